This design comes from an exercise in tuning for small area, a short achievable clock period and few clock cycles per item on the open sky130 flow, not from production work.
RTL that was checked went through simulation tests only; none was proved equivalent to the original.
Order is by start time. A run may have started before the one above it ended, and the first run may already hold edits.
The series may have gaps, and a smaller design here may also do less where the tests do not look.
No functional check of the RTL was part of runs 2, 3 and 5.
No activity file was given, so power comes from the tool's default toggle rates.

`flow/run.sh`:
```
#!/bin/bash
# synth_recipe.tcl (not shown) runs the flow's synth.tcl, then flattens the netlist and writes it again
# the make line also repeats each setting of config.mk as NAME=value (left out here)
make -C /OpenROAD-flow-scripts/flow DESIGN_CONFIG=/design/flow/config.mk WORK_HOME=/design/flow/orfs CLKGATE_MAP_FILE= SYNTH_SCRIPT=/design/flow/synth_recipe.tcl finish
```
`flow/config.mk`:
```
export PLATFORM = sky130hd
export DESIGN_NAME = sensor_decode
export DESIGN_NICKNAME = sensor_decode
export VERILOG_FILES = /design/flow/design.v
export SDC_FILE = /design/flow/constraint.sdc
export NUM_CORES = 4
export LEC_CHECK = 0
export CAP_MARGIN = 20
export CORE_MARGIN = 2
export CORE_UTILIZATION = 40
export SLEW_MARGIN = 20
```
`flow/constraint.sdc`:
```
create_clock -name core_clock -period 35.0 [get_ports {clk}]
set_input_delay 7.0000 -clock core_clock [delete_from_list [all_inputs] [get_ports {clk}]]
set_output_delay 7.0000 -clock core_clock [all_outputs]
set_load 0.01 [all_outputs]
```
`flow/design.v`:
```
module u16_to_f64 (
    input  wire [15:0] n,
    output reg  [63:0] y
);
    reg [3:0]  lz;
    reg [15:0] norm;
    integer    i;
    always @* begin
        lz = 4'd0;
        for (i = 0; i < 16; i = i + 1)
            if (n[i]) lz = 4'd15 - i[3:0];
        norm = n << lz;
        if (n == 16'd0)
            y = 64'd0;
        else
            y = {1'b0, 11'd1023 + 11'd15 - {7'd0, lz}, norm[14:0], 37'd0};
    end
endmodule
module fp64_mul (
    input  wire [63:0] a,
    input  wire [63:0] b,
    output reg  [63:0] y
);
    wire        sa = a[63];
    wire        sb = b[63];
    wire [10:0] ea = a[62:52];
    wire [10:0] eb = b[62:52];
    wire        za = (ea == 11'd0);
    wire        zb = (eb == 11'd0);
    wire [52:0] ma = {~za, a[51:0]};
    wire [52:0] mb = {~zb, b[51:0]};
    wire [105:0] prod = ma * mb;
    reg  [52:0] mant;
    reg         guard, sticky;
    reg  [12:0] exp;
    reg  [53:0] rounded;
    always @* begin
        exp = {2'b00, ea} + {2'b00, eb} - 13'd1023;
        if (prod[105]) begin
            mant   = prod[105:53];
            guard  = prod[52];
            sticky = |prod[51:0];
            exp    = exp + 13'd1;
        end else begin
            mant   = prod[104:52];
            guard  = prod[51];
            sticky = |prod[50:0];
        end
        rounded = {1'b0, mant} + {53'd0, guard & (sticky | mant[0])};
        if (rounded[53]) begin
            rounded = rounded >> 1;
            exp     = exp + 13'd1;
        end
        if (za || zb)
            y = {sa ^ sb, 63'd0};
        else
            y = {sa ^ sb, exp[10:0], rounded[51:0]};
    end
endmodule
module fp64_add (
    input  wire [63:0] a,
    input  wire [63:0] b,
    output reg  [63:0] y
);
    wire        za = (a[62:52] == 11'd0);
    wire        zb = (b[62:52] == 11'd0);
    wire        swap = (b[62:0] > a[62:0]);
    wire [63:0] x = swap ? b : a;
    wire [63:0] w = swap ? a : b;
    wire        zx = swap ? zb : za;
    wire        zw = swap ? za : zb;
    wire [10:0] ex = x[62:52];
    wire [10:0] ew = w[62:52];
    wire [52:0] mx = {~zx, x[51:0]};
    wire [52:0] mw = {~zw, w[51:0]};
    wire [10:0] diff  = ex - ew;
    wire [5:0]  shamt = (diff > 11'd63) ? 6'd63 : diff[5:0];
    wire [55:0]  xm      = {mx, 3'b000};
    wire [119:0] wsh     = {mw, 3'b000, 64'd0} >> shamt;
    wire [55:0]  wm      = {wsh[119:65], wsh[64] | (|wsh[63:0])};
    wire         sub     = x[63] ^ w[63];
    wire [56:0]  sum     = sub ? ({1'b0, xm} - {1'b0, wm}) : ({1'b0, xm} + {1'b0, wm});
    reg  [55:0] norm;
    reg  [12:0] exp;
    reg  [5:0]  lz;
    reg  [53:0] rounded;
    reg         inc;
    integer     i;
    always @* begin
        exp = {2'b00, ex};
        lz  = 6'd0;
        if (sum[56]) begin
            norm = {sum[56:2], sum[1] | sum[0]};
            exp  = exp + 13'd1;
        end else begin
            for (i = 0; i < 56; i = i + 1)
                if (sum[i]) lz = 6'd55 - i[5:0];
            norm = sum[55:0] << lz;
            exp  = exp - {7'd0, lz};
        end
        inc     = norm[2] & (norm[1] | norm[0] | norm[3]);
        rounded = {1'b0, norm[55:3]} + {53'd0, inc};
        if (rounded[53]) begin
            rounded = rounded >> 1;
            exp     = exp + 13'd1;
        end
        if (zx && zw)
            y = {x[63] & w[63], 63'd0};
        else if (zw)
            y = x;
        else if (sum == 57'd0)
            y = 64'd0;
        else
            y = {x[63], exp[10:0], rounded[51:0]};
    end
endmodule
module sensor_decode (
    input  wire        clk,
    input  wire        rst,
    input  wire        in_valid,
    output wire        in_ready,
    input  wire [15:0] in_cmd,
    input  wire [7:0]  in_len,
    input  wire [7:0]  in_b0,
    input  wire [7:0]  in_b1,
    input  wire [7:0]  in_b2,
    output reg         out_valid,
    input  wire        out_ready,
    output reg  [7:0]  out_status,
    output reg  [7:0]  out_unit,
    output reg  [63:0] out_f64,
    output reg  [15:0] out_int
);
    localparam [15:0] CMD_HUMIDITY = 16'h2000;
    localparam [15:0] CMD_TEMP_C   = 16'h2100;
    localparam [15:0] CMD_ADC12    = 16'h2200;
    localparam [15:0] CMD_ADC10    = 16'h2300;
    localparam [7:0] ST_OK            = 8'd0;
    localparam [7:0] ST_INVALID_INPUT = 8'd2;
    localparam [7:0] UNIT_CELSIUS   = 8'd0;
    localparam [7:0] UNIT_HUMIDITY  = 8'd1;
    localparam [7:0] UNIT_ADC_COUNT = 8'd3;
    localparam [63:0] F64_M6     = 64'hC018000000000000;   
    localparam [63:0] F64_125    = 64'h405F400000000000;   
    localparam [63:0] F64_M46_85 = 64'hC0476CCCCCCCCCCD;   
    localparam [63:0] F64_175_72 = 64'h4065F70A3D70A3D7;   
    wire is_hum  = (in_cmd == CMD_HUMIDITY);
    wire is_temp = (in_cmd == CMD_TEMP_C);
    wire is_a12  = (in_cmd == CMD_ADC12);
    wire is_a10  = (in_cmd == CMD_ADC10);
    wire is_flt  = is_hum | is_temp;
    wire is_adc  = is_a12 | is_a10;
    wire len_ok = is_flt ? (in_len == 8'd2) : (in_len == 8'd3);
    wire [63:0] raw_f64;
    u16_to_f64 u_cvt (.n({in_b0, in_b1}), .y(raw_f64));
    wire [63:0] ratio = (raw_f64 == 64'd0) ? 64'd0
                      : {raw_f64[63], raw_f64[62:52] - 11'd16, raw_f64[51:0]};
    wire [63:0] scale  = is_temp ? F64_175_72 : F64_125;
    wire [63:0] offset = is_temp ? F64_M46_85 : F64_M6;
    wire [63:0] prod;
    wire [63:0] value;
    fp64_mul u_mul (.a(scale),  .b(ratio), .y(prod));
    fp64_add u_add (.a(offset), .b(prod),  .y(value));
    wire [15:0] adc = is_a12 ? {4'd0, in_b1[3:0], in_b2} : {6'd0, in_b1[1:0], in_b2};
    assign in_ready = ~out_valid | out_ready;
    wire   accept   = in_valid & in_ready;
    always @(posedge clk) begin
        if (rst) begin
            out_valid <= 1'b0;
        end else if (accept) begin
            out_valid <= is_flt | is_adc;
        end else if (out_ready) begin
            out_valid <= 1'b0;
        end
    end
    always @(posedge clk) begin
        if (accept) begin
            out_status <= len_ok ? ST_OK : ST_INVALID_INPUT;
            out_unit   <= is_temp ? UNIT_CELSIUS : is_hum ? UNIT_HUMIDITY : UNIT_ADC_COUNT;
            out_f64    <= value;
            out_int    <= adc;
        end
    end
endmodule
```
==> flow_summary.ini, run 1 <==
[run_status]
outcome = finished clean

[flow_run]
max_cap_check_violation_count = 0

[logic_synthesis]
simple_gate_fraction_of_synth_area = 0.235
synth-compound-area-share = 0.300
synthesized_area_per_cell_um2 = 7.41
proportion_of_synthesized_area_in_mux_cells = 0.0367
yosysUniqueCellTypes = 144
number_of_register_bits_inferred_by_synthesis = 80
yosys_warnings = 4
synthFlopType = edfxtp_1
synth_sequential_area_ratio = 0.0531
ys_top_cells_by_area = ha_1 14%, fa_1 12%, edfxtp_1 5.3%
synthDominantCellAreaShare = 0.137
combinational_family_with_the_most_area_after_synthesis = compound AO/OA/AOI/OAI gates
synthesis.area_um2 = 45100
yosysMostFrequentCell = nand2_1
postSynth.asyncResetShare = 0
number_of_flops_mapped_to_enable_cells_by_yosys = 79
netlist_top_cells_count = 521 x nand2_1, 509 x nor2_1, 494 x ha_1
yosys.area.top_type = ha_1
synth_fa_ha_area_frac = 0.253
syn_inst_count = 6083
synth_xor_area_frac = 0.0454

[grt]
grt_antenna_before_repair = 2
grt_remaining_overflow = 0
global_router_s_overall_resource_usage = 0.396
grt_pass1_vias = 50400
grt_pass1_wl_um = 347000
grt_start_max_net_pins = 83

[timing]
relSlewSlack = 0.177
totalNegativeSetupSlack_ps = 0
final.min_clock_period_ps = 33650
final_report_setup_violation_count = 0
layout_setup_ws_ps = 1350
crit_share_post_route = 0.961
tightestPinTransition_ps = 1200
maxClockFrequency_mhz = 29.7
drv_slew = 0
timing.clock.skew_ps = 6.37
timing.final.hold_violations = 0

[routing]
detail_route.wirelength.met1_um = 103000
drcViolationCount = 0
drt_wl_total_um = 237000
drt_first_iter_violations = 6760
detail-route-antenna-nets = 0
post_drt_via_cell_ratio = 6.62
route.vias.total = 53300
routed-wl-met2_um = 95200
drt_pass_1_iters = 7
met3RoutedLength_um = 26200
detail_route.wl_per_cell_um = 29.4
top_layer_used = met5

[floorplanning]
num_rows = 123
core_area_um2 = 112000
floorplan.die_area_um2 = 115000
chipWidth_um = 340
floorplan.io_pins = 150
fp.dieH_um = 340
floorplan.initialDensity = 0.402

[placement]
gp_routability_congestion = 1.03
port_buffers = 132
post-place-ws_ps = 409
placedInstanceArea_um2 = 52000
post-dp-hpwl_um = 200000

[clock_network]
numCtsBuffers = 9
clk_pin_slew_ps = 60
cts.path.max_buffers = 2
cts-root-buf = clkbuf_16
clock_sink_count = 80
insertion_delay_ps = 340
clock_tree_from_tritoncts = done
cts.htree.levels = 3

[worst_setup_path]
cp_slowest_stage_delay_ps = 720
crit_buf_inv = 14
critical_path.most_common_cell = a21oi_1
path_class = in2reg
crit_family = compound AO/OA/AOI/OAI gates
worst-path-max-fanout = 24
cp_data_arrival_time_ps = 33830
endpoint_kind = flop
worstSetupStartpointType = input port
cpMaxStageDelayCell = fa_1
critical_path_required_ps = 35180

[final_layout]
drive_above_1_share = 0.149
final_design_area_no_fill_um2 = 52600
finish.utilization = 0.470
finalNetCount = 7352
syn2layout_area_growth_pct = 16.7

[worst_hold_path]
worst_hold_path_type = reg2reg
-- sequential cells by signal, indices dropped and copies added (netlist names) --
name and flops:
out_f64 64, out_int 12, out_status 1, out_unit 2, out_valid 1
-- layout make-up --
cell class                 count  area [um^2]
multi-input combinational   5189        39600
timing repair buffer         815         6700
sequential                    80         2390
antenna                        3         7.51
tap                         1500         1880
inverter                     451         1690
clock inverter                 7         77.6
clock buffer                   9          225
fill                       11600        59400
-- per-stage QoR --
stage               instances  hold slack [ps]
CTS                      8048              537
detailed placement       8032              526
global placement         8032              512
finish                   8054              531
floorplan                6099              589
global route             8051              576
-- metal layers --
| layer | vias up | global-route usage |
|---|---|---|
| met5 | - | 0 |
| met4 | 2 | 0.166 |
| met3 | 506 | 0.0819 |
| met2 | 3250 | 0.569 |
| met1 | 25900 | 0.570 |
| li1 | 23600 | - |
-- what timing repair did --
item	CTS	global route
setup endpoints to repair	0	63
resized for setup	0	43
hold buffers	0	0
setup buffers	0	3
-- final timing paths --
kind,endpoint,cells after the start,from,slack [ps]
min,out_valid,2,out_valid,530
max,out_f64[60],104,in_b1[1],1350
min reg2reg,out_valid,2,out_valid,530
max reg2reg,out_f64[10],2,out_valid,33340
-- worst min-delay path, delay by kind of cell (launching register included) --
family             cells  cell delay [ps]
and+or+nand+nor        1              110
AOI/OAI and AO/OA      1               70
DFF                    1              310
-- kinds of logic (layout without fill, tap and decap cells) --
| kind of cell | after synthesis | count (layout) |
|---|---|---|
| AOI/OAI and AO/OA | 1954 | 1954 |
| xor gates and xnor gates | 232 | 232 |
| adders and majority gates | 754 | 754 |
| buffers and inverters | 830 | 1282 |
| DFF | 80 | 80 |
| muxes | 141 | 141 |
| other | 2 | 21 |
| and+or+nand+nor | 2090 | 2090 |
-- cells in the final DEF (no fill, tap or decap), types with 99 or more instances in the layout --
master | netlist | layout
fa_1 | 260 | 260
o21ai_0 | 335 | 335
a21o_1 | 102 | 102
a21oi_1 | 410 | 406
ha_1 | 494 | 489
nand2_1 | 521 | 518
o211ai_1 | 115 | 115
xnor2_1 | 131 | 129
nand4_1 | 117 | 117
inv_1 | 446 | 446
nor2_1 | 509 | 504
nand3_1 | 209 | 209
buf_4 | 36 | 663
clkdlybuf4s50_1 | 0 | 132
xor2_1 | 99 | 99
nor3_1 | 170 | 162
mux2i_1 | 102 | 102
Testbench counts, summed over its fixed seeds: cycles 32,008, items 32,000.
Power of run 1 is left out: the tool's default activity adds up to more than one toggle a clock period on the data nets, which glitch-free logic cannot reach.
==> run 2, diff against run 1 <==
==> flow/design.v (replaced) <==
module sd_front (
    input  wire [15:0] raw,
    input  wire        temp,
    input  wire        hum,
    output wire [53:0] nb,
    output wire        z,
    output wire [4:0]  lz,
    output wire        n
);
    wire [15:0] m;
    assign m[0]  = raw >= 16'd2;
    assign m[1]  = raw >= 16'd3;
    assign m[2]  = raw >= 16'd6;
    assign m[3]  = raw >= 16'd12;
    assign m[4]  = raw >= 16'd24;
    assign m[5]  = raw >= 16'd47;
    assign m[6]  = raw >= 16'd94;
    assign m[7]  = raw >= 16'd187;
    assign m[8]  = raw >= 16'd373;
    assign m[9]  = raw >= 16'd746;
    assign m[10] = raw >= 16'd1492;
    assign m[11] = raw >= 16'd2984;
    assign m[12] = raw >= 16'd5968;
    assign m[13] = raw >= 16'd11935;
    assign m[14] = raw >= 16'd23870;
    assign m[15] = raw >= 16'd47739;
    wire [15:0] mt = m & {16{temp}};
    assign n = temp ? (raw < 16'd17474) : (raw < 16'd3146);
    wire [68:0] x, y;
    sd_prod u_prod (.raw(raw), .temp(temp), .hum(hum), .mt(mt), .x(x), .y(y));
    wire [68:0] q = x + y;
    sd_norm u_norm (.q(q), .mt(mt), .temp(temp), .n(n), .nb(nb), .z(z), .lz(lz));
endmodule
module sd_prod (
    input  wire [15:0] raw,
    input  wire        temp,
    input  wire        hum,
    input  wire [15:0] mt,
    output wire [68:0] x,
    output wire [68:0] y
);
wire [15:0] rt  = raw & {16{temp}};
wire [15:0] rh  = raw & {16{hum}};
wire [15:0] inj = mt & ~{1'b0, mt[15:1]};
wire pp1, pp2, pp3, pp4, pp5, pp6, pp7, pp8, pp9, pp10, pp11, pp12, pp13, pp14, pp15, pp16;
wire pp17, pp18, pp19, pp20, pp21, pp22, pp23, pp24, pp25, pp26, pp27, pp28, pp29, pp30, pp31, pp32;
wire pp33, pp34, pp35, pp36, pp37, pp38, pp39, pp40, pp41, pp42, pp43, pp44, pp45, pp46, pp47, pp48;
wire pp49, pp50, pp51, pp52, pp53, pp54, pp55, pp56, pp57, pp58, pp59, pp60, pp61, pp62, pp63, pp64;
wire pp65, pp66, pp67, pp68, pp69, pp70, pp71, pp72, pp73, pp74, pp75, pp76, pp77, pp78, pp79, pp80;
wire pp81, pp82, pp83, pp84, pp85, pp86, pp87, pp88, pp89, pp90, pp91, pp92, pp93, pp94, pp95, pp96;
wire pp97, pp98, pp99, pp100, pp101, pp102, pp103, pp104, pp105, pp106, pp107, pp108, pp109, pp110, pp111, pp112;
wire pp113, pp114, pp115, pp116, pp117, pp118, pp119, pp120, pp121, pp122, pp123, pp124, pp125, pp126, pp127, pp128;
wire pp129, pp130, pp131, pp132, pp133, pp134, pp135, pp136, pp137, pp138, pp139, pp140, pp141, pp142, pp143, pp144;
wire pp145, pp146, pp147, pp148, pp149, pp150, pp151, pp152, pp153, pp154, pp155, pp156, pp157, pp158, pp159, pp160;
wire pp161, pp162, pp163, pp164, pp165, pp166, pp167, pp168, pp169, pp170, pp171, pp172, pp173, pp174, pp175, pp176;
wire pp177, pp178, pp179, pp180, pp181, pp182, pp183, pp184, pp185, pp186, pp187, pp188, pp189, pp190, pp191, pp192;
wire pp193, pp194, pp195, pp196, pp197, pp198, pp199, pp200, pp201, pp202, pp203, pp204, pp205, pp206, pp207, pp208;
wire pp209, pp210, pp211, pp212, pp213, pp214, pp215, pp216, pp217, pp218, pp219, pp220, pp221, pp222, pp223, pp224;
wire pp225, pp226, pp227, pp228, pp229, pp230, pp231, pp232, pp233, pp234, pp235, pp236, pp237, pp238, pp239, pp240;
wire pp241, pp242, pp243, pp244, pp245, pp246, pp247, pp248, pp249, pp250, pp251, pp252, pp253, pp254, pp255, pp256;
wire pp257, pp258, pp259, pp260, pp261, pp262, pp263, pp264, pp265, pp266, pp267, pp268, pp269, pp270, pp271, pp272;
wire pp273, pp274, pp275, pp276, pp277, pp278, pp279, pp280, pp281, pp282, pp283, pp284, pp285, pp286, pp287, pp288;
wire pp289, pp290, pp291, pp292, pp293, pp294, pp295, pp296, pp297, pp298, pp299, pp300, pp301, pp302, pp303, pp304;
wire pp305, pp306, pp307, pp308, pp309, pp310, pp311, pp312, pp313, pp314, pp315, pp316, pp317, pp318, pp319, pp320;
wire pp321, pp322, pp323, pp324, pp325, pp326, pp327, pp328, pp329, pp330, pp331, pp332, pp333, pp334, pp335, pp336;
wire pp337, pp338, pp339, pp340, pp341, pp342, pp343, pp344, pp345, pp346, pp347, pp348, pp349, pp350, pp351, pp352;
wire pp353, pp354, pp355, pp356, pp357, pp358, pp359, pp360, pp361, pp362, pp363, pp364, pp365, pp366, pp367, pp368;
wire pp369, pp370, pp371, pp372, pp373, pp374, pp375, pp376, pp377, pp378, pp379, pp380, pp381, pp382, pp383, pp384;
wire pp385, pp386, pp387, pp388, pp389, pp390, pp391, pp392, pp393, pp394, pp395, pp396, pp397, pp398, pp399, pp400;
wire pp401, pp402, pp403, pp404, pp405, pp406, pp407, pp408, pp409, pp410, pp411, pp412, pp413, pp414, pp415, pp416;
wire pp417, pp418, pp419, pp420, pp421, pp422, pp423, pp424, pp425, pp426, pp427, pp428, pp429, pp430, pp431, pp432;
wire pp433, pp434, pp435, pp436, pp437, pp438, pp439, pp440, pp441, pp442, pp443, pp444, pp445, pp446, pp447, pp448;
wire pp449, pp450, pp451, pp452, pp453, pp454, pp455, pp456, pp457, pp458, pp459, pp460, pp461, pp462, pp463, pp464;
wire pp465, pp466, pp467, pp468, pp469, pp470, pp471, pp472, pp473, pp474, pp475, pp476, pp477, pp478, pp479, pp480;
wire pp481, pp482, pp483, pp484, pp485, pp486, pp487, pp488, pp489, pp490, pp491, pp492, pp493, pp494, pp495, pp496;
wire pp497, pp498, pp499, pp500, pp501, pp502, pp503, pp504, pp505, pp506, pp507, pp508, pp509, pp510, pp511, pp512;
wire pp513, pp514, pp515, pp516, pp517, pp518, pp519, pp520, pp521, pp522, pp523, pp524, pp525, pp526, pp527, pp528;
wire pp529, pp530, pp531, pp532, pp533, pp534, pp535, pp536, pp537, pp538, pp539, pp540, pp541, pp542, pp543, pp544;
wire pp545, pp546, pp547, pp548, pp549, pp550, pp551, pp552, pp553, pp554, pp555, pp556, pp557, pp558, pp559, pp560;
wire pp561, pp562, pp563, pp564, pp565, pp566, pp567, pp568, pp569, pp570, pp571, pp572, pp573, pp574;
sd_fa ppf1 (.a(~rt[14]), .b(~rt[11]), .c(~rt[9]), .s(pp1), .co(pp2));
sd_fa ppf2 (.a(~rt[15]), .b(~rt[12]), .c(~rt[10]), .s(pp3), .co(pp4));
sd_ha pph1 (.a(rt[5]), .b(rt[2]), .s(pp5), .co(pp6));
sd_fa ppf3 (.a(~rt[13]), .b(~rt[11]), .c(rt[6]), .s(pp7), .co(pp8));
assign pp9 = ~(~rt[14]);
assign pp10 = ~rt[14];
sd_ha pph2 (.a(~rt[15]), .b(~rt[13]), .s(pp11), .co(pp12));
assign pp13 = ~(rt[15]);
assign pp14 = rt[15];
sd_ha pph3 (.a(rt[13]), .b(rt[11]), .s(pp15), .co(pp16));
sd_ha pph4 (.a(rt[14]), .b(rt[12]), .s(pp17), .co(pp18));
sd_ha pph5 (.a(~rt[15]), .b(~rt[12]), .s(pp19), .co(pp20));
assign pp21 = ~(~rt[13]);
assign pp22 = ~rt[13];
assign pp23 = ~(~rt[14]);
assign pp24 = ~rt[14];
sd_ha pph6 (.a(~rt[15]), .b(~rt[13]), .s(pp25), .co(pp26));
sd_ha pph7 (.a(rt[14]), .b(rt[12]), .s(pp27), .co(pp28));
sd_fa ppf4 (.a(rt[15]), .b(rt[13]), .c(~rt[8]), .s(pp29), .co(pp30));
assign pp31 = ~(rt[14] ^ ~rt[9]);
assign pp32 = rt[14] | ~rt[9];
sd_fa ppf5 (.a(rt[15]), .b(~rt[10]), .c(~rt[7]), .s(pp33), .co(pp34));
sd_fa ppf6 (.a(~rt[11]), .b(~rt[8]), .c(~rt[2]), .s(pp35), .co(pp36));
sd_fa ppf7 (.a(~rt[12]), .b(~rt[9]), .c(~rt[3]), .s(pp37), .co(pp38));
sd_ha pph8 (.a(~rt[1]), .b(rh[7]), .s(pp39), .co(pp40));
sd_fa ppf8 (.a(~rt[13]), .b(~rt[10]), .c(~rt[4]), .s(pp41), .co(pp42));
sd_fa ppf9 (.a(~rt[2]), .b(rt[0]), .c(rh[8]), .s(pp43), .co(pp44));
sd_fa ppf10 (.a(~rt[14]), .b(~rt[11]), .c(~rt[5]), .s(pp45), .co(pp46));
sd_fa ppf11 (.a(~rt[3]), .b(rt[1]), .c(rh[9]), .s(pp47), .co(pp48));
sd_ha pph9 (.a(~rh[7]), .b(rh[2]), .s(pp49), .co(pp50));
sd_fa ppf12 (.a(~rt[15]), .b(~rt[12]), .c(~rt[6]), .s(pp51), .co(pp52));
sd_fa ppf13 (.a(~rt[4]), .b(rt[2]), .c(rh[10]), .s(pp53), .co(pp54));
sd_fa ppf14 (.a(~rh[8]), .b(rh[3]), .c(temp), .s(pp55), .co(pp56));
assign pp57 = ~(~rt[13] ^ ~rt[7]);
assign pp58 = ~rt[13] | ~rt[7];
sd_fa ppf15 (.a(~rt[5]), .b(rt[3]), .c(rh[11]), .s(pp59), .co(pp60));
sd_ha pph10 (.a(~rh[9]), .b(rh[4]), .s(pp61), .co(pp62));
assign pp63 = ~(~rt[14] ^ ~rt[8]);
assign pp64 = ~rt[14] | ~rt[8];
sd_fa ppf16 (.a(~rt[6]), .b(rt[4]), .c(rh[12]), .s(pp65), .co(pp66));
sd_ha pph11 (.a(~rh[10]), .b(rh[5]), .s(pp67), .co(pp68));
sd_fa ppf17 (.a(~rt[15]), .b(~rt[9]), .c(~rt[7]), .s(pp69), .co(pp70));
sd_fa ppf18 (.a(rt[5]), .b(rh[13]), .c(~rh[11]), .s(pp71), .co(pp72));
sd_ha pph12 (.a(rh[6]), .b(~temp), .s(pp73), .co(pp74));
sd_fa ppf19 (.a(~rt[10]), .b(~rt[8]), .c(rt[6]), .s(pp75), .co(pp76));
sd_fa ppf20 (.a(rh[14]), .b(~rh[12]), .c(rh[7]), .s(pp77), .co(pp78));
assign pp79 = ~(~rt[11] ^ ~rt[9]);
assign pp80 = ~rt[11] | ~rt[9];
sd_ha pph13 (.a(rt[7]), .b(rh[15]), .s(pp81), .co(pp82));
sd_fa ppf21 (.a(~rt[12]), .b(~rt[10]), .c(rt[8]), .s(pp83), .co(pp84));
assign pp85 = ~(~rt[5]);
assign pp86 = ~rt[5];
sd_ha pph14 (.a(~rt[6]), .b(~rt[3]), .s(pp87), .co(pp88));
sd_ha pph15 (.a(~rt[7]), .b(~rt[4]), .s(pp89), .co(pp90));
sd_ha pph16 (.a(~rt[8]), .b(~rt[5]), .s(pp91), .co(pp92));
sd_ha pph17 (.a(~rt[9]), .b(~rt[6]), .s(pp93), .co(pp94));
sd_fa ppf22 (.a(~rt[10]), .b(~rt[7]), .c(~rt[5]), .s(pp95), .co(pp96));
sd_fa ppf23 (.a(~rt[11]), .b(~rt[8]), .c(~rt[6]), .s(pp97), .co(pp98));
sd_fa ppf24 (.a(~rt[12]), .b(~rt[9]), .c(~rt[7]), .s(pp99), .co(pp100));
sd_fa ppf25 (.a(~rt[13]), .b(~rt[10]), .c(~rt[8]), .s(pp101), .co(pp102));
sd_ha pph18 (.a(rt[3]), .b(rt[0]), .s(pp103), .co(pp104));
sd_fa ppf26 (.a(rt[4]), .b(rt[1]), .c(inj[14]), .s(pp105), .co(pp106));
sd_fa ppf27 (.a(~mt[14]), .b(~temp), .c(pp1), .s(pp107), .co(pp108));
sd_fa ppf28 (.a(rt[0]), .b(inj[15]), .c(~mt[15]), .s(pp109), .co(pp110));
sd_fa ppf29 (.a(pp2), .b(pp3), .c(pp5), .s(pp111), .co(pp112));
sd_fa ppf30 (.a(rt[3]), .b(rt[1]), .c(temp), .s(pp113), .co(pp114));
sd_fa ppf31 (.a(pp4), .b(pp6), .c(pp7), .s(pp115), .co(pp116));
sd_fa ppf32 (.a(~rt[12]), .b(rt[7]), .c(rt[4]), .s(pp117), .co(pp118));
sd_fa ppf33 (.a(rt[2]), .b(pp8), .c(pp9), .s(pp119), .co(pp120));
sd_fa ppf34 (.a(rt[8]), .b(rt[5]), .c(rt[3]), .s(pp121), .co(pp122));
sd_fa ppf35 (.a(~temp), .b(pp10), .c(pp11), .s(pp123), .co(pp124));
sd_fa ppf36 (.a(~rt[14]), .b(rt[9]), .c(rt[6]), .s(pp125), .co(pp126));
sd_ha pph19 (.a(rt[4]), .b(pp12), .s(pp127), .co(pp128));
sd_fa ppf37 (.a(~rt[15]), .b(rt[10]), .c(rt[7]), .s(pp129), .co(pp130));
sd_fa ppf38 (.a(rt[5]), .b(~rt[0]), .c(temp), .s(pp131), .co(pp132));
assign pp133 = ~(rt[11] ^ rt[8]);
assign pp134 = rt[11] | rt[8];
sd_ha pph20 (.a(rt[6]), .b(~rt[1]), .s(pp135), .co(pp136));
sd_fa ppf39 (.a(rt[12]), .b(rt[9]), .c(rt[7]), .s(pp137), .co(pp138));
sd_ha pph21 (.a(~rt[2]), .b(~temp), .s(pp139), .co(pp140));
sd_fa ppf40 (.a(rt[13]), .b(rt[10]), .c(rt[8]), .s(pp141), .co(pp142));
sd_ha pph22 (.a(~rt[3]), .b(~rt[0]), .s(pp143), .co(pp144));
sd_fa ppf41 (.a(rt[14]), .b(rt[11]), .c(rt[9]), .s(pp145), .co(pp146));
sd_fa ppf42 (.a(~rt[4]), .b(~rt[1]), .c(temp), .s(pp147), .co(pp148));
sd_fa ppf43 (.a(rt[12]), .b(rt[10]), .c(~rt[5]), .s(pp149), .co(pp150));
sd_fa ppf44 (.a(~rt[2]), .b(~rt[0]), .c(pp13), .s(pp151), .co(pp152));
sd_fa ppf45 (.a(~rt[6]), .b(~rt[3]), .c(~rt[1]), .s(pp153), .co(pp154));
sd_fa ppf46 (.a(temp), .b(pp14), .c(pp15), .s(pp155), .co(pp156));
sd_fa ppf47 (.a(~rt[7]), .b(~rt[4]), .c(~rt[2]), .s(pp157), .co(pp158));
sd_fa ppf48 (.a(temp), .b(pp16), .c(pp17), .s(pp159), .co(pp160));
sd_fa ppf49 (.a(rt[15]), .b(rt[13]), .c(~rt[8]), .s(pp161), .co(pp162));
sd_fa ppf50 (.a(~rt[5]), .b(~rt[3]), .c(pp18), .s(pp163), .co(pp164));
sd_fa ppf51 (.a(rt[14]), .b(~rt[9]), .c(~rt[6]), .s(pp165), .co(pp166));
sd_fa ppf52 (.a(rt[15]), .b(~rt[10]), .c(~rt[7]), .s(pp167), .co(pp168));
sd_ha pph23 (.a(~rt[5]), .b(rt[0]), .s(pp169), .co(pp170));
sd_fa ppf53 (.a(~rt[11]), .b(~rt[8]), .c(~rt[6]), .s(pp171), .co(pp172));
sd_ha pph24 (.a(rt[1]), .b(temp), .s(pp173), .co(pp174));
sd_fa ppf54 (.a(~rt[12]), .b(~rt[9]), .c(~rt[7]), .s(pp175), .co(pp176));
sd_fa ppf55 (.a(~rt[13]), .b(~rt[10]), .c(~rt[8]), .s(pp177), .co(pp178));
sd_fa ppf56 (.a(~rt[14]), .b(~rt[11]), .c(~rt[9]), .s(pp179), .co(pp180));
sd_ha pph25 (.a(rt[4]), .b(rt[1]), .s(pp181), .co(pp182));
sd_fa ppf57 (.a(~rt[10]), .b(rt[5]), .c(rt[2]), .s(pp183), .co(pp184));
sd_fa ppf58 (.a(rt[0]), .b(temp), .c(pp19), .s(pp185), .co(pp186));
sd_fa ppf59 (.a(~rt[11]), .b(rt[6]), .c(rt[3]), .s(pp187), .co(pp188));
sd_fa ppf60 (.a(rt[1]), .b(pp20), .c(pp21), .s(pp189), .co(pp190));
sd_fa ppf61 (.a(~rt[12]), .b(rt[7]), .c(rt[4]), .s(pp191), .co(pp192));
sd_fa ppf62 (.a(rt[2]), .b(pp22), .c(pp23), .s(pp193), .co(pp194));
sd_fa ppf63 (.a(rt[8]), .b(rt[5]), .c(rt[3]), .s(pp195), .co(pp196));
sd_fa ppf64 (.a(~temp), .b(pp24), .c(pp25), .s(pp197), .co(pp198));
sd_fa ppf65 (.a(~rt[14]), .b(rt[9]), .c(rt[6]), .s(pp199), .co(pp200));
sd_ha pph26 (.a(rt[4]), .b(pp26), .s(pp201), .co(pp202));
sd_fa ppf66 (.a(~rt[15]), .b(rt[10]), .c(rt[7]), .s(pp203), .co(pp204));
sd_fa ppf67 (.a(rt[5]), .b(~rt[0]), .c(temp), .s(pp205), .co(pp206));
assign pp207 = ~(rt[11] ^ rt[8]);
assign pp208 = rt[11] | rt[8];
sd_ha pph27 (.a(rt[6]), .b(~rt[1]), .s(pp209), .co(pp210));
sd_fa ppf68 (.a(rt[12]), .b(rt[9]), .c(rt[7]), .s(pp211), .co(pp212));
sd_ha pph28 (.a(~rt[2]), .b(~temp), .s(pp213), .co(pp214));
sd_fa ppf69 (.a(rt[13]), .b(rt[10]), .c(rt[8]), .s(pp215), .co(pp216));
sd_ha pph29 (.a(~rt[3]), .b(~rt[0]), .s(pp217), .co(pp218));
sd_fa ppf70 (.a(rt[14]), .b(rt[11]), .c(rt[9]), .s(pp219), .co(pp220));
sd_fa ppf71 (.a(~rt[4]), .b(~rt[1]), .c(temp), .s(pp221), .co(pp222));
sd_fa ppf72 (.a(rt[15]), .b(rt[12]), .c(rt[10]), .s(pp223), .co(pp224));
sd_fa ppf73 (.a(~rt[5]), .b(~rt[2]), .c(rh[0]), .s(pp225), .co(pp226));
sd_fa ppf74 (.a(rt[13]), .b(rt[11]), .c(~rt[6]), .s(pp227), .co(pp228));
sd_fa ppf75 (.a(~rt[3]), .b(rh[1]), .c(temp), .s(pp229), .co(pp230));
sd_fa ppf76 (.a(~rt[7]), .b(~rt[4]), .c(rh[2]), .s(pp231), .co(pp232));
sd_fa ppf77 (.a(~rh[0]), .b(~temp), .c(pp27), .s(pp233), .co(pp234));
sd_fa ppf78 (.a(~rt[5]), .b(rh[3]), .c(~rh[1]), .s(pp235), .co(pp236));
sd_fa ppf79 (.a(temp), .b(pp28), .c(pp29), .s(pp237), .co(pp238));
sd_fa ppf80 (.a(~rt[6]), .b(~rt[0]), .c(rh[4]), .s(pp239), .co(pp240));
sd_fa ppf81 (.a(~rh[2]), .b(pp30), .c(pp31), .s(pp241), .co(pp242));
sd_fa ppf82 (.a(~rt[1]), .b(rh[5]), .c(~rh[3]), .s(pp243), .co(pp244));
sd_fa ppf83 (.a(temp), .b(pp32), .c(pp33), .s(pp245), .co(pp246));
sd_fa ppf84 (.a(~rt[0]), .b(rh[6]), .c(~rh[4]), .s(pp247), .co(pp248));
sd_fa ppf85 (.a(~temp), .b(pp34), .c(pp35), .s(pp249), .co(pp250));
sd_fa ppf86 (.a(~rh[5]), .b(rh[0]), .c(temp), .s(pp251), .co(pp252));
sd_fa ppf87 (.a(pp36), .b(pp37), .c(pp39), .s(pp253), .co(pp254));
sd_fa ppf88 (.a(~rh[6]), .b(rh[1]), .c(pp38), .s(pp255), .co(pp256));
sd_fa ppf89 (.a(pp40), .b(pp41), .c(pp43), .s(pp257), .co(pp258));
sd_fa ppf90 (.a(temp), .b(pp42), .c(pp44), .s(pp259), .co(pp260));
sd_fa ppf91 (.a(pp45), .b(pp47), .c(pp49), .s(pp261), .co(pp262));
sd_fa ppf92 (.a(pp46), .b(pp48), .c(pp50), .s(pp263), .co(pp264));
sd_fa ppf93 (.a(pp51), .b(pp53), .c(pp55), .s(pp265), .co(pp266));
sd_fa ppf94 (.a(pp52), .b(pp54), .c(pp56), .s(pp267), .co(pp268));
sd_fa ppf95 (.a(pp57), .b(pp59), .c(pp61), .s(pp269), .co(pp270));
sd_fa ppf96 (.a(pp58), .b(pp60), .c(pp62), .s(pp271), .co(pp272));
sd_fa ppf97 (.a(pp63), .b(pp65), .c(pp67), .s(pp273), .co(pp274));
sd_fa ppf98 (.a(pp64), .b(pp66), .c(pp68), .s(pp275), .co(pp276));
sd_fa ppf99 (.a(pp69), .b(pp71), .c(pp73), .s(pp277), .co(pp278));
sd_fa ppf100 (.a(temp), .b(pp70), .c(pp72), .s(pp279), .co(pp280));
sd_fa ppf101 (.a(pp74), .b(pp75), .c(pp77), .s(pp281), .co(pp282));
sd_fa ppf102 (.a(~rh[13]), .b(rh[8]), .c(pp76), .s(pp283), .co(pp284));
sd_fa ppf103 (.a(pp78), .b(pp79), .c(pp81), .s(pp285), .co(pp286));
sd_fa ppf104 (.a(~rh[14]), .b(rh[9]), .c(~temp), .s(pp287), .co(pp288));
sd_fa ppf105 (.a(pp80), .b(pp82), .c(pp83), .s(pp289), .co(pp290));
sd_fa ppf106 (.a(~rt[13]), .b(~rt[11]), .c(rt[9]), .s(pp291), .co(pp292));
sd_fa ppf107 (.a(~rh[15]), .b(rh[10]), .c(pp84), .s(pp293), .co(pp294));
assign pp295 = ~(~rt[14] ^ ~rt[12]);
assign pp296 = ~rt[14] | ~rt[12];
sd_ha pph30 (.a(rt[10]), .b(rh[11]), .s(pp297), .co(pp298));
sd_fa ppf108 (.a(~rt[15]), .b(~rt[13]), .c(rt[11]), .s(pp299), .co(pp300));
sd_ha pph31 (.a(rh[12]), .b(temp), .s(pp301), .co(pp302));
sd_fa ppf109 (.a(~rt[14]), .b(rt[12]), .c(rh[13]), .s(pp303), .co(pp304));
assign pp305 = ~(~rt[15]);
assign pp306 = ~rt[15];
assign pp307 = ~(~rt[3]);
assign pp308 = ~rt[3];
sd_ha pph32 (.a(~rt[4]), .b(~rt[1]), .s(pp309), .co(pp310));
sd_fa ppf110 (.a(~rt[2]), .b(~rt[0]), .c(inj[5]), .s(pp311), .co(pp312));
sd_fa ppf111 (.a(~rt[1]), .b(inj[6]), .c(pp86), .s(pp313), .co(pp314));
sd_fa ppf112 (.a(~rt[2]), .b(inj[7]), .c(pp88), .s(pp315), .co(pp316));
sd_fa ppf113 (.a(~rt[3]), .b(inj[8]), .c(pp90), .s(pp317), .co(pp318));
sd_fa ppf114 (.a(~rt[4]), .b(inj[9]), .c(pp92), .s(pp319), .co(pp320));
sd_fa ppf115 (.a(rt[0]), .b(inj[10]), .c(pp94), .s(pp321), .co(pp322));
sd_fa ppf116 (.a(rt[1]), .b(inj[11]), .c(pp96), .s(pp323), .co(pp324));
sd_fa ppf117 (.a(rt[2]), .b(inj[12]), .c(pp98), .s(pp325), .co(pp326));
sd_fa ppf118 (.a(inj[13]), .b(pp100), .c(pp101), .s(pp327), .co(pp328));
sd_fa ppf119 (.a(pp102), .b(pp104), .c(pp105), .s(pp329), .co(pp330));
sd_fa ppf120 (.a(pp106), .b(pp108), .c(pp109), .s(pp331), .co(pp332));
sd_fa ppf121 (.a(pp110), .b(pp112), .c(pp113), .s(pp333), .co(pp334));
sd_fa ppf122 (.a(pp114), .b(pp116), .c(pp117), .s(pp335), .co(pp336));
sd_fa ppf123 (.a(pp118), .b(pp120), .c(pp121), .s(pp337), .co(pp338));
sd_fa ppf124 (.a(pp122), .b(pp124), .c(pp125), .s(pp339), .co(pp340));
sd_fa ppf125 (.a(pp126), .b(pp128), .c(pp129), .s(pp341), .co(pp342));
sd_fa ppf126 (.a(pp130), .b(pp132), .c(pp133), .s(pp343), .co(pp344));
sd_fa ppf127 (.a(pp134), .b(pp136), .c(pp137), .s(pp345), .co(pp346));
sd_fa ppf128 (.a(pp138), .b(pp140), .c(pp141), .s(pp347), .co(pp348));
sd_fa ppf129 (.a(pp142), .b(pp144), .c(pp145), .s(pp349), .co(pp350));
sd_fa ppf130 (.a(pp146), .b(pp148), .c(pp149), .s(pp351), .co(pp352));
sd_fa ppf131 (.a(pp150), .b(pp152), .c(pp153), .s(pp353), .co(pp354));
sd_fa ppf132 (.a(pp154), .b(pp156), .c(pp157), .s(pp355), .co(pp356));
sd_fa ppf133 (.a(pp158), .b(pp160), .c(pp161), .s(pp357), .co(pp358));
sd_fa ppf134 (.a(~rt[4]), .b(pp162), .c(pp164), .s(pp359), .co(pp360));
sd_fa ppf135 (.a(temp), .b(pp166), .c(pp167), .s(pp361), .co(pp362));
sd_fa ppf136 (.a(pp168), .b(pp170), .c(pp171), .s(pp363), .co(pp364));
sd_fa ppf137 (.a(rt[2]), .b(pp172), .c(pp174), .s(pp365), .co(pp366));
sd_fa ppf138 (.a(rt[3]), .b(rt[0]), .c(pp176), .s(pp367), .co(pp368));
sd_fa ppf139 (.a(temp), .b(pp178), .c(pp179), .s(pp369), .co(pp370));
sd_fa ppf140 (.a(pp180), .b(pp182), .c(pp183), .s(pp371), .co(pp372));
sd_fa ppf141 (.a(pp184), .b(pp186), .c(pp187), .s(pp373), .co(pp374));
sd_fa ppf142 (.a(pp188), .b(pp190), .c(pp191), .s(pp375), .co(pp376));
sd_fa ppf143 (.a(pp192), .b(pp194), .c(pp195), .s(pp377), .co(pp378));
sd_fa ppf144 (.a(pp196), .b(pp198), .c(pp199), .s(pp379), .co(pp380));
sd_fa ppf145 (.a(pp200), .b(pp202), .c(pp203), .s(pp381), .co(pp382));
sd_fa ppf146 (.a(pp204), .b(pp206), .c(pp207), .s(pp383), .co(pp384));
sd_fa ppf147 (.a(pp208), .b(pp210), .c(pp211), .s(pp385), .co(pp386));
sd_fa ppf148 (.a(pp212), .b(pp214), .c(pp215), .s(pp387), .co(pp388));
sd_fa ppf149 (.a(pp216), .b(pp218), .c(pp219), .s(pp389), .co(pp390));
sd_fa ppf150 (.a(pp220), .b(pp222), .c(pp223), .s(pp391), .co(pp392));
sd_fa ppf151 (.a(pp224), .b(pp226), .c(pp227), .s(pp393), .co(pp394));
sd_fa ppf152 (.a(pp228), .b(pp230), .c(pp231), .s(pp395), .co(pp396));
sd_fa ppf153 (.a(pp232), .b(pp234), .c(pp235), .s(pp397), .co(pp398));
sd_fa ppf154 (.a(pp236), .b(pp238), .c(pp239), .s(pp399), .co(pp400));
sd_fa ppf155 (.a(pp240), .b(pp242), .c(pp243), .s(pp401), .co(pp402));
sd_fa ppf156 (.a(pp244), .b(pp246), .c(pp247), .s(pp403), .co(pp404));
sd_fa ppf157 (.a(pp248), .b(pp250), .c(pp251), .s(pp405), .co(pp406));
sd_fa ppf158 (.a(pp252), .b(pp254), .c(pp255), .s(pp407), .co(pp408));
sd_fa ppf159 (.a(pp256), .b(pp258), .c(pp259), .s(pp409), .co(pp410));
sd_fa ppf160 (.a(pp260), .b(pp262), .c(pp263), .s(pp411), .co(pp412));
sd_fa ppf161 (.a(pp264), .b(pp266), .c(pp267), .s(pp413), .co(pp414));
sd_fa ppf162 (.a(pp268), .b(pp270), .c(pp271), .s(pp415), .co(pp416));
sd_fa ppf163 (.a(pp272), .b(pp274), .c(pp275), .s(pp417), .co(pp418));
sd_fa ppf164 (.a(pp276), .b(pp278), .c(pp279), .s(pp419), .co(pp420));
sd_fa ppf165 (.a(pp280), .b(pp282), .c(pp283), .s(pp421), .co(pp422));
sd_fa ppf166 (.a(pp284), .b(pp286), .c(pp287), .s(pp423), .co(pp424));
sd_fa ppf167 (.a(pp288), .b(pp290), .c(pp291), .s(pp425), .co(pp426));
sd_fa ppf168 (.a(pp292), .b(pp294), .c(pp295), .s(pp427), .co(pp428));
sd_fa ppf169 (.a(pp296), .b(pp298), .c(pp299), .s(pp429), .co(pp430));
sd_fa ppf170 (.a(temp), .b(pp300), .c(pp302), .s(pp431), .co(pp432));
sd_fa ppf171 (.a(rt[13]), .b(rh[14]), .c(pp304), .s(pp433), .co(pp434));
sd_fa ppf172 (.a(rt[14]), .b(rh[15]), .c(temp), .s(pp435), .co(pp436));
assign pp437 = ~(~rt[0]);
assign pp438 = ~rt[0];
sd_ha pph33 (.a(~rt[1]), .b(inj[1]), .s(pp439), .co(pp440));
sd_ha pph34 (.a(~rt[2]), .b(inj[2]), .s(pp441), .co(pp442));
sd_fa ppf173 (.a(~rt[0]), .b(inj[3]), .c(pp307), .s(pp443), .co(pp444));
sd_fa ppf174 (.a(inj[4]), .b(pp308), .c(pp309), .s(pp445), .co(pp446));
sd_fa ppf175 (.a(pp85), .b(pp310), .c(pp311), .s(pp447), .co(pp448));
sd_fa ppf176 (.a(pp87), .b(pp312), .c(pp313), .s(pp449), .co(pp450));
sd_fa ppf177 (.a(pp89), .b(pp314), .c(pp315), .s(pp451), .co(pp452));
sd_fa ppf178 (.a(pp91), .b(pp316), .c(pp317), .s(pp453), .co(pp454));
sd_fa ppf179 (.a(pp93), .b(pp318), .c(pp319), .s(pp455), .co(pp456));
sd_fa ppf180 (.a(pp95), .b(pp320), .c(pp321), .s(pp457), .co(pp458));
sd_fa ppf181 (.a(pp97), .b(pp322), .c(pp323), .s(pp459), .co(pp460));
sd_fa ppf182 (.a(pp99), .b(pp324), .c(pp325), .s(pp461), .co(pp462));
sd_fa ppf183 (.a(pp103), .b(pp326), .c(pp327), .s(pp463), .co(pp464));
sd_fa ppf184 (.a(pp107), .b(pp328), .c(pp329), .s(pp465), .co(pp466));
sd_fa ppf185 (.a(pp111), .b(pp330), .c(pp331), .s(pp467), .co(pp468));
sd_fa ppf186 (.a(pp115), .b(pp332), .c(pp333), .s(pp469), .co(pp470));
sd_fa ppf187 (.a(pp119), .b(pp334), .c(pp335), .s(pp471), .co(pp472));
sd_fa ppf188 (.a(pp123), .b(pp336), .c(pp337), .s(pp473), .co(pp474));
sd_fa ppf189 (.a(pp127), .b(pp338), .c(pp339), .s(pp475), .co(pp476));
sd_fa ppf190 (.a(pp131), .b(pp340), .c(pp341), .s(pp477), .co(pp478));
sd_fa ppf191 (.a(pp135), .b(pp342), .c(pp343), .s(pp479), .co(pp480));
sd_fa ppf192 (.a(pp139), .b(pp344), .c(pp345), .s(pp481), .co(pp482));
sd_fa ppf193 (.a(pp143), .b(pp346), .c(pp347), .s(pp483), .co(pp484));
sd_fa ppf194 (.a(pp147), .b(pp348), .c(pp349), .s(pp485), .co(pp486));
sd_fa ppf195 (.a(pp151), .b(pp350), .c(pp351), .s(pp487), .co(pp488));
sd_fa ppf196 (.a(pp155), .b(pp352), .c(pp353), .s(pp489), .co(pp490));
sd_fa ppf197 (.a(pp159), .b(pp354), .c(pp355), .s(pp491), .co(pp492));
sd_fa ppf198 (.a(pp163), .b(pp356), .c(pp357), .s(pp493), .co(pp494));
sd_fa ppf199 (.a(pp165), .b(pp358), .c(pp359), .s(pp495), .co(pp496));
sd_fa ppf200 (.a(pp169), .b(pp360), .c(pp361), .s(pp497), .co(pp498));
sd_fa ppf201 (.a(pp173), .b(pp362), .c(pp363), .s(pp499), .co(pp500));
sd_fa ppf202 (.a(pp175), .b(pp364), .c(pp365), .s(pp501), .co(pp502));
sd_fa ppf203 (.a(pp177), .b(pp366), .c(pp367), .s(pp503), .co(pp504));
sd_fa ppf204 (.a(pp181), .b(pp368), .c(pp369), .s(pp505), .co(pp506));
sd_fa ppf205 (.a(pp185), .b(pp370), .c(pp371), .s(pp507), .co(pp508));
sd_fa ppf206 (.a(pp189), .b(pp372), .c(pp373), .s(pp509), .co(pp510));
sd_fa ppf207 (.a(pp193), .b(pp374), .c(pp375), .s(pp511), .co(pp512));
sd_fa ppf208 (.a(pp197), .b(pp376), .c(pp377), .s(pp513), .co(pp514));
sd_fa ppf209 (.a(pp201), .b(pp378), .c(pp379), .s(pp515), .co(pp516));
sd_fa ppf210 (.a(pp205), .b(pp380), .c(pp381), .s(pp517), .co(pp518));
sd_fa ppf211 (.a(pp209), .b(pp382), .c(pp383), .s(pp519), .co(pp520));
sd_fa ppf212 (.a(pp213), .b(pp384), .c(pp385), .s(pp521), .co(pp522));
sd_fa ppf213 (.a(pp217), .b(pp386), .c(pp387), .s(pp523), .co(pp524));
sd_fa ppf214 (.a(pp221), .b(pp388), .c(pp389), .s(pp525), .co(pp526));
sd_fa ppf215 (.a(pp225), .b(pp390), .c(pp391), .s(pp527), .co(pp528));
sd_fa ppf216 (.a(pp229), .b(pp392), .c(pp393), .s(pp529), .co(pp530));
sd_fa ppf217 (.a(pp233), .b(pp394), .c(pp395), .s(pp531), .co(pp532));
sd_fa ppf218 (.a(pp237), .b(pp396), .c(pp397), .s(pp533), .co(pp534));
sd_fa ppf219 (.a(pp241), .b(pp398), .c(pp399), .s(pp535), .co(pp536));
sd_fa ppf220 (.a(pp245), .b(pp400), .c(pp401), .s(pp537), .co(pp538));
sd_fa ppf221 (.a(pp249), .b(pp402), .c(pp403), .s(pp539), .co(pp540));
sd_fa ppf222 (.a(pp253), .b(pp404), .c(pp405), .s(pp541), .co(pp542));
sd_fa ppf223 (.a(pp257), .b(pp406), .c(pp407), .s(pp543), .co(pp544));
sd_fa ppf224 (.a(pp261), .b(pp408), .c(pp409), .s(pp545), .co(pp546));
sd_fa ppf225 (.a(pp265), .b(pp410), .c(pp411), .s(pp547), .co(pp548));
sd_fa ppf226 (.a(pp269), .b(pp412), .c(pp413), .s(pp549), .co(pp550));
sd_fa ppf227 (.a(pp273), .b(pp414), .c(pp415), .s(pp551), .co(pp552));
sd_fa ppf228 (.a(pp277), .b(pp416), .c(pp417), .s(pp553), .co(pp554));
sd_fa ppf229 (.a(pp281), .b(pp418), .c(pp419), .s(pp555), .co(pp556));
sd_fa ppf230 (.a(pp285), .b(pp420), .c(pp421), .s(pp557), .co(pp558));
sd_fa ppf231 (.a(pp289), .b(pp422), .c(pp423), .s(pp559), .co(pp560));
sd_fa ppf232 (.a(pp293), .b(pp424), .c(pp425), .s(pp561), .co(pp562));
sd_fa ppf233 (.a(pp297), .b(pp426), .c(pp427), .s(pp563), .co(pp564));
sd_fa ppf234 (.a(pp301), .b(pp428), .c(pp429), .s(pp565), .co(pp566));
sd_fa ppf235 (.a(pp303), .b(pp430), .c(pp431), .s(pp567), .co(pp568));
sd_fa ppf236 (.a(pp305), .b(pp432), .c(pp433), .s(pp569), .co(pp570));
sd_fa ppf237 (.a(pp306), .b(pp434), .c(pp435), .s(pp571), .co(pp572));
sd_fa ppf238 (.a(rt[15]), .b(~temp), .c(pp436), .s(pp573), .co(pp574));
assign x[0] = inj[0];
assign y[0] = pp437;
assign x[1] = pp438;
assign y[1] = pp439;
assign x[2] = pp440;
assign y[2] = pp441;
assign x[3] = pp442;
assign y[3] = pp443;
assign x[4] = pp444;
assign y[4] = pp445;
assign x[5] = pp446;
assign y[5] = pp447;
assign x[6] = pp448;
assign y[6] = pp449;
assign x[7] = pp450;
assign y[7] = pp451;
assign x[8] = pp452;
assign y[8] = pp453;
assign x[9] = pp454;
assign y[9] = pp455;
assign x[10] = pp456;
assign y[10] = pp457;
assign x[11] = pp458;
assign y[11] = pp459;
assign x[12] = pp460;
assign y[12] = pp461;
assign x[13] = pp462;
assign y[13] = pp463;
assign x[14] = pp464;
assign y[14] = pp465;
assign x[15] = pp466;
assign y[15] = pp467;
assign x[16] = pp468;
assign y[16] = pp469;
assign x[17] = pp470;
assign y[17] = pp471;
assign x[18] = pp472;
assign y[18] = pp473;
assign x[19] = pp474;
assign y[19] = pp475;
assign x[20] = pp476;
assign y[20] = pp477;
assign x[21] = pp478;
assign y[21] = pp479;
assign x[22] = pp480;
assign y[22] = pp481;
assign x[23] = pp482;
assign y[23] = pp483;
assign x[24] = pp484;
assign y[24] = pp485;
assign x[25] = pp486;
assign y[25] = pp487;
assign x[26] = pp488;
assign y[26] = pp489;
assign x[27] = pp490;
assign y[27] = pp491;
assign x[28] = pp492;
assign y[28] = pp493;
assign x[29] = pp494;
assign y[29] = pp495;
assign x[30] = pp496;
assign y[30] = pp497;
assign x[31] = pp498;
assign y[31] = pp499;
assign x[32] = pp500;
assign y[32] = pp501;
assign x[33] = pp502;
assign y[33] = pp503;
assign x[34] = pp504;
assign y[34] = pp505;
assign x[35] = pp506;
assign y[35] = pp507;
assign x[36] = pp508;
assign y[36] = pp509;
assign x[37] = pp510;
assign y[37] = pp511;
assign x[38] = pp512;
assign y[38] = pp513;
assign x[39] = pp514;
assign y[39] = pp515;
assign x[40] = pp516;
assign y[40] = pp517;
assign x[41] = pp518;
assign y[41] = pp519;
assign x[42] = pp520;
assign y[42] = pp521;
assign x[43] = pp522;
assign y[43] = pp523;
assign x[44] = pp524;
assign y[44] = pp525;
assign x[45] = pp526;
assign y[45] = pp527;
assign x[46] = pp528;
assign y[46] = pp529;
assign x[47] = pp530;
assign y[47] = pp531;
assign x[48] = pp532;
assign y[48] = pp533;
assign x[49] = pp534;
assign y[49] = pp535;
assign x[50] = pp536;
assign y[50] = pp537;
assign x[51] = pp538;
assign y[51] = pp539;
assign x[52] = pp540;
assign y[52] = pp541;
assign x[53] = pp542;
assign y[53] = pp543;
assign x[54] = pp544;
assign y[54] = pp545;
assign x[55] = pp546;
assign y[55] = pp547;
assign x[56] = pp548;
assign y[56] = pp549;
assign x[57] = pp550;
assign y[57] = pp551;
assign x[58] = pp552;
assign y[58] = pp553;
assign x[59] = pp554;
assign y[59] = pp555;
assign x[60] = pp556;
assign y[60] = pp557;
assign x[61] = pp558;
assign y[61] = pp559;
assign x[62] = pp560;
assign y[62] = pp561;
assign x[63] = pp562;
assign y[63] = pp563;
assign x[64] = pp564;
assign y[64] = pp565;
assign x[65] = pp566;
assign y[65] = pp567;
assign x[66] = pp568;
assign y[66] = pp569;
assign x[67] = pp570;
assign y[67] = pp571;
assign x[68] = pp572;
assign y[68] = pp573;
endmodule
module sd_fa (input wire a, input wire b, input wire c, output wire s, output wire co);
    assign s  = a ^ b ^ c;
    assign co = (a & b) | (a & c) | (b & c);
endmodule
module sd_ha (input wire a, input wire b, output wire s, output wire co);
    assign s  = a ^ b;
    assign co = a & b;
endmodule
module sd_norm (
    input  wire [68:0] q,
    input  wire [15:0] mt,
    input  wire        temp,
    input  wire        n,
    output wire [53:0] nb,
    output wire        z,
    output wire [4:0]  lz
);
    wire        tie = temp & mt[0] & ~|(q[15:0] & mt);
    wire [16:0] at  = {mt, 1'b1} & ~{1'b0, mt};
    wire [16:0] el  = (q[16:0] & ~{1'b0, mt} & ~(at & {17{tie}}))
                    | {1'b0, mt[15:14], 14'd0};
    wire [68:0] e   = {q[68:17], el};
    wire [21:0] top = e[68:47] ^ {22{n}};
    reg  [4:0]  c;
    integer i;
    always @* begin
        c = 5'd21;
        for (i = 0; i < 22; i = i + 1)
            if (top[i]) c = 21 - i;
    end
    assign lz = c;
    wire [68:0] s16 = lz[4] ? {e[52:0], 16'd0} : e;
    wire [68:0] s8  = lz[3] ? {e[60:0], 8'd0}  : s16;
    wire [68:0] s4  = lz[2] ? {s8[64:0], 4'd0} : s8;
    wire [68:0] s2  = lz[1] ? {s4[66:0], 2'd0} : s4;
    wire [68:15] s1 = lz[0] ? s2[67:14]        : s2[68:15];
    assign nb = s1;
    reg  [14:0] por;
    always @* begin
        por[0] = e[0];
        for (i = 1; i < 15; i = i + 1)
            por[i] = por[i-1] | e[i];
    end
    reg zz;
    always @* begin
        zz = 1'b1;
        for (i = 0; i < 15; i = i + 1)
            if (lz == i[4:0]) zz = ~por[14-i];
    end
    assign z = zz;
endmodule
module sd_pack (
    input  wire [53:0] nb,
    input  wire        z,
    input  wire [4:0]  lz,
    input  wire        n,
    output wire [63:0] y
);
    wire [53:0] v   = nb ^ {54{n}};
    wire        stk = n ? ~z : ~z;                   
    wire        grd = n ? (z ^ v[0]) : v[0];
    wire        ca  = n & z & v[0];
    wire        inc = ca | (grd & (stk | v[1]));
    wire [10:0] ex  = 11'd1030 - {6'd0, lz};
    wire [62:0] r   = {ex, v[52:1]} + {62'd0, inc};
    assign y = {n, r};
endmodule
module sensor_decode (
    input  wire        clk,
    input  wire        rst,
    input  wire        in_valid,
    output wire        in_ready,
    input  wire [15:0] in_cmd,
    input  wire [7:0]  in_len,
    input  wire [7:0]  in_b0,
    input  wire [7:0]  in_b1,
    input  wire [7:0]  in_b2,
    output reg         out_valid,
    input  wire        out_ready,
    output wire [7:0]  out_status,
    output wire [7:0]  out_unit,
    output wire [63:0] out_f64,
    output wire [15:0] out_int
);
    wire        is_dec = (in_cmd[15:10] == 6'b001000) && (in_cmd[7:0] == 8'd0);
    wire [1:0]  op     = in_cmd[9:8];
    wire        len_ok = op[1] ? (in_len == 8'd3) : (in_len == 8'd2);
    wire [15:0] opnd   = op[1] ? {4'd0, in_b1[3:2] & {2{~op[0]}}, in_b1[1:0], in_b2}
                               : {in_b0, in_b1};
    reg         s1_v, sk_v;
    reg  [15:0] s1_d, sk_d;
    reg  [1:0]  s1_op, sk_op;
    reg         s1_bad, sk_bad;
    assign in_ready = ~sk_v;
    wire   take     = in_valid & ~sk_v & is_dec;    
    wire   adv      = ~out_valid | out_ready;        
    always @(posedge clk) begin
        if (rst) begin
            s1_v <= 1'b0;
            sk_v <= 1'b0;
        end else if (adv) begin
            s1_v <= sk_v | take;
            sk_v <= 1'b0;
        end else if (take) begin
            sk_v <= 1'b1;
        end
    end
    always @(posedge clk) begin
        if (adv) begin
            s1_d   <= sk_v ? sk_d   : opnd;
            s1_op  <= sk_v ? sk_op  : op;
            s1_bad <= sk_v ? sk_bad : ~len_ok;
        end
        if (~sk_v) begin
            sk_d   <= opnd;
            sk_op  <= op;
            sk_bad <= ~len_ok;
        end
    end
    wire [53:0] f_nb;
    wire        f_z, f_n;
    wire [4:0]  f_lz;
    sd_front u_front (.raw(s1_d), .temp(s1_op == 2'd1), .hum(s1_op == 2'd0),
                      .nb(f_nb), .z(f_z), .lz(f_lz), .n(f_n));
    reg  [53:0] r_nb;
    reg         r_z, r_n;
    reg  [4:0]  r_lz;
    reg  [1:0]  r_unit;
    reg         r_bad;
    always @(posedge clk) begin
        if (rst)
            out_valid <= 1'b0;
        else if (adv)
            out_valid <= s1_v;
    end
    always @(posedge clk) begin
        if (adv) begin
            r_nb   <= s1_op[1] ? {37'd0, s1_d, 1'b0} : f_nb;
            r_z    <= f_z;
            r_n    <= f_n & ~s1_op[1];
            r_lz   <= f_lz;
            r_unit <= {s1_op[1], s1_op != 2'd1};
            r_bad  <= s1_bad;
        end
    end
    sd_pack u_pack (.nb(r_nb), .z(r_z), .lz(r_lz), .n(r_n), .y(out_f64));
    assign out_status = {6'd0, r_bad, 1'b0};
    assign out_unit   = {6'd0, r_unit};
    assign out_int    = r_nb[16:1];
endmodule
==> flow_summary.ini, run 2 <==
[final_layout]
regMostFlops = r_nb
layout_common_cells = 388 x inv_1, 221 x nand2_1, 193 x fa_1
mostFrequentLayoutCell = inv_1
drive_above_1_share = 0.0517
syn2layout_area_growth_pct = 8.78
finalNetCount = 3076
filler_cell_count = 5439
largest_register_ff_count = 37
antennaDiodeCount = 0

[timing]
totalNegativeSetupSlack_ps = 0
final.min_clock_period_ps = 12590
timing.final.hold_violations = 0
tightestPinTransition_ps = 1100
relSlewSlack = 0.262
drv_slew = 0
crit_share_post_route = 0.360
maxClockFrequency_mhz = 79.4
grt_setup_unrepaired = false
timing.clock.skew_ps = 18.5
final_report_setup_violation_count = 0

[worst_setup_path]
endpoint_kind = output port
critical_path_required_ps = 28000
path_class = reg2out
worst-path-max-fanout = 39
worstSetupStartpointType = flop
cp_data_arrival_time_ps = 5590

[clock_network]
cts.path.max_buffers = 2
cts-root-buf = clkbuf_16
numCtsBuffers = 9
insertion_delay_ps = 380
ctsResizeCount = 0
clock_sink_count = 104
clk_pin_slew_ps = 80
clock_tree_from_tritoncts = done
post-cts-setup-buffer-count = 0
cts.htree.levels = 3
cts_hold_buf = 0

[logic_synthesis]
postSynth.asyncResetShare = 0
number_of_register_bits_inferred_by_synthesis = 104
syn_inst_count = 2720
synthesis.area_um2 = 21800
synthDominantCellAreaShare = 0.178
synthesized_area_per_cell_um2 = 8.00
netlist_top_cells_count = 388 x inv_1, 221 x nand2_1, 193 x fa_1
yosysMostFrequentCell = inv_1
synthFlopType = edfxtp_1
yosys.area.top_type = fa_1
yosysUniqueCellTypes = 114
number_of_flops_mapped_to_enable_cells_by_yosys = 82
yosys_warnings = 2
ys_top_cells_by_area = fa_1 18%, edfxtp_1 11%, inv_1 6.7%
synth_sequential_area_ratio = 0.133

[routing]
post_drt_via_cell_ratio = 5.95
route.vias.total = 20400
drt_wl_total_um = 75100
detail_route.wl_per_cell_um = 21.9
drcViolationCount = 0
detail-route-antenna-nets = 0
drt_first_iter_violations = 1938
drt_pass_1_iters = 7

[grt]
grt_remaining_overflow = 0
grt_antenna_before_repair = 0
grt_pass1_vias = 19600
grt_start_max_net_pins = 74
global_router_s_overall_resource_usage = 0.263
grt_pass1_wl_um = 116000

[floorplanning]
floorplan.die_area_um2 = 56300
fp.dieH_um = 237
core_area_um2 = 53800
num_rows = 85
floorplan.io_pins = 150
floorplan.initialDensity = 0.404
chipWidth_um = 237

[placement]
gp_routability_congestion = 0.982
post-dp-hpwl_um = 61800
port_buffers = 136

[flow_run]
max_cap_check_violation_count = 0

[run_status]
outcome = finished clean

[worst_hold_path]
worst_hold_path_type = reg2reg
run 2: metrics by stage:
step	instances	worst slack, ps	instance area [um^2]	util	hold WS, ps
6_report	3424	22410	23700	0.440	435
5_1_grt	3424	21930	23700	0.440	446
4_1_cts	3424	22320	23700	0.440	440
3_5_place_dp	3408	22760	23400	0.434	420
3_3_place_gp	3408	22890	23400	0.434	404
2_1_floorplan	2732	22450	21800	-	400
run 2: path summary, 6_finish.rpt:
kind	start	endpoint	slack, ps	depth (start not counted)
setup reg to reg	s1_op[1]	out_int[3]	24210	32
hold / removal	s1_bad	r_bad	430	0
hold reg to reg	s1_bad	r_bad	430	0
setup / recovery	r_n	out_f64[61]	22410	17
run 2: area by class of cell:
cell class              count  area, um^2  area share
multi-input cells        2051       16500       0.699
repair buffers            164        1570      0.0664
clock inverters             7        86.3     0.00365
well taps                 696         871      0.0368
inverters                 393        1480      0.0624
clock buffers               9         225     0.00951
flip-flops and latches    104        2900       0.123
run 2: kinds of logic after synthesis:
logic type,after synthesis,share of synthesized area
simple gates,768,0.179
compound gates,708,0.222
buf+inv,577,0.110
fa+ha+maj,301,0.240
xor+xnor,149,0.0603
mux,112,0.0555
flops,104,0.133
other cells,1,0.000172
run 2: routing by layer:
layer  wire [um]  up-vias  part of all wire  track usage
met5           0        -                 0            0
met4        1850        0             0.025       0.0709
met3        4890       89             0.065       0.0282
met2       33700      789              0.45        0.414
met1       34700    10000              0.46        0.382
li1            -     9467                 -            -
run 2: critical path, cell delays in order, from the launching register on:
cell	delay, ps
edfxtp_1	330
buf_4	360
nor4b_1	400
mux2i_1	150
nand3b_1	270
or2_2	380
nor2_1	220
and3_1	240
and2_1	240
nand3_1	290
nor3_1	520
nand2_1	200
nor2_1	280
nand4_1	170
nor3_1	320
and3b_1	250
a21oi_1	80
clkdlybuf4s50_1	500
Power of run 2 is not shown: the default activity estimate is doubtful for this run.
==> run 3, diff against run 2 <==
==> flow/design.v (replaced) <==
module sd_front (
    input  wire [15:0] raw,
    input  wire        temp,
    input  wire        hum,
    output wire [68:0] e,
    output wire        n
);
    wire [15:0] m;
    assign m[0]  = raw >= 16'd2;
    assign m[1]  = raw >= 16'd3;
    assign m[2]  = raw >= 16'd6;
    assign m[3]  = raw >= 16'd12;
    assign m[4]  = raw >= 16'd24;
    assign m[5]  = raw >= 16'd47;
    assign m[6]  = raw >= 16'd94;
    assign m[7]  = raw >= 16'd187;
    assign m[8]  = raw >= 16'd373;
    assign m[9]  = raw >= 16'd746;
    assign m[10] = raw >= 16'd1492;
    assign m[11] = raw >= 16'd2984;
    assign m[12] = raw >= 16'd5968;
    assign m[13] = raw >= 16'd11935;
    assign m[14] = raw >= 16'd23870;
    assign m[15] = raw >= 16'd47739;
    wire [15:0] mt = m & {16{temp}};
    assign n = temp ? (raw < 16'd17474) : (raw < 16'd3146);
    wire [68:0] x, y, q;
    sd_prod  u_prod (.raw(raw), .temp(temp), .hum(hum), .mt(mt), .x(x), .y(y));
    sd_add69 u_add  (.a(x), .b(y), .s(q));
    wire        tie = temp & mt[0] & ~|(q[15:0] & mt);
    wire [16:0] at  = {mt, 1'b1} & ~{1'b0, mt};
    wire [16:0] el  = (q[16:0] & ~{1'b0, mt} & ~(at & {17{tie}}))
                    | {1'b0, mt[15:14], 14'd0};
    assign e = {q[68:17], el};
endmodule
module sd_prod (
    input  wire [15:0] raw,
    input  wire        temp,
    input  wire        hum,
    input  wire [15:0] mt,
    output wire [68:0] x,
    output wire [68:0] y
);
wire [15:0] rt  = raw & {16{temp}};
wire [15:0] rh  = raw & {16{hum}};
wire [15:0] inj = mt & ~{1'b0, mt[15:1]};
wire pp1, pp2, pp3, pp4, pp5, pp6, pp7, pp8, pp9, pp10, pp11, pp12, pp13, pp14, pp15, pp16;
wire pp17, pp18, pp19, pp20, pp21, pp22, pp23, pp24, pp25, pp26, pp27, pp28, pp29, pp30, pp31, pp32;
wire pp33, pp34, pp35, pp36, pp37, pp38, pp39, pp40, pp41, pp42, pp43, pp44, pp45, pp46, pp47, pp48;
wire pp49, pp50, pp51, pp52, pp53, pp54, pp55, pp56, pp57, pp58, pp59, pp60, pp61, pp62, pp63, pp64;
wire pp65, pp66, pp67, pp68, pp69, pp70, pp71, pp72, pp73, pp74, pp75, pp76, pp77, pp78, pp79, pp80;
wire pp81, pp82, pp83, pp84, pp85, pp86, pp87, pp88, pp89, pp90, pp91, pp92, pp93, pp94, pp95, pp96;
wire pp97, pp98, pp99, pp100, pp101, pp102, pp103, pp104, pp105, pp106, pp107, pp108, pp109, pp110, pp111, pp112;
wire pp113, pp114, pp115, pp116, pp117, pp118, pp119, pp120, pp121, pp122, pp123, pp124, pp125, pp126, pp127, pp128;
wire pp129, pp130, pp131, pp132, pp133, pp134, pp135, pp136, pp137, pp138, pp139, pp140, pp141, pp142, pp143, pp144;
wire pp145, pp146, pp147, pp148, pp149, pp150, pp151, pp152, pp153, pp154, pp155, pp156, pp157, pp158, pp159, pp160;
wire pp161, pp162, pp163, pp164, pp165, pp166, pp167, pp168, pp169, pp170, pp171, pp172, pp173, pp174, pp175, pp176;
wire pp177, pp178, pp179, pp180, pp181, pp182, pp183, pp184, pp185, pp186, pp187, pp188, pp189, pp190, pp191, pp192;
wire pp193, pp194, pp195, pp196, pp197, pp198, pp199, pp200, pp201, pp202, pp203, pp204, pp205, pp206, pp207, pp208;
wire pp209, pp210, pp211, pp212, pp213, pp214, pp215, pp216, pp217, pp218, pp219, pp220, pp221, pp222, pp223, pp224;
wire pp225, pp226, pp227, pp228, pp229, pp230, pp231, pp232, pp233, pp234, pp235, pp236, pp237, pp238, pp239, pp240;
wire pp241, pp242, pp243, pp244, pp245, pp246, pp247, pp248, pp249, pp250, pp251, pp252, pp253, pp254, pp255, pp256;
wire pp257, pp258, pp259, pp260, pp261, pp262, pp263, pp264, pp265, pp266, pp267, pp268, pp269, pp270, pp271, pp272;
wire pp273, pp274, pp275, pp276, pp277, pp278, pp279, pp280, pp281, pp282, pp283, pp284, pp285, pp286, pp287, pp288;
wire pp289, pp290, pp291, pp292, pp293, pp294, pp295, pp296, pp297, pp298, pp299, pp300, pp301, pp302, pp303, pp304;
wire pp305, pp306, pp307, pp308, pp309, pp310, pp311, pp312, pp313, pp314, pp315, pp316, pp317, pp318, pp319, pp320;
wire pp321, pp322, pp323, pp324, pp325, pp326, pp327, pp328, pp329, pp330, pp331, pp332, pp333, pp334, pp335, pp336;
wire pp337, pp338, pp339, pp340, pp341, pp342, pp343, pp344, pp345, pp346, pp347, pp348, pp349, pp350, pp351, pp352;
wire pp353, pp354, pp355, pp356, pp357, pp358, pp359, pp360, pp361, pp362, pp363, pp364, pp365, pp366, pp367, pp368;
wire pp369, pp370, pp371, pp372, pp373, pp374, pp375, pp376, pp377, pp378, pp379, pp380, pp381, pp382, pp383, pp384;
wire pp385, pp386, pp387, pp388, pp389, pp390, pp391, pp392, pp393, pp394, pp395, pp396, pp397, pp398, pp399, pp400;
wire pp401, pp402, pp403, pp404, pp405, pp406, pp407, pp408, pp409, pp410, pp411, pp412, pp413, pp414, pp415, pp416;
wire pp417, pp418, pp419, pp420, pp421, pp422, pp423, pp424, pp425, pp426, pp427, pp428, pp429, pp430, pp431, pp432;
wire pp433, pp434, pp435, pp436, pp437, pp438, pp439, pp440, pp441, pp442, pp443, pp444, pp445, pp446, pp447, pp448;
wire pp449, pp450, pp451, pp452, pp453, pp454, pp455, pp456, pp457, pp458, pp459, pp460, pp461, pp462, pp463, pp464;
wire pp465, pp466, pp467, pp468, pp469, pp470, pp471, pp472, pp473, pp474, pp475, pp476, pp477, pp478, pp479, pp480;
wire pp481, pp482, pp483, pp484, pp485, pp486, pp487, pp488, pp489, pp490, pp491, pp492, pp493, pp494, pp495, pp496;
sd_fa ppf1 (.a(~rt[14]), .b(~rt[11]), .c(~rt[9]), .s(pp1), .co(pp2));
sd_fa ppf2 (.a(~rt[15]), .b(~rt[12]), .c(~rt[10]), .s(pp3), .co(pp4));
sd_ha pph1 (.a(rt[5]), .b(rt[2]), .s(pp5), .co(pp6));
sd_fa ppf3 (.a(~rt[13]), .b(~rt[11]), .c(rt[6]), .s(pp7), .co(pp8));
assign pp9 = ~(~rt[14]);
assign pp10 = ~rt[14];
sd_ha pph2 (.a(~rt[15]), .b(~rt[13]), .s(pp11), .co(pp12));
assign pp13 = ~(rt[15]);
assign pp14 = rt[15];
sd_ha pph3 (.a(rt[13]), .b(rt[11]), .s(pp15), .co(pp16));
sd_ha pph4 (.a(rt[14]), .b(rt[12]), .s(pp17), .co(pp18));
sd_ha pph5 (.a(~rt[15]), .b(~rt[12]), .s(pp19), .co(pp20));
assign pp21 = ~(~rt[13]);
assign pp22 = ~rt[13];
assign pp23 = ~(~rt[14]);
assign pp24 = ~rt[14];
sd_ha pph6 (.a(~rt[15]), .b(~rt[13]), .s(pp25), .co(pp26));
sd_ha pph7 (.a(rh[7]), .b(~(rt[12] | rh[5])), .s(pp27), .co(pp28));
sd_ha pph8 (.a((rt[0] | rh[8])), .b(~(rt[13] | rh[6])), .s(pp29), .co(pp30));
sd_fa ppf4 (.a((rt[1] | rh[9])), .b(~(rt[14] | rh[7])), .c(rh[2]), .s(pp31), .co(pp32));
sd_fa ppf5 (.a((rt[2] | rh[10])), .b(~(rt[15] | rh[8])), .c(rh[3]), .s(pp33), .co(pp34));
assign pp35 = ~((rt[3] | rh[11]));
assign pp36 = (rt[3] | rh[11]);
assign pp37 = ~((rt[4] | rh[12]));
assign pp38 = (rt[4] | rh[12]);
sd_ha pph9 (.a((rt[5] | rh[13])), .b(~(rt[15] | rh[11])), .s(pp39), .co(pp40));
assign pp41 = ~(~rt[5]);
assign pp42 = ~rt[5];
sd_ha pph10 (.a(~rt[6]), .b(~rt[3]), .s(pp43), .co(pp44));
sd_ha pph11 (.a(~rt[7]), .b(~rt[4]), .s(pp45), .co(pp46));
sd_ha pph12 (.a(~rt[8]), .b(~rt[5]), .s(pp47), .co(pp48));
sd_ha pph13 (.a(~rt[9]), .b(~rt[6]), .s(pp49), .co(pp50));
sd_fa ppf6 (.a(~rt[10]), .b(~rt[7]), .c(~rt[5]), .s(pp51), .co(pp52));
sd_fa ppf7 (.a(~rt[11]), .b(~rt[8]), .c(~rt[6]), .s(pp53), .co(pp54));
sd_fa ppf8 (.a(~rt[12]), .b(~rt[9]), .c(~rt[7]), .s(pp55), .co(pp56));
sd_fa ppf9 (.a(~rt[13]), .b(~rt[10]), .c(~rt[8]), .s(pp57), .co(pp58));
sd_ha pph14 (.a(rt[3]), .b(rt[0]), .s(pp59), .co(pp60));
sd_fa ppf10 (.a(rt[4]), .b(rt[1]), .c(inj[14]), .s(pp61), .co(pp62));
sd_fa ppf11 (.a(~mt[14]), .b(~temp), .c(pp1), .s(pp63), .co(pp64));
sd_fa ppf12 (.a(rt[0]), .b(inj[15]), .c(~mt[15]), .s(pp65), .co(pp66));
sd_fa ppf13 (.a(pp2), .b(pp3), .c(pp5), .s(pp67), .co(pp68));
sd_fa ppf14 (.a(rt[3]), .b(rt[1]), .c(temp), .s(pp69), .co(pp70));
sd_fa ppf15 (.a(pp4), .b(pp6), .c(pp7), .s(pp71), .co(pp72));
sd_fa ppf16 (.a(~rt[12]), .b(rt[7]), .c(rt[4]), .s(pp73), .co(pp74));
sd_fa ppf17 (.a(rt[2]), .b(pp8), .c(pp9), .s(pp75), .co(pp76));
sd_fa ppf18 (.a(rt[8]), .b(rt[5]), .c(rt[3]), .s(pp77), .co(pp78));
sd_fa ppf19 (.a(~temp), .b(pp10), .c(pp11), .s(pp79), .co(pp80));
sd_fa ppf20 (.a(~rt[14]), .b(rt[9]), .c(rt[6]), .s(pp81), .co(pp82));
sd_ha pph15 (.a(rt[4]), .b(pp12), .s(pp83), .co(pp84));
sd_fa ppf21 (.a(~rt[15]), .b(rt[10]), .c(rt[7]), .s(pp85), .co(pp86));
sd_fa ppf22 (.a(rt[5]), .b(~rt[0]), .c(temp), .s(pp87), .co(pp88));
assign pp89 = ~(rt[11] ^ rt[8]);
assign pp90 = rt[11] | rt[8];
sd_ha pph16 (.a(rt[6]), .b(~rt[1]), .s(pp91), .co(pp92));
sd_fa ppf23 (.a(rt[12]), .b(rt[9]), .c(rt[7]), .s(pp93), .co(pp94));
sd_ha pph17 (.a(~rt[2]), .b(~temp), .s(pp95), .co(pp96));
sd_fa ppf24 (.a(rt[13]), .b(rt[10]), .c(rt[8]), .s(pp97), .co(pp98));
sd_ha pph18 (.a(~rt[3]), .b(~rt[0]), .s(pp99), .co(pp100));
sd_fa ppf25 (.a(rt[14]), .b(rt[11]), .c(rt[9]), .s(pp101), .co(pp102));
sd_fa ppf26 (.a(~rt[4]), .b(~rt[1]), .c(temp), .s(pp103), .co(pp104));
sd_fa ppf27 (.a(rt[12]), .b(rt[10]), .c(~rt[5]), .s(pp105), .co(pp106));
sd_fa ppf28 (.a(~rt[2]), .b(~rt[0]), .c(pp13), .s(pp107), .co(pp108));
sd_fa ppf29 (.a(~rt[6]), .b(~rt[3]), .c(~rt[1]), .s(pp109), .co(pp110));
sd_fa ppf30 (.a(temp), .b(pp14), .c(pp15), .s(pp111), .co(pp112));
sd_fa ppf31 (.a(~rt[7]), .b(~rt[4]), .c(~rt[2]), .s(pp113), .co(pp114));
sd_fa ppf32 (.a(temp), .b(pp16), .c(pp17), .s(pp115), .co(pp116));
sd_fa ppf33 (.a(rt[15]), .b(rt[13]), .c(~rt[8]), .s(pp117), .co(pp118));
sd_fa ppf34 (.a(~rt[5]), .b(~rt[3]), .c(pp18), .s(pp119), .co(pp120));
sd_fa ppf35 (.a(rt[14]), .b(~rt[9]), .c(~rt[6]), .s(pp121), .co(pp122));
sd_fa ppf36 (.a(rt[15]), .b(~rt[10]), .c(~rt[7]), .s(pp123), .co(pp124));
sd_ha pph19 (.a(~rt[5]), .b(rt[0]), .s(pp125), .co(pp126));
sd_fa ppf37 (.a(~rt[11]), .b(~rt[8]), .c(~rt[6]), .s(pp127), .co(pp128));
sd_ha pph20 (.a(rt[1]), .b(temp), .s(pp129), .co(pp130));
sd_fa ppf38 (.a(~rt[12]), .b(~rt[9]), .c(~rt[7]), .s(pp131), .co(pp132));
sd_fa ppf39 (.a(~rt[13]), .b(~rt[10]), .c(~rt[8]), .s(pp133), .co(pp134));
sd_fa ppf40 (.a(~rt[14]), .b(~rt[11]), .c(~rt[9]), .s(pp135), .co(pp136));
sd_ha pph21 (.a(rt[4]), .b(rt[1]), .s(pp137), .co(pp138));
sd_fa ppf41 (.a(~rt[10]), .b(rt[5]), .c(rt[2]), .s(pp139), .co(pp140));
sd_fa ppf42 (.a(rt[0]), .b(temp), .c(pp19), .s(pp141), .co(pp142));
sd_fa ppf43 (.a(~rt[11]), .b(rt[6]), .c(rt[3]), .s(pp143), .co(pp144));
sd_fa ppf44 (.a(rt[1]), .b(pp20), .c(pp21), .s(pp145), .co(pp146));
sd_fa ppf45 (.a(~rt[12]), .b(rt[7]), .c(rt[4]), .s(pp147), .co(pp148));
sd_fa ppf46 (.a(rt[2]), .b(pp22), .c(pp23), .s(pp149), .co(pp150));
sd_fa ppf47 (.a(rt[8]), .b(rt[5]), .c(rt[3]), .s(pp151), .co(pp152));
sd_fa ppf48 (.a(~temp), .b(pp24), .c(pp25), .s(pp153), .co(pp154));
sd_fa ppf49 (.a(~rt[14]), .b(rt[9]), .c(rt[6]), .s(pp155), .co(pp156));
sd_ha pph22 (.a(rt[4]), .b(pp26), .s(pp157), .co(pp158));
sd_fa ppf50 (.a(~rt[15]), .b(rt[10]), .c(rt[7]), .s(pp159), .co(pp160));
sd_fa ppf51 (.a(rt[5]), .b(~rt[0]), .c(temp), .s(pp161), .co(pp162));
assign pp163 = ~(rt[11] ^ rt[8]);
assign pp164 = rt[11] | rt[8];
sd_ha pph23 (.a(rt[6]), .b(~rt[1]), .s(pp165), .co(pp166));
sd_fa ppf52 (.a(rt[12]), .b(rt[9]), .c(rt[7]), .s(pp167), .co(pp168));
sd_ha pph24 (.a(~rt[2]), .b(~temp), .s(pp169), .co(pp170));
sd_fa ppf53 (.a(rt[13]), .b(rt[10]), .c(rt[8]), .s(pp171), .co(pp172));
sd_ha pph25 (.a(~rt[3]), .b(~rt[0]), .s(pp173), .co(pp174));
sd_fa ppf54 (.a(rt[14]), .b(rt[11]), .c(rt[9]), .s(pp175), .co(pp176));
sd_fa ppf55 (.a(~rt[4]), .b(~rt[1]), .c(temp), .s(pp177), .co(pp178));
sd_fa ppf56 (.a((rt[15] | rh[0])), .b(rt[12]), .c(rt[10]), .s(pp179), .co(pp180));
sd_ha pph26 (.a(~rt[5]), .b(~rt[2]), .s(pp181), .co(pp182));
sd_fa ppf57 (.a((rt[13] | rh[1])), .b(rt[11]), .c(~rt[6]), .s(pp183), .co(pp184));
sd_ha pph27 (.a(~rt[3]), .b(temp), .s(pp185), .co(pp186));
sd_fa ppf58 (.a((rt[14] | rh[2])), .b(~(rt[7] | rh[0])), .c(rt[12]), .s(pp187), .co(pp188));
sd_ha pph28 (.a(~rt[4]), .b(temp), .s(pp189), .co(pp190));
sd_fa ppf59 (.a((rt[15] | rh[3])), .b(~(rt[8] | rh[1])), .c(rt[13]), .s(pp191), .co(pp192));
assign pp193 = ~((rt[14] | rh[4]) ^ ~(rt[9] | rh[2]));
assign pp194 = (rt[14] | rh[4]) | ~(rt[9] | rh[2]);
sd_fa ppf60 (.a((rt[15] | rh[5])), .b(~(rt[10] | rh[3])), .c(~rt[7]), .s(pp195), .co(pp196));
sd_fa ppf61 (.a(rh[6]), .b(~(rt[11] | rh[4])), .c(~rt[8]), .s(pp197), .co(pp198));
sd_ha pph29 (.a(~rt[2]), .b(~rt[0]), .s(pp199), .co(pp200));
sd_fa ppf62 (.a(rh[0]), .b(~rt[9]), .c(~rt[3]), .s(pp201), .co(pp202));
sd_fa ppf63 (.a(~rt[1]), .b(temp), .c(pp27), .s(pp203), .co(pp204));
sd_fa ppf64 (.a(rh[1]), .b(~rt[10]), .c(~rt[4]), .s(pp205), .co(pp206));
sd_fa ppf65 (.a(~rt[2]), .b(pp28), .c(pp29), .s(pp207), .co(pp208));
sd_fa ppf66 (.a(~rt[11]), .b(~rt[5]), .c(~rt[3]), .s(pp209), .co(pp210));
sd_fa ppf67 (.a(temp), .b(pp30), .c(pp31), .s(pp211), .co(pp212));
sd_fa ppf68 (.a(~rt[12]), .b(~rt[6]), .c(~rt[4]), .s(pp213), .co(pp214));
sd_fa ppf69 (.a(temp), .b(pp32), .c(pp33), .s(pp215), .co(pp216));
sd_fa ppf70 (.a(~(rt[13] | rh[9])), .b(rh[4]), .c(~rt[7]), .s(pp217), .co(pp218));
sd_fa ppf71 (.a(~rt[5]), .b(pp34), .c(pp35), .s(pp219), .co(pp220));
sd_fa ppf72 (.a(~(rt[14] | rh[10])), .b(rh[5]), .c(~rt[8]), .s(pp221), .co(pp222));
sd_fa ppf73 (.a(~rt[6]), .b(pp36), .c(pp37), .s(pp223), .co(pp224));
sd_fa ppf74 (.a(rh[6]), .b(~rt[9]), .c(~rt[7]), .s(pp225), .co(pp226));
sd_fa ppf75 (.a(~temp), .b(pp38), .c(pp39), .s(pp227), .co(pp228));
sd_fa ppf76 (.a((rt[6] | rh[14])), .b(~(rt[10] | rh[12])), .c(rh[7]), .s(pp229), .co(pp230));
sd_fa ppf77 (.a(~rt[8]), .b(temp), .c(pp40), .s(pp231), .co(pp232));
assign pp233 = ~((rt[7] | rh[15]) ^ ~(rt[11] | rh[13]));
assign pp234 = (rt[7] | rh[15]) | ~(rt[11] | rh[13]);
sd_ha pph30 (.a(rh[8]), .b(~rt[9]), .s(pp235), .co(pp236));
sd_fa ppf78 (.a(~(rt[12] | rh[14])), .b((rt[8] | rh[9])), .c(~rt[10]), .s(pp237), .co(pp238));
assign pp239 = ~(~rt[3]);
assign pp240 = ~rt[3];
sd_ha pph31 (.a(~rt[4]), .b(~rt[1]), .s(pp241), .co(pp242));
sd_fa ppf79 (.a(~rt[2]), .b(~rt[0]), .c(inj[5]), .s(pp243), .co(pp244));
sd_fa ppf80 (.a(~rt[1]), .b(inj[6]), .c(pp42), .s(pp245), .co(pp246));
sd_fa ppf81 (.a(~rt[2]), .b(inj[7]), .c(pp44), .s(pp247), .co(pp248));
sd_fa ppf82 (.a(~rt[3]), .b(inj[8]), .c(pp46), .s(pp249), .co(pp250));
sd_fa ppf83 (.a(~rt[4]), .b(inj[9]), .c(pp48), .s(pp251), .co(pp252));
sd_fa ppf84 (.a(rt[0]), .b(inj[10]), .c(pp50), .s(pp253), .co(pp254));
sd_fa ppf85 (.a(rt[1]), .b(inj[11]), .c(pp52), .s(pp255), .co(pp256));
sd_fa ppf86 (.a(rt[2]), .b(inj[12]), .c(pp54), .s(pp257), .co(pp258));
sd_fa ppf87 (.a(inj[13]), .b(pp56), .c(pp57), .s(pp259), .co(pp260));
sd_fa ppf88 (.a(pp58), .b(pp60), .c(pp61), .s(pp261), .co(pp262));
sd_fa ppf89 (.a(pp62), .b(pp64), .c(pp65), .s(pp263), .co(pp264));
sd_fa ppf90 (.a(pp66), .b(pp68), .c(pp69), .s(pp265), .co(pp266));
sd_fa ppf91 (.a(pp70), .b(pp72), .c(pp73), .s(pp267), .co(pp268));
sd_fa ppf92 (.a(pp74), .b(pp76), .c(pp77), .s(pp269), .co(pp270));
sd_fa ppf93 (.a(pp78), .b(pp80), .c(pp81), .s(pp271), .co(pp272));
sd_fa ppf94 (.a(pp82), .b(pp84), .c(pp85), .s(pp273), .co(pp274));
sd_fa ppf95 (.a(pp86), .b(pp88), .c(pp89), .s(pp275), .co(pp276));
sd_fa ppf96 (.a(pp90), .b(pp92), .c(pp93), .s(pp277), .co(pp278));
sd_fa ppf97 (.a(pp94), .b(pp96), .c(pp97), .s(pp279), .co(pp280));
sd_fa ppf98 (.a(pp98), .b(pp100), .c(pp101), .s(pp281), .co(pp282));
sd_fa ppf99 (.a(pp102), .b(pp104), .c(pp105), .s(pp283), .co(pp284));
sd_fa ppf100 (.a(pp106), .b(pp108), .c(pp109), .s(pp285), .co(pp286));
sd_fa ppf101 (.a(pp110), .b(pp112), .c(pp113), .s(pp287), .co(pp288));
sd_fa ppf102 (.a(pp114), .b(pp116), .c(pp117), .s(pp289), .co(pp290));
sd_fa ppf103 (.a(~rt[4]), .b(pp118), .c(pp120), .s(pp291), .co(pp292));
sd_fa ppf104 (.a(temp), .b(pp122), .c(pp123), .s(pp293), .co(pp294));
sd_fa ppf105 (.a(pp124), .b(pp126), .c(pp127), .s(pp295), .co(pp296));
sd_fa ppf106 (.a(rt[2]), .b(pp128), .c(pp130), .s(pp297), .co(pp298));
sd_fa ppf107 (.a(rt[3]), .b(rt[0]), .c(pp132), .s(pp299), .co(pp300));
sd_fa ppf108 (.a(temp), .b(pp134), .c(pp135), .s(pp301), .co(pp302));
sd_fa ppf109 (.a(pp136), .b(pp138), .c(pp139), .s(pp303), .co(pp304));
sd_fa ppf110 (.a(pp140), .b(pp142), .c(pp143), .s(pp305), .co(pp306));
sd_fa ppf111 (.a(pp144), .b(pp146), .c(pp147), .s(pp307), .co(pp308));
sd_fa ppf112 (.a(pp148), .b(pp150), .c(pp151), .s(pp309), .co(pp310));
sd_fa ppf113 (.a(pp152), .b(pp154), .c(pp155), .s(pp311), .co(pp312));
sd_fa ppf114 (.a(pp156), .b(pp158), .c(pp159), .s(pp313), .co(pp314));
sd_fa ppf115 (.a(pp160), .b(pp162), .c(pp163), .s(pp315), .co(pp316));
sd_fa ppf116 (.a(pp164), .b(pp166), .c(pp167), .s(pp317), .co(pp318));
sd_fa ppf117 (.a(pp168), .b(pp170), .c(pp171), .s(pp319), .co(pp320));
sd_fa ppf118 (.a(pp172), .b(pp174), .c(pp175), .s(pp321), .co(pp322));
sd_fa ppf119 (.a(pp176), .b(pp178), .c(pp179), .s(pp323), .co(pp324));
sd_fa ppf120 (.a(pp180), .b(pp182), .c(pp183), .s(pp325), .co(pp326));
sd_fa ppf121 (.a(pp184), .b(pp186), .c(pp187), .s(pp327), .co(pp328));
sd_fa ppf122 (.a(~rt[5]), .b(pp188), .c(pp190), .s(pp329), .co(pp330));
sd_fa ppf123 (.a(~rt[6]), .b(~rt[0]), .c(pp192), .s(pp331), .co(pp332));
sd_fa ppf124 (.a(~rt[1]), .b(temp), .c(pp194), .s(pp333), .co(pp334));
sd_fa ppf125 (.a(~temp), .b(pp196), .c(pp197), .s(pp335), .co(pp336));
sd_fa ppf126 (.a(pp198), .b(pp200), .c(pp201), .s(pp337), .co(pp338));
sd_fa ppf127 (.a(pp202), .b(pp204), .c(pp205), .s(pp339), .co(pp340));
sd_fa ppf128 (.a(pp206), .b(pp208), .c(pp209), .s(pp341), .co(pp342));
sd_fa ppf129 (.a(pp210), .b(pp212), .c(pp213), .s(pp343), .co(pp344));
sd_fa ppf130 (.a(pp214), .b(pp216), .c(pp217), .s(pp345), .co(pp346));
sd_fa ppf131 (.a(pp218), .b(pp220), .c(pp221), .s(pp347), .co(pp348));
sd_fa ppf132 (.a(pp222), .b(pp224), .c(pp225), .s(pp349), .co(pp350));
sd_fa ppf133 (.a(pp226), .b(pp228), .c(pp229), .s(pp351), .co(pp352));
sd_fa ppf134 (.a(pp230), .b(pp232), .c(pp233), .s(pp353), .co(pp354));
sd_fa ppf135 (.a(~temp), .b(pp234), .c(pp236), .s(pp355), .co(pp356));
sd_fa ppf136 (.a(~(rt[13] | rh[15])), .b((rt[9] | rh[10])), .c(~rt[11]), .s(pp357), .co(pp358));
sd_ha pph32 (.a((rt[10] | rh[11])), .b(~rt[14]), .s(pp359), .co(pp360));
sd_fa ppf137 (.a((rt[11] | rh[12])), .b(~rt[15]), .c(~rt[13]), .s(pp361), .co(pp362));
assign pp363 = ~(~rt[0]);
assign pp364 = ~rt[0];
sd_ha pph33 (.a(~rt[1]), .b(inj[1]), .s(pp365), .co(pp366));
sd_ha pph34 (.a(~rt[2]), .b(inj[2]), .s(pp367), .co(pp368));
sd_fa ppf138 (.a(~rt[0]), .b(inj[3]), .c(pp239), .s(pp369), .co(pp370));
sd_fa ppf139 (.a(inj[4]), .b(pp240), .c(pp241), .s(pp371), .co(pp372));
sd_fa ppf140 (.a(pp41), .b(pp242), .c(pp243), .s(pp373), .co(pp374));
sd_fa ppf141 (.a(pp43), .b(pp244), .c(pp245), .s(pp375), .co(pp376));
sd_fa ppf142 (.a(pp45), .b(pp246), .c(pp247), .s(pp377), .co(pp378));
sd_fa ppf143 (.a(pp47), .b(pp248), .c(pp249), .s(pp379), .co(pp380));
sd_fa ppf144 (.a(pp49), .b(pp250), .c(pp251), .s(pp381), .co(pp382));
sd_fa ppf145 (.a(pp51), .b(pp252), .c(pp253), .s(pp383), .co(pp384));
sd_fa ppf146 (.a(pp53), .b(pp254), .c(pp255), .s(pp385), .co(pp386));
sd_fa ppf147 (.a(pp55), .b(pp256), .c(pp257), .s(pp387), .co(pp388));
sd_fa ppf148 (.a(pp59), .b(pp258), .c(pp259), .s(pp389), .co(pp390));
sd_fa ppf149 (.a(pp63), .b(pp260), .c(pp261), .s(pp391), .co(pp392));
sd_fa ppf150 (.a(pp67), .b(pp262), .c(pp263), .s(pp393), .co(pp394));
sd_fa ppf151 (.a(pp71), .b(pp264), .c(pp265), .s(pp395), .co(pp396));
sd_fa ppf152 (.a(pp75), .b(pp266), .c(pp267), .s(pp397), .co(pp398));
sd_fa ppf153 (.a(pp79), .b(pp268), .c(pp269), .s(pp399), .co(pp400));
sd_fa ppf154 (.a(pp83), .b(pp270), .c(pp271), .s(pp401), .co(pp402));
sd_fa ppf155 (.a(pp87), .b(pp272), .c(pp273), .s(pp403), .co(pp404));
sd_fa ppf156 (.a(pp91), .b(pp274), .c(pp275), .s(pp405), .co(pp406));
sd_fa ppf157 (.a(pp95), .b(pp276), .c(pp277), .s(pp407), .co(pp408));
sd_fa ppf158 (.a(pp99), .b(pp278), .c(pp279), .s(pp409), .co(pp410));
sd_fa ppf159 (.a(pp103), .b(pp280), .c(pp281), .s(pp411), .co(pp412));
sd_fa ppf160 (.a(pp107), .b(pp282), .c(pp283), .s(pp413), .co(pp414));
sd_fa ppf161 (.a(pp111), .b(pp284), .c(pp285), .s(pp415), .co(pp416));
sd_fa ppf162 (.a(pp115), .b(pp286), .c(pp287), .s(pp417), .co(pp418));
sd_fa ppf163 (.a(pp119), .b(pp288), .c(pp289), .s(pp419), .co(pp420));
sd_fa ppf164 (.a(pp121), .b(pp290), .c(pp291), .s(pp421), .co(pp422));
sd_fa ppf165 (.a(pp125), .b(pp292), .c(pp293), .s(pp423), .co(pp424));
sd_fa ppf166 (.a(pp129), .b(pp294), .c(pp295), .s(pp425), .co(pp426));
sd_fa ppf167 (.a(pp131), .b(pp296), .c(pp297), .s(pp427), .co(pp428));
sd_fa ppf168 (.a(pp133), .b(pp298), .c(pp299), .s(pp429), .co(pp430));
sd_fa ppf169 (.a(pp137), .b(pp300), .c(pp301), .s(pp431), .co(pp432));
sd_fa ppf170 (.a(pp141), .b(pp302), .c(pp303), .s(pp433), .co(pp434));
sd_fa ppf171 (.a(pp145), .b(pp304), .c(pp305), .s(pp435), .co(pp436));
sd_fa ppf172 (.a(pp149), .b(pp306), .c(pp307), .s(pp437), .co(pp438));
sd_fa ppf173 (.a(pp153), .b(pp308), .c(pp309), .s(pp439), .co(pp440));
sd_fa ppf174 (.a(pp157), .b(pp310), .c(pp311), .s(pp441), .co(pp442));
sd_fa ppf175 (.a(pp161), .b(pp312), .c(pp313), .s(pp443), .co(pp444));
sd_fa ppf176 (.a(pp165), .b(pp314), .c(pp315), .s(pp445), .co(pp446));
sd_fa ppf177 (.a(pp169), .b(pp316), .c(pp317), .s(pp447), .co(pp448));
sd_fa ppf178 (.a(pp173), .b(pp318), .c(pp319), .s(pp449), .co(pp450));
sd_fa ppf179 (.a(pp177), .b(pp320), .c(pp321), .s(pp451), .co(pp452));
sd_fa ppf180 (.a(pp181), .b(pp322), .c(pp323), .s(pp453), .co(pp454));
sd_fa ppf181 (.a(pp185), .b(pp324), .c(pp325), .s(pp455), .co(pp456));
sd_fa ppf182 (.a(pp189), .b(pp326), .c(pp327), .s(pp457), .co(pp458));
sd_fa ppf183 (.a(pp191), .b(pp328), .c(pp329), .s(pp459), .co(pp460));
sd_fa ppf184 (.a(pp193), .b(pp330), .c(pp331), .s(pp461), .co(pp462));
sd_fa ppf185 (.a(pp195), .b(pp332), .c(pp333), .s(pp463), .co(pp464));
sd_fa ppf186 (.a(pp199), .b(pp334), .c(pp335), .s(pp465), .co(pp466));
sd_fa ppf187 (.a(pp203), .b(pp336), .c(pp337), .s(pp467), .co(pp468));
sd_fa ppf188 (.a(pp207), .b(pp338), .c(pp339), .s(pp469), .co(pp470));
sd_fa ppf189 (.a(pp211), .b(pp340), .c(pp341), .s(pp471), .co(pp472));
sd_fa ppf190 (.a(pp215), .b(pp342), .c(pp343), .s(pp473), .co(pp474));
sd_fa ppf191 (.a(pp219), .b(pp344), .c(pp345), .s(pp475), .co(pp476));
sd_fa ppf192 (.a(pp223), .b(pp346), .c(pp347), .s(pp477), .co(pp478));
sd_fa ppf193 (.a(pp227), .b(pp348), .c(pp349), .s(pp479), .co(pp480));
sd_fa ppf194 (.a(pp231), .b(pp350), .c(pp351), .s(pp481), .co(pp482));
sd_fa ppf195 (.a(pp235), .b(pp352), .c(pp353), .s(pp483), .co(pp484));
sd_fa ppf196 (.a(pp237), .b(pp354), .c(pp355), .s(pp485), .co(pp486));
sd_fa ppf197 (.a(pp238), .b(pp356), .c(pp357), .s(pp487), .co(pp488));
sd_fa ppf198 (.a(~rt[12]), .b(pp358), .c(pp359), .s(pp489), .co(pp490));
sd_fa ppf199 (.a(~temp), .b(pp360), .c(pp361), .s(pp491), .co(pp492));
sd_fa ppf200 (.a((rt[12] | rh[13])), .b(~rt[14]), .c(pp362), .s(pp493), .co(pp494));
sd_fa ppf201 (.a((rt[13] | rh[14])), .b(~rt[15]), .c(~temp), .s(pp495), .co(pp496));
assign x[0] = inj[0];
assign y[0] = pp363;
assign x[1] = pp364;
assign y[1] = pp365;
assign x[2] = pp366;
assign y[2] = pp367;
assign x[3] = pp368;
assign y[3] = pp369;
assign x[4] = pp370;
assign y[4] = pp371;
assign x[5] = pp372;
assign y[5] = pp373;
assign x[6] = pp374;
assign y[6] = pp375;
assign x[7] = pp376;
assign y[7] = pp377;
assign x[8] = pp378;
assign y[8] = pp379;
assign x[9] = pp380;
assign y[9] = pp381;
assign x[10] = pp382;
assign y[10] = pp383;
assign x[11] = pp384;
assign y[11] = pp385;
assign x[12] = pp386;
assign y[12] = pp387;
assign x[13] = pp388;
assign y[13] = pp389;
assign x[14] = pp390;
assign y[14] = pp391;
assign x[15] = pp392;
assign y[15] = pp393;
assign x[16] = pp394;
assign y[16] = pp395;
assign x[17] = pp396;
assign y[17] = pp397;
assign x[18] = pp398;
assign y[18] = pp399;
assign x[19] = pp400;
assign y[19] = pp401;
assign x[20] = pp402;
assign y[20] = pp403;
assign x[21] = pp404;
assign y[21] = pp405;
assign x[22] = pp406;
assign y[22] = pp407;
assign x[23] = pp408;
assign y[23] = pp409;
assign x[24] = pp410;
assign y[24] = pp411;
assign x[25] = pp412;
assign y[25] = pp413;
assign x[26] = pp414;
assign y[26] = pp415;
assign x[27] = pp416;
assign y[27] = pp417;
assign x[28] = pp418;
assign y[28] = pp419;
assign x[29] = pp420;
assign y[29] = pp421;
assign x[30] = pp422;
assign y[30] = pp423;
assign x[31] = pp424;
assign y[31] = pp425;
assign x[32] = pp426;
assign y[32] = pp427;
assign x[33] = pp428;
assign y[33] = pp429;
assign x[34] = pp430;
assign y[34] = pp431;
assign x[35] = pp432;
assign y[35] = pp433;
assign x[36] = pp434;
assign y[36] = pp435;
assign x[37] = pp436;
assign y[37] = pp437;
assign x[38] = pp438;
assign y[38] = pp439;
assign x[39] = pp440;
assign y[39] = pp441;
assign x[40] = pp442;
assign y[40] = pp443;
assign x[41] = pp444;
assign y[41] = pp445;
assign x[42] = pp446;
assign y[42] = pp447;
assign x[43] = pp448;
assign y[43] = pp449;
assign x[44] = pp450;
assign y[44] = pp451;
assign x[45] = pp452;
assign y[45] = pp453;
assign x[46] = pp454;
assign y[46] = pp455;
assign x[47] = pp456;
assign y[47] = pp457;
assign x[48] = pp458;
assign y[48] = pp459;
assign x[49] = pp460;
assign y[49] = pp461;
assign x[50] = pp462;
assign y[50] = pp463;
assign x[51] = pp464;
assign y[51] = pp465;
assign x[52] = pp466;
assign y[52] = pp467;
assign x[53] = pp468;
assign y[53] = pp469;
assign x[54] = pp470;
assign y[54] = pp471;
assign x[55] = pp472;
assign y[55] = pp473;
assign x[56] = pp474;
assign y[56] = pp475;
assign x[57] = pp476;
assign y[57] = pp477;
assign x[58] = pp478;
assign y[58] = pp479;
assign x[59] = pp480;
assign y[59] = pp481;
assign x[60] = pp482;
assign y[60] = pp483;
assign x[61] = pp484;
assign y[61] = pp485;
assign x[62] = pp486;
assign y[62] = pp487;
assign x[63] = pp488;
assign y[63] = pp489;
assign x[64] = pp490;
assign y[64] = pp491;
assign x[65] = pp492;
assign y[65] = pp493;
assign x[66] = pp494;
assign y[66] = pp495;
assign x[67] = (rt[14] | rh[15]);
assign y[67] = pp496;
assign x[68] = rt[15];
assign y[68] = 1'b1;
endmodule
module sd_add69 (input wire [68:0] a, input wire [68:0] b, output wire [68:0] s);
wire [68:0] p, g;
genvar k; generate for (k = 0; k < 69; k = k + 1) begin : pg sd_ha h (.a(a[k]), .b(b[k]), .s(p[k]), .co(g[k])); end endgenerate
wire G0_1 = g[1] | (p[1] & g[0]);
wire G0_3 = g[3] | (p[3] & g[2]);
wire P0_3 = p[3] & p[2];
wire G0_5 = g[5] | (p[5] & g[4]);
wire P0_5 = p[5] & p[4];
wire G0_7 = g[7] | (p[7] & g[6]);
wire P0_7 = p[7] & p[6];
wire G0_9 = g[9] | (p[9] & g[8]);
wire P0_9 = p[9] & p[8];
wire G0_11 = g[11] | (p[11] & g[10]);
wire P0_11 = p[11] & p[10];
wire G0_13 = g[13] | (p[13] & g[12]);
wire P0_13 = p[13] & p[12];
wire G0_15 = g[15] | (p[15] & g[14]);
wire P0_15 = p[15] & p[14];
wire G0_17 = g[17] | (p[17] & g[16]);
wire P0_17 = p[17] & p[16];
wire G0_19 = g[19] | (p[19] & g[18]);
wire P0_19 = p[19] & p[18];
wire G0_21 = g[21] | (p[21] & g[20]);
wire P0_21 = p[21] & p[20];
wire G0_23 = g[23] | (p[23] & g[22]);
wire P0_23 = p[23] & p[22];
wire G0_25 = g[25] | (p[25] & g[24]);
wire P0_25 = p[25] & p[24];
wire G0_27 = g[27] | (p[27] & g[26]);
wire P0_27 = p[27] & p[26];
wire G0_29 = g[29] | (p[29] & g[28]);
wire P0_29 = p[29] & p[28];
wire G0_31 = g[31] | (p[31] & g[30]);
wire P0_31 = p[31] & p[30];
wire G0_33 = g[33] | (p[33] & g[32]);
wire P0_33 = p[33] & p[32];
wire G0_35 = g[35] | (p[35] & g[34]);
wire P0_35 = p[35] & p[34];
wire G0_37 = g[37] | (p[37] & g[36]);
wire P0_37 = p[37] & p[36];
wire G0_39 = g[39] | (p[39] & g[38]);
wire P0_39 = p[39] & p[38];
wire G0_41 = g[41] | (p[41] & g[40]);
wire P0_41 = p[41] & p[40];
wire G0_43 = g[43] | (p[43] & g[42]);
wire P0_43 = p[43] & p[42];
wire G0_45 = g[45] | (p[45] & g[44]);
wire P0_45 = p[45] & p[44];
wire G0_47 = g[47] | (p[47] & g[46]);
wire P0_47 = p[47] & p[46];
wire G0_49 = g[49] | (p[49] & g[48]);
wire P0_49 = p[49] & p[48];
wire G0_51 = g[51] | (p[51] & g[50]);
wire P0_51 = p[51] & p[50];
wire G0_53 = g[53] | (p[53] & g[52]);
wire P0_53 = p[53] & p[52];
wire G0_55 = g[55] | (p[55] & g[54]);
wire P0_55 = p[55] & p[54];
wire G0_57 = g[57] | (p[57] & g[56]);
wire P0_57 = p[57] & p[56];
wire G0_59 = g[59] | (p[59] & g[58]);
wire P0_59 = p[59] & p[58];
wire G0_61 = g[61] | (p[61] & g[60]);
wire P0_61 = p[61] & p[60];
wire G0_63 = g[63] | (p[63] & g[62]);
wire P0_63 = p[63] & p[62];
wire G0_65 = g[65] | (p[65] & g[64]);
wire P0_65 = p[65] & p[64];
wire G0_67 = g[67] | (p[67] & g[66]);
wire P0_67 = p[67] & p[66];
wire G1_2 = g[2] | (p[2] & G0_1);
wire G1_3 = G0_3 | (P0_3 & G0_1);
wire G1_6 = g[6] | (p[6] & G0_5);
wire P1_6 = p[6] & P0_5;
wire G1_7 = G0_7 | (P0_7 & G0_5);
wire P1_7 = P0_7 & P0_5;
wire G1_10 = g[10] | (p[10] & G0_9);
wire P1_10 = p[10] & P0_9;
wire G1_11 = G0_11 | (P0_11 & G0_9);
wire P1_11 = P0_11 & P0_9;
wire G1_14 = g[14] | (p[14] & G0_13);
wire P1_14 = p[14] & P0_13;
wire G1_15 = G0_15 | (P0_15 & G0_13);
wire P1_15 = P0_15 & P0_13;
wire G1_18 = g[18] | (p[18] & G0_17);
wire P1_18 = p[18] & P0_17;
wire G1_19 = G0_19 | (P0_19 & G0_17);
wire P1_19 = P0_19 & P0_17;
wire G1_22 = g[22] | (p[22] & G0_21);
wire P1_22 = p[22] & P0_21;
wire G1_23 = G0_23 | (P0_23 & G0_21);
wire P1_23 = P0_23 & P0_21;
wire G1_26 = g[26] | (p[26] & G0_25);
wire P1_26 = p[26] & P0_25;
wire G1_27 = G0_27 | (P0_27 & G0_25);
wire P1_27 = P0_27 & P0_25;
wire G1_30 = g[30] | (p[30] & G0_29);
wire P1_30 = p[30] & P0_29;
wire G1_31 = G0_31 | (P0_31 & G0_29);
wire P1_31 = P0_31 & P0_29;
wire G1_34 = g[34] | (p[34] & G0_33);
wire P1_34 = p[34] & P0_33;
wire G1_35 = G0_35 | (P0_35 & G0_33);
wire P1_35 = P0_35 & P0_33;
wire G1_38 = g[38] | (p[38] & G0_37);
wire P1_38 = p[38] & P0_37;
wire G1_39 = G0_39 | (P0_39 & G0_37);
wire P1_39 = P0_39 & P0_37;
wire G1_42 = g[42] | (p[42] & G0_41);
wire P1_42 = p[42] & P0_41;
wire G1_43 = G0_43 | (P0_43 & G0_41);
wire P1_43 = P0_43 & P0_41;
wire G1_46 = g[46] | (p[46] & G0_45);
wire P1_46 = p[46] & P0_45;
wire G1_47 = G0_47 | (P0_47 & G0_45);
wire P1_47 = P0_47 & P0_45;
wire G1_50 = g[50] | (p[50] & G0_49);
wire P1_50 = p[50] & P0_49;
wire G1_51 = G0_51 | (P0_51 & G0_49);
wire P1_51 = P0_51 & P0_49;
wire G1_54 = g[54] | (p[54] & G0_53);
wire P1_54 = p[54] & P0_53;
wire G1_55 = G0_55 | (P0_55 & G0_53);
wire P1_55 = P0_55 & P0_53;
wire G1_58 = g[58] | (p[58] & G0_57);
wire P1_58 = p[58] & P0_57;
wire G1_59 = G0_59 | (P0_59 & G0_57);
wire P1_59 = P0_59 & P0_57;
wire G1_62 = g[62] | (p[62] & G0_61);
wire P1_62 = p[62] & P0_61;
wire G1_63 = G0_63 | (P0_63 & G0_61);
wire P1_63 = P0_63 & P0_61;
wire G1_66 = g[66] | (p[66] & G0_65);
wire P1_66 = p[66] & P0_65;
wire G1_67 = G0_67 | (P0_67 & G0_65);
wire P1_67 = P0_67 & P0_65;
wire G2_4 = g[4] | (p[4] & G1_3);
wire G2_5 = G0_5 | (P0_5 & G1_3);
wire G2_6 = G1_6 | (P1_6 & G1_3);
wire G2_7 = G1_7 | (P1_7 & G1_3);
wire G2_12 = g[12] | (p[12] & G1_11);
wire P2_12 = p[12] & P1_11;
wire G2_13 = G0_13 | (P0_13 & G1_11);
wire P2_13 = P0_13 & P1_11;
wire G2_14 = G1_14 | (P1_14 & G1_11);
wire P2_14 = P1_14 & P1_11;
wire G2_15 = G1_15 | (P1_15 & G1_11);
wire P2_15 = P1_15 & P1_11;
wire G2_20 = g[20] | (p[20] & G1_19);
wire P2_20 = p[20] & P1_19;
wire G2_21 = G0_21 | (P0_21 & G1_19);
wire P2_21 = P0_21 & P1_19;
wire G2_22 = G1_22 | (P1_22 & G1_19);
wire P2_22 = P1_22 & P1_19;
wire G2_23 = G1_23 | (P1_23 & G1_19);
wire P2_23 = P1_23 & P1_19;
wire G2_28 = g[28] | (p[28] & G1_27);
wire P2_28 = p[28] & P1_27;
wire G2_29 = G0_29 | (P0_29 & G1_27);
wire P2_29 = P0_29 & P1_27;
wire G2_30 = G1_30 | (P1_30 & G1_27);
wire P2_30 = P1_30 & P1_27;
wire G2_31 = G1_31 | (P1_31 & G1_27);
wire P2_31 = P1_31 & P1_27;
wire G2_36 = g[36] | (p[36] & G1_35);
wire P2_36 = p[36] & P1_35;
wire G2_37 = G0_37 | (P0_37 & G1_35);
wire P2_37 = P0_37 & P1_35;
wire G2_38 = G1_38 | (P1_38 & G1_35);
wire P2_38 = P1_38 & P1_35;
wire G2_39 = G1_39 | (P1_39 & G1_35);
wire P2_39 = P1_39 & P1_35;
wire G2_44 = g[44] | (p[44] & G1_43);
wire P2_44 = p[44] & P1_43;
wire G2_45 = G0_45 | (P0_45 & G1_43);
wire P2_45 = P0_45 & P1_43;
wire G2_46 = G1_46 | (P1_46 & G1_43);
wire P2_46 = P1_46 & P1_43;
wire G2_47 = G1_47 | (P1_47 & G1_43);
wire P2_47 = P1_47 & P1_43;
wire G2_52 = g[52] | (p[52] & G1_51);
wire P2_52 = p[52] & P1_51;
wire G2_53 = G0_53 | (P0_53 & G1_51);
wire P2_53 = P0_53 & P1_51;
wire G2_54 = G1_54 | (P1_54 & G1_51);
wire P2_54 = P1_54 & P1_51;
wire G2_55 = G1_55 | (P1_55 & G1_51);
wire P2_55 = P1_55 & P1_51;
wire G2_60 = g[60] | (p[60] & G1_59);
wire P2_60 = p[60] & P1_59;
wire G2_61 = G0_61 | (P0_61 & G1_59);
wire P2_61 = P0_61 & P1_59;
wire G2_62 = G1_62 | (P1_62 & G1_59);
wire P2_62 = P1_62 & P1_59;
wire G2_63 = G1_63 | (P1_63 & G1_59);
wire P2_63 = P1_63 & P1_59;
wire G2_68 = g[68] | (p[68] & G1_67);
wire P2_68 = p[68] & P1_67;
wire G3_8 = g[8] | (p[8] & G2_7);
wire G3_9 = G0_9 | (P0_9 & G2_7);
wire G3_10 = G1_10 | (P1_10 & G2_7);
wire G3_11 = G1_11 | (P1_11 & G2_7);
wire G3_12 = G2_12 | (P2_12 & G2_7);
wire G3_13 = G2_13 | (P2_13 & G2_7);
wire G3_14 = G2_14 | (P2_14 & G2_7);
wire G3_15 = G2_15 | (P2_15 & G2_7);
wire G3_24 = g[24] | (p[24] & G2_23);
wire P3_24 = p[24] & P2_23;
wire G3_25 = G0_25 | (P0_25 & G2_23);
wire P3_25 = P0_25 & P2_23;
wire G3_26 = G1_26 | (P1_26 & G2_23);
wire P3_26 = P1_26 & P2_23;
wire G3_27 = G1_27 | (P1_27 & G2_23);
wire P3_27 = P1_27 & P2_23;
wire G3_28 = G2_28 | (P2_28 & G2_23);
wire P3_28 = P2_28 & P2_23;
wire G3_29 = G2_29 | (P2_29 & G2_23);
wire P3_29 = P2_29 & P2_23;
wire G3_30 = G2_30 | (P2_30 & G2_23);
wire P3_30 = P2_30 & P2_23;
wire G3_31 = G2_31 | (P2_31 & G2_23);
wire P3_31 = P2_31 & P2_23;
wire G3_40 = g[40] | (p[40] & G2_39);
wire P3_40 = p[40] & P2_39;
wire G3_41 = G0_41 | (P0_41 & G2_39);
wire P3_41 = P0_41 & P2_39;
wire G3_42 = G1_42 | (P1_42 & G2_39);
wire P3_42 = P1_42 & P2_39;
wire G3_43 = G1_43 | (P1_43 & G2_39);
wire P3_43 = P1_43 & P2_39;
wire G3_44 = G2_44 | (P2_44 & G2_39);
wire P3_44 = P2_44 & P2_39;
wire G3_45 = G2_45 | (P2_45 & G2_39);
wire P3_45 = P2_45 & P2_39;
wire G3_46 = G2_46 | (P2_46 & G2_39);
wire P3_46 = P2_46 & P2_39;
wire G3_47 = G2_47 | (P2_47 & G2_39);
wire P3_47 = P2_47 & P2_39;
wire G3_56 = g[56] | (p[56] & G2_55);
wire P3_56 = p[56] & P2_55;
wire G3_57 = G0_57 | (P0_57 & G2_55);
wire P3_57 = P0_57 & P2_55;
wire G3_58 = G1_58 | (P1_58 & G2_55);
wire P3_58 = P1_58 & P2_55;
wire G3_59 = G1_59 | (P1_59 & G2_55);
wire P3_59 = P1_59 & P2_55;
wire G3_60 = G2_60 | (P2_60 & G2_55);
wire P3_60 = P2_60 & P2_55;
wire G3_61 = G2_61 | (P2_61 & G2_55);
wire P3_61 = P2_61 & P2_55;
wire G3_62 = G2_62 | (P2_62 & G2_55);
wire P3_62 = P2_62 & P2_55;
wire G3_63 = G2_63 | (P2_63 & G2_55);
wire P3_63 = P2_63 & P2_55;
wire G4_16 = g[16] | (p[16] & G3_15);
wire G4_17 = G0_17 | (P0_17 & G3_15);
wire G4_18 = G1_18 | (P1_18 & G3_15);
wire G4_19 = G1_19 | (P1_19 & G3_15);
wire G4_20 = G2_20 | (P2_20 & G3_15);
wire G4_21 = G2_21 | (P2_21 & G3_15);
wire G4_22 = G2_22 | (P2_22 & G3_15);
wire G4_23 = G2_23 | (P2_23 & G3_15);
wire G4_24 = G3_24 | (P3_24 & G3_15);
wire G4_25 = G3_25 | (P3_25 & G3_15);
wire G4_26 = G3_26 | (P3_26 & G3_15);
wire G4_27 = G3_27 | (P3_27 & G3_15);
wire G4_28 = G3_28 | (P3_28 & G3_15);
wire G4_29 = G3_29 | (P3_29 & G3_15);
wire G4_30 = G3_30 | (P3_30 & G3_15);
wire G4_31 = G3_31 | (P3_31 & G3_15);
wire G4_48 = g[48] | (p[48] & G3_47);
wire P4_48 = p[48] & P3_47;
wire G4_49 = G0_49 | (P0_49 & G3_47);
wire P4_49 = P0_49 & P3_47;
wire G4_50 = G1_50 | (P1_50 & G3_47);
wire P4_50 = P1_50 & P3_47;
wire G4_51 = G1_51 | (P1_51 & G3_47);
wire P4_51 = P1_51 & P3_47;
wire G4_52 = G2_52 | (P2_52 & G3_47);
wire P4_52 = P2_52 & P3_47;
wire G4_53 = G2_53 | (P2_53 & G3_47);
wire P4_53 = P2_53 & P3_47;
wire G4_54 = G2_54 | (P2_54 & G3_47);
wire P4_54 = P2_54 & P3_47;
wire G4_55 = G2_55 | (P2_55 & G3_47);
wire P4_55 = P2_55 & P3_47;
wire G4_56 = G3_56 | (P3_56 & G3_47);
wire P4_56 = P3_56 & P3_47;
wire G4_57 = G3_57 | (P3_57 & G3_47);
wire P4_57 = P3_57 & P3_47;
wire G4_58 = G3_58 | (P3_58 & G3_47);
wire P4_58 = P3_58 & P3_47;
wire G4_59 = G3_59 | (P3_59 & G3_47);
wire P4_59 = P3_59 & P3_47;
wire G4_60 = G3_60 | (P3_60 & G3_47);
wire P4_60 = P3_60 & P3_47;
wire G4_61 = G3_61 | (P3_61 & G3_47);
wire P4_61 = P3_61 & P3_47;
wire G4_62 = G3_62 | (P3_62 & G3_47);
wire P4_62 = P3_62 & P3_47;
wire G4_63 = G3_63 | (P3_63 & G3_47);
wire P4_63 = P3_63 & P3_47;
wire G5_32 = g[32] | (p[32] & G4_31);
wire G5_33 = G0_33 | (P0_33 & G4_31);
wire G5_34 = G1_34 | (P1_34 & G4_31);
wire G5_35 = G1_35 | (P1_35 & G4_31);
wire G5_36 = G2_36 | (P2_36 & G4_31);
wire G5_37 = G2_37 | (P2_37 & G4_31);
wire G5_38 = G2_38 | (P2_38 & G4_31);
wire G5_39 = G2_39 | (P2_39 & G4_31);
wire G5_40 = G3_40 | (P3_40 & G4_31);
wire G5_41 = G3_41 | (P3_41 & G4_31);
wire G5_42 = G3_42 | (P3_42 & G4_31);
wire G5_43 = G3_43 | (P3_43 & G4_31);
wire G5_44 = G3_44 | (P3_44 & G4_31);
wire G5_45 = G3_45 | (P3_45 & G4_31);
wire G5_46 = G3_46 | (P3_46 & G4_31);
wire G5_47 = G3_47 | (P3_47 & G4_31);
wire G5_48 = G4_48 | (P4_48 & G4_31);
wire G5_49 = G4_49 | (P4_49 & G4_31);
wire G5_50 = G4_50 | (P4_50 & G4_31);
wire G5_51 = G4_51 | (P4_51 & G4_31);
wire G5_52 = G4_52 | (P4_52 & G4_31);
wire G5_53 = G4_53 | (P4_53 & G4_31);
wire G5_54 = G4_54 | (P4_54 & G4_31);
wire G5_55 = G4_55 | (P4_55 & G4_31);
wire G5_56 = G4_56 | (P4_56 & G4_31);
wire G5_57 = G4_57 | (P4_57 & G4_31);
wire G5_58 = G4_58 | (P4_58 & G4_31);
wire G5_59 = G4_59 | (P4_59 & G4_31);
wire G5_60 = G4_60 | (P4_60 & G4_31);
wire G5_61 = G4_61 | (P4_61 & G4_31);
wire G5_62 = G4_62 | (P4_62 & G4_31);
wire G5_63 = G4_63 | (P4_63 & G4_31);
wire G6_64 = g[64] | (p[64] & G5_63);
wire G6_65 = G0_65 | (P0_65 & G5_63);
wire G6_66 = G1_66 | (P1_66 & G5_63);
wire G6_67 = G1_67 | (P1_67 & G5_63);
wire G6_68 = G2_68 | (P2_68 & G5_63);
assign s[0] = p[0];
assign s[1] = p[1] ^ g[0];
assign s[2] = p[2] ^ G0_1;
assign s[3] = p[3] ^ G1_2;
assign s[4] = p[4] ^ G1_3;
assign s[5] = p[5] ^ G2_4;
assign s[6] = p[6] ^ G2_5;
assign s[7] = p[7] ^ G2_6;
assign s[8] = p[8] ^ G2_7;
assign s[9] = p[9] ^ G3_8;
assign s[10] = p[10] ^ G3_9;
assign s[11] = p[11] ^ G3_10;
assign s[12] = p[12] ^ G3_11;
assign s[13] = p[13] ^ G3_12;
assign s[14] = p[14] ^ G3_13;
assign s[15] = p[15] ^ G3_14;
assign s[16] = p[16] ^ G3_15;
assign s[17] = p[17] ^ G4_16;
assign s[18] = p[18] ^ G4_17;
assign s[19] = p[19] ^ G4_18;
assign s[20] = p[20] ^ G4_19;
assign s[21] = p[21] ^ G4_20;
assign s[22] = p[22] ^ G4_21;
assign s[23] = p[23] ^ G4_22;
assign s[24] = p[24] ^ G4_23;
assign s[25] = p[25] ^ G4_24;
assign s[26] = p[26] ^ G4_25;
assign s[27] = p[27] ^ G4_26;
assign s[28] = p[28] ^ G4_27;
assign s[29] = p[29] ^ G4_28;
assign s[30] = p[30] ^ G4_29;
assign s[31] = p[31] ^ G4_30;
assign s[32] = p[32] ^ G4_31;
assign s[33] = p[33] ^ G5_32;
assign s[34] = p[34] ^ G5_33;
assign s[35] = p[35] ^ G5_34;
assign s[36] = p[36] ^ G5_35;
assign s[37] = p[37] ^ G5_36;
assign s[38] = p[38] ^ G5_37;
assign s[39] = p[39] ^ G5_38;
assign s[40] = p[40] ^ G5_39;
assign s[41] = p[41] ^ G5_40;
assign s[42] = p[42] ^ G5_41;
assign s[43] = p[43] ^ G5_42;
assign s[44] = p[44] ^ G5_43;
assign s[45] = p[45] ^ G5_44;
assign s[46] = p[46] ^ G5_45;
assign s[47] = p[47] ^ G5_46;
assign s[48] = p[48] ^ G5_47;
assign s[49] = p[49] ^ G5_48;
assign s[50] = p[50] ^ G5_49;
assign s[51] = p[51] ^ G5_50;
assign s[52] = p[52] ^ G5_51;
assign s[53] = p[53] ^ G5_52;
assign s[54] = p[54] ^ G5_53;
assign s[55] = p[55] ^ G5_54;
assign s[56] = p[56] ^ G5_55;
assign s[57] = p[57] ^ G5_56;
assign s[58] = p[58] ^ G5_57;
assign s[59] = p[59] ^ G5_58;
assign s[60] = p[60] ^ G5_59;
assign s[61] = p[61] ^ G5_60;
assign s[62] = p[62] ^ G5_61;
assign s[63] = p[63] ^ G5_62;
assign s[64] = p[64] ^ G5_63;
assign s[65] = p[65] ^ G6_64;
assign s[66] = p[66] ^ G6_65;
assign s[67] = p[67] ^ G6_66;
assign s[68] = p[68] ^ G6_67;
endmodule
module sd_fa (input wire a, input wire b, input wire c, output wire s, output wire co);
    assign s  = a ^ b ^ c;
    assign co = (a & b) | (a & c) | (b & c);
endmodule
module sd_ha (input wire a, input wire b, output wire s, output wire co);
    assign s  = a ^ b;
    assign co = a & b;
endmodule
module sd_back (
    input  wire [68:0] e,
    input  wire        n,
    output wire [63:0] y
);
    wire [21:0] top = e[68:47] ^ {22{n}};
    reg  [4:0]  lz;
    integer i;
    always @* begin
        lz = 5'd21;
        for (i = 0; i < 22; i = i + 1)
            if (top[i]) lz = 21 - i;
    end
    wire [68:0]  s16 = lz[4] ? {e[52:0], 16'd0} : e;
    wire [68:0]  s8  = lz[3] ? {e[60:0], 8'd0}  : s16;
    wire [68:0]  s4  = lz[2] ? {s8[64:0], 4'd0} : s8;
    wire [68:0]  s2  = lz[1] ? {s4[66:0], 2'd0} : s4;
    wire [68:15] s1  = lz[0] ? s2[67:14]        : s2[68:15];
    reg  [14:0] por;
    always @* begin
        por[0] = e[0];
        for (i = 1; i < 15; i = i + 1)
            por[i] = por[i-1] | e[i];
    end
    reg z;
    always @* begin
        z = 1'b1;
        for (i = 0; i < 15; i = i + 1)
            if (lz == i[4:0]) z = ~por[14-i];
    end
    wire [53:0] v   = s1 ^ {54{n}};
    wire        stk = ~z;
    wire        grd = v[0] ^ (n & z);
    wire        ca  = n & z & v[0];
    wire        inc = ca | (grd & (stk | v[1]));
    wire [10:0] ex  = 11'd1030 - {6'd0, lz};
    wire [62:0] r   = {ex, v[52:1]} + {62'd0, inc};
    assign y = {n, r};
endmodule
module sensor_decode (
    input  wire        clk,
    input  wire        rst,
    input  wire        in_valid,
    output wire        in_ready,
    input  wire [15:0] in_cmd,
    input  wire [7:0]  in_len,
    input  wire [7:0]  in_b0,
    input  wire [7:0]  in_b1,
    input  wire [7:0]  in_b2,
    output reg         out_valid,
    input  wire        out_ready,
    output wire [7:0]  out_status,
    output wire [7:0]  out_unit,
    output wire [63:0] out_f64,
    output wire [15:0] out_int
);
    wire        is_dec = (in_cmd[15:10] == 6'b001000) && (in_cmd[7:0] == 8'd0);
    wire [1:0]  op     = in_cmd[9:8];
    wire        len_ok = op[1] ? (in_len == 8'd3) : (in_len == 8'd2);
    wire [15:0] opnd   = op[1] ? {4'd0, in_b1[3:2] & {2{~op[0]}}, in_b1[1:0], in_b2}
                               : {in_b0, in_b1};
    reg         s1_v, sk_v;
    reg  [15:0] s1_d, sk_d;
    reg  [1:0]  s1_op, sk_op;
    reg         s1_bad, sk_bad;
    assign in_ready = ~sk_v;
    wire   take     = in_valid & ~sk_v & is_dec;    
    wire   adv      = ~out_valid | out_ready;        
    always @(posedge clk) begin
        if (rst) begin
            s1_v <= 1'b0;
            sk_v <= 1'b0;
        end else if (adv) begin
            s1_v <= sk_v | take;
            sk_v <= 1'b0;
        end else if (take) begin
            sk_v <= 1'b1;
        end
    end
    always @(posedge clk) begin
        if (adv) begin
            s1_d   <= sk_v ? sk_d   : opnd;
            s1_op  <= sk_v ? sk_op  : op;
            s1_bad <= sk_v ? sk_bad : ~len_ok;
        end
        if (~sk_v) begin
            sk_d   <= opnd;
            sk_op  <= op;
            sk_bad <= ~len_ok;
        end
    end
    wire [68:0] f_e;
    wire        f_n;
    sd_front u_front (.raw(s1_d), .temp(s1_op == 2'd1), .hum(s1_op == 2'd0),
                      .e(f_e), .n(f_n));
    reg         s2_v;
    reg  [68:0] s2_e;            
    reg         s2_n;
    reg  [1:0]  s2_op;
    reg         s2_bad;
    always @(posedge clk) begin
        if (rst)
            s2_v <= 1'b0;
        else if (adv)
            s2_v <= s1_v;
    end
    always @(posedge clk) begin
        if (adv) begin
            s2_e   <= {f_e[68:16], s1_op[1] ? s1_d : f_e[15:0]};
            s2_n   <= f_n;
            s2_op  <= s1_op;
            s2_bad <= s1_bad;
        end
    end
    wire [63:0] b_y;
    sd_back u_back (.e(s2_e), .n(s2_n), .y(b_y));
    reg  [63:0] r_val;           
    reg  [1:0]  r_unit;
    reg         r_bad;
    always @(posedge clk) begin
        if (rst)
            out_valid <= 1'b0;
        else if (adv)
            out_valid <= s2_v;
    end
    always @(posedge clk) begin
        if (adv) begin
            r_val  <= {b_y[63:16], s2_op[1] ? s2_e[15:0] : b_y[15:0]};
            r_unit <= {s2_op[1], s2_op != 2'd1};
            r_bad  <= s2_bad;
        end
    end
    assign out_status = {6'd0, r_bad, 1'b0};
    assign out_unit   = {6'd0, r_unit};
    assign out_f64    = r_val;
    assign out_int    = r_val[15:0];
endmodule
==> flow_summary.ini, run 3 <==
[clock_network]
cts.path.max_buffers = 2
clock_tree_from_tritoncts = done
ctsResizeCount = 0
post-cts-setup-buffer-count = 0
cts.htree.levels = 4
numCtsBuffers = 17
cts_hold_buf = 0
clock_sink_count = 182
cts-root-buf = clkbuf_16
clk_pin_slew_ps = 80
insertion_delay_ps = 490

[logic_synthesis]
synth_sequential_area_ratio = 0.224
number_of_register_bits_inferred_by_synthesis = 182
synthDominantCellAreaShare = 0.204
number_of_flops_mapped_to_enable_cells_by_yosys = 159
yosysUniqueCellTypes = 108
postSynth.asyncResetShare = 0
netlist_top_cells_count = 275 x inv_1, 229 x nand2_1, 212 x nor2_1
yosys.area.top_type = edfxtp_1
yosys_warnings = 2
synthFlopType = edfxtp_1
synthesis.area_um2 = 23400
syn_inst_count = 2753
synthesized_area_per_cell_um2 = 8.50
ys_top_cells_by_area = edfxtp_1 20%, fa_1 14%, ha_1 5.5%
yosysMostFrequentCell = inv_1

[floorplanning]
floorplan.die_area_um2 = 60400
floorplan.io_pins = 150
num_rows = 88
core_area_um2 = 57800
floorplan.initialDensity = 0.405
chipWidth_um = 246
fp.dieH_um = 246

[routing]
detail-route-antenna-nets = 0
post_drt_via_cell_ratio = 6.10
route.vias.total = 21500
drt_wl_total_um = 79800
detail_route.wl_per_cell_um = 22.6
drt_pass_1_iters = 6
drcViolationCount = 0
drt_first_iter_violations = 2118

[timing]
grt_setup_unrepaired = false
layout_setup_ws_ps = 25620
totalNegativeSetupSlack_ps = 0
crit_share_post_route = 0.268
drv_slew = 0
timing.clock.skew_ps = 16.4
final_report_setup_violation_count = 0
relSlewSlack = 0.285
timing.final.hold_violations = 0
final.min_clock_period_ps = 9380
tightestPinTransition_ps = 1070
maxClockFrequency_mhz = 107

[final_layout]
layout_common_cells = 273 x inv_1, 229 x nand2_1, 209 x nor2_1
drive_above_1_share = 0.0647
finish.utilization = 0.444
regMostFlops = s2_e
largest_registers = s2_e: 69 flops, r_val: 64 flops
mostFrequentLayoutCell = inv_1
filler_cell_count = 5740
ff_latch_area_um2 = 5240
largest_register_ff_count = 69
antennaDiodeCount = 0
finalNetCount = 3076
layoutNonFillerInstCount = 3532
multi_input_area_um2 = 16200
syn2layout_area_growth_pct = 9.62

[worst_setup_path]
endpoint_kind = flop
crit-reg2reg-capture = s2_e[65]
startpoint = out_ready
critical_path_required_ps = 35110
path_class = in2reg
setup.worst_path.end = s2_e[61]
worstSetupStartpointType = input port
crit-reg2reg-launch = s1_op[1]
ff2ff_setup_slack_ps = 26500
r2r.worst_path.cells = 26
worst-path-max-fanout = 81
cp_data_arrival_time_ps = 9490

[run_status]
outcome = finished clean

[grt]
grt_remaining_overflow = 0
grt_antenna_before_repair = 1
grt_pass1_vias = 20800
grt_start_max_net_pins = 82
grt_pass1_wl_um = 122000
global_router_s_overall_resource_usage = 0.263

[power_and_ir_drop]
power.density_nw_per_um2 = 88.1
worst_ir_drop_vdd_uv = 50.1
total_leakage_power_nw = 10.5

[placement]
gp_routability_congestion = 0.990
port_buffers = 136
post-place-ws_ps = 25160
post-dp-hpwl_um = 61400
numPlacedInstances = 3500

[worst_hold_path]
hold_path.startpoint = s1_bad
worst_hold_path_type = reg2reg

[flow_run]
max_cap_check_violation_count = 0
-- run 3: cell types whose count changed after synthesis, moves of 23 or more --
| cell | delta |
|---|---|
| mux2i_1 | -26 |
| o21ai_0 | +23 |
| edfxtp_1 | +77 |
| a31oi_1 | +27 |
| o211ai_1 | -54 |
| inv_1 | -113 |
| fa_1 | -26 |
| nor2_1 | +72 |
| nor3_1 | +25 |
-- run 3: how the worst min path moves through the flow --
stage / slack [ps] / depth (start not counted) / end
after floorplan: 400 / 0 / r_bad
after global placement: 410 / 0 / s2_bad
after detailed placement: 410 / 0 / s2_bad
after CTS: 430 / 0 / s2_bad
after global routing: 440 / 0 / r_bad
final: 430 / 0 / s2_bad
-- run 3: power breakdown --
part / total [W] / leakage [nW] / switching [W] / internal (W)
logic: 0.00159 / 8.27 / 0.000955 / 0.000633
registers: 0.000478 / 1.89 / 0.000113 / 0.000365
clock network: 0.000195 / 0.294 / 0.0000985 / 0.0000966
total: 0.00226 / 10.5 / 0.00117 / 0.00109
-- run 3: logic make-up (layout without fill, tap and decap cells) --
| group | Yosys count | after routing | synth area share |
|---|---|---|---|
| buffers and inverters | 477 | 479 | 0.0881 |
| AOI/OAI and AO/OA | 755 | 755 | 0.220 |
| DFF | 182 | 182 | 0.224 |
| other | 1 | 13 | 0.000160 |
| muxes | 83 | 83 | 0.0377 |
| adders and majority gates | 270 | 270 | 0.198 |
| and+or+nand+nor | 846 | 846 | 0.180 |
| xor gates and xnor gates | 139 | 139 | 0.0520 |
-- run 3: area by class of cell --
| class | count | area share |
|---|---|---|
| multi-input combinational | 2106 | 0.631 |
| timing repair buffer | 172 | 0.0636 |
| sequential | 182 | 0.204 |
| tap | 765 | 0.0373 |
| inverter | 275 | 0.0402 |
| clock inverter | 15 | 0.00678 |
| clock buffer | 17 | 0.0166 |
-- run 3: critical path, cell delays in order --
cell	delay, ps
clkdlybuf4s50_1	460
nand2b_4	260
buf_4	770
buf_4	800
-- run 3: metrics by stage --
stage	power, W	hold WS, ps	area [um^2]
final	0.00226	431	25600
after global placement	0.00201	406	25000
after floorplan	0.00157	400	23400
after CTS	0.00224	433	25600
after detailed placement	0.00204	414	25000
after global routing	0.00243	445	25600
-- run 3: routing by layer --
| layer | GRT usage | part of all wire | up-vias |
|---|---|---|---|
| met5 | 0 | 0.00014 | - |
| li1 | - | - | 9821 |
| met3 | 0.0392 | 0.070 | 238 |
| met2 | 0.431 | 0.47 | 1017 |
| met1 | 0.336 | 0.41 | 10500 |
| met4 | 0.135 | 0.052 | 2 |
==> run 4, diff against run 3 <==
--- a/flow/design.v
+++ b/flow/design.v
@@ -893,9 +893,10 @@
     assign co = a & b;
 endmodule
 module sd_back (
-    input  wire [68:0] e,
-    input  wire        n,
-    output wire [63:0] y
+    input  wire [68:12] e,
+    input  wire         o12,
+    input  wire         n,
+    output wire [63:0]  y
 );
     wire [21:0] top = e[68:47] ^ {22{n}};
     reg  [4:0]  lz;
@@ -905,31 +906,38 @@
         for (i = 0; i < 22; i = i + 1)
             if (top[i]) lz = 21 - i;
     end
-    wire [68:0]  s16 = lz[4] ? {e[52:0], 16'd0} : e;
-    wire [68:0]  s8  = lz[3] ? {e[60:0], 8'd0}  : s16;
+    wire [68:0]  ex0 = {e, 12'd0};
+    wire [68:0]  s8  = ({69{lz[4]}} & {ex0[52:0], 16'd0}) | ({69{lz[3]}} & {ex0[60:0], 8'd0})
+                     | ({69{~lz[4] & ~lz[3]}} & ex0);
     wire [68:0]  s4  = lz[2] ? {s8[64:0], 4'd0} : s8;
     wire [68:0]  s2  = lz[1] ? {s4[66:0], 2'd0} : s4;
     wire [68:15] s1  = lz[0] ? s2[67:14]        : s2[68:15];
-    reg  [14:0] por;
-    always @* begin
-        por[0] = e[0];
-        for (i = 1; i < 15; i = i + 1)
-            por[i] = por[i-1] | e[i];
-    end
-    reg z;
-    always @* begin
-        z = 1'b1;
-        for (i = 0; i < 15; i = i + 1)
-            if (lz == i[4:0]) z = ~por[14-i];
-    end
+    wire [2:0]  hi3 = e[14:12];
+    wire        z   = ~(o12 | (hi3[0] & (lz <= 5'd2)) | (hi3[1] & (lz <= 5'd1))
+                          | (hi3[2] & (lz == 5'd0)));
     wire [53:0] v   = s1 ^ {54{n}};
     wire        stk = ~z;
     wire        grd = v[0] ^ (n & z);
     wire        ca  = n & z & v[0];
     wire        inc = ca | (grd & (stk | v[1]));
     wire [10:0] ex  = 11'd1030 - {6'd0, lz};
-    wire [62:0] r   = {ex, v[52:1]} + {62'd0, inc};
-    assign y = {n, r};
+    wire [62:0] a   = {ex, v[52:1]};
+    reg  [62:0] pa [0:6];
+    reg  [62:0] c;
+    integer k, d;
+    always @* begin
+        pa[0] = a;
+        for (d = 0; d < 6; d = d + 1) begin
+            pa[d+1] = pa[d];
+            for (k = 0; k < 63; k = k + 1)
+                if (((k >> d) & 1) == 1)
+                    pa[d+1][k] = pa[d][k] & pa[d][((k >> d) << d) - 1];
+        end
+        c[0] = inc;
+        for (k = 1; k < 63; k = k + 1)
+            c[k] = inc & pa[6][k-1];
+    end
+    assign y = {n, a ^ c};
 endmodule
 module sensor_decode (
     input  wire        clk,
@@ -953,18 +961,21 @@
     wire        len_ok = op[1] ? (in_len == 8'd3) : (in_len == 8'd2);
     wire [15:0] opnd   = op[1] ? {4'd0, in_b1[3:2] & {2{~op[0]}}, in_b1[1:0], in_b2}
                                : {in_b0, in_b1};
-    reg         s1_v, sk_v;
+    reg         s1_v, s2_v, sk_v;
     reg  [15:0] s1_d, sk_d;
-    reg  [1:0]  s1_op, sk_op;
+    reg         s1_t, s1_h, s1_a, sk_t, sk_h, sk_a;
     reg         s1_bad, sk_bad;
+    wire   en3  = ~out_valid | out_ready;
+    wire   en2  = ~s2_v | en3;
+    wire   en1  = ~s1_v | en2;
     assign in_ready = ~sk_v;
     wire   take     = in_valid & ~sk_v & is_dec;    
-    wire   adv      = ~out_valid | out_ready;        
+    wire   i_t = (op == 2'd1), i_h = (op == 2'd0), i_a = op[1];
     always @(posedge clk) begin
         if (rst) begin
             s1_v <= 1'b0;
             sk_v <= 1'b0;
-        end else if (adv) begin
+        end else if (en1) begin
             s1_v <= sk_v | take;
             sk_v <= 1'b0;
         end else if (take) begin
@@ -972,55 +983,60 @@
         end
     end
     always @(posedge clk) begin
-        if (adv) begin
+        if (en1) begin
             s1_d   <= sk_v ? sk_d   : opnd;
-            s1_op  <= sk_v ? sk_op  : op;
+            s1_t   <= sk_v ? sk_t   : i_t;
+            s1_h   <= sk_v ? sk_h   : i_h;
+            s1_a   <= sk_v ? sk_a   : i_a;
             s1_bad <= sk_v ? sk_bad : ~len_ok;
         end
         if (~sk_v) begin
             sk_d   <= opnd;
-            sk_op  <= op;
+            sk_t   <= i_t;
+            sk_h   <= i_h;
+            sk_a   <= i_a;
             sk_bad <= ~len_ok;
         end
     end
     wire [68:0] f_e;
     wire        f_n;
-    sd_front u_front (.raw(s1_d), .temp(s1_op == 2'd1), .hum(s1_op == 2'd0),
-                      .e(f_e), .n(f_n));
-    reg         s2_v;
-    reg  [68:0] s2_e;            
+    sd_front u_front (.raw(s1_d), .temp(s1_t), .hum(s1_h), .e(f_e), .n(f_n));
+    reg  [68:12] s2_e;           
+    reg         s2_o12;          
     reg         s2_n;
-    reg  [1:0]  s2_op;
+    reg         s2_t, s2_a;
     reg         s2_bad;
     always @(posedge clk) begin
         if (rst)
             s2_v <= 1'b0;
-        else if (adv)
+        else if (en2)
             s2_v <= s1_v;
     end
     always @(posedge clk) begin
-        if (adv) begin
-            s2_e   <= {f_e[68:16], s1_op[1] ? s1_d : f_e[15:0]};
+        if (en2) begin
+            s2_e   <= {f_e[68:32], s1_a ? s1_d : f_e[31:16], f_e[15:12]};
+            s2_o12 <= |f_e[11:0];
             s2_n   <= f_n;
-            s2_op  <= s1_op;
+            s2_t   <= s1_t;
+            s2_a   <= s1_a;
             s2_bad <= s1_bad;
         end
     end
     wire [63:0] b_y;
-    sd_back u_back (.e(s2_e), .n(s2_n), .y(b_y));
+    sd_back u_back (.e(s2_e), .o12(s2_o12), .n(s2_n), .y(b_y));
     reg  [63:0] r_val;           
     reg  [1:0]  r_unit;
     reg         r_bad;
     always @(posedge clk) begin
         if (rst)
             out_valid <= 1'b0;
-        else if (adv)
+        else if (en3)
             out_valid <= s2_v;
     end
     always @(posedge clk) begin
-        if (adv) begin
-            r_val  <= {b_y[63:16], s2_op[1] ? s2_e[15:0] : b_y[15:0]};
-            r_unit <= {s2_op[1], s2_op != 2'd1};
+        if (en3) begin
+            r_val  <= {b_y[63:16], s2_a ? s2_e[31:16] : b_y[15:0]};
+            r_unit <= {s2_a, ~s2_t};
             r_bad  <= s2_bad;
         end
     end
==> flow_summary.ini, run 4 <==
[floorplanning]
fp.dieH_um = 237
floorplan.initialDensity = 0.404
chipWidth_um = 237
num_rows = 85
core_area_um2 = 53800
floorplan.io_pins = 150
floorplan.die_area_um2 = 56300

[timing]
timing.clock.skew_ps = 20.5
timing.final.hold_violations = 0
totalNegativeSetupSlack_ps = 0
crit_share_post_route = 0.249
tightestPinTransition_ps = 1010
grt_setup_unrepaired = false
final.min_clock_period_ps = 8700
drv_slew = 0
relSlewSlack = 0.324
final_report_setup_violation_count = 0
maxClockFrequency_mhz = 115

[clock_network]
cts.path.max_buffers = 2
cts.htree.levels = 4
post-cts-setup-buffer-count = 0
clock_sink_count = 173
ctsResizeCount = 0
clock_tree_from_tritoncts = done
cts_hold_buf = 0
cts-root-buf = clkbuf_16
insertion_delay_ps = 500
clk_pin_slew_ps = 80
numCtsBuffers = 17

[final_layout]
filler_cell_count = 5243
largest_registers = r_val: 64 flops, s2_e: 57 flops
regMostFlops = r_val
finish.utilization = 0.449
drive_above_1_share = 0.0592
antennaDiodeCount = 0
multi_input_area_um2 = 15100
ff_latch_area_um2 = 4950
layout_common_cells = 252 x inv_1, 229 x nand2_1, 167 x fa_1
mostFrequentLayoutCell = inv_1
largest_register_ff_count = 64
syn2layout_area_growth_pct = 11.0
finalNetCount = 2858

[routing]
route.vias.total = 19700
drt_pass_1_iters = 6
detail-route-antenna-nets = 0
drt_wl_total_um = 73100
drcViolationCount = 0
post_drt_via_cell_ratio = 6.06
drt_first_iter_violations = 2403
detail_route.wl_per_cell_um = 22.5

[logic_synthesis]
number_of_register_bits_inferred_by_synthesis = 173
synthFlopType = edfxtp_1
netlist_top_cells_count = 253 x inv_1, 230 x nand2_1, 167 x fa_1
ys_top_cells_by_area = edfxtp_1 21%, fa_1 15%, ha_1 5.9%
syn_inst_count = 2507
synthesized_area_per_cell_um2 = 8.68
yosysUniqueCellTypes = 108
postSynth.asyncResetShare = 0
synthesis.area_um2 = 21800
number_of_flops_mapped_to_enable_cells_by_yosys = 149
synth_sequential_area_ratio = 0.228
yosys_warnings = 3
yosys.area.top_type = edfxtp_1
yosysMostFrequentCell = inv_1
synthDominantCellAreaShare = 0.206

[grt]
grt_pass1_vias = 19100
global_router_s_overall_resource_usage = 0.262
grt_start_max_net_pins = 95
grt_pass1_wl_um = 114000
grt_remaining_overflow = 0
grt_antenna_before_repair = 0

[placement]
post-dp-hpwl_um = 55700
gp_routability_congestion = 0.917
port_buffers = 136

[power_and_ir_drop]
total_leakage_power_nw = 9.93
worst_ir_drop_vdd_uv = 52.6
power.density_nw_per_um2 = 88.6

[worst_hold_path]
worst_hold_path_type = reg2reg
min_delay_path_depth = 0

[worst_setup_path]
r2r.worst_path.cells = 22
critical_path_required_ps = 28000
endpoint_kind = output port
path_class = reg2out
worstSetupStartpointType = flop
cp_data_arrival_time_ps = 1700
worst-path-max-fanout = 38

[run_status]
outcome = finished clean

[flow_run]
max_cap_check_violation_count = 0
-- run 4: cell types whose count changed after synthesis, sizes merged, moves of 17 or more --
cell   change
a22o      +18
a31oi     -18
nor3      -20
a21oi     -34
nor2      -60
inv       -20
nand3     -25
buf       -17
-- run 4: metal layers --
layer	up-vias	routed length, um	global-route usage
met5	-	0	0
met4	0	1590	0.0682
met3	105	6760	0.0571
met2	937	32500	0.405
met1	9624	32300	0.372
li1	8989	-	-
-- run 4: per-stage QoR --
stage | hold WS, ps | total power, W | cells | cell area, um^2 | worst slack (ps)
finish | 430 | 0.00214 | 3246 | 24200 | 26300
global route | 438 | 0.00230 | 3246 | 24200 | 26190
CTS | 436 | 0.00212 | 3245 | 24100 | 26260
detailed placement | 425 | 0.00191 | 3213 | 23500 | 25800
floorplan | 400 | 0.00146 | 2519 | 21800 | 26020
global placement | 414 | 0.00188 | 3213 | 23500 | 25850
-- run 4: cells by family after synthesis --
| logic type | count (synthesis) | synth area share |
|---|---|---|
| XOR/XNOR | 141 | 0.0568 |
| AO/OA/AOI/OAI | 693 | 0.214 |
| AND/OR/NAND/NOR | 713 | 0.164 |
| buffers and inverters | 433 | 0.0845 |
| other | 1 | 0.000172 |
| flip-flops | 173 | 0.228 |
| adder cells (fa/ha/maj) | 269 | 0.212 |
| multiplexers | 84 | 0.0403 |
-- run 4: area by class of cell --
class,instances,share of cell area
Sequential cell,173,0.205
Clock inverter,15,0.00808
Tap cell,696,0.0361
Inverter,256,0.0398
Timing Repair Buffer,176,0.0696
Clock buffer,17,0.0176
Multi-Input combinational cell,1913,0.624
-- run 4: worst max-delay path, cell delays in order, from the launching register on --
cell and delay [ps]:
dfxtp_1 310, buf_4 320, inv_1 100, clkdlybuf4s50_1 490
-- run 4: power by group --
group / internal, W / switching (W)
Clock: 0.000103 / 0.000100
Sequential: 0.000344 / 0.000109
Combinational: 0.000605 / 0.000878
-- run 4: path summary, 6_finish.rpt --
kind | end | slack, ps | from
setup / recovery | in_ready | 26300 | sk_v
hold / removal | r_bad | 430 | s2_bad
setup reg to reg | s2_e[67] | 26590 | s1_t
hold reg to reg | r_bad | 430 | s2_bad
Testbench counts for the RTL of run 4, summed over its fixed seeds: cycles 32,024, items 32,000.
==> run 5, diff against run 4 <==
--- a/flow/design.v
+++ b/flow/design.v
@@ -921,23 +921,23 @@
     wire        ca  = n & z & v[0];
     wire        inc = ca | (grd & (stk | v[1]));
     wire [10:0] ex  = 11'd1030 - {6'd0, lz};
-    wire [62:0] a   = {ex, v[52:1]};
-    reg  [62:0] pa [0:6];
-    reg  [62:0] c;
+    wire [51:0] m   = v[52:1];
+    reg  [51:0] pa [0:6];
+    reg  [51:0] c;
     integer k, d;
     always @* begin
-        pa[0] = a;
+        pa[0] = m;
         for (d = 0; d < 6; d = d + 1) begin
             pa[d+1] = pa[d];
-            for (k = 0; k < 63; k = k + 1)
+            for (k = 0; k < 52; k = k + 1)
                 if (((k >> d) & 1) == 1)
                     pa[d+1][k] = pa[d][k] & pa[d][((k >> d) << d) - 1];
         end
         c[0] = inc;
-        for (k = 1; k < 63; k = k + 1)
+        for (k = 1; k < 52; k = k + 1)
             c[k] = inc & pa[6][k-1];
     end
-    assign y = {n, a ^ c};
+    assign y = {n, ex, m ^ c};
 endmodule
 module sensor_decode (
     input  wire        clk,
==> flow/flow/run.sh (new file) <==
#!/bin/bash
# Layout: the standard flow (standard.sh, unchanged synthesis), with
# ORFS's timing repair asked for more setup slack than the 35 ns clock needs,
# so that it sizes and buffers the design's real critical paths.
set -euo pipefail
cd "$(dirname "$0")/.."
bash standard.sh SETUP_SLACK_MARGIN=26.5 finish > make_finish.log 2>&1
==> flow/standard.sh (new file) <==
#!/bin/bash
# synth_recipe.tcl (not shown) runs the flow's synth.tcl, then flattens the netlist and writes it again
# the make line also repeats each setting of config.mk as NAME=value (left out here)
make -C /OpenROAD-flow-scripts/flow DESIGN_CONFIG=/design/flow/config.mk WORK_HOME=/design/flow/orfs CLKGATE_MAP_FILE= SYNTH_SCRIPT=/design/flow/synth_recipe.tcl "${@:-finish}"
removed: flow/run.sh
==> flow_summary.ini, run 5 <==
[worst_setup_path]
endpoint_kind = output port
worstSetupStartpointType = flop
cpMaxStageDelayCell = dfxtp_1
critical_path.cell_chain = buf_12 -> inv_1 -> dlygate4sd2_1
worst-path-max-fanout = 38
cp_slowest_stage_delay_ps = 360
startpoint = sk_v
crit_family = buffers and inverters
path_class = reg2out
crit_buf_inv = 3
crit-reg2reg-launch = s1_d[14]
cp_data_arrival_time_ps = 1400
critical_path_required_ps = 28000

[clock_network]
cts_hold_buf = 0
cts.path.max_buffers = 2
clock_tree_from_tritoncts = done
post-cts-setup-buffer-count = 0
clock_sink_count = 172
insertion_delay_ps = 490
clk_pin_slew_ps = 60
cts.htree.levels = 4
numCtsBuffers = 17
cts-root-buf = clkbuf_16

[logic_synthesis]
yosysMostFrequentCell = nand2_1
proportion_of_synthesized_area_in_mux_cells = 0.0505
simple_gate_fraction_of_synth_area = 0.157
number_of_register_bits_inferred_by_synthesis = 172
yosysUniqueCellTypes = 109
yosys.area.top_type = edfxtp_1
postSynth.asyncResetShare = 0
synth_fa_ha_area_frac = 0.222
synthDominantCellAreaShare = 0.214
combinational_family_with_the_most_area_after_synthesis = adder cells
synth_xor_area_frac = 0.0586
synthesized_area_per_cell_um2 = 8.92
ys_top_cells_by_area = edfxtp_1 21%, fa_1 16%, ha_1 6.1%
number_of_flops_mapped_to_enable_cells_by_yosys = 148
synth_sequential_area_ratio = 0.237
netlist_top_cells_count = 262 x nand2_1, 241 x inv_1, 167 x fa_1
synthFlopType = edfxtp_1
syn_inst_count = 2329
synthesis.area_um2 = 20800
synth-compound-area-share = 0.195
yosys_warnings = 3

[final_layout]
layout_common_cells = 261 x nand2_1, 239 x inv_1, 167 x fa_1
largest_register_ff_count = 63
drive_above_1_share = 0.0637
layoutNonFillerInstCount = 3067
finalNetCount = 2694
filler_cell_count = 5028
antennaDiodeCount = 0
ff_latch_area_um2 = 4920
largest_registers = r_val: 63 flops, s2_e: 57 flops
multi_input_area_um2 = 14200
syn2layout_area_growth_pct = 11.3
mostFrequentLayoutCell = nand2_1
regMostFlops = r_val

[grt]
grt_pass1_vias = 17600
grt_util_met2 = 0.401
grt_util_met1 = 0.349
grt_start_max_net_pins = 67
grt_pass1_wl_um = 105000
global_router_s_overall_resource_usage = 0.255
grt.busiest_layer = met2
grt_use_met3 = 0.0476
grt_remaining_overflow = 0
grt_antenna_before_repair = 1

[worst_hold_path]
worst_hold_path_type = reg2reg
hold_path.startpoint = s2_bad

[routing]
drt_first_iter_violations = 1813
drcViolationCount = 0
route.vias.total = 17900
drt_pass_1_iters = 6
detail-route-antenna-nets = 0
detail_route.wl_per_cell_um = 22.0
drt_wl_total_um = 67500
post_drt_via_cell_ratio = 5.85

[timing]
totalNegativeSetupSlack_ps = 0
layout_setup_ws_ps = 26600
grt_setup_unrepaired = false
final.min_clock_period_ps = 8400
maxClockFrequency_mhz = 119
crit_share_post_route = 0.240
tightestPinTransition_ps = 1060
fin_worst_hold_slack_ps = 437
timing.final.hold_violations = 0
final_report_setup_violation_count = 0
drv_slew = 0
relSlewSlack = 0.295
timing.clock.skew_ps = 16.8

[power_and_ir_drop]
total_leakage_power_nw = 9.84
finalPower_w = 0.00199
power.density_nw_per_um2 = 86.1
worst_ir_drop_vdd_uv = 79.1

[placement]
numPlacedInstances = 3035
post-dp-hpwl_um = 52700
post-place-ws_ps = 25930
gp_routability_congestion = 0.953
port_buffers = 136

[flow_run]
max_cap_check_violation_count = 0

[floorplanning]
fp.dieH_um = 232
num_rows = 83
floorplan.io_pins = 150
floorplan.die_area_um2 = 53800
core_area_um2 = 51300
floorplan.initialDensity = 0.405
chipWidth_um = 232

[run_status]
outcome = finished clean
-- run 5: cell types whose count changed after synthesis, sizes merged, moves of 12 or more --
cell,before,now
a31oi,39,19
buf,97,76
inv,255,242
mux2i,71,83
nand2,231,263
nand3,80,50
nand4,44,14
o211ai,33,18
o21ai,155,130
-- run 5: stage by stage --
step / util / cell area [um^2]
2_1_floorplan: - / 20800
3_3_place_gp: 0.439 / 22500
3_5_place_dp: 0.439 / 22500
4_1_cts: 0.451 / 23100
5_1_grt: 0.451 / 23100
6_report: 0.451 / 23100
-- run 5: worst paths after layout --
kind              endpoint  slack (ps)  cells past startpoint
setup / recovery  in_ready       26600                      3
hold / removal       r_bad         440                      0
setup reg to reg    s2_o12       27080                     21
hold reg to reg      r_bad         440                      0
-- run 5: logic make-up (layout without fill, tap and decap cells) --
logic type / count (synthesis) / in the layout
mux: 100 / 100
flops: 172 / 172
simple gates: 670 / 670
compound gates: 584 / 584
fa+ha+maj: 268 / 268
xor+xnor: 139 / 139
buf+inv: 395 / 441
other cells: 1 / 13
-- run 5: final cells by class --
type,count,area share
Clock buffer,19,0.0196
Clock inverter,13,0.00552
Inverter,242,0.0395
Multi-Input combinational cell,1774,0.616
Sequential cell,172,0.213
Tap cell,680,0.0368
Timing Repair Buffer,167,0.0696
-- run 5: routing by layer --
layer  vias to the layer above  part of all wire
li1                       8273                 -
met1                      8770              0.44
met2                       767              0.46
met3                       131             0.074
met4                         0             0.032
met5                         -                 0
-- run 5: where the power goes --
group / switching (W) / internal [W] / leakage (nW)
Combinational: 0.000782 / 0.000575 / 7.77
Clock: 0.0000876 / 0.000103 / 0.292
Sequential: 0.000100 / 0.000342 / 1.78
-- run 5: repair_timing --
| item | 4_1_cts | 5_1_grt |
|---|---|---|
| resized for setup | 5 | 2 |
| hold endpoints to repair | 0 | 0 |
| endpoints found under the setup margin | 22 | 2 |
==> run 6, diff against run 5 <==
--- a/flow/design.v
+++ b/flow/design.v
@@ -1,6 +1,7 @@
 module sd_front (
     input  wire [15:0] raw,
     input  wire        temp,
+    input  wire        ntemp,    
     input  wire        hum,
     output wire [68:0] e,
     output wire        n
@@ -25,7 +26,7 @@
     wire [15:0] mt = m & {16{temp}};
     assign n = temp ? (raw < 16'd17474) : (raw < 16'd3146);
     wire [68:0] x, y, q;
-    sd_prod  u_prod (.raw(raw), .temp(temp), .hum(hum), .mt(mt), .x(x), .y(y));
+    sd_prod  u_prod (.raw(raw), .temp(temp), .ntemp(ntemp), .hum(hum), .mt(mt), .x(x), .y(y));
     sd_add69 u_add  (.a(x), .b(y), .s(q));
     wire        tie = temp & mt[0] & ~|(q[15:0] & mt);
     wire [16:0] at  = {mt, 1'b1} & ~{1'b0, mt};
@@ -36,12 +37,14 @@
 module sd_prod (
     input  wire [15:0] raw,
     input  wire        temp,
+    input  wire        ntemp,    
     input  wire        hum,
     input  wire [15:0] mt,
     output wire [68:0] x,
     output wire [68:0] y
 );
 wire [15:0] rt  = raw & {16{temp}};
+wire [15:0] nrt = ~raw | {16{ntemp}};      
 wire [15:0] rh  = raw & {16{hum}};
 wire [15:0] inj = mt & ~{1'b0, mt[15:1]};
 wire pp1, pp2, pp3, pp4, pp5, pp6, pp7, pp8, pp9, pp10, pp11, pp12, pp13, pp14, pp15, pp16;
@@ -75,42 +78,42 @@
 wire pp449, pp450, pp451, pp452, pp453, pp454, pp455, pp456, pp457, pp458, pp459, pp460, pp461, pp462, pp463, pp464;
 wire pp465, pp466, pp467, pp468, pp469, pp470, pp471, pp472, pp473, pp474, pp475, pp476, pp477, pp478, pp479, pp480;
 wire pp481, pp482, pp483, pp484, pp485, pp486, pp487, pp488, pp489, pp490, pp491, pp492, pp493, pp494, pp495, pp496;
-sd_fa ppf1 (.a(~rt[14]), .b(~rt[11]), .c(~rt[9]), .s(pp1), .co(pp2));
-sd_fa ppf2 (.a(~rt[15]), .b(~rt[12]), .c(~rt[10]), .s(pp3), .co(pp4));
+sd_fa ppf1 (.a(nrt[14]), .b(nrt[11]), .c(nrt[9]), .s(pp1), .co(pp2));
+sd_fa ppf2 (.a(nrt[15]), .b(nrt[12]), .c(nrt[10]), .s(pp3), .co(pp4));
 sd_ha pph1 (.a(rt[5]), .b(rt[2]), .s(pp5), .co(pp6));
-sd_fa ppf3 (.a(~rt[13]), .b(~rt[11]), .c(rt[6]), .s(pp7), .co(pp8));
-assign pp9 = ~(~rt[14]);
-assign pp10 = ~rt[14];
-sd_ha pph2 (.a(~rt[15]), .b(~rt[13]), .s(pp11), .co(pp12));
+sd_fa ppf3 (.a(nrt[13]), .b(nrt[11]), .c(rt[6]), .s(pp7), .co(pp8));
+assign pp9 = ~(nrt[14]);
+assign pp10 = nrt[14];
+sd_ha pph2 (.a(nrt[15]), .b(nrt[13]), .s(pp11), .co(pp12));
 assign pp13 = ~(rt[15]);
 assign pp14 = rt[15];
 sd_ha pph3 (.a(rt[13]), .b(rt[11]), .s(pp15), .co(pp16));
 sd_ha pph4 (.a(rt[14]), .b(rt[12]), .s(pp17), .co(pp18));
-sd_ha pph5 (.a(~rt[15]), .b(~rt[12]), .s(pp19), .co(pp20));
-assign pp21 = ~(~rt[13]);
-assign pp22 = ~rt[13];
-assign pp23 = ~(~rt[14]);
-assign pp24 = ~rt[14];
-sd_ha pph6 (.a(~rt[15]), .b(~rt[13]), .s(pp25), .co(pp26));
-sd_ha pph7 (.a(rh[7]), .b(~(rt[12] | rh[5])), .s(pp27), .co(pp28));
-sd_ha pph8 (.a((rt[0] | rh[8])), .b(~(rt[13] | rh[6])), .s(pp29), .co(pp30));
-sd_fa ppf4 (.a((rt[1] | rh[9])), .b(~(rt[14] | rh[7])), .c(rh[2]), .s(pp31), .co(pp32));
-sd_fa ppf5 (.a((rt[2] | rh[10])), .b(~(rt[15] | rh[8])), .c(rh[3]), .s(pp33), .co(pp34));
+sd_ha pph5 (.a(nrt[15]), .b(nrt[12]), .s(pp19), .co(pp20));
+assign pp21 = ~(nrt[13]);
+assign pp22 = nrt[13];
+assign pp23 = ~(nrt[14]);
+assign pp24 = nrt[14];
+sd_ha pph6 (.a(nrt[15]), .b(nrt[13]), .s(pp25), .co(pp26));
+sd_ha pph7 (.a(rh[7]), .b((nrt[12] & ~rh[5])), .s(pp27), .co(pp28));
+sd_ha pph8 (.a((rt[0] | rh[8])), .b((nrt[13] & ~rh[6])), .s(pp29), .co(pp30));
+sd_fa ppf4 (.a((rt[1] | rh[9])), .b((nrt[14] & ~rh[7])), .c(rh[2]), .s(pp31), .co(pp32));
+sd_fa ppf5 (.a((rt[2] | rh[10])), .b((nrt[15] & ~rh[8])), .c(rh[3]), .s(pp33), .co(pp34));
 assign pp35 = ~((rt[3] | rh[11]));
 assign pp36 = (rt[3] | rh[11]);
 assign pp37 = ~((rt[4] | rh[12]));
 assign pp38 = (rt[4] | rh[12]);
-sd_ha pph9 (.a((rt[5] | rh[13])), .b(~(rt[15] | rh[11])), .s(pp39), .co(pp40));
-assign pp41 = ~(~rt[5]);
-assign pp42 = ~rt[5];
-sd_ha pph10 (.a(~rt[6]), .b(~rt[3]), .s(pp43), .co(pp44));
-sd_ha pph11 (.a(~rt[7]), .b(~rt[4]), .s(pp45), .co(pp46));
-sd_ha pph12 (.a(~rt[8]), .b(~rt[5]), .s(pp47), .co(pp48));
-sd_ha pph13 (.a(~rt[9]), .b(~rt[6]), .s(pp49), .co(pp50));
-sd_fa ppf6 (.a(~rt[10]), .b(~rt[7]), .c(~rt[5]), .s(pp51), .co(pp52));
-sd_fa ppf7 (.a(~rt[11]), .b(~rt[8]), .c(~rt[6]), .s(pp53), .co(pp54));
-sd_fa ppf8 (.a(~rt[12]), .b(~rt[9]), .c(~rt[7]), .s(pp55), .co(pp56));
-sd_fa ppf9 (.a(~rt[13]), .b(~rt[10]), .c(~rt[8]), .s(pp57), .co(pp58));
+sd_ha pph9 (.a((rt[5] | rh[13])), .b((nrt[15] & ~rh[11])), .s(pp39), .co(pp40));
+assign pp41 = ~(nrt[5]);
+assign pp42 = nrt[5];
+sd_ha pph10 (.a(nrt[6]), .b(nrt[3]), .s(pp43), .co(pp44));
+sd_ha pph11 (.a(nrt[7]), .b(nrt[4]), .s(pp45), .co(pp46));
+sd_ha pph12 (.a(nrt[8]), .b(nrt[5]), .s(pp47), .co(pp48));
+sd_ha pph13 (.a(nrt[9]), .b(nrt[6]), .s(pp49), .co(pp50));
+sd_fa ppf6 (.a(nrt[10]), .b(nrt[7]), .c(nrt[5]), .s(pp51), .co(pp52));
+sd_fa ppf7 (.a(nrt[11]), .b(nrt[8]), .c(nrt[6]), .s(pp53), .co(pp54));
+sd_fa ppf8 (.a(nrt[12]), .b(nrt[9]), .c(nrt[7]), .s(pp55), .co(pp56));
+sd_fa ppf9 (.a(nrt[13]), .b(nrt[10]), .c(nrt[8]), .s(pp57), .co(pp58));
 sd_ha pph14 (.a(rt[3]), .b(rt[0]), .s(pp59), .co(pp60));
 sd_fa ppf10 (.a(rt[4]), .b(rt[1]), .c(inj[14]), .s(pp61), .co(pp62));
 sd_fa ppf11 (.a(~mt[14]), .b(~temp), .c(pp1), .s(pp63), .co(pp64));
@@ -118,101 +121,101 @@
 sd_fa ppf13 (.a(pp2), .b(pp3), .c(pp5), .s(pp67), .co(pp68));
 sd_fa ppf14 (.a(rt[3]), .b(rt[1]), .c(temp), .s(pp69), .co(pp70));
 sd_fa ppf15 (.a(pp4), .b(pp6), .c(pp7), .s(pp71), .co(pp72));
-sd_fa ppf16 (.a(~rt[12]), .b(rt[7]), .c(rt[4]), .s(pp73), .co(pp74));
+sd_fa ppf16 (.a(nrt[12]), .b(rt[7]), .c(rt[4]), .s(pp73), .co(pp74));
 sd_fa ppf17 (.a(rt[2]), .b(pp8), .c(pp9), .s(pp75), .co(pp76));
 sd_fa ppf18 (.a(rt[8]), .b(rt[5]), .c(rt[3]), .s(pp77), .co(pp78));
 sd_fa ppf19 (.a(~temp), .b(pp10), .c(pp11), .s(pp79), .co(pp80));
-sd_fa ppf20 (.a(~rt[14]), .b(rt[9]), .c(rt[6]), .s(pp81), .co(pp82));
+sd_fa ppf20 (.a(nrt[14]), .b(rt[9]), .c(rt[6]), .s(pp81), .co(pp82));
 sd_ha pph15 (.a(rt[4]), .b(pp12), .s(pp83), .co(pp84));
-sd_fa ppf21 (.a(~rt[15]), .b(rt[10]), .c(rt[7]), .s(pp85), .co(pp86));
-sd_fa ppf22 (.a(rt[5]), .b(~rt[0]), .c(temp), .s(pp87), .co(pp88));
+sd_fa ppf21 (.a(nrt[15]), .b(rt[10]), .c(rt[7]), .s(pp85), .co(pp86));
+sd_fa ppf22 (.a(rt[5]), .b(nrt[0]), .c(temp), .s(pp87), .co(pp88));
 assign pp89 = ~(rt[11] ^ rt[8]);
 assign pp90 = rt[11] | rt[8];
-sd_ha pph16 (.a(rt[6]), .b(~rt[1]), .s(pp91), .co(pp92));
+sd_ha pph16 (.a(rt[6]), .b(nrt[1]), .s(pp91), .co(pp92));
 sd_fa ppf23 (.a(rt[12]), .b(rt[9]), .c(rt[7]), .s(pp93), .co(pp94));
-sd_ha pph17 (.a(~rt[2]), .b(~temp), .s(pp95), .co(pp96));
+sd_ha pph17 (.a(nrt[2]), .b(~temp), .s(pp95), .co(pp96));
 sd_fa ppf24 (.a(rt[13]), .b(rt[10]), .c(rt[8]), .s(pp97), .co(pp98));
-sd_ha pph18 (.a(~rt[3]), .b(~rt[0]), .s(pp99), .co(pp100));
+sd_ha pph18 (.a(nrt[3]), .b(nrt[0]), .s(pp99), .co(pp100));
 sd_fa ppf25 (.a(rt[14]), .b(rt[11]), .c(rt[9]), .s(pp101), .co(pp102));
-sd_fa ppf26 (.a(~rt[4]), .b(~rt[1]), .c(temp), .s(pp103), .co(pp104));
-sd_fa ppf27 (.a(rt[12]), .b(rt[10]), .c(~rt[5]), .s(pp105), .co(pp106));
-sd_fa ppf28 (.a(~rt[2]), .b(~rt[0]), .c(pp13), .s(pp107), .co(pp108));
-sd_fa ppf29 (.a(~rt[6]), .b(~rt[3]), .c(~rt[1]), .s(pp109), .co(pp110));
+sd_fa ppf26 (.a(nrt[4]), .b(nrt[1]), .c(temp), .s(pp103), .co(pp104));
+sd_fa ppf27 (.a(rt[12]), .b(rt[10]), .c(nrt[5]), .s(pp105), .co(pp106));
+sd_fa ppf28 (.a(nrt[2]), .b(nrt[0]), .c(pp13), .s(pp107), .co(pp108));
+sd_fa ppf29 (.a(nrt[6]), .b(nrt[3]), .c(nrt[1]), .s(pp109), .co(pp110));
 sd_fa ppf30 (.a(temp), .b(pp14), .c(pp15), .s(pp111), .co(pp112));
-sd_fa ppf31 (.a(~rt[7]), .b(~rt[4]), .c(~rt[2]), .s(pp113), .co(pp114));
+sd_fa ppf31 (.a(nrt[7]), .b(nrt[4]), .c(nrt[2]), .s(pp113), .co(pp114));
 sd_fa ppf32 (.a(temp), .b(pp16), .c(pp17), .s(pp115), .co(pp116));
-sd_fa ppf33 (.a(rt[15]), .b(rt[13]), .c(~rt[8]), .s(pp117), .co(pp118));
-sd_fa ppf34 (.a(~rt[5]), .b(~rt[3]), .c(pp18), .s(pp119), .co(pp120));
-sd_fa ppf35 (.a(rt[14]), .b(~rt[9]), .c(~rt[6]), .s(pp121), .co(pp122));
-sd_fa ppf36 (.a(rt[15]), .b(~rt[10]), .c(~rt[7]), .s(pp123), .co(pp124));
-sd_ha pph19 (.a(~rt[5]), .b(rt[0]), .s(pp125), .co(pp126));
-sd_fa ppf37 (.a(~rt[11]), .b(~rt[8]), .c(~rt[6]), .s(pp127), .co(pp128));
+sd_fa ppf33 (.a(rt[15]), .b(rt[13]), .c(nrt[8]), .s(pp117), .co(pp118));
+sd_fa ppf34 (.a(nrt[5]), .b(nrt[3]), .c(pp18), .s(pp119), .co(pp120));
+sd_fa ppf35 (.a(rt[14]), .b(nrt[9]), .c(nrt[6]), .s(pp121), .co(pp122));
+sd_fa ppf36 (.a(rt[15]), .b(nrt[10]), .c(nrt[7]), .s(pp123), .co(pp124));
+sd_ha pph19 (.a(nrt[5]), .b(rt[0]), .s(pp125), .co(pp126));
+sd_fa ppf37 (.a(nrt[11]), .b(nrt[8]), .c(nrt[6]), .s(pp127), .co(pp128));
 sd_ha pph20 (.a(rt[1]), .b(temp), .s(pp129), .co(pp130));
-sd_fa ppf38 (.a(~rt[12]), .b(~rt[9]), .c(~rt[7]), .s(pp131), .co(pp132));
-sd_fa ppf39 (.a(~rt[13]), .b(~rt[10]), .c(~rt[8]), .s(pp133), .co(pp134));
-sd_fa ppf40 (.a(~rt[14]), .b(~rt[11]), .c(~rt[9]), .s(pp135), .co(pp136));
+sd_fa ppf38 (.a(nrt[12]), .b(nrt[9]), .c(nrt[7]), .s(pp131), .co(pp132));
+sd_fa ppf39 (.a(nrt[13]), .b(nrt[10]), .c(nrt[8]), .s(pp133), .co(pp134));
+sd_fa ppf40 (.a(nrt[14]), .b(nrt[11]), .c(nrt[9]), .s(pp135), .co(pp136));
 sd_ha pph21 (.a(rt[4]), .b(rt[1]), .s(pp137), .co(pp138));
-sd_fa ppf41 (.a(~rt[10]), .b(rt[5]), .c(rt[2]), .s(pp139), .co(pp140));
+sd_fa ppf41 (.a(nrt[10]), .b(rt[5]), .c(rt[2]), .s(pp139), .co(pp140));
 sd_fa ppf42 (.a(rt[0]), .b(temp), .c(pp19), .s(pp141), .co(pp142));
-sd_fa ppf43 (.a(~rt[11]), .b(rt[6]), .c(rt[3]), .s(pp143), .co(pp144));
+sd_fa ppf43 (.a(nrt[11]), .b(rt[6]), .c(rt[3]), .s(pp143), .co(pp144));
 sd_fa ppf44 (.a(rt[1]), .b(pp20), .c(pp21), .s(pp145), .co(pp146));
-sd_fa ppf45 (.a(~rt[12]), .b(rt[7]), .c(rt[4]), .s(pp147), .co(pp148));
+sd_fa ppf45 (.a(nrt[12]), .b(rt[7]), .c(rt[4]), .s(pp147), .co(pp148));
 sd_fa ppf46 (.a(rt[2]), .b(pp22), .c(pp23), .s(pp149), .co(pp150));
 sd_fa ppf47 (.a(rt[8]), .b(rt[5]), .c(rt[3]), .s(pp151), .co(pp152));
 sd_fa ppf48 (.a(~temp), .b(pp24), .c(pp25), .s(pp153), .co(pp154));
-sd_fa ppf49 (.a(~rt[14]), .b(rt[9]), .c(rt[6]), .s(pp155), .co(pp156));
+sd_fa ppf49 (.a(nrt[14]), .b(rt[9]), .c(rt[6]), .s(pp155), .co(pp156));
 sd_ha pph22 (.a(rt[4]), .b(pp26), .s(pp157), .co(pp158));
-sd_fa ppf50 (.a(~rt[15]), .b(rt[10]), .c(rt[7]), .s(pp159), .co(pp160));
-sd_fa ppf51 (.a(rt[5]), .b(~rt[0]), .c(temp), .s(pp161), .co(pp162));
+sd_fa ppf50 (.a(nrt[15]), .b(rt[10]), .c(rt[7]), .s(pp159), .co(pp160));
+sd_fa ppf51 (.a(rt[5]), .b(nrt[0]), .c(temp), .s(pp161), .co(pp162));
 assign pp163 = ~(rt[11] ^ rt[8]);
 assign pp164 = rt[11] | rt[8];
-sd_ha pph23 (.a(rt[6]), .b(~rt[1]), .s(pp165), .co(pp166));
+sd_ha pph23 (.a(rt[6]), .b(nrt[1]), .s(pp165), .co(pp166));
 sd_fa ppf52 (.a(rt[12]), .b(rt[9]), .c(rt[7]), .s(pp167), .co(pp168));
-sd_ha pph24 (.a(~rt[2]), .b(~temp), .s(pp169), .co(pp170));
+sd_ha pph24 (.a(nrt[2]), .b(~temp), .s(pp169), .co(pp170));
 sd_fa ppf53 (.a(rt[13]), .b(rt[10]), .c(rt[8]), .s(pp171), .co(pp172));
-sd_ha pph25 (.a(~rt[3]), .b(~rt[0]), .s(pp173), .co(pp174));
+sd_ha pph25 (.a(nrt[3]), .b(nrt[0]), .s(pp173), .co(pp174));
 sd_fa ppf54 (.a(rt[14]), .b(rt[11]), .c(rt[9]), .s(pp175), .co(pp176));
-sd_fa ppf55 (.a(~rt[4]), .b(~rt[1]), .c(temp), .s(pp177), .co(pp178));
+sd_fa ppf55 (.a(nrt[4]), .b(nrt[1]), .c(temp), .s(pp177), .co(pp178));
 sd_fa ppf56 (.a((rt[15] | rh[0])), .b(rt[12]), .c(rt[10]), .s(pp179), .co(pp180));
-sd_ha pph26 (.a(~rt[5]), .b(~rt[2]), .s(pp181), .co(pp182));
-sd_fa ppf57 (.a((rt[13] | rh[1])), .b(rt[11]), .c(~rt[6]), .s(pp183), .co(pp184));
-sd_ha pph27 (.a(~rt[3]), .b(temp), .s(pp185), .co(pp186));
-sd_fa ppf58 (.a((rt[14] | rh[2])), .b(~(rt[7] | rh[0])), .c(rt[12]), .s(pp187), .co(pp188));
-sd_ha pph28 (.a(~rt[4]), .b(temp), .s(pp189), .co(pp190));
-sd_fa ppf59 (.a((rt[15] | rh[3])), .b(~(rt[8] | rh[1])), .c(rt[13]), .s(pp191), .co(pp192));
-assign pp193 = ~((rt[14] | rh[4]) ^ ~(rt[9] | rh[2]));
-assign pp194 = (rt[14] | rh[4]) | ~(rt[9] | rh[2]);
-sd_fa ppf60 (.a((rt[15] | rh[5])), .b(~(rt[10] | rh[3])), .c(~rt[7]), .s(pp195), .co(pp196));
-sd_fa ppf61 (.a(rh[6]), .b(~(rt[11] | rh[4])), .c(~rt[8]), .s(pp197), .co(pp198));
-sd_ha pph29 (.a(~rt[2]), .b(~rt[0]), .s(pp199), .co(pp200));
-sd_fa ppf62 (.a(rh[0]), .b(~rt[9]), .c(~rt[3]), .s(pp201), .co(pp202));
-sd_fa ppf63 (.a(~rt[1]), .b(temp), .c(pp27), .s(pp203), .co(pp204));
-sd_fa ppf64 (.a(rh[1]), .b(~rt[10]), .c(~rt[4]), .s(pp205), .co(pp206));
-sd_fa ppf65 (.a(~rt[2]), .b(pp28), .c(pp29), .s(pp207), .co(pp208));
-sd_fa ppf66 (.a(~rt[11]), .b(~rt[5]), .c(~rt[3]), .s(pp209), .co(pp210));
+sd_ha pph26 (.a(nrt[5]), .b(nrt[2]), .s(pp181), .co(pp182));
+sd_fa ppf57 (.a((rt[13] | rh[1])), .b(rt[11]), .c(nrt[6]), .s(pp183), .co(pp184));
+sd_ha pph27 (.a(nrt[3]), .b(temp), .s(pp185), .co(pp186));
+sd_fa ppf58 (.a((rt[14] | rh[2])), .b((nrt[7] & ~rh[0])), .c(rt[12]), .s(pp187), .co(pp188));
+sd_ha pph28 (.a(nrt[4]), .b(temp), .s(pp189), .co(pp190));
+sd_fa ppf59 (.a((rt[15] | rh[3])), .b((nrt[8] & ~rh[1])), .c(rt[13]), .s(pp191), .co(pp192));
+assign pp193 = ~((rt[14] | rh[4]) ^ (nrt[9] & ~rh[2]));
+assign pp194 = (rt[14] | rh[4]) | (nrt[9] & ~rh[2]);
+sd_fa ppf60 (.a((rt[15] | rh[5])), .b((nrt[10] & ~rh[3])), .c(nrt[7]), .s(pp195), .co(pp196));
+sd_fa ppf61 (.a(rh[6]), .b((nrt[11] & ~rh[4])), .c(nrt[8]), .s(pp197), .co(pp198));
+sd_ha pph29 (.a(nrt[2]), .b(nrt[0]), .s(pp199), .co(pp200));
+sd_fa ppf62 (.a(rh[0]), .b(nrt[9]), .c(nrt[3]), .s(pp201), .co(pp202));
+sd_fa ppf63 (.a(nrt[1]), .b(temp), .c(pp27), .s(pp203), .co(pp204));
+sd_fa ppf64 (.a(rh[1]), .b(nrt[10]), .c(nrt[4]), .s(pp205), .co(pp206));
+sd_fa ppf65 (.a(nrt[2]), .b(pp28), .c(pp29), .s(pp207), .co(pp208));
+sd_fa ppf66 (.a(nrt[11]), .b(nrt[5]), .c(nrt[3]), .s(pp209), .co(pp210));
 sd_fa ppf67 (.a(temp), .b(pp30), .c(pp31), .s(pp211), .co(pp212));
-sd_fa ppf68 (.a(~rt[12]), .b(~rt[6]), .c(~rt[4]), .s(pp213), .co(pp214));
+sd_fa ppf68 (.a(nrt[12]), .b(nrt[6]), .c(nrt[4]), .s(pp213), .co(pp214));
 sd_fa ppf69 (.a(temp), .b(pp32), .c(pp33), .s(pp215), .co(pp216));
-sd_fa ppf70 (.a(~(rt[13] | rh[9])), .b(rh[4]), .c(~rt[7]), .s(pp217), .co(pp218));
-sd_fa ppf71 (.a(~rt[5]), .b(pp34), .c(pp35), .s(pp219), .co(pp220));
-sd_fa ppf72 (.a(~(rt[14] | rh[10])), .b(rh[5]), .c(~rt[8]), .s(pp221), .co(pp222));
-sd_fa ppf73 (.a(~rt[6]), .b(pp36), .c(pp37), .s(pp223), .co(pp224));
-sd_fa ppf74 (.a(rh[6]), .b(~rt[9]), .c(~rt[7]), .s(pp225), .co(pp226));
+sd_fa ppf70 (.a((nrt[13] & ~rh[9])), .b(rh[4]), .c(nrt[7]), .s(pp217), .co(pp218));
+sd_fa ppf71 (.a(nrt[5]), .b(pp34), .c(pp35), .s(pp219), .co(pp220));
+sd_fa ppf72 (.a((nrt[14] & ~rh[10])), .b(rh[5]), .c(nrt[8]), .s(pp221), .co(pp222));
+sd_fa ppf73 (.a(nrt[6]), .b(pp36), .c(pp37), .s(pp223), .co(pp224));
+sd_fa ppf74 (.a(rh[6]), .b(nrt[9]), .c(nrt[7]), .s(pp225), .co(pp226));
 sd_fa ppf75 (.a(~temp), .b(pp38), .c(pp39), .s(pp227), .co(pp228));
-sd_fa ppf76 (.a((rt[6] | rh[14])), .b(~(rt[10] | rh[12])), .c(rh[7]), .s(pp229), .co(pp230));
-sd_fa ppf77 (.a(~rt[8]), .b(temp), .c(pp40), .s(pp231), .co(pp232));
-assign pp233 = ~((rt[7] | rh[15]) ^ ~(rt[11] | rh[13]));
-assign pp234 = (rt[7] | rh[15]) | ~(rt[11] | rh[13]);
-sd_ha pph30 (.a(rh[8]), .b(~rt[9]), .s(pp235), .co(pp236));
-sd_fa ppf78 (.a(~(rt[12] | rh[14])), .b((rt[8] | rh[9])), .c(~rt[10]), .s(pp237), .co(pp238));
-assign pp239 = ~(~rt[3]);
-assign pp240 = ~rt[3];
-sd_ha pph31 (.a(~rt[4]), .b(~rt[1]), .s(pp241), .co(pp242));
-sd_fa ppf79 (.a(~rt[2]), .b(~rt[0]), .c(inj[5]), .s(pp243), .co(pp244));
-sd_fa ppf80 (.a(~rt[1]), .b(inj[6]), .c(pp42), .s(pp245), .co(pp246));
-sd_fa ppf81 (.a(~rt[2]), .b(inj[7]), .c(pp44), .s(pp247), .co(pp248));
-sd_fa ppf82 (.a(~rt[3]), .b(inj[8]), .c(pp46), .s(pp249), .co(pp250));
-sd_fa ppf83 (.a(~rt[4]), .b(inj[9]), .c(pp48), .s(pp251), .co(pp252));
+sd_fa ppf76 (.a((rt[6] | rh[14])), .b((nrt[10] & ~rh[12])), .c(rh[7]), .s(pp229), .co(pp230));
+sd_fa ppf77 (.a(nrt[8]), .b(temp), .c(pp40), .s(pp231), .co(pp232));
+assign pp233 = ~((rt[7] | rh[15]) ^ (nrt[11] & ~rh[13]));
+assign pp234 = (rt[7] | rh[15]) | (nrt[11] & ~rh[13]);
+sd_ha pph30 (.a(rh[8]), .b(nrt[9]), .s(pp235), .co(pp236));
+sd_fa ppf78 (.a((nrt[12] & ~rh[14])), .b((rt[8] | rh[9])), .c(nrt[10]), .s(pp237), .co(pp238));
+assign pp239 = ~(nrt[3]);
+assign pp240 = nrt[3];
+sd_ha pph31 (.a(nrt[4]), .b(nrt[1]), .s(pp241), .co(pp242));
+sd_fa ppf79 (.a(nrt[2]), .b(nrt[0]), .c(inj[5]), .s(pp243), .co(pp244));
+sd_fa ppf80 (.a(nrt[1]), .b(inj[6]), .c(pp42), .s(pp245), .co(pp246));
+sd_fa ppf81 (.a(nrt[2]), .b(inj[7]), .c(pp44), .s(pp247), .co(pp248));
+sd_fa ppf82 (.a(nrt[3]), .b(inj[8]), .c(pp46), .s(pp249), .co(pp250));
+sd_fa ppf83 (.a(nrt[4]), .b(inj[9]), .c(pp48), .s(pp251), .co(pp252));
 sd_fa ppf84 (.a(rt[0]), .b(inj[10]), .c(pp50), .s(pp253), .co(pp254));
 sd_fa ppf85 (.a(rt[1]), .b(inj[11]), .c(pp52), .s(pp255), .co(pp256));
 sd_fa ppf86 (.a(rt[2]), .b(inj[12]), .c(pp54), .s(pp257), .co(pp258));
@@ -232,7 +235,7 @@
 sd_fa ppf100 (.a(pp106), .b(pp108), .c(pp109), .s(pp285), .co(pp286));
 sd_fa ppf101 (.a(pp110), .b(pp112), .c(pp113), .s(pp287), .co(pp288));
 sd_fa ppf102 (.a(pp114), .b(pp116), .c(pp117), .s(pp289), .co(pp290));
-sd_fa ppf103 (.a(~rt[4]), .b(pp118), .c(pp120), .s(pp291), .co(pp292));
+sd_fa ppf103 (.a(nrt[4]), .b(pp118), .c(pp120), .s(pp291), .co(pp292));
 sd_fa ppf104 (.a(temp), .b(pp122), .c(pp123), .s(pp293), .co(pp294));
 sd_fa ppf105 (.a(pp124), .b(pp126), .c(pp127), .s(pp295), .co(pp296));
 sd_fa ppf106 (.a(rt[2]), .b(pp128), .c(pp130), .s(pp297), .co(pp298));
@@ -251,9 +254,9 @@
 sd_fa ppf119 (.a(pp176), .b(pp178), .c(pp179), .s(pp323), .co(pp324));
 sd_fa ppf120 (.a(pp180), .b(pp182), .c(pp183), .s(pp325), .co(pp326));
 sd_fa ppf121 (.a(pp184), .b(pp186), .c(pp187), .s(pp327), .co(pp328));
-sd_fa ppf122 (.a(~rt[5]), .b(pp188), .c(pp190), .s(pp329), .co(pp330));
-sd_fa ppf123 (.a(~rt[6]), .b(~rt[0]), .c(pp192), .s(pp331), .co(pp332));
-sd_fa ppf124 (.a(~rt[1]), .b(temp), .c(pp194), .s(pp333), .co(pp334));
+sd_fa ppf122 (.a(nrt[5]), .b(pp188), .c(pp190), .s(pp329), .co(pp330));
+sd_fa ppf123 (.a(nrt[6]), .b(nrt[0]), .c(pp192), .s(pp331), .co(pp332));
+sd_fa ppf124 (.a(nrt[1]), .b(temp), .c(pp194), .s(pp333), .co(pp334));
 sd_fa ppf125 (.a(~temp), .b(pp196), .c(pp197), .s(pp335), .co(pp336));
 sd_fa ppf126 (.a(pp198), .b(pp200), .c(pp201), .s(pp337), .co(pp338));
 sd_fa ppf127 (.a(pp202), .b(pp204), .c(pp205), .s(pp339), .co(pp340));
@@ -265,14 +268,14 @@
 sd_fa ppf133 (.a(pp226), .b(pp228), .c(pp229), .s(pp351), .co(pp352));
 sd_fa ppf134 (.a(pp230), .b(pp232), .c(pp233), .s(pp353), .co(pp354));
 sd_fa ppf135 (.a(~temp), .b(pp234), .c(pp236), .s(pp355), .co(pp356));
-sd_fa ppf136 (.a(~(rt[13] | rh[15])), .b((rt[9] | rh[10])), .c(~rt[11]), .s(pp357), .co(pp358));
-sd_ha pph32 (.a((rt[10] | rh[11])), .b(~rt[14]), .s(pp359), .co(pp360));
-sd_fa ppf137 (.a((rt[11] | rh[12])), .b(~rt[15]), .c(~rt[13]), .s(pp361), .co(pp362));
-assign pp363 = ~(~rt[0]);
-assign pp364 = ~rt[0];
-sd_ha pph33 (.a(~rt[1]), .b(inj[1]), .s(pp365), .co(pp366));
-sd_ha pph34 (.a(~rt[2]), .b(inj[2]), .s(pp367), .co(pp368));
-sd_fa ppf138 (.a(~rt[0]), .b(inj[3]), .c(pp239), .s(pp369), .co(pp370));
+sd_fa ppf136 (.a((nrt[13] & ~rh[15])), .b((rt[9] | rh[10])), .c(nrt[11]), .s(pp357), .co(pp358));
+sd_ha pph32 (.a((rt[10] | rh[11])), .b(nrt[14]), .s(pp359), .co(pp360));
+sd_fa ppf137 (.a((rt[11] | rh[12])), .b(nrt[15]), .c(nrt[13]), .s(pp361), .co(pp362));
+assign pp363 = ~(nrt[0]);
+assign pp364 = nrt[0];
+sd_ha pph33 (.a(nrt[1]), .b(inj[1]), .s(pp365), .co(pp366));
+sd_ha pph34 (.a(nrt[2]), .b(inj[2]), .s(pp367), .co(pp368));
+sd_fa ppf138 (.a(nrt[0]), .b(inj[3]), .c(pp239), .s(pp369), .co(pp370));
 sd_fa ppf139 (.a(inj[4]), .b(pp240), .c(pp241), .s(pp371), .co(pp372));
 sd_fa ppf140 (.a(pp41), .b(pp242), .c(pp243), .s(pp373), .co(pp374));
 sd_fa ppf141 (.a(pp43), .b(pp244), .c(pp245), .s(pp375), .co(pp376));
@@ -332,10 +335,10 @@
 sd_fa ppf195 (.a(pp235), .b(pp352), .c(pp353), .s(pp483), .co(pp484));
 sd_fa ppf196 (.a(pp237), .b(pp354), .c(pp355), .s(pp485), .co(pp486));
 sd_fa ppf197 (.a(pp238), .b(pp356), .c(pp357), .s(pp487), .co(pp488));
-sd_fa ppf198 (.a(~rt[12]), .b(pp358), .c(pp359), .s(pp489), .co(pp490));
+sd_fa ppf198 (.a(nrt[12]), .b(pp358), .c(pp359), .s(pp489), .co(pp490));
 sd_fa ppf199 (.a(~temp), .b(pp360), .c(pp361), .s(pp491), .co(pp492));
-sd_fa ppf200 (.a((rt[12] | rh[13])), .b(~rt[14]), .c(pp362), .s(pp493), .co(pp494));
-sd_fa ppf201 (.a((rt[13] | rh[14])), .b(~rt[15]), .c(~temp), .s(pp495), .co(pp496));
+sd_fa ppf200 (.a((rt[12] | rh[13])), .b(nrt[14]), .c(pp362), .s(pp493), .co(pp494));
+sd_fa ppf201 (.a((rt[13] | rh[14])), .b(nrt[15]), .c(~temp), .s(pp495), .co(pp496));
 assign x[0] = inj[0];
 assign y[0] = pp363;
 assign x[1] = pp364;
@@ -959,33 +962,37 @@
     wire        is_dec = (in_cmd[15:10] == 6'b001000) && (in_cmd[7:0] == 8'd0);
     wire [1:0]  op     = in_cmd[9:8];
     wire        len_ok = op[1] ? (in_len == 8'd3) : (in_len == 8'd2);
-    wire [15:0] opnd   = op[1] ? {4'd0, in_b1[3:2] & {2{~op[0]}}, in_b1[1:0], in_b2}
-                               : {in_b0, in_b1};
-    reg         s1_v, s2_v, sk_v;
+    wire [15:0] opnd   = {op[1] ? in_b2 : in_b0,
+                          in_b1[7:4], in_b1[3:2] & ~{2{op[1] & op[0]}}, in_b1[1:0]};
+    reg         s1_v, s2_v, sk_v, rdy;
     reg  [15:0] s1_d, sk_d;
-    reg         s1_t, s1_h, s1_a, sk_t, sk_h, sk_a;
+    reg         s1_t, s1_nt, s1_h, s1_a, sk_t, sk_h, sk_a;
     reg         s1_bad, sk_bad;
     wire   en3  = ~out_valid | out_ready;
     wire   en2  = ~s2_v | en3;
     wire   en1  = ~s1_v | en2;
-    assign in_ready = ~sk_v;
+    assign in_ready = rdy;
     wire   take     = in_valid & ~sk_v & is_dec;    
     wire   i_t = (op == 2'd1), i_h = (op == 2'd0), i_a = op[1];
     always @(posedge clk) begin
         if (rst) begin
             s1_v <= 1'b0;
             sk_v <= 1'b0;
+            rdy  <= 1'b1;
         end else if (en1) begin
             s1_v <= sk_v | take;
             sk_v <= 1'b0;
+            rdy  <= 1'b1;
         end else if (take) begin
             sk_v <= 1'b1;
+            rdy  <= 1'b0;
         end
     end
     always @(posedge clk) begin
         if (en1) begin
             s1_d   <= sk_v ? sk_d   : opnd;
             s1_t   <= sk_v ? sk_t   : i_t;
+            s1_nt  <= sk_v ? ~sk_t  : ~i_t;
             s1_h   <= sk_v ? sk_h   : i_h;
             s1_a   <= sk_v ? sk_a   : i_a;
             s1_bad <= sk_v ? sk_bad : ~len_ok;
@@ -1000,7 +1007,7 @@
     end
     wire [68:0] f_e;
     wire        f_n;
-    sd_front u_front (.raw(s1_d), .temp(s1_t), .hum(s1_h), .e(f_e), .n(f_n));
+    sd_front u_front (.raw(s1_d), .temp(s1_t), .ntemp(s1_nt), .hum(s1_h), .e(f_e), .n(f_n));
     reg  [68:12] s2_e;           
     reg         s2_o12;          
     reg         s2_n;
@@ -1014,7 +1021,7 @@
     end
     always @(posedge clk) begin
         if (en2) begin
-            s2_e   <= {f_e[68:32], s1_a ? s1_d : f_e[31:16], f_e[15:12]};
+            s2_e   <= {f_e[68:32], s1_a ? {4'd0, s1_d[3:0], s1_d[15:8]} : f_e[31:16], f_e[15:12]};
             s2_o12 <= |f_e[11:0];
             s2_n   <= f_n;
             s2_t   <= s1_t;
==> flow/flow/run.sh (replaced) <==
#!/bin/bash
# Layout: the standard flow (standard.sh, unchanged synthesis), with
#  - ORFS's timing repair asked for more setup slack than the 35 ns clock
#    needs, so that it sizes and buffers the design's real critical paths;
#  - every port buffered with buf_4 rather than the default buffer cell.
set -euo pipefail
cd "$(dirname "$0")/.."
bash standard.sh SETUP_SLACK_MARGIN=26.8 \
    "BUFFER_PORTS_ARGS=-buffer_cell sky130_fd_sc_hd__buf_4" finish > make_finish.log 2>&1
==> flow_summary.ini, run 6 <==
[final_layout]
filler_cell_count = 5452
largest_registers = r_val: 63 flops, s2_e: 57 flops
drive_above_1_share = 0.112
antennaDiodeCount = 0
multi_input_area_um2 = 15200
layout_common_cells = 291 x inv_1, 231 x nand2_1, 177 x fa_1
largest_register_ff_count = 63
layoutNonFillerInstCount = 3302
syn2layout_area_growth_pct = 9.00
mostFrequentLayoutCell = inv_1
regMostFlops = r_val
ff_latch_area_um2 = 4980
finalNetCount = 2916

[worst_setup_path]
critical_path_required_ps = 28000
crit_buf_inv = 1
worstSetupStartpointType = flop
path_class = reg2out
critical_path.cell_chain = buf_4
cpMaxStageDelayCell = edfxtp_1
endpoint_kind = output port
cp_slowest_stage_delay_ps = 410
ff2ff_setup_slack_ps = 27390
crit_family = flip-flops
cp_data_arrival_time_ps = 1050
worst-path-max-fanout = 2

[routing]
drt_first_iter_violations = 1516
post_drt_via_cell_ratio = 5.85
drt_pass_1_iters = 7
route.vias.total = 19300
drcViolationCount = 0
detail-route-antenna-nets = 0
drt_wl_total_um = 71000
detail_route.wl_per_cell_um = 21.5

[grt]
global_router_s_overall_resource_usage = 0.251
grt_antenna_before_repair = 0
grt_start_max_net_pins = 67
grt_pass1_vias = 19300
grt_pass1_wl_um = 110000
grt_remaining_overflow = 0

[logic_synthesis]
synthFlopType = edfxtp_1
yosys.area.top_type = edfxtp_1
synthDominantCellAreaShare = 0.202
yosysMostFrequentCell = inv_1
postSynth.asyncResetShare = 0
yosys_warnings = 3
synth_sequential_area_ratio = 0.225
number_of_flops_mapped_to_enable_cells_by_yosys = 149
synthesized_area_per_cell_um2 = 8.64
synthesis.area_um2 = 22100
number_of_register_bits_inferred_by_synthesis = 174
syn_inst_count = 2559
yosysUniqueCellTypes = 107
netlist_top_cells_count = 293 x inv_1, 233 x nand2_1, 177 x fa_1
ys_top_cells_by_area = edfxtp_1 20%, fa_1 16%, ha_1 5.8%

[timing]
totalNegativeSetupSlack_ps = 0
layout_setup_ws_ps = 26950
maxClockFrequency_mhz = 124
tightestPinTransition_ps = 1110
relSlewSlack = 0.256
final_report_setup_violation_count = 0
fin_worst_hold_slack_ps = 432
drv_slew = 0
timing.final.hold_violations = 0
final.min_clock_period_ps = 8050
grt_setup_unrepaired = false
timing.clock.skew_ps = 15.3
crit_share_post_route = 0.230

[placement]
gp_routability_congestion = 0.989
port_buffers = 136
post-place-ws_ps = 26190
numPlacedInstances = 3269
post-dp-hpwl_um = 54800

[clock_network]
clock_tree_from_tritoncts = done
cts.path.max_buffers = 2
cts-root-buf = clkbuf_16
numCtsBuffers = 17
insertion_delay_ps = 480
cts.htree.levels = 4
clock_sink_count = 174
cts_hold_buf = 0
clk_pin_slew_ps = 60

[run_status]
outcome = finished clean

[floorplanning]
fp.dieH_um = 239
num_rows = 86
chipWidth_um = 239
core_area_um2 = 54900
floorplan.initialDensity = 0.403
floorplan.io_pins = 150
floorplan.die_area_um2 = 57200

[worst_hold_path]
worst_hold_path_type = reg2reg

[flow_run]
max_cap_check_violation_count = 0

[power_and_ir_drop]
worst_ir_drop_vdd_uv = 59.1
power.density_nw_per_um2 = 89.1
finalPower_w = 0.00215
total_leakage_power_nw = 10.4
==> run 6: final timing paths <==
kind	from	end	cells after the start
max	r_val[8]	out_f64[8]	1
min	s2_bad	r_bad	0
max reg2reg	s1_d[15]	s2_e[68]	23
min reg2reg	s2_bad	r_bad	0
==> run 6: metrics by stage <==
stage | area [um^2] | util
6_report | 24100 | 0.439
5_1_grt | 24100 | 0.439
4_1_cts | 24100 | 0.439
3_5_place_dp | 23500 | 0.428
3_3_place_gp | 23500 | 0.428
2_1_floorplan | 22200 | -
==> run 6: metal layers <==
layer | vias to the layer above | part of all wire | global-route usage
met2 | 789 | 0.47 | 0.416
met3 | 202 | 0.064 | 0.0375
li1 | 9041 | - | -
met5 | - | 0 | 0
met4 | 0 | 0.055 | 0.132
met1 | 9295 | 0.41 | 0.317
==> run 6: cell type report <==
cell class	instances	area share
clock buffer	20	0.0190
clock inverter	12	0.00421
inverter	295	0.0461
multi-input combinational	1922	0.633
sequential	174	0.207
tap	704	0.0366
timing repair buffer	175	0.0548
==> run 6: repair_timing <==
| item | in CTS | in global routing |
|---|---|---|
| endpoints found under the setup margin | 1 | 9 |
| setup buffers | 0 | 0 |
| resized for setup | 1 | 2 |
==> run 6: logic make-up (layout without fill, tap and decap cells) <==
group / Yosys count / after routing / synth area share
AOI/OAI and AO/OA: 665 / 665 / 0.206
xor gates and xnor gates: 143 / 143 / 0.0567
adders and majority gates: 280 / 280 / 0.219
buffers and inverters: 475 / 502 / 0.0897
and+or+nand+nor: 731 / 731 / 0.161
muxes: 90 / 90 / 0.0430
other: 1 / 13 / 0.000170
DFF: 174 / 174 / 0.225
==> run 6: power breakdown <==
part	internal, W	leakage [nW]	total, W	switching (W)
Sequential	0.000349	1.80	0.000466	0.000117
Combinational	0.000621	8.34	0.00150	0.000878
Clock	0.0000961	0.274	0.000182	0.0000864
Total	0.00107	10.4	0.00215	0.00108
Testbench counts for the RTL of run 6, summed over its fixed seeds: cycles 32,024, items 32,000.
==> run 7, diff against run 6 <==
==> flow/flow/run.sh (replaced) <==
#!/bin/bash
# Layout: the standard flow (standard.sh, unchanged synthesis), with
# ORFS's timing repair asked for more setup slack than the 35 ns clock needs,
# so that it sizes and buffers the design's real critical paths.
set -euo pipefail
cd "$(dirname "$0")/.."
bash standard.sh SETUP_SLACK_MARGIN=26.8 finish > make_finish.log 2>&1
==> flow_summary.ini, run 7 <==
[grt]
grt.busiest_layer = met2
grt_pass1_wl_um = 112000
grt_antenna_before_repair = 0
grt_util_met1 = 0.321
grt_util_met2 = 0.429
grt_pass1_vias = 19300
grt_start_max_net_pins = 67
grt_use_met3 = 0.0341
grt_remaining_overflow = 0
global_router_s_overall_resource_usage = 0.255

[routing]
drt_pass_1_iters = 6
drcViolationCount = 0
post_drt_via_cell_ratio = 5.88
drt_first_iter_violations = 1567
detail-route-antenna-nets = 0
route.vias.total = 19500
drt_wl_total_um = 72500
detail_route.wl_per_cell_um = 21.9

[worst_setup_path]
crit-reg2reg-capture = s2_e[68]
ff2ff_setup_slack_ps = 27070
r2r.worst_path.cells = 23
crit_buf_inv = 1
worst-path-max-fanout = 2
critical_path_required_ps = 28000
cp_data_arrival_time_ps = 1160
worstSetupStartpointType = flop
endpoint_kind = output port
critical_path.cell_chain = clkdlybuf4s15_2
crit_family = flip-flops
startpoint = r_val[8]
cpMaxStageDelayCell = edfxtp_1
path_class = reg2out
cp_slowest_stage_delay_ps = 430
crit-reg2reg-launch = s1_d[13]

[placement]
gp_routability_congestion = 0.973
post-dp-hpwl_um = 55900
port_buffers = 136

[clock_network]
insertion_delay_ps = 490
cts_hold_buf = 0
post-cts-setup-buffer-count = 0
clk_pin_slew_ps = 70
cts.htree.levels = 4
cts.path.max_buffers = 2
clock_sink_count = 174
cts-root-buf = clkbuf_16
numCtsBuffers = 17
clock_tree_from_tritoncts = done

[power_and_ir_drop]
finalPower_w = 0.00215
power.density_nw_per_um2 = 87.9
clockPowerShare = 0.089
sequentialPowerShare = 0.214
worst_ir_drop_vdd_uv = 52.8
sw_frac_of_total = 0.503
power.internal_w = 0.00107
total_leakage_power_nw = 10.5
power.net_switching_w = 0.00108
power.share.combinational = 0.696

[timing]
maxClockFrequency_mhz = 123
timing.final.hold_violations = 0
drv_slew = 0
tightestPinTransition_ps = 1140
grt_setup_unrepaired = true
relSlewSlack = 0.239
final_report_setup_violation_count = 0
timing.clock.skew_ps = 14.6
totalNegativeSetupSlack_ps = 0
crit_share_post_route = 0.233
final.min_clock_period_ps = 8160

[final_layout]
regMostFlops = r_val
finalNetCount = 2921
largest_register_ff_count = 63
antennaDiodeCount = 0
filler_cell_count = 5488
mostFrequentLayoutCell = inv_1
syn2layout_area_growth_pct = 10.5
layout_common_cells = 291 x inv_1, 232 x nand2_1, 177 x fa_1
largest_registers = r_val: 63 flops, s2_e: 57 flops
drive_above_1_share = 0.0615

[floorplanning]
core_area_um2 = 54900
fp.dieH_um = 239
num_rows = 86
floorplan.die_area_um2 = 57200
floorplan.initialDensity = 0.403
chipWidth_um = 239
floorplan.io_pins = 150

[logic_synthesis]
synthesis.area_um2 = 22100
netlist_top_cells_count = 293 x inv_1, 233 x nand2_1, 177 x fa_1
yosys_warnings = 3
yosysMostFrequentCell = inv_1
synthFlopType = edfxtp_1
yosys.area.top_type = edfxtp_1
ys_top_cells_by_area = edfxtp_1 20%, fa_1 16%, ha_1 5.8%
syn_inst_count = 2559
synthDominantCellAreaShare = 0.202
number_of_register_bits_inferred_by_synthesis = 174
number_of_flops_mapped_to_enable_cells_by_yosys = 149
synth_sequential_area_ratio = 0.225
postSynth.asyncResetShare = 0
yosysUniqueCellTypes = 107
synthesized_area_per_cell_um2 = 8.64

[worst_hold_path]
whs_endpoint = r_bad
min_delay_path_depth = 0
hold_path.startpoint = s2_bad
worst_hold_path_type = reg2reg

[run_status]
outcome = finished clean

[flow_run]
max_cap_check_violation_count = 0
run 7: cell count changes in the layout (fill, tap and decap cells not counted), sizes merged:
cell,change
clkdlybuf4s15,+15
clkinvlp,-1
clkbuf,+1
clkinv,-1
buf,-131
inv,+1
dlygate4sd2,+70
clkdlybuf4s50,+51
run 7: how the worst max path moves through the flow:
stage	depth (start not counted)	end	slack, ps
floorplan	2	r_bad	26480
finish	1	out_f64[8]	26840
detailed placement	4	rdy	25780
global placement	4	rdy	25810
global route	1	out_int[10]	26780
CTS	4	rdy	26740
run 7: power by group through the flow:
stage	Combinational [W]	Sequential [W]	Clock, W
after floorplan	0.00112	0.000409	0
after detailed placement	0.00151	0.000461	0
after CTS	0.00148	0.000456	0.000199
after global placement	0.00148	0.000461	0
after global routing	0.00166	0.000464	0.000206
final	0.00149	0.000460	0.000192
run 7: final cells by class:
cell class	count	area (um^2)	share of cell area
Tap cell	704	881	0.0361
Inverter	295	1110	0.0455
Sequential cell	174	4980	0.204
Clock inverter	11	108	0.00441
Clock buffer	21	493	0.0202
Multi-Input combinational cell	1922	15200	0.624
Timing Repair Buffer	180	1610	0.0661
run 7: what timing repair did:
item                                   CTS  global route
endpoints found under the hold margin    0             0
setup endpoints to repair              149            71
pin swaps                                0             0
resized for setup                      100             7
run 7: cell families after synthesis:
kind of cell,after synthesis,synth area share
compound gates,665,0.206
flops,174,0.225
other cells,1,0.000170
buf+inv,475,0.0897
xor+xnor,143,0.0567
mux,90,0.0430
simple gates,731,0.161
fa+ha+maj,280,0.219
run 7: per-layer routing:
layer / share of wire / routed length (um) / vias to the layer above
met1: 0.41 / 29900 / 9436
li1: - / - / 9064
met4: 0.050 / 3630 / 0
met3: 0.059 / 4280 / 195
met2: 0.48 / 34600 / 755
met5: 0 / 0 / -
run 7: per-stage QoR:
stage | utilization | setup slack (ps) | cells | hold slack [ps] | instance area [um^2]
final | 0.445 | 26840 | 3307 | 424 | 24400
after global routing | 0.445 | 26780 | 3307 | 434 | 24400
after CTS | 0.445 | 26740 | 3307 | 429 | 24400
after detailed placement | 0.435 | 25780 | 3275 | 411 | 23900
after global placement | 0.435 | 25810 | 3275 | 412 | 23900
after floorplan | - | 26480 | 2571 | 400 | 22200
==> run 8, diff against run 7 <==
==> flow/flow/run.sh (replaced) <==
#!/bin/bash
# Layout: the standard flow (standard.sh, unchanged synthesis), with
#  - ORFS's timing repair asked for more setup slack than the 35 ns clock
#    needs, so that it sizes and buffers the design's real critical paths;
#  - every port buffered with buf_2 rather than the default buffer cell.
set -euo pipefail
cd "$(dirname "$0")/.."
bash standard.sh SETUP_SLACK_MARGIN=26.9 \
    "BUFFER_PORTS_ARGS=-buffer_cell sky130_fd_sc_hd__buf_2" finish > make_finish.log 2>&1
==> flow_summary.ini, run 8 <==
[run_status]
outcome = finished clean

[routing]
drt_wl_total_um = 69400
drt_pass_1_iters = 6
drt_first_iter_violations = 1608
route.vias.total = 19300
detail-route-antenna-nets = 0
post_drt_via_cell_ratio = 5.85
detail_route.wl_per_cell_um = 21.0
drcViolationCount = 0

[worst_setup_path]
cp_data_arrival_time_ps = 1020
crit_family = flip-flops
cp_slowest_stage_delay_ps = 390
critical_path.cell_chain = buf_2
crit_buf_inv = 1
worstSetupStartpointType = flop
path_class = reg2out
critical_path_required_ps = 28000
critical_path_cell_count = 1
worst-path-max-fanout = 2
endpoint_kind = output port
r2r.worst_path.cells = 24
cpMaxStageDelayCell = edfxtp_1

[power_and_ir_drop]
power.share.combinational = 0.692
worst_ir_drop_vdd_uv = 49.0
sw_frac_of_total = 0.505
power.density_nw_per_um2 = 89.5
total_leakage_power_nw = 10.3
sequentialPowerShare = 0.216
clockPowerShare = 0.092
power.net_switching_w = 0.00108
power.internal_w = 0.00105

[final_layout]
largest_registers = r_val: 63 flops, s2_e: 57 flops
ff_latch_area_um2 = 4980
largest_register_ff_count = 63
drive_above_1_share = 0.113
antennaDiodeCount = 0
regMostFlops = r_val
layout_common_cells = 291 x inv_1, 231 x nand2_1, 177 x fa_1
mostFrequentLayoutCell = inv_1
finalNetCount = 2919
layoutNonFillerInstCount = 3305
syn2layout_area_growth_pct = 7.69
final_design_area_no_fill_um2 = 23800
filler_cell_count = 5470
multi_input_area_um2 = 15200

[clock_network]
numCtsBuffers = 17
cts_hold_buf = 0
clock_tree_from_tritoncts = done
insertion_delay_ps = 480
cts.path.max_buffers = 2
clock_sink_count = 174
clk_pin_slew_ps = 70
cts-root-buf = clkbuf_16
cts.htree.levels = 4

[timing]
tightestPinTransition_ps = 1090
relSlewSlack = 0.269
final.min_clock_period_ps = 8020
timing.clock.skew_ps = 12.0
timing.final.hold_violations = 0
final_report_setup_violation_count = 0
grt_setup_unrepaired = false
totalNegativeSetupSlack_ps = 0
crit_share_post_route = 0.229
drv_slew = 0
maxClockFrequency_mhz = 125

[logic_synthesis]
ys_top_cells_by_area = edfxtp_1 20%, fa_1 16%, ha_1 5.8%
syn_inst_count = 2559
yosysMostFrequentCell = inv_1
postSynth.asyncResetShare = 0
number_of_register_bits_inferred_by_synthesis = 174
yosys_warnings = 3
synthDominantCellAreaShare = 0.202
number_of_flops_mapped_to_enable_cells_by_yosys = 149
netlist_top_cells_count = 293 x inv_1, 233 x nand2_1, 177 x fa_1
synthFlopType = edfxtp_1
synth_sequential_area_ratio = 0.225
synthesized_area_per_cell_um2 = 8.64
synthesis.area_um2 = 22100
yosys.area.top_type = edfxtp_1
yosysUniqueCellTypes = 107

[flow_run]
max_cap_check_violation_count = 0

[placement]
placedInstanceArea_um2 = 23200
port_buffers = 136
post-dp-hpwl_um = 53500
numPlacedInstances = 3269
gp_routability_congestion = 0.981

[grt]
grt_remaining_overflow = 0
global_router_s_overall_resource_usage = 0.247
grt_start_max_net_pins = 64
grt_antenna_before_repair = 1
grt_pass1_vias = 19300
grt_pass1_wl_um = 109000

[floorplanning]
floorplan.die_area_um2 = 57200
num_rows = 86
floorplan.io_pins = 150
core_area_um2 = 54900
fp.dieH_um = 239
chipWidth_um = 239
floorplan.initialDensity = 0.403

[worst_hold_path]
worst_hold_path_type = reg2reg
min_delay_path_depth = 0
## run 8: stage by stage
step	util	hold slack (ps)	total power (W)	setup slack, ps
2_1_floorplan	-	400	0.00153	26480
3_3_place_gp	0.422	408	0.00188	26220
3_5_place_dp	0.422	418	0.00191	26160
4_1_cts	0.433	434	0.00212	26930
5_1_grt	0.434	434	0.00231	26910
6_report	0.434	433	0.00213	26980
## run 8: worst paths after layout
check	startpoint	to	slack (ps)
setup / recovery	r_val[3]	out_int[3]	26980
setup reg to reg	s1_d[15]	s2_e[68]	27480
hold reg to reg	s2_bad	r_bad	430
hold / removal	s2_bad	r_bad	430
## run 8: metal layers
| metal | track usage | wire length [um] | up-vias |
|---|---|---|---|
| met5 | 0 | 13 | - |
| met4 | 0.133 | 3720 | 2 |
| met3 | 0.0381 | 4480 | 202 |
| met1 | 0.317 | 29000 | 9266 |
| li1 | - | - | 9042 |
| met2 | 0.401 | 32200 | 812 |
## run 8: power by group through the flow
stage	Sequential (W)	Combinational (W)	Clock, W
CTS	0.000455	0.00146	0.000201
floorplan	0.000409	0.00112	0
detailed placement	0.000459	0.00145	0
finish	0.000460	0.00147	0.000195
global route	0.000466	0.00164	0.000208
global placement	0.000458	0.00143	0
## run 8: cells by family after synthesis
| group | count (synthesis) | synth area share |
|---|---|---|
| mux | 90 | 0.0430 |
| compound gates | 665 | 0.206 |
| flops | 174 | 0.225 |
| other cells | 1 | 0.000170 |
| fa+ha+maj | 280 | 0.219 |
| simple gates | 731 | 0.161 |
| xor+xnor | 143 | 0.0567 |
| buf+inv | 475 | 0.0897 |
## run 8: cell type report
type | count | share of cell area
multi-input combinational | 1922 | 0.640
sequential | 174 | 0.209
clock inverter | 14 | 0.00704
inverter | 295 | 0.0467
timing repair buffer | 178 | 0.0422
clock buffer | 18 | 0.0180
tap | 704 | 0.0370
## run 8: what timing repair did
action | 4_1_cts | 5_1_grt
endpoints found under the hold margin | 0 | 0
setup buffers | 0 | 3
setup endpoints to repair | 23 | 1
gates resized for setup | 1 | 1
cloned | 0 | 0
==> run 9, diff against run 8 <==
==> flow/flow/run.sh (replaced) <==
#!/bin/bash
# Layout: the standard flow (standard.sh, unchanged synthesis), with
#  - ORFS's timing repair asked for more setup slack than the 35 ns clock
#    needs, so that it sizes and buffers the design's real critical paths;
#  - every port buffered with buf_1 rather than the default buffer cell.
set -euo pipefail
cd "$(dirname "$0")/.."
bash standard.sh SETUP_SLACK_MARGIN=26.9 \
    "BUFFER_PORTS_ARGS=-buffer_cell sky130_fd_sc_hd__buf_1" finish > make_finish.log 2>&1
--- a/flow/config.mk
+++ b/flow/config.mk
@@ -7,5 +7,5 @@
 export LEC_CHECK = 0
 export CAP_MARGIN = 20
 export CORE_MARGIN = 2
-export CORE_UTILIZATION = 40
+export CORE_UTILIZATION = 55
 export SLEW_MARGIN = 20
==> flow_summary.ini, run 9 <==
[grt]
grt_remaining_overflow = 0
grt_antenna_before_repair = 0
grt_pass1_wl_um = 110000
grt_start_max_net_pins = 67
global_router_s_overall_resource_usage = 0.344
grt_pass1_vias = 19500

[clock_network]
cts-root-buf = clkbuf_16
numCtsBuffers = 17
insertion_delay_ps = 460
clock_sink_count = 174
clk_pin_slew_ps = 80
cts.htree.levels = 4
clock_tree_from_tritoncts = done
cts.path.max_buffers = 2
cts_hold_buf = 0

[floorplanning]
fp.dieH_um = 204
floorplan.initialDensity = 0.556
floorplan.io_pins = 150
num_rows = 73
core_area_um2 = 39700
floorplan.die_area_um2 = 41800
chipWidth_um = 204

[timing]
final.min_clock_period_ps = 8000
grt_setup_unrepaired = false
layout_setup_ws_ps = 27000
final_report_setup_violation_count = 0
tightestPinTransition_ps = 1110
crit_share_post_route = 0.229
totalNegativeSetupSlack_ps = 0
relSlewSlack = 0.254
timing.final.hold_violations = 0
maxClockFrequency_mhz = 125
drv_slew = 0
timing.clock.skew_ps = 12.2

[routing]
drt_wl_total_um = 70700
drcViolationCount = 0
route.vias.total = 19900
drt_pass_1_iters = 8
post_drt_via_cell_ratio = 6.36
detail_route.wl_per_cell_um = 22.6
detail-route-antenna-nets = 0
drt_first_iter_violations = 2083

[logic_synthesis]
yosysUniqueCellTypes = 107
synthDominantCellAreaShare = 0.202
number_of_flops_mapped_to_enable_cells_by_yosys = 149
yosys.area.top_type = edfxtp_1
synth_sequential_area_ratio = 0.225
postSynth.asyncResetShare = 0
number_of_register_bits_inferred_by_synthesis = 174
synthFlopType = edfxtp_1
ys_top_cells_by_area = edfxtp_1 20%, fa_1 16%, ha_1 5.8%
syn_inst_count = 2559
synthesized_area_per_cell_um2 = 8.64
synthesis.area_um2 = 22100
yosys_warnings = 3
yosysMostFrequentCell = inv_1
netlist_top_cells_count = 293 x inv_1, 233 x nand2_1, 177 x fa_1

[final_layout]
largest_registers = r_val: 63 flops, s2_e: 57 flops
largest_register_ff_count = 63
layout_common_cells = 291 x inv_1, 232 x nand2_1, 177 x fa_1
filler_cell_count = 3596
regMostFlops = r_val
finalNetCount = 2927
mostFrequentLayoutCell = inv_1
antennaDiodeCount = 0
layoutNonFillerInstCount = 3134
drive_above_1_share = 0.0636
syn2layout_area_growth_pct = 6.25
final_design_area_no_fill_um2 = 23500

[power_and_ir_drop]
total_leakage_power_nw = 9.99
worst_ir_drop_vdd_uv = 47.6
power.density_nw_per_um2 = 90.4
finalPower_w = 0.00212

[flow_run]
max_cap_check_violation_count = 0

[worst_setup_path]
crit_family = flip-flops
crit_buf_inv = 1
cpMaxStageDelayCell = edfxtp_1
path_class = reg2out
critical_path_required_ps = 28000
critical_path.cell_chain = buf_1
cp_slowest_stage_delay_ps = 400
endpoint_kind = output port
worst-path-max-fanout = 1
worstSetupStartpointType = flop
cp_data_arrival_time_ps = 1000

[run_status]
outcome = finished clean

[placement]
post-place-ws_ps = 26160
placedInstanceArea_um2 = 22900
gp_routability_congestion = 0.994
port_buffers = 136
post-dp-hpwl_um = 54300
numPlacedInstances = 3102

[worst_hold_path]
worst_hold_path_type = reg2reg
[run 9: cell type report]
type	instances	area [um^2]	share of cell area
repair buffers	186	886	0.0377
multi-input cells	1922	15200	0.649
well taps	525	657	0.0280
inverters	295	1110	0.0473
clock buffers	17	425	0.0181
clock inverters	15	188	0.00799
flip-flops and latches	174	4980	0.212
[run 9: path summary, 6_finish.rpt]
check	cells past startpoint	startpoint	endpoint	slack, ps
max	1	r_val[41]	out_f64[41]	27000
min	0	s2_bad	r_bad	430
max reg2reg	24	s1_d[15]	s2_e[68]	27480
min reg2reg	0	s2_bad	r_bad	430
[run 9: kinds of logic after synthesis]
kind of cell,Yosys count,synth area share
and+or+nand+nor,731,0.161
AOI/OAI and AO/OA,665,0.206
buffers and inverters,475,0.0897
adders and majority gates,280,0.219
DFF,174,0.225
xor gates and xnor gates,143,0.0567
muxes,90,0.0430
other,1,0.000170
[run 9: metrics by stage]
stage	hold slack, ps	util
after floorplan	400	-
after global placement	410	0.575
after detailed placement	414	0.575
after CTS	431	0.591
after global routing	452	0.591
final	431	0.591
[run 9: where the power goes]
part           internal, W  switching (W)  total [W]
combinational     0.000584       0.000890    0.00147
sequential        0.000348       0.000105   0.000454
clock             0.000103      0.0000928   0.000196
total              0.00104        0.00109    0.00212
[run 9: worst reg2reg max path, cell delays in order, from the launching register on]
cell and delay, ps:
edfxtp_1 370, buf_4 230, nor4_1 360, nand2_1 130, or4b_1 530, or3_1 390, or3_1 360, a21oi_1 230
nor3_1 80, ha_1 300, fa_1 440, a21o_1 190, a21o_1 210, a2111oi_2 560, o32ai_1 160, buf_4 180
and4_1 280, o21a_1 220, o2111ai_1 240, nand3_1 240, a221oi_1 560, o21ai_0 350, a211oi_1 390, o21bai_1 120
xnor2_1 130
[run 9: routing by layer]
layer  track usage  share of wire
met5             0              0
met4         0.215          0.065
met3        0.0480          0.071
met2         0.574           0.48
met1         0.422           0.39
[run 9: repair_timing]
item	CTS	global route
resized for setup	1	2
endpoints found under the setup margin	24	5
setup buffers	0	0
cloned	0	0
==> run 10, diff against run 9 <==
==> flow/flow/run.sh (replaced) <==
#!/bin/bash
# Layout: the standard flow (standard.sh, unchanged synthesis), with
#  - the buffers that synthesis (ABC) inserted removed at floorplan, before
#    the standard repair_design sizes and buffers the netlist again;
#  - ORFS's timing repair asked for more setup slack than the 35 ns clock
#    needs, so that it sizes and buffers the design's real critical paths;
#  - every port buffered with buf_1 rather than the default buffer cell.
set -euo pipefail
cd "$(dirname "$0")/.."
bash standard.sh REMOVE_ABC_BUFFERS=1 SETUP_SLACK_MARGIN=26.9 \
    "BUFFER_PORTS_ARGS=-buffer_cell sky130_fd_sc_hd__buf_1" finish > make_finish.log 2>&1
==> flow_summary.ini, run 10 <==
[power_and_ir_drop]
clockPowerShare = 0.090
sw_frac_of_total = 0.518
power.internal_w = 0.00103
power.net_switching_w = 0.00111
sequentialPowerShare = 0.215
total_leakage_power_nw = 9.95
worst_ir_drop_vdd_uv = 103
power.density_nw_per_um2 = 91.4
power.share.combinational = 0.695

[placement]
port_buffers = 136
gp_routability_congestion = 0.995
post-dp-hpwl_um = 53200
placedInstanceArea_um2 = 22800

[routing]
drt_wl_total_um = 69500
detail-route-antenna-nets = 0
drt_pass_1_iters = 7
route.vias.total = 19800
drt_first_iter_violations = 2083
drcViolationCount = 0
detail_route.wl_per_cell_um = 22.2
post_drt_via_cell_ratio = 6.32

[final_layout]
ff_latch_area_um2 = 4980
largest_registers = r_val: 63 flops, s2_e: 57 flops
multi_input_area_um2 = 15200
mostFrequentLayoutCell = inv_1
regMostFlops = r_val
drive_above_1_share = 0.0604
finalNetCount = 2918
final_design_area_no_fill_um2 = 23400
largest_register_ff_count = 63
syn2layout_area_growth_pct = 5.91
filler_cell_count = 3630
layout_common_cells = 291 x inv_1, 231 x nand2_1, 177 x fa_1

[worst_setup_path]
worst-path-max-fanout = 2
cp_data_arrival_time_ps = 1030
cpMaxStageDelayCell = edfxtp_1
r2r.worst_path.cells = 27
path_class = reg2out
critical_path_required_ps = 28000
cp_slowest_stage_delay_ps = 420
crit_buf_inv = 1
critical_path_cell_count = 1
critical_path.cell_chain = buf_1
crit_family = flip-flops
worstSetupStartpointType = flop
endpoint_kind = output port

[logic_synthesis]
synthFlopType = edfxtp_1
synthesized_area_per_cell_um2 = 8.64
synthesis.area_um2 = 22100
yosys_warnings = 3
syn_inst_count = 2559
yosysUniqueCellTypes = 107
synth_sequential_area_ratio = 0.225
postSynth.asyncResetShare = 0
number_of_register_bits_inferred_by_synthesis = 174
yosysMostFrequentCell = inv_1
synthDominantCellAreaShare = 0.202
netlist_top_cells_count = 293 x inv_1, 233 x nand2_1, 177 x fa_1
number_of_flops_mapped_to_enable_cells_by_yosys = 149
ys_top_cells_by_area = edfxtp_1 20%, fa_1 16%, ha_1 5.8%
yosys.area.top_type = edfxtp_1

[floorplanning]
floorplan.io_pins = 150
num_rows = 73
fp.dieH_um = 204
core_area_um2 = 39700
floorplan.initialDensity = 0.556
floorplan.die_area_um2 = 41800
chipWidth_um = 204

[clock_network]
clk_pin_slew_ps = 70
clock_sink_count = 174
insertion_delay_ps = 460
cts.htree.levels = 4
post-cts-setup-buffer-count = 0
clock_tree_from_tritoncts = done
cts.path.max_buffers = 2
cts_hold_buf = 0
numCtsBuffers = 17
cts-root-buf = clkbuf_16

[grt]
grt_remaining_overflow = 0
global_router_s_overall_resource_usage = 0.333
grt_pass1_vias = 19200
grt_antenna_before_repair = 0
grt_start_max_net_pins = 67
grt_pass1_wl_um = 107000

[worst_hold_path]
worst_hold_path_type = reg2reg
min_delay_path_depth = 0

[timing]
final_report_setup_violation_count = 0
crit_share_post_route = 0.229
tightestPinTransition_ps = 1160
final.min_clock_period_ps = 8030
timing.clock.skew_ps = 11.7
timing.final.hold_violations = 0
totalNegativeSetupSlack_ps = 0
relSlewSlack = 0.228
maxClockFrequency_mhz = 125
grt_setup_unrepaired = false
drv_slew = 0

[run_status]
outcome = finished clean

[flow_run]
max_cap_check_violation_count = 0
[run 10: power by group through the flow]
stage	Sequential, W	Combinational, W	Clock, W
floorplan	0.000433	0.00106	0
global placement	0.000456	0.00143	0
detailed placement	0.000457	0.00146	0
CTS	0.000453	0.00147	0.000197
global route	0.000464	0.00164	0.000204
finish	0.000460	0.00149	0.000193
[run 10: what timing repair did]
action | 4_1_cts | 5_1_grt
gates resized for setup | 2 | 2
pin swaps | 0 | 0
setup endpoints to repair | 24 | 5
hold endpoints to repair | 0 | 0
[run 10: logic make-up after synthesis]
logic type	share of synthesized area
and+or+nand+nor	0.161
AOI/OAI and AO/OA	0.206
buffers and inverters	0.0897
adders and majority gates	0.219
DFF	0.225
xor gates and xnor gates	0.0567
muxes	0.0430
other	0.000170
[run 10: through the flow]
step / cells / worst slack (ps) / utilization / total power (W) / hold slack, ps
2_1_floorplan: 2391 / 26020 / - / 0.00149 / 400
3_3_place_gp: 3093 / 26030 / 0.573 / 0.00188 / 419
3_5_place_dp: 3093 / 25970 / 0.573 / 0.00192 / 411
4_1_cts: 3125 / 26950 / 0.589 / 0.00212 / 429
5_1_grt: 3125 / 26940 / 0.589 / 0.00231 / 432
6_report: 3126 / 26970 / 0.589 / 0.00214 / 426
[run 10: cell type report]
class                      instances  share of cell area
inverter                         295              0.0473
tap                              525              0.0281
multi-input combinational       1922               0.651
antenna                            1            0.000107
clock buffer                      17              0.0182
sequential                       174               0.213
timing repair buffer             177              0.0350
clock inverter                    15             0.00764
[run 10: final timing paths]
path,end,from,slack [ps]
setup / recovery,out_int[0],r_val[0],26970
hold reg to reg,r_bad,s2_bad,430
setup reg to reg,s2_e[68],s1_d[2],27370
hold / removal,r_bad,s2_bad,430
[run 10: routing by layer]
layer  vias to the layer above  wire length (um)  GRT usage  part of all wire
met4                         0              3750      0.175             0.054
met3                       218              4670     0.0438             0.067
li1                       9061                 -          -                 -
met2                       935             33100      0.553              0.48
met5                         -                 0          0                 0
met1                      9553             28000      0.424              0.40
==> run 11, diff against run 10 <==
--- a/flow/config.mk
+++ b/flow/config.mk
@@ -9,3 +9,4 @@
 export CORE_MARGIN = 2
 export CORE_UTILIZATION = 55
 export SLEW_MARGIN = 20
+export SYNTH_HIERARCHICAL = 1
==> flow_summary.ini, run 11 <==
[power_and_ir_drop]
total_leakage_power_nw = 8.85
sequentialPowerShare = 0.209
sw_frac_of_total = 0.502
power.density_nw_per_um2 = 92.7
power.internal_w = 0.00107
power.share.combinational = 0.701
finalPower_w = 0.00214
power.net_switching_w = 0.00107
worst_ir_drop_vdd_uv = 44.9
clockPowerShare = 0.090

[timing]
timing.final.hold_violations = 0
grt_setup_unrepaired = false
maxClockFrequency_mhz = 125
crit_share_post_route = 0.229
tightestPinTransition_ps = 1040
final_report_setup_violation_count = 0
final.min_clock_period_ps = 8020
timing.clock.skew_ps = 17.4
relSlewSlack = 0.306
fin_worst_hold_slack_ps = 428
totalNegativeSetupSlack_ps = 0
layout_setup_ws_ps = 26980
drv_slew = 0

[final_layout]
filler_cell_count = 3725
drive_above_1_share = 0.0799
mostFrequentLayoutCell = fa_1
largest_register_ff_count = 64
layout_common_cells = 201 x fa_1, 158 x nand2_1, 150 x edfxtp_1
finalNetCount = 2626
syn2layout_area_growth_pct = 0.848
antennaDiodeCount = 0
layoutNonFillerInstCount = 2798
largest_registers = r_val: 64 flops, s2_e: 57 flops
regMostFlops = r_val

[worst_setup_path]
critical_path.cell_chain = buf_1
cp_data_arrival_time_ps = 1020
worst-path-max-fanout = 2
endpoint_kind = output port
worstSetupStartpointType = flop
crit_family = flip-flops
cp_slowest_stage_delay_ps = 410
ff2ff_setup_slack_ps = 27550
crit_buf_inv = 1
critical_path_required_ps = 28000
path_class = reg2out
cpMaxStageDelayCell = edfxtp_1

[floorplanning]
chipWidth_um = 208
floorplan.die_area_um2 = 43200
floorplan.initialDensity = 0.559
core_area_um2 = 40900
fp.dieH_um = 208
floorplan.io_pins = 150
num_rows = 74

[placement]
port_buffers = 136
numPlacedInstances = 2766
post-place-ws_ps = 25950
post-dp-hpwl_um = 47700
gp_routability_congestion = 0.934

[grt]
grt_start_max_net_pins = 68
global_router_s_overall_resource_usage = 0.289
grt_pass1_wl_um = 98700
grt_pass1_vias = 17700
grt_remaining_overflow = 0
grt_antenna_before_repair = 1

[flow_run]
max_cap_check_violation_count = 0

[worst_hold_path]
worst_hold_path_type = reg2reg

[clock_network]
ctsResizeCount = 2
cts-root-buf = clkbuf_16
clock_sink_count = 175
clock_tree_from_tritoncts = done
cts.path.max_buffers = 2
numCtsBuffers = 17
clk_pin_slew_ps = 80
cts.htree.levels = 4
insertion_delay_ps = 470
cts_hold_buf = 0
post-cts-setup-buffer-count = 0

[routing]
drcViolationCount = 0
detail_route.wl_per_cell_um = 22.1
route.vias.total = 17600
post_drt_via_cell_ratio = 6.30
drt_pass_1_iters = 6
drt_wl_total_um = 61900
drt_first_iter_violations = 1579
detail-route-antenna-nets = 0

[logic_synthesis]
synth_sequential_area_ratio = 0.219
combinational_family_with_the_most_area_after_synthesis = adder cells
netlist_top_cells_count = 201 x fa_1, 176 x buf_4, 161 x nand2_1
yosysUniqueCellTypes = 118
simple_gate_fraction_of_synth_area = 0.152
yosys_warnings = 9
number_of_register_bits_inferred_by_synthesis = 175
ys_top_cells_by_area = edfxtp_1 20%, fa_1 18%, ha_1 6.6%
synthesis.area_um2 = 22900
synth_fa_ha_area_frac = 0.242
syn_inst_count = 2348
synthFlopType = edfxtp_1
number_of_flops_mapped_to_enable_cells_by_yosys = 150
synth_xor_area_frac = 0.0555
synth-compound-area-share = 0.161
synthesized_area_per_cell_um2 = 9.74
postSynth.asyncResetShare = 0
proportion_of_synthesized_area_in_mux_cells = 0.0760
yosysMostFrequentCell = fa_1
yosys.area.top_type = edfxtp_1
synthDominantCellAreaShare = 0.197

[run_status]
outcome = finished clean
-- run 11: per-module statistics from Yosys (local to each module, per instance) --
module         area, um^2  cells  flip-flops and latches  copies in the design
sd_back              6650    989                       0                     1
sd_prod              1790    268                       0                     1
sd_ha                12.5      1                       0                   103
sd_fa                20.0      1                       0                   201
sensor_decode        6110    318                     175                     1
sd_front             1110    176                       0                     1
sd_add69             1910    293                       0                     1
-- run 11: area by class of cell --
class | instances | area (um^2) | share of cell area
timing repair buffer | 167 | 743 | 0.0322
multi-input combinational | 1819 | 15800 | 0.684
clock inverter | 15 | 169 | 0.00732
sequential | 175 | 5000 | 0.217
inverter | 73 | 277 | 0.0120
clock buffer | 17 | 425 | 0.0184
tap | 532 | 666 | 0.0289
-- run 11: through the flow --
stage / instance area [um^2] / util
final: 23100 / 0.564
after global routing: 23100 / 0.564
after CTS: 23100 / 0.564
after detailed placement: 22500 / 0.549
after global placement: 22500 / 0.549
after floorplan: 21000 / -
-- run 11: cell families (layout without fill, tap and decap cells) --
family          after synthesis  in the layout
buf+inv                     366            272
xor+xnor                    145            145
mux                         160            160
fa+ha+maj                   321            321
simple gates                640            640
other cells                   2             14
compound gates              539            539
flops                       175            175
-- run 11: layer usage --
| layer | GRT usage | vias up | wire (um) |
|---|---|---|---|
| met5 | 0 | - | 0 |
| met4 | 0.126 | 0 | 2470 |
| met3 | 0.0323 | 160 | 3180 |
| met2 | 0.493 | 691 | 30400 |
| met1 | 0.373 | 8615 | 25900 |
| li1 | - | 8160 | - |
-- run 11: final timing paths --
check | depth (start not counted) | startpoint | endpoint
max | 1 | r_val[0] | out_f64[0]
min reg2reg | 0 | s2_bad | r_bad
max reg2reg | 23 | s1_t | s2_o12
min | 0 | s2_bad | r_bad
-- run 11: power groups by stage --
| stage | sequential, W | combinational [W] | clock (W) |
|---|---|---|---|
| 3_3_place_gp | 0.000445 | 0.00145 | 0 |
| 2_1_floorplan | 0.000433 | 0.00111 | 0 |
| 6_report | 0.000446 | 0.00150 | 0.000193 |
| 3_5_place_dp | 0.000446 | 0.00148 | 0 |
| 5_1_grt | 0.000451 | 0.00167 | 0.000205 |
| 4_1_cts | 0.000442 | 0.00149 | 0.000197 |
==> run 12, diff against run 11 <==
--- a/flow/design.v
+++ b/flow/design.v
@@ -24,7 +24,7 @@
     assign m[14] = raw >= 16'd23870;
     assign m[15] = raw >= 16'd47739;
     wire [15:0] mt = m & {16{temp}};
-    assign n = temp ? (raw < 16'd17474) : (raw < 16'd3146);
+    assign n = temp ? (raw < 16'd17474) : hum & (raw < 16'd3146);
     wire [68:0] x, y, q;
     sd_prod  u_prod (.raw(raw), .temp(temp), .ntemp(ntemp), .hum(hum), .mt(mt), .x(x), .y(y));
     sd_add69 u_add  (.a(x), .b(y), .s(q));
@@ -925,21 +925,26 @@
     wire        inc = ca | (grd & (stk | v[1]));
     wire [10:0] ex  = 11'd1030 - {6'd0, lz};
     wire [51:0] m   = v[52:1];
-    reg  [51:0] pa [0:6];
-    reg  [51:0] c;
-    integer k, d;
-    always @* begin
-        pa[0] = m;
-        for (d = 0; d < 6; d = d + 1) begin
-            pa[d+1] = pa[d];
-            for (k = 0; k < 52; k = k + 1)
-                if (((k >> d) & 1) == 1)
-                    pa[d+1][k] = pa[d][k] & pa[d][((k >> d) << d) - 1];
+    wire [6:0]  ba;                               
+    wire [6:0]  bc;                               
+    wire [51:0] c;
+    genvar gb, gk;
+    generate
+        for (gb = 0; gb < 7; gb = gb + 1) begin : g_b
+            localparam integer LO = gb * 8;
+            localparam integer HI = (gb * 8 + 7 > 51) ? 51 : gb * 8 + 7;
+            assign ba[gb] = &m[HI:LO];
+            if (gb == 0) begin : g_c0
+                assign bc[gb] = inc;
+            end else begin : g_cn
+                assign bc[gb] = bc[gb-1] & ba[gb-1];
+            end
+            assign c[LO] = bc[gb];
+            for (gk = LO + 1; gk <= HI; gk = gk + 1) begin : g_k
+                assign c[gk] = c[gk-1] & m[gk-1];
+            end
         end
-        c[0] = inc;
-        for (k = 1; k < 52; k = k + 1)
-            c[k] = inc & pa[6][k-1];
-    end
+    endgenerate
     assign y = {n, ex, m ^ c};
 endmodule
 module sensor_decode (
@@ -1042,7 +1047,7 @@
     end
     always @(posedge clk) begin
         if (en3) begin
-            r_val  <= {b_y[63:16], s2_a ? s2_e[31:16] : b_y[15:0]};
+            r_val  <= b_y;
             r_unit <= {s2_a, ~s2_t};
             r_bad  <= s2_bad;
         end
==> flow_summary.ini, run 12 <==
[worst_setup_path]
critical_path.cell_chain = buf_1
cp_data_arrival_time_ps = 1030
crit-reg2reg-capture = r_val[30]
critical_path_required_ps = 28000
worstSetupStartpointType = flop
cpMaxStageDelayCell = edfxtp_1
critical_path_cell_count = 1
crit_family = flip-flops
crit_buf_inv = 1
path_class = reg2out
r2r.worst_path.cells = 26
crit-reg2reg-launch = s2_n
worst-path-max-fanout = 2
endpoint_kind = output port
ff2ff_setup_slack_ps = 27620
cp_slowest_stage_delay_ps = 420

[placement]
gp_routability_congestion = 0.942
placedInstanceArea_um2 = 22200
post-place-ws_ps = 26590
post-dp-hpwl_um = 49800
port_buffers = 136

[timing]
final.min_clock_period_ps = 8030
tightestPinTransition_ps = 1010
layout_setup_ws_ps = 26970
crit_share_post_route = 0.229
timing.clock.skew_ps = 12.4
drv_slew = 0
grt_setup_unrepaired = false
fin_worst_hold_slack_ps = 422
final_report_setup_violation_count = 0
timing.final.hold_violations = 0
totalNegativeSetupSlack_ps = 0
relSlewSlack = 0.325
maxClockFrequency_mhz = 125

[final_layout]
finish.utilization = 0.563
largest_registers = r_val: 64 flops, s2_e: 57 flops
syn2layout_area_growth_pct = 1.62
regMostFlops = r_val
filler_cell_count = 3588
finalNetCount = 2626
largest_register_ff_count = 64
layout_common_cells = 201 x fa_1, 164 x ha_1, 150 x edfxtp_1
final_design_area_no_fill_um2 = 22900
drive_above_1_share = 0.0851
mostFrequentLayoutCell = fa_1

[logic_synthesis]
synthesis.area_um2 = 22500
synthesized_area_per_cell_um2 = 9.86
number_of_register_bits_inferred_by_synthesis = 175
yosys.area.top_type = edfxtp_1
syn_inst_count = 2284
yosysMostFrequentCell = fa_1
yosysUniqueCellTypes = 114
synthDominantCellAreaShare = 0.200
yosys_warnings = 8
number_of_flops_mapped_to_enable_cells_by_yosys = 150
synthFlopType = edfxtp_1
postSynth.asyncResetShare = 0
synth_sequential_area_ratio = 0.222
netlist_top_cells_count = 201 x fa_1, 174 x buf_4, 164 x ha_1
ys_top_cells_by_area = edfxtp_1 20%, fa_1 18%, ha_1 9.1%

[routing]
detail_route.wl_per_cell_um = 23.6
drt_pass_1_iters = 5
route.vias.total = 17800
drcViolationCount = 0
drt_first_iter_violations = 1464
post_drt_via_cell_ratio = 6.45
drt_wl_total_um = 64900
detail-route-antenna-nets = 0

[worst_hold_path]
whs_endpoint = r_unit[1]
worst_hold_path_type = reg2reg
hold_path.startpoint = s2_a
min_delay_path_depth = 0

[clock_network]
cts-root-buf = clkbuf_16
cts.path.max_buffers = 2
clk_pin_slew_ps = 80
numCtsBuffers = 17
clock_sink_count = 175
insertion_delay_ps = 460
cts.htree.levels = 4
cts_hold_buf = 0
clock_tree_from_tritoncts = done

[power_and_ir_drop]
power.density_nw_per_um2 = 90.7
sequentialPowerShare = 0.217
power.net_switching_w = 0.00104
power.share.combinational = 0.688
worst_ir_drop_vdd_uv = 52.0
total_leakage_power_nw = 8.99
power.internal_w = 0.00103
sw_frac_of_total = 0.503
clockPowerShare = 0.095

[flow_run]
max_cap_check_violation_count = 0

[grt]
grt_pass1_wl_um = 100000
global_router_s_overall_resource_usage = 0.309
grt_remaining_overflow = 0
grt_antenna_before_repair = 1
grt_start_max_net_pins = 66
grt_pass1_vias = 17400

[floorplanning]
floorplan.io_pins = 150
fp.dieH_um = 206
core_area_um2 = 40600
num_rows = 74
floorplan.die_area_um2 = 42600
chipWidth_um = 206
floorplan.initialDensity = 0.554

[run_status]
outcome = finished clean
## run 12: cell types whose count changed in the layout (fill, tap and decap cells not counted), moves of 14 or more
cell,change
mux2i_1,-45
nand3_1,-40
ha_1,+44
xnor2_1,-51
a21oi_1,-18
o22ai_1,+18
a31oi_1,-35
a211oi_1,+14
a22o_1,+17
nand2_1,-15
mux2_1,-14
## run 12: worst max-delay path by stage
stage                     startpoint    endpoint  slack (ps)
final                       r_val[1]  out_f64[1]       26970
after global routing        r_val[0]  out_int[0]       26930
after CTS                   r_val[0]  out_f64[0]       26940
after detailed placement   out_ready     s1_d[0]       26590
after global placement     out_ready         rdy       26010
after floorplan            out_ready        s2_a       26020
## run 12: cell families (layout without fill, tap and decap cells)
logic type,Yosys count,count (layout),synth area share
buffers and inverters,362,288,0.0944
multiplexers,100,100,0.0472
other,2,15,0.000333
AND/OR/NAND/NOR,579,579,0.135
AO/OA/AOI/OAI,615,615,0.198
flip-flops,175,175,0.222
XOR/XNOR,86,86,0.0334
adder cells (fa/ha/maj),365,365,0.270
## run 12: metrics by stage
stage / cells / total power (W)
floorplan: 2010 / 0.00144
global route: 2754 / 0.00224
detailed placement: 2719 / 0.00185
CTS: 2751 / 0.00206
global placement: 2717 / 0.00183
finish: 2755 / 0.00208
## run 12: metal layers
layer	global-route usage	vias to the layer above	wire length, um	part of all wire
li1	-	8142	-	-
met1	0.414	8773	27700	0.43
met2	0.508	710	31400	0.48
met3	0.0312	153	3340	0.051
met4	0.133	0	2460	0.038
met5	0	-	0	0
## run 12: layout make-up
class | count | area (um^2) | share of cell area
Clock inverter | 15 | 188 | 0.00820
Tap cell | 532 | 666 | 0.0291
Clock buffer | 17 | 425 | 0.0186
Timing Repair Buffer | 180 | 861 | 0.0376
Inverter | 76 | 285 | 0.0125
Sequential cell | 175 | 5000 | 0.219
Multi-Input combinational cell | 1759 | 15500 | 0.675
Antenna cell | 1 | 2.50 | 0.000109
## run 12: per-module statistics from Yosys (local to each module, per instance)
module	times used	cell area, um^2	cells
sd_fa	201	20.0	1
sd_back	1	6420	932
sd_prod	1	1790	268
sd_front	1	1180	187
sensor_decode	1	5920	300
sd_ha	103	12.5	1
sd_add69	1	1910	293
## run 12: power groups by stage
stage          Combinational, W  Sequential (W)  Clock [W]
5_1_grt                 0.00158        0.000458   0.000207
2_1_floorplan          0.000999        0.000441          0
6_report                0.00143        0.000451   0.000196
4_1_cts                 0.00141        0.000446   0.000200
3_3_place_gp            0.00138        0.000450          0
3_5_place_dp            0.00140        0.000450          0
## run 12: repair_timing
item / CTS / global route
endpoints found under the hold margin: 0 / 0
endpoints found under the setup margin: 0 / 2
setup buffers: 0 / 3
resized for setup: 0 / 0
Testbench counts for the RTL of run 12, summed over its fixed seeds: cycles 32,024, items 32,000.
==> run 13, diff against run 12 <==
--- a/flow/design.v
+++ b/flow/design.v
@@ -1,7 +1,6 @@
 module sd_front (
     input  wire [15:0] raw,
     input  wire        temp,
-    input  wire        ntemp,    
     input  wire        hum,
     output wire [68:0] e,
     output wire        n
@@ -26,7 +25,7 @@
     wire [15:0] mt = m & {16{temp}};
     assign n = temp ? (raw < 16'd17474) : hum & (raw < 16'd3146);
     wire [68:0] x, y, q;
-    sd_prod  u_prod (.raw(raw), .temp(temp), .ntemp(ntemp), .hum(hum), .mt(mt), .x(x), .y(y));
+    sd_prod  u_prod (.raw(raw), .temp(temp), .hum(hum), .mt(mt), .x(x), .y(y));
     sd_add69 u_add  (.a(x), .b(y), .s(q));
     wire        tie = temp & mt[0] & ~|(q[15:0] & mt);
     wire [16:0] at  = {mt, 1'b1} & ~{1'b0, mt};
@@ -37,14 +36,12 @@
 module sd_prod (
     input  wire [15:0] raw,
     input  wire        temp,
-    input  wire        ntemp,    
     input  wire        hum,
     input  wire [15:0] mt,
     output wire [68:0] x,
     output wire [68:0] y
 );
 wire [15:0] rt  = raw & {16{temp}};
-wire [15:0] nrt = ~raw | {16{ntemp}};      
 wire [15:0] rh  = raw & {16{hum}};
 wire [15:0] inj = mt & ~{1'b0, mt[15:1]};
 wire pp1, pp2, pp3, pp4, pp5, pp6, pp7, pp8, pp9, pp10, pp11, pp12, pp13, pp14, pp15, pp16;
@@ -78,42 +75,42 @@
 wire pp449, pp450, pp451, pp452, pp453, pp454, pp455, pp456, pp457, pp458, pp459, pp460, pp461, pp462, pp463, pp464;
 wire pp465, pp466, pp467, pp468, pp469, pp470, pp471, pp472, pp473, pp474, pp475, pp476, pp477, pp478, pp479, pp480;
 wire pp481, pp482, pp483, pp484, pp485, pp486, pp487, pp488, pp489, pp490, pp491, pp492, pp493, pp494, pp495, pp496;
-sd_fa ppf1 (.a(nrt[14]), .b(nrt[11]), .c(nrt[9]), .s(pp1), .co(pp2));
-sd_fa ppf2 (.a(nrt[15]), .b(nrt[12]), .c(nrt[10]), .s(pp3), .co(pp4));
+sd_fa ppf1 (.a(~rt[14]), .b(~rt[11]), .c(~rt[9]), .s(pp1), .co(pp2));
+sd_fa ppf2 (.a(~rt[15]), .b(~rt[12]), .c(~rt[10]), .s(pp3), .co(pp4));
 sd_ha pph1 (.a(rt[5]), .b(rt[2]), .s(pp5), .co(pp6));
-sd_fa ppf3 (.a(nrt[13]), .b(nrt[11]), .c(rt[6]), .s(pp7), .co(pp8));
-assign pp9 = ~(nrt[14]);
-assign pp10 = nrt[14];
-sd_ha pph2 (.a(nrt[15]), .b(nrt[13]), .s(pp11), .co(pp12));
+sd_fa ppf3 (.a(~rt[13]), .b(~rt[11]), .c(rt[6]), .s(pp7), .co(pp8));
+assign pp9 = ~(~rt[14]);
+assign pp10 = ~rt[14];
+sd_ha pph2 (.a(~rt[15]), .b(~rt[13]), .s(pp11), .co(pp12));
 assign pp13 = ~(rt[15]);
 assign pp14 = rt[15];
 sd_ha pph3 (.a(rt[13]), .b(rt[11]), .s(pp15), .co(pp16));
 sd_ha pph4 (.a(rt[14]), .b(rt[12]), .s(pp17), .co(pp18));
-sd_ha pph5 (.a(nrt[15]), .b(nrt[12]), .s(pp19), .co(pp20));
-assign pp21 = ~(nrt[13]);
-assign pp22 = nrt[13];
-assign pp23 = ~(nrt[14]);
-assign pp24 = nrt[14];
-sd_ha pph6 (.a(nrt[15]), .b(nrt[13]), .s(pp25), .co(pp26));
-sd_ha pph7 (.a(rh[7]), .b((nrt[12] & ~rh[5])), .s(pp27), .co(pp28));
-sd_ha pph8 (.a((rt[0] | rh[8])), .b((nrt[13] & ~rh[6])), .s(pp29), .co(pp30));
-sd_fa ppf4 (.a((rt[1] | rh[9])), .b((nrt[14] & ~rh[7])), .c(rh[2]), .s(pp31), .co(pp32));
-sd_fa ppf5 (.a((rt[2] | rh[10])), .b((nrt[15] & ~rh[8])), .c(rh[3]), .s(pp33), .co(pp34));
+sd_ha pph5 (.a(~rt[15]), .b(~rt[12]), .s(pp19), .co(pp20));
+assign pp21 = ~(~rt[13]);
+assign pp22 = ~rt[13];
+assign pp23 = ~(~rt[14]);
+assign pp24 = ~rt[14];
+sd_ha pph6 (.a(~rt[15]), .b(~rt[13]), .s(pp25), .co(pp26));
+sd_ha pph7 (.a(rh[7]), .b(~(rt[12] | rh[5])), .s(pp27), .co(pp28));
+sd_ha pph8 (.a((rt[0] | rh[8])), .b(~(rt[13] | rh[6])), .s(pp29), .co(pp30));
+sd_fa ppf4 (.a((rt[1] | rh[9])), .b(~(rt[14] | rh[7])), .c(rh[2]), .s(pp31), .co(pp32));
+sd_fa ppf5 (.a((rt[2] | rh[10])), .b(~(rt[15] | rh[8])), .c(rh[3]), .s(pp33), .co(pp34));
 assign pp35 = ~((rt[3] | rh[11]));
 assign pp36 = (rt[3] | rh[11]);
 assign pp37 = ~((rt[4] | rh[12]));
 assign pp38 = (rt[4] | rh[12]);
-sd_ha pph9 (.a((rt[5] | rh[13])), .b((nrt[15] & ~rh[11])), .s(pp39), .co(pp40));
-assign pp41 = ~(nrt[5]);
-assign pp42 = nrt[5];
-sd_ha pph10 (.a(nrt[6]), .b(nrt[3]), .s(pp43), .co(pp44));
-sd_ha pph11 (.a(nrt[7]), .b(nrt[4]), .s(pp45), .co(pp46));
-sd_ha pph12 (.a(nrt[8]), .b(nrt[5]), .s(pp47), .co(pp48));
-sd_ha pph13 (.a(nrt[9]), .b(nrt[6]), .s(pp49), .co(pp50));
-sd_fa ppf6 (.a(nrt[10]), .b(nrt[7]), .c(nrt[5]), .s(pp51), .co(pp52));
-sd_fa ppf7 (.a(nrt[11]), .b(nrt[8]), .c(nrt[6]), .s(pp53), .co(pp54));
-sd_fa ppf8 (.a(nrt[12]), .b(nrt[9]), .c(nrt[7]), .s(pp55), .co(pp56));
-sd_fa ppf9 (.a(nrt[13]), .b(nrt[10]), .c(nrt[8]), .s(pp57), .co(pp58));
+sd_ha pph9 (.a((rt[5] | rh[13])), .b(~(rt[15] | rh[11])), .s(pp39), .co(pp40));
+assign pp41 = ~(~rt[5]);
+assign pp42 = ~rt[5];
+sd_ha pph10 (.a(~rt[6]), .b(~rt[3]), .s(pp43), .co(pp44));
+sd_ha pph11 (.a(~rt[7]), .b(~rt[4]), .s(pp45), .co(pp46));
+sd_ha pph12 (.a(~rt[8]), .b(~rt[5]), .s(pp47), .co(pp48));
+sd_ha pph13 (.a(~rt[9]), .b(~rt[6]), .s(pp49), .co(pp50));
+sd_fa ppf6 (.a(~rt[10]), .b(~rt[7]), .c(~rt[5]), .s(pp51), .co(pp52));
+sd_fa ppf7 (.a(~rt[11]), .b(~rt[8]), .c(~rt[6]), .s(pp53), .co(pp54));
+sd_fa ppf8 (.a(~rt[12]), .b(~rt[9]), .c(~rt[7]), .s(pp55), .co(pp56));
+sd_fa ppf9 (.a(~rt[13]), .b(~rt[10]), .c(~rt[8]), .s(pp57), .co(pp58));
 sd_ha pph14 (.a(rt[3]), .b(rt[0]), .s(pp59), .co(pp60));
 sd_fa ppf10 (.a(rt[4]), .b(rt[1]), .c(inj[14]), .s(pp61), .co(pp62));
 sd_fa ppf11 (.a(~mt[14]), .b(~temp), .c(pp1), .s(pp63), .co(pp64));
@@ -121,101 +118,101 @@
 sd_fa ppf13 (.a(pp2), .b(pp3), .c(pp5), .s(pp67), .co(pp68));
 sd_fa ppf14 (.a(rt[3]), .b(rt[1]), .c(temp), .s(pp69), .co(pp70));
 sd_fa ppf15 (.a(pp4), .b(pp6), .c(pp7), .s(pp71), .co(pp72));
-sd_fa ppf16 (.a(nrt[12]), .b(rt[7]), .c(rt[4]), .s(pp73), .co(pp74));
+sd_fa ppf16 (.a(~rt[12]), .b(rt[7]), .c(rt[4]), .s(pp73), .co(pp74));
 sd_fa ppf17 (.a(rt[2]), .b(pp8), .c(pp9), .s(pp75), .co(pp76));
 sd_fa ppf18 (.a(rt[8]), .b(rt[5]), .c(rt[3]), .s(pp77), .co(pp78));
 sd_fa ppf19 (.a(~temp), .b(pp10), .c(pp11), .s(pp79), .co(pp80));
-sd_fa ppf20 (.a(nrt[14]), .b(rt[9]), .c(rt[6]), .s(pp81), .co(pp82));
+sd_fa ppf20 (.a(~rt[14]), .b(rt[9]), .c(rt[6]), .s(pp81), .co(pp82));
 sd_ha pph15 (.a(rt[4]), .b(pp12), .s(pp83), .co(pp84));
-sd_fa ppf21 (.a(nrt[15]), .b(rt[10]), .c(rt[7]), .s(pp85), .co(pp86));
-sd_fa ppf22 (.a(rt[5]), .b(nrt[0]), .c(temp), .s(pp87), .co(pp88));
+sd_fa ppf21 (.a(~rt[15]), .b(rt[10]), .c(rt[7]), .s(pp85), .co(pp86));
+sd_fa ppf22 (.a(rt[5]), .b(~rt[0]), .c(temp), .s(pp87), .co(pp88));
 assign pp89 = ~(rt[11] ^ rt[8]);
 assign pp90 = rt[11] | rt[8];
-sd_ha pph16 (.a(rt[6]), .b(nrt[1]), .s(pp91), .co(pp92));
+sd_ha pph16 (.a(rt[6]), .b(~rt[1]), .s(pp91), .co(pp92));
 sd_fa ppf23 (.a(rt[12]), .b(rt[9]), .c(rt[7]), .s(pp93), .co(pp94));
-sd_ha pph17 (.a(nrt[2]), .b(~temp), .s(pp95), .co(pp96));
+sd_ha pph17 (.a(~rt[2]), .b(~temp), .s(pp95), .co(pp96));
 sd_fa ppf24 (.a(rt[13]), .b(rt[10]), .c(rt[8]), .s(pp97), .co(pp98));
-sd_ha pph18 (.a(nrt[3]), .b(nrt[0]), .s(pp99), .co(pp100));
+sd_ha pph18 (.a(~rt[3]), .b(~rt[0]), .s(pp99), .co(pp100));
 sd_fa ppf25 (.a(rt[14]), .b(rt[11]), .c(rt[9]), .s(pp101), .co(pp102));
-sd_fa ppf26 (.a(nrt[4]), .b(nrt[1]), .c(temp), .s(pp103), .co(pp104));
-sd_fa ppf27 (.a(rt[12]), .b(rt[10]), .c(nrt[5]), .s(pp105), .co(pp106));
-sd_fa ppf28 (.a(nrt[2]), .b(nrt[0]), .c(pp13), .s(pp107), .co(pp108));
-sd_fa ppf29 (.a(nrt[6]), .b(nrt[3]), .c(nrt[1]), .s(pp109), .co(pp110));
+sd_fa ppf26 (.a(~rt[4]), .b(~rt[1]), .c(temp), .s(pp103), .co(pp104));
+sd_fa ppf27 (.a(rt[12]), .b(rt[10]), .c(~rt[5]), .s(pp105), .co(pp106));
+sd_fa ppf28 (.a(~rt[2]), .b(~rt[0]), .c(pp13), .s(pp107), .co(pp108));
+sd_fa ppf29 (.a(~rt[6]), .b(~rt[3]), .c(~rt[1]), .s(pp109), .co(pp110));
 sd_fa ppf30 (.a(temp), .b(pp14), .c(pp15), .s(pp111), .co(pp112));
-sd_fa ppf31 (.a(nrt[7]), .b(nrt[4]), .c(nrt[2]), .s(pp113), .co(pp114));
+sd_fa ppf31 (.a(~rt[7]), .b(~rt[4]), .c(~rt[2]), .s(pp113), .co(pp114));
 sd_fa ppf32 (.a(temp), .b(pp16), .c(pp17), .s(pp115), .co(pp116));
-sd_fa ppf33 (.a(rt[15]), .b(rt[13]), .c(nrt[8]), .s(pp117), .co(pp118));
-sd_fa ppf34 (.a(nrt[5]), .b(nrt[3]), .c(pp18), .s(pp119), .co(pp120));
-sd_fa ppf35 (.a(rt[14]), .b(nrt[9]), .c(nrt[6]), .s(pp121), .co(pp122));
-sd_fa ppf36 (.a(rt[15]), .b(nrt[10]), .c(nrt[7]), .s(pp123), .co(pp124));
-sd_ha pph19 (.a(nrt[5]), .b(rt[0]), .s(pp125), .co(pp126));
-sd_fa ppf37 (.a(nrt[11]), .b(nrt[8]), .c(nrt[6]), .s(pp127), .co(pp128));
+sd_fa ppf33 (.a(rt[15]), .b(rt[13]), .c(~rt[8]), .s(pp117), .co(pp118));
+sd_fa ppf34 (.a(~rt[5]), .b(~rt[3]), .c(pp18), .s(pp119), .co(pp120));
+sd_fa ppf35 (.a(rt[14]), .b(~rt[9]), .c(~rt[6]), .s(pp121), .co(pp122));
+sd_fa ppf36 (.a(rt[15]), .b(~rt[10]), .c(~rt[7]), .s(pp123), .co(pp124));
+sd_ha pph19 (.a(~rt[5]), .b(rt[0]), .s(pp125), .co(pp126));
+sd_fa ppf37 (.a(~rt[11]), .b(~rt[8]), .c(~rt[6]), .s(pp127), .co(pp128));
 sd_ha pph20 (.a(rt[1]), .b(temp), .s(pp129), .co(pp130));
-sd_fa ppf38 (.a(nrt[12]), .b(nrt[9]), .c(nrt[7]), .s(pp131), .co(pp132));
-sd_fa ppf39 (.a(nrt[13]), .b(nrt[10]), .c(nrt[8]), .s(pp133), .co(pp134));
-sd_fa ppf40 (.a(nrt[14]), .b(nrt[11]), .c(nrt[9]), .s(pp135), .co(pp136));
+sd_fa ppf38 (.a(~rt[12]), .b(~rt[9]), .c(~rt[7]), .s(pp131), .co(pp132));
+sd_fa ppf39 (.a(~rt[13]), .b(~rt[10]), .c(~rt[8]), .s(pp133), .co(pp134));
+sd_fa ppf40 (.a(~rt[14]), .b(~rt[11]), .c(~rt[9]), .s(pp135), .co(pp136));
 sd_ha pph21 (.a(rt[4]), .b(rt[1]), .s(pp137), .co(pp138));
-sd_fa ppf41 (.a(nrt[10]), .b(rt[5]), .c(rt[2]), .s(pp139), .co(pp140));
+sd_fa ppf41 (.a(~rt[10]), .b(rt[5]), .c(rt[2]), .s(pp139), .co(pp140));
 sd_fa ppf42 (.a(rt[0]), .b(temp), .c(pp19), .s(pp141), .co(pp142));
-sd_fa ppf43 (.a(nrt[11]), .b(rt[6]), .c(rt[3]), .s(pp143), .co(pp144));
+sd_fa ppf43 (.a(~rt[11]), .b(rt[6]), .c(rt[3]), .s(pp143), .co(pp144));
 sd_fa ppf44 (.a(rt[1]), .b(pp20), .c(pp21), .s(pp145), .co(pp146));
-sd_fa ppf45 (.a(nrt[12]), .b(rt[7]), .c(rt[4]), .s(pp147), .co(pp148));
+sd_fa ppf45 (.a(~rt[12]), .b(rt[7]), .c(rt[4]), .s(pp147), .co(pp148));
 sd_fa ppf46 (.a(rt[2]), .b(pp22), .c(pp23), .s(pp149), .co(pp150));
 sd_fa ppf47 (.a(rt[8]), .b(rt[5]), .c(rt[3]), .s(pp151), .co(pp152));
 sd_fa ppf48 (.a(~temp), .b(pp24), .c(pp25), .s(pp153), .co(pp154));
-sd_fa ppf49 (.a(nrt[14]), .b(rt[9]), .c(rt[6]), .s(pp155), .co(pp156));
+sd_fa ppf49 (.a(~rt[14]), .b(rt[9]), .c(rt[6]), .s(pp155), .co(pp156));
 sd_ha pph22 (.a(rt[4]), .b(pp26), .s(pp157), .co(pp158));
-sd_fa ppf50 (.a(nrt[15]), .b(rt[10]), .c(rt[7]), .s(pp159), .co(pp160));
-sd_fa ppf51 (.a(rt[5]), .b(nrt[0]), .c(temp), .s(pp161), .co(pp162));
+sd_fa ppf50 (.a(~rt[15]), .b(rt[10]), .c(rt[7]), .s(pp159), .co(pp160));
+sd_fa ppf51 (.a(rt[5]), .b(~rt[0]), .c(temp), .s(pp161), .co(pp162));
 assign pp163 = ~(rt[11] ^ rt[8]);
 assign pp164 = rt[11] | rt[8];
-sd_ha pph23 (.a(rt[6]), .b(nrt[1]), .s(pp165), .co(pp166));
+sd_ha pph23 (.a(rt[6]), .b(~rt[1]), .s(pp165), .co(pp166));
 sd_fa ppf52 (.a(rt[12]), .b(rt[9]), .c(rt[7]), .s(pp167), .co(pp168));
-sd_ha pph24 (.a(nrt[2]), .b(~temp), .s(pp169), .co(pp170));
+sd_ha pph24 (.a(~rt[2]), .b(~temp), .s(pp169), .co(pp170));
 sd_fa ppf53 (.a(rt[13]), .b(rt[10]), .c(rt[8]), .s(pp171), .co(pp172));
-sd_ha pph25 (.a(nrt[3]), .b(nrt[0]), .s(pp173), .co(pp174));
+sd_ha pph25 (.a(~rt[3]), .b(~rt[0]), .s(pp173), .co(pp174));
 sd_fa ppf54 (.a(rt[14]), .b(rt[11]), .c(rt[9]), .s(pp175), .co(pp176));
-sd_fa ppf55 (.a(nrt[4]), .b(nrt[1]), .c(temp), .s(pp177), .co(pp178));
+sd_fa ppf55 (.a(~rt[4]), .b(~rt[1]), .c(temp), .s(pp177), .co(pp178));
 sd_fa ppf56 (.a((rt[15] | rh[0])), .b(rt[12]), .c(rt[10]), .s(pp179), .co(pp180));
-sd_ha pph26 (.a(nrt[5]), .b(nrt[2]), .s(pp181), .co(pp182));
-sd_fa ppf57 (.a((rt[13] | rh[1])), .b(rt[11]), .c(nrt[6]), .s(pp183), .co(pp184));
-sd_ha pph27 (.a(nrt[3]), .b(temp), .s(pp185), .co(pp186));
-sd_fa ppf58 (.a((rt[14] | rh[2])), .b((nrt[7] & ~rh[0])), .c(rt[12]), .s(pp187), .co(pp188));
-sd_ha pph28 (.a(nrt[4]), .b(temp), .s(pp189), .co(pp190));
-sd_fa ppf59 (.a((rt[15] | rh[3])), .b((nrt[8] & ~rh[1])), .c(rt[13]), .s(pp191), .co(pp192));
-assign pp193 = ~((rt[14] | rh[4]) ^ (nrt[9] & ~rh[2]));
-assign pp194 = (rt[14] | rh[4]) | (nrt[9] & ~rh[2]);
-sd_fa ppf60 (.a((rt[15] | rh[5])), .b((nrt[10] & ~rh[3])), .c(nrt[7]), .s(pp195), .co(pp196));
-sd_fa ppf61 (.a(rh[6]), .b((nrt[11] & ~rh[4])), .c(nrt[8]), .s(pp197), .co(pp198));
-sd_ha pph29 (.a(nrt[2]), .b(nrt[0]), .s(pp199), .co(pp200));
-sd_fa ppf62 (.a(rh[0]), .b(nrt[9]), .c(nrt[3]), .s(pp201), .co(pp202));
-sd_fa ppf63 (.a(nrt[1]), .b(temp), .c(pp27), .s(pp203), .co(pp204));
-sd_fa ppf64 (.a(rh[1]), .b(nrt[10]), .c(nrt[4]), .s(pp205), .co(pp206));
-sd_fa ppf65 (.a(nrt[2]), .b(pp28), .c(pp29), .s(pp207), .co(pp208));
-sd_fa ppf66 (.a(nrt[11]), .b(nrt[5]), .c(nrt[3]), .s(pp209), .co(pp210));
+sd_ha pph26 (.a(~rt[5]), .b(~rt[2]), .s(pp181), .co(pp182));
+sd_fa ppf57 (.a((rt[13] | rh[1])), .b(rt[11]), .c(~rt[6]), .s(pp183), .co(pp184));
+sd_ha pph27 (.a(~rt[3]), .b(temp), .s(pp185), .co(pp186));
+sd_fa ppf58 (.a((rt[14] | rh[2])), .b(~(rt[7] | rh[0])), .c(rt[12]), .s(pp187), .co(pp188));
+sd_ha pph28 (.a(~rt[4]), .b(temp), .s(pp189), .co(pp190));
+sd_fa ppf59 (.a((rt[15] | rh[3])), .b(~(rt[8] | rh[1])), .c(rt[13]), .s(pp191), .co(pp192));
+assign pp193 = ~((rt[14] | rh[4]) ^ ~(rt[9] | rh[2]));
+assign pp194 = (rt[14] | rh[4]) | ~(rt[9] | rh[2]);
+sd_fa ppf60 (.a((rt[15] | rh[5])), .b(~(rt[10] | rh[3])), .c(~rt[7]), .s(pp195), .co(pp196));
+sd_fa ppf61 (.a(rh[6]), .b(~(rt[11] | rh[4])), .c(~rt[8]), .s(pp197), .co(pp198));
+sd_ha pph29 (.a(~rt[2]), .b(~rt[0]), .s(pp199), .co(pp200));
+sd_fa ppf62 (.a(rh[0]), .b(~rt[9]), .c(~rt[3]), .s(pp201), .co(pp202));
+sd_fa ppf63 (.a(~rt[1]), .b(temp), .c(pp27), .s(pp203), .co(pp204));
+sd_fa ppf64 (.a(rh[1]), .b(~rt[10]), .c(~rt[4]), .s(pp205), .co(pp206));
+sd_fa ppf65 (.a(~rt[2]), .b(pp28), .c(pp29), .s(pp207), .co(pp208));
+sd_fa ppf66 (.a(~rt[11]), .b(~rt[5]), .c(~rt[3]), .s(pp209), .co(pp210));
 sd_fa ppf67 (.a(temp), .b(pp30), .c(pp31), .s(pp211), .co(pp212));
-sd_fa ppf68 (.a(nrt[12]), .b(nrt[6]), .c(nrt[4]), .s(pp213), .co(pp214));
+sd_fa ppf68 (.a(~rt[12]), .b(~rt[6]), .c(~rt[4]), .s(pp213), .co(pp214));
 sd_fa ppf69 (.a(temp), .b(pp32), .c(pp33), .s(pp215), .co(pp216));
-sd_fa ppf70 (.a((nrt[13] & ~rh[9])), .b(rh[4]), .c(nrt[7]), .s(pp217), .co(pp218));
-sd_fa ppf71 (.a(nrt[5]), .b(pp34), .c(pp35), .s(pp219), .co(pp220));
-sd_fa ppf72 (.a((nrt[14] & ~rh[10])), .b(rh[5]), .c(nrt[8]), .s(pp221), .co(pp222));
-sd_fa ppf73 (.a(nrt[6]), .b(pp36), .c(pp37), .s(pp223), .co(pp224));
-sd_fa ppf74 (.a(rh[6]), .b(nrt[9]), .c(nrt[7]), .s(pp225), .co(pp226));
+sd_fa ppf70 (.a(~(rt[13] | rh[9])), .b(rh[4]), .c(~rt[7]), .s(pp217), .co(pp218));
+sd_fa ppf71 (.a(~rt[5]), .b(pp34), .c(pp35), .s(pp219), .co(pp220));
+sd_fa ppf72 (.a(~(rt[14] | rh[10])), .b(rh[5]), .c(~rt[8]), .s(pp221), .co(pp222));
+sd_fa ppf73 (.a(~rt[6]), .b(pp36), .c(pp37), .s(pp223), .co(pp224));
+sd_fa ppf74 (.a(rh[6]), .b(~rt[9]), .c(~rt[7]), .s(pp225), .co(pp226));
 sd_fa ppf75 (.a(~temp), .b(pp38), .c(pp39), .s(pp227), .co(pp228));
-sd_fa ppf76 (.a((rt[6] | rh[14])), .b((nrt[10] & ~rh[12])), .c(rh[7]), .s(pp229), .co(pp230));
-sd_fa ppf77 (.a(nrt[8]), .b(temp), .c(pp40), .s(pp231), .co(pp232));
-assign pp233 = ~((rt[7] | rh[15]) ^ (nrt[11] & ~rh[13]));
-assign pp234 = (rt[7] | rh[15]) | (nrt[11] & ~rh[13]);
-sd_ha pph30 (.a(rh[8]), .b(nrt[9]), .s(pp235), .co(pp236));
-sd_fa ppf78 (.a((nrt[12] & ~rh[14])), .b((rt[8] | rh[9])), .c(nrt[10]), .s(pp237), .co(pp238));
-assign pp239 = ~(nrt[3]);
-assign pp240 = nrt[3];
-sd_ha pph31 (.a(nrt[4]), .b(nrt[1]), .s(pp241), .co(pp242));
-sd_fa ppf79 (.a(nrt[2]), .b(nrt[0]), .c(inj[5]), .s(pp243), .co(pp244));
-sd_fa ppf80 (.a(nrt[1]), .b(inj[6]), .c(pp42), .s(pp245), .co(pp246));
-sd_fa ppf81 (.a(nrt[2]), .b(inj[7]), .c(pp44), .s(pp247), .co(pp248));
-sd_fa ppf82 (.a(nrt[3]), .b(inj[8]), .c(pp46), .s(pp249), .co(pp250));
-sd_fa ppf83 (.a(nrt[4]), .b(inj[9]), .c(pp48), .s(pp251), .co(pp252));
+sd_fa ppf76 (.a((rt[6] | rh[14])), .b(~(rt[10] | rh[12])), .c(rh[7]), .s(pp229), .co(pp230));
+sd_fa ppf77 (.a(~rt[8]), .b(temp), .c(pp40), .s(pp231), .co(pp232));
+assign pp233 = ~((rt[7] | rh[15]) ^ ~(rt[11] | rh[13]));
+assign pp234 = (rt[7] | rh[15]) | ~(rt[11] | rh[13]);
+sd_ha pph30 (.a(rh[8]), .b(~rt[9]), .s(pp235), .co(pp236));
+sd_fa ppf78 (.a(~(rt[12] | rh[14])), .b((rt[8] | rh[9])), .c(~rt[10]), .s(pp237), .co(pp238));
+assign pp239 = ~(~rt[3]);
+assign pp240 = ~rt[3];
+sd_ha pph31 (.a(~rt[4]), .b(~rt[1]), .s(pp241), .co(pp242));
+sd_fa ppf79 (.a(~rt[2]), .b(~rt[0]), .c(inj[5]), .s(pp243), .co(pp244));
+sd_fa ppf80 (.a(~rt[1]), .b(inj[6]), .c(pp42), .s(pp245), .co(pp246));
+sd_fa ppf81 (.a(~rt[2]), .b(inj[7]), .c(pp44), .s(pp247), .co(pp248));
+sd_fa ppf82 (.a(~rt[3]), .b(inj[8]), .c(pp46), .s(pp249), .co(pp250));
+sd_fa ppf83 (.a(~rt[4]), .b(inj[9]), .c(pp48), .s(pp251), .co(pp252));
 sd_fa ppf84 (.a(rt[0]), .b(inj[10]), .c(pp50), .s(pp253), .co(pp254));
 sd_fa ppf85 (.a(rt[1]), .b(inj[11]), .c(pp52), .s(pp255), .co(pp256));
 sd_fa ppf86 (.a(rt[2]), .b(inj[12]), .c(pp54), .s(pp257), .co(pp258));
@@ -235,7 +232,7 @@
 sd_fa ppf100 (.a(pp106), .b(pp108), .c(pp109), .s(pp285), .co(pp286));
 sd_fa ppf101 (.a(pp110), .b(pp112), .c(pp113), .s(pp287), .co(pp288));
 sd_fa ppf102 (.a(pp114), .b(pp116), .c(pp117), .s(pp289), .co(pp290));
-sd_fa ppf103 (.a(nrt[4]), .b(pp118), .c(pp120), .s(pp291), .co(pp292));
+sd_fa ppf103 (.a(~rt[4]), .b(pp118), .c(pp120), .s(pp291), .co(pp292));
 sd_fa ppf104 (.a(temp), .b(pp122), .c(pp123), .s(pp293), .co(pp294));
 sd_fa ppf105 (.a(pp124), .b(pp126), .c(pp127), .s(pp295), .co(pp296));
 sd_fa ppf106 (.a(rt[2]), .b(pp128), .c(pp130), .s(pp297), .co(pp298));
@@ -254,9 +251,9 @@
 sd_fa ppf119 (.a(pp176), .b(pp178), .c(pp179), .s(pp323), .co(pp324));
 sd_fa ppf120 (.a(pp180), .b(pp182), .c(pp183), .s(pp325), .co(pp326));
 sd_fa ppf121 (.a(pp184), .b(pp186), .c(pp187), .s(pp327), .co(pp328));
-sd_fa ppf122 (.a(nrt[5]), .b(pp188), .c(pp190), .s(pp329), .co(pp330));
-sd_fa ppf123 (.a(nrt[6]), .b(nrt[0]), .c(pp192), .s(pp331), .co(pp332));
-sd_fa ppf124 (.a(nrt[1]), .b(temp), .c(pp194), .s(pp333), .co(pp334));
+sd_fa ppf122 (.a(~rt[5]), .b(pp188), .c(pp190), .s(pp329), .co(pp330));
+sd_fa ppf123 (.a(~rt[6]), .b(~rt[0]), .c(pp192), .s(pp331), .co(pp332));
+sd_fa ppf124 (.a(~rt[1]), .b(temp), .c(pp194), .s(pp333), .co(pp334));
 sd_fa ppf125 (.a(~temp), .b(pp196), .c(pp197), .s(pp335), .co(pp336));
 sd_fa ppf126 (.a(pp198), .b(pp200), .c(pp201), .s(pp337), .co(pp338));
 sd_fa ppf127 (.a(pp202), .b(pp204), .c(pp205), .s(pp339), .co(pp340));
@@ -268,14 +265,14 @@
 sd_fa ppf133 (.a(pp226), .b(pp228), .c(pp229), .s(pp351), .co(pp352));
 sd_fa ppf134 (.a(pp230), .b(pp232), .c(pp233), .s(pp353), .co(pp354));
 sd_fa ppf135 (.a(~temp), .b(pp234), .c(pp236), .s(pp355), .co(pp356));
-sd_fa ppf136 (.a((nrt[13] & ~rh[15])), .b((rt[9] | rh[10])), .c(nrt[11]), .s(pp357), .co(pp358));
-sd_ha pph32 (.a((rt[10] | rh[11])), .b(nrt[14]), .s(pp359), .co(pp360));
-sd_fa ppf137 (.a((rt[11] | rh[12])), .b(nrt[15]), .c(nrt[13]), .s(pp361), .co(pp362));
-assign pp363 = ~(nrt[0]);
-assign pp364 = nrt[0];
-sd_ha pph33 (.a(nrt[1]), .b(inj[1]), .s(pp365), .co(pp366));
-sd_ha pph34 (.a(nrt[2]), .b(inj[2]), .s(pp367), .co(pp368));
-sd_fa ppf138 (.a(nrt[0]), .b(inj[3]), .c(pp239), .s(pp369), .co(pp370));
+sd_fa ppf136 (.a(~(rt[13] | rh[15])), .b((rt[9] | rh[10])), .c(~rt[11]), .s(pp357), .co(pp358));
+sd_ha pph32 (.a((rt[10] | rh[11])), .b(~rt[14]), .s(pp359), .co(pp360));
+sd_fa ppf137 (.a((rt[11] | rh[12])), .b(~rt[15]), .c(~rt[13]), .s(pp361), .co(pp362));
+assign pp363 = ~(~rt[0]);
+assign pp364 = ~rt[0];
+sd_ha pph33 (.a(~rt[1]), .b(inj[1]), .s(pp365), .co(pp366));
+sd_ha pph34 (.a(~rt[2]), .b(inj[2]), .s(pp367), .co(pp368));
+sd_fa ppf138 (.a(~rt[0]), .b(inj[3]), .c(pp239), .s(pp369), .co(pp370));
 sd_fa ppf139 (.a(inj[4]), .b(pp240), .c(pp241), .s(pp371), .co(pp372));
 sd_fa ppf140 (.a(pp41), .b(pp242), .c(pp243), .s(pp373), .co(pp374));
 sd_fa ppf141 (.a(pp43), .b(pp244), .c(pp245), .s(pp375), .co(pp376));
@@ -335,10 +332,10 @@
 sd_fa ppf195 (.a(pp235), .b(pp352), .c(pp353), .s(pp483), .co(pp484));
 sd_fa ppf196 (.a(pp237), .b(pp354), .c(pp355), .s(pp485), .co(pp486));
 sd_fa ppf197 (.a(pp238), .b(pp356), .c(pp357), .s(pp487), .co(pp488));
-sd_fa ppf198 (.a(nrt[12]), .b(pp358), .c(pp359), .s(pp489), .co(pp490));
+sd_fa ppf198 (.a(~rt[12]), .b(pp358), .c(pp359), .s(pp489), .co(pp490));
 sd_fa ppf199 (.a(~temp), .b(pp360), .c(pp361), .s(pp491), .co(pp492));
-sd_fa ppf200 (.a((rt[12] | rh[13])), .b(nrt[14]), .c(pp362), .s(pp493), .co(pp494));
-sd_fa ppf201 (.a((rt[13] | rh[14])), .b(nrt[15]), .c(~temp), .s(pp495), .co(pp496));
+sd_fa ppf200 (.a((rt[12] | rh[13])), .b(~rt[14]), .c(pp362), .s(pp493), .co(pp494));
+sd_fa ppf201 (.a((rt[13] | rh[14])), .b(~rt[15]), .c(~temp), .s(pp495), .co(pp496));
 assign x[0] = inj[0];
 assign y[0] = pp363;
 assign x[1] = pp364;
@@ -925,26 +922,21 @@
     wire        inc = ca | (grd & (stk | v[1]));
     wire [10:0] ex  = 11'd1030 - {6'd0, lz};
     wire [51:0] m   = v[52:1];
-    wire [6:0]  ba;                               
-    wire [6:0]  bc;                               
-    wire [51:0] c;
-    genvar gb, gk;
-    generate
-        for (gb = 0; gb < 7; gb = gb + 1) begin : g_b
-            localparam integer LO = gb * 8;
-            localparam integer HI = (gb * 8 + 7 > 51) ? 51 : gb * 8 + 7;
-            assign ba[gb] = &m[HI:LO];
-            if (gb == 0) begin : g_c0
-                assign bc[gb] = inc;
-            end else begin : g_cn
-                assign bc[gb] = bc[gb-1] & ba[gb-1];
-            end
-            assign c[LO] = bc[gb];
-            for (gk = LO + 1; gk <= HI; gk = gk + 1) begin : g_k
-                assign c[gk] = c[gk-1] & m[gk-1];
-            end
+    reg  [51:0] pa [0:6];
+    reg  [51:0] c;
+    integer k, d;
+    always @* begin
+        pa[0] = m;
+        for (d = 0; d < 6; d = d + 1) begin
+            pa[d+1] = pa[d];
+            for (k = 0; k < 52; k = k + 1)
+                if (((k >> d) & 1) == 1)
+                    pa[d+1][k] = pa[d][k] & pa[d][((k >> d) << d) - 1];
         end
-    endgenerate
+        c[0] = inc;
+        for (k = 1; k < 52; k = k + 1)
+            c[k] = inc & pa[6][k-1];
+    end
     assign y = {n, ex, m ^ c};
 endmodule
 module sensor_decode (
@@ -971,7 +963,7 @@
                           in_b1[7:4], in_b1[3:2] & ~{2{op[1] & op[0]}}, in_b1[1:0]};
     reg         s1_v, s2_v, sk_v, rdy;
     reg  [15:0] s1_d, sk_d;
-    reg         s1_t, s1_nt, s1_h, s1_a, sk_t, sk_h, sk_a;
+    reg         s1_t, s1_h, s1_a, sk_t, sk_h, sk_a;
     reg         s1_bad, sk_bad;
     wire   en3  = ~out_valid | out_ready;
     wire   en2  = ~s2_v | en3;
@@ -997,7 +989,6 @@
         if (en1) begin
             s1_d   <= sk_v ? sk_d   : opnd;
             s1_t   <= sk_v ? sk_t   : i_t;
-            s1_nt  <= sk_v ? ~sk_t  : ~i_t;
             s1_h   <= sk_v ? sk_h   : i_h;
             s1_a   <= sk_v ? sk_a   : i_a;
             s1_bad <= sk_v ? sk_bad : ~len_ok;
@@ -1012,7 +1003,7 @@
     end
     wire [68:0] f_e;
     wire        f_n;
-    sd_front u_front (.raw(s1_d), .temp(s1_t), .ntemp(s1_nt), .hum(s1_h), .e(f_e), .n(f_n));
+    sd_front u_front (.raw(s1_d), .temp(s1_t), .hum(s1_h), .e(f_e), .n(f_n));
     reg  [68:12] s2_e;           
     reg         s2_o12;          
     reg         s2_n;
==> flow_summary.ini, run 13 <==
[run_status]
outcome = finished clean

[placement]
post-dp-hpwl_um = 45400
placedInstanceArea_um2 = 22100
port_buffers = 136
gp_routability_congestion = 0.983

[logic_synthesis]
simple_gate_fraction_of_synth_area = 0.146
synthDominantCellAreaShare = 0.198
number_of_flops_mapped_to_enable_cells_by_yosys = 149
ys_top_cells_by_area = edfxtp_1 20%, fa_1 18%, ha_1 6.6%
proportion_of_synthesized_area_in_mux_cells = 0.0689
yosys_warnings = 9
synth_xor_area_frac = 0.0565
synthesized_area_per_cell_um2 = 9.75
synth_sequential_area_ratio = 0.220
synth_fa_ha_area_frac = 0.244
synth-compound-area-share = 0.166
yosys.area.top_type = edfxtp_1
number_of_register_bits_inferred_by_synthesis = 174
synthFlopType = edfxtp_1
synthesis.area_um2 = 22600
yosysMostFrequentCell = fa_1
combinational_family_with_the_most_area_after_synthesis = adder cells
syn_inst_count = 2319
yosysUniqueCellTypes = 121
postSynth.asyncResetShare = 0
netlist_top_cells_count = 201 x fa_1, 179 x nand2_1, 176 x buf_4

[routing]
drcViolationCount = 0
drt_first_iter_violations = 1386
drt_wl_total_um = 60300
detail_route.wl_per_cell_um = 21.8
route.vias.total = 17200
post_drt_via_cell_ratio = 6.21
detail-route-antenna-nets = 0
drt_pass_1_iters = 6

[grt]
grt_pass1_vias = 16700
grt_util_met1 = 0.398
grt_antenna_before_repair = 0
grt_start_max_net_pins = 68
grt_pass1_wl_um = 95100
grt_remaining_overflow = 0
global_router_s_overall_resource_usage = 0.287
grt_use_met3 = 0.0273
grt.busiest_layer = met2
grt_util_met2 = 0.480

[clock_network]
cts.path.max_buffers = 2
cts-root-buf = clkbuf_16
numCtsBuffers = 17
post-cts-setup-buffer-count = 0
cts.htree.levels = 4
clk_pin_slew_ps = 80
clock_tree_from_tritoncts = done
insertion_delay_ps = 460
clock_sink_count = 174

[timing]
timing.clock.skew_ps = 20.9
totalNegativeSetupSlack_ps = 0
tightestPinTransition_ps = 1230
final.min_clock_period_ps = 8000
final_report_setup_violation_count = 0
maxClockFrequency_mhz = 125
drv_slew = 0
relSlewSlack = 0.179
timing.final.hold_violations = 0
crit_share_post_route = 0.229
grt_setup_unrepaired = false

[final_layout]
regMostFlops = r_val
multi_input_area_um2 = 15500
antennaDiodeCount = 0
mostFrequentLayoutCell = fa_1
final_design_area_no_fill_um2 = 22800
filler_cell_count = 3691
layout_common_cells = 201 x fa_1, 175 x nand2_1, 149 x edfxtp_1
largest_register_ff_count = 64
ff_latch_area_um2 = 4970
finalNetCount = 2594
largest_registers = r_val: 64 flops, s2_e: 57 flops
drive_above_1_share = 0.0801
syn2layout_area_growth_pct = 0.652

[floorplanning]
floorplan.io_pins = 150
floorplan.initialDensity = 0.555
fp.dieH_um = 207
chipWidth_um = 207
num_rows = 74
floorplan.die_area_um2 = 42800
core_area_um2 = 40700

[worst_setup_path]
critical_path_required_ps = 28000
crit_family = flip-flops
worst-path-max-fanout = 2
endpoint_kind = output port
crit_buf_inv = 1
cp_slowest_stage_delay_ps = 400
cpMaxStageDelayCell = edfxtp_1
critical_path.cell_chain = buf_1
cp_data_arrival_time_ps = 1000
path_class = reg2out
worstSetupStartpointType = flop

[power_and_ir_drop]
power.density_nw_per_um2 = 92.8
worst_ir_drop_vdd_uv = 54.5
total_leakage_power_nw = 8.78

[worst_hold_path]
worst_hold_path_type = reg2reg

[flow_run]
max_cap_check_violation_count = 0
[run 13: cell count changes after synthesis, sizes merged, moves of 12 or more]
cell    change
o22ai      -16
nand2      +38
a211oi     -22
nand3      +42
a22oi      -12
nand2b     -22
a21o       -14
xnor2      +51
ha         -45
mux2i      +45
a31oi      +32
a22o       -15
[run 13: Yosys stat by module (local to each module, per instance)]
| module | flops+latches | cells |
|---|---|---|
| sd_add69 | 0 | 293 |
| sd_front | 0 | 177 |
| sd_prod | 0 | 258 |
| sensor_decode | 174 | 298 |
| sd_back | 0 | 989 |
| sd_ha | 0 | 1 |
| sd_fa | 0 | 1 |
[run 13: area by class of cell]
| type | count | area share |
|---|---|---|
| Multi-Input combinational cell | 1792 | 0.680 |
| Sequential cell | 174 | 0.218 |
| Timing Repair Buffer | 166 | 0.0329 |
| Tap cell | 532 | 0.0292 |
| Clock buffer | 17 | 0.0187 |
| Inverter | 71 | 0.0118 |
| Clock inverter | 15 | 0.00874 |
[run 13: cells by family after synthesis]
kind of cell               count (synthesis)
and+or+nand+nor                          624
AOI/OAI and AO/OA                        544
buffers and inverters                    365
adders and majority gates                320
DFF                                      174
xor gates and xnor gates                 146
muxes                                    144
other                                      2
[run 13: path summary, 6_finish.rpt]
| check | startpoint | to | slack, ps | cells past startpoint |
|---|---|---|---|---|
| max | r_val[6] | out_f64[6] | 27000 | 1 |
| min reg2reg | s2_bad | r_bad | 430 | 0 |
| min | s2_bad | r_bad | 430 | 0 |
| max reg2reg | s1_d[13] | s2_o12 | 27400 | 26 |
[run 13: power by group]
part           total (W)  switching, W  leakage (nW)  internal (W)
clock           0.000198     0.0000993         0.302     0.0000987
combinational    0.00148      0.000881          6.68      0.000596
sequential      0.000437     0.0000805          1.80      0.000356
[run 13: layer usage]
layer | routed length, um | vias up | part of all wire
li1 | - | 8054 | -
met1 | 26600 | 8463 | 0.44
met2 | 29300 | 590 | 0.49
met3 | 3150 | 85 | 0.052
met4 | 1280 | 0 | 0.021
met5 | 0 | - | 0
[run 13: stage by stage]
step	instances	hold WS [ps]	total power [W]	worst slack [ps]	util
floorplan	2037	400	0.00152	26020	-
global placement	2734	409	0.00187	26050	0.543
detailed placement	2734	413	0.00189	26030	0.543
CTS	2766	432	0.00210	26930	0.558
global route	2767	452	0.00230	26910	0.559
finish	2767	432	0.00211	27000	0.559
[run 13: timing repair]
| action | 4_1_cts | 5_1_grt |
|---|---|---|
| hold buffers | 0 | 0 |
| resized for setup | 1 | 2 |
| pin swaps | 0 | 1 |
| endpoints found under the setup margin | 23 | 3 |
| gates cloned | 0 | 0 |
Testbench counts for the RTL of run 13, summed over its fixed seeds: cycles 32,024, items 32,000.
==> run 14, diff against run 13 <==
--- a/flow/design.v
+++ b/flow/design.v
@@ -898,7 +898,8 @@
     input  wire         n,
     output wire [63:0]  y
 );
-    wire [21:0] top = e[68:47] ^ {22{n}};
+    wire [68:12] ee = e ^ {57{n}};                
+    wire [21:0] top = ee[68:47];
     reg  [4:0]  lz;
     integer i;
     always @* begin
@@ -906,16 +907,16 @@
         for (i = 0; i < 22; i = i + 1)
             if (top[i]) lz = 21 - i;
     end
-    wire [68:0]  ex0 = {e, 12'd0};
-    wire [68:0]  s8  = ({69{lz[4]}} & {ex0[52:0], 16'd0}) | ({69{lz[3]}} & {ex0[60:0], 8'd0})
+    wire [68:0]  ex0 = {ee, {12{n}}};
+    wire [68:0]  s8  = ({69{lz[4]}} & {ex0[52:0], {16{n}}}) | ({69{lz[3]}} & {ex0[60:0], {8{n}}})
                      | ({69{~lz[4] & ~lz[3]}} & ex0);
-    wire [68:0]  s4  = lz[2] ? {s8[64:0], 4'd0} : s8;
-    wire [68:0]  s2  = lz[1] ? {s4[66:0], 2'd0} : s4;
-    wire [68:15] s1  = lz[0] ? s2[67:14]        : s2[68:15];
+    wire [68:0]  s4  = lz[2] ? {s8[64:0], {4{n}}} : s8;
+    wire [68:0]  s2  = lz[1] ? {s4[66:0], {2{n}}} : s4;
+    wire [68:15] s1  = lz[0] ? s2[67:14]          : s2[68:15];
     wire [2:0]  hi3 = e[14:12];
     wire        z   = ~(o12 | (hi3[0] & (lz <= 5'd2)) | (hi3[1] & (lz <= 5'd1))
                           | (hi3[2] & (lz == 5'd0)));
-    wire [53:0] v   = s1 ^ {54{n}};
+    wire [53:0] v   = s1;
     wire        stk = ~z;
     wire        grd = v[0] ^ (n & z);
     wire        ca  = n & z & v[0];
==> flow_summary.ini, run 14 <==
[worst_setup_path]
worst-path-max-fanout = 2
path_class = reg2out
critical_path.cell_chain = clkbuf_2
crit_family = flip-flops
cp_slowest_stage_delay_ps = 430
worstSetupStartpointType = flop
crit_buf_inv = 1
endpoint_kind = output port
critical_path_required_ps = 28000
cpMaxStageDelayCell = edfxtp_1
cp_data_arrival_time_ps = 1070

[placement]
port_buffers = 136
gp_routability_congestion = 0.884
numPlacedInstances = 2901
post-dp-hpwl_um = 47200

[final_layout]
drive_above_1_share = 0.0771
finalNetCount = 2760
finish.utilization = 0.562
layout_common_cells = 201 x fa_1, 192 x nand2_1, 169 x nor2_1
regMostFlops = r_val
largest_register_ff_count = 64
mostFrequentLayoutCell = fa_1
antennaDiodeCount = 0
layoutNonFillerInstCount = 2933
syn2layout_area_growth_pct = 0.315
largest_registers = r_val: 64 flops, s2_e: 57 flops

[grt]
grt_pass1_vias = 18000
grt_use_met3 = 0.0388
grt_remaining_overflow = 0
grt.busiest_layer = met2
grt_util_met1 = 0.388
grt_start_max_net_pins = 104
grt_antenna_before_repair = 0
grt_pass1_wl_um = 99400
grt_util_met2 = 0.470
global_router_s_overall_resource_usage = 0.290

[logic_synthesis]
yosysMostFrequentCell = fa_1
synthesized_area_per_cell_um2 = 9.24
synth-compound-area-share = 0.194
yosysUniqueCellTypes = 124
proportion_of_synthesized_area_in_mux_cells = 0.0236
netlist_top_cells_count = 201 x fa_1, 193 x nand2_1, 178 x buf_4
synth_sequential_area_ratio = 0.216
synth_xor_area_frac = 0.0411
number_of_register_bits_inferred_by_synthesis = 174
yosys.area.top_type = edfxtp_1
ys_top_cells_by_area = edfxtp_1 19%, fa_1 17%, ha_1 6.5%
synthFlopType = edfxtp_1
yosys_warnings = 9
number_of_flops_mapped_to_enable_cells_by_yosys = 149
postSynth.asyncResetShare = 0
synthesis.area_um2 = 23000
synth_fa_ha_area_frac = 0.239
synthDominantCellAreaShare = 0.194
simple_gate_fraction_of_synth_area = 0.184
syn_inst_count = 2491
combinational_family_with_the_most_area_after_synthesis = adder cells

[routing]
post_drt_via_cell_ratio = 6.31
detail-route-antenna-nets = 0
drt_wl_total_um = 62500
detail_route.wl_per_cell_um = 21.3
route.vias.total = 18500
drt_pass_1_iters = 6
drt_first_iter_violations = 1420
drcViolationCount = 0

[timing]
relSlewSlack = 0.339
fin_worst_hold_slack_ps = 435
crit_share_post_route = 0.230
final.min_clock_period_ps = 8070
timing.final.hold_violations = 0
grt_setup_unrepaired = true
totalNegativeSetupSlack_ps = 0
final_report_setup_violation_count = 0
drv_slew = 0
timing.clock.skew_ps = 15.0
tightestPinTransition_ps = 988
maxClockFrequency_mhz = 124

[clock_network]
insertion_delay_ps = 480
clock_tree_from_tritoncts = done
cts-root-buf = clkbuf_16
cts.htree.levels = 4
clock_sink_count = 174
cts.path.max_buffers = 2
numCtsBuffers = 17
clk_pin_slew_ps = 60

[floorplanning]
chipWidth_um = 209
floorplan.initialDensity = 0.560
floorplan.die_area_um2 = 43500
floorplan.io_pins = 150
fp.dieH_um = 209
num_rows = 74
core_area_um2 = 41100

[run_status]
outcome = finished clean

[flow_run]
max_cap_check_violation_count = 0

[power_and_ir_drop]
worst_ir_drop_vdd_uv = 50.7
total_leakage_power_nw = 8.79
power.density_nw_per_um2 = 85.3

[worst_hold_path]
worst_hold_path_type = reg2reg
-- run 14: final timing paths --
check,from,endpoint,slack [ps],depth (start not counted)
setup / recovery,r_val[7],out_f64[7],26930,1
hold / removal,s2_bad,r_bad,440,0
setup reg to reg,s1_d[13],s2_o12,27360,26
hold reg to reg,s2_bad,r_bad,440,0
-- run 14: cell type report --
| class | instances | area (um^2) |
|---|---|---|
| inverter | 82 | 308 |
| clock buffer | 19 | 433 |
| clock inverter | 13 | 115 |
| tap | 532 | 666 |
| timing repair buffer | 170 | 783 |
| multi-input combinational | 1943 | 15800 |
| sequential | 174 | 4970 |
| fill | 3745 | 18000 |
-- run 14: timing repair --
action | in CTS | in global routing
resized for setup | 1 | 6
gates cloned | 0 | 0
hold buffers | 0 | 0
setup endpoints to repair | 27 | 7
setup buffers | 0 | 0
pin swaps | 0 | 0
-- run 14: kinds of logic (layout without fill, tap and decap cells) --
family,count (synthesis),count (layout)
mux,51,51
compound gates,643,643
buf+inv,386,284
xor+xnor,108,108
other cells,2,14
flops,174,174
simple gates,807,807
fa+ha+maj,320,320
-- run 14: per-module statistics from Yosys (local to each module, per instance), a selection --
module,cells,flops+latches
sd_add69,293,0
sd_ha,1,0
sd_back,1161,0
sd_prod,258,0
sd_front,177,0
sd_fa,1,0
-- run 14: per-stage QoR --
stage	total power [W]	cell area, um^2	setup slack, ps
final	0.00197	23100	26930
after global routing	0.00214	23100	26880
after global placement	0.00174	22500	26050
after CTS	0.00196	23100	26890
after floorplan	0.00142	21000	24180
after detailed placement	0.00177	22500	26060
-- run 14: routing by layer --
layer  vias to the layer above  share of wire  routed length [um]
met5                         -              0                   0
met4                         0          0.041                2540
met2                       662           0.47               29400
met3                       124          0.050                3150
li1                       8670              -                   -
met1                      9061           0.44               27400
-- run 14: power breakdown --
group | internal (W) | switching, W | total (W) | leakage (nW)
Combinational | 0.000522 | 0.000821 | 0.00134 | 6.74
Sequential | 0.000358 | 0.0000867 | 0.000444 | 1.79
Clock | 0.0000976 | 0.0000842 | 0.000182 | 0.262
Total | 0.000977 | 0.000992 | 0.00197 | 8.79
Testbench counts for the RTL of run 14, summed over its fixed seeds: cycles 32,024, items 32,000.
==> run 15, diff against run 14 <==
--- a/flow/config.mk
+++ b/flow/config.mk
@@ -8,5 +8,7 @@
 export CAP_MARGIN = 20
 export CORE_MARGIN = 2
 export CORE_UTILIZATION = 55
+export CTS_CLUSTER_DIAMETER = 120
+export CTS_CLUSTER_SIZE = 40
 export SLEW_MARGIN = 20
 export SYNTH_HIERARCHICAL = 1
==> flow_summary.ini, run 15 <==
[final_layout]
antennaDiodeCount = 0
finalNetCount = 2760
finish.utilization = 0.562
multi_input_area_um2 = 15800
syn2layout_area_growth_pct = 0.315
drive_above_1_share = 0.0771
regMostFlops = r_val
largest_registers = r_val: 64 flops, s2_e: 57 flops
filler_cell_count = 3745
layout_common_cells = 201 x fa_1, 192 x nand2_1, 169 x nor2_1
mostFrequentLayoutCell = fa_1
ff_latch_area_um2 = 4970
largest_register_ff_count = 64

[logic_synthesis]
synthFlopType = edfxtp_1
netlist_top_cells_count = 201 x fa_1, 193 x nand2_1, 178 x buf_4
yosysUniqueCellTypes = 124
proportion_of_synthesized_area_in_mux_cells = 0.0236
synth-compound-area-share = 0.194
yosys.area.top_type = edfxtp_1
synth_xor_area_frac = 0.0411
number_of_flops_mapped_to_enable_cells_by_yosys = 149
synthesized_area_per_cell_um2 = 9.24
synthDominantCellAreaShare = 0.194
yosys_warnings = 9
postSynth.asyncResetShare = 0
ys_top_cells_by_area = edfxtp_1 19%, fa_1 17%, ha_1 6.5%
yosysMostFrequentCell = fa_1
syn_inst_count = 2491
number_of_register_bits_inferred_by_synthesis = 174
synthesis.area_um2 = 23000
synth_sequential_area_ratio = 0.216
simple_gate_fraction_of_synth_area = 0.184
combinational_family_with_the_most_area_after_synthesis = adder cells
synth_fa_ha_area_frac = 0.239

[worst_setup_path]
critical_path.cell_chain = clkbuf_2
ff2ff_setup_slack_ps = 27360
r2r.worst_path.cells = 26
path_class = reg2out
endpoint_kind = output port
crit-reg2reg-capture = s2_o12
crit_family = flip-flops
worst-path-max-fanout = 2
critical_path_required_ps = 28000
critical_path_cell_count = 1
worstSetupStartpointType = flop
cp_data_arrival_time_ps = 1070
cp_slowest_stage_delay_ps = 430
cpMaxStageDelayCell = edfxtp_1
crit_buf_inv = 1
crit-reg2reg-launch = s1_d[13]

[clock_network]
cts.path.max_buffers = 2
clock_sink_count = 174
numCtsBuffers = 17
cts-root-buf = clkbuf_16
insertion_delay_ps = 480
clock_tree_from_tritoncts = done
cts.htree.levels = 4
clk_pin_slew_ps = 60

[worst_hold_path]
min_delay_path_depth = 0
whs_endpoint = r_bad
worst_hold_path_type = reg2reg
hold_path.startpoint = s2_bad

[timing]
crit_share_post_route = 0.230
final.min_clock_period_ps = 8070
drv_slew = 0
timing.final.hold_violations = 0
timing.clock.skew_ps = 15.0
totalNegativeSetupSlack_ps = 0
grt_setup_unrepaired = true
maxClockFrequency_mhz = 124
tightestPinTransition_ps = 988
relSlewSlack = 0.339
layout_setup_ws_ps = 26930
final_report_setup_violation_count = 0

[routing]
route.vias.total = 18500
drt_pass_1_iters = 6
met3RoutedLength_um = 3150
detail_route.wirelength.met1_um = 27400
post_drt_via_cell_ratio = 6.31
routed-wl-met2_um = 29400
drcViolationCount = 0
detail-route-antenna-nets = 0
detail_route.wl_per_cell_um = 21.3
top_layer_used = met4
drt_first_iter_violations = 1420
drt_wl_total_um = 62500

[power_and_ir_drop]
total_leakage_power_nw = 8.79
worst_ir_drop_vdd_uv = 50.7
power.density_nw_per_um2 = 85.3

[grt]
grt_pass1_wl_um = 99400
grt_start_max_net_pins = 104
grt_antenna_before_repair = 0
global_router_s_overall_resource_usage = 0.290
grt_remaining_overflow = 0
grt_pass1_vias = 18000

[floorplanning]
core_area_um2 = 41100
fp.dieH_um = 209
floorplan.io_pins = 150
num_rows = 74
chipWidth_um = 209
floorplan.initialDensity = 0.560
floorplan.die_area_um2 = 43500

[placement]
gp_routability_congestion = 0.884
post-place-ws_ps = 26060
post-dp-hpwl_um = 47200
port_buffers = 136

[run_status]
outcome = finished clean

[flow_run]
max_cap_check_violation_count = 0
[run 15: cell counts after synthesis]
Identical to the previous run, type by type.
[run 15: worst max-delay path by stage]
stage          startpoint         end  slack [ps]
5_1_grt          r_val[7]  out_f64[7]       26880
3_5_place_dp    out_ready         rdy       26060
6_report         r_val[7]  out_f64[7]       26930
4_1_cts          r_val[5]  out_int[5]       26890
3_3_place_gp    out_ready         rdy       26050
2_1_floorplan        s2_n   r_val[31]       24180
[run 15: per-stage QoR]
stage / cell area (um^2) / cells / total power [W] / hold slack (ps)
global route: 23100 / 2933 / 0.00214 / 455
detailed placement: 22500 / 2901 / 0.00177 / 408
floorplan: 21000 / 2199 / 0.00142 / 400
CTS: 23100 / 2933 / 0.00196 / 438
global placement: 22500 / 2901 / 0.00174 / 406
finish: 23100 / 2933 / 0.00197 / 435
[run 15: cell type report]
type	instances	area share
Sequential cell	174	0.215
Clock buffer	19	0.0187
Inverter	82	0.0133
Clock inverter	13	0.00498
Multi-Input combinational cell	1943	0.685
Timing Repair Buffer	170	0.0339
Tap cell	532	0.0288
[run 15: logic make-up after synthesis]
| family | Yosys count |
|---|---|
| AOI/OAI and AO/OA | 643 |
| xor gates and xnor gates | 108 |
| adders and majority gates | 320 |
| buffers and inverters | 386 |
| DFF | 174 |
| muxes | 51 |
| other | 2 |
| and+or+nand+nor | 807 |
[run 15: per-module statistics from Yosys, one instance, submodules excluded]
| module | flip-flops and latches | times used | area, um^2 |
|---|---|---|---|
| sensor_decode | 174 | 1 | 5880 |
| sd_add69 | 0 | 1 | 1910 |
| sd_back | 0 | 1 | 7050 |
| sd_front | 0 | 1 | 1220 |
| sd_fa | 0 | 201 | 20.0 |
| sd_ha | 0 | 103 | 12.5 |
| sd_prod | 0 | 1 | 1650 |
[run 15: metal layers]
metal / vias to the layer above / track usage
li1: 8670 / -
met1: 9061 / 0.388
met2: 662 / 0.470
met3: 124 / 0.0388
met4: 0 / 0.133
met5: - / 0
[run 15: report_power, final]
part           switching [W]  total, W  internal (W)  leakage [nW]
Sequential         0.0000867  0.000444      0.000358          1.79
Combinational       0.000821   0.00134      0.000522          6.74
Clock              0.0000842  0.000182     0.0000976         0.262
Total               0.000992   0.00197      0.000977          8.79
[run 15: repair_timing]
action / in CTS / in global routing
gates resized for setup: 1 / 6
setup buffers: 0 / 0
hold buffers: 0 / 0
endpoints found under the setup margin: 27 / 7
==> run 16, diff against run 15 <==
--- a/flow/design.v
+++ b/flow/design.v
@@ -923,21 +923,37 @@
     wire        inc = ca | (grd & (stk | v[1]));
     wire [10:0] ex  = 11'd1030 - {6'd0, lz};
     wire [51:0] m   = v[52:1];
-    reg  [51:0] pa [0:6];
-    reg  [51:0] c;
+    wire [12:0] ga;
+    genvar g;
+    generate
+        for (g = 0; g < 13; g = g + 1) begin : g_ga
+            assign ga[g] = &m[4*g+3:4*g];
+        end
+    endgenerate
+    reg  [12:0] pg [0:4];
+    reg  [12:0] gc;
     integer k, d;
     always @* begin
-        pa[0] = m;
-        for (d = 0; d < 6; d = d + 1) begin
-            pa[d+1] = pa[d];
-            for (k = 0; k < 52; k = k + 1)
+        pg[0] = ga;
+        for (d = 0; d < 4; d = d + 1) begin
+            pg[d+1] = pg[d];
+            for (k = 0; k < 13; k = k + 1)
                 if (((k >> d) & 1) == 1)
-                    pa[d+1][k] = pa[d][k] & pa[d][((k >> d) << d) - 1];
+                    pg[d+1][k] = pg[d][k] & pg[d][((k >> d) << d) - 1];
         end
-        c[0] = inc;
-        for (k = 1; k < 52; k = k + 1)
-            c[k] = inc & pa[6][k-1];
+        gc[0] = inc;
+        for (k = 1; k < 13; k = k + 1)
+            gc[k] = inc & pg[4][k-1];
     end
+    wire [51:0] c;
+    generate
+        for (g = 0; g < 13; g = g + 1) begin : g_c
+            assign c[4*g]   = gc[g];
+            assign c[4*g+1] = gc[g] & m[4*g];
+            assign c[4*g+2] = gc[g] & m[4*g] & m[4*g+1];
+            assign c[4*g+3] = gc[g] & m[4*g] & m[4*g+1] & m[4*g+2];
+        end
+    endgenerate
     assign y = {n, ex, m ^ c};
 endmodule
 module sensor_decode (
--- a/flow/config.mk
+++ b/flow/config.mk
@@ -8,7 +8,5 @@
 export CAP_MARGIN = 20
 export CORE_MARGIN = 2
 export CORE_UTILIZATION = 55
-export CTS_CLUSTER_DIAMETER = 120
-export CTS_CLUSTER_SIZE = 40
 export SLEW_MARGIN = 20
 export SYNTH_HIERARCHICAL = 1
==> flow_summary.ini, run 16 <==
[routing]
drt_wl_total_um = 59700
detail_route.wl_per_cell_um = 21.8
drt_first_iter_violations = 1466
drt_pass_1_iters = 5
drcViolationCount = 0
post_drt_via_cell_ratio = 6.19
route.vias.total = 17000
detail-route-antenna-nets = 0

[logic_synthesis]
yosysUniqueCellTypes = 117
number_of_register_bits_inferred_by_synthesis = 174
synthFlopType = edfxtp_1
yosysMostFrequentCell = fa_1
synthDominantCellAreaShare = 0.202
netlist_top_cells_count = 201 x fa_1, 179 x nand2_1, 178 x buf_4
yosys.area.top_type = edfxtp_1
number_of_flops_mapped_to_enable_cells_by_yosys = 149
synthesis.area_um2 = 22200
syn_inst_count = 2289
yosys_warnings = 9
postSynth.asyncResetShare = 0
synth_sequential_area_ratio = 0.224
ys_top_cells_by_area = edfxtp_1 20%, fa_1 18%, ha_1 8.9%
synthesized_area_per_cell_um2 = 9.69

[floorplanning]
core_area_um2 = 39700
fp.dieH_um = 205
num_rows = 73
floorplan.io_pins = 150
floorplan.initialDensity = 0.558
floorplan.die_area_um2 = 41900
chipWidth_um = 205

[flow_run]
max_cap_check_violation_count = 0

[grt]
grt_antenna_before_repair = 0
grt_start_max_net_pins = 68
grt_remaining_overflow = 0
grt_pass1_wl_um = 94200
grt_pass1_vias = 16800
global_router_s_overall_resource_usage = 0.291

[worst_setup_path]
cp_data_arrival_time_ps = 1020
critical_path.cell_chain = buf_1
crit_family = flip-flops
cp_slowest_stage_delay_ps = 410
crit_buf_inv = 1
ff2ff_setup_slack_ps = 27640
critical_path_cell_count = 1
worstSetupStartpointType = flop
endpoint_kind = output port
critical_path_required_ps = 28000
worst-path-max-fanout = 2
cpMaxStageDelayCell = edfxtp_1
r2r.worst_path.cells = 20
path_class = reg2out

[timing]
final_report_setup_violation_count = 0
drv_slew = 0
timing.final.hold_violations = 0
relSlewSlack = 0.323
final.min_clock_period_ps = 8020
crit_share_post_route = 0.229
timing.clock.skew_ps = 12.9
maxClockFrequency_mhz = 125
grt_setup_unrepaired = false
tightestPinTransition_ps = 1010
totalNegativeSetupSlack_ps = 0

[final_layout]
syn2layout_area_growth_pct = 1.03
largest_registers = r_val: 64 flops, s2_e: 57 flops
mostFrequentLayoutCell = fa_1
drive_above_1_share = 0.0745
antennaDiodeCount = 0
finalNetCount = 2612
layoutNonFillerInstCount = 2740
largest_register_ff_count = 64
layout_common_cells = 201 x fa_1, 178 x nand2_1, 157 x ha_1
regMostFlops = r_val

[power_and_ir_drop]
power.density_nw_per_um2 = 81.6
sw_frac_of_total = 0.485
power.net_switching_w = 0.000886
worst_ir_drop_vdd_uv = 53.5
total_leakage_power_nw = 9.04
sequentialPowerShare = 0.245
finalPower_w = 0.00183
power.internal_w = 0.000942
clockPowerShare = 0.106
power.share.combinational = 0.649

[clock_network]
post-cts-setup-buffer-count = 0
numCtsBuffers = 17
clock_sink_count = 174
insertion_delay_ps = 460
cts.path.max_buffers = 2
cts-root-buf = clkbuf_16
cts.htree.levels = 4
clk_pin_slew_ps = 70
ctsResizeCount = 2
clock_tree_from_tritoncts = done
cts_hold_buf = 0

[worst_hold_path]
worst_hold_path_type = reg2reg
min_delay_path_depth = 0

[placement]
gp_routability_congestion = 0.920
post-dp-hpwl_um = 45700
numPlacedInstances = 2708
port_buffers = 136

[run_status]
outcome = finished clean
## run 16: modules after synthesis, one instance, submodules excluded
module,area (um^2),cells
sd_back,6260,935
sd_prod,1650,258
sd_add69,1910,293
sd_fa,20.0,1
sd_front,1150,201
sensor_decode,5880,298
sd_ha,12.5,1
## run 16: through the flow
stage               setup slack, ps  utilization  area (um^2)  hold slack [ps]
finish                        26980        0.564        22400              421
global route                  26930        0.564        22400              442
CTS                           26950        0.564        22400              424
detailed placement            25990        0.548        21800              407
global placement              26060        0.548        21800              403
floorplan                     25640            -        20300              400
## run 16: power groups by stage
stage / Combinational, W / Clock (W) / Sequential [W]
finish: 0.00119 / 0.000194 / 0.000448
global route: 0.00134 / 0.000206 / 0.000456
CTS: 0.00119 / 0.000199 / 0.000444
detailed placement: 0.00118 / 0 / 0.000449
global placement: 0.00116 / 0 / 0.000448
floorplan: 0.000852 / 0 / 0.000439
## run 16: worst paths after layout
path	endpoint	from
max	out_f64[3]	r_val[3]
min	r_bad	s2_bad
max reg2reg	s2_e[65]	s1_t
min reg2reg	r_bad	s2_bad
## run 16: metal layers
metal / vias up / global-route usage / part of all wire
met2: 579 / 0.497 / 0.49
met5: - / 0 / 0
met3: 84 / 0.0360 / 0.047
li1: 7943 / - / -
met1: 8361 / 0.387 / 0.44
met4: 0 / 0.0851 / 0.020
## run 16: cells by family after synthesis
group | share of synthesized area
AOI/OAI and AO/OA | 0.174
xor gates and xnor gates | 0.0383
buffers and inverters | 0.0979
adders and majority gates | 0.270
and+or+nand+nor | 0.153
other | 0.000339
DFF | 0.224
muxes | 0.0420
## run 16: area by class of cell
cell class	instances	area, um^2
clock buffer	21	503
clock inverter	11	111
fill	3562	17300
inverter	80	300
multi-input combinational	1761	15100
sequential	174	4970
tap	525	657
timing repair buffer	168	751
Testbench counts for the RTL of run 16, summed over its fixed seeds: cycles 32,024, items 32,000.

port drivers added, routing unchanged:
No port has a modelled driver above. Below, the same layouts with a new extraction and two added sets of constraints.
Step 1: set_driving_cell puts a clkbuf_16 on clk and a buf_2 on each other input, an assumption about the parent block.
Step 2, shift: input delay + t, output delay - t, t = (earliest + latest rising clock arrival at the registers) / 2. This alone moves slack from input paths to output paths.
Three values: ideal ports, drivers, drivers and shift; two values: the first two.
run | t, ns | setup WS [ns] | worst setup path after step 2
run 1 | 0.386 | 1.354 / 1.370 / 0.984 | input to register
run 2 | 0.424 | 22.413 / 22.359 / 22.784 | register to output
run 3 | 0.541 | 25.622 / 25.654 / 25.113 | input to register
run 4 | 0.546 | 26.296 / 26.237 / 26.087 | input to register
run 5 | 0.535 | 26.597 / 26.543 / 26.267 | input to register
run 6 | 0.532 | 26.948 / 26.892 / 26.626 | input to register
run 7 | 0.532 | 26.842 / 26.790 / 26.414 | input to register
run 8 | 0.531 | 26.982 / 26.927 / 26.608 | input to register
run 9 | 0.517 | 26.998 / 26.937 / 26.591 | input to register
run 10 | 0.508 | 26.973 / 26.917 / 26.657 | input to register
run 11 | 0.513 | 26.979 / 26.928 / 26.599 | input to register
run 12 | 0.506 | 26.973 / 26.920 / 26.558 | input to register
run 13 | 0.499 | 26.995 / 26.948 / 26.637 | input to register
run 14 | 0.534 | 26.934 / 26.876 / 26.602 | input to register
run 15 | 0.534 | 26.934 / 26.876 / 26.602 | input to register
run 16 | 0.510 | 26.985 / 26.930 / 26.637 | input to register
After both steps setup and hold are still met in every run listed. For run 3, which loses most, drivers alone change the setup slack by +0.032 ns; drivers and shift together by -0.509 ns.
